What follows belongs to an exercise in optimizing a design on an open flow for small area, a short achievable clock period and few clock cycles; a production flow would make more cautious choices. RTL that was checked went through simulation tests only; none was proved equivalent to the original. Order is by start time. A run may have started before the one above it ended, and the first run may already hold edits. Not every run is shown, and edits may drop behaviour that the tests do not exercise. No functional check of the RTL was part of runs 2 to 16, 23, 24, 26, 27, 33 to 35 and 37. Power is estimated from default activity; no workload was simulated.

===== design/flow/config.mk =====
export PLATFORM = sky130hd
export DESIGN_NAME = ung5_rxdec
export DESIGN_NICKNAME = ung5_rxdec
export VERILOG_FILES = /design/flow/design.v
export SDC_FILE = /design/flow/constraint.sdc
export NUM_CORES = 4
export LEC_CHECK = 0
export CAP_MARGIN = 20
export CORE_MARGIN = 2
export CORE_UTILIZATION = 30
export PLACE_DENSITY = 0.5
export SLEW_MARGIN = 20

===== design/flow/constraint.sdc =====
create_clock -name core_clock -period 7.5 [get_ports {clk}]
set_input_delay 1.5000 -clock core_clock [delete_from_list [all_inputs] [get_ports {clk}]]
set_output_delay 1.5000 -clock core_clock [all_outputs]
set_load 0.01 [all_outputs]

===== design/flow/design.v =====
module ung5_rx (
    input  wire        clk,
    input  wire        rst,
    input  wire        start,
    input  wire [7:0]  start_addr,
    input  wire [15:0] start_total,
    input  wire        rx_valid,
    input  wire [7:0]  rx_data,
    input  wire        tick,
    input  wire [5:0]  buf_idx,
    output wire [7:0]  buf_data,
    output reg  [1:0]  rx_state,
    output reg  [2:0]  rx_reason,
    output reg  [6:0]  rx_len,
    output wire        rx_ready,
    output wire        start_ok,
    output reg  [31:0] head,        
    output wire [31:0] tail,        
    output reg  [15:0] crc,         
    output wire        crc_ready,
    input  wire        dec_we,
    input  wire [3:0]  dec_err,
    output reg  [3:0]  err_code
);
    localparam ST_IDLE = 2'd0, ST_ACTIVE = 2'd1, ST_DONE = 2'd2;
    localparam R_NONE = 3'd0, R_TOTAL = 3'd1, R_SILENCE = 3'd2,
               R_STOP = 3'd3, R_NOISE = 3'd4, R_OVERFLOW = 3'd5;
    function [15:0] crc_step;
        input [15:0] c_in;
        input [7:0]  b;
        integer i;
        reg [15:0] c;
        begin
            c = c_in ^ {8'h00, b};
            for (i = 0; i < 8; i = i + 1)
                c = c[0] ? ((c >> 1) ^ 16'h8408) : (c >> 1);
            crc_step = c;
        end
    endfunction
    function [15:0] crc_unstep;
        input [15:0] c_in;
        input [7:0]  b;
        integer i;
        reg [15:0] c;
        begin
            c = c_in;
            for (i = 0; i < 8; i = i + 1)
                c = c[15] ? (((c ^ 16'h8408) << 1) | 16'h0001) : (c << 1);
            crc_unstep = c ^ {8'h00, b};
        end
    endfunction
    reg [511:0] sh;            
    reg [5:0]   phys;          
    reg [7:0]   rx_addr;
    reg [15:0]  t_left;        
    reg [5:0]   t_sil;         
    reg [3:0]   r81, rfa, ra;  
    assign rx_ready = (rx_state == ST_ACTIVE);
    assign start_ok = start && !rx_ready &&
                      (start_total != 16'd0) && (start_total != 16'hFFFF);
    wire [5:0] rd = phys + ~buf_idx;                
    assign buf_data = sh[{rd, 3'b000} +: 8];
    wire accept = rx_valid && rx_ready;
    wire collapsed = (rx_reason == R_NOISE);
    assign tail = collapsed ? sh[72 +: 32] : sh[0 +: 32];
    assign crc_ready = !(collapsed && t_sil < 6'd8);
    wire [7:0] rw_byte = (t_sil == 6'd1 || t_sil == 6'd4 || t_sil == 6'd7) ? 8'hFA :
                         (t_sil == 6'd2 || t_sil == 6'd5) ? 8'h81 : rx_addr;
    wire [15:0] crc_back = crc_unstep(crc, accept ? rx_addr : rw_byte);
    wire is_fa  = (rx_data == 8'hFA);
    wire is_81  = (rx_data == 8'h81);
    wire is_a   = (rx_data == rx_addr);
    wire run_found = is_81 && ra[3];
    wire [6:0] new_len = rx_len + 7'd1;
    wire [5:0] t_sil_n = t_sil + ((t_sil == 6'd63) ? 6'd0 : 6'd1);
    wire       last_fa = (sh[7:0] == 8'hFA);
    function [3:0] inc_sat;
        input [3:0] r;
        inc_sat = r[3] ? r : r + 4'd1;
    endfunction
    always @(posedge clk) begin
        if (accept)
            sh <= {sh[503:0], rx_data};
        if (accept && rx_len[6:2] == 5'd0)
            case (rx_len[1:0])
            2'd0: head[7:0]   <= rx_data;
            2'd1: head[15:8]  <= rx_data;
            2'd2: head[23:16] <= rx_data;
            default: head[31:24] <= rx_data;
            endcase
    end
    always @(posedge clk) begin
        if (rst) begin
            err_code  <= 4'd0;
            rx_state  <= ST_IDLE;
            rx_reason <= R_NONE;
            rx_len    <= 7'd0;
        end else if (start) begin
            if (rx_state == ST_ACTIVE) begin
                err_code <= 4'd7;                      
            end else if (!start_ok) begin
                err_code <= 4'd10;                     
            end else begin
                err_code  <= 4'd0;
                rx_state  <= ST_ACTIVE;
                rx_reason <= R_NONE;
                rx_len    <= 7'd0;
                phys      <= 6'd0;
                rx_addr   <= start_addr;
                t_left    <= start_total;
                t_sil     <= 6'd0;
                crc       <= 16'h0000;
                r81       <= 4'd0;
                rfa       <= 4'd0;
                ra        <= 4'd0;
            end
        end else if (accept) begin
            err_code <= 4'd0;
            phys     <= phys + 6'd1;
            r81      <= is_81 ? inc_sat(ra)  : 4'd0;
            rfa      <= is_fa ? inc_sat(r81) : 4'd0;
            ra       <= is_a  ? inc_sat(rfa) : 4'd0;
            if (run_found) begin
                t_sil     <= 6'd1;
                crc       <= crc_back;
                rx_len    <= (new_len == 7'd9) ? 7'd3 : (new_len - 7'd9);
                rx_state  <= ST_DONE;
                rx_reason <= R_NOISE;
            end else begin
                t_sil  <= 6'd0;
                crc    <= crc_step(crc, rx_data);
                rx_len <= new_len;
                if (new_len == 7'd64) begin
                    rx_state  <= ST_DONE;
                    rx_reason <= R_OVERFLOW;
                    err_code  <= 4'd8;                 
                end
            end
        end else if (tick && rx_ready) begin
            err_code <= 4'd0;
            t_sil    <= t_sil_n;
            t_left   <= t_left - 16'd1;
            if (t_left == 16'd0) begin
                rx_state  <= ST_DONE;
                rx_reason <= R_TOTAL;
            end else if (rx_len[6:3] != 4'd0 && last_fa && t_sil_n >= 6'd10) begin
                rx_state  <= ST_DONE;
                rx_reason <= R_STOP;
            end else if (rx_len != 7'd0 && t_sil_n >= 6'd50) begin
                rx_state  <= ST_DONE;
                rx_reason <= R_SILENCE;
            end
        end else begin
            if (dec_we)
                err_code <= dec_err;
            if (!crc_ready) begin
                t_sil <= t_sil + 6'd1;
                crc   <= crc_back;
            end
        end
    end
endmodule
module ung5_dec (
    input  wire        clk,
    input  wire        rst,
    input  wire        dec_start,
    input  wire        clear,         
    input  wire [6:0]  n_bytes,       
    input  wire [31:0] head,          
    input  wire [31:0] tail,          
    input  wire [15:0] crc,           
    input  wire        crc_ready,
    output reg         dec_valid,
    output wire [1:0]  dec_kind,      
    output wire [1:0]  dec_why,       
    output wire [1:0]  dec_class,     
    output wire [7:0]  dec_addr,
    output wire [7:0]  dec_ctrl,
    output wire [7:0]  dec_length,
    output wire [7:0]  dec_opc,
    output wire [15:0] dec_crc,
    output wire        dec_etx_ok,
    output wire        dec_stop_ok,
    output wire        dec_addr_ok,
    output wire        err_we,
    output wire [3:0]  err_val
);
    function [15:0] crc_step;
        input [15:0] c_in;
        input [7:0]  b;
        integer i;
        reg [15:0] c;
        begin
            c = c_in ^ {8'h00, b};
            for (i = 0; i < 8; i = i + 1)
                c = c[0] ? ((c >> 1) ^ 16'h8408) : (c >> 1);
            crc_step = c;
        end
    endfunction
    reg pend;
    wire [7:0] b0 = head[7:0];
    wire [7:0] b1 = head[15:8];
    wire [7:0] b2 = head[23:16];
    wire [7:0] b3 = head[31:24];
    wire [7:0] t0 = tail[7:0];
    wire [7:0] t1 = tail[15:8];
    wire [7:0] t2 = tail[23:16];
    wire [7:0] t3 = tail[31:24];
    wire short   = (n_bytes == 7'd3);
    wire dclass  = (n_bytes >= 7'd7) && (b1[3:0] == 4'd4);
    wire two     = (t0 == 8'hFA);                      
    wire span_bad = two && (n_bytes == 7'd7);          
    wire [15:0] crc_tail = two ? crc_step(crc_step(16'h0000, t1), t0)
                               : crc_step(16'h0000, t0);
    wire crc_bad = (crc != crc_tail);
    wire [6:0] span = n_bytes - (two ? 7'd4 : 7'd3);
    wire len_bad = (b2 == 8'h00) || ({1'b0, b2} + 9'd3 != {2'b00, span});
    assign dec_kind  = short ? 2'd0 :
                       (dclass && !span_bad && !crc_bad && !len_bad) ? 2'd1 : 2'd2;
    assign dec_why   = !dclass ? 2'd0 : span_bad ? 2'd1 : crc_bad ? 2'd2 : 2'd3;
    assign dec_class = (b1[3:0] == 4'd1) ? 2'd1 :
                       (b1[3:0] == 4'd2) ? 2'd2 :
                       (b1[3:0] == 4'd3) ? 2'd3 : 2'd0;
    assign dec_addr    = b0;
    assign dec_ctrl    = b1;
    assign dec_length  = b2;
    assign dec_opc     = b3;
    assign dec_crc     = two ? {t2, t3} : {t1, t2};
    assign dec_etx_ok  = (two ? t1 : t0) == 8'h03;
    assign dec_stop_ok = short ? (b2 == 8'hFA) : two;
    assign dec_addr_ok = (b0 >= 8'h50) && (b0 <= 8'h6F);
    wire fin = (dec_start || pend) && crc_ready;
    assign err_we  = fin;
    assign err_val = (dec_kind == 2'd2) ? 4'd4 : 4'd0;
    always @(posedge clk) begin
        if (rst || clear) begin
            dec_valid <= 1'b0;
            pend      <= 1'b0;
        end else if (dec_start) begin
            dec_valid <= crc_ready;
            pend      <= !crc_ready;
        end else if (fin) begin
            dec_valid <= 1'b1;
            pend      <= 1'b0;
        end
    end
endmodule
module ung5_rxdec (
    input  wire        clk,
    input  wire        rst,
    input  wire        start,
    input  wire [7:0]  start_addr,
    input  wire [15:0] start_total,
    input  wire        rx_valid,
    input  wire [7:0]  rx_data,
    output wire        rx_ready,
    input  wire        tick,
    input  wire        dec_start,
    input  wire [5:0]  buf_idx,
    output wire [7:0]  buf_data,
    output wire [1:0]  rx_state,
    output wire [2:0]  rx_reason,
    output wire [6:0]  rx_len,
    output wire [3:0]  err_code,
    output wire        dec_valid,
    output wire [1:0]  dec_kind,
    output wire [1:0]  dec_why,
    output wire [1:0]  dec_class,
    output wire [7:0]  dec_addr,
    output wire [7:0]  dec_ctrl,
    output wire [7:0]  dec_length,
    output wire [7:0]  dec_opc,
    output wire [15:0] dec_crc,
    output wire        dec_etx_ok,
    output wire        dec_stop_ok,
    output wire        dec_addr_ok
);
    wire [31:0] head, tail;
    wire [15:0] crc;
    wire        crc_ready, start_ok;
    wire        dec_we;
    wire [3:0]  dec_err;
    ung5_rx u_rx (
        .clk(clk), .rst(rst),
        .start(start), .start_addr(start_addr), .start_total(start_total),
        .rx_valid(rx_valid), .rx_data(rx_data), .tick(tick),
        .buf_idx(buf_idx), .buf_data(buf_data),
        .rx_state(rx_state), .rx_reason(rx_reason), .rx_len(rx_len),
        .rx_ready(rx_ready), .start_ok(start_ok),
        .head(head), .tail(tail), .crc(crc), .crc_ready(crc_ready),
        .dec_we(dec_we), .dec_err(dec_err), .err_code(err_code)
    );
    ung5_dec u_dec (
        .clk(clk), .rst(rst),
        .dec_start(dec_start), .clear(start_ok),
        .n_bytes(rx_len), .head(head), .tail(tail),
        .crc(crc), .crc_ready(crc_ready),
        .dec_valid(dec_valid), .dec_kind(dec_kind), .dec_why(dec_why),
        .dec_class(dec_class), .dec_addr(dec_addr), .dec_ctrl(dec_ctrl),
        .dec_length(dec_length), .dec_opc(dec_opc), .dec_crc(dec_crc),
        .dec_etx_ok(dec_etx_ok), .dec_stop_ok(dec_stop_ok),
        .dec_addr_ok(dec_addr_ok),
        .err_we(dec_we), .err_val(dec_err)
    );
endmodule

===== design/flow/run.sh =====
#!/bin/bash
# synth_recipe.tcl (not shown) runs the flow's synth.tcl, then flattens the netlist and writes it again
# the make line also repeats each setting of config.mk as NAME=value (left out here)
make -C /OpenROAD-flow-scripts/flow DESIGN_CONFIG=/design/flow/config.mk WORK_HOME=/design/flow/orfs CLKGATE_MAP_FILE= SYNTH_SCRIPT=/design/flow/synth_recipe.tcl finish

==> impl_metrics.json, run 1 <==
{
  "drive_gt1_frac": 0.1829,
  "ios": 127,
  "cts.sinks": 626,
  "yosysSeqAreaShare": 0.6526,
  "p_seq_frac": 0.477,
  "cts_tree": "done",
  "hpwl_mm": 42.28,
  "setup_violations": 0,
  "cts_hold_buf": 0,
  "dpl_worst_slack_ns": 0.4834,
  "routedWlPerCell_um": 20.64,
  "hp-start": "u_rx.sh[192]",
  "grt_pass1_wl_mm": 101.7,
  "post_cts_resized": 0,
  "skew_ns": 0.02507,
  "power_mw": 8.498,
  "drcViolationCount": 0,
  "area_delta_synth_final_pct": 18.35,
  "cts.clk_slew.worst_paths_ns": 0.06,
  "cp_max_fo": 45,
  "cts_buffers": 73,
  "yosys_warnings": 2,
  "syn-instance-count": 1736,
  "worstPathCellList": "clkdlybuf4s50_1, inv_1, ha_4, inv_1, fa_4, buf_12, buf_4, mux4_2, mux4_2, mux2i_1, a21oi_1, clkdlybuf4s50_1",
  "core-area_um2": 94590,
  "cap_violations": 0,
  "die_area_um2": 97580,
  "power.internal_mw": 6.455,
  "crit_buf_inv": 6,
  "hold_path_end": "u_rx.sh[200]",
  "final_common_cell": "edfxtp_1",
  "max_stage_delay_ns": 0.94,
  "synth_cell_types": 81,
  "grt_overflow": 0,
  "grt_pass1_vias": 16430,
  "maxSlewHeadroom": 0.3448,
  "rsz0062_at_grt": "false",
  "period_share": 0.9252,
  "tightestPinTransition_ns": 0.9793,
  "peakVddDrop_mv": 0.1692,
  "status": "finished clean",
  "tns_ns": 0,
  "via_per_inst": 4.911,
  "dr.pass1.iters": 5,
  "io_buffers": 126,
  "finalMaxSlewViolations": 0,
  "path_class": "in2out",
  "cts_max_path_buffers": 3,
  "p_leak_nw": 10.46,
  "clock_latency_ns": 0.63,
  "drt_iter0_drc": 1153,
  "cp-start-kind": "input pin",
  "fin_ws_ns": 0.5611,
  "cp_top_family": "buffers and inverters",
  "critPathCaptureType": "output pin",
  "ys_seq_elements": 626,
  "timing.rr.end": "u_rx.err_code[2]",
  "rows": 113,
  "reg2reg_setup_slack_ns": 3.58,
  "fin_area_um2": 33760,
  "cts_setup_buffers": 0,
  "whs_path_depth": 0,
  "grt_max_degree": 214,
  "placed_cell_area_um2": 31430,
  "fin_crit_ns": 6.939,
  "p_per_area_nw_per_um2": 251.7,
  "final_cell_mix": "edfxtp_1 (608), mux4_2 (160), clkdlybuf4s50_1 (125), nor2_1 (111), xnor2_1 (100)",
  "gp_congestion": 0.8479,
  "clockRootBuffer": "clkbuf_16",
  "worstPathRequired_ns": 6.00,
  "wirelength_mm": 65.98,
  "hold_viol": 0,
  "p_comb_frac": 0.117,
  "hp-class": "reg2reg",
  "avgSynthCellArea_um2": 16.43,
  "max_freq_mhz": 144.1,
  "r2r_start": "u_rx.sh[74]",
  "power_frac_clock": 0.406,
  "synth-edff-count": 608,
  "final_nets": 1944,
  "synth_ff_type": "edfxtp_1",
  "dr_total_vias": 15700,
  "postLayoutCoreUtil": 0.3569,
  "track_usage": 0.1343,
  "fp.dieH_um": 312.4,
  "worstRegToRegCells": 13,
  "worst_path_max_delay_cell": "fa_4",
  "start_util": 0.3016,
  "synthArstFlopShare": 0,
  "syn_area_um2": 28530,
  "worstPathArrival_ns": 5.44,
  "antenna_found_initial": 0,
  "cts_htree_levels": 3,
  "drtAntennaViolNets": 0,
  "power.share.switching": 0.2404,
  "net-switching-power_mw": 2.043,
  "die_x_um": 312.4
}
-- metal layers --
layer | wire length [µm] | GRT usage
met4 | 1481 | 0.04097
met1 | 29960 | 0.1821
met5 | 0 | 0
met3 | 3391 | 0.03119
met2 | 31150 | 0.2142
-- power groups by stage --
stage | clock network [mW] | registers, mW | logic (mW)
4_1_cts | 3.57 | 4.05 | 1.01
5_1_grt | 3.70 | 4.07 | 1.08
2_1_floorplan | 0 | 4.10 | 0.663
6_report | 3.45 | 4.05 | 0.991
3_5_place_dp | 0 | 4.12 | 1.01
3_3_place_gp | 0 | 4.12 | 0.997
-- cell usage after synthesis (5+ instances only) --
| cell type | count | area share |
|---|---|---|
| a211oi_1 | 12 | 0.0032 |
| a21o_1 | 5 | 0.0013 |
| a21oi_1 | 83 | 0.015 |
| a31oi_1 | 9 | 0.0020 |
| and2_1 | 5 | 0.0011 |
| and3_1 | 12 | 0.0026 |
| buf_1 | 8 | 0.0011 |
| buf_2 | 32 | 0.0056 |
| clkbuf_1 | 58 | 0.0076 |
| dfxtp_1 | 18 | 0.013 |
| edfxtp_1 | 608 | 0.64 |
| ha_1 | 25 | 0.011 |
| inv_1 | 29 | 0.0038 |
| mux2_2 | 19 | 0.0075 |
| mux2i_1 | 43 | 0.015 |
| mux4_2 | 160 | 0.13 |
| nand2_1 | 78 | 0.010 |
| nand2b_1 | 11 | 0.0024 |
| nand3_1 | 26 | 0.0046 |
| nand4_1 | 17 | 0.0037 |
| nor2_1 | 113 | 0.015 |
| nor2b_1 | 16 | 0.0035 |
| nor3_1 | 17 | 0.0030 |
| nor4_1 | 16 | 0.0035 |
| o21ai_0 | 47 | 0.0082 |
| or3_1 | 7 | 0.0015 |
| xnor2_1 | 104 | 0.032 |
| xnor3_1 | 10 | 0.0079 |
| xor2_1 | 54 | 0.017 |
-- sequential cells by signal, indices dropped and copies added, names as in the netlist --
| register | cells |
|---|---|
| u_rx.t_left | 16 |
| u_rx.crc | 16 |
| u_rx.err_code | 4 |
| u_rx.sh | 512 |
| u_dec.pend | 1 |
| u_rx.phys | 6 |
| u_rx.r81 | 4 |
| u_dec.dec_valid | 1 |
| u_rx.ra | 4 |
| u_rx.rx_reason | 3 |
| u_rx.rx_state | 2 |
| u_rx.rx_addr | 8 |
| u_rx.rx_len | 7 |
| u_rx.rfa | 4 |
| u_rx.head | 32 |
| u_rx.t_sil | 6 |
-- cells by family (layout without fill, tap and decap cells) --
family | Yosys count | count (layout) | synth area share
flip-flops | 626 | 626 | 0.6526
AND/OR/NAND/NOR | 346 | 346 | 0.06018
multiplexers | 224 | 224 | 0.1502
AO/OA/AOI/OAI | 205 | 205 | 0.04417
XOR/XNOR | 175 | 175 | 0.06066
buffers and inverters | 133 | 327 | 0.01982
adder cells (fa/ha/maj) | 27 | 27 | 0.01237
other | 0 | 1 | 0
-- worst max-delay path by stage --
stage	slack (ns)	endpoint	startpoint	depth (start not counted)
6_report	0.56	buf_data[2]	buf_idx[0]	12
5_1_grt	0.36	buf_data[3]	buf_idx[0]	11
4_1_cts	0.49	buf_data[7]	buf_idx[0]	11
3_5_place_dp	0.48	buf_data[7]	buf_idx[0]	12
3_3_place_gp	0.46	buf_data[6]	buf_idx[0]	12
2_1_floorplan	1.28	u_rx.rx_reason[0]	rx_valid	8
-- per-stage QoR --
stage | hold WS [ns] | cells
after floorplan | 0.4206 | 1736
after global placement | 0.4243 | 3062
after detailed placement | 0.4295 | 3062
after CTS | 0.4242 | 3194
after global routing | 0.4399 | 3195
final | 0.4332 | 3196
-- area by class of cell --
cell class / count / area [µm²]
Timing Repair Buffer: 164 / 1699
Clock buffer: 91 / 1894
Clock inverter: 41 / 405.4
Sequential cell: 626 / 18620
Fill cell: 8916 / 60830
Multi-Input combinational cell: 977 / 9417
Tap cell: 1265 / 1583
Inverter: 31 / 142.6
Antenna cell: 1 / 2.502
Testbench counts, summed over its fixed seeds: cycles 28,368.
==> run 2: changes to the inputs <==
--- a/design/flow/design.v
+++ b/design/flow/design.v
@@ -11,7 +11,7 @@
     output wire [7:0]  buf_data,
     output reg  [1:0]  rx_state,
     output reg  [2:0]  rx_reason,
-    output reg  [6:0]  rx_len,
+    output wire [6:0]  rx_len,
     output wire        rx_ready,
     output wire        start_ok,
     output reg  [31:0] head,        
@@ -50,39 +50,47 @@
         end
     endfunction
     reg [511:0] sh;            
-    reg [5:0]   phys;          
+    reg [6:0]   phys;          
     reg [7:0]   rx_addr;
     reg [15:0]  t_left;        
     reg [5:0]   t_sil;         
-    reg [3:0]   r81, rfa, ra;  
+    wire accept    = rx_valid && rx_ready;
+    wire collapsed = (rx_reason == R_NOISE);
     assign rx_ready = (rx_state == ST_ACTIVE);
     assign start_ok = start && !rx_ready &&
                       (start_total != 16'd0) && (start_total != 16'hFFFF);
-    wire [5:0] rd = phys + ~buf_idx;                
-    assign buf_data = sh[{rd, 3'b000} +: 8];
-    wire accept = rx_valid && rx_ready;
-    wire collapsed = (rx_reason == R_NOISE);
+    assign rx_len   = !collapsed ? phys :
+                      (phys == 7'd9) ? 7'd3 : phys - 7'd9;
+    wire [2:0] q_lo = phys[2:0] - 3'd1;
+    wire       q_bw = (phys[2:0] == 3'd0);
+    wire [3:0] lo_d = {1'b0, q_lo} - {1'b0, buf_idx[2:0]};
+    wire [2:0] hi   = phys[5:3] - {2'b00, q_bw} - buf_idx[5:3] - {2'b00, lo_d[3]};
+    wire [2:0] lo   = lo_d[2:0];
+    reg  [63:0] grp;           
+    integer g;
+    always @(*)
+        for (g = 0; g < 8; g = g + 1)
+            grp[8*g +: 8] = sh[64*g + 8*lo +: 8];
+    assign buf_data = grp[8*hi +: 8];
     assign tail = collapsed ? sh[72 +: 32] : sh[0 +: 32];
     assign crc_ready = !(collapsed && t_sil < 6'd8);
-    wire [7:0] rw_byte = (t_sil == 6'd1 || t_sil == 6'd4 || t_sil == 6'd7) ? 8'hFA :
-                         (t_sil == 6'd2 || t_sil == 6'd5) ? 8'h81 : rx_addr;
-    wire [15:0] crc_back = crc_unstep(crc, accept ? rx_addr : rw_byte);
-    wire is_fa  = (rx_data == 8'hFA);
-    wire is_81  = (rx_data == 8'h81);
-    wire is_a   = (rx_data == rx_addr);
-    wire run_found = is_81 && ra[3];
-    wire [6:0] new_len = rx_len + 7'd1;
+    wire [7:0] rw_byte = accept ? 8'hFA :
+                         (t_sil == 6'd7) ? sh[79:72] :
+                         (t_sil == 6'd3 || t_sil == 6'd6) ? 8'hFA :
+                         (t_sil == 6'd1 || t_sil == 6'd4) ? 8'h81 : rx_addr;
+    wire [15:0] crc_back = crc_unstep(crc, rw_byte);
+    wire run_found = (rx_data == 8'h81) && (phys[6:3] != 4'd0) &&
+                     (sh[7:0]   == rx_addr) && (sh[15:8]  == 8'hFA) &&
+                     (sh[23:16] == 8'h81)   && (sh[31:24] == rx_addr) &&
+                     (sh[39:32] == 8'hFA)   && (sh[47:40] == 8'h81) &&
+                     (sh[55:48] == rx_addr) && (sh[63:56] == 8'hFA);
     wire [5:0] t_sil_n = t_sil + ((t_sil == 6'd63) ? 6'd0 : 6'd1);
     wire       last_fa = (sh[7:0] == 8'hFA);
-    function [3:0] inc_sat;
-        input [3:0] r;
-        inc_sat = r[3] ? r : r + 4'd1;
-    endfunction
     always @(posedge clk) begin
         if (accept)
             sh <= {sh[503:0], rx_data};
-        if (accept && rx_len[6:2] == 5'd0)
-            case (rx_len[1:0])
+        if (accept && phys[6:2] == 5'd0)
+            case (phys[1:0])
             2'd0: head[7:0]   <= rx_data;
             2'd1: head[15:8]  <= rx_data;
             2'd2: head[23:16] <= rx_data;
@@ -94,7 +102,7 @@
             err_code  <= 4'd0;
             rx_state  <= ST_IDLE;
             rx_reason <= R_NONE;
-            rx_len    <= 7'd0;
+            phys      <= 7'd0;
         end else if (start) begin
             if (rx_state == ST_ACTIVE) begin
                 err_code <= 4'd7;                      
@@ -104,37 +112,27 @@
                 err_code  <= 4'd0;
                 rx_state  <= ST_ACTIVE;
                 rx_reason <= R_NONE;
-                rx_len    <= 7'd0;
-                phys      <= 6'd0;
+                phys      <= 7'd0;
                 rx_addr   <= start_addr;
                 t_left    <= start_total;
                 t_sil     <= 6'd0;
                 crc       <= 16'h0000;
-                r81       <= 4'd0;
-                rfa       <= 4'd0;
-                ra        <= 4'd0;
             end
         end else if (accept) begin
             err_code <= 4'd0;
-            phys     <= phys + 6'd1;
-            r81      <= is_81 ? inc_sat(ra)  : 4'd0;
-            rfa      <= is_fa ? inc_sat(r81) : 4'd0;
-            ra       <= is_a  ? inc_sat(rfa) : 4'd0;
+            phys     <= phys + 7'd1;
+            t_sil    <= 6'd0;
+            if (phys != 7'd0)
+                crc <= crc_step(crc, sh[7:0]);
             if (run_found) begin
                 t_sil     <= 6'd1;
                 crc       <= crc_back;
-                rx_len    <= (new_len == 7'd9) ? 7'd3 : (new_len - 7'd9);
                 rx_state  <= ST_DONE;
                 rx_reason <= R_NOISE;
-            end else begin
-                t_sil  <= 6'd0;
-                crc    <= crc_step(crc, rx_data);
-                rx_len <= new_len;
-                if (new_len == 7'd64) begin
-                    rx_state  <= ST_DONE;
-                    rx_reason <= R_OVERFLOW;
-                    err_code  <= 4'd8;                 
-                end
+            end else if (phys == 7'd63) begin
+                rx_state  <= ST_DONE;
+                rx_reason <= R_OVERFLOW;
+                err_code  <= 4'd8;                     
             end
         end else if (tick && rx_ready) begin
             err_code <= 4'd0;
@@ -143,10 +141,10 @@
             if (t_left == 16'd0) begin
                 rx_state  <= ST_DONE;
                 rx_reason <= R_TOTAL;
-            end else if (rx_len[6:3] != 4'd0 && last_fa && t_sil_n >= 6'd10) begin
+            end else if (phys[6:3] != 4'd0 && last_fa && t_sil_n >= 6'd10) begin
                 rx_state  <= ST_DONE;
                 rx_reason <= R_STOP;
-            end else if (rx_len != 7'd0 && t_sil_n >= 6'd50) begin
+            end else if (phys != 7'd0 && t_sil_n >= 6'd50) begin
                 rx_state  <= ST_DONE;
                 rx_reason <= R_SILENCE;
             end
@@ -210,9 +208,7 @@
     wire dclass  = (n_bytes >= 7'd7) && (b1[3:0] == 4'd4);
     wire two     = (t0 == 8'hFA);                      
     wire span_bad = two && (n_bytes == 7'd7);          
-    wire [15:0] crc_tail = two ? crc_step(crc_step(16'h0000, t1), t0)
-                               : crc_step(16'h0000, t0);
-    wire crc_bad = (crc != crc_tail);
+    wire crc_bad = two ? (crc != crc_step(16'h0000, t1)) : (crc != 16'h0000);
     wire [6:0] span = n_bytes - (two ? 7'd4 : 7'd3);
     wire len_bad = (b2 == 8'h00) || ({1'b0, b2} + 9'd3 != {2'b00, span});
     assign dec_kind  = short ? 2'd0 :
--- a/design/flow/config.mk
+++ b/design/flow/config.mk
@@ -9,4 +9,5 @@
 export CORE_MARGIN = 2
 export CORE_UTILIZATION = 30
 export PLACE_DENSITY = 0.5
+export SETUP_SLACK_MARGIN = 2.2
 export SLEW_MARGIN = 20
==> impl_metrics.json, run 2 <==
{
  "ios": 127,
  "maxSlewHeadroom": 0.2700,
  "r2r_start": "u_rx.sh[18]",
  "wl_met2_mm": 29.28,
  "tns_ns": 0,
  "status": "finished clean",
  "rows": 109,
  "via_per_inst": 5.096,
  "wl_met1_mm": 29.82,
  "cp_max_fo": 8,
  "synth-edff-count": 590,
  "whs_path_depth": 0,
  "cts.sinks": 608,
  "regMostFlops": "u_rx.sh",
  "largest_reg_flops": 512,
  "hpwl_mm": 41.53,
  "synth_top_area_share": 0.6592,
  "yosys.area.top_type": "edfxtp_1",
  "final_cell_mix": "edfxtp_1 (590), mux4_2 (168), clkdlybuf4s50_1 (111), nor2_1 (108), nand2_1 (96)",
  "gp_congestion": 0.8538,
  "ys_top_cells_by_count": "edfxtp_1 (590), mux4_2 (168), nor2_1 (111), nand2_1 (97), xnor2_1 (61)",
  "max_freq_mhz": 159.0,
  "grt_max_degree": 204,
  "yosysSeqAreaShare": 0.6726,
  "skew_ns": 0.02469,
  "period_share": 0.8383,
  "hp-start": "u_rx.sh[329]",
  "synth_most_common_cell": "edfxtp_1",
  "worstPathRequired_ns": 6.00,
  "area_delta_synth_final_pct": 20.77,
  "fp.dieH_um": 303.3,
  "synthArstFlopShare": 0,
  "dr.pass1.iters": 5,
  "worstSetupStartpoint": "buf_idx[1]",
  "tightestPinTransition_ns": 1.095,
  "timing.rr.end": "u_rx.crc[14]",
  "final_common_cell": "edfxtp_1",
  "core-area_um2": 88650,
  "cts_htree_levels": 3,
  "yosys_warnings": 2,
  "ys_top_cells_by_area": "edfxtp_1 (66%), mux4_2 (14%), xnor2_1 (2.0%), xor2_1 (1.6%), nor2_1 (1.6%)",
  "io_buffers": 126,
  "clockRootBuffer": "clkbuf_16",
  "cts.clk_slew.worst_paths_ns": 0.06,
  "final_nets": 1836,
  "postLayoutCoreUtil": 0.3662,
  "cts_tree": "done",
  "antenna_found_initial": 2,
  "cts_max_path_buffers": 3,
  "cap_violations": 0,
  "start_util": 0.3032,
  "worstRegToRegCells": 6,
  "topRoutingLayerUsed": "met4",
  "p_leak_nw": 10.01,
  "synth_cell_types": 74,
  "critPathCaptureType": "output pin",
  "routed-wl-met3_mm": 3.199,
  "die_x_um": 303.3,
  "crit_end": "buf_data[1]",
  "finalMaxSlewViolations": 0,
  "peakVddDrop_mv": 0.1647,
  "routedWlPerCell_um": 21.54,
  "track_usage": 0.1392,
  "cts_hold_buf": 0,
  "drcViolationCount": 0,
  "n_antenna_cell": 0,
  "setup_violations": 0,
  "fin_crit_ns": 6.288,
  "syn-instance-count": 1590,
  "grt_pass1_vias": 15690,
  "ys_seq_elements": 608,
  "drtAntennaViolNets": 0,
  "path_class": "in2out",
  "hp-class": "reg2reg",
  "clock_latency_ns": 0.60,
  "avgSynthCellArea_um2": 16.90,
  "nFillCells": 8257,
  "worstPathArrival_ns": 4.79,
  "drt_iter0_drc": 1256,
  "cts_buffers": 70,
  "top_regs": "u_rx.sh x512, u_rx.head x32",
  "reg2reg_setup_slack_ns": 3.70,
  "grt_overflow": 0,
  "synth_ff_type": "edfxtp_1",
  "rsz0062_at_grt": "true",
  "die_area_um2": 92010,
  "hold_viol": 0,
  "grt_pass1_wl_mm": 98.34,
  "dr_total_vias": 15210,
  "drive_gt1_frac": 0.2187,
  "wirelength_mm": 64.30,
  "cp-start-kind": "input pin",
  "syn_area_um2": 26880,
  "p_per_area_nw_per_um2": 246.7
}
[run 2: cell types whose count changed in the layout (fill, tap and decap cells not counted), moves of 13 or more]
cell	change
xnor2_1	-40
edfxtp_1	-18
clkdlybuf4s50_1	-14
a31oi_1	+13
a21oi_1	-42
mux2i_1	-20
nand2_1	+18
[run 2: report_power, final]
part           internal (mW)  leakage, nW  switching [mW]
clock                   1.89         1.05            1.38
combinational          0.407         3.75           0.423
sequential              3.84         5.21          0.0771
[run 2: area by class of cell]
| class | count | area [µm²] | area share |
|---|---|---|---|
| well taps | 1165 | 1458 | 0.04490 |
| clock buffers | 90 | 1848 | 0.05693 |
| repair buffers | 186 | 1977 | 0.06090 |
| flip-flops and latches | 608 | 18090 | 0.5572 |
| inverters | 29 | 151.4 | 0.004664 |
| multi-input cells | 871 | 8640 | 0.2662 |
| clock inverters | 36 | 301.5 | 0.009289 |
[run 2: layer usage]
layer  GRT usage  vias up
li1            -     6721
met1      0.2012     7913
met5           0        -
met3     0.02477      110
met2      0.2105      467
met4     0.05019        0
[run 2: cells by family after synthesis]
family | synth area share
XOR/XNOR | 0.03617
buffers and inverters | 0.01653
AO/OA/AOI/OAI | 0.03468
multiplexers | 0.1544
flip-flops | 0.6726
adder cells (fa/ha/maj) | 0.01364
AND/OR/NAND/NOR | 0.07206
[run 2: worst min-delay path by stage]
stage,to,slack (ns)
2_1_floorplan,u_rx.sh[8],0.42
3_3_place_gp,u_rx.sh[146],0.42
3_5_place_dp,u_rx.sh[115],0.43
4_1_cts,u_rx.sh[490],0.43
5_1_grt,u_rx.sh[490],0.45
6_report,u_rx.sh[337],0.44
[run 2: per-stage QoR]
stage	instance area (µm²)	hold slack (ns)	total power, mW	std cells	worst slack, ns
after CTS	32410	0.4324	8.138	2984	1.126
after global routing	32460	0.4459	8.321	2985	1.112
after floorplan	26950	0.4206	4.466	1590	1.642
after detailed placement	29850	0.4278	4.811	2836	0.2201
final	32460	0.4354	8.008	2985	1.212
after global placement	29850	0.4240	4.796	2836	0.2244
[run 2: what timing repair did]
item                                    in CTS  in global routing
cloned                                       0                  1
hold endpoints to repair                     0                  0
setup buffers                               22                  0
endpoints found under the setup margin      26                 12
pin swaps                                   12                  1
resized for setup                          110                  6
[run 2: critical path, stage by stage]
cell      delay, ns
buf_12         0.11
inv_8          0.04
ha_4           0.18
nor2b_4        0.12
o21ai_2        0.10
nand2b_1       0.08
fa_1           0.54
inv_2          0.07
fa_2           0.36
fa_2           0.38
xor2_4         0.18
xnor2_4        0.18
buf_12         0.19
mux4_2         0.59
buf_6          0.16
==> run 3: changes to the inputs <==
--- a/design/flow/config.mk
+++ b/design/flow/config.mk
@@ -5,9 +5,11 @@
 export SDC_FILE = /design/flow/constraint.sdc
 export NUM_CORES = 4
 export LEC_CHECK = 0
+export ABC_CLOCK_PERIOD_IN_PS = 5000
 export CAP_MARGIN = 20
 export CORE_MARGIN = 2
 export CORE_UTILIZATION = 30
+export CTS_BUF_LIST = sky130_fd_sc_hd__clkbuf_4 sky130_fd_sc_hd__clkbuf_8
 export PLACE_DENSITY = 0.5
 export SETUP_SLACK_MARGIN = 2.2
 export SLEW_MARGIN = 20
==> impl_metrics.json, run 3 <==
{
  "status": "finished clean",
  "crit_buf_inv": 5,
  "wirelength_mm": 65.48,
  "yosys.area_share.simple": 0.07206,
  "postLayoutCoreUtil": 0.3689,
  "hpwl_mm": 41.53,
  "max_freq_mhz": 157.7,
  "synth-xor-area-share": 0.03617,
  "final_cell_mix": "edfxtp_1 (590), mux4_2 (168), clkdlybuf4s50_1 (109), nor2_1 (108), clkbuf_8 (105)",
  "final_nets": 1882,
  "clock_latency_ns": 0.76,
  "cts_max_path_buffers": 3,
  "synthArstFlopShare": 0,
  "area_delta_synth_final_pct": 21.66,
  "use_met1": 0.1995,
  "grt_overflow": 0,
  "yosysSeqAreaShare": 0.6726,
  "dp.cells": 2836,
  "final_common_cell": "edfxtp_1",
  "cts_buffers": 105,
  "grt_pass1_wl_mm": 99.50,
  "cap_violations": 0,
  "p_leak_nw": 10.21,
  "ys_top_cells_by_count": "edfxtp_1 (590), mux4_2 (168), nor2_1 (111), nand2_1 (97), xnor2_1 (61)",
  "io_buffers": 126,
  "regMostFlops": "u_rx.sh",
  "max_stage_delay_ns": 0.59,
  "hold_viol": 0,
  "synth_ff_type": "edfxtp_1",
  "path_class": "in2out",
  "routedWlPerCell_um": 21.40,
  "dpl_worst_slack_ns": 0.2201,
  "cts.clk_slew.worst_paths_ns": 0.06,
  "worstPathCellList": "dlygate4sd2_1, ha_4, inv_2, fa_1, inv_2, fa_2, fa_2, xor2_4, xnor2_4, buf_12, mux4_2, buf_6",
  "dr_total_vias": 15470,
  "maxSlewHeadroom": 0.3172,
  "fin_ws_ns": 1.157,
  "synth_compound_area_frac": 0.03468,
  "largest_reg_flops": 512,
  "clockRootBuffer": "clkbuf_8",
  "track_usage": 0.1413,
  "top_regs": "u_rx.sh x512, u_rx.head x32",
  "worstPathArrival_ns": 4.84,
  "die_x_um": 303.3,
  "finalMaxSlewViolations": 0,
  "tightestPinTransition_ns": 1.024,
  "cp_top_family": "adder cells",
  "drtAntennaViolNets": 0,
  "peakVddDrop_mv": 0.1302,
  "ys_seq_elements": 608,
  "rows": 109,
  "synthAdderAreaFrac": 0.01364,
  "via_per_inst": 5.055,
  "fin_crit_ns": 6.343,
  "cp-start-kind": "input pin",
  "whs_path_depth": 0,
  "synth-edff-count": 590,
  "dr.pass1.iters": 6,
  "top_usage_layer": "met2",
  "avgSynthCellArea_um2": 16.90,
  "drt_iter0_drc": 1301,
  "worstRegToRegCells": 6,
  "cts_tree": "done",
  "yosys_warnings": 2,
  "synth_cell_types": 74,
  "setup_violations": 0,
  "rsz0062_at_grt": "true",
  "antenna_found_initial": 1,
  "fp.dieH_um": 303.3,
  "period_share": 0.8457,
  "grt_pass1_vias": 16070,
  "syn_area_um2": 26880,
  "cts_htree_levels": 3,
  "skew_ns": 0.08029,
  "hp-class": "reg2reg",
  "grt_max_degree": 204,
  "r2r_start": "u_rx.sh[18]",
  "timing.rr.end": "u_rx.crc[14]",
  "hold_path_end": "u_rx.sh[272]",
  "drcViolationCount": 0,
  "worstPathRequired_ns": 6.00,
  "reg2reg_setup_slack_ns": 3.73,
  "stdcell_count": 3060,
  "ys_top_cells_by_area": "edfxtp_1 (66%), mux4_2 (14%), xnor2_1 (2.0%), xor2_1 (1.6%), nor2_1 (1.6%)",
  "critPathCaptureType": "output pin",
  "start_util": 0.3032,
  "gp_congestion": 0.8538,
  "drive_gt1_frac": 0.2666,
  "synth_most_common_cell": "edfxtp_1",
  "synth_comb_area_leader": "multiplexers",
  "syn-instance-count": 1590,
  "power_mw": 7.909,
  "ios": 127,
  "p_per_area_nw_per_um2": 241.9,
  "core-area_um2": 88650,
  "synth_top_area_share": 0.6592,
  "met2_usage": 0.2131,
  "die_area_um2": 92010,
  "yosys.area.top_type": "edfxtp_1",
  "cts_hold_buf": 0,
  "met3_usage": 0.03156,
  "hp-start": "u_rx.sh[264]",
  "worst_path_max_delay_cell": "mux4_2",
  "cp_max_fo": 8,
  "synthMuxAreaShare": 0.1544,
  "tns_ns": 0,
  "cts.sinks": 608
}
[run 3: worst max path at each step]
stage | startpoint | endpoint | slack (ns) | cells past startpoint
final | buf_idx[3] | buf_data[1] | 1.16 | 12
after global routing | u_rx.phys[1] | buf_data[1] | 1.02 | 16
after CTS | u_rx.phys[1] | buf_data[1] | 1.12 | 16
after detailed placement | buf_idx[1] | buf_data[1] | 0.22 | 15
after global placement | buf_idx[1] | buf_data[1] | 0.22 | 15
after floorplan | buf_idx[1] | buf_data[0] | 1.64 | 12
[run 3: per-layer routing]
metal / routed length, µm / part of all wire
met3: 3810 / 0.058
met4: 2174 / 0.033
met5: 0 / 0
met2: 29840 / 0.46
met1: 29650 / 0.45
[run 3: power by group]
| part | switching (mW) | internal [mW] | leakage [nW] | total [mW] |
|---|---|---|---|---|
| Combinational | 0.427 | 0.408 | 3.85 | 0.836 |
| Sequential | 0.0776 | 3.84 | 5.21 | 3.91 |
| Clock | 1.43 | 1.73 | 1.14 | 3.16 |
[run 3: cells by family (layout without fill, tap and decap cells)]
family | after synthesis | in the layout
buf+inv | 111 | 415
fa+ha+maj | 27 | 27
mux | 203 | 203
compound gates | 149 | 149
xor+xnor | 111 | 111
other cells | 0 | 1
flops | 608 | 608
simple gates | 381 | 381
[run 3: final cells by class]
type                            count  area, µm²
Clock buffer                      137       1685
Tap cell                         1165       1458
Timing Repair Buffer              197       2082
Fill cell                        8293      55950
Clock inverter                     52      474.2
Sequential cell                   608      18090
Antenna cell                        1      2.502
Inverter                           29      155.1
Multi-Input combinational cell    871       8752
[run 3: metrics by stage]
step | hold WS [ns] | instance area [µm²]
after floorplan | 0.4206 | 26950
after global placement | 0.4240 | 29850
after detailed placement | 0.4278 | 29850
after CTS | 0.4167 | 32550
after global routing | 0.4387 | 32700
final | 0.4313 | 32700
[run 3: repair_timing]
item | in CTS | in global routing
pin swaps | 19 | 9
setup buffers | 27 | 5
gates resized for setup | 129 | 23
gates cloned | 1 | 0
endpoints found under the setup margin | 29 | 14
==> run 4: changes to the inputs <==
--- a/design/flow/design.v
+++ b/design/flow/design.v
@@ -61,11 +61,27 @@
                       (start_total != 16'd0) && (start_total != 16'hFFFF);
     assign rx_len   = !collapsed ? phys :
                       (phys == 7'd9) ? 7'd3 : phys - 7'd9;
-    wire [2:0] q_lo = phys[2:0] - 3'd1;
-    wire       q_bw = (phys[2:0] == 3'd0);
-    wire [3:0] lo_d = {1'b0, q_lo} - {1'b0, buf_idx[2:0]};
-    wire [2:0] hi   = phys[5:3] - {2'b00, q_bw} - buf_idx[5:3] - {2'b00, lo_d[3]};
+    function [3:0] sub3;           
+        input [2:0] a;
+        input [2:0] b;
+        input       c;
+        integer i;
+        reg bw;
+        begin
+            bw = c;
+            for (i = 0; i < 3; i = i + 1) begin
+                sub3[i] = a[i] ^ b[i] ^ bw;
+                bw = (~a[i] & (b[i] | bw)) | (b[i] & bw);
+            end
+            sub3[3] = bw;
+        end
+    endfunction
+    wire [3:0] q_lo = sub3(phys[2:0], 3'd0, 1'b1);
+    wire [3:0] q_hi = sub3(phys[5:3], 3'd0, q_lo[3]);
+    wire [3:0] lo_d = sub3(q_lo[2:0], buf_idx[2:0], 1'b0);
+    wire [3:0] hi_d = sub3(q_hi[2:0], buf_idx[5:3], lo_d[3]);
     wire [2:0] lo   = lo_d[2:0];
+    wire [2:0] hi   = hi_d[2:0];
     reg  [63:0] grp;           
     integer g;
     always @(*)
==> design/flow/config.mk (replaced) <==
export PLATFORM = sky130hd
export DESIGN_NAME = ung5_rxdec
export DESIGN_NICKNAME = ung5_rxdec
export VERILOG_FILES = /design/flow/design.v
export SDC_FILE = /design/flow/constraint.sdc
export NUM_CORES = 4
export LEC_CHECK = 0
export CAP_MARGIN = 20
export CORE_MARGIN = 2
export CORE_UTILIZATION = 30
export CTS_BUF_LIST = sky130_fd_sc_hd__clkbuf_4 sky130_fd_sc_hd__clkbuf_8
export PLACE_DENSITY = 0.5
export SETUP_SLACK_MARGIN = 2.5
export SLEW_MARGIN = 20
==> impl_metrics.json, run 4 <==
{
  "syn_area_um2": 26940,
  "worstRegToRegCells": 9,
  "ys_top_cells_by_count": "edfxtp_1 (590), mux4_2 (168), nor2_1 (83), nand2_1 (76), xnor2_1 (68)",
  "whs_path_depth": 0,
  "wirelength_mm": 66.36,
  "start_util": 0.3039,
  "whs_ns": 0.4290,
  "cts_max_path_buffers": 3,
  "area_delta_synth_final_pct": 21.02,
  "synth_top_area_share": 0.6576,
  "synthArstFlopShare": 0,
  "largest_reg_flops": 512,
  "period_share": 0.8226,
  "final_nets": 1853,
  "die_area_um2": 92220,
  "final_common_cell": "edfxtp_1",
  "dpl_worst_slack_ns": 0.3113,
  "grt_pass1_wl_mm": 100.9,
  "grt_max_degree": 206,
  "p_leak_nw": 10.15,
  "via_per_inst": 5.041,
  "rows": 109,
  "ios": 127,
  "top_regs": "u_rx.sh x512, u_rx.head x32",
  "antenna_found_initial": 2,
  "cts_tree": "done",
  "ys_seq_elements": 608,
  "peakVddDrop_mv": 0.1058,
  "worstPathArrival_ns": 4.67,
  "avgSynthCellArea_um2": 17.21,
  "cts_buffers": 104,
  "synth_most_common_cell": "edfxtp_1",
  "clockRootBuffer": "clkbuf_8",
  "gp_congestion": 0.8287,
  "hpwl_mm": 41.19,
  "reg2reg_setup_slack_ns": 3.64,
  "cts_hold_buf": 0,
  "grt_pass1_vias": 16000,
  "dr_total_vias": 15320,
  "stdcell_count": 3040,
  "path_class": "in2out",
  "cp_max_fo": 7,
  "die_x_um": 303.7,
  "drive_gt1_frac": 0.2607,
  "track_usage": 0.1419,
  "synth-edff-count": 590,
  "cts_htree_levels": 3,
  "worstPathRequired_ns": 6.00,
  "io_buffers": 126,
  "routedWlPerCell_um": 21.83,
  "power_mw": 7.788,
  "syn-instance-count": 1566,
  "hold_viol": 0,
  "clock_latency_ns": 0.72,
  "synth_cell_types": 78,
  "cts.clk_slew.worst_paths_ns": 0.06,
  "drtAntennaViolNets": 0,
  "yosys.area.top_type": "edfxtp_1",
  "drcViolationCount": 0,
  "yosys_warnings": 2,
  "rsz0062_at_grt": "true",
  "hp-class": "reg2reg",
  "final_cell_mix": "edfxtp_1 (590), mux4_2 (168), clkdlybuf4s50_1 (110), clkbuf_8 (105), nor2_1 (83)",
  "regMostFlops": "u_rx.sh",
  "ys_top_cells_by_area": "edfxtp_1 (66%), mux4_2 (14%), xnor2_1 (2.2%), xor2_1 (1.4%), dfxtp_1 (1.3%)",
  "drt_iter0_drc": 1265,
  "max_freq_mhz": 162.1,
  "tns_ns": 0,
  "dr.pass1.iters": 5,
  "core-area_um2": 88650,
  "grt_overflow": 0,
  "fin_crit_ns": 6.169,
  "cts.sinks": 608,
  "fin_ws_ns": 1.331,
  "cap_violations": 0,
  "finalMaxSlewViolations": 0,
  "tightestPinTransition_ns": 1.020,
  "p_per_area_nw_per_um2": 238.9,
  "setup_violations": 0,
  "yosysSeqAreaShare": 0.6709,
  "fp.dieH_um": 303.7,
  "dp.cells": 2800,
  "status": "finished clean",
  "synth_ff_type": "edfxtp_1",
  "critPathCaptureType": "output pin",
  "skew_ns": 0.04478,
  "maxSlewHeadroom": 0.3197,
  "cp-start-kind": "input pin"
}
## run 4: cell count changes in the layout (fill, tap and decap cells not counted), sizes merged, moves of 6 or more
| cell | previous run | this run |
|---|---|---|
| a31oi | 25 | 6 |
| a221oi | 0 | 9 |
| nor2 | 111 | 85 |
| clkinv | 36 | 53 |
| nand2 | 97 | 77 |
| xor2 | 50 | 43 |
| o211ai | 1 | 7 |
| mux2 | 9 | 19 |
| a21oi | 43 | 52 |
| xnor2 | 61 | 68 |
| clkbuf | 138 | 131 |
| a22oi | 1 | 7 |
## run 4: critical path, cell delays in order
cell and delay [ns]:
buf_8 0.11, ha_4 0.16, fa_4 0.42, fa_2 0.35, fa_2 0.36, fa_2 0.39, xor2_4 0.18, xnor2_4 0.19
buf_12 0.17, buf_12 0.12, mux4_2 0.55, buf_6 0.15
## run 4: repair_timing
item                                    in CTS  in global routing
gates cloned                                 5                  0
pin swaps                                   13                  7
setup buffers                               32                  6
endpoints found under the setup margin      31                 15
gates resized for setup                    103                 24
## run 4: layout make-up
cell class	instances	area [µm²]
antenna	3	7.507
clock buffer	130	1633
clock inverter	63	427.9
fill	8281	56040
inverter	30	136.4
multi-input combinational	840	8598
sequential	608	18100
tap	1165	1458
timing repair buffer	200	2241
timing repair inverter	1	8.758
## run 4: layer usage
| metal | share of wire | GRT usage | vias to the layer above |
|---|---|---|---|
| met2 | 0.47 | 0.2239 | 447 |
| met3 | 0.050 | 0.02969 | 130 |
| met4 | 0.031 | 0.05519 | 2 |
| li1 | - | - | 6766 |
| met5 | 0.00012 | 0 | - |
| met1 | 0.45 | 0.1923 | 7979 |
## run 4: kinds of logic after synthesis
| logic type | count (synthesis) | synth area share |
|---|---|---|
| buf+inv | 119 | 0.01783 |
| simple gates | 320 | 0.06144 |
| compound gates | 170 | 0.04305 |
| flops | 608 | 0.6709 |
| fa+ha+maj | 24 | 0.01226 |
| xor+xnor | 111 | 0.03608 |
| mux | 214 | 0.1584 |
## run 4: report_power, final
group	switching [mW]	total, mW	internal, mW
combinational	0.436	0.877	0.441
sequential	0.0810	3.92	3.84
clock	1.41	2.99	1.58
total	1.92	7.79	5.86
## run 4: worst paths after layout
kind / start / end
worst max-delay path: buf_idx[0] / buf_data[7]
worst min-delay path: u_rx.sh[457] / u_rx.sh[465]
worst max register to register: u_rx.sh[9] / u_rx.crc[10]
worst min register to register: u_rx.sh[457] / u_rx.sh[465]
## run 4: metrics by stage
stage / util / instance area, µm²
after floorplan: - / 27030
after global placement: 0.3363 / 29810
after detailed placement: 0.3363 / 29810
after CTS: 0.3659 / 32440
after global routing: 0.3678 / 32600
final: 0.3678 / 32610
==> run 5: changes to the inputs <==
--- a/design/flow/design.v
+++ b/design/flow/design.v
@@ -80,8 +80,8 @@
     wire [3:0] q_hi = sub3(phys[5:3], 3'd0, q_lo[3]);
     wire [3:0] lo_d = sub3(q_lo[2:0], buf_idx[2:0], 1'b0);
     wire [3:0] hi_d = sub3(q_hi[2:0], buf_idx[5:3], lo_d[3]);
-    wire [2:0] lo   = lo_d[2:0];
-    wire [2:0] hi   = hi_d[2:0];
+    wire [2:0] lo   = buf_idx[2:0];
+    wire [2:0] hi   = buf_idx[5:3];
     reg  [63:0] grp;           
     integer g;
     always @(*)
==> impl_metrics.json, run 5 <==
{
  "dr_total_vias": 15170,
  "area_delta_synth_final_pct": 22.27,
  "synth-edff-count": 590,
  "setup_violations": 0,
  "cts_htree_levels": 3,
  "cts_buffers": 104,
  "worstPathArrival_ns": 4.00,
  "avgSynthCellArea_um2": 17.99,
  "grt_max_degree": 184,
  "synth_ff_type": "edfxtp_1",
  "finalMaxSlewViolations": 0,
  "ios": 127,
  "final_cell_mix": "edfxtp_1 (590), mux4_2 (184), clkbuf_8 (107), clkdlybuf4s50_1 (92), nor2_1 (80)",
  "peakVddDrop_mv": 0.1385,
  "worst_path_max_delay_cell": "fa_2",
  "top_regs": "u_rx.sh x512, u_rx.head x32",
  "crit_buf_inv": 6,
  "start_util": 0.3014,
  "drt_iter0_drc": 1369,
  "clockRootBuffer": "clkbuf_8",
  "cts_hold_buf": 0,
  "regMostFlops": "u_rx.sh",
  "ys_top_cells_by_area": "edfxtp_1 (67%), mux4_2 (16%), xnor2_1 (1.9%), xor2_1 (1.5%), dfxtp_1 (1.4%)",
  "syn-instance-count": 1476,
  "status": "finished clean",
  "period_share": 0.7337,
  "hpwl_mm": 40.14,
  "fin_area_um2": 32460,
  "grt_pass1_wl_mm": 100.2,
  "rsz0062_at_grt": "true",
  "final_common_cell": "edfxtp_1",
  "synth_cell_types": 74,
  "ys_seq_elements": 608,
  "fin_ws_ns": 1.997,
  "track_usage": 0.1445,
  "max_freq_mhz": 181.7,
  "synth_most_common_cell": "edfxtp_1",
  "gp_congestion": 0.8334,
  "drcViolationCount": 0,
  "skew_ns": 0.05294,
  "die_area_um2": 90900,
  "clock_latency_ns": 0.74,
  "fp.dieH_um": 301.5,
  "cp_max_fo": 4,
  "drive_gt1_frac": 0.2919,
  "cts_tree": "done",
  "stdcell_count": 2975,
  "drtAntennaViolNets": 0,
  "cp-start-kind": "register",
  "synthArstFlopShare": 0,
  "max_stage_delay_ns": 0.39,
  "p_leak_nw": 10.10,
  "placed_cell_area_um2": 29240,
  "dpl_worst_slack_ns": 1.465,
  "worstPathCellList": "inv_4, ha_4, and3b_2, a21oi_2, nand2_1, a21boi_4, inv_2, ha_4, inv_2, fa_2, xnor2_4, o211ai_1, o21ai_1, nor2_1, a211oi_2, nand4_1, nor3_2, buf_4, buf_6, buf_6",
  "syn_area_um2": 26550,
  "cp_top_family": "compound AO/OA/AOI/OAI gates",
  "via_per_inst": 5.099,
  "critPathCaptureType": "output pin",
  "core-area_um2": 88100,
  "tightestPinTransition_ns": 1.083,
  "ys_top_cells_by_count": "edfxtp_1 (590), mux4_2 (184), nor2_1 (81), nand2_1 (59), xnor2_1 (57)",
  "largest_reg_flops": 512,
  "nFillCells": 8295,
  "cts.sinks": 608,
  "p_per_area_nw_per_um2": 235.5,
  "io_buffers": 126,
  "cap_violations": 0,
  "yosys_warnings": 2,
  "yosysSeqAreaShare": 0.6808,
  "antenna_found_initial": 4,
  "dp.cells": 2716,
  "grt_overflow": 0,
  "rows": 109,
  "synth_top_area_share": 0.6673,
  "whs_ns": 0.4288,
  "routedWlPerCell_um": 22.29,
  "fin_crit_ns": 5.503,
  "cts.clk_slew.worst_paths_ns": 0.06,
  "wirelength_mm": 66.31,
  "die_x_um": 301.5,
  "hp-class": "reg2reg",
  "path_class": "reg2out",
  "maxSlewHeadroom": 0.2777,
  "final_nets": 1788,
  "hold_viol": 0,
  "cts_max_path_buffers": 3,
  "worstPathRequired_ns": 6.00,
  "dr.pass1.iters": 5,
  "yosys.area.top_type": "edfxtp_1",
  "grt_pass1_vias": 15720
}
run 5: cell count changes after synthesis, moves of 11 or more:
cell and change:
mux4_2 +16, a21oi_1 -16, buf_1 -12, buf_2 +13, mux2_2 -17, xnor2_1 -11
clkbuf_1 -15, inv_1 -11, nand2_1 -17
run 5: stage by stage:
step           TNS (ns)  utilization  power [mW]
5_1_grt               0       0.3685       7.966
2_1_floorplan  -1203.63            -       4.397
6_report              0       0.3685       7.647
4_1_cts               0       0.3651       7.760
3_3_place_gp          0       0.3319       4.573
3_5_place_dp          0       0.3319       4.582
run 5: per-layer routing:
metal	routed length (µm)	vias to the layer above	global-route usage
li1	-	6561	-
met1	29940	7965	0.2008
met2	30170	516	0.2181
met3	4242	123	0.03818
met4	1924	4	0.05127
met5	26	-	0
run 5: final cells by class:
cell class              instances  area, µm²  share of cell area
diodes                          1      2.502          0.00007708
multi-input cells             775       8305              0.2558
clock buffers                 141       1722             0.05303
clock inverters                47      399.1             0.01229
flip-flops and latches        608      18100              0.5574
well taps                    1165       1458             0.04490
repair buffers                219       2400             0.07392
inverters                      19      81.33            0.002505
run 5: kinds of logic after synthesis:
kind of cell	after synthesis	share of synthesized area
flops	608	0.6808
fa+ha+maj	17	0.008294
simple gates	307	0.06225
compound gates	139	0.03369
xor+xnor	103	0.03449
mux	208	0.1656
buf+inv	94	0.01484
run 5: final timing paths:
| check | from | endpoint | slack, ns | cells past startpoint |
|---|---|---|---|---|
| max | u_rx.phys[1] | dec_kind[0] | 2.00 | 20 |
| min | u_rx.sh[175] | u_rx.sh[183] | 0.43 | 0 |
| max reg2reg | u_rx.sh[10] | u_rx.crc[0] | 3.93 | 9 |
| min reg2reg | u_rx.sh[175] | u_rx.sh[183] | 0.43 | 0 |
run 5: report_power, final:
group / internal [mW] / switching [mW]
Combinational: 0.301 / 0.324
Clock: 1.70 / 1.38
Sequential: 3.85 / 0.0869
Total: 5.85 / 1.79
run 5: what timing repair did:
| action | 4_1_cts | 5_1_grt |
|---|---|---|
| cloned | 8 | 5 |
| gates resized for setup | 135 | 65 |
| endpoints found under the setup margin | 30 | 28 |
| endpoints found under the hold margin | 0 | 0 |
| setup buffers | 40 | 17 |
| pin swaps | 14 | 15 |
==> run 6: changes to the inputs <==
--- a/design/flow/design.v
+++ b/design/flow/design.v
@@ -61,27 +61,21 @@
                       (start_total != 16'd0) && (start_total != 16'hFFFF);
     assign rx_len   = !collapsed ? phys :
                       (phys == 7'd9) ? 7'd3 : phys - 7'd9;
-    function [3:0] sub3;           
-        input [2:0] a;
-        input [2:0] b;
-        input       c;
-        integer i;
-        reg bw;
-        begin
-            bw = c;
-            for (i = 0; i < 3; i = i + 1) begin
-                sub3[i] = a[i] ^ b[i] ^ bw;
-                bw = (~a[i] & (b[i] | bw)) | (b[i] & bw);
-            end
-            sub3[3] = bw;
+    wire [2:0] q_lo = phys[2:0] - 3'd1;
+    wire [2:0] q_hi = phys[5:3] - {2'b00, (phys[2:0] == 3'd0)};
+    reg  [23:0] lo_c, hi0_c, hi1_c;
+    reg  [7:0]  bw_c;
+    integer j;
+    always @(*)
+        for (j = 0; j < 8; j = j + 1) begin
+            lo_c[3*j +: 3]  = q_lo - j[2:0];
+            bw_c[j]         = (q_lo < j[2:0]);
+            hi0_c[3*j +: 3] = q_hi - j[2:0];
+            hi1_c[3*j +: 3] = q_hi - j[2:0] - 3'd1;
         end
-    endfunction
-    wire [3:0] q_lo = sub3(phys[2:0], 3'd0, 1'b1);
-    wire [3:0] q_hi = sub3(phys[5:3], 3'd0, q_lo[3]);
-    wire [3:0] lo_d = sub3(q_lo[2:0], buf_idx[2:0], 1'b0);
-    wire [3:0] hi_d = sub3(q_hi[2:0], buf_idx[5:3], lo_d[3]);
-    wire [2:0] lo   = buf_idx[2:0];
-    wire [2:0] hi   = buf_idx[5:3];
+    wire [2:0] lo = lo_c[3*buf_idx[2:0] +: 3];
+    wire       bw = bw_c[buf_idx[2:0]];
+    wire [2:0] hi = bw ? hi1_c[3*buf_idx[5:3] +: 3] : hi0_c[3*buf_idx[5:3] +: 3];
     reg  [63:0] grp;           
     integer g;
     always @(*)
==> impl_metrics.json, run 6 <==
{
  "status": "finished clean",
  "grt_max_degree": 199,
  "peakVddDrop_mv": 0.1160,
  "synth_ff_type": "edfxtp_1",
  "synthArstFlopShare": 0,
  "postLayoutCoreUtil": 0.3688,
  "fin_area_um2": 33250,
  "worstPathRequired_ns": 6.00,
  "cap_violations": 0,
  "cts.clk_slew.worst_paths_ns": 0.06,
  "grt_pass1_wl_mm": 104.2,
  "cp-start-kind": "input pin",
  "final_common_cell": "edfxtp_1",
  "drive_gt1_frac": 0.2485,
  "routedWlPerCell_um": 21.46,
  "tightestPinTransition_ns": 1.014,
  "p_seq_frac": 0.499,
  "power.share.switching": 0.2489,
  "gp_congestion": 0.8369,
  "synth_top_area_share": 0.6473,
  "fin_crit_ns": 5.600,
  "yosys_warnings": 2,
  "grt_pass1_vias": 16400,
  "final_nets": 2006,
  "setup_violations": 0,
  "power_mw": 7.893,
  "die_x_um": 306.0,
  "hp-class": "reg2reg",
  "dp.cells": 2951,
  "drt_iter0_drc": 1381,
  "net-switching-power_mw": 1.965,
  "cts.sinks": 608,
  "cts_buffers": 103,
  "clock_latency_ns": 0.72,
  "avgSynthCellArea_um2": 16.01,
  "ys_top_cells_by_count": "edfxtp_1 (590), mux2i_1 (130), mux4_2 (129), nor2_1 (121), nand2_1 (108)",
  "wirelength_mm": 68.53,
  "dpl_worst_slack_ns": 0.6638,
  "grt_overflow": 0,
  "cts_hold_buf": 0,
  "drcViolationCount": 0,
  "final_cell_mix": "edfxtp_1 (590), mux4_2 (129), nor2_1 (119), mux2i_1 (113), nand2_1 (107)",
  "maxSlewHeadroom": 0.3141,
  "cts_htree_levels": 3,
  "dr.pass1.iters": 5,
  "syn_area_um2": 27370,
  "area_delta_synth_final_pct": 21.47,
  "regMostFlops": "u_rx.sh",
  "skew_ns": 0.05767,
  "clockRootBuffer": "clkbuf_8",
  "finalMaxSlewViolations": 0,
  "yosys.area.top_type": "edfxtp_1",
  "power_frac_clock": 0.386,
  "ios": 127,
  "top_regs": "u_rx.sh x512, u_rx.head x32",
  "drtAntennaViolNets": 0,
  "max_stage_delay_ns": 0.34,
  "synth_cell_types": 75,
  "worst_path_max_delay_cell": "a211oi_2",
  "hpwl_mm": 42.56,
  "crit_buf_inv": 4,
  "placed_cell_area_um2": 30120,
  "whs_ns": 0.4130,
  "fin_ws_ns": 1.900,
  "ys_seq_elements": 608,
  "dr_total_vias": 16050,
  "cts_max_path_buffers": 3,
  "start_util": 0.3036,
  "p_per_area_nw_per_um2": 237.4,
  "worstPathCellList": "buf_2, mux2i_1, o32ai_2, a211oi_2, or2_4, o21ai_2, mux2_4, xnor2_4, buf_12, buf_16, mux2i_1, mux2i_2, buf_2",
  "core-area_um2": 90150,
  "p_comb_frac": 0.115,
  "via_per_inst": 5.027,
  "p_leak_nw": 10.68,
  "die_area_um2": 93660,
  "critPathCaptureType": "output pin",
  "syn-instance-count": 1710,
  "max_freq_mhz": 178.6,
  "cp_top_family": "multiplexers",
  "path_class": "in2out",
  "tns_ns": 0,
  "period_share": 0.7467,
  "synth_most_common_cell": "edfxtp_1",
  "synth-edff-count": 590,
  "io_buffers": 126,
  "fp.dieH_um": 306.0,
  "hold_viol": 0,
  "power.internal_mw": 5.928,
  "antenna_found_initial": 1,
  "track_usage": 0.1446,
  "worstPathArrival_ns": 4.10,
  "yosysSeqAreaShare": 0.6605,
  "stdcell_count": 3193,
  "rows": 110,
  "rsz0062_at_grt": "true",
  "cts_tree": "done",
  "ys_top_cells_by_area": "edfxtp_1 (65%), mux4_2 (11%), mux2i_1 (4.8%), xnor2_1 (2.4%), nor2_1 (1.7%)",
  "cp_max_fo": 9,
  "largest_reg_flops": 512
}
## run 6: cell types whose count changed after synthesis, moves of 15 or more
| cell | before | now |
|---|---|---|
| mux2i_1 | 20 | 130 |
| mux4_2 | 184 | 129 |
| inv_1 | 18 | 33 |
| xnor2_1 | 57 | 76 |
| nand2_1 | 59 | 108 |
| nor2_1 | 81 | 121 |
| buf_1 | 3 | 19 |
## run 6: kinds of logic after synthesis
| kind of cell | share of synthesized area |
|---|---|
| AO/OA/AOI/OAI | 0.03895 |
| flip-flops | 0.6605 |
| AND/OR/NAND/NOR | 0.07191 |
| adder cells (fa/ha/maj) | 0.01326 |
| buffers and inverters | 0.01778 |
| multiplexers | 0.1595 |
| XOR/XNOR | 0.03813 |
## run 6: worst paths after layout
| path | from | to | slack (ns) | depth (start not counted) |
|---|---|---|---|---|
| setup / recovery | buf_idx[1] | buf_data[3] | 1.90 | 13 |
| hold / removal | u_rx.sh[243] | u_rx.sh[251] | 0.41 | 0 |
| hold reg to reg | u_rx.sh[243] | u_rx.sh[251] | 0.41 | 0 |
| setup reg to reg | u_rx.rx_reason[2] | u_rx.err_code[2] | 3.50 | 17 |
## run 6: layout make-up
type / instances / area, µm²
diodes: 1 / 2.502
clock buffers: 133 / 1649
clock inverters: 55 / 445.4
fillers: 8489 / 56900
inverters: 35 / 153.9
multi-input cells: 980 / 9301
flip-flops and latches: 608 / 18090
well taps: 1176 / 1471
repair buffers: 205 / 2130
## run 6: layer usage
layer  GRT usage  part of all wire  vias to the layer above
met3     0.02869             0.056                      120
li1            -                 -                     7192
met1      0.2020              0.45                     8239
met4     0.04743             0.025                        0
met5           0                 0                        -
met2      0.2260              0.47                      499
## run 6: what timing repair did
| action | CTS | global route |
|---|---|---|
| gates cloned | 6 | 0 |
| pin swaps | 27 | 11 |
| setup buffers | 42 | 5 |
| setup endpoints to repair | 31 | 30 |
| resized for setup | 176 | 55 |
## run 6: power groups by stage
stage | sequential (mW) | combinational [mW] | clock, mW
floorplan | 3.98 | 0.562 | 0
global placement | 4.00 | 0.833 | 0
detailed placement | 4.01 | 0.839 | 0
CTS | 3.93 | 0.929 | 3.16
global route | 3.95 | 0.986 | 3.29
finish | 3.94 | 0.912 | 3.05
==> run 7: changes to the inputs <==
--- a/design/flow/design.v
+++ b/design/flow/design.v
@@ -11,7 +11,7 @@
     output wire [7:0]  buf_data,
     output reg  [1:0]  rx_state,
     output reg  [2:0]  rx_reason,
-    output wire [6:0]  rx_len,
+    output reg  [6:0]  rx_len,
     output wire        rx_ready,
     output wire        start_ok,
     output reg  [31:0] head,        
@@ -59,8 +59,6 @@
     assign rx_ready = (rx_state == ST_ACTIVE);
     assign start_ok = start && !rx_ready &&
                       (start_total != 16'd0) && (start_total != 16'hFFFF);
-    assign rx_len   = !collapsed ? phys :
-                      (phys == 7'd9) ? 7'd3 : phys - 7'd9;
     wire [2:0] q_lo = phys[2:0] - 3'd1;
     wire [2:0] q_hi = phys[5:3] - {2'b00, (phys[2:0] == 3'd0)};
     reg  [23:0] lo_c, hi0_c, hi1_c;
@@ -112,6 +110,7 @@
             err_code  <= 4'd0;
             rx_state  <= ST_IDLE;
             rx_reason <= R_NONE;
+            rx_len    <= 7'd0;
             phys      <= 7'd0;
         end else if (start) begin
             if (rx_state == ST_ACTIVE) begin
@@ -122,6 +121,7 @@
                 err_code  <= 4'd0;
                 rx_state  <= ST_ACTIVE;
                 rx_reason <= R_NONE;
+                rx_len    <= 7'd0;
                 phys      <= 7'd0;
                 rx_addr   <= start_addr;
                 t_left    <= start_total;
@@ -131,12 +131,14 @@
         end else if (accept) begin
             err_code <= 4'd0;
             phys     <= phys + 7'd1;
+            rx_len   <= phys + 7'd1;
             t_sil    <= 6'd0;
             if (phys != 7'd0)
                 crc <= crc_step(crc, sh[7:0]);
             if (run_found) begin
                 t_sil     <= 6'd1;
                 crc       <= crc_back;
+                rx_len    <= (phys == 7'd8) ? 7'd3 : phys - 7'd8;
                 rx_state  <= ST_DONE;
                 rx_reason <= R_NOISE;
             end else if (phys == 7'd63) begin
==> impl_metrics.json, run 7 <==
{
  "status": "finished clean",
  "worstPathArrival_ns": 4.03,
  "cts_tree": "done",
  "period_share": 0.7378,
  "cp-start-kind": "input pin",
  "dp.cells": 2955,
  "track_usage": 0.1465,
  "synth_cell_types": 69,
  "synth-xor-area-share": 0.03473,
  "dr_total_vias": 16430,
  "path_class": "in2out",
  "routedWlPerCell_um": 21.73,
  "yosys_warnings": 2,
  "yosys.area_share.simple": 0.06828,
  "drcViolationCount": 0,
  "final_cell_mix": "edfxtp_1 (590), mux4_2 (128), mux2i_1 (123), clkbuf_8 (105), clkdlybuf4s50_1 (94)",
  "stdcell_count": 3206,
  "grt_pass1_vias": 16920,
  "peakVddDrop_mv": 0.1128,
  "rows": 110,
  "dr.pass1.iters": 7,
  "critPathCaptureType": "output pin",
  "synthAdderAreaFrac": 0.01533,
  "rsz0062_at_grt": "true",
  "finalMaxSlewViolations": 0,
  "syn_area_um2": 27420,
  "grt_pass1_wl_mm": 105.8,
  "maxSlewHeadroom": 0.2701,
  "synthArstFlopShare": 0,
  "die_area_um2": 93820,
  "synthMuxAreaShare": 0.1555,
  "fin_area_um2": 33600,
  "synth_compound_area_frac": 0.04505,
  "avgSynthCellArea_um2": 16.20,
  "yosys.area.top_type": "edfxtp_1",
  "drt_iter0_drc": 1202,
  "cts_max_path_buffers": 3,
  "ys_seq_elements": 615,
  "final_common_cell": "edfxtp_1",
  "synth_comb_area_leader": "multiplexers",
  "start_util": 0.3036,
  "io_buffers": 126,
  "max_stage_delay_ns": 0.41,
  "skew_ns": 0.03382,
  "worst_path_max_delay_cell": "or3_4",
  "ys_top_cells_by_area": "edfxtp_1 (65%), mux4_2 (11%), mux2i_1 (5.0%), xnor2_1 (1.9%), dfxtp_1 (1.8%)",
  "tightestPinTransition_ns": 1.095,
  "drtAntennaViolNets": 0,
  "p_per_area_nw_per_um2": 235.4,
  "largest_reg_flops": 512,
  "hpwl_mm": 43.98,
  "worstPathRequired_ns": 6.00,
  "max_freq_mhz": 180.7,
  "cp_max_fo": 14,
  "fin_crit_ns": 5.534,
  "worstPathCellList": "buf_4, or3_4, a32oi_4, buf_12, xnor2_4, buf_12, buf_12, buf_12, mux2i_4, mux2i_2, mux2i_1, mux2i_1, buf_2",
  "power_mw": 7.910,
  "final_nets": 2026,
  "top_regs": "u_rx.sh x512, u_rx.head x32",
  "synth_top_area_share": 0.6463,
  "drive_gt1_frac": 0.2452,
  "syn-instance-count": 1692,
  "synth-edff-count": 590,
  "regMostFlops": "u_rx.sh",
  "cts_buffers": 103,
  "grt_overflow": 0,
  "clockRootBuffer": "clkbuf_8",
  "synth_ff_type": "edfxtp_1",
  "ios": 127,
  "placed_cell_area_um2": 30340,
  "wirelength_mm": 69.67,
  "cts.sinks": 615,
  "p_leak_nw": 10.94,
  "clock_latency_ns": 0.73,
  "area_delta_synth_final_pct": 22.55,
  "ys_top_cells_by_count": "edfxtp_1 (590), mux2i_1 (138), mux4_2 (128), nand2_1 (90), nor2_1 (88)",
  "gp_congestion": 0.8380,
  "cts_hold_buf": 0,
  "hold_viol": 0,
  "cts.clk_slew.worst_paths_ns": 0.06,
  "die_x_um": 306.3,
  "cap_violations": 0,
  "antenna_found_initial": 5,
  "tns_ns": 0,
  "via_per_inst": 5.123,
  "hp-class": "reg2reg",
  "cp_common_cell": "buf_12",
  "grt_max_degree": 184,
  "core-area_um2": 90290,
  "reg2reg_setup_slack_ns": 3.18,
  "fp.dieH_um": 306.3,
  "yosysSeqAreaShare": 0.6645,
  "cts_htree_levels": 3,
  "setup_violations": 0,
  "synth_most_common_cell": "edfxtp_1"
}
==> run 7: changes by cell type after synthesis, sizes merged, moves of 8 or more <==
cell	change
o21ai	+18
xnor2	-15
nand2	-18
nor2	-33
a211oi	+8
buf	-10
and2	+19
mux2	-12
==> run 7: report_power, final <==
group          leakage (nW)  internal [mW]  total (mW)  switching (mW)
sequential             5.25           3.89        3.97          0.0830
clock                  1.07           1.61        3.01            1.40
combinational          4.62          0.443       0.927           0.484
==> run 7: logic make-up after synthesis <==
kind of cell,count (synthesis)
buf+inv,112
simple gates,367
xor+xnor,107
mux,266
fa+ha+maj,33
compound gates,192
flops,615
==> run 7: routing by layer <==
metal	wire length, µm	GRT usage
met5	13	0
met4	2087	0.05027
met3	4740	0.03788
met2	31300	0.2217
met1	31530	0.2043
==> run 7: final timing paths <==
| path | end | startpoint | cells after the start |
|---|---|---|---|
| setup / recovery | buf_data[1] | buf_idx[0] | 13 |
| hold / removal | u_rx.sh[201] | u_rx.sh[193] | 0 |
| setup reg to reg | u_rx.crc[0] | u_rx.sh[10] | 8 |
| hold reg to reg | u_rx.sh[201] | u_rx.sh[193] | 0 |
==> run 7: cell type report <==
type,count,area [µm²]
sequential,615,18230
clock buffer,146,1753
multi-input combinational,965,9215
timing repair buffer,234,2485
clock inverter,37,286.5
inverter,30,147.6
antenna,3,7.507
tap,1176,1471
fill,8492,56690
==> run 7: timing repair <==
item / CTS / global route
pin swaps: 19 / 7
setup buffers: 55 / 5
cloned: 4 / 0
setup endpoints to repair: 45 / 39
resized for setup: 162 / 26
==> run 7: worst max-delay path: cells and delay by family <==
kind	cells	cell delay, ns
simple gates	1	0.41
buf+inv	6	0.98
xor+xnor	1	0.07
compound gates	1	0.26
mux	4	0.77
==> run 7: metrics by stage <==
| stage | worst slack [ns] | utilization | hold slack [ns] |
|---|---|---|---|
| after floorplan | 2.479 | - | 0.4207 |
| after global placement | 0.6658 | 0.3360 | 0.4264 |
| after detailed placement | 0.5587 | 0.3360 | 0.4310 |
| after CTS | 1.932 | 0.3704 | 0.4120 |
| after global routing | 1.845 | 0.3721 | 0.4355 |
| final | 1.966 | 0.3721 | 0.4129 |
==> run 8: changes to the inputs <==
--- a/design/flow/design.v
+++ b/design/flow/design.v
@@ -61,25 +61,29 @@
                       (start_total != 16'd0) && (start_total != 16'hFFFF);
     wire [2:0] q_lo = phys[2:0] - 3'd1;
     wire [2:0] q_hi = phys[5:3] - {2'b00, (phys[2:0] == 3'd0)};
-    reg  [23:0] lo_c, hi0_c, hi1_c;
-    reg  [7:0]  bw_c;
+    wire       bw   = (buf_idx[2:0] > q_lo);        
+    reg  [7:0] lo_oh, hi_oh;
     integer j;
     always @(*)
         for (j = 0; j < 8; j = j + 1) begin
-            lo_c[3*j +: 3]  = q_lo - j[2:0];
-            bw_c[j]         = (q_lo < j[2:0]);
-            hi0_c[3*j +: 3] = q_hi - j[2:0];
-            hi1_c[3*j +: 3] = q_hi - j[2:0] - 3'd1;
+            lo_oh[j] = (buf_idx[2:0] == q_lo - j[2:0]);
+            hi_oh[j] = bw ? (buf_idx[5:3] == q_hi - j[2:0] - 3'd1)
+                          : (buf_idx[5:3] == q_hi - j[2:0]);
         end
-    wire [2:0] lo = lo_c[3*buf_idx[2:0] +: 3];
-    wire       bw = bw_c[buf_idx[2:0]];
-    wire [2:0] hi = bw ? hi1_c[3*buf_idx[5:3] +: 3] : hi0_c[3*buf_idx[5:3] +: 3];
     reg  [63:0] grp;           
-    integer g;
-    always @(*)
+    reg  [7:0]  rd_byte;
+    integer g, k;
+    always @(*) begin
+        for (g = 0; g < 8; g = g + 1) begin
+            grp[8*g +: 8] = 8'h00;
+            for (k = 0; k < 8; k = k + 1)
+                grp[8*g +: 8] = grp[8*g +: 8] | ({8{lo_oh[k]}} & sh[64*g + 8*k +: 8]);
+        end
+        rd_byte = 8'h00;
         for (g = 0; g < 8; g = g + 1)
-            grp[8*g +: 8] = sh[64*g + 8*lo +: 8];
-    assign buf_data = grp[8*hi +: 8];
+            rd_byte = rd_byte | ({8{hi_oh[g]}} & grp[8*g +: 8]);
+    end
+    assign buf_data = rd_byte;
     assign tail = collapsed ? sh[72 +: 32] : sh[0 +: 32];
     assign crc_ready = !(collapsed && t_sil < 6'd8);
     wire [7:0] rw_byte = accept ? 8'hFA :
==> impl_metrics.json, run 8 <==
{
  "status": "finished clean",
  "grt_pass1_wl_mm": 125.7,
  "final_common_cell": "edfxtp_1",
  "top_usage_layer": "met2",
  "critPathCaptureType": "output pin",
  "largest_reg_flops": 512,
  "clockRootBuffer": "clkbuf_8",
  "cts_hold_buf": 0,
  "regMostFlops": "u_rx.sh",
  "p_per_area_nw_per_um2": 241.9,
  "syn-instance-count": 1906,
  "tightestPinTransition_ns": 1.288,
  "synth_most_common_cell": "edfxtp_1",
  "max_freq_mhz": 168.1,
  "met3_usage": 0.03738,
  "worstPathCellList": "or2b_1, or4b_4, mux2_8, ha_4, inv_4, fa_2, a211o_1, nor3_2, xnor2_1, xnor2_1, nand4b_1, or4_4, nor2b_4, buf_6",
  "drtAntennaViolNets": 0,
  "ys_top_cells_by_area": "edfxtp_1 (66%), a22oi_1 (2.9%), nand2_1 (2.6%), xnor2_1 (2.3%), mux2i_1 (2.2%)",
  "cp_max_fo": 4,
  "skew_ns": 0.05467,
  "fin_crit_ns": 5.948,
  "cts_htree_levels": 3,
  "ios": 127,
  "yosysSeqAreaShare": 0.6807,
  "use_met1": 0.2513,
  "io_buffers": 126,
  "synth_top_area_share": 0.6620,
  "final_nets": 2282,
  "power.internal_mw": 6.063,
  "synth_ff_type": "edfxtp_1",
  "via_per_inst": 5.512,
  "dr_total_vias": 19080,
  "dr.pass1.iters": 9,
  "max_stage_delay_ns": 0.54,
  "cts_buffers": 106,
  "p_leak_nw": 10.99,
  "worst_path_max_delay_cell": "or4_4",
  "cap_violations": 0,
  "hpwl_mm": 51.70,
  "drt_iter0_drc": 2231,
  "cts_max_path_buffers": 3,
  "yosys.area.top_type": "edfxtp_1",
  "syn_area_um2": 26760,
  "synthArstFlopShare": 0,
  "p_comb_frac": 0.133,
  "antenna_found_initial": 2,
  "tns_ns": 0,
  "ys_seq_elements": 615,
  "ys_top_cells_by_count": "edfxtp_1 (590), nand2_1 (183), a22oi_1 (103), clkbuf_1 (100), xnor2_1 (69)",
  "hp-class": "reg2reg",
  "die_area_um2": 91610,
  "met2_usage": 0.2921,
  "net-switching-power_mw": 2.177,
  "rsz0062_at_grt": "true",
  "p_seq_frac": 0.484,
  "wirelength_mm": 86.25,
  "final_cell_mix": "edfxtp_1 (590), nand2_1 (181), buf_4 (108), clkbuf_8 (106), clkdlybuf4s50_1 (94)",
  "top_regs": "u_rx.sh x512, u_rx.head x32",
  "track_usage": 0.1837,
  "clock_latency_ns": 0.74,
  "yosys_warnings": 2,
  "fp.dieH_um": 302.7,
  "finalMaxSlewViolations": 0,
  "routedWlPerCell_um": 24.91,
  "start_util": 0.3028,
  "path_class": "reg2out",
  "worstPathArrival_ns": 4.45,
  "grt_overflow": 0,
  "cp_common_cell": "xnor2_1",
  "peakVddDrop_mv": 0.1272,
  "period_share": 0.7931,
  "grt_max_degree": 196,
  "power_mw": 8.240,
  "gp_congestion": 0.8412,
  "die_x_um": 302.7,
  "rows": 109,
  "synth-edff-count": 590,
  "setup_violations": 0,
  "drive_gt1_frac": 0.2292,
  "core-area_um2": 88370,
  "maxSlewHeadroom": 0.1412,
  "synth_cell_types": 85,
  "cts.sinks": 615,
  "power.share.switching": 0.2642,
  "area_delta_synth_final_pct": 27.30,
  "worstPathRequired_ns": 6.00,
  "cts_tree": "done",
  "power_frac_clock": 0.383,
  "cts.clk_slew.worst_paths_ns": 0.06,
  "avgSynthCellArea_um2": 14.04,
  "grt_pass1_vias": 18820,
  "drcViolationCount": 0,
  "cp-start-kind": "register",
  "hold_viol": 0
}
-- run 8: changes by cell type after synthesis, sizes merged, moves of 33 or more --
cell	before	now
a222oi	2	49
a22oi	6	103
clkbuf	52	100
mux2i	138	60
mux4	128	0
nand2	90	183
nand4	20	53
nor2	88	51
-- run 8: path summary, 6_finish.rpt --
check / cells past startpoint / slack, ns / startpoint / end
worst max register to register: 9 / 3.30 / u_rx.phys[4] / u_rx.crc[6]
worst min-delay path: 0 / 0.43 / u_rx.sh[300] / u_rx.sh[308]
worst min register to register: 0 / 0.43 / u_rx.sh[300] / u_rx.sh[308]
worst max-delay path: 14 / 1.55 / u_rx.sh[74] / dec_kind[1]
-- run 8: critical path: cells and delay by family (launching register included) --
| family | cells | cell delay, ns |
|---|---|---|
| AO/OA/AOI/OAI | 1 | 0.18 |
| XOR/XNOR | 2 | 0.29 |
| multiplexers | 1 | 0.36 |
| adder cells (fa/ha/maj) | 2 | 0.38 |
| AND/OR/NAND/NOR | 6 | 1.82 |
| buffers and inverters | 2 | 0.18 |
| flip-flops | 1 | 0.48 |
-- run 8: kinds of logic after synthesis --
family / count (synthesis) / synth area share
xor gates and xnor gates: 105 / 0.03591
DFF: 615 / 0.6807
AOI/OAI and AO/OA: 423 / 0.1194
muxes: 67 / 0.02553
buffers and inverters: 135 / 0.01945
and+or+nand+nor: 530 / 0.1043
adders and majority gates: 31 / 0.01477
-- run 8: power groups by stage --
stage | Sequential [mW] | Clock (mW) | Combinational [mW]
3_5_place_dp | 4.05 | 0 | 0.884
5_1_grt | 4.00 | 3.38 | 1.16
3_3_place_gp | 4.05 | 0 | 0.878
6_report | 3.99 | 3.16 | 1.09
2_1_floorplan | 4.01 | 0 | 0.511
4_1_cts | 3.98 | 3.24 | 1.07
-- run 8: final cells by class --
type / instances / area (µm²)
Sequential cell: 615 / 18230
Multi-Input combinational cell: 1162 / 9076
Fill cell: 8383 / 54310
Timing Repair Buffer: 297 / 3023
Tap cell: 1165 / 1458
Clock inverter: 55 / 437.9
Clock buffer: 141 / 1722
Inverter: 25 / 122.6
Antenna cell: 2 / 5.005
-- run 8: routing by layer --
| metal | vias to the layer above | routed length [µm] |
|---|---|---|
| met3 | 155 | 6653 |
| met1 | 9738 | 36640 |
| met5 | - | 13 |
| met4 | 2 | 2336 |
| met2 | 900 | 40610 |
| li1 | 8289 | - |
-- run 8: metrics by stage --
stage          hold WS, ns  cell area [µm²]  worst slack (ns)  utilization  instances
2_1_floorplan       0.4244            26810             2.503            -       1906
3_3_place_gp        0.4275            29670            0.9461       0.3358       3145
3_5_place_dp        0.4321            29670            0.9084       0.3358       3145
4_1_cts             0.4131            33670             1.464       0.3810       3442
5_1_grt             0.4332            34070             1.355       0.3855       3462
6_report            0.4310            34070             1.552       0.3855       3462
-- run 8: what timing repair did --
item,4_1_cts,5_1_grt
endpoints found under the setup margin,29,27
cloned,11,1
resized for setup,307,60
setup buffers,90,17
pin swaps,79,42
==> run 9: changes to the inputs <==
--- a/design/flow/design.v
+++ b/design/flow/design.v
@@ -185,8 +185,8 @@
     input  wire [15:0] crc,           
     input  wire        crc_ready,
     output reg         dec_valid,
-    output wire [1:0]  dec_kind,      
-    output wire [1:0]  dec_why,       
+    output reg  [1:0]  dec_kind,      
+    output reg  [1:0]  dec_why,       
     output wire [1:0]  dec_class,     
     output wire [7:0]  dec_addr,
     output wire [7:0]  dec_ctrl,
@@ -225,11 +225,13 @@
     wire two     = (t0 == 8'hFA);                      
     wire span_bad = two && (n_bytes == 7'd7);          
     wire crc_bad = two ? (crc != crc_step(16'h0000, t1)) : (crc != 16'h0000);
-    wire [6:0] span = n_bytes - (two ? 7'd4 : 7'd3);
-    wire len_bad = (b2 == 8'h00) || ({1'b0, b2} + 9'd3 != {2'b00, span});
-    assign dec_kind  = short ? 2'd0 :
-                       (dclass && !span_bad && !crc_bad && !len_bad) ? 2'd1 : 2'd2;
-    assign dec_why   = !dclass ? 2'd0 : span_bad ? 2'd1 : crc_bad ? 2'd2 : 2'd3;
+    wire [6:0] n_6 = n_bytes - 7'd6;
+    wire [6:0] n_7 = n_bytes - 7'd7;
+    wire len_bad = (b2 == 8'h00) ||
+                   (two ? (b2 != {1'b0, n_7}) : (b2 != {1'b0, n_6}));
+    wire [1:0] kind = short ? 2'd0 :
+                      (dclass && !span_bad && !crc_bad && !len_bad) ? 2'd1 : 2'd2;
+    wire [1:0] why  = !dclass ? 2'd0 : span_bad ? 2'd1 : crc_bad ? 2'd2 : 2'd3;
     assign dec_class = (b1[3:0] == 4'd1) ? 2'd1 :
                        (b1[3:0] == 4'd2) ? 2'd2 :
                        (b1[3:0] == 4'd3) ? 2'd3 : 2'd0;
@@ -243,7 +245,12 @@
     assign dec_addr_ok = (b0 >= 8'h50) && (b0 <= 8'h6F);
     wire fin = (dec_start || pend) && crc_ready;
     assign err_we  = fin;
-    assign err_val = (dec_kind == 2'd2) ? 4'd4 : 4'd0;
+    assign err_val = (kind == 2'd2) ? 4'd4 : 4'd0;
+    always @(posedge clk)
+        if (fin) begin
+            dec_kind <= kind;
+            dec_why  <= why;
+        end
     always @(posedge clk) begin
         if (rst || clear) begin
             dec_valid <= 1'b0;
--- a/design/flow/config.mk
+++ b/design/flow/config.mk
@@ -10,5 +10,5 @@
 export CORE_UTILIZATION = 30
 export CTS_BUF_LIST = sky130_fd_sc_hd__clkbuf_4 sky130_fd_sc_hd__clkbuf_8
 export PLACE_DENSITY = 0.5
-export SETUP_SLACK_MARGIN = 2.5
+export SETUP_SLACK_MARGIN = 3.2
 export SLEW_MARGIN = 20
==> impl_metrics.json, run 9 <==
{
  "p_per_area_nw_per_um2": 242.7,
  "finalMaxSlewViolations": 0,
  "cts_htree_levels": 3,
  "worst_path_max_delay_cell": "or4_4",
  "tns_ns": 0,
  "ios": 127,
  "fin_area_um2": 34780,
  "dp.cells": 3111,
  "largest_reg_flops": 512,
  "drcViolationCount": 0,
  "regMostFlops": "u_rx.sh",
  "ys_seq_elements": 619,
  "dr.pass1.iters": 8,
  "synth_ff_type": "edfxtp_1",
  "core-area_um2": 88510,
  "via_per_inst": 5.452,
  "fin_crit_ns": 5.572,
  "yosys_warnings": 2,
  "tightestPinTransition_ns": 0.9376,
  "skew_ns": 0.05382,
  "ys_top_cells_by_area": "edfxtp_1 (66%), nand2_1 (2.9%), a222oi_1 (2.4%), xnor2_1 (2.3%), mux2i_1 (2.2%)",
  "dr_total_vias": 18800,
  "io_buffers": 126,
  "fin_ws_ns": 1.928,
  "top_regs": "u_rx.sh x512, u_rx.head x32",
  "clockRootBuffer": "clkbuf_8",
  "postLayoutCoreUtil": 0.3930,
  "maxSlewHeadroom": 0.3726,
  "dpl_worst_slack_ns": 0.7071,
  "cts.clk_slew.worst_paths_ns": 0.06,
  "max_stage_delay_ns": 0.56,
  "cts_hold_buf": 0,
  "cts_max_path_buffers": 3,
  "die_x_um": 303.0,
  "synthArstFlopShare": 0,
  "syn_area_um2": 26830,
  "routedWlPerCell_um": 24.56,
  "final_common_cell": "edfxtp_1",
  "worstPathCellList": "buf_8, xnor3_2, buf_12, xnor2_4, buf_12, buf_4, mux2_2, a221oi_4, o22ai_2, or4_4, buf_6",
  "yosys.area.top_type": "edfxtp_1",
  "cts.sinks": 619,
  "hold_viol": 0,
  "synth-edff-count": 594,
  "cp_common_cell": "buf_12",
  "placed_cell_area_um2": 29720,
  "stdcell_count": 3448,
  "grt_overflow": 0,
  "drt_iter0_drc": 2457,
  "nFillCells": 8173,
  "cp_top_family": "buffers and inverters",
  "rsz0062_at_grt": "true",
  "wirelength_mm": 84.68,
  "hp-class": "reg2reg",
  "drtAntennaViolNets": 0,
  "area_delta_synth_final_pct": 29.66,
  "cts_tree": "done",
  "setup_violations": 0,
  "multiInputGateArea_um2": 9296,
  "cts_buffers": 106,
  "yosysSeqAreaShare": 0.6836,
  "peakVddDrop_mv": 0.1409,
  "cp_max_fo": 4,
  "reg2reg_setup_slack_ns": 3.86,
  "final_nets": 2265,
  "path_class": "in2out",
  "crit_buf_inv": 5,
  "worstPathArrival_ns": 4.07,
  "track_usage": 0.1807,
  "power_mw": 8.441,
  "fp.dieH_um": 303.0,
  "grt_pass1_wl_mm": 124.6,
  "period_share": 0.7429,
  "p_leak_nw": 11.28,
  "rows": 109,
  "drive_gt1_frac": 0.2677,
  "cp-start-kind": "input pin",
  "clock_latency_ns": 0.74,
  "syn-instance-count": 1886,
  "die_area_um2": 91830,
  "status": "finished clean",
  "synth_top_area_share": 0.6649,
  "synth_most_common_cell": "edfxtp_1",
  "synth_cell_types": 79,
  "avgSynthCellArea_um2": 14.22,
  "worstPathRequired_ns": 6.00,
  "grt_max_degree": 156,
  "seqCellArea_um2": 18350,
  "critPathCaptureType": "output pin",
  "hpwl_mm": 48.49,
  "grt_pass1_vias": 18730,
  "whs_ns": 0.4369,
  "cap_violations": 0,
  "antenna_found_initial": 1,
  "start_util": 0.3031,
  "gp_congestion": 0.8559,
  "max_freq_mhz": 179.5,
  "final_cell_mix": "edfxtp_1 (594), nand2_1 (186), clkbuf_8 (114), buf_4 (99), clkdlybuf4s50_1 (95)",
  "ys_top_cells_by_count": "edfxtp_1 (594), nand2_1 (208), nor2_1 (79), a22oi_1 (77), clkbuf_1 (75)"
}
## run 9: logic make-up after synthesis
| logic type | Yosys count | share of synthesized area |
|---|---|---|
| buffers and inverters | 134 | 0.02104 |
| AOI/OAI and AO/OA | 408 | 0.1167 |
| muxes | 87 | 0.03382 |
| and+or+nand+nor | 499 | 0.09254 |
| adders and majority gates | 26 | 0.01213 |
| DFF | 619 | 0.6836 |
| xor gates and xnor gates | 113 | 0.04016 |
## run 9: worst register-to-register path, stage by stage (launching register included)
cell and delay, ns:
dfxtp_1 0.34, nor2b_1 0.41, nand2_1 0.59, clkinv_8 0.73, nor2_1 0.27, a22o_1 0.25, a31oi_1 0.17, o21ai_2 0.13
or4_1 0.50, a21oi_1 0.15
## run 9: layer usage
| layer | global-route usage | wire length, µm | vias up |
|---|---|---|---|
| li1 | - | - | 8200 |
| met1 | 0.2529 | 36970 | 9620 |
| met2 | 0.2895 | 39870 | 878 |
| met3 | 0.03072 | 6241 | 102 |
| met4 | 0.04961 | 1595 | 0 |
| met5 | 0 | 0 | - |
## run 9: final timing paths
check                                      start           endpoint  cells past startpoint
worst max-delay path                  buf_idx[2]        buf_data[0]                     11
worst max register to register  u_rx.rx_state[0]  u_rx.rx_reason[0]                      9
worst min-delay path                u_rx.sh[411]       u_rx.sh[419]                      0
worst min register to register      u_rx.sh[411]       u_rx.sh[419]                      0
## run 9: what timing repair did
item                                    CTS  global route
pin swaps                                73            61
setup buffers                            84            37
endpoints found under the setup margin   26            29
resized for setup                       309           119
cloned                                   18             2
## run 9: area by class of cell
type	count	area share
sequential	619	0.5276
multi-input combinational	1140	0.2673
timing repair buffer	300	0.09594
clock buffer	146	0.05202
tap	1165	0.04191
clock inverter	49	0.01148
inverter	28	0.003741
antenna	1	0.00007195
## run 9: power breakdown
group          internal (mW)  total [mW]  switching (mW)
sequential              3.96        4.09           0.121
clock                   1.72        3.18            1.47
combinational          0.515        1.17           0.656
total                   6.20        8.44            2.24
==> run 10: changes to the inputs <==
--- a/design/flow/config.mk
+++ b/design/flow/config.mk
@@ -10,5 +10,5 @@
 export CORE_UTILIZATION = 30
 export CTS_BUF_LIST = sky130_fd_sc_hd__clkbuf_4 sky130_fd_sc_hd__clkbuf_8
 export PLACE_DENSITY = 0.5
-export SETUP_SLACK_MARGIN = 3.2
+export SETUP_SLACK_MARGIN = 2.5
 export SLEW_MARGIN = 20
==> impl_metrics.json, run 10 <==
{
  "status": "finished clean",
  "skew_ns": 0.06351,
  "yosys.area.top_type": "edfxtp_1",
  "synth_cell_types": 79,
  "cap_violations": 0,
  "hp-class": "reg2reg",
  "via_per_inst": 5.442,
  "cts.clk_slew.worst_paths_ns": 0.06,
  "worstPathRequired_ns": 6.00,
  "critPathCaptureType": "output pin",
  "grt_max_degree": 135,
  "maxSlewHeadroom": 0.3079,
  "core-area_um2": 88510,
  "rows": 109,
  "synth-edff-count": 594,
  "max_freq_mhz": 179.4,
  "wirelength_mm": 83.51,
  "fp.dieH_um": 303.0,
  "regMostFlops": "u_rx.sh",
  "worstPathArrival_ns": 4.07,
  "drcViolationCount": 0,
  "finalMaxSlewViolations": 0,
  "start_util": 0.3031,
  "io_buffers": 126,
  "largest_reg_flops": 512,
  "syn_area_um2": 26830,
  "rsz0062_at_grt": "true",
  "cts_htree_levels": 3,
  "grt_overflow": 0,
  "clockRootBuffer": "clkbuf_8",
  "cp_max_fo": 6,
  "period_share": 0.7433,
  "syn-instance-count": 1886,
  "synth_ff_type": "edfxtp_1",
  "drive_gt1_frac": 0.2233,
  "cts_buffers": 105,
  "fin_crit_ns": 5.575,
  "synthArstFlopShare": 0,
  "die_area_um2": 91830,
  "drt_iter0_drc": 2140,
  "final_nets": 2223,
  "nFillCells": 8311,
  "cp-start-kind": "input pin",
  "cts_tree": "done",
  "n_antenna_cell": 0,
  "cts_max_path_buffers": 3,
  "gp_congestion": 0.8870,
  "hpwl_mm": 49.59,
  "synth_most_common_cell": "edfxtp_1",
  "avgSynthCellArea_um2": 14.22,
  "tightestPinTransition_ns": 1.038,
  "fin_ws_ns": 1.925,
  "yosys_warnings": 2,
  "p_per_area_nw_per_um2": 245.8,
  "cts_hold_buf": 0,
  "ys_seq_elements": 619,
  "synth_top_area_share": 0.6649,
  "final_cell_mix": "edfxtp_1 (594), nand2_1 (205), clkbuf_8 (110), clkdlybuf4s50_1 (96), buf_4 (80)",
  "grt_pass1_vias": 18590,
  "routedWlPerCell_um": 24.53,
  "cts.sinks": 619,
  "area_delta_synth_final_pct": 26.59,
  "p_leak_nw": 10.92,
  "antenna_found_initial": 3,
  "dr_total_vias": 18530,
  "track_usage": 0.1772,
  "dpl_worst_slack_ns": 0.4226,
  "dr.pass1.iters": 6,
  "ys_top_cells_by_area": "edfxtp_1 (66%), nand2_1 (2.9%), a222oi_1 (2.4%), xnor2_1 (2.3%), mux2i_1 (2.2%)",
  "path_class": "in2out",
  "peakVddDrop_mv": 0.1519,
  "ys_top_cells_by_count": "edfxtp_1 (594), nand2_1 (208), nor2_1 (79), a22oi_1 (77), clkbuf_1 (75)",
  "final_common_cell": "edfxtp_1",
  "clock_latency_ns": 0.73,
  "die_x_um": 303.0,
  "hold_viol": 0,
  "yosysSeqAreaShare": 0.6836,
  "tns_ns": 0,
  "grt_pass1_wl_mm": 122.3,
  "setup_violations": 0,
  "top_regs": "u_rx.sh x512, u_rx.head x32",
  "ios": 127,
  "drtAntennaViolNets": 0
}
## run 10: logic make-up (layout without fill, tap and decap cells)
family          after synthesis  in the layout  share of synthesized area
compound gates              408            409                     0.1167
xor+xnor                    113            113                    0.04016
fa+ha+maj                    26             26                    0.01213
buf+inv                     134            483                    0.02104
flops                       619            619                     0.6836
mux                          87             87                    0.03382
simple gates                499            502                    0.09254
## run 10: final timing paths
check	from	to	slack, ns	cells past startpoint
max reg2reg	u_rx.rx_state[0]	u_rx.sh[161]	3.75	4
max	buf_idx[1]	buf_data[3]	1.93	13
min	u_rx.sh[492]	u_rx.sh[500]	0.39	0
min reg2reg	u_rx.sh[492]	u_rx.sh[500]	0.39	0
## run 10: metal layers
metal,track usage,vias up,routed length [µm]
met1,0.2552,9410,37290
met4,0.04762,0,1992
met5,0,-,0
li1,-,8113,-
met3,0.03093,137,6166
met2,0.2750,865,38060
## run 10: metrics by stage
step | util | instances | area (µm²) | hold WS (ns) | power (mW)
floorplan | - | 1886 | 26950 | 0.4204 | 4.669
global route | 0.3837 | 3404 | 33960 | 0.4028 | 8.672
global placement | 0.3349 | 3108 | 29640 | 0.4232 | 5.038
CTS | 0.3806 | 3390 | 33690 | 0.3973 | 8.399
finish | 0.3837 | 3404 | 33960 | 0.3945 | 8.346
detailed placement | 0.3349 | 3108 | 29640 | 0.4320 | 5.053
## run 10: final cells by class
class | count | area [µm²] | area share
multi-input combinational | 1137 | 9011 | 0.2654
timing repair buffer | 262 | 2861 | 0.08426
sequential | 619 | 18350 | 0.5403
clock buffer | 142 | 1754 | 0.05166
clock inverter | 51 | 402.9 | 0.01186
inverter | 28 | 123.9 | 0.003648
tap | 1165 | 1458 | 0.04292
## run 10: repair_timing
action	in CTS	in global routing
resized for setup	248	38
pin swaps	70	29
cloned	13	3
setup buffers	76	11
setup endpoints to repair	25	16
## run 10: worst max-delay path, cell delays in order
cell     delay, ns
buf_2         0.12
ha_4          0.30
nor2b_4       0.15
o21ai_2       0.07
buf_6         0.13
a21oi_4       0.21
buf_4         0.17
buf_4         0.12
nor4_2        0.05
a31o_4        0.28
a22o_1        0.25
or4_4         0.57
buf_6         0.15
## run 10: power breakdown
part	internal, mW	switching (mW)
registers	3.96	0.123
clock network	1.65	1.47
logic	0.492	0.645
total	6.11	2.24
==> run 11: changes to the inputs <==
--- a/design/flow/design.v
+++ b/design/flow/design.v
@@ -51,6 +51,7 @@
     endfunction
     reg [511:0] sh;            
     reg [6:0]   phys;          
+    reg [5:0]   q;             
     reg [7:0]   rx_addr;
     reg [15:0]  t_left;        
     reg [5:0]   t_sil;         
@@ -59,8 +60,8 @@
     assign rx_ready = (rx_state == ST_ACTIVE);
     assign start_ok = start && !rx_ready &&
                       (start_total != 16'd0) && (start_total != 16'hFFFF);
-    wire [2:0] q_lo = phys[2:0] - 3'd1;
-    wire [2:0] q_hi = phys[5:3] - {2'b00, (phys[2:0] == 3'd0)};
+    wire [2:0] q_lo = q[2:0];
+    wire [2:0] q_hi = q[5:3];
     wire       bw   = (buf_idx[2:0] > q_lo);        
     reg  [7:0] lo_oh, hi_oh;
     integer j;
@@ -116,6 +117,7 @@
             rx_reason <= R_NONE;
             rx_len    <= 7'd0;
             phys      <= 7'd0;
+            q         <= 6'd63;
         end else if (start) begin
             if (rx_state == ST_ACTIVE) begin
                 err_code <= 4'd7;                      
@@ -127,6 +129,7 @@
                 rx_reason <= R_NONE;
                 rx_len    <= 7'd0;
                 phys      <= 7'd0;
+                q         <= 6'd63;
                 rx_addr   <= start_addr;
                 t_left    <= start_total;
                 t_sil     <= 6'd0;
@@ -135,6 +138,7 @@
         end else if (accept) begin
             err_code <= 4'd0;
             phys     <= phys + 7'd1;
+            q        <= q + 6'd1;
             rx_len   <= phys + 7'd1;
             t_sil    <= 6'd0;
             if (phys != 7'd0)
==> impl_metrics.json, run 11 <==
{
  "rsz0062_at_grt": "true",
  "top_regs": "u_rx.sh x512, u_rx.head x32",
  "final_common_cell": "edfxtp_1",
  "yosysSeqAreaShare": 0.6966,
  "synth_top_area_share": 0.6732,
  "reg2reg_setup_slack_ns": 3.15,
  "peakVddDrop_mv": 0.1384,
  "final_nets": 2125,
  "placed_cell_area_um2": 29210,
  "grt_max_degree": 167,
  "cp_max_fo": 8,
  "max_freq_mhz": 186.2,
  "worstPathArrival_ns": 3.87,
  "yosys.area.top_type": "edfxtp_1",
  "fin_crit_ns": 5.370,
  "finalMaxSlewViolations": 0,
  "avgSynthCellArea_um2": 14.34,
  "ys_top_cells_by_area": "edfxtp_1 (67%), a222oi_1 (4.9%), xnor2_1 (2.7%), dfxtp_1 (2.3%), nand2_1 (2.1%)",
  "hp-class": "reg2reg",
  "synth-xor-area-share": 0.04028,
  "largest_reg_flops": 512,
  "drive_gt1_frac": 0.1646,
  "syn_area_um2": 26500,
  "synth_comb_area_leader": "compound AO/OA/AOI/OAI gates",
  "nFillCells": 8233,
  "synthArstFlopShare": 0,
  "synth-edff-count": 594,
  "met2_usage": 0.2749,
  "die_area_um2": 90720,
  "hpwl_mm": 46.89,
  "wirelength_mm": 81.63,
  "ys_seq_elements": 625,
  "drtAntennaViolNets": 0,
  "yosys.area_share.simple": 0.09307,
  "tns_ns": 0,
  "maxSlewHeadroom": 0.3004,
  "cts_buffers": 103,
  "r2r_start": "u_rx.sh[5]",
  "cts.clk_slew.worst_paths_ns": 0.06,
  "cts_tree": "done",
  "skew_ns": 0.03956,
  "routedWlPerCell_um": 24.82,
  "ys_top_cells_by_count": "edfxtp_1 (594), nand2_1 (146), a222oi_1 (129), clkbuf_1 (88), nor2_1 (88)",
  "status": "finished clean",
  "start_util": 0.3040,
  "top_usage_layer": "met2",
  "antenna_found_initial": 3,
  "cp_num_cells": 12,
  "grt_pass1_vias": 18200,
  "period_share": 0.7160,
  "cts_hold_buf": 0,
  "io_buffers": 126,
  "max_stage_delay_ns": 0.27,
  "p_per_area_nw_per_um2": 257.0,
  "drt_iter0_drc": 2640,
  "worstPathCellList": "buf_4, ha_4, nor2b_2, o21a_4, o211ai_1, o32ai_1, a22oi_1, buf_6, a31oi_1, a21oi_2, nand4_1, buf_2",
  "timing.rr.end": "u_rx.crc[2]",
  "dr_total_vias": 18210,
  "via_per_inst": 5.536,
  "p_leak_nw": 10.25,
  "cp_top_family": "compound AO/OA/AOI/OAI gates",
  "dr.pass1.iters": 9,
  "whs_ns": 0.4365,
  "hold_viol": 0,
  "synth_compound_area_frac": 0.1261,
  "use_met1": 0.2347,
  "crit_buf_inv": 3,
  "synth_ff_type": "edfxtp_1",
  "yosys_warnings": 2,
  "final_cell_mix": "edfxtp_1 (594), nand2_1 (145), a222oi_1 (129), clkbuf_8 (103), clkdlybuf4s50_1 (94)",
  "critPathCaptureType": "output pin",
  "synthMuxAreaShare": 0.01077,
  "whs_path_depth": 0,
  "ios": 127,
  "die_x_um": 301.2,
  "hp-start": "u_rx.sh[68]",
  "grt_pass1_wl_mm": 119.8,
  "regMostFlops": "u_rx.sh",
  "postLayoutCoreUtil": 0.3743,
  "worstRegToRegCells": 8,
  "cts.sinks": 625,
  "synth_most_common_cell": "edfxtp_1",
  "met3_usage": 0.05259,
  "tightestPinTransition_ns": 1.042,
  "gp_congestion": 0.8330,
  "clockRootBuffer": "clkbuf_8",
  "setup_violations": 0,
  "cts_htree_levels": 3,
  "area_delta_synth_final_pct": 23.10,
  "drcViolationCount": 0,
  "core-area_um2": 87160,
  "synth_cell_types": 87,
  "track_usage": 0.1765,
  "hold_path_end": "u_rx.sh[76]",
  "cts_max_path_buffers": 3,
  "grt_overflow": 0,
  "synthAdderAreaFrac": 0.01265,
  "fp.dieH_um": 301.2,
  "rows": 108,
  "fin_area_um2": 32620,
  "path_class": "in2out",
  "worst_path_max_delay_cell": "o211ai_1",
  "worstPathRequired_ns": 6.00,
  "clock_latency_ns": 0.74,
  "cap_violations": 0,
  "syn-instance-count": 1848,
  "cp-start-kind": "input pin"
}
run 11: power breakdown:
part	switching (mW)	internal (mW)
Sequential	0.116	3.96
Clock	1.44	1.64
Combinational	0.722	0.498
run 11: routing by layer:
metal / wire [µm] / part of all wire / vias to the layer above
met2: 37390 / 0.46 / 936
met3: 7818 / 0.096 / 148
met5: 28 / 0.00034 / -
met4: 2351 / 0.029 / 4
li1: - / - / 7945
met1: 34040 / 0.42 / 9174
run 11: cell type report:
cell class | count | area, µm² | share of cell area
flip-flops and latches | 625 | 18460 | 0.5659
multi-input cells | 1092 | 8087 | 0.2479
repair buffers | 211 | 2459 | 0.07537
clock buffers | 125 | 1583 | 0.04852
well taps | 1155 | 1445 | 0.04430
clock inverters | 58 | 475.5 | 0.01458
inverters | 22 | 108.9 | 0.003337
diodes | 1 | 2.502 | 0.00007671
run 11: cells by family after synthesis:
| kind of cell | count (synthesis) |
|---|---|
| AOI/OAI and AO/OA | 428 |
| and+or+nand+nor | 483 |
| DFF | 625 |
| xor gates and xnor gates | 121 |
| buffers and inverters | 136 |
| adders and majority gates | 27 |
| muxes | 28 |
run 11: per-stage QoR:
step | worst slack (ns) | cells | total power [mW]
finish | 2.130 | 3289 | 8.385
floorplan | 2.505 | 1848 | 4.694
global placement | 0.6761 | 3050 | 5.163
CTS | 2.097 | 3281 | 8.439
detailed placement | 0.6182 | 3050 | 5.173
global route | 1.992 | 3289 | 8.711
run 11: repair_timing:
| item | CTS | global route |
|---|---|---|
| endpoints found under the setup margin | 43 | 13 |
| pin swaps | 70 | 39 |
| gates cloned | 14 | 2 |
| setup buffers | 34 | 5 |
| resized for setup | 158 | 26 |
run 11: worst register-to-register path, stage by stage (launching register included):
cell       delay, ns
edfxtp_1        0.62
a21boi_0        0.28
a2111oi_0       0.72
nor4b_2         0.71
nand3_2         0.66
nand2_2         0.36
nor2_1          0.09
nor4_2          0.25
buf_4           0.31
run 11: worst max-delay path by stage:
stage	start	endpoint	slack [ns]
after floorplan	buf_idx[1]	buf_data[6]	2.51
after global placement	buf_idx[1]	buf_data[3]	0.68
after detailed placement	buf_idx[1]	buf_data[3]	0.62
after CTS	buf_idx[2]	buf_data[3]	2.10
after global routing	u_rx.q[1]	buf_data[3]	1.99
final	buf_idx[1]	buf_data[0]	2.13
==> run 12: changes to the inputs <==
--- a/design/flow/config.mk
+++ b/design/flow/config.mk
@@ -8,7 +8,6 @@
 export CAP_MARGIN = 20
 export CORE_MARGIN = 2
 export CORE_UTILIZATION = 30
-export CTS_BUF_LIST = sky130_fd_sc_hd__clkbuf_4 sky130_fd_sc_hd__clkbuf_8
 export PLACE_DENSITY = 0.5
-export SETUP_SLACK_MARGIN = 2.5
+export SETUP_SLACK_MARGIN = 3.0
 export SLEW_MARGIN = 20
==> impl_metrics.json, run 12 <==
{
  "status": "finished clean",
  "drcViolationCount": 0,
  "ys_seq_elements": 625,
  "grt_max_degree": 203,
  "dpl_worst_slack_ns": 0.8388,
  "worstPathRequired_ns": 6.00,
  "tns_ns": 0,
  "p_seq_frac": 0.470,
  "avgSynthCellArea_um2": 14.34,
  "fin_crit_ns": 5.363,
  "track_usage": 0.1779,
  "rsz0062_at_grt": "true",
  "power_mw": 8.675,
  "p_comb_frac": 0.144,
  "tightestPinTransition_ns": 1.174,
  "power.share.switching": 0.2667,
  "synth-edff-count": 594,
  "clockRootBuffer": "clkbuf_16",
  "fin_ws_ns": 2.137,
  "grt_overflow": 0,
  "grt_pass1_vias": 17920,
  "yosys_warnings": 2,
  "gp_congestion": 0.8739,
  "grt_pass1_wl_mm": 120.6,
  "hold_path_end": "u_rx.sh[113]",
  "syn_area_um2": 26500,
  "die_x_um": 301.2,
  "r2r_start": "u_rx.sh[8]",
  "cts_tree": "done",
  "hpwl_mm": 46.74,
  "cts_max_path_buffers": 3,
  "synth_cell_types": 87,
  "via_per_inst": 5.572,
  "top_regs": "u_rx.sh x512, u_rx.head x32",
  "skew_ns": 0.04987,
  "drt_iter0_drc": 2478,
  "finalMaxSlewViolations": 0,
  "yosys.area.top_type": "edfxtp_1",
  "cp-start-kind": "input pin",
  "clock_latency_ns": 0.63,
  "routedWlPerCell_um": 25.12,
  "p_leak_nw": 10.73,
  "drive_gt1_frac": 0.1993,
  "synthArstFlopShare": 0,
  "max_freq_mhz": 186.5,
  "final_cell_mix": "edfxtp_1 (594), a222oi_1 (129), nand2_1 (124), clkdlybuf4s50_1 (93), nor2_1 (85)",
  "hold_viol": 0,
  "synth_ff_type": "edfxtp_1",
  "synth_top_area_share": 0.6732,
  "maxSlewHeadroom": 0.2171,
  "path_class": "in2out",
  "fp.dieH_um": 301.2,
  "critPathCaptureType": "output pin",
  "cts_htree_levels": 3,
  "drtAntennaViolNets": 0,
  "cts_buffers": 71,
  "ios": 127,
  "ys_top_cells_by_area": "edfxtp_1 (67%), a222oi_1 (4.9%), xnor2_1 (2.7%), dfxtp_1 (2.3%), nand2_1 (2.1%)",
  "nFillCells": 8095,
  "antenna_found_initial": 1,
  "yosysSeqAreaShare": 0.6966,
  "dr.pass1.iters": 9,
  "cp_max_fo": 7,
  "die_area_um2": 90720,
  "power.internal_mw": 6.361,
  "worstPathArrival_ns": 3.86,
  "cts_hold_buf": 0,
  "dr_total_vias": 18380,
  "rows": 108,
  "peakVddDrop_mv": 0.2058,
  "timing.rr.end": "u_rx.crc[1]",
  "io_buffers": 126,
  "setup_violations": 0,
  "synth_most_common_cell": "edfxtp_1",
  "largest_reg_flops": 512,
  "final_common_cell": "edfxtp_1",
  "net-switching-power_mw": 2.314,
  "hp-start": "u_rx.sh[105]",
  "hp-class": "reg2reg",
  "final_nets": 2156,
  "cap_violations": 0,
  "ys_top_cells_by_count": "edfxtp_1 (594), nand2_1 (146), a222oi_1 (129), clkbuf_1 (88), nor2_1 (88)",
  "regMostFlops": "u_rx.sh",
  "core-area_um2": 87160,
  "power_frac_clock": 0.386,
  "syn-instance-count": 1848,
  "area_delta_synth_final_pct": 27.59,
  "period_share": 0.7151,
  "reg2reg_setup_slack_ns": 4.12,
  "wirelength_mm": 82.88,
  "whs_path_depth": 0,
  "worstRegToRegCells": 9,
  "p_per_area_nw_per_um2": 256.6,
  "start_util": 0.3040,
  "cts.clk_slew.worst_paths_ns": 0.06,
  "cts.sinks": 625
}
==> run 12: cell counts after synthesis <==
No cell type changed its count.
==> run 12: worst max-delay path, cell delays in order <==
cell and delay (ns):
buf_12 0.11, xnor2_4 0.13, xor2_2 0.18, nor3b_4 0.18
buf_12 0.14, buf_16 0.13, buf_12 0.14, a222oi_1 0.32
a31oi_1 0.17, a211oi_2 0.34, nand4_1 0.28, buf_2 0.23
==> run 12: final cells by class <==
cell class              instances  area [µm²]  area share
flip-flops and latches        625       18470      0.5462
multi-input cells            1093        8494      0.2512
repair buffers                273        3064     0.09063
clock buffers                  87        1868     0.05525
well taps                    1155        1445     0.04274
clock inverters                43       360.3     0.01066
inverters                      22       108.9    0.003220
diodes                          1       2.502  0.00007401
==> run 12: kinds of logic (layout without fill, tap and decap cells) <==
| family | count (synthesis) | after routing | synth area share |
|---|---|---|---|
| mux | 28 | 28 | 0.01077 |
| other cells | 0 | 1 | 0 |
| xor+xnor | 121 | 121 | 0.04028 |
| flops | 625 | 625 | 0.6966 |
| simple gates | 483 | 489 | 0.09307 |
| buf+inv | 136 | 425 | 0.02059 |
| compound gates | 428 | 428 | 0.1261 |
| fa+ha+maj | 27 | 27 | 0.01265 |
==> run 12: worst max path at each step <==
stage	to	cells after the start	from
final	buf_data[1]	12	buf_idx[2]
after detailed placement	buf_data[3]	11	buf_idx[1]
after floorplan	buf_data[5]	9	buf_idx[1]
after global placement	buf_data[6]	11	buf_idx[1]
after global routing	buf_data[1]	12	buf_idx[2]
after CTS	buf_data[7]	12	buf_idx[2]
==> run 12: metal layers <==
| metal | vias up | GRT usage | share of wire | wire (µm) |
|---|---|---|---|---|
| li1 | 8011 | - | - | - |
| met1 | 9255 | 0.2489 | 0.43 | 35420 |
| met2 | 1000 | 0.2647 | 0.44 | 36580 |
| met3 | 117 | 0.05389 | 0.11 | 8742 |
| met4 | 0 | 0.05366 | 0.026 | 2137 |
| met5 | - | 0 | 0 | 0 |
==> run 12: timing repair <==
| action | in CTS | in global routing |
|---|---|---|
| resized for setup | 260 | 93 |
| endpoints found under the setup margin | 26 | 43 |
| gates cloned | 16 | 2 |
| endpoints found under the hold margin | 0 | 0 |
| pin swaps | 70 | 48 |
| setup buffers | 68 | 38 |
==> run 12: power groups by stage <==
stage	Combinational (mW)	Sequential, mW	Clock, mW
3_5_place_dp	1.01	4.15	0
6_report	1.25	4.08	3.35
5_1_grt	1.33	4.09	3.55
3_3_place_gp	0.999	4.15	0
2_1_floorplan	0.623	4.09	0
4_1_cts	1.22	4.08	3.42
==> run 12: through the flow <==
stage	cells	hold slack [ns]	instance area (µm²)	utilization
after global routing	3298	0.4237	33810	0.3879
after floorplan	1848	0.4206	26700	-
final	3299	0.4116	33810	0.3879
after CTS	3258	0.4183	33050	0.3792
after detailed placement	3044	0.4341	29250	0.3356
after global placement	3044	0.4286	29250	0.3356
==> run 13: changes to the inputs <==
--- a/design/flow/design.v
+++ b/design/flow/design.v
@@ -62,15 +62,19 @@
                       (start_total != 16'd0) && (start_total != 16'hFFFF);
     wire [2:0] q_lo = q[2:0];
     wire [2:0] q_hi = q[5:3];
-    wire       bw   = (buf_idx[2:0] > q_lo);        
-    reg  [7:0] lo_oh, hi_oh;
+    reg  [7:0] lo_oh, hi_eq, hi_oh, lo_wrap;
+    reg        bw;                                   
     integer j;
-    always @(*)
+    always @(*) begin
         for (j = 0; j < 8; j = j + 1) begin
-            lo_oh[j] = (buf_idx[2:0] == q_lo - j[2:0]);
-            hi_oh[j] = bw ? (buf_idx[5:3] == q_hi - j[2:0] - 3'd1)
-                          : (buf_idx[5:3] == q_hi - j[2:0]);
+            lo_oh[j]   = (buf_idx[2:0] == q_lo - j[2:0]);
+            lo_wrap[j] = (j[2:0] > q_lo);
+            hi_eq[j]   = (buf_idx[5:3] == q_hi - j[2:0]);
         end
+        bw = |(lo_oh & lo_wrap);
+        for (j = 0; j < 8; j = j + 1)
+            hi_oh[j] = bw ? hi_eq[(j + 1) % 8] : hi_eq[j];
+    end
     reg  [63:0] grp;           
     reg  [7:0]  rd_byte;
     integer g, k;
--- a/design/flow/config.mk
+++ b/design/flow/config.mk
@@ -8,6 +8,9 @@
 export CAP_MARGIN = 20
 export CORE_MARGIN = 2
 export CORE_UTILIZATION = 30
+export CTS_BUF_LIST = sky130_fd_sc_hd__clkbuf_16
+export CTS_CLUSTER_DIAMETER = 60
+export CTS_CLUSTER_SIZE = 24
 export PLACE_DENSITY = 0.5
-export SETUP_SLACK_MARGIN = 3.0
+export SETUP_SLACK_MARGIN = 2.5
 export SLEW_MARGIN = 20
==> impl_metrics.json, run 13 <==
{
  "status": "finished clean",
  "start_util": 0.3026,
  "ys_top_cells_by_count": "edfxtp_1 (594), nand2_1 (241), a22oi_1 (140), nor2_1 (123), clkbuf_1 (107)",
  "ys_seq_elements": 625,
  "synth_compound_area_frac": 0.1249,
  "gp_congestion": 0.8705,
  "drt_iter0_drc": 1736,
  "cts_hold_buf": 0,
  "p_leak_nw": 10.82,
  "peakVddDrop_mv": 0.2027,
  "cts_tree": "done",
  "net-switching-power_mw": 2.358,
  "cap_violations": 0,
  "final_nets": 2293,
  "cts.sinks": 625,
  "worstPathRequired_ns": 6.00,
  "cts.clk_slew.worst_paths_ns": 0.07,
  "period_share": 0.7634,
  "power_frac_clock": 0.401,
  "setup_violations": 0,
  "fin_crit_ns": 5.725,
  "synth-xor-area-share": 0.03653,
  "rsz0062_at_grt": "true",
  "drcViolationCount": 0,
  "synthMuxAreaShare": 0.02475,
  "synth_top_area_share": 0.6559,
  "tightestPinTransition_ns": 1.022,
  "max_freq_mhz": 174.7,
  "ys_top_cells_by_area": "edfxtp_1 (66%), a22oi_1 (3.9%), nand2_1 (3.3%), dfxtp_1 (2.3%), mux2i_1 (2.1%)",
  "rows": 110,
  "dpl_worst_slack_ns": 0.2373,
  "synth-edff-count": 594,
  "worstPathArrival_ns": 4.23,
  "tns_ns": 0,
  "max_stage_delay_ns": 0.55,
  "routedWlPerCell_um": 24.23,
  "regMostFlops": "u_rx.sh",
  "ios": 127,
  "p_seq_frac": 0.468,
  "drive_gt1_frac": 0.1342,
  "syn_area_um2": 27190,
  "io_buffers": 126,
  "maxSlewHeadroom": 0.3187,
  "grt_pass1_wl_mm": 123.7,
  "p_per_area_nw_per_um2": 260.3,
  "die_area_um2": 93070,
  "whs_ns": 0.4269,
  "fp.dieH_um": 305.1,
  "grt_max_degree": 177,
  "cp-start-kind": "input pin",
  "yosysSeqAreaShare": 0.6787,
  "cts_buffers": 66,
  "worst_path_max_delay_cell": "a222oi_1",
  "fin_ws_ns": 1.775,
  "path_class": "in2out",
  "p_comb_frac": 0.130,
  "final_common_cell": "edfxtp_1",
  "clock_latency_ns": 0.62,
  "synth_cell_types": 79,
  "grt_overflow": 0,
  "cp_common_cell": "buf_12",
  "power.internal_mw": 6.290,
  "yosys.area_share.simple": 0.1022,
  "via_per_inst": 5.437,
  "worstPathCellList": "buf_12, o21bai_1, a32o_1, a222oi_1, o211ai_4, buf_6, mux2i_4, buf_12, buf_8, a31oi_4, a2111oi_4, nand4_1, buf_2",
  "hpwl_mm": 52.55,
  "cp_max_fo": 8,
  "synth_comb_area_leader": "compound AO/OA/AOI/OAI gates",
  "power_mw": 8.648,
  "cts_htree_levels": 3,
  "synthArstFlopShare": 0,
  "area_delta_synth_final_pct": 22.16,
  "yosys_warnings": 2,
  "track_usage": 0.1752,
  "cts_max_path_buffers": 3,
  "hp-class": "reg2reg",
  "top_regs": "u_rx.sh x512, u_rx.head x32",
  "final_cell_mix": "edfxtp_1 (594), nand2_1 (239), a22oi_1 (140), nor2_1 (116), clkdlybuf4s50_1 (101)",
  "dr_total_vias": 18750,
  "antenna_found_initial": 1,
  "die_x_um": 305.1,
  "avgSynthCellArea_um2": 13.28,
  "largest_reg_flops": 512,
  "yosys.area.top_type": "edfxtp_1",
  "clockRootBuffer": "clkbuf_16",
  "grt_pass1_vias": 18560,
  "wirelength_mm": 83.53,
  "nFillCells": 8580,
  "finalMaxSlewViolations": 0,
  "critPathCaptureType": "output pin",
  "synth_ff_type": "edfxtp_1",
  "skew_ns": 0.03526,
  "power.share.switching": 0.2726,
  "dr.pass1.iters": 6,
  "syn-instance-count": 2048,
  "n_antenna_cell": 0,
  "synth_most_common_cell": "edfxtp_1",
  "drtAntennaViolNets": 0,
  "synthAdderAreaFrac": 0.01196,
  "hold_viol": 0,
  "core-area_um2": 89870
}
## run 13: power by group through the flow
stage                     Clock [mW]  Sequential, mW  Combinational (mW)
after floorplan                    0            4.08               0.597
after global placement             0            4.12                1.04
after detailed placement           0            4.13                1.04
after CTS                       3.55            4.05                1.11
after global routing            3.68            4.06                1.21
final                           3.47            4.05                1.13
## run 13: per-layer routing
metal / part of all wire / track usage / up-vias / routed length [µm]
met2: 0.47 / 0.2793 / 742 / 38990
met4: 0.034 / 0.06033 / 0 / 2821
met5: 0 / 0 / - / 0
met3: 0.069 / 0.03804 / 146 / 5784
li1: - / - / 8285 / -
met1: 0.43 / 0.2359 / 9573 / 35940
## run 13: layout make-up
type | count | area [µm²] | area share
Timing Repair Buffer | 221 | 2171 | 0.06535
Clock inverter | 50 | 594.3 | 0.01789
Multi-Input combinational cell | 1275 | 8708 | 0.2621
Tap cell | 1176 | 1471 | 0.04429
Inverter | 34 | 135.1 | 0.004068
Sequential cell | 625 | 18460 | 0.5558
Clock buffer | 67 | 1677 | 0.05047
## run 13: logic make-up (layout without fill, tap and decap cells)
family / count (synthesis) / count (layout)
AOI/OAI and AO/OA: 483 / 483
xor gates and xnor gates: 110 / 110
adders and majority gates: 26 / 26
buffers and inverters: 151 / 372
DFF: 625 / 625
muxes: 66 / 66
and+or+nand+nor: 587 / 590
## run 13: what timing repair did
item,CTS,global route
setup endpoints to repair,49,22
pin swaps,21,15
setup buffers,34,12
cloned,3,0
resized for setup,107,38
## run 13: worst paths after layout
path | startpoint | end | slack [ns] | cells after the start
max | buf_idx[2] | buf_data[6] | 1.77 | 13
min | u_rx.sh[108] | u_rx.sh[116] | 0.43 | 0
max reg2reg | u_rx.rx_state[0] | u_rx.rx_reason[0] | 3.36 | 8
min reg2reg | u_rx.sh[108] | u_rx.sh[116] | 0.43 | 0
## run 13: metrics by stage
step	util	cells	area, µm²
2_1_floorplan	-	2048	27340
3_3_place_gp	0.3352	3282	30130
3_5_place_dp	0.3352	3282	30130
4_1_cts	0.3668	3436	32970
5_1_grt	0.3696	3448	33220
6_report	0.3696	3448	33220
## run 13: critical path, delay by kind of cell
family,cells,cell delay [ns]
and+or+nand+nor,1,0.18
buffers and inverters,5,0.78
muxes,1,0.25
AOI/OAI and AO/OA,6,1.51
==> run 14: changes to the inputs <==
--- a/design/flow/config.mk
+++ b/design/flow/config.mk
@@ -8,9 +8,7 @@
 export CAP_MARGIN = 20
 export CORE_MARGIN = 2
 export CORE_UTILIZATION = 30
-export CTS_BUF_LIST = sky130_fd_sc_hd__clkbuf_16
-export CTS_CLUSTER_DIAMETER = 60
-export CTS_CLUSTER_SIZE = 24
+export CTS_BUF_LIST = sky130_fd_sc_hd__clkbuf_4 sky130_fd_sc_hd__clkbuf_8
 export PLACE_DENSITY = 0.5
 export SETUP_SLACK_MARGIN = 2.5
 export SLEW_MARGIN = 20
==> impl_metrics.json, run 14 <==
{
  "grt_overflow": 0,
  "area_delta_synth_final_pct": 21.80,
  "antenna_found_initial": 3,
  "rows": 110,
  "peakVddDrop_mv": 0.1446,
  "yosys_warnings": 2,
  "p_leak_nw": 10.77,
  "largest_reg_flops": 512,
  "via_per_inst": 5.307,
  "worstPathArrival_ns": 4.25,
  "synth_top_area_share": 0.6559,
  "max_freq_mhz": 174.1,
  "avgSynthCellArea_um2": 13.28,
  "cts_buffers": 108,
  "yosys.area.top_type": "edfxtp_1",
  "cts_hold_buf": 0,
  "fin_ws_ns": 1.755,
  "final_common_cell": "edfxtp_1",
  "path_class": "in2out",
  "setup_violations": 0,
  "start_util": 0.3026,
  "ys_top_cells_by_count": "edfxtp_1 (594), nand2_1 (241), a22oi_1 (140), nor2_1 (123), clkbuf_1 (107)",
  "die_area_um2": 93070,
  "cts_max_path_buffers": 3,
  "drtAntennaViolNets": 0,
  "grt_pass1_vias": 19000,
  "cts_htree_levels": 3,
  "drcViolationCount": 0,
  "final_nets": 2341,
  "reg2reg_setup_slack_ns": 3.38,
  "fin_crit_ns": 5.745,
  "rsz0062_at_grt": "true",
  "syn_area_um2": 27190,
  "ys_seq_elements": 625,
  "routedWlPerCell_um": 23.84,
  "clockRootBuffer": "clkbuf_8",
  "ios": 127,
  "die_x_um": 305.1,
  "dpl_worst_slack_ns": 0.2373,
  "hpwl_mm": 52.55,
  "top_regs": "u_rx.sh x512, u_rx.head x32",
  "io_buffers": 126,
  "grt_max_degree": 177,
  "final_cell_mix": "edfxtp_1 (594), nand2_1 (239), a22oi_1 (140), nor2_1 (115), clkbuf_8 (113)",
  "period_share": 0.7661,
  "tns_ns": 0,
  "grt_pass1_wl_mm": 125.1,
  "synth_ff_type": "edfxtp_1",
  "status": "finished clean",
  "drive_gt1_frac": 0.1552,
  "syn-instance-count": 2048,
  "hp-class": "reg2reg",
  "ys_top_cells_by_area": "edfxtp_1 (66%), a22oi_1 (3.9%), nand2_1 (3.3%), dfxtp_1 (2.3%), mux2i_1 (2.1%)",
  "fp.dieH_um": 305.1,
  "regMostFlops": "u_rx.sh",
  "hold_viol": 0,
  "maxSlewHeadroom": 0.3297,
  "synth_cell_types": 79,
  "clock_latency_ns": 0.77,
  "synthArstFlopShare": 0,
  "nFillCells": 8612,
  "drt_iter0_drc": 1749,
  "worstPathRequired_ns": 6.00,
  "cp_max_fo": 7,
  "wirelength_mm": 84.37,
  "p_per_area_nw_per_um2": 252.7,
  "tightestPinTransition_ns": 1.005,
  "dr_total_vias": 18780,
  "finalMaxSlewViolations": 0,
  "cts_tree": "done",
  "synth-edff-count": 594,
  "cap_violations": 0,
  "skew_ns": 0.02601,
  "gp_congestion": 0.8705,
  "yosysSeqAreaShare": 0.6787,
  "synth_most_common_cell": "edfxtp_1",
  "cp-start-kind": "input pin",
  "track_usage": 0.1772,
  "cts.sinks": 625,
  "whs_ns": 0.4373,
  "cts.clk_slew.worst_paths_ns": 0.06,
  "core-area_um2": 89870,
  "critPathCaptureType": "output pin",
  "dr.pass1.iters": 6
}
## run 14: repair_timing
item,4_1_cts,5_1_grt
setup endpoints to repair,26,36
endpoints found under the hold margin,0,0
resized for setup,129,21
setup buffers,42,10
cloned,3,0
pin swaps,24,15
## run 14: path summary, 6_finish.rpt
kind / startpoint / end / cells past startpoint
worst min-delay path: u_rx.sh[237] / u_rx.sh[245] / 0
worst max register to register: u_rx.rx_state[0] / u_rx.rx_reason[0] / 8
worst max-delay path: buf_idx[2] / buf_data[2] / 13
worst min register to register: u_rx.sh[237] / u_rx.sh[245] / 0
## run 14: cell families (layout without fill, tap and decap cells)
| kind of cell | after synthesis | in the layout | synth area share |
|---|---|---|---|
| AO/OA/AOI/OAI | 483 | 483 | 0.1249 |
| XOR/XNOR | 110 | 110 | 0.03653 |
| adder cells (fa/ha/maj) | 26 | 26 | 0.01196 |
| buffers and inverters | 151 | 458 | 0.02093 |
| flip-flops | 625 | 625 | 0.6787 |
| multiplexers | 66 | 66 | 0.02475 |
| other | 0 | 5 | 0 |
| AND/OR/NAND/NOR | 587 | 590 | 0.1022 |
## run 14: power breakdown
| part | internal, mW | switching (mW) | total [mW] |
|---|---|---|---|
| combinational | 0.425 | 0.699 | 1.12 |
| sequential | 3.95 | 0.104 | 4.05 |
| clock | 1.71 | 1.49 | 3.19 |
| total | 6.08 | 2.29 | 8.37 |
## run 14: cell type report
type / count / area [µm²] / area share
clock buffers: 145 / 1795 / 0.05421
multi-input cells: 1275 / 8696 / 0.2625
clock inverters: 52 / 396.6 / 0.01197
inverters: 34 / 135.1 / 0.004080
flip-flops and latches: 625 / 18470 / 0.5576
repair buffers: 227 / 2147 / 0.06482
well taps: 1176 / 1471 / 0.04442
diodes: 5 / 12.51 / 0.0003777
## run 14: per-layer routing
metal  track usage  up-vias  share of wire
li1              -     8400              -
met1        0.2372     9444           0.43
met2        0.2814      788           0.46
met3       0.04283      150          0.077
met4       0.05952        0          0.029
met5             0        -              0
## run 14: worst max-delay path, cell delays in order
cell and delay [ns]:
buf_12 0.12, o21bai_1 0.15, a32o_1 0.26, a222oi_1 0.56, o211ai_4 0.20, buf_6 0.19
buf_6 0.11, mux2i_1 0.12, buf_4 0.18, o21ai_1 0.10, nand4_1 0.11, or4_4 0.48
buf_6 0.15
## run 14: per-stage QoR
step                      cell area, µm²  power (mW)  std cells  utilization
after floorplan                    27340       4.676       2048            -
after global placement             30130       5.159       3282       0.3352
after detailed placement           30130       5.163       3282       0.3352
after CTS                          32960       8.445       3524       0.3667
after global routing               33120       8.704       3536       0.3685
final                              33120       8.371       3539       0.3686
==> run 15: changes to the inputs <==
--- a/design/flow/design.v
+++ b/design/flow/design.v
@@ -16,6 +16,7 @@
     output wire        start_ok,
     output reg  [31:0] head,        
     output wire [31:0] tail,        
+    output reg         last_fa,     
     output reg  [15:0] crc,         
     output wire        crc_ready,
     input  wire        dec_we,
@@ -55,28 +56,23 @@
     reg [7:0]   rx_addr;
     reg [15:0]  t_left;        
     reg [5:0]   t_sil;         
+    reg         collapsed;     
     wire accept    = rx_valid && rx_ready;
-    wire collapsed = (rx_reason == R_NOISE);
     assign rx_ready = (rx_state == ST_ACTIVE);
     assign start_ok = start && !rx_ready &&
                       (start_total != 16'd0) && (start_total != 16'hFFFF);
     wire [2:0] q_lo = q[2:0];
     wire [2:0] q_hi = q[5:3];
-    reg  [7:0] lo_oh, hi_eq, hi_oh, lo_wrap;
-    reg        bw;                                   
+    wire       bw   = (buf_idx[2:0] > q_lo);
+    reg  [7:0] lo_oh, hi_oh;
     integer j;
-    always @(*) begin
+    always @(*)
         for (j = 0; j < 8; j = j + 1) begin
-            lo_oh[j]   = (buf_idx[2:0] == q_lo - j[2:0]);
-            lo_wrap[j] = (j[2:0] > q_lo);
-            hi_eq[j]   = (buf_idx[5:3] == q_hi - j[2:0]);
+            lo_oh[j] = (buf_idx[2:0] == q_lo - j[2:0]);
+            hi_oh[j] = (buf_idx[5:3] == q_hi - j[2:0]);
         end
-        bw = |(lo_oh & lo_wrap);
-        for (j = 0; j < 8; j = j + 1)
-            hi_oh[j] = bw ? hi_eq[(j + 1) % 8] : hi_eq[j];
-    end
     reg  [63:0] grp;           
-    reg  [7:0]  rd_byte;
+    reg  [7:0]  rd_nb, rd_bw;
     integer g, k;
     always @(*) begin
         for (g = 0; g < 8; g = g + 1) begin
@@ -84,11 +80,14 @@
             for (k = 0; k < 8; k = k + 1)
                 grp[8*g +: 8] = grp[8*g +: 8] | ({8{lo_oh[k]}} & sh[64*g + 8*k +: 8]);
         end
-        rd_byte = 8'h00;
-        for (g = 0; g < 8; g = g + 1)
-            rd_byte = rd_byte | ({8{hi_oh[g]}} & grp[8*g +: 8]);
+        rd_nb = 8'h00;
+        rd_bw = 8'h00;
+        for (g = 0; g < 8; g = g + 1) begin
+            rd_nb = rd_nb | ({8{hi_oh[g]}} & grp[8*g +: 8]);
+            rd_bw = rd_bw | ({8{hi_oh[(g + 1) % 8]}} & grp[8*g +: 8]);
+        end
     end
-    assign buf_data = rd_byte;
+    assign buf_data = bw ? rd_bw : rd_nb;
     assign tail = collapsed ? sh[72 +: 32] : sh[0 +: 32];
     assign crc_ready = !(collapsed && t_sil < 6'd8);
     wire [7:0] rw_byte = accept ? 8'hFA :
@@ -102,7 +101,6 @@
                      (sh[39:32] == 8'hFA)   && (sh[47:40] == 8'h81) &&
                      (sh[55:48] == rx_addr) && (sh[63:56] == 8'hFA);
     wire [5:0] t_sil_n = t_sil + ((t_sil == 6'd63) ? 6'd0 : 6'd1);
-    wire       last_fa = (sh[7:0] == 8'hFA);
     always @(posedge clk) begin
         if (accept)
             sh <= {sh[503:0], rx_data};
@@ -119,6 +117,7 @@
             err_code  <= 4'd0;
             rx_state  <= ST_IDLE;
             rx_reason <= R_NONE;
+            collapsed <= 1'b0;
             rx_len    <= 7'd0;
             phys      <= 7'd0;
             q         <= 6'd63;
@@ -131,13 +130,12 @@
                 err_code  <= 4'd0;
                 rx_state  <= ST_ACTIVE;
                 rx_reason <= R_NONE;
+                collapsed <= 1'b0;
                 rx_len    <= 7'd0;
                 phys      <= 7'd0;
                 q         <= 6'd63;
                 rx_addr   <= start_addr;
                 t_left    <= start_total;
-                t_sil     <= 6'd0;
-                crc       <= 16'h0000;
             end
         end else if (accept) begin
             err_code <= 4'd0;
@@ -145,14 +143,16 @@
             q        <= q + 6'd1;
             rx_len   <= phys + 7'd1;
             t_sil    <= 6'd0;
-            if (phys != 7'd0)
-                crc <= crc_step(crc, sh[7:0]);
+            last_fa  <= (rx_data == 8'hFA);
+            crc      <= (phys == 7'd0) ? 16'h0000 : crc_step(crc, sh[7:0]);
             if (run_found) begin
                 t_sil     <= 6'd1;
                 crc       <= crc_back;
                 rx_len    <= (phys == 7'd8) ? 7'd3 : phys - 7'd8;
                 rx_state  <= ST_DONE;
                 rx_reason <= R_NOISE;
+                collapsed <= 1'b1;
+                last_fa   <= (sh[71:64] == 8'hFA);       
             end else if (phys == 7'd63) begin
                 rx_state  <= ST_DONE;
                 rx_reason <= R_OVERFLOW;
@@ -190,6 +190,7 @@
     input  wire [6:0]  n_bytes,       
     input  wire [31:0] head,          
     input  wire [31:0] tail,          
+    input  wire        last_fa,       
     input  wire [15:0] crc,           
     input  wire        crc_ready,
     output reg         dec_valid,
@@ -230,7 +231,7 @@
     wire [7:0] t3 = tail[31:24];
     wire short   = (n_bytes == 7'd3);
     wire dclass  = (n_bytes >= 7'd7) && (b1[3:0] == 4'd4);
-    wire two     = (t0 == 8'hFA);                      
+    wire two     = last_fa;                            
     wire span_bad = two && (n_bytes == 7'd7);          
     wire crc_bad = two ? (crc != crc_step(16'h0000, t1)) : (crc != 16'h0000);
     wire [6:0] n_6 = n_bytes - 7'd6;
@@ -304,7 +305,7 @@
 );
     wire [31:0] head, tail;
     wire [15:0] crc;
-    wire        crc_ready, start_ok;
+    wire        crc_ready, start_ok, last_fa;
     wire        dec_we;
     wire [3:0]  dec_err;
     ung5_rx u_rx (
@@ -314,13 +315,14 @@
         .buf_idx(buf_idx), .buf_data(buf_data),
         .rx_state(rx_state), .rx_reason(rx_reason), .rx_len(rx_len),
         .rx_ready(rx_ready), .start_ok(start_ok),
-        .head(head), .tail(tail), .crc(crc), .crc_ready(crc_ready),
+        .head(head), .tail(tail), .last_fa(last_fa),
+        .crc(crc), .crc_ready(crc_ready),
         .dec_we(dec_we), .dec_err(dec_err), .err_code(err_code)
     );
     ung5_dec u_dec (
         .clk(clk), .rst(rst),
         .dec_start(dec_start), .clear(start_ok),
-        .n_bytes(rx_len), .head(head), .tail(tail),
+        .n_bytes(rx_len), .head(head), .tail(tail), .last_fa(last_fa),
         .crc(crc), .crc_ready(crc_ready),
         .dec_valid(dec_valid), .dec_kind(dec_kind), .dec_why(dec_why),
         .dec_class(dec_class), .dec_addr(dec_addr), .dec_ctrl(dec_ctrl),
==> impl_metrics.json, run 15 <==
{
  "drcViolationCount": 0,
  "worst_path_max_delay_cell": "mux2_2",
  "tightestPinTransition_ns": 1.006,
  "clock_latency_ns": 0.77,
  "power_mw": 9.065,
  "yosys.area.top_type": "edfxtp_1",
  "die_area_um2": 98030,
  "worstSetupStartpoint": "buf_idx[2]",
  "ios": 127,
  "cts_buffers": 110,
  "met3_usage": 0.03169,
  "ys_seq_elements": 627,
  "avgSynthCellArea_um2": 13.69,
  "hold_viol": 0,
  "area_delta_synth_final_pct": 23.25,
  "hp-start": "u_rx.sh[130]",
  "cts_hold_buf": 0,
  "ys_top_cells_by_area": "edfxtp_1 (62%), mux2i_1 (5.9%), dfxtp_1 (2.2%), xnor2_1 (2.1%), nor2_1 (2.0%)",
  "synth-edff-count": 595,
  "stdcell_count": 3710,
  "regMostFlops": "u_rx.sh",
  "final_common_cell": "edfxtp_1",
  "cts.sinks": 627,
  "hp-class": "reg2reg",
  "syn_area_um2": 28660,
  "cp_common_cell": "buf_12",
  "dp.cells": 3437,
  "postLayoutCoreUtil": 0.3724,
  "use_met1": 0.2586,
  "p_leak_nw": 11.69,
  "final_cell_mix": "edfxtp_1 (595), mux2i_1 (167), nor2_1 (146), nand2_1 (133), clkbuf_8 (113)",
  "core-area_um2": 94870,
  "gp_congestion": 0.8639,
  "skew_ns": 0.03810,
  "worstPathRequired_ns": 6.00,
  "cts_htree_levels": 3,
  "maxSlewHeadroom": 0.3291,
  "max_freq_mhz": 181.4,
  "yosysSeqAreaShare": 0.6457,
  "top_usage_layer": "met2",
  "antenna_found_initial": 3,
  "grt_pass1_wl_mm": 137.1,
  "largest_reg_flops": 512,
  "via_per_inst": 5.446,
  "syn-instance-count": 2094,
  "drt_iter0_drc": 2214,
  "peakVddDrop_mv": 0.1669,
  "critPathCaptureType": "output pin",
  "synthArstFlopShare": 0,
  "status": "finished clean",
  "grt_max_degree": 167,
  "r2r_start": "u_rx.rx_state[1]",
  "synth_cell_types": 91,
  "path_class": "in2out",
  "dr.pass1.iters": 6,
  "tns_ns": 0,
  "cp_top_family": "compound AO/OA/AOI/OAI gates",
  "drtAntennaViolNets": 0,
  "cap_violations": 0,
  "cts_tree": "done",
  "ys_top_cells_by_count": "edfxtp_1 (595), mux2i_1 (169), nor2_1 (152), nand2_1 (135), o21ai_0 (95)",
  "cp-start-kind": "input pin",
  "crit_buf_inv": 4,
  "p_per_area_nw_per_um2": 256.6,
  "io_buffers": 126,
  "cp_max_fo": 6,
  "worstPathArrival_ns": 4.01,
  "period_share": 0.7349,
  "cts.clk_slew.worst_paths_ns": 0.06,
  "top_regs": "u_rx.sh x512, u_rx.head x32",
  "rows": 113,
  "max_stage_delay_ns": 0.33,
  "grt_pass1_vias": 20100,
  "wirelength_mm": 94.28,
  "final_nets": 2415,
  "grt_overflow": 0,
  "start_util": 0.3021,
  "cts_max_path_buffers": 3,
  "die_x_um": 313.1,
  "synth_top_area_share": 0.6234,
  "clockRootBuffer": "clkbuf_8",
  "met2_usage": 0.2977,
  "finalMaxSlewViolations": 0,
  "fp.dieH_um": 313.1,
  "worstPathCellList": "buf_12, ha_4, buf_12, buf_8, mux2_2, a32o_1, a221o_1, a22o_1, a2111oi_2, nand4_1, o22a_2, buf_6",
  "dr_total_vias": 20210,
  "routedWlPerCell_um": 25.41,
  "fin_crit_ns": 5.511,
  "synth_ff_type": "edfxtp_1",
  "drive_gt1_frac": 0.1939,
  "rsz0062_at_grt": "true",
  "setup_violations": 0,
  "synth_most_common_cell": "edfxtp_1",
  "yosys_warnings": 2,
  "nFillCells": 9016,
  "hpwl_mm": 60.62,
  "track_usage": 0.1868
}
run 15: changes by cell type in the layout (fill, tap and decap cells not counted), sizes merged, moves of 17 or more:
cell | previous run | this run
a22oi | 140 | 14
mux2i | 56 | 170
nand2 | 241 | 135
o21ai | 64 | 98
a21oi | 80 | 47
a221o | 2 | 33
nor2 | 124 | 152
nand3 | 33 | 57
nor3 | 36 | 59
a31oi | 36 | 14
buf | 112 | 133
o22ai | 6 | 24
mux2 | 10 | 27
mux4 | 0 | 17
run 15: metrics by stage:
step                cell area (µm²)  setup slack (ns)  hold slack (ns)
finish                        35330             1.989           0.4204
detailed placement            31710            0.6904           0.4259
floorplan                     28740             2.505           0.4174
global placement              31710            0.7187           0.4249
CTS                           35080             1.963           0.4298
global route                  35330             1.872           0.4325
run 15: timing repair:
item                                    4_1_cts  5_1_grt
cloned                                        4        1
pin swaps                                    31       20
endpoints found under the setup margin        8        8
gates resized for setup                     145       25
setup buffers                                46       12
run 15: layer usage:
metal,vias up,wire (µm),part of all wire
met5,-,16,0.00017
met4,2,2698,0.029
met3,169,6373,0.068
met2,884,44080,0.47
met1,10340,41120,0.44
li1,8810,-,-
run 15: path summary, 6_finish.rpt:
| path | endpoint | slack, ns | cells past startpoint |
|---|---|---|---|
| setup / recovery | buf_data[1] | 1.99 | 12 |
| hold / removal | u_rx.sh[138] | 0.42 | 0 |
| setup reg to reg | u_rx.crc[0] | 3.64 | 7 |
| hold reg to reg | u_rx.sh[138] | 0.42 | 0 |
run 15: report_power, final:
part | switching [mW] | internal (mW)
registers | 0.108 | 3.97
clock network | 1.52 | 1.94
logic | 0.934 | 0.586
run 15: final cells by class:
cell class / count / area [µm²] / area share
flip-flops and latches: 627 / 18510 / 0.5240
multi-input cells: 1324 / 10110 / 0.2862
repair buffers: 255 / 2603 / 0.07367
clock buffers: 156 / 1878 / 0.05316
well taps: 1265 / 1583 / 0.04481
clock inverters: 52 / 516.7 / 0.01463
inverters: 30 / 122.6 / 0.003471
diodes: 1 / 2.502 / 0.00007084
run 15: cell families (layout without fill, tap and decap cells):
family,count (synthesis),in the layout,share of synthesized area
AO/OA/AOI/OAI,406,406,0.1029
XOR/XNOR,115,117,0.03894
adder cells (fa/ha/maj),23,23,0.01004
buffers and inverters,145,493,0.02122
flip-flops,627,627,0.6457
multiplexers,214,214,0.08347
other,0,1,0
AND/OR/NAND/NOR,564,564,0.09766
==> run 16: changes to the inputs <==
--- a/design/flow/design.v
+++ b/design/flow/design.v
@@ -63,16 +63,21 @@
                       (start_total != 16'd0) && (start_total != 16'hFFFF);
     wire [2:0] q_lo = q[2:0];
     wire [2:0] q_hi = q[5:3];
-    wire       bw   = (buf_idx[2:0] > q_lo);
-    reg  [7:0] lo_oh, hi_oh;
+    reg  [7:0] lo_oh, hi_eq, hi_oh, lo_wrap;
+    reg        bw;                                   
     integer j;
-    always @(*)
+    always @(*) begin
         for (j = 0; j < 8; j = j + 1) begin
-            lo_oh[j] = (buf_idx[2:0] == q_lo - j[2:0]);
-            hi_oh[j] = (buf_idx[5:3] == q_hi - j[2:0]);
+            lo_oh[j]   = (buf_idx[2:0] == q_lo - j[2:0]);
+            lo_wrap[j] = (j[2:0] > q_lo);
+            hi_eq[j]   = (buf_idx[5:3] == q_hi - j[2:0]);
         end
+        bw = |(lo_oh & lo_wrap);
+        for (j = 0; j < 8; j = j + 1)
+            hi_oh[j] = bw ? hi_eq[(j + 1) % 8] : hi_eq[j];
+    end
     reg  [63:0] grp;           
-    reg  [7:0]  rd_nb, rd_bw;
+    reg  [7:0]  rd_byte;
     integer g, k;
     always @(*) begin
         for (g = 0; g < 8; g = g + 1) begin
@@ -80,14 +85,11 @@
             for (k = 0; k < 8; k = k + 1)
                 grp[8*g +: 8] = grp[8*g +: 8] | ({8{lo_oh[k]}} & sh[64*g + 8*k +: 8]);
         end
-        rd_nb = 8'h00;
-        rd_bw = 8'h00;
-        for (g = 0; g < 8; g = g + 1) begin
-            rd_nb = rd_nb | ({8{hi_oh[g]}} & grp[8*g +: 8]);
-            rd_bw = rd_bw | ({8{hi_oh[(g + 1) % 8]}} & grp[8*g +: 8]);
-        end
+        rd_byte = 8'h00;
+        for (g = 0; g < 8; g = g + 1)
+            rd_byte = rd_byte | ({8{hi_oh[g]}} & grp[8*g +: 8]);
     end
-    assign buf_data = bw ? rd_bw : rd_nb;
+    assign buf_data = rd_byte;
     assign tail = collapsed ? sh[72 +: 32] : sh[0 +: 32];
     assign crc_ready = !(collapsed && t_sil < 6'd8);
     wire [7:0] rw_byte = accept ? 8'hFA :
==> impl_metrics.json, run 16 <==
{
  "track_usage": 0.1701,
  "cp_top_family": "simple AND/OR/NAND/NOR gates",
  "drt_iter0_drc": 1562,
  "whs_ns": 0.4182,
  "via_per_inst": 5.333,
  "met3_usage": 0.03623,
  "final_common_cell": "edfxtp_1",
  "fp.dieH_um": 302.7,
  "antenna_found_initial": 1,
  "tns_ns": 0,
  "cts.clk_slew.worst_paths_ns": 0.06,
  "grt_pass1_vias": 18330,
  "seqCellArea_um2": 18520,
  "multiInputGateArea_um2": 8149,
  "cp-start-kind": "input pin",
  "p_leak_nw": 10.26,
  "largest_reg_flops": 512,
  "synth_most_common_cell": "edfxtp_1",
  "yosysSeqAreaShare": 0.6916,
  "synth_compound_area_frac": 0.1242,
  "maxSlewHeadroom": 0.2341,
  "p_comb_frac": 0.096,
  "power.share.switching": 0.2573,
  "power_mw": 7.953,
  "p_seq_frac": 0.507,
  "regMostFlops": "u_rx.sh",
  "fin_crit_ns": 5.720,
  "yosys.area.top_type": "edfxtp_1",
  "die_area_um2": 91610,
  "cts_tree": "done",
  "synth-xor-area-share": 0.03782,
  "setup_violations": 0,
  "yosys.area_share.simple": 0.08154,
  "cap_violations": 0,
  "top_regs": "u_rx.sh x512, u_rx.head x32",
  "grt_max_degree": 116,
  "final_nets": 2143,
  "synth_top_area_share": 0.6676,
  "syn_area_um2": 26760,
  "skew_ns": 0.03875,
  "avgSynthCellArea_um2": 14.21,
  "ys_seq_elements": 627,
  "cp_common_cell": "buf_6",
  "worstPathRequired_ns": 6.00,
  "finalMaxSlewViolations": 0,
  "final_cell_mix": "edfxtp_1 (595), a22oi_1 (168), nand2_1 (160), clkdlybuf4s50_1 (114), clkbuf_8 (112)",
  "cts_hold_buf": 0,
  "ys_top_cells_by_area": "edfxtp_1 (67%), a22oi_1 (4.7%), dfxtp_1 (2.4%), nand2_1 (2.3%), xnor2_1 (2.1%)",
  "routedWlPerCell_um": 23.63,
  "cts_max_path_buffers": 3,
  "cp_max_fo": 8,
  "ys_top_cells_by_count": "edfxtp_1 (595), a22oi_1 (168), nand2_1 (161), nor2_1 (84), a21oi_1 (81)",
  "synth_cell_types": 74,
  "path_class": "in2out",
  "critPathCaptureType": "output pin",
  "hold_viol": 0,
  "hpwl_mm": 46.55,
  "power_frac_clock": 0.397,
  "clockRootBuffer": "clkbuf_8",
  "p_per_area_nw_per_um2": 246.9,
  "postLayoutCoreUtil": 0.3645,
  "dpl_worst_slack_ns": 0.5498,
  "dr_total_vias": 17780,
  "synthMuxAreaShare": 0.03530,
  "grt_overflow": 0,
  "ios": 127,
  "period_share": 0.7627,
  "fin_ws_ns": 1.780,
  "start_util": 0.3028,
  "worst_path_max_delay_cell": "or4b_4",
  "synth_comb_area_leader": "compound AO/OA/AOI/OAI gates",
  "clock_latency_ns": 0.74,
  "hp-class": "reg2reg",
  "gp_congestion": 0.8365,
  "drive_gt1_frac": 0.1491,
  "status": "finished clean",
  "core-area_um2": 88370,
  "syn-instance-count": 1883,
  "crit_buf_inv": 4,
  "max_stage_delay_ns": 0.56,
  "synth_ff_type": "edfxtp_1",
  "nFillCells": 8476,
  "rsz0062_at_grt": "true",
  "synthAdderAreaFrac": 0.01169,
  "dr.pass1.iters": 5,
  "yosys_warnings": 2,
  "tightestPinTransition_ns": 1.145,
  "top_usage_layer": "met2",
  "area_delta_synth_final_pct": 20.37,
  "rows": 109,
  "worstPathArrival_ns": 4.22,
  "io_buffers": 126,
  "use_met1": 0.2274,
  "synth-edff-count": 595,
  "cts.sinks": 627,
  "drtAntennaViolNets": 0,
  "max_freq_mhz": 174.8,
  "peakVddDrop_mv": 0.1345,
  "worstPathCellList": "buf_12, buf_8, xnor2_4, and3_4, a22o_1, nor4_4, buf_6, mux2_4, o21ai_2, nand4_1, or4b_4, buf_6",
  "die_x_um": 302.7,
  "met2_usage": 0.2698,
  "synthArstFlopShare": 0,
  "cts_buffers": 106,
  "drcViolationCount": 0,
  "power.internal_mw": 5.907,
  "cts_htree_levels": 3,
  "net-switching-power_mw": 2.046,
  "grt_pass1_wl_mm": 117.9,
  "wirelength_mm": 78.80
}
==> run 16: cell count changes in the layout (fill, tap and decap cells not counted), moves of 14 or more <==
cell and change:
a22oi_1 +155, mux2i_1 -119, nor2_1 -62, buf_4 -50
a21oi_1 +38, a221o_1 -33, nand2_1 +27, o21ai_0 -26
nand3_1 -25, nor3_1 -25, a22o_1 +23, mux2_2 -15
o22ai_1 -14
==> run 16: layout make-up <==
class,count,area share
Sequential cell,627,0.5749
Multi-Input combinational cell,1131,0.2530
Timing Repair Buffer,182,0.05554
Clock buffer,143,0.05508
Tap cell,1165,0.04525
Clock inverter,58,0.01270
Inverter,26,0.003379
Antenna cell,2,0.0001554
==> run 16: worst paths after layout <==
check	from	depth (start not counted)	end	slack [ns]
max	buf_idx[2]	12	buf_data[6]	1.78
max reg2reg	u_rx.rx_state[1]	7	u_rx.sh[372]	3.61
min	u_rx.sh[226]	0	u_rx.sh[234]	0.42
min reg2reg	u_rx.sh[226]	0	u_rx.sh[234]	0.42
==> run 16: repair_timing <==
item | CTS | global route
setup buffers | 18 | 5
pin swaps | 20 | 13
resized for setup | 101 | 16
cloned | 1 | 0
endpoints found under the setup margin | 8 | 8
==> run 16: logic make-up (layout without fill, tap and decap cells) <==
group | after synthesis | in the layout
adders and majority gates | 25 | 25
and+or+nand+nor | 441 | 441
buffers and inverters | 125 | 409
DFF | 627 | 627
xor gates and xnor gates | 109 | 109
AOI/OAI and AO/OA | 480 | 480
other | 0 | 2
muxes | 76 | 76
==> run 16: power by group through the flow <==
stage                     registers (mW)  logic (mW)  clock network [mW]
after floorplan                     4.07       0.415                   0
after global placement              4.10       0.721                   0
after detailed placement            4.10       0.724                   0
after CTS                           4.03       0.761                3.25
after global routing                4.04       0.824                3.41
final                               4.03       0.763                3.16
==> run 16: worst reg2reg max path: cells and delay by family, from the launching register on <==
kind | cells | cell delay (ns)
buffers and inverters | 5 | 2.70
AND/OR/NAND/NOR | 2 | 0.51
flip-flops | 1 | 0.31
==> run 16: metrics by stage <==
step | cells | cell area [µm²]
final | 3334 | 32210
after global routing | 3333 | 32210
after CTS | 3327 | 32080
after detailed placement | 3107 | 29510
after global placement | 3107 | 29510
after floorplan | 1883 | 26870
==> run 16: layer usage <==
layer / vias up / wire, µm
met3: 147 / 5431
met1: 9070 / 34030
li1: 7854 / -
met5: - / 0
met2: 708 / 36850
met4: 0 / 2478
==> run 17: changes to the inputs <==
--- a/design/flow/design.v
+++ b/design/flow/design.v
@@ -61,35 +61,9 @@
     assign rx_ready = (rx_state == ST_ACTIVE);
     assign start_ok = start && !rx_ready &&
                       (start_total != 16'd0) && (start_total != 16'hFFFF);
-    wire [2:0] q_lo = q[2:0];
-    wire [2:0] q_hi = q[5:3];
-    reg  [7:0] lo_oh, hi_eq, hi_oh, lo_wrap;
-    reg        bw;                                   
-    integer j;
-    always @(*) begin
-        for (j = 0; j < 8; j = j + 1) begin
-            lo_oh[j]   = (buf_idx[2:0] == q_lo - j[2:0]);
-            lo_wrap[j] = (j[2:0] > q_lo);
-            hi_eq[j]   = (buf_idx[5:3] == q_hi - j[2:0]);
-        end
-        bw = |(lo_oh & lo_wrap);
-        for (j = 0; j < 8; j = j + 1)
-            hi_oh[j] = bw ? hi_eq[(j + 1) % 8] : hi_eq[j];
-    end
-    reg  [63:0] grp;           
-    reg  [7:0]  rd_byte;
-    integer g, k;
-    always @(*) begin
-        for (g = 0; g < 8; g = g + 1) begin
-            grp[8*g +: 8] = 8'h00;
-            for (k = 0; k < 8; k = k + 1)
-                grp[8*g +: 8] = grp[8*g +: 8] | ({8{lo_oh[k]}} & sh[64*g + 8*k +: 8]);
-        end
-        rd_byte = 8'h00;
-        for (g = 0; g < 8; g = g + 1)
-            rd_byte = rd_byte | ({8{hi_oh[g]}} & grp[8*g +: 8]);
-    end
-    assign buf_data = rd_byte;
+    wire [7:0] lo_oh, hi_oh;
+    ung5_rdsel u_rdsel (.q(q), .idx(buf_idx), .lo_oh(lo_oh), .hi_oh(hi_oh));
+    ung5_rdmux u_rdmux (.sh(sh), .lo_oh(lo_oh), .hi_oh(hi_oh), .data(buf_data));
     assign tail = collapsed ? sh[72 +: 32] : sh[0 +: 32];
     assign crc_ready = !(collapsed && t_sil < 6'd8);
     wire [7:0] rw_byte = accept ? 8'hFA :
@@ -184,6 +158,40 @@
         end
     end
 endmodule
+module ung5_rdsel (
+    input  wire [5:0] q,
+    input  wire [5:0] idx,
+    output reg  [7:0] lo_oh,
+    output reg  [7:0] hi_oh
+);
+    wire bw = (idx[2:0] > q[2:0]);                  
+    integer j;
+    always @(*)
+        for (j = 0; j < 8; j = j + 1) begin
+            lo_oh[j] = (idx[2:0] == q[2:0] - j[2:0]);
+            hi_oh[j] = bw ? (idx[5:3] == q[5:3] - j[2:0] - 3'd1)
+                          : (idx[5:3] == q[5:3] - j[2:0]);
+        end
+endmodule
+module ung5_rdmux (
+    input  wire [511:0] sh,
+    input  wire [7:0]   lo_oh,
+    input  wire [7:0]   hi_oh,
+    output reg  [7:0]   data
+);
+    reg [63:0] grp;            
+    integer g, k;
+    always @(*) begin
+        for (g = 0; g < 8; g = g + 1) begin
+            grp[8*g +: 8] = 8'h00;
+            for (k = 0; k < 8; k = k + 1)
+                grp[8*g +: 8] = grp[8*g +: 8] | ({8{lo_oh[k]}} & sh[64*g + 8*k +: 8]);
+        end
+        data = 8'h00;
+        for (g = 0; g < 8; g = g + 1)
+            data = data | ({8{hi_oh[g]}} & grp[8*g +: 8]);
+    end
+endmodule
 module ung5_dec (
     input  wire        clk,
     input  wire        rst,
==> impl_metrics.json, run 17 <==
{
  "status": "finished clean",
  "io_buffers": 126,
  "final_nets": 2041,
  "cts_max_path_buffers": 3,
  "worst_path_max_delay_cell": "clkdlybuf4s15_1",
  "yosys.area_share.simple": 0.07471,
  "power.internal_mw": 6.004,
  "critPathCaptureType": "output pin",
  "tightestPinTransition_ns": 1.115,
  "final_common_cell": "edfxtp_1",
  "whs_path_depth": 0,
  "power_mw": 8.167,
  "grt_overflow": 0,
  "drtAntennaViolNets": 0,
  "die_area_um2": 89400,
  "wirelength_mm": 81.18,
  "multiInputGateArea_um2": 7561,
  "worstSetupStartpoint": "buf_idx[4]",
  "cap_violations": 0,
  "crit_end": "buf_data[6]",
  "drt_iter0_drc": 2543,
  "rows": 108,
  "synth_comb_area_leader": "compound AO/OA/AOI/OAI gates",
  "worstPathRequired_ns": 6.00,
  "yosys.area.top_type": "edfxtp_1",
  "p_seq_frac": 0.493,
  "drive_gt1_frac": 0.1814,
  "via_per_inst": 5.528,
  "ys_top_cells_by_area": "edfxtp_1 (68%), a222oi_1 (4.9%), dfxtp_1 (2.5%), a22oi_1 (2.2%), xnor2_1 (2.1%)",
  "top_regs": "u_rx.sh x512, u_rx.head x32",
  "setup_violations": 0,
  "cts_htree_levels": 3,
  "cts_hold_buf": 0,
  "timing.rr.end": "u_rx.crc[2]",
  "crit_buf_inv": 4,
  "antenna_found_initial": 4,
  "cts.sinks": 627,
  "cp-start-kind": "input pin",
  "routedWlPerCell_um": 25.27,
  "path_class": "in2out",
  "area_delta_synth_final_pct": 24.16,
  "cp_common_cell": "buf_12",
  "gp_congestion": 0.8705,
  "reg2reg_setup_slack_ns": 3.66,
  "dr.pass1.iters": 10,
  "avgSynthCellArea_um2": 15.17,
  "synthArstFlopShare": 0,
  "fin_crit_ns": 5.400,
  "synth_cell_types": 69,
  "synth_top_area_share": 0.6843,
  "track_usage": 0.1766,
  "p_leak_nw": 10.07,
  "synth-edff-count": 595,
  "net-switching-power_mw": 2.163,
  "seqCellArea_um2": 18520,
  "start_util": 0.3019,
  "clockRootBuffer": "clkbuf_8",
  "grt_pass1_wl_mm": 119.1,
  "tns_ns": 0,
  "hp-class": "reg2reg",
  "max_freq_mhz": 185.2,
  "power_frac_clock": 0.372,
  "maxSlewHeadroom": 0.2540,
  "fp.dieH_um": 299.0,
  "drcViolationCount": 0,
  "largest_reg_flops": 512,
  "period_share": 0.7200,
  "cts_tree": "done",
  "grt_max_degree": 192,
  "finalMaxSlewViolations": 0,
  "r2r_start": "u_rx.sh[15]",
  "cp_top_family": "buffers and inverters",
  "peakVddDrop_mv": 0.1483,
  "p_per_area_nw_per_um2": 251.9,
  "nFillCells": 8164,
  "syn-instance-count": 1721,
  "hold_viol": 0,
  "hpwl_mm": 45.35,
  "synth_compound_area_frac": 0.1260,
  "synth_most_common_cell": "edfxtp_1",
  "p_comb_frac": 0.135,
  "rsz0062_at_grt": "true",
  "clock_latency_ns": 0.73,
  "worstRegToRegCells": 7,
  "die_x_um": 299.0,
  "yosys_warnings": 4,
  "ios": 127,
  "synthMuxAreaShare": 0.02449,
  "regMostFlops": "u_rx.sh",
  "synthAdderAreaFrac": 0.01198,
  "worstPathCellList": "clkdlybuf4s15_1, xor2_4, mux2i_1, nor2_1, mux2i_4, buf_12, buf_12, a31oi_1, a211oi_2, nand4_1, buf_2",
  "power.share.switching": 0.2649,
  "cts.clk_slew.worst_paths_ns": 0.06,
  "synth_ff_type": "edfxtp_1",
  "final_cell_mix": "edfxtp_1 (595), a222oi_1 (128), clkdlybuf4s50_1 (112), clkbuf_8 (106), nand2_1 (77)",
  "cp_num_cells": 11,
  "core-area_um2": 86480,
  "skew_ns": 0.03204,
  "syn_area_um2": 26110,
  "whs_ns": 0.4275,
  "ys_top_cells_by_count": "edfxtp_1 (595), a222oi_1 (128), clkbuf_1 (88), nand2_1 (79), a22oi_1 (75)",
  "synth-xor-area-share": 0.03508,
  "yosysSeqAreaShare": 0.7089,
  "worstPathArrival_ns": 3.90,
  "cts_buffers": 104,
  "grt_pass1_vias": 17660,
  "dr_total_vias": 17760,
  "ys_seq_elements": 627,
  "max_stage_delay_ns": 0.38,
  "cp_max_fo": 8
}
[run 17: cell count changes after synthesis, moves of 14 or more]
| cell | delta |
|---|---|
| a22oi_1 | -93 |
| buf_1 | -17 |
| nor2_1 | -31 |
| o21ai_0 | -15 |
| mux2i_1 | -21 |
| nand3_1 | +26 |
| a31oi_1 | +22 |
| o211ai_1 | -22 |
| a22o_1 | -22 |
| a21oi_1 | -40 |
| clkbuf_1 | +14 |
| a222oi_1 | +128 |
| a221oi_1 | -26 |
| nand2_1 | -82 |
[run 17: worst min path at each step]
stage	startpoint	end	slack (ns)
after floorplan	u_rx.sh[2]	u_rx.sh[10]	0.42
after global placement	u_rx.sh[472]	u_rx.sh[480]	0.43
after detailed placement	u_rx.sh[275]	u_rx.sh[283]	0.43
after CTS	u_rx.sh[402]	u_rx.sh[410]	0.42
after global routing	u_rx.sh[118]	u_rx.sh[126]	0.44
final	u_rx.sh[402]	u_rx.sh[410]	0.43
[run 17: cell families after synthesis]
kind of cell	count (synthesis)
buffers and inverters	128
AO/OA/AOI/OAI	425
adder cells (fa/ha/maj)	25
flip-flops	627
AND/OR/NAND/NOR	366
multiplexers	47
XOR/XNOR	103
[run 17: final cells by class]
class / instances / share of cell area
antenna: 2 / 0.0001544
clock buffer: 148 / 0.05473
clock inverter: 42 / 0.008877
inverter: 32 / 0.003937
multi-input combinational: 967 / 0.2332
sequential: 627 / 0.5712
tap: 1155 / 0.04458
timing repair buffer: 240 / 0.08333
[run 17: timing repair]
| item | CTS | global route |
|---|---|---|
| resized for setup | 146 | 12 |
| pin swaps | 64 | 26 |
| cloned | 16 | 0 |
| setup buffers | 62 | 5 |
| endpoints found under the setup margin | 8 | 12 |
[run 17: per-stage QoR]
| step | utilization | setup slack [ns] | instance area [µm²] | instances |
|---|---|---|---|---|
| 2_1_floorplan | - | 2.503 | 26140 | 1721 |
| 4_1_cts | 0.3742 | 2.124 | 32360 | 3206 |
| 5_1_grt | 0.3748 | 2.019 | 32420 | 3213 |
| 6_report | 0.3748 | 2.100 | 32420 | 3213 |
| 3_5_place_dp | 0.3337 | 0.5955 | 28860 | 2938 |
| 3_3_place_gp | 0.3337 | 0.7546 | 28860 | 2938 |
[run 17: power groups by stage]
stage | registers [mW] | logic [mW] | clock network, mW
after floorplan | 4.06 | 0.474 | 0
after detailed placement | 4.09 | 0.861 | 0
final | 4.03 | 1.10 | 3.04
after global routing | 4.03 | 1.16 | 3.27
after global placement | 4.09 | 0.852 | 0
after CTS | 4.02 | 1.09 | 3.12
[run 17: metal layers]
layer	track usage	wire length, µm
met1	0.2479	34660
met2	0.2746	37370
met3	0.04057	7289
met4	0.04810	1851
met5	0	13
Testbench counts for the RTL of run 17, summed over its fixed seeds: cycles 28,368.
==> run 18: changes to the inputs <==
--- a/design/flow/config.mk
+++ b/design/flow/config.mk
@@ -12,3 +12,4 @@
 export PLACE_DENSITY = 0.5
 export SETUP_SLACK_MARGIN = 2.5
 export SLEW_MARGIN = 20
+export SYNTH_HIERARCHICAL = 1
==> impl_metrics.json, run 18 <==
{
  "status": "finished clean",
  "grt_pass1_wl_mm": 120.6,
  "clock_latency_ns": 0.75,
  "p_leak_nw": 10.41,
  "cts_htree_levels": 3,
  "skew_ns": 0.07340,
  "rsz0062_at_grt": "true",
  "routedWlPerCell_um": 24.46,
  "top_regs": "u_rx.sh x512, u_rx.head x32",
  "tightestPinTransition_ns": 1.026,
  "yosysSeqAreaShare": 0.6726,
  "p_per_area_nw_per_um2": 256.7,
  "synthArstFlopShare": 0,
  "final_nets": 2166,
  "cts_buffers": 110,
  "n_antenna_cell": 0,
  "dpl_worst_slack_ns": 0.8149,
  "ys_top_cells_by_count": "edfxtp_1 (595), a22oi_1 (261), nand2_1 (89), nand4_1 (89), xnor2_1 (66)",
  "clockRootBuffer": "clkbuf_8",
  "reg2reg_setup_slack_ns": 4.13,
  "worstPathArrival_ns": 3.69,
  "worstPathCellList": "dlygate4sd2_1, xnor2_2, nor2_1, a31oi_1, a31oi_2, buf_6, buf_4, a22oi_2, nand4_1, buf_2",
  "fin_ws_ns": 2.306,
  "tns_ns": 0,
  "cts.clk_slew.worst_paths_ns": 0.06,
  "die_area_um2": 94160,
  "largest_reg_flops": 512,
  "fp.dieH_um": 306.9,
  "final_cell_mix": "edfxtp_1 (595), a22oi_1 (211), clkbuf_8 (117), clkdlybuf4s50_1 (112), nand4_1 (89)",
  "dr_total_vias": 18310,
  "yosys_warnings": 10,
  "track_usage": 0.1697,
  "hpwl_mm": 48.39,
  "grt_max_degree": 167,
  "cp_max_fo": 8,
  "wirelength_mm": 82.31,
  "syn-instance-count": 1889,
  "ys_seq_elements": 627,
  "path_class": "in2out",
  "hold_viol": 0,
  "drtAntennaViolNets": 0,
  "core-area_um2": 91250,
  "cts_tree": "done",
  "drcViolationCount": 0,
  "stdcell_count": 3365,
  "synth_cell_types": 86,
  "cts_hold_buf": 0,
  "peakVddDrop_mv": 0.1400,
  "power_mw": 8.575,
  "final_common_cell": "edfxtp_1",
  "drive_gt1_frac": 0.2221,
  "ys_top_cells_by_area": "edfxtp_1 (65%), a22oi_1 (7.1%), dfxtp_1 (2.3%), xnor2_1 (2.1%), nand4_1 (2.0%)",
  "avgSynthCellArea_um2": 14.57,
  "cts.sinks": 627,
  "grt_pass1_vias": 18290,
  "regMostFlops": "u_rx.sh",
  "cp-start-kind": "input pin",
  "cap_violations": 0,
  "hp-class": "reg2reg",
  "cp_top_family": "buffers and inverters",
  "synth_most_common_cell": "edfxtp_1",
  "dr.pass1.iters": 5,
  "maxSlewHeadroom": 0.3137,
  "io_buffers": 126,
  "period_share": 0.6926,
  "gp_congestion": 0.8567,
  "syn_area_um2": 27520,
  "fin_crit_ns": 5.194,
  "finalMaxSlewViolations": 0,
  "ios": 127,
  "crit_buf_inv": 4,
  "antenna_found_initial": 2,
  "cts_max_path_buffers": 3,
  "worstPathRequired_ns": 6.00,
  "via_per_inst": 5.440,
  "max_freq_mhz": 192.5,
  "nFillCells": 8678,
  "synth_top_area_share": 0.6493,
  "rows": 111,
  "start_util": 0.3016,
  "max_stage_delay_ns": 0.35,
  "critPathCaptureType": "output pin",
  "synth_ff_type": "edfxtp_1",
  "area_delta_synth_final_pct": 21.41,
  "die_x_um": 306.9,
  "yosys.area.top_type": "edfxtp_1",
  "synth-edff-count": 595,
  "worst_path_max_delay_cell": "xnor2_2",
  "drt_iter0_drc": 2042,
  "dp.cells": 3109,
  "grt_overflow": 0,
  "setup_violations": 0
}
## run 18: cell types whose count changed after synthesis, sizes merged, moves of 29 or more
cell,previous run,this run
a222oi,128,0
a22oi,75,292
a31oi,39,6
buf,8,106
clkbuf,88,30
mux2,5,49
nand3,55,26
nand4,25,90
## run 18: layout make-up
cell class | instances | area [µm²] | share of cell area
clock buffer | 161 | 1941 | 0.05809
clock inverter | 33 | 186.4 | 0.005580
inverter | 32 | 133.9 | 0.004007
multi-input combinational | 1096 | 8532 | 0.2554
sequential | 627 | 18520 | 0.5543
tap | 1186 | 1484 | 0.04442
timing repair buffer | 230 | 2614 | 0.07824
## run 18: power by group
group	leakage (nW)	switching (mW)	total, mW	internal (mW)
Sequential	5.36	0.117	4.12	4.00
Combinational	3.91	0.814	1.38	0.563
Clock	1.14	1.42	3.08	1.66
## run 18: cell families (layout without fill, tap and decap cells)
family,Yosys count,count (layout),share of synthesized area
flip-flops,627,627,0.6726
AO/OA/AOI/OAI,470,470,0.1287
AND/OR/NAND/NOR,431,431,0.08853
buffers and inverters,168,456,0.03820
XOR/XNOR,106,106,0.03606
multiplexers,61,61,0.02442
adder cells (fa/ha/maj),25,25,0.01137
other,1,3,0.0001363
## run 18: worst register-to-register path: stages, from the launching register on
cell	delay, ns
edfxtp_1	0.64
ha_1	0.33
nand2_1	0.14
or3_1	0.42
ha_1	0.32
or3_1	0.38
a21oi_1	0.16
nor4_1	0.06
nor3_1	0.20
o211ai_1	0.17
o311a_1	0.18
o221a_2	0.28
## run 18: final timing paths
| kind | depth (start not counted) | startpoint | to |
|---|---|---|---|
| min | 0 | u_rx.sh[66] | u_rx.sh[74] |
| max reg2reg | 11 | u_rx.t_sil[1] | u_rx.rx_reason[1] |
| min reg2reg | 0 | u_rx.sh[66] | u_rx.sh[74] |
| max | 10 | buf_idx[3] | buf_data[2] |
## run 18: per-stage QoR
stage,instance area [µm²],hold WS [ns],util
final,33410,0.4113,0.3661
after detailed placement,29850,0.4329,0.3271
after floorplan,27540,0.4272,-
after global placement,29850,0.4292,0.3271
after CTS,33140,0.3930,0.3632
after global routing,33410,0.4043,0.3661
## run 18: layer usage
metal	global-route usage	up-vias	routed length, µm	part of all wire
met5	0	-	0	0
met4	0.05495	0	2327	0.028
met3	0.03067	145	5212	0.063
met2	0.2715	734	38360	0.47
met1	0.2331	9413	36410	0.44
li1	-	8015	-	-
## run 18: modules after synthesis (local to each module, per instance), a selection
module,flops+latches,copies in the design,area (µm²),cells inside
ung5_rdmux,0,1,3273,424
ung5_dec,6,1,1515,179
ung5_rx,621,1,22120,1206
ung5_rdsel,0,1,603.1,80
## run 18: timing repair
| action | in CTS | in global routing |
|---|---|---|
| cloned | 10 | 3 |
| gates resized for setup | 165 | 30 |
| endpoints found under the setup margin | 9 | 9 |
| hold endpoints to repair | 0 | 0 |
| pin swaps | 64 | 50 |
| setup buffers | 41 | 8 |
==> run 19: changes to the inputs <==
==> design/flow/flow/run.sh (new file) <==
#!/bin/bash
# The standard layout (standard.sh: standard synthesis, floorplan,
# placement, CTS, routing), with every input and output port buffered by
# sky130_fd_sc_hd__buf_2 instead of the cell buffer_ports picks by itself.
# make's full output goes to flow_make.log here; ORFS keeps each step's log
# under orfs/logs/.
set -euo pipefail
export BUFFER_PORTS_ARGS="-buffer_cell sky130_fd_sc_hd__buf_2"
bash standard.sh > flow_make.log 2>&1
==> design/flow/standard.sh (new file) <==
#!/bin/bash
# synth_recipe.tcl (not shown) runs the flow's synth.tcl, then flattens the netlist and writes it again
# the make line also repeats each setting of config.mk as NAME=value (left out here)
make -C /OpenROAD-flow-scripts/flow DESIGN_CONFIG=/design/flow/config.mk WORK_HOME=/design/flow/orfs CLKGATE_MAP_FILE= SYNTH_SCRIPT=/design/flow/synth_recipe.tcl "${@:-finish}"
removed: design/flow/run.sh
==> impl_metrics.json, run 19 <==
{
  "status": "finished clean",
  "cp-start-kind": "input pin",
  "core-area_um2": 91250,
  "cp_max_fo": 6,
  "power_frac_clock": 0.383,
  "drive_gt1_frac": 0.2538,
  "ios": 127,
  "wl_met1_mm": 35.77,
  "fin_crit_ns": 5.232,
  "final_common_cell": "edfxtp_1",
  "whs_path_depth": 0,
  "net-switching-power_mw": 2.377,
  "cap_violations": 0,
  "crit_buf_inv": 6,
  "syn_area_um2": 27520,
  "r2r_start": "u_rx.collapsed",
  "hpwl_mm": 48.35,
  "skew_ns": 0.05792,
  "cts.sinks": 627,
  "worst_path_max_delay_cell": "nand4_1",
  "synth_cell_types": 86,
  "area_delta_synth_final_pct": 18.27,
  "wirelength_mm": 80.99,
  "io_buffers": 126,
  "routed-wl-met3_mm": 5.387,
  "power_mw": 8.743,
  "period_share": 0.6976,
  "synth_ff_type": "edfxtp_1",
  "dr_total_vias": 18030,
  "cts_hold_buf": 0,
  "peakVddDrop_mv": 0.1330,
  "power.share.switching": 0.2719,
  "reg2reg_setup_slack_ns": 3.63,
  "max_freq_mhz": 191.1,
  "ys_top_cells_by_area": "edfxtp_1 (65%), a22oi_1 (7.1%), dfxtp_1 (2.3%), xnor2_1 (2.1%), nand4_1 (2.0%)",
  "topRoutingLayerUsed": "met5",
  "worstRegToRegCells": 10,
  "drt_iter0_drc": 1834,
  "p_per_area_nw_per_um2": 268.6,
  "ys_top_cells_by_count": "edfxtp_1 (595), a22oi_1 (261), nand2_1 (89), nand4_1 (89), xnor2_1 (66)",
  "via_per_inst": 5.409,
  "die_x_um": 306.9,
  "syn-instance-count": 1889,
  "worstPathArrival_ns": 3.73,
  "synth-edff-count": 595,
  "grt_pass1_vias": 18120,
  "maxSlewHeadroom": 0.3359,
  "drtAntennaViolNets": 0,
  "yosysSeqAreaShare": 0.6726,
  "final_nets": 2133,
  "start_util": 0.3016,
  "cts_max_path_buffers": 3,
  "critPathCaptureType": "output pin",
  "nFillCells": 8689,
  "power.internal_mw": 6.366,
  "antenna_found_initial": 4,
  "timing.rr.end": "u_rx.err_code[2]",
  "die_area_um2": 94160,
  "worstPathRequired_ns": 6.00,
  "yosys_warnings": 10,
  "dp.cells": 3098,
  "cts_buffers": 108,
  "finalMaxSlewViolations": 0,
  "yosys.area_share.simple": 0.08853,
  "cts_tree": "done",
  "fin_ws_ns": 2.268,
  "hp-class": "reg2reg",
  "cp_top_family": "buffers and inverters",
  "gp_congestion": 0.8464,
  "synth_compound_area_frac": 0.1287,
  "rsz0062_at_grt": "true",
  "routedWlPerCell_um": 24.29,
  "clock_latency_ns": 0.75,
  "cts.clk_slew.worst_paths_ns": 0.07,
  "hold_viol": 0,
  "synthArstFlopShare": 0,
  "regMostFlops": "u_rx.sh",
  "drcViolationCount": 0,
  "clockRootBuffer": "clkbuf_8",
  "synth_comb_area_leader": "compound AO/OA/AOI/OAI gates",
  "max_stage_delay_ns": 0.26,
  "largest_reg_flops": 512,
  "hp-start": "u_rx.sh[170]",
  "avgSynthCellArea_um2": 14.57,
  "path_class": "in2out",
  "synthMuxAreaShare": 0.02442,
  "grt_max_degree": 160,
  "synth_top_area_share": 0.6493,
  "synth-xor-area-share": 0.03606,
  "track_usage": 0.1658,
  "worstPathCellList": "buf_12, xnor2_4, buf_4, buf_6, xnor2_4, nor2_4, clkbuf_16, buf_12, a22oi_2, nand4_1, a22oi_2, nand4_1, buf_2",
  "cts_htree_levels": 3,
  "grt_overflow": 0,
  "tightestPinTransition_ns": 0.9925,
  "p_seq_frac": 0.471,
  "dpl_worst_slack_ns": 1.597,
  "top_regs": "u_rx.sh x512, u_rx.head x32",
  "rows": 111,
  "fp.dieH_um": 306.9,
  "ys_seq_elements": 627,
  "stdcell_count": 3334,
  "final_cell_mix": "edfxtp_1 (595), a22oi_1 (221), buf_2 (124), clkbuf_8 (114), nand4_1 (89)",
  "dr.pass1.iters": 7,
  "hold_path_end": "u_rx.sh[178]",
  "p_comb_frac": 0.145,
  "wl_met2_mm": 38.15,
  "synth_most_common_cell": "edfxtp_1",
  "setup_violations": 0,
  "p_leak_nw": 10.28,
  "synthAdderAreaFrac": 0.01137,
  "tns_ns": 0,
  "grt_pass1_wl_mm": 118.1,
  "yosys.area.top_type": "edfxtp_1"
}
-- run 19: cell types whose count changed in the layout (fill, tap and decap cells not counted), sizes merged, moves of 2 or more --
| cell | change |
|---|---|
| dlygate4sd2 | -2 |
| clkinv | +6 |
| clkdlybuf4s50 | -112 |
| buf | +82 |
| clkbuf | -16 |
| bufinv | +9 |
-- run 19: area by class of cell --
type                            count  area (µm²)  area share
Inverter                           32       133.9    0.004114
Clock buffer                      145        1802     0.05536
Tap cell                         1186        1484     0.04560
Clock inverter                     48       496.7     0.01526
Timing Repair Buffer              198        1664     0.05113
Multi-Input combinational cell   1097        8449      0.2596
Antenna cell                        1       2.502  0.00007689
Sequential cell                   627       18510      0.5688
-- run 19: cells by family (layout without fill, tap and decap cells) --
family	Yosys count	after routing
compound gates	470	470
mux	61	61
xor+xnor	106	106
other cells	1	4
flops	627	627
simple gates	431	432
buf+inv	168	423
fa+ha+maj	25	25
-- run 19: routing by layer --
layer  vias to the layer above  GRT usage
met5                         -          0
met4                         4    0.04423
met3                       129    0.03343
met2                       687     0.2700
met1                      9282     0.2253
li1                       7931          -
-- run 19: power by group through the flow --
stage / clock (mW) / combinational (mW) / sequential (mW)
after detailed placement: 0 / 1.05 / 4.19
final: 3.35 / 1.27 / 4.12
after global placement: 0 / 1.05 / 4.18
after global routing: 3.59 / 1.37 / 4.13
after floorplan: 0 / 0.683 / 4.14
after CTS: 3.45 / 1.25 / 4.12
-- run 19: worst max-delay path by stage --
stage,from,endpoint,slack [ns],cells after the start
after floorplan,rx_valid,u_rx.crc[0],2.65,5
after global placement,buf_idx[2],buf_data[1],1.62,10
after detailed placement,buf_idx[2],buf_data[1],1.60,10
after CTS,buf_idx[2],buf_data[1],2.35,11
after global routing,buf_idx[2],buf_data[1],2.20,12
final,buf_idx[2],buf_data[3],2.27,13
-- run 19: metrics by stage --
stage | hold slack (ns) | instance area, µm² | utilization
6_report | 0.3950 | 32550 | 0.3567
5_1_grt | 0.3981 | 32540 | 0.3566
4_1_cts | 0.3968 | 32320 | 0.3542
3_5_place_dp | 0.4347 | 29060 | 0.3185
3_3_place_gp | 0.4283 | 29060 | 0.3184
2_1_floorplan | 0.4272 | 27540 | -
-- run 19: timing repair --
| action | 4_1_cts | 5_1_grt |
|---|---|---|
| setup buffers | 24 | 8 |
| endpoints found under the setup margin | 8 | 8 |
| cloned | 8 | 2 |
| resized for setup | 104 | 29 |
| pin swaps | 47 | 42 |
-- run 19: Yosys stat by module (local to each module, per instance), excerpt --
module      cell area, µm²  cells  copies in the design
ung5_rx              22120   1206                     1
ung5_dec              1515    179                     1
ung5_rdmux            3273    424                     1
ung5_rdsel           603.1     80                     1
==> run 20: changes to the inputs <==
--- a/design/flow/design.v
+++ b/design/flow/design.v
@@ -51,7 +51,6 @@
         end
     endfunction
     reg [511:0] sh;            
-    reg [6:0]   phys;          
     reg [5:0]   q;             
     reg [7:0]   rx_addr;
     reg [15:0]  t_left;        
@@ -71,7 +70,7 @@
                          (t_sil == 6'd3 || t_sil == 6'd6) ? 8'hFA :
                          (t_sil == 6'd1 || t_sil == 6'd4) ? 8'h81 : rx_addr;
     wire [15:0] crc_back = crc_unstep(crc, rw_byte);
-    wire run_found = (rx_data == 8'h81) && (phys[6:3] != 4'd0) &&
+    wire run_found = (rx_data == 8'h81) && (rx_len[6:3] != 4'd0) &&
                      (sh[7:0]   == rx_addr) && (sh[15:8]  == 8'hFA) &&
                      (sh[23:16] == 8'h81)   && (sh[31:24] == rx_addr) &&
                      (sh[39:32] == 8'hFA)   && (sh[47:40] == 8'h81) &&
@@ -80,8 +79,8 @@
     always @(posedge clk) begin
         if (accept)
             sh <= {sh[503:0], rx_data};
-        if (accept && phys[6:2] == 5'd0)
-            case (phys[1:0])
+        if (accept && rx_len[6:2] == 5'd0)
+            case (rx_len[1:0])
             2'd0: head[7:0]   <= rx_data;
             2'd1: head[15:8]  <= rx_data;
             2'd2: head[23:16] <= rx_data;
@@ -95,7 +94,6 @@
             rx_reason <= R_NONE;
             collapsed <= 1'b0;
             rx_len    <= 7'd0;
-            phys      <= 7'd0;
             q         <= 6'd63;
         end else if (start) begin
             if (rx_state == ST_ACTIVE) begin
@@ -108,28 +106,26 @@
                 rx_reason <= R_NONE;
                 collapsed <= 1'b0;
                 rx_len    <= 7'd0;
-                phys      <= 7'd0;
-                q         <= 6'd63;
+                    q         <= 6'd63;
                 rx_addr   <= start_addr;
                 t_left    <= start_total;
             end
         end else if (accept) begin
             err_code <= 4'd0;
-            phys     <= phys + 7'd1;
             q        <= q + 6'd1;
-            rx_len   <= phys + 7'd1;
+            rx_len   <= rx_len + 7'd1;
             t_sil    <= 6'd0;
             last_fa  <= (rx_data == 8'hFA);
-            crc      <= (phys == 7'd0) ? 16'h0000 : crc_step(crc, sh[7:0]);
+            crc      <= (rx_len == 7'd0) ? 16'h0000 : crc_step(crc, sh[7:0]);
             if (run_found) begin
                 t_sil     <= 6'd1;
                 crc       <= crc_back;
-                rx_len    <= (phys == 7'd8) ? 7'd3 : phys - 7'd8;
+                rx_len    <= (rx_len == 7'd8) ? 7'd3 : rx_len - 7'd8;
                 rx_state  <= ST_DONE;
                 rx_reason <= R_NOISE;
                 collapsed <= 1'b1;
                 last_fa   <= (sh[71:64] == 8'hFA);       
-            end else if (phys == 7'd63) begin
+            end else if (rx_len == 7'd63) begin
                 rx_state  <= ST_DONE;
                 rx_reason <= R_OVERFLOW;
                 err_code  <= 4'd8;                     
@@ -141,10 +137,10 @@
             if (t_left == 16'd0) begin
                 rx_state  <= ST_DONE;
                 rx_reason <= R_TOTAL;
-            end else if (phys[6:3] != 4'd0 && last_fa && t_sil_n >= 6'd10) begin
+            end else if (rx_len[6:3] != 4'd0 && last_fa && t_sil_n >= 6'd10) begin
                 rx_state  <= ST_DONE;
                 rx_reason <= R_STOP;
-            end else if (phys != 7'd0 && t_sil_n >= 6'd50) begin
+            end else if (rx_len != 7'd0 && t_sil_n >= 6'd50) begin
                 rx_state  <= ST_DONE;
                 rx_reason <= R_SILENCE;
             end
@@ -212,8 +208,8 @@
     output wire [7:0]  dec_length,
     output wire [7:0]  dec_opc,
     output wire [15:0] dec_crc,
-    output wire        dec_etx_ok,
-    output wire        dec_stop_ok,
+    output reg         dec_etx_ok,
+    output reg         dec_stop_ok,
     output wire        dec_addr_ok,
     output wire        err_we,
     output wire [3:0]  err_val
@@ -259,16 +255,18 @@
     assign dec_length  = b2;
     assign dec_opc     = b3;
     assign dec_crc     = two ? {t2, t3} : {t1, t2};
-    assign dec_etx_ok  = (two ? t1 : t0) == 8'h03;
-    assign dec_stop_ok = short ? (b2 == 8'hFA) : two;
+    wire etx_ok  = (two ? t1 : t0) == 8'h03;
+    wire stop_ok = short ? (b2 == 8'hFA) : two;
     assign dec_addr_ok = (b0 >= 8'h50) && (b0 <= 8'h6F);
     wire fin = (dec_start || pend) && crc_ready;
     assign err_we  = fin;
     assign err_val = (kind == 2'd2) ? 4'd4 : 4'd0;
     always @(posedge clk)
         if (fin) begin
-            dec_kind <= kind;
-            dec_why  <= why;
+            dec_kind    <= kind;
+            dec_why     <= why;
+            dec_etx_ok  <= etx_ok;
+            dec_stop_ok <= stop_ok;
         end
     always @(posedge clk) begin
         if (rst || clear) begin
==> impl_metrics.json, run 20 <==
{
  "cp-start-kind": "input pin",
  "grt_max_degree": 208,
  "yosysSeqAreaShare": 0.6802,
  "drt_iter0_drc": 1792,
  "path_class": "in2out",
  "wirelength_mm": 76.86,
  "postLayoutCoreUtil": 0.3533,
  "drtAntennaViolNets": 0,
  "yosys_warnings": 10,
  "period_share": 0.6895,
  "worstPathArrival_ns": 3.67,
  "status": "finished clean",
  "finalMaxSlewViolations": 0,
  "power_mw": 8.469,
  "io_buffers": 126,
  "grt_pass1_wl_mm": 114.4,
  "dr_total_vias": 17320,
  "synth_top_area_share": 0.6617,
  "cts_buffers": 108,
  "grt_overflow": 0,
  "drcViolationCount": 0,
  "cts.sinks": 622,
  "antenna_found_initial": 6,
  "syn-instance-count": 1817,
  "p_leak_nw": 9.887,
  "timing.rr.end": "u_rx.sh[379]",
  "cts.clk_slew.worst_paths_ns": 0.06,
  "start_util": 0.3019,
  "fin_area_um2": 31700,
  "final_common_cell": "edfxtp_1",
  "synth_ff_type": "edfxtp_1",
  "rsz0062_at_grt": "true",
  "max_freq_mhz": 193.4,
  "hold_viol": 0,
  "routedWlPerCell_um": 23.72,
  "die_x_um": 304.5,
  "worstSetupStartpoint": "buf_idx[5]",
  "dr.pass1.iters": 5,
  "syn_area_um2": 27090,
  "critPathCaptureType": "output pin",
  "clock_latency_ns": 0.73,
  "tns_ns": 0,
  "area_delta_synth_final_pct": 17.01,
  "largest_reg_flops": 512,
  "avgSynthCellArea_um2": 14.91,
  "skew_ns": 0.04087,
  "worstRegToRegCells": 5,
  "top_regs": "u_rx.sh x512, u_rx.head x32",
  "ios": 127,
  "p_per_area_nw_per_um2": 267.1,
  "setup_violations": 0,
  "cp_max_fo": 8,
  "yosys.area.top_type": "edfxtp_1",
  "cts_htree_levels": 3,
  "cts_max_path_buffers": 3,
  "synth_most_common_cell": "edfxtp_1",
  "drive_gt1_frac": 0.2530,
  "final_nets": 2047,
  "dpl_worst_slack_ns": 1.671,
  "fin_crit_ns": 5.171,
  "die_area_um2": 92730,
  "worstPathRequired_ns": 6.00,
  "track_usage": 0.1621,
  "hp-start": "u_rx.sh[290]",
  "hp-class": "reg2reg",
  "clockRootBuffer": "clkbuf_8",
  "core-area_um2": 89740,
  "ys_top_cells_by_area": "edfxtp_1 (66%), a22oi_1 (7.2%), mux2_2 (2.0%), nand4_1 (2.0%), xnor2_1 (2.0%)",
  "fin_ws_ns": 2.329,
  "ys_top_cells_by_count": "edfxtp_1 (597), a22oi_1 (261), nand4_1 (87), nand2_1 (61), xnor2_1 (61)",
  "cts_tree": "done",
  "ys_seq_elements": 622,
  "synth-edff-count": 597,
  "r2r_start": "u_rx.rx_state[0]",
  "fp.dieH_um": 304.5,
  "synth_cell_types": 88,
  "peakVddDrop_mv": 0.1330,
  "crit_end": "buf_data[5]",
  "whs_ns": 0.4277,
  "rows": 110,
  "final_cell_mix": "edfxtp_1 (597), a22oi_1 (227), buf_2 (124), clkbuf_8 (109), nand4_1 (87)",
  "tightestPinTransition_ns": 1.082,
  "cap_violations": 0,
  "regMostFlops": "u_rx.sh",
  "synthArstFlopShare": 0,
  "dp.cells": 3016,
  "gp_congestion": 0.8396,
  "reg2reg_setup_slack_ns": 3.39,
  "hpwl_mm": 46.21,
  "grt_pass1_vias": 17700,
  "maxSlewHeadroom": 0.2784,
  "via_per_inst": 5.346,
  "placed_cell_area_um2": 28620,
  "stdcell_count": 3240
}
-- run 20: changes by cell type after synthesis, sizes merged, moves of 6 or more --
cell | previous run | this run
dfxtp | 32 | 25
nand3 | 26 | 34
nor2 | 55 | 39
inv | 32 | 26
a21oi | 42 | 31
a211oi | 9 | 17
nor4 | 27 | 21
o22ai | 13 | 6
nand2 | 89 | 61
-- run 20: power by group --
part,switching (mW),total [mW],internal [mW]
registers,0.114,4.09,3.98
clock network,1.45,3.17,1.73
logic,0.753,1.20,0.449
-- run 20: cells by family after synthesis --
family | share of synthesized area
adders and majority gates | 0.01201
buffers and inverters | 0.03870
muxes | 0.02517
other | 0.0001384
DFF | 0.6802
AOI/OAI and AO/OA | 0.1275
and+or+nand+nor | 0.08041
xor gates and xnor gates | 0.03593
-- run 20: metal layers --
layer / GRT usage / share of wire
met5: 0 / 0.00017
met4: 0.05768 / 0.028
met3: 0.03692 / 0.070
met2: 0.2531 / 0.46
met1: 0.2213 / 0.44
-- run 20: final cells by class --
type | count | area (µm²)
Antenna cell | 1 | 2.502
Clock buffer | 141 | 1740
Clock inverter | 55 | 439.2
Fill cell | 8659 | 58030
Inverter | 26 | 105.1
Multi-Input combinational cell | 1039 | 8102
Sequential cell | 622 | 18430
Tap cell | 1176 | 1471
Timing Repair Buffer | 180 | 1411
-- run 20: how the worst min path moves through the flow --
stage	to	slack, ns	depth (start not counted)
6_report	u_rx.sh[298]	0.43	0
2_1_floorplan	u_rx.sh[125]	0.43	0
4_1_cts	u_rx.sh[248]	0.40	0
3_5_place_dp	u_rx.sh[206]	0.43	0
3_3_place_gp	u_rx.sh[298]	0.43	0
5_1_grt	u_rx.sh[128]	0.43	0
-- run 20: worst max-delay path, cell delays in order --
cell and delay [ns]:
buf_2 0.15, xor3_4 0.56, xnor2_1 0.18, o211ai_1 0.10, o41ai_1 0.11, buf_4 0.22
a22oi_2 0.25, nand4_1 0.33, buf_2 0.26
-- run 20: repair_timing --
item / in CTS / in global routing
pin swaps: 30 / 11
gates cloned: 8 / 0
gates resized for setup: 79 / 14
setup buffers: 17 / 0
setup endpoints to repair: 8 / 8
hold buffers: 0 / 0
-- run 20: Yosys stat by module, one instance, submodules excluded, a selection --
| module | cells inside | flip-flops and latches |
|---|---|---|
| ung5_dec | 181 | 8 |
| ung5_rdmux | 424 | 0 |
| ung5_rdsel | 80 | 0 |
| ung5_rx | 1132 | 614 |
Testbench counts for the RTL of run 20, summed over its fixed seeds: cycles 28,368.
==> run 21: changes to the inputs <==
--- a/design/flow/config.mk
+++ b/design/flow/config.mk
@@ -7,9 +7,9 @@
 export LEC_CHECK = 0
 export CAP_MARGIN = 20
 export CORE_MARGIN = 2
-export CORE_UTILIZATION = 30
+export CORE_UTILIZATION = 45
 export CTS_BUF_LIST = sky130_fd_sc_hd__clkbuf_4 sky130_fd_sc_hd__clkbuf_8
-export PLACE_DENSITY = 0.5
+export PLACE_DENSITY = 0.65
 export SETUP_SLACK_MARGIN = 2.5
 export SLEW_MARGIN = 20
 export SYNTH_HIERARCHICAL = 1
==> impl_metrics.json, run 21 <==
{
  "status": "finished clean",
  "die_x_um": 249.4,
  "synth-edff-count": 597,
  "dpl_worst_slack_ns": 1.442,
  "finalMaxSlewViolations": 0,
  "ys_top_cells_by_count": "edfxtp_1 (597), a22oi_1 (261), nand4_1 (87), nand2_1 (61), xnor2_1 (61)",
  "syn-instance-count": 1817,
  "worstPathArrival_ns": 3.70,
  "rsz0062_at_grt": "true",
  "cp_max_fo": 8,
  "hp-class": "reg2reg",
  "antenna_found_initial": 1,
  "worstPathRequired_ns": 6.00,
  "track_usage": 0.2228,
  "critPathCaptureType": "output pin",
  "p_comb_frac": 0.152,
  "yosysSeqAreaShare": 0.6802,
  "final_common_cell": "edfxtp_1",
  "r2r_start": "u_rx.rx_state[0]",
  "path_class": "in2out",
  "grt_max_degree": 199,
  "nFillCells": 4771,
  "start_util": 0.4573,
  "die_area_um2": 62180,
  "hp-start": "u_rx.sh[131]",
  "clock_latency_ns": 0.73,
  "synth_cell_types": 88,
  "tns_ns": 0,
  "power_mw": 8.287,
  "fp.dieH_um": 249.4,
  "synth_top_area_share": 0.6617,
  "yosys.area.top_type": "edfxtp_1",
  "top_regs": "u_rx.sh x512, u_rx.head x32",
  "drcViolationCount": 0,
  "dr_total_vias": 17590,
  "yosys.area_share.simple": 0.08040,
  "gp_congestion": 0.9126,
  "cts_max_path_buffers": 3,
  "wirelength_mm": 70.72,
  "area_delta_synth_final_pct": 15.30,
  "via_per_inst": 6.204,
  "largest_reg_flops": 512,
  "dr.pass1.iters": 6,
  "tightestPinTransition_ns": 1.109,
  "ios": 127,
  "peakVddDrop_mv": 0.1754,
  "power.share.switching": 0.2740,
  "synth-xor-area-share": 0.03593,
  "drtAntennaViolNets": 0,
  "synth_comb_area_leader": "compound AO/OA/AOI/OAI gates",
  "synth_ff_type": "edfxtp_1",
  "whs_ns": 0.4314,
  "placed_cell_area_um2": 28040,
  "cts_tree": "done",
  "p_leak_nw": 9.906,
  "synth_compound_area_frac": 0.1275,
  "skew_ns": 0.05870,
  "final_cell_mix": "edfxtp_1 (597), a22oi_1 (224), buf_2 (123), clkbuf_8 (104), nand4_1 (87)",
  "core-area_um2": 59240,
  "cap_violations": 0,
  "synthMuxAreaShare": 0.02517,
  "max_freq_mhz": 192.3,
  "rows": 89,
  "hold_viol": 0,
  "period_share": 0.6933,
  "io_buffers": 126,
  "routedWlPerCell_um": 24.94,
  "synthAdderAreaFrac": 0.01201,
  "p_per_area_nw_per_um2": 265.3,
  "worstSetupStartpoint": "buf_idx[2]",
  "grt_pass1_wl_mm": 106.1,
  "avgSynthCellArea_um2": 14.91,
  "power.internal_mw": 6.017,
  "power_frac_clock": 0.355,
  "setup_violations": 0,
  "net-switching-power_mw": 2.270,
  "p_seq_frac": 0.494,
  "cts.sinks": 622,
  "synthArstFlopShare": 0,
  "grt_overflow": 0,
  "ys_seq_elements": 622,
  "final_nets": 2052,
  "cts.clk_slew.worst_paths_ns": 0.06,
  "fin_crit_ns": 5.200,
  "synth_most_common_cell": "edfxtp_1",
  "drive_gt1_frac": 0.2599,
  "drt_iter0_drc": 1758,
  "cts_buffers": 101,
  "grt_pass1_vias": 17450,
  "hpwl_mm": 40.94,
  "cts_hold_buf": 0,
  "regMostFlops": "u_rx.sh",
  "cp-start-kind": "input pin",
  "fin_ws_ns": 2.300,
  "fin_area_um2": 31240,
  "clockRootBuffer": "clkbuf_8",
  "syn_area_um2": 27090,
  "ys_top_cells_by_area": "edfxtp_1 (66%), a22oi_1 (7.2%), mux2_2 (2.0%), nand4_1 (2.0%), xnor2_1 (2.0%)",
  "cts_htree_levels": 3,
  "maxSlewHeadroom": 0.2604,
  "yosys_warnings": 10
}
[run 21: cell counts after synthesis]
No cell type changed its count.
[run 21: Yosys stat by module, one instance, submodules excluded, a selection]
module | cell area [µm²] | flops+latches
ung5_dec | 1546 | 8
ung5_rdmux | 3273 | 0
ung5_rdsel | 603.1 | 0
ung5_rx | 21670 | 614
[run 21: worst paths after layout]
| check | to | slack, ns | cells after the start |
|---|---|---|---|
| hold / removal | u_rx.sh[139] | 0.43 | 0 |
| setup reg to reg | u_rx.sh[442] | 2.89 | 5 |
| setup / recovery | buf_data[4] | 2.30 | 12 |
| hold reg to reg | u_rx.sh[139] | 0.43 | 0 |
[run 21: metrics by stage]
| stage | instances | utilization |
|---|---|---|
| 2_1_floorplan | 1819 | - |
| 3_3_place_gp | 2609 | 0.4733 |
| 3_5_place_dp | 2609 | 0.4733 |
| 4_1_cts | 2830 | 0.5246 |
| 5_1_grt | 2836 | 0.5273 |
| 6_report | 2836 | 0.5273 |
[run 21: per-layer routing]
layer  wire [µm]  global-route usage  up-vias
met2       32110              0.3376      893
li1            -                   -     7655
met3        6538             0.05831      140
met4        2528             0.08847        0
met1       29550              0.3070     8906
met5           0                   0        -
[run 21: layout make-up]
cell class / count / area, µm² / area share
clock buffer: 148 / 1762 / 0.05640
inverter: 26 / 105.1 / 0.003365
multi-input combinational: 1039 / 8127 / 0.2602
antenna: 1 / 2.502 / 0.00008011
sequential: 622 / 18430 / 0.5900
tap: 773 / 967.2 / 0.03096
timing repair buffer: 192 / 1615 / 0.05171
clock inverter: 35 / 230.2 / 0.007370
[run 21: kinds of logic (layout without fill, tap and decap cells)]
| group | count (synthesis) | in the layout |
|---|---|---|
| flops | 622 | 622 |
| compound gates | 459 | 459 |
| simple gates | 383 | 385 |
| buf+inv | 160 | 401 |
| xor+xnor | 104 | 104 |
| mux | 62 | 62 |
| fa+ha+maj | 26 | 26 |
| other cells | 1 | 4 |
[run 21: what timing repair did]
action / in CTS / in global routing
resized for setup: 94 / 24
setup endpoints to repair: 8 / 8
setup buffers: 27 / 5
pin swaps: 57 / 30
gates cloned: 11 / 0
[run 21: power by group through the flow]
stage	registers [mW]	clock network, mW	logic [mW]
2_1_floorplan	4.12	0	0.681
3_3_place_gp	4.15	0	0.997
3_5_place_dp	4.15	0	1.01
4_1_cts	4.09	3.00	1.22
5_1_grt	4.10	3.15	1.34
6_report	4.09	2.94	1.26
[run 21: critical path, stage by stage]
cell	delay (ns)
buf_12	0.11
xnor2_4	0.23
xor2_2	0.14
nor3b_4	0.18
buf_12	0.15
buf_12	0.12
buf_16	0.14
a22oi_2	0.16
nand4_1	0.29
a22oi_2	0.27
nand4_1	0.19
buf_2	0.20
==> run 22: changes to the inputs <==
==> design/flow/flow/run.sh (replaced) <==
#!/bin/bash
# The standard layout (standard.sh: standard synthesis, floorplan,
# placement, CTS, routing), with every input and output port buffered by
# sky130_fd_sc_hd__buf_2 instead of the cell buffer_ports picks by itself,
# and clock tree synthesis without dummy loads.
# make's full output goes to flow_make.log here; ORFS keeps each step's log
# under orfs/logs/.
set -euo pipefail
export BUFFER_PORTS_ARGS="-buffer_cell sky130_fd_sc_hd__buf_2"
export CTS_ARGS="-sink_clustering_enable -repair_clock_nets -dont_use_dummy_load -sink_clustering_size 16 -sink_clustering_max_diameter 60 -buf_list {sky130_fd_sc_hd__clkbuf_4 sky130_fd_sc_hd__clkbuf_8}"
bash standard.sh > flow_make.log 2>&1
--- a/design/flow/config.mk
+++ b/design/flow/config.mk
@@ -7,9 +7,9 @@
 export LEC_CHECK = 0
 export CAP_MARGIN = 20
 export CORE_MARGIN = 2
-export CORE_UTILIZATION = 45
+export CORE_UTILIZATION = 30
 export CTS_BUF_LIST = sky130_fd_sc_hd__clkbuf_4 sky130_fd_sc_hd__clkbuf_8
-export PLACE_DENSITY = 0.65
+export PLACE_DENSITY = 0.5
 export SETUP_SLACK_MARGIN = 2.5
 export SLEW_MARGIN = 20
 export SYNTH_HIERARCHICAL = 1
==> impl_metrics.json, run 22 <==
{
  "cts.clk_slew.worst_paths_ns": 0.10,
  "clockRootBuffer": "clkbuf_8",
  "power.share.switching": 0.2802,
  "peakVddDrop_mv": 0.1456,
  "critPathCaptureType": "output pin",
  "max_freq_mhz": 191.8,
  "final_nets": 2012,
  "avgSynthCellArea_um2": 14.91,
  "worstPathCellList": "buf_12, xnor2_4, buf_12, xnor2_4, nor3b_4, buf_12, buf_16, a22oi_2, nand4_1, a22oi_2, nand4_1, buf_2",
  "syn-instance-count": 1817,
  "status": "finished clean",
  "p_leak_nw": 9.318,
  "grt_overflow": 0,
  "power.internal_mw": 5.175,
  "ys_top_cells_by_count": "edfxtp_1 (597), a22oi_1 (261), nand4_1 (87), nand2_1 (61), xnor2_1 (61)",
  "yosys.area.top_type": "edfxtp_1",
  "rsz0062_at_grt": "true",
  "area_delta_synth_final_pct": 13.71,
  "regMostFlops": "u_rx.sh",
  "ios": 127,
  "io_buffers": 126,
  "ys_seq_elements": 622,
  "dr.pass1.iters": 6,
  "p_per_area_nw_per_um2": 233.4,
  "antenna_found_initial": 3,
  "drtAntennaViolNets": 0,
  "synth_most_common_cell": "edfxtp_1",
  "die_x_um": 304.5,
  "crit_buf_inv": 5,
  "p_comb_frac": 0.178,
  "rows": 110,
  "routedWlPerCell_um": 24.71,
  "yosysSeqAreaShare": 0.6802,
  "die_area_um2": 92730,
  "path_class": "in2out",
  "start_util": 0.3019,
  "gp_congestion": 0.8396,
  "cp-start-kind": "input pin",
  "power_frac_clock": 0.253,
  "yosys_warnings": 10,
  "track_usage": 0.1611,
  "grt_pass1_vias": 17170,
  "p_seq_frac": 0.569,
  "cap_violations": 0,
  "final_cell_mix": "edfxtp_1 (597), a22oi_1 (194), buf_2 (123), a22oi_2 (97), nand4_1 (87)",
  "net-switching-power_mw": 2.014,
  "worstPathArrival_ns": 3.71,
  "drcViolationCount": 0,
  "cts_tree": "done",
  "cts.sinks": 622,
  "cts_max_path_buffers": 3,
  "synth_cell_types": 88,
  "grt_max_degree": 208,
  "grt_pass1_wl_mm": 113.8,
  "skew_ns": 0.1186,
  "met2_usage": 0.2570,
  "cts_buffers": 60,
  "finalMaxSlewViolations": 0,
  "fp.dieH_um": 304.5,
  "period_share": 0.6953,
  "drt_iter0_drc": 1842,
  "power_mw": 7.189,
  "use_met1": 0.2282,
  "setup_violations": 0,
  "synthArstFlopShare": 0,
  "syn_area_um2": 27090,
  "ys_top_cells_by_area": "edfxtp_1 (66%), a22oi_1 (7.2%), mux2_2 (2.0%), nand4_1 (2.0%), xnor2_1 (2.0%)",
  "top_regs": "u_rx.sh x512, u_rx.head x32",
  "hp-class": "reg2reg",
  "max_stage_delay_ns": 0.30,
  "synth_ff_type": "edfxtp_1",
  "tightestPinTransition_ns": 1.079,
  "clock_latency_ns": 0.79,
  "worstPathRequired_ns": 6.00,
  "hold_viol": 0,
  "top_usage_layer": "met2",
  "dr_total_vias": 17110,
  "wirelength_mm": 77.01,
  "largest_reg_flops": 512,
  "cts_htree_levels": 2,
  "multiInputGateArea_um2": 8292,
  "maxSlewHeadroom": 0.2807,
  "cp_top_family": "buffers and inverters",
  "met3_usage": 0.02399,
  "fin_crit_ns": 5.215,
  "tns_ns": 0,
  "postLayoutCoreUtil": 0.3433,
  "synth-edff-count": 597,
  "synth_top_area_share": 0.6617,
  "cp_max_fo": 8,
  "worst_path_max_delay_cell": "a22oi_2",
  "core-area_um2": 89740,
  "final_common_cell": "edfxtp_1",
  "drive_gt1_frac": 0.2371,
  "nFillCells": 8673,
  "via_per_inst": 5.489,
  "hpwl_mm": 46.21,
  "seqCellArea_um2": 18430,
  "whs_ns": 0.3757,
  "cp_common_cell": "buf_12"
}
==> run 22: routing by layer <==
metal  up-vias  wire length (µm)
met1      8824             34240
met5         -                 0
met3       115              5048
met2       689             35800
li1       7482                 -
met4         0              1926
==> run 22: worst reg2reg max path, stage by stage (launching register included) <==
cell and delay, ns:
dfxtp_1 0.36, nor2b_1 0.65, nand2_1 0.66, inv_8 0.54, buf_4 0.68, buf_4 0.82
==> run 22: power by group through the flow <==
| stage | sequential (mW) | combinational, mW | clock [mW] |
|---|---|---|---|
| floorplan | 4.12 | 0.681 | 0 |
| global placement | 4.15 | 1.02 | 0 |
| detailed placement | 4.16 | 1.04 | 0 |
| CTS | 4.09 | 1.26 | 1.90 |
| global route | 4.10 | 1.37 | 2.02 |
| finish | 4.09 | 1.28 | 1.82 |
==> run 22: cells by family (layout without fill, tap and decap cells) <==
| logic type | after synthesis | in the layout | synth area share |
|---|---|---|---|
| AOI/OAI and AO/OA | 459 | 459 | 0.1275 |
| xor gates and xnor gates | 104 | 104 | 0.03593 |
| adders and majority gates | 26 | 26 | 0.01201 |
| buffers and inverters | 160 | 279 | 0.03870 |
| DFF | 622 | 622 | 0.6802 |
| muxes | 62 | 62 | 0.02517 |
| other | 1 | 4 | 0.0001384 |
| and+or+nand+nor | 383 | 385 | 0.08041 |
==> run 22: final timing paths <==
kind / from / endpoint / slack [ns] / depth (start not counted)
max: buf_idx[2] / buf_data[2] / 2.29 / 12
min: u_rx.sh[120] / u_rx.sh[128] / 0.38 / 0
max reg2reg: u_rx.rx_state[0] / u_rx.sh[120] / 3.40 / 5
min reg2reg: u_rx.sh[120] / u_rx.sh[128] / 0.38 / 0
==> run 22: final cells by class <==
type                    instances  share of cell area
well taps                    1176             0.04776
flip-flops and latches        622              0.5982
repair buffers                193             0.05455
diodes                          1          0.00008123
multi-input cells            1039              0.2692
inverters                      26            0.003412
clock buffers                  60             0.02681
==> run 22: what timing repair did <==
| action | CTS | global route |
|---|---|---|
| gates cloned | 12 | 2 |
| setup buffers | 24 | 0 |
| hold buffers | 0 | 0 |
| setup endpoints to repair | 8 | 8 |
| gates resized for setup | 121 | 20 |
| pin swaps | 60 | 21 |
==> run 22: stage by stage <==
| stage | worst slack (ns) | area, µm² | std cells |
|---|---|---|---|
| floorplan | 2.760 | 27120 | 1819 |
| global placement | 1.705 | 28620 | 3016 |
| detailed placement | 1.671 | 28620 | 3016 |
| CTS | 2.337 | 30610 | 3112 |
| global route | 2.259 | 30800 | 3116 |
| finish | 2.285 | 30810 | 3117 |
==> run 22: Yosys stat by module (local to each module, per instance), a selection <==
module	copies in the design	area, µm²	cells inside	flip-flops and latches
ung5_dec	1	1546	181	8
ung5_rdmux	1	3273	424	0
ung5_rx	1	21670	1132	614
ung5_rdsel	1	603.1	80	0
==> run 23: changes to the inputs <==
--- a/design/flow/design.v
+++ b/design/flow/design.v
@@ -60,9 +60,19 @@
     assign rx_ready = (rx_state == ST_ACTIVE);
     assign start_ok = start && !rx_ready &&
                       (start_total != 16'd0) && (start_total != 16'hFFFF);
-    wire [7:0] lo_oh, hi_oh;
-    ung5_rdsel u_rdsel (.q(q), .idx(buf_idx), .lo_oh(lo_oh), .hi_oh(hi_oh));
-    ung5_rdmux u_rdmux (.sh(sh), .lo_oh(lo_oh), .hi_oh(hi_oh), .data(buf_data));
+    wire [23:0] lo_key, hi_key;
+    wire [7:0]  hi_oh;
+    wire [63:0] grp;           
+    ung5_rdkey u_rdkey (.q(q), .lo_key(lo_key), .hi_key(hi_key));
+    ung5_rdhi  u_rdhi  (.idx(buf_idx), .q_lo(q[2:0]), .hi_key(hi_key), .hi_oh(hi_oh));
+    genvar gp;
+    generate
+        for (gp = 0; gp < 4; gp = gp + 1) begin : g_rd
+            ung5_rdgrp u_rdgrp (.slots(sh[128*gp +: 128]), .idx_lo(buf_idx[2:0]),
+                                .lo_key(lo_key), .grp(grp[16*gp +: 16]));
+        end
+    endgenerate
+    ung5_rdout u_rdout (.grp(grp), .hi_oh(hi_oh), .data(buf_data));
     assign tail = collapsed ? sh[72 +: 32] : sh[0 +: 32];
     assign crc_ready = !(collapsed && t_sil < 6'd8);
     wire [7:0] rw_byte = accept ? 8'hFA :
@@ -154,35 +164,59 @@
         end
     end
 endmodule
-module ung5_rdsel (
-    input  wire [5:0] q,
-    input  wire [5:0] idx,
-    output reg  [7:0] lo_oh,
-    output reg  [7:0] hi_oh
+module ung5_rdkey (
+    input  wire [5:0]  q,
+    output reg  [23:0] lo_key,
+    output reg  [23:0] hi_key
 );
-    wire bw = (idx[2:0] > q[2:0]);                  
     integer j;
     always @(*)
         for (j = 0; j < 8; j = j + 1) begin
-            lo_oh[j] = (idx[2:0] == q[2:0] - j[2:0]);
-            hi_oh[j] = bw ? (idx[5:3] == q[5:3] - j[2:0] - 3'd1)
-                          : (idx[5:3] == q[5:3] - j[2:0]);
+            lo_key[3*j +: 3] = q[2:0] - j[2:0];
+            hi_key[3*j +: 3] = q[5:3] - j[2:0];
         end
 endmodule
-module ung5_rdmux (
-    input  wire [511:0] sh,
-    input  wire [7:0]   lo_oh,
-    input  wire [7:0]   hi_oh,
-    output reg  [7:0]   data
+module ung5_rdhi (
+    input  wire [5:0]  idx,
+    input  wire [2:0]  q_lo,
+    input  wire [23:0] hi_key,
+    output reg  [7:0]  hi_oh
+);
+    wire bw = (idx[2:0] > q_lo);
+    reg [7:0] eq;
+    integer j;
+    always @(*) begin
+        for (j = 0; j < 8; j = j + 1)
+            eq[j] = (idx[5:3] == hi_key[3*j +: 3]);
+        for (j = 0; j < 8; j = j + 1)
+            hi_oh[j] = bw ? eq[(j + 1) % 8] : eq[j];
+    end
+endmodule
+module ung5_rdgrp (
+    input  wire [127:0] slots,
+    input  wire [2:0]   idx_lo,
+    input  wire [23:0]  lo_key,
+    output reg  [15:0]  grp
 );
-    reg [63:0] grp;            
+    reg [7:0] lo_oh;
     integer g, k;
     always @(*) begin
-        for (g = 0; g < 8; g = g + 1) begin
+        for (k = 0; k < 8; k = k + 1)
+            lo_oh[k] = (idx_lo == lo_key[3*k +: 3]);
+        for (g = 0; g < 2; g = g + 1) begin
             grp[8*g +: 8] = 8'h00;
             for (k = 0; k < 8; k = k + 1)
-                grp[8*g +: 8] = grp[8*g +: 8] | ({8{lo_oh[k]}} & sh[64*g + 8*k +: 8]);
+                grp[8*g +: 8] = grp[8*g +: 8] | ({8{lo_oh[k]}} & slots[64*g + 8*k +: 8]);
         end
+    end
+endmodule
+module ung5_rdout (
+    input  wire [63:0] grp,
+    input  wire [7:0]  hi_oh,
+    output reg  [7:0]  data
+);
+    integer g;
+    always @(*) begin
         data = 8'h00;
         for (g = 0; g < 8; g = g + 1)
             data = data | ({8{hi_oh[g]}} & grp[8*g +: 8]);
--- a/design/flow/flow/run.sh
+++ b/design/flow/flow/run.sh
@@ -7,5 +7,5 @@
 # under orfs/logs/.
 set -euo pipefail
 export BUFFER_PORTS_ARGS="-buffer_cell sky130_fd_sc_hd__buf_2"
-export CTS_ARGS="-sink_clustering_enable -repair_clock_nets -dont_use_dummy_load -sink_clustering_size 16 -sink_clustering_max_diameter 60 -buf_list {sky130_fd_sc_hd__clkbuf_4 sky130_fd_sc_hd__clkbuf_8}"
+export CTS_ARGS="-sink_clustering_enable -repair_clock_nets -dont_use_dummy_load -buf_list {sky130_fd_sc_hd__clkbuf_4 sky130_fd_sc_hd__clkbuf_8}"
 bash standard.sh > flow_make.log 2>&1
==> impl_metrics.json, run 23 <==
{
  "status": "finished clean",
  "synth_comb_area_leader": "simple AND/OR/NAND/NOR gates",
  "dpl_worst_slack_ns": 1.688,
  "hpwl_mm": 54.97,
  "grt_max_degree": 201,
  "drcViolationCount": 0,
  "cts_htree_levels": 3,
  "nFillCells": 9458,
  "timing.rr.end": "u_rx.crc[4]",
  "avgSynthCellArea_um2": 13.69,
  "cts_hold_buf": 0,
  "start_util": 0.3022,
  "synthMuxAreaShare": 0.02304,
  "core-area_um2": 98280,
  "cp_max_fo": 7,
  "hold_path_end": "u_rx.sh[170]",
  "tightestPinTransition_ns": 1.165,
  "clock_latency_ns": 0.77,
  "synth-xor-area-share": 0.07637,
  "cts.sinks": 622,
  "final_nets": 2398,
  "gp_congestion": 0.8321,
  "hp-class": "reg2reg",
  "syn_area_um2": 29700,
  "ios": 127,
  "ys_top_cells_by_count": "edfxtp_1 (597), nand4_1 (212), a22oi_1 (166), nand3_1 (101), inv_1 (100)",
  "drtAntennaViolNets": 0,
  "synth_most_common_cell": "edfxtp_1",
  "critPathCaptureType": "output pin",
  "grt_pass1_vias": 19870,
  "wirelength_mm": 87.28,
  "cap_violations": 0,
  "peakVddDrop_mv": 0.1260,
  "yosys.area.top_type": "edfxtp_1",
  "drt_iter0_drc": 2010,
  "p_leak_nw": 11.04,
  "synth_cell_types": 79,
  "antenna_found_initial": 5,
  "track_usage": 0.1662,
  "final_cell_mix": "edfxtp_1 (597), nand4_1 (212), a22oi_1 (139), buf_2 (123), clkbuf_8 (108)",
  "synthAdderAreaFrac": 0.009688,
  "skew_ns": 0.1217,
  "synth_ff_type": "edfxtp_1",
  "final_common_cell": "edfxtp_1",
  "cts_max_path_buffers": 3,
  "reg2reg_setup_slack_ns": 3.76,
  "worstRegToRegCells": 8,
  "r2r_start": "u_rx.rx_len[3]",
  "period_share": 0.6897,
  "grt_overflow": 0,
  "max_freq_mhz": 193.3,
  "yosys_warnings": 12,
  "area_delta_synth_final_pct": 16.68,
  "dp.cells": 3433,
  "dr.pass1.iters": 5,
  "fp.dieH_um": 318.7,
  "hold_viol": 0,
  "ys_top_cells_by_area": "edfxtp_1 (60%), nand4_1 (4.5%), a22oi_1 (4.2%), xor2_1 (2.7%), xnor2_1 (2.7%)",
  "regMostFlops": "u_rx.sh",
  "setup_violations": 0,
  "routedWlPerCell_um": 24.13,
  "cp-start-kind": "input pin",
  "rsz0062_at_grt": "true",
  "syn-instance-count": 2170,
  "yosysSeqAreaShare": 0.6204,
  "io_buffers": 126,
  "cts_tree": "done",
  "largest_reg_flops": 512,
  "maxSlewHeadroom": 0.2234,
  "p_per_area_nw_per_um2": 225.4,
  "top_regs": "u_rx.sh x512, u_rx.head x32",
  "stdcell_count": 3617,
  "whs_path_depth": 0,
  "synth_top_area_share": 0.6035,
  "synthArstFlopShare": 0,
  "dr_total_vias": 19850,
  "drive_gt1_frac": 0.2284,
  "die_x_um": 318.7,
  "rows": 115,
  "path_class": "in2out",
  "fin_crit_ns": 5.173,
  "tns_ns": 0,
  "worstPathRequired_ns": 6.00,
  "synth_compound_area_frac": 0.09937,
  "hp-start": "u_rx.sh[162]",
  "worstPathArrival_ns": 3.67,
  "finalMaxSlewViolations": 0,
  "fin_ws_ns": 2.327,
  "grt_pass1_wl_mm": 129.6,
  "ys_seq_elements": 622,
  "yosys.area_share.simple": 0.1186,
  "clockRootBuffer": "clkbuf_8",
  "cts.clk_slew.worst_paths_ns": 0.06,
  "via_per_inst": 5.489,
  "synth-edff-count": 597,
  "power_mw": 7.811,
  "cts_buffers": 108,
  "die_area_um2": 101500
}
## run 23: cell count changes after synthesis, sizes merged, moves of 15 or more
cell,delta
nand4,+125
a22oi,-122
inv,+74
nand3,+71
xnor2,+67
o2111a,+65
xor2,+54
buf,+49
nor3,+15
## run 23: worst max-delay path, stage by stage
cell and delay [ns]:
buf_12 0.11, ha_4 0.21, and2b_1 0.16, o21ai_2 0.16, a32oi_4 0.07, buf_12 0.16
buf_6 0.12, mux2i_4 0.21, buf_12 0.16, a22oi_2 0.32, nand4_1 0.26, buf_2 0.22
## run 23: where the power goes
part           switching, mW  leakage [nW]  internal (mW)  total, mW
clock network           1.29         0.777           1.26       2.54
registers              0.108          5.32           3.98       4.09
logic                  0.740          4.94          0.438       1.18
total                   2.13          11.0           5.68       7.81
## run 23: per-module statistics from Yosys (local to each module, per instance), excerpt
module      area (µm²)  cells  times used  flip-flops and latches
ung5_rx          21620   1140           1                     614
ung5_dec          1546    181           1                       8
ung5_rdgrp        1329    174           4                       0
ung5_rdhi        441.7     53           1                       0
ung5_rdkey       402.9     52           1                       0
ung5_rdout       379.1     48           1                       0
## run 23: routing by layer
layer | up-vias | part of all wire | global-route usage
li1 | 8763 | - | -
met1 | 10050 | 0.43 | 0.2265
met3 | 151 | 0.073 | 0.03294
met4 | 0 | 0.023 | 0.04950
met5 | - | 0 | 0
met2 | 885 | 0.47 | 0.2673
## run 23: cells by family (layout without fill, tap and decap cells)
kind of cell	count (synthesis)	in the layout
xor+xnor	224	226
buf+inv	278	433
flops	622	622
other cells	1	4
mux	62	62
compound gates	374	374
simple gates	586	586
fa+ha+maj	23	23
## run 23: worst max path at each step
| stage | start | to | slack (ns) | cells past startpoint |
|---|---|---|---|---|
| finish | buf_idx[1] | buf_data[7] | 2.33 | 12 |
| CTS | buf_idx[2] | buf_data[6] | 2.30 | 10 |
| global route | buf_idx[1] | buf_data[2] | 2.28 | 12 |
| floorplan | rx_valid | u_rx.crc[0] | 2.59 | 5 |
| global placement | buf_idx[1] | buf_data[3] | 1.69 | 9 |
| detailed placement | buf_idx[2] | buf_data[3] | 1.69 | 9 |
## run 23: stage by stage
| step | utilization | hold slack [ns] | instance area, µm² |
|---|---|---|---|
| final | 0.3527 | 0.3562 | 34660 |
| after global routing | 0.3527 | 0.3365 | 34660 |
| after CTS | 0.3459 | 0.3224 | 33990 |
| after detailed placement | 0.3157 | 0.4316 | 31030 |
| after global placement | 0.3154 | 0.4289 | 30990 |
| after floorplan | - | 0.4260 | 29730 |
## run 23: area by class of cell
type,count,area (µm²),area share
Multi-Input combinational cell,1274,10680,0.3081
Sequential cell,622,18430,0.5318
Antenna cell,1,2.502,0.00007220
Timing Repair Buffer,225,2053,0.05924
Inverter,100,396.6,0.01144
Clock buffer,108,1486,0.04289
Tap cell,1287,1610,0.04646
## run 23: repair_timing
action	in CTS	in global routing
endpoints found under the hold margin	0	0
gates resized for setup	120	41
pin swaps	32	36
cloned	4	1
setup buffers	42	27
endpoints found under the setup margin	8	8
==> run 24: changes to the inputs <==
--- a/design/flow/flow/run.sh
+++ b/design/flow/flow/run.sh
@@ -7,5 +7,5 @@
 # under orfs/logs/.
 set -euo pipefail
 export BUFFER_PORTS_ARGS="-buffer_cell sky130_fd_sc_hd__buf_2"
-export CTS_ARGS="-sink_clustering_enable -repair_clock_nets -dont_use_dummy_load -buf_list {sky130_fd_sc_hd__clkbuf_4 sky130_fd_sc_hd__clkbuf_8}"
+export CTS_ARGS="-sink_clustering_enable -repair_clock_nets -dont_use_dummy_load -sink_clustering_size 16 -sink_clustering_max_diameter 60 -buf_list {sky130_fd_sc_hd__clkbuf_4 sky130_fd_sc_hd__clkbuf_8}"
 bash standard.sh > flow_make.log 2>&1
==> impl_metrics.json, run 24 <==
{
  "clockRootBuffer": "clkbuf_8",
  "cts_max_path_buffers": 3,
  "drtAntennaViolNets": 0,
  "period_share": 0.6906,
  "power.internal_mw": 5.202,
  "clock_latency_ns": 0.68,
  "ys_top_cells_by_area": "edfxtp_1 (60%), nand4_1 (4.5%), a22oi_1 (4.2%), xor2_1 (2.7%), xnor2_1 (2.7%)",
  "start_util": 0.3022,
  "via_per_inst": 5.523,
  "power_frac_clock": 0.272,
  "hp-class": "reg2reg",
  "p_per_area_nw_per_um2": 212.3,
  "ys_top_cells_by_count": "edfxtp_1 (597), nand4_1 (212), a22oi_1 (166), nand3_1 (101), inv_1 (100)",
  "io_buffers": 126,
  "cp_top_family": "buffers and inverters",
  "final_nets": 2359,
  "tns_ns": 0,
  "cts.clk_slew.worst_paths_ns": 0.09,
  "synth_top_area_share": 0.6035,
  "cts_hold_buf": 0,
  "syn_area_um2": 29700,
  "crit_buf_inv": 5,
  "avgSynthCellArea_um2": 13.69,
  "core-area_um2": 98280,
  "grt_pass1_vias": 19490,
  "die_x_um": 318.7,
  "fp.dieH_um": 318.7,
  "worst_path_max_delay_cell": "a22oi_2",
  "final_common_cell": "edfxtp_1",
  "peakVddDrop_mv": 0.1293,
  "power.share.switching": 0.2794,
  "worstPathArrival_ns": 3.68,
  "largest_reg_flops": 512,
  "yosys.area.top_type": "edfxtp_1",
  "path_class": "in2out",
  "skew_ns": 0.08102,
  "maxSlewHeadroom": 0.2112,
  "cp-start-kind": "input pin",
  "synth_cell_types": 79,
  "rsz0062_at_grt": "true",
  "critPathCaptureType": "output pin",
  "tightestPinTransition_ns": 1.183,
  "wirelength_mm": 87.43,
  "dpl_worst_slack_ns": 1.688,
  "fin_crit_ns": 5.179,
  "yosys_warnings": 12,
  "cap_violations": 0,
  "ys_seq_elements": 622,
  "max_stage_delay_ns": 0.34,
  "ios": 127,
  "p_leak_nw": 10.73,
  "rows": 115,
  "grt_max_degree": 201,
  "die_area_um2": 101500,
  "hpwl_mm": 54.97,
  "synth_ff_type": "edfxtp_1",
  "regMostFlops": "u_rx.sh",
  "grt_pass1_wl_mm": 128.3,
  "area_delta_synth_final_pct": 14.47,
  "cts_buffers": 67,
  "synth-edff-count": 597,
  "worstPathCellList": "buf_12, ha_4, and2b_1, o21ai_2, a32oi_4, buf_12, buf_6, mux2i_4, buf_12, a22oi_2, nand4_1, buf_2",
  "top_regs": "u_rx.sh x512, u_rx.head x32",
  "cp_max_fo": 7,
  "dr.pass1.iters": 6,
  "p_seq_frac": 0.566,
  "max_freq_mhz": 193.1,
  "cts_htree_levels": 3,
  "net-switching-power_mw": 2.017,
  "grt_overflow": 0,
  "fin_ws_ns": 2.321,
  "finalMaxSlewViolations": 0,
  "drt_iter0_drc": 2073,
  "status": "finished clean",
  "syn-instance-count": 2170,
  "track_usage": 0.1648,
  "routedWlPerCell_um": 24.43,
  "worstPathRequired_ns": 6.00,
  "drcViolationCount": 0,
  "hold_viol": 0,
  "synthArstFlopShare": 0,
  "synth_most_common_cell": "edfxtp_1",
  "setup_violations": 0,
  "yosysSeqAreaShare": 0.6204,
  "final_cell_mix": "edfxtp_1 (597), nand4_1 (212), a22oi_1 (144), buf_2 (123), nand3_1 (100)",
  "gp_congestion": 0.8321,
  "cts_tree": "done",
  "antenna_found_initial": 5,
  "drive_gt1_frac": 0.2114,
  "p_comb_frac": 0.162,
  "cts.sinks": 622,
  "dr_total_vias": 19760,
  "cp_common_cell": "buf_12"
}
-- run 24: cell counts after synthesis --
Identical to the previous run, type by type.
-- run 24: cell type report --
cell class,instances,area [µm²]
fillers,9516,64270
flip-flops and latches,622,18430
multi-input cells,1277,10610
repair buffers,224,2026
well taps,1287,1610
clock buffers,67,922.1
inverters,100,396.6
diodes,1,2.502
-- run 24: modules after synthesis (local to each module, per instance), a selection --
| module | flops+latches | cell area, µm² | times used |
|---|---|---|---|
| ung5_rdkey | 0 | 402.9 | 1 |
| ung5_rdhi | 0 | 441.7 | 1 |
| ung5_rx | 614 | 21620 | 1 |
| ung5_rdgrp | 0 | 1329 | 4 |
| ung5_dec | 8 | 1546 | 1 |
| ung5_rdout | 0 | 379.1 | 1 |
-- run 24: kinds of logic (layout without fill, tap and decap cells) --
family                   after synthesis  count (layout)  share of synthesized area
other                                  1               4                  0.0001262
adder cells (fa/ha/maj)               23              23                   0.009688
multiplexers                          62              62                    0.02304
flip-flops                           622             622                     0.6204
buffers and inverters                278             391                    0.05244
XOR/XNOR                             224             228                    0.07637
AO/OA/AOI/OAI                        374             374                    0.09937
AND/OR/NAND/NOR                      586             587                     0.1186
-- run 24: worst reg2reg max path, delay by kind of cell (launching register included) --
family                     cells  cell delay (ns)
DFF                            1             0.70
adders and majority gates      1             0.30
buffers and inverters          1             0.13
and+or+nand+nor                3             1.61
AOI/OAI and AO/OA              3             0.86
-- run 24: power groups by stage --
stage          registers (mW)  logic, mW  clock network, mW
4_1_cts                  4.08       1.11               2.03
5_1_grt                  4.10       1.25               2.14
6_report                 4.08       1.17               1.96
3_5_place_dp             4.16      0.986                  0
3_3_place_gp             4.16      0.975                  0
2_1_floorplan            4.11      0.679                  0
-- run 24: stage by stage --
step / power [mW] / cell area (µm²) / util / hold WS [ns] / cells
2_1_floorplan: 4.792 / 29730 / - / 0.4260 / 2172
3_3_place_gp: 5.131 / 30990 / 0.3154 / 0.4289 / 3432
3_5_place_dp: 5.144 / 31030 / 0.3157 / 0.4316 / 3433
4_1_cts: 7.225 / 33330 / 0.3392 / 0.3780 / 3541
5_1_grt: 7.488 / 34000 / 0.3460 / 0.3732 / 3578
6_report: 7.219 / 34000 / 0.3460 / 0.3771 / 3578
-- run 24: path summary, 6_finish.rpt --
check | slack [ns] | startpoint | to | cells past startpoint
setup / recovery | 2.32 | buf_idx[1] | buf_data[2] | 12
hold / removal | 0.38 | u_rx.sh[235] | u_rx.sh[243] | 0
hold reg to reg | 0.38 | u_rx.sh[235] | u_rx.sh[243] | 0
setup reg to reg | 3.72 | u_rx.rx_len[3] | u_rx.crc[4] | 8
-- run 24: repair_timing --
| item | in CTS | in global routing |
|---|---|---|
| pin swaps | 32 | 36 |
| setup buffers | 38 | 29 |
| endpoints found under the setup margin | 8 | 8 |
| cloned | 3 | 6 |
| gates resized for setup | 115 | 29 |
-- run 24: layer usage --
layer / part of all wire / vias up / track usage
li1: - / 8690 / -
met1: 0.43 / 10080 / 0.2255
met2: 0.48 / 858 / 0.2677
met3: 0.067 / 137 / 0.02964
met4: 0.024 / 0 / 0.04550
met5: 0 / - / 0
==> run 25: changes to the inputs <==
==> design/flow/design.v: back to that of run 20 <==
--- a/design/flow/flow/run.sh
+++ b/design/flow/flow/run.sh
@@ -7,5 +7,5 @@
 # under orfs/logs/.
 set -euo pipefail
 export BUFFER_PORTS_ARGS="-buffer_cell sky130_fd_sc_hd__buf_2"
-export CTS_ARGS="-sink_clustering_enable -repair_clock_nets -dont_use_dummy_load -sink_clustering_size 16 -sink_clustering_max_diameter 60 -buf_list {sky130_fd_sc_hd__clkbuf_4 sky130_fd_sc_hd__clkbuf_8}"
+export CTS_ARGS="-sink_clustering_enable -repair_clock_nets -dont_use_dummy_load -buf_list {sky130_fd_sc_hd__clkbuf_4 sky130_fd_sc_hd__clkbuf_8}"
 bash standard.sh > flow_make.log 2>&1
==> impl_metrics.json, run 25 <==
{
  "cts.clk_slew.worst_paths_ns": 0.05,
  "drtAntennaViolNets": 0,
  "critPathCaptureType": "output pin",
  "clock_latency_ns": 0.73,
  "fin_crit_ns": 5.150,
  "io_buffers": 126,
  "grt_max_degree": 208,
  "core-area_um2": 89740,
  "drcViolationCount": 0,
  "hp-start": "u_rx.sh[208]",
  "crit_buf_inv": 4,
  "cp_max_fo": 23,
  "worstPathArrival_ns": 3.65,
  "synth_top_area_share": 0.6617,
  "setup_violations": 0,
  "maxSlewHeadroom": 0.2721,
  "grt_pass1_vias": 17480,
  "worstSetupStartpoint": "buf_idx[2]",
  "syn_area_um2": 27090,
  "skew_ns": 0.06899,
  "power_mw": 7.839,
  "cp_top_family": "buffers and inverters",
  "grt_overflow": 0,
  "worst_path_max_delay_cell": "nand4_1",
  "worstPathRequired_ns": 6.00,
  "path_class": "in2out",
  "yosys_warnings": 10,
  "ios": 127,
  "ys_seq_elements": 622,
  "multiInputGateArea_um2": 8199,
  "top_regs": "u_rx.sh x512, u_rx.head x32",
  "clockRootBuffer": "clkbuf_8",
  "synth_most_common_cell": "edfxtp_1",
  "antenna_found_initial": 5,
  "drive_gt1_frac": 0.2456,
  "p_leak_nw": 9.562,
  "fin_area_um2": 31180,
  "dpl_worst_slack_ns": 1.671,
  "rows": 110,
  "drt_iter0_drc": 1658,
  "cp-start-kind": "input pin",
  "area_delta_synth_final_pct": 15.08,
  "dr_total_vias": 17210,
  "synth_ff_type": "edfxtp_1",
  "ys_top_cells_by_area": "edfxtp_1 (66%), a22oi_1 (7.2%), mux2_2 (2.0%), nand4_1 (2.0%), xnor2_1 (2.0%)",
  "routedWlPerCell_um": 24.33,
  "gp_congestion": 0.8396,
  "final_nets": 2051,
  "status": "finished clean",
  "final_cell_mix": "edfxtp_1 (597), a22oi_1 (209), buf_2 (123), clkbuf_8 (108), nand4_1 (87)",
  "via_per_inst": 5.452,
  "cts_tree": "done",
  "fp.dieH_um": 304.5,
  "finalMaxSlewViolations": 0,
  "peakVddDrop_mv": 0.1207,
  "cts_max_path_buffers": 3,
  "synth_cell_types": 88,
  "die_area_um2": 92730,
  "grt_pass1_wl_mm": 113.5,
  "largest_reg_flops": 512,
  "postLayoutCoreUtil": 0.3474,
  "placed_cell_area_um2": 28620,
  "tns_ns": 0,
  "wirelength_mm": 76.78,
  "seqCellArea_um2": 18430,
  "synth-edff-count": 597,
  "cts_htree_levels": 3,
  "cts.sinks": 622,
  "hpwl_mm": 46.21,
  "yosysSeqAreaShare": 0.6802,
  "tightestPinTransition_ns": 1.092,
  "regMostFlops": "u_rx.sh",
  "synthArstFlopShare": 0,
  "max_freq_mhz": 194.2,
  "hp-class": "reg2reg",
  "stdcell_count": 3156,
  "fin_ws_ns": 2.350,
  "p_per_area_nw_per_um2": 251.4,
  "track_usage": 0.1614,
  "avgSynthCellArea_um2": 14.91,
  "syn-instance-count": 1817,
  "period_share": 0.6866,
  "dp.cells": 3016,
  "final_common_cell": "edfxtp_1",
  "dr.pass1.iters": 8,
  "cts_buffers": 108,
  "whs_ns": 0.4011,
  "cap_violations": 0,
  "max_stage_delay_ns": 0.30,
  "start_util": 0.3019,
  "ys_top_cells_by_count": "edfxtp_1 (597), a22oi_1 (261), nand4_1 (87), nand2_1 (61), xnor2_1 (61)",
  "hold_viol": 0,
  "yosys.area.top_type": "edfxtp_1",
  "r2r_start": "u_rx.rx_state[0]",
  "nFillCells": 8665,
  "die_x_um": 304.5,
  "worstPathCellList": "buf_12, xnor2_4, xor2_2, nor3_4, buf_12, buf_6, a22oi_1, nand4_1, a22oi_1, nand4_1, buf_2",
  "rsz0062_at_grt": "true"
}
## run 25: cell types whose count changed in the layout (fill, tap and decap cells not counted), moves of 41 or more
| cell | before | now |
|---|---|---|
| clkbuf_8 | 67 | 108 |
| nand3_1 | 100 | 34 |
| o2111a_1 | 65 | 0 |
| xor2_1 | 77 | 36 |
| a22oi_1 | 144 | 209 |
| inv_1 | 95 | 23 |
| nand4_1 | 212 | 87 |
| a22oi_2 | 25 | 82 |
## run 25: worst register-to-register path, cell delays in order, from the launching register on
cell and delay (ns):
dfxtp_1 0.35, nor2b_1 0.66, nand2_1 0.67, inv_8 0.53, buf_4 0.67, buf_4 0.81
## run 25: final cells by class
type	instances	share of cell area
well taps	1176	0.04719
multi-input cells	1039	0.2630
inverters	26	0.003371
clock buffers	108	0.04768
flip-flops and latches	622	0.5911
diodes	1	0.00008026
repair buffers	184	0.04756
## run 25: cells by family after synthesis
logic type                 share of synthesized area
xor gates and xnor gates                     0.03593
other                                      0.0001384
adders and majority gates                    0.01201
muxes                                        0.02517
and+or+nand+nor                              0.08041
buffers and inverters                        0.03870
DFF                                           0.6802
AOI/OAI and AO/OA                             0.1275
## run 25: per-layer routing
layer / up-vias / wire length [µm] / GRT usage
li1: 7564 / - / -
met1: 8795 / 33880 / 0.2213
met2: 688 / 34990 / 0.2502
met3: 158 / 5386 / 0.03658
met4: 2 / 2514 / 0.05883
met5: - / 13 / 0
## run 25: final timing paths
| kind | end | slack [ns] | cells past startpoint |
|---|---|---|---|
| setup / recovery | buf_data[5] | 2.35 | 11 |
| hold / removal | u_rx.sh[216] | 0.40 | 0 |
| setup reg to reg | u_rx.sh[120] | 3.37 | 5 |
| hold reg to reg | u_rx.sh[216] | 0.40 | 0 |
## run 25: power breakdown
group	internal, mW	switching, mW	total, mW
combinational	0.465	0.766	1.23
sequential	3.98	0.114	4.10
clock	1.26	1.26	2.51
total	5.70	2.14	7.84
## run 25: what timing repair did
action / in CTS / in global routing
hold buffers: 0 / 0
pin swaps: 42 / 33
setup buffers: 18 / 2
endpoints found under the setup margin: 8 / 8
cloned: 9 / 0
resized for setup: 93 / 25
## run 25: per-module statistics from Yosys (local to each module, per instance), excerpt
module      area [µm²]  cells inside
ung5_dec          1546           181
ung5_rx          21670          1132
ung5_rdsel       603.1            80
ung5_rdmux        3273           424
Testbench counts for the RTL of run 25, summed over its fixed seeds: cycles 28,368.
==> run 26: changes to the inputs <==
--- a/design/flow/design.v
+++ b/design/flow/design.v
@@ -60,9 +60,14 @@
     assign rx_ready = (rx_state == ST_ACTIVE);
     assign start_ok = start && !rx_ready &&
                       (start_total != 16'd0) && (start_total != 16'hFFFF);
-    wire [7:0] lo_oh, hi_oh;
-    ung5_rdsel u_rdsel (.q(q), .idx(buf_idx), .lo_oh(lo_oh), .hi_oh(hi_oh));
-    ung5_rdmux u_rdmux (.sh(sh), .lo_oh(lo_oh), .hi_oh(hi_oh), .data(buf_data));
+    wire [23:0] lo_key, hi_key;
+    wire [7:0]  lo_oh_a, lo_oh_b, hi_oh;
+    ung5_rdkey u_rdkey (.q(q), .lo_key(lo_key), .hi_key(hi_key));
+    ung5_rdlo  u_rdlo_a (.idx_lo(buf_idx[2:0]), .lo_key(lo_key), .lo_oh(lo_oh_a));
+    ung5_rdlo  u_rdlo_b (.idx_lo(buf_idx[2:0]), .lo_key(lo_key), .lo_oh(lo_oh_b));
+    ung5_rdhi  u_rdhi  (.idx(buf_idx), .q_lo(q[2:0]), .hi_key(hi_key), .hi_oh(hi_oh));
+    ung5_rdmux u_rdmux (.sh(sh), .lo_oh_a(lo_oh_a), .lo_oh_b(lo_oh_b), .hi_oh(hi_oh),
+                        .data(buf_data));
     assign tail = collapsed ? sh[72 +: 32] : sh[0 +: 32];
     assign crc_ready = !(collapsed && t_sil < 6'd8);
     wire [7:0] rw_byte = accept ? 8'hFA :
@@ -154,31 +159,57 @@
         end
     end
 endmodule
-module ung5_rdsel (
-    input  wire [5:0] q,
-    input  wire [5:0] idx,
-    output reg  [7:0] lo_oh,
-    output reg  [7:0] hi_oh
+module ung5_rdkey (
+    input  wire [5:0]  q,
+    output reg  [23:0] lo_key,
+    output reg  [23:0] hi_key
 );
-    wire bw = (idx[2:0] > q[2:0]);                  
     integer j;
     always @(*)
         for (j = 0; j < 8; j = j + 1) begin
-            lo_oh[j] = (idx[2:0] == q[2:0] - j[2:0]);
-            hi_oh[j] = bw ? (idx[5:3] == q[5:3] - j[2:0] - 3'd1)
-                          : (idx[5:3] == q[5:3] - j[2:0]);
+            lo_key[3*j +: 3] = q[2:0] - j[2:0];
+            hi_key[3*j +: 3] = q[5:3] - j[2:0];
         end
 endmodule
+module ung5_rdlo (
+    input  wire [2:0]  idx_lo,
+    input  wire [23:0] lo_key,
+    output reg  [7:0]  lo_oh
+);
+    integer j;
+    always @(*)
+        for (j = 0; j < 8; j = j + 1)
+            lo_oh[j] = (idx_lo == lo_key[3*j +: 3]);
+endmodule
+module ung5_rdhi (
+    input  wire [5:0]  idx,
+    input  wire [2:0]  q_lo,
+    input  wire [23:0] hi_key,
+    output reg  [7:0]  hi_oh
+);
+    wire bw = (idx[2:0] > q_lo);
+    reg [7:0] eq;
+    integer j;
+    always @(*) begin
+        for (j = 0; j < 8; j = j + 1)
+            eq[j] = (idx[5:3] == hi_key[3*j +: 3]);
+        for (j = 0; j < 8; j = j + 1)
+            hi_oh[j] = bw ? eq[(j + 1) % 8] : eq[j];
+    end
+endmodule
 module ung5_rdmux (
     input  wire [511:0] sh,
-    input  wire [7:0]   lo_oh,
+    input  wire [7:0]   lo_oh_a,
+    input  wire [7:0]   lo_oh_b,
     input  wire [7:0]   hi_oh,
     output reg  [7:0]   data
 );
     reg [63:0] grp;            
+    reg [7:0]  lo_oh;
     integer g, k;
     always @(*) begin
         for (g = 0; g < 8; g = g + 1) begin
+            lo_oh = (g < 4) ? lo_oh_a : lo_oh_b;
             grp[8*g +: 8] = 8'h00;
             for (k = 0; k < 8; k = k + 1)
                 grp[8*g +: 8] = grp[8*g +: 8] | ({8{lo_oh[k]}} & sh[64*g + 8*k +: 8]);
==> impl_metrics.json, run 26 <==
{
  "status": "finished clean",
  "tightestPinTransition_ns": 1.026,
  "peakVddDrop_mv": 0.1161,
  "die_x_um": 309.3,
  "die_area_um2": 95660,
  "grt_max_degree": 136,
  "p_per_area_nw_per_um2": 232.5,
  "cts.sinks": 622,
  "worstPathArrival_ns": 3.51,
  "net-switching-power_mw": 1.957,
  "hpwl_mm": 50.76,
  "path_class": "in2out",
  "synth_most_common_cell": "edfxtp_1",
  "cts_max_path_buffers": 3,
  "final_common_cell": "edfxtp_1",
  "cp_max_fo": 8,
  "syn_area_um2": 27960,
  "regMostFlops": "u_rx.sh",
  "cts_htree_levels": 3,
  "final_cell_mix": "edfxtp_1 (597), a22oi_1 (260), buf_2 (123), clkbuf_8 (106), nand4_1 (87)",
  "worstSetupStartpoint": "buf_idx[0]",
  "synth_top_area_share": 0.6412,
  "postLayoutCoreUtil": 0.3514,
  "final_nets": 2184,
  "power_frac_clock": 0.329,
  "period_share": 0.6681,
  "wirelength_mm": 79.36,
  "ys_top_cells_by_area": "edfxtp_1 (64%), a22oi_1 (7.5%), xor2_1 (2.9%), xnor2_1 (2.4%), mux2_2 (2.1%)",
  "track_usage": 0.1608,
  "gp_congestion": 0.8488,
  "worstPathRequired_ns": 6.00,
  "drive_gt1_frac": 0.2364,
  "yosys.area.top_type": "edfxtp_1",
  "hold_viol": 0,
  "grt_pass1_wl_mm": 116.5,
  "fin_crit_ns": 5.011,
  "yosys_warnings": 12,
  "routedWlPerCell_um": 23.62,
  "power.internal_mw": 5.567,
  "grt_overflow": 0,
  "synthArstFlopShare": 0,
  "cts_buffers": 106,
  "synth_cell_types": 95,
  "power_mw": 7.524,
  "nFillCells": 8873,
  "syn-instance-count": 1947,
  "cp-start-kind": "input pin",
  "cts_tree": "done",
  "r2r_start": "u_rx.rx_len[3]",
  "yosysSeqAreaShare": 0.6591,
  "hp-class": "reg2reg",
  "cts.clk_slew.worst_paths_ns": 0.06,
  "ios": 127,
  "cp_common_cell": "nand4_1",
  "dr_total_vias": 17770,
  "synth_ff_type": "edfxtp_1",
  "largest_reg_flops": 512,
  "via_per_inst": 5.289,
  "cts_hold_buf": 0,
  "cap_violations": 0,
  "worstPathCellList": "bufbuf_16, xor2_4, nor3_4, buf_12, a22oi_1, nand4_1, a22oi_2, nand4_1, buf_2",
  "power.share.switching": 0.2601,
  "grt_pass1_vias": 17920,
  "area_delta_synth_final_pct": 15.73,
  "ys_seq_elements": 622,
  "drt_iter0_drc": 1696,
  "worst_path_max_delay_cell": "nand4_1",
  "ys_top_cells_by_count": "edfxtp_1 (597), a22oi_1 (278), xor2_1 (94), nand4_1 (87), xnor2_1 (77)",
  "core-area_um2": 92080,
  "p_comb_frac": 0.126,
  "clock_latency_ns": 0.73,
  "reg2reg_setup_slack_ns": 3.75,
  "maxSlewHeadroom": 0.3111,
  "setup_violations": 0,
  "io_buffers": 126,
  "rows": 111,
  "rsz0062_at_grt": "true",
  "max_freq_mhz": 199.6,
  "p_seq_frac": 0.544,
  "max_stage_delay_ns": 0.35,
  "p_leak_nw": 10.11,
  "clockRootBuffer": "clkbuf_8",
  "hp-start": "u_rx.sh[238]",
  "top_regs": "u_rx.sh x512, u_rx.head x32",
  "drtAntennaViolNets": 0,
  "drcViolationCount": 0,
  "fp.dieH_um": 309.3,
  "skew_ns": 0.1024,
  "dr.pass1.iters": 8,
  "avgSynthCellArea_um2": 14.36,
  "synth-edff-count": 597,
  "start_util": 0.3036,
  "tns_ns": 0,
  "antenna_found_initial": 6,
  "finalMaxSlewViolations": 0,
  "critPathCaptureType": "output pin"
}
==> run 26: cell types whose count changed after synthesis, moves of 7 or more <==
| cell | before | now |
|---|---|---|
| xnor2_1 | 61 | 77 |
| nor3_2 | 1 | 17 |
| nor2_1 | 38 | 45 |
| buf_4 | 42 | 64 |
| nor2b_1 | 13 | 5 |
| buf_2 | 26 | 49 |
| a22oi_2 | 30 | 10 |
| buf_6 | 32 | 13 |
| a22oi_1 | 261 | 278 |
| xor2_1 | 38 | 94 |
| inv_1 | 26 | 38 |
| nand2_1 | 61 | 71 |
==> run 26: power by group through the flow <==
stage | Sequential [mW] | Clock [mW] | Combinational [mW]
after global placement | 4.16 | 0 | 0.820
after detailed placement | 4.16 | 0 | 0.828
after global routing | 4.11 | 2.70 | 1.02
after floorplan | 4.12 | 0 | 0.544
final | 4.10 | 2.48 | 0.951
after CTS | 4.09 | 2.57 | 0.917
==> run 26: what timing repair did <==
item	in CTS	in global routing
setup endpoints to repair	8	8
setup buffers	47	5
gates resized for setup	60	50
pin swaps	26	28
gates cloned	1	6
==> run 26: critical path, delay by kind of cell <==
kind	cells	cell delay (ns)
AOI/OAI and AO/OA	2	0.49
xor gates and xnor gates	1	0.19
buffers and inverters	3	0.66
and+or+nand+nor	3	0.66
==> run 26: final timing paths <==
check | cells after the start | end
worst max-delay path | 9 | buf_data[7]
worst min-delay path | 0 | u_rx.sh[246]
worst max register to register | 9 | u_rx.crc[10]
worst min register to register | 0 | u_rx.sh[246]
==> run 26: Yosys stat by module (local to each module, per instance), a selection <==
module      flops+latches  area (µm²)  cells
ung5_dec                8        1546    181
ung5_rdhi               0       441.7     53
ung5_rdkey              0       402.9     52
ung5_rdlo               0       324.1     35
ung5_rdmux              0        2963    416
ung5_rx               614       21960   1175
==> run 26: kinds of logic after synthesis <==
logic type                 Yosys count  synth area share
adders and majority gates           23           0.01029
xor gates and xnor gates           174           0.05580
other                                1         0.0001341
and+or+nand+nor                    408           0.08803
muxes                               67           0.02649
AOI/OAI and AO/OA                  452            0.1186
buffers and inverters              200           0.04153
DFF                                622            0.6591
==> run 26: final cells by class <==
type	count	area [µm²]	share of cell area
flip-flops and latches	622	18440	0.5699
multi-input cells	1127	8967	0.2771
repair buffers	221	1763	0.05448
well taps	1243	1555	0.04806
clock buffers	106	1459	0.04509
inverters	39	167.7	0.005182
diodes	2	5.005	0.0001547
==> run 26: per-stage QoR <==
step                setup WS (ns)  cells  hold WS [ns]  area [µm²]
detailed placement          1.622   3193        0.4351       29560
floorplan                   2.592   1949        0.4268       27980
CTS                         2.500   3347        0.3922       31850
global placement            1.748   3191        0.4293       29540
global route                2.420   3360        0.3987       32360
finish                      2.489   3360        0.4041       32360
==> run 26: metal layers <==
metal	routed length [µm]	vias up	global-route usage
met5	25	-	0
met3	4526	120	0.03006
met4	1812	4	0.04990
met1	34490	9087	0.2153
li1	-	7937	-
met2	38500	624	0.2641
==> run 27: changes to the inputs <==
--- a/design/flow/flow/run.sh
+++ b/design/flow/flow/run.sh
@@ -7,5 +7,5 @@
 # under orfs/logs/.
 set -euo pipefail
 export BUFFER_PORTS_ARGS="-buffer_cell sky130_fd_sc_hd__buf_2"
-export CTS_ARGS="-sink_clustering_enable -repair_clock_nets -dont_use_dummy_load -buf_list {sky130_fd_sc_hd__clkbuf_4 sky130_fd_sc_hd__clkbuf_8}"
+export CTS_ARGS="-sink_clustering_enable -repair_clock_nets -dont_use_dummy_load -sink_clustering_size 24 -sink_clustering_max_diameter 60 -buf_list {sky130_fd_sc_hd__clkbuf_16}"
 bash standard.sh > flow_make.log 2>&1
==> impl_metrics.json, run 27 <==
{
  "power.share.switching": 0.2542,
  "crit_buf_inv": 5,
  "synthArstFlopShare": 0,
  "grt_max_degree": 136,
  "avgSynthCellArea_um2": 14.36,
  "power.internal_mw": 5.536,
  "postLayoutCoreUtil": 0.3494,
  "final_common_cell": "edfxtp_1",
  "synth_most_common_cell": "edfxtp_1",
  "final_cell_mix": "edfxtp_1 (597), a22oi_1 (258), buf_2 (123), nand4_1 (87), xnor2_1 (76)",
  "routedWlPerCell_um": 23.74,
  "cts_tree": "done",
  "grt_pass1_wl_mm": 115.3,
  "ys_top_cells_by_area": "edfxtp_1 (64%), a22oi_1 (7.5%), xor2_1 (2.9%), xnor2_1 (2.4%), mux2_2 (2.1%)",
  "setup_violations": 0,
  "peakVddDrop_mv": 0.1590,
  "hold_viol": 0,
  "skew_ns": 0.1070,
  "synth_top_area_share": 0.6412,
  "nFillCells": 8838,
  "largest_reg_flops": 512,
  "start_util": 0.3036,
  "rsz0062_at_grt": "true",
  "syn-instance-count": 1947,
  "fin_ws_ns": 2.521,
  "cp_top_family": "buffers and inverters",
  "die_area_um2": 95660,
  "clock_latency_ns": 0.66,
  "gp_congestion": 0.8488,
  "drt_iter0_drc": 1623,
  "core-area_um2": 92080,
  "hpwl_mm": 50.76,
  "area_delta_synth_final_pct": 15.08,
  "worstPathArrival_ns": 3.48,
  "synth_cell_types": 95,
  "cts_buffers": 52,
  "cts_hold_buf": 0,
  "p_seq_frac": 0.551,
  "maxSlewHeadroom": 0.3036,
  "cp_common_cell": "buf_12",
  "via_per_inst": 5.348,
  "clockRootBuffer": "clkbuf_16",
  "power_frac_clock": 0.321,
  "critPathCaptureType": "output pin",
  "power_mw": 7.423,
  "p_comb_frac": 0.128,
  "track_usage": 0.1585,
  "syn_area_um2": 27960,
  "cts.clk_slew.worst_paths_ns": 0.09,
  "final_nets": 2137,
  "yosys_warnings": 12,
  "die_x_um": 309.3,
  "fp.dieH_um": 309.3,
  "regMostFlops": "u_rx.sh",
  "grt_pass1_vias": 17500,
  "drtAntennaViolNets": 0,
  "worst_path_max_delay_cell": "ha_4",
  "net-switching-power_mw": 1.887,
  "tightestPinTransition_ns": 1.038,
  "worstPathRequired_ns": 6.00,
  "p_leak_nw": 9.989,
  "max_freq_mhz": 200.9,
  "ios": 127,
  "wirelength_mm": 78.62,
  "yosysSeqAreaShare": 0.6591,
  "cts_htree_levels": 2,
  "drcViolationCount": 0,
  "grt_overflow": 0,
  "period_share": 0.6638,
  "ys_top_cells_by_count": "edfxtp_1 (597), a22oi_1 (278), xor2_1 (94), nand4_1 (87), xnor2_1 (77)",
  "worstPathCellList": "buf_16, ha_4, and2b_1, o21ai_2, a32oi_4, buf_12, buf_12, mux2i_4, buf_12, a22oi_2, nand4_1, buf_2",
  "tns_ns": 0,
  "synth-edff-count": 597,
  "io_buffers": 126,
  "max_stage_delay_ns": 0.23,
  "hp-class": "reg2reg",
  "status": "finished clean",
  "antenna_found_initial": 5,
  "cts_max_path_buffers": 3,
  "fin_crit_ns": 4.979,
  "path_class": "in2out",
  "synth_ff_type": "edfxtp_1",
  "rows": 111,
  "dr.pass1.iters": 5,
  "cap_violations": 0,
  "cp_max_fo": 8,
  "finalMaxSlewViolations": 0,
  "cts.sinks": 622,
  "yosys.area.top_type": "edfxtp_1",
  "drive_gt1_frac": 0.2191,
  "top_regs": "u_rx.sh x512, u_rx.head x32",
  "cp-start-kind": "input pin",
  "ys_seq_elements": 622,
  "p_per_area_nw_per_um2": 230.7,
  "dr_total_vias": 17710,
  "dpl_worst_slack_ns": 1.622
}
## run 27: changes by cell type in the layout (fill, tap and decap cells not counted), moves of 2 or more
| cell | delta |
|---|---|
| a22oi_1 | -2 |
| a22oi_2 | +2 |
| buf_4 | +10 |
| clkbuf_16 | +50 |
| clkbuf_8 | -106 |
## run 27: path summary, 6_finish.rpt
path,startpoint,to,slack (ns),cells after the start
max,buf_idx[1],buf_data[6],2.52,12
min,u_rx.sh[222],u_rx.sh[230],0.39,0
max reg2reg,u_rx.rx_len[3],u_rx.crc[9],3.79,9
min reg2reg,u_rx.sh[222],u_rx.sh[230],0.39,0
## run 27: logic make-up after synthesis
family	after synthesis	share of synthesized area
buffers and inverters	200	0.04153
adders and majority gates	23	0.01029
AOI/OAI and AO/OA	452	0.1186
DFF	622	0.6591
muxes	67	0.02649
other	1	0.0001341
xor gates and xnor gates	174	0.05580
and+or+nand+nor	408	0.08803
## run 27: what timing repair did
item | CTS | global route
pin swaps | 27 | 21
setup endpoints to repair | 8 | 8
resized for setup | 63 | 36
gates cloned | 0 | 4
setup buffers | 50 | 12
## run 27: modules after synthesis, one instance, submodules excluded, excerpt
module,cells inside,flip-flops and latches,area [µm²]
ung5_rdlo,35,0,324.1
ung5_rdkey,52,0,402.9
ung5_rx,1175,614,21960
ung5_rdmux,416,0,2963
ung5_rdhi,53,0,441.7
ung5_dec,181,8,1546
## run 27: through the flow
| stage | instances | cell area [µm²] | hold WS [ns] |
|---|---|---|---|
| 6_report | 3312 | 32170 | 0.3939 |
| 3_3_place_gp | 3191 | 29540 | 0.4293 |
| 3_5_place_dp | 3193 | 29560 | 0.4351 |
| 5_1_grt | 3312 | 32170 | 0.3878 |
| 2_1_floorplan | 1949 | 27980 | 0.4268 |
| 4_1_cts | 3295 | 31730 | 0.3781 |
## run 27: per-layer routing
| layer | share of wire | vias to the layer above | track usage | routed length [µm] |
|---|---|---|---|---|
| met5 | 0.00024 | - | 0 | 19 |
| met4 | 0.019 | 4 | 0.03906 | 1467 |
| met3 | 0.053 | 99 | 0.02418 | 4174 |
| met2 | 0.49 | 585 | 0.2662 | 38500 |
| met1 | 0.44 | 9165 | 0.2147 | 34470 |
| li1 | - | 7859 | - | - |
## run 27: power by group through the flow
stage	sequential, mW	combinational [mW]	clock [mW]
final	4.09	0.947	2.39
after global routing	4.10	1.02	2.57
after CTS	4.09	0.927	2.46
after detailed placement	4.16	0.828	0
after global placement	4.16	0.820	0
after floorplan	4.12	0.544	0
## run 27: final cells by class
type | count | area, µm² | share of cell area
flip-flops and latches | 622 | 18440 | 0.5730
multi-input cells | 1127 | 8959 | 0.2784
repair buffers | 228 | 1755 | 0.05456
well taps | 1243 | 1555 | 0.04834
clock buffers | 52 | 1301 | 0.04044
inverters | 39 | 165.2 | 0.005133
diodes | 1 | 2.502 | 0.00007778
==> run 28: changes to the inputs <==
--- a/design/flow/design.v
+++ b/design/flow/design.v
@@ -234,10 +234,6 @@
     output reg  [1:0]  dec_kind,      
     output reg  [1:0]  dec_why,       
     output wire [1:0]  dec_class,     
-    output wire [7:0]  dec_addr,
-    output wire [7:0]  dec_ctrl,
-    output wire [7:0]  dec_length,
-    output wire [7:0]  dec_opc,
     output wire [15:0] dec_crc,
     output reg         dec_etx_ok,
     output reg         dec_stop_ok,
@@ -281,10 +277,6 @@
     assign dec_class = (b1[3:0] == 4'd1) ? 2'd1 :
                        (b1[3:0] == 4'd2) ? 2'd2 :
                        (b1[3:0] == 4'd3) ? 2'd3 : 2'd0;
-    assign dec_addr    = b0;
-    assign dec_ctrl    = b1;
-    assign dec_length  = b2;
-    assign dec_opc     = b3;
     assign dec_crc     = two ? {t2, t3} : {t1, t2};
     wire etx_ok  = (two ? t1 : t0) == 8'h03;
     wire stop_ok = short ? (b2 == 8'hFA) : two;
@@ -364,10 +356,13 @@
         .n_bytes(rx_len), .head(head), .tail(tail), .last_fa(last_fa),
         .crc(crc), .crc_ready(crc_ready),
         .dec_valid(dec_valid), .dec_kind(dec_kind), .dec_why(dec_why),
-        .dec_class(dec_class), .dec_addr(dec_addr), .dec_ctrl(dec_ctrl),
-        .dec_length(dec_length), .dec_opc(dec_opc), .dec_crc(dec_crc),
+        .dec_class(dec_class), .dec_crc(dec_crc),
         .dec_etx_ok(dec_etx_ok), .dec_stop_ok(dec_stop_ok),
         .dec_addr_ok(dec_addr_ok),
         .err_we(dec_we), .err_val(dec_err)
     );
+    assign dec_addr   = head[7:0];
+    assign dec_ctrl   = head[15:8];
+    assign dec_length = head[23:16];
+    assign dec_opc    = head[31:24];
 endmodule
==> impl_metrics.json, run 28 <==
{
  "status": "finished clean",
  "clockRootBuffer": "clkbuf_16",
  "wirelength_mm": 76.04,
  "via_per_inst": 5.422,
  "routedWlPerCell_um": 23.59,
  "yosys.area.top_type": "edfxtp_1",
  "start_util": 0.3024,
  "grt_overflow": 0,
  "hp-class": "reg2reg",
  "maxSlewHeadroom": 0.3172,
  "final_common_cell": "edfxtp_1",
  "cts_buffers": 52,
  "grt_pass1_vias": 17490,
  "hold_viol": 0,
  "synth-xor-area-share": 0.05629,
  "p_per_area_nw_per_um2": 231.6,
  "synth_cell_types": 95,
  "yosysSeqAreaShare": 0.6648,
  "synth_compound_area_frac": 0.1197,
  "ios": 127,
  "crit_buf_inv": 3,
  "synthMuxAreaShare": 0.02672,
  "hp-start": "u_rx.sh[338]",
  "drive_gt1_frac": 0.2116,
  "tightestPinTransition_ns": 1.020,
  "ys_top_cells_by_area": "edfxtp_1 (65%), a22oi_1 (7.5%), xor2_1 (3.0%), xnor2_1 (2.4%), mux2_2 (2.1%)",
  "cts_hold_buf": 0,
  "r2r_start": "u_rx.t_sil[1]",
  "cts_htree_levels": 2,
  "track_usage": 0.1548,
  "drcViolationCount": 0,
  "dr.pass1.iters": 5,
  "nFillCells": 8782,
  "p_seq_frac": 0.554,
  "core-area_um2": 91660,
  "grt_pass1_wl_mm": 112.9,
  "max_freq_mhz": 199.7,
  "placed_cell_area_um2": 29430,
  "fin_area_um2": 31920,
  "synth-edff-count": 597,
  "drtAntennaViolNets": 0,
  "cp_max_fo": 32,
  "synth_most_common_cell": "edfxtp_1",
  "peakVddDrop_mv": 0.1490,
  "dpl_worst_slack_ns": 1.568,
  "cts.sinks": 622,
  "skew_ns": 0.1137,
  "power.share.switching": 0.2523,
  "final_nets": 2106,
  "ys_seq_elements": 622,
  "cp_common_cell": "nand4_1",
  "power_frac_clock": 0.322,
  "drt_iter0_drc": 1790,
  "largest_reg_flops": 512,
  "rsz0062_at_grt": "true",
  "ys_top_cells_by_count": "edfxtp_1 (597), a22oi_1 (278), xor2_1 (94), nand4_1 (87), xnor2_1 (77)",
  "cts_max_path_buffers": 3,
  "worstPathArrival_ns": 3.51,
  "worstSetupStartpoint": "buf_idx[0]",
  "grt_max_degree": 167,
  "synthAdderAreaFrac": 0.01038,
  "fin_ws_ns": 2.493,
  "cp-start-kind": "input pin",
  "hpwl_mm": 48.17,
  "synth_top_area_share": 0.6467,
  "cap_violations": 0,
  "die_x_um": 308.0,
  "regMostFlops": "u_rx.sh",
  "max_stage_delay_ns": 0.33,
  "p_leak_nw": 9.828,
  "finalMaxSlewViolations": 0,
  "multiInputGateArea_um2": 8992,
  "tns_ns": 0,
  "worstPathRequired_ns": 6.00,
  "power.internal_mw": 5.526,
  "worst_path_max_delay_cell": "a22oi_2",
  "gp_congestion": 0.8537,
  "cts.clk_slew.worst_paths_ns": 0.08,
  "power_mw": 7.391,
  "clock_latency_ns": 0.67,
  "fin_crit_ns": 5.007,
  "io_buffers": 126,
  "path_class": "in2out",
  "yosys.area_share.simple": 0.08879,
  "die_area_um2": 94850,
  "dr_total_vias": 17480,
  "p_comb_frac": 0.125,
  "cts_tree": "done",
  "antenna_found_initial": 3,
  "top_regs": "u_rx.sh x512, u_rx.head x32",
  "final_cell_mix": "edfxtp_1 (597), a22oi_1 (254), buf_2 (123), nand4_1 (87), xnor2_1 (77)",
  "n_antenna_cell": 0,
  "syn_area_um2": 27720,
  "synthArstFlopShare": 0,
  "yosys_warnings": 12,
  "synth_comb_area_leader": "compound AO/OA/AOI/OAI gates",
  "whs_ns": 0.3914,
  "area_delta_synth_final_pct": 15.14,
  "cp_top_family": "buffers and inverters",
  "critPathCaptureType": "output pin",
  "synth_ff_type": "edfxtp_1",
  "period_share": 0.6677,
  "net-switching-power_mw": 1.864,
  "syn-instance-count": 1915,
  "rows": 111,
  "avgSynthCellArea_um2": 14.47,
  "setup_violations": 0,
  "fp.dieH_um": 308.0,
  "worstPathCellList": "bufbuf_16, xor2_1, nor3_4, buf_6, a22oi_1, nand4_1, a22oi_2, nand4_1, buf_2",
  "seqCellArea_um2": 18440
}
run 28: cell types whose count changed after synthesis, sizes merged:
cell / previous run / this run
buf: 132 / 100
run 28: final timing paths:
check / to / slack (ns) / depth (start not counted)
worst max-delay path: buf_data[0] / 2.49 / 9
worst min-delay path: u_rx.sh[346] / 0.39 / 0
worst max register to register: u_rx.rx_reason[0] / 3.77 / 12
worst min register to register: u_rx.sh[346] / 0.39 / 0
run 28: repair_timing:
| action | in CTS | in global routing |
|---|---|---|
| pin swaps | 13 | 28 |
| endpoints found under the setup margin | 8 | 8 |
| cloned | 2 | 2 |
| resized for setup | 61 | 61 |
| setup buffers | 28 | 10 |
run 28: modules after synthesis (local to each module, per instance), a selection:
module / flip-flops and latches / copies in the design / cells inside
ung5_rdmux: 0 / 1 / 416
ung5_dec: 8 / 1 / 149
ung5_rdkey: 0 / 1 / 52
ung5_rdhi: 0 / 1 / 53
ung5_rdlo: 0 / 2 / 35
ung5_rx: 614 / 1 / 1175
run 28: kinds of logic (layout without fill, tap and decap cells):
family	Yosys count	count (layout)
flops	622	622
compound gates	452	452
simple gates	408	408
xor+xnor	174	174
buf+inv	168	288
mux	67	67
fa+ha+maj	23	23
other cells	1	3
run 28: stage by stage:
step,util,cells
after floorplan,-,1917
after global placement,0.3210,3129
after detailed placement,0.3210,3129
after CTS,0.3425,3211
after global routing,0.3482,3223
final,0.3482,3223
run 28: layout make-up:
cell class / instances / share of cell area
multi-input cells: 1127 / 0.2818
inverters: 39 / 0.005253
well taps: 1186 / 0.04650
clock buffers: 52 / 0.04077
flip-flops and latches: 622 / 0.5777
repair buffers: 197 / 0.04806
run 28: worst register-to-register path: stages (launching register included):
cell,delay [ns]
edfxtp_1,0.66
ha_1,0.33
nand2_1,0.12
inv_1,0.10
nand4_1,0.14
ha_1,0.34
and2_1,0.22
or3b_2,0.44
a31oi_1,0.21
nor4_1,0.11
a211oi_2,0.63
nor3b_1,0.11
a41o_1,0.22
run 28: metal layers:
layer  up-vias  GRT usage  share of wire
li1       7799          -              -
met1      8968     0.2134           0.45
met2       607     0.2526           0.47
met3       101    0.02673          0.058
met4         0    0.03891          0.020
met5         -          0              0
run 28: power groups by stage:
| stage | clock network [mW] | registers (mW) | logic (mW) |
|---|---|---|---|
| final | 2.38 | 4.09 | 0.920 |
| after global routing | 2.56 | 4.10 | 0.997 |
| after CTS | 2.46 | 4.09 | 0.880 |
| after detailed placement | 0 | 4.16 | 0.815 |
| after global placement | 0 | 4.16 | 0.806 |
| after floorplan | 0 | 4.12 | 0.539 |
Testbench counts for the RTL of run 28, summed over its fixed seeds: cycles 28,368.
==> run 29: changes to the inputs <==
--- a/design/flow/flow/run.sh
+++ b/design/flow/flow/run.sh
@@ -7,5 +7,5 @@
 # under orfs/logs/.
 set -euo pipefail
 export BUFFER_PORTS_ARGS="-buffer_cell sky130_fd_sc_hd__buf_2"
-export CTS_ARGS="-sink_clustering_enable -repair_clock_nets -dont_use_dummy_load -sink_clustering_size 24 -sink_clustering_max_diameter 60 -buf_list {sky130_fd_sc_hd__clkbuf_16}"
+export CTS_ARGS="-sink_clustering_enable -repair_clock_nets -dont_use_dummy_load -buf_list {sky130_fd_sc_hd__clkbuf_4 sky130_fd_sc_hd__clkbuf_8}"
 bash standard.sh > flow_make.log 2>&1
==> impl_metrics.json, run 29 <==
{
  "grt_max_degree": 167,
  "gp_congestion": 0.8537,
  "yosysSeqAreaShare": 0.6648,
  "dp.cells": 3129,
  "tightestPinTransition_ns": 0.9750,
  "cts.sinks": 622,
  "track_usage": 0.1579,
  "synthArstFlopShare": 0,
  "cp_max_fo": 8,
  "cp-start-kind": "input pin",
  "drive_gt1_frac": 0.2242,
  "placed_cell_area_um2": 29430,
  "fin_area_um2": 31880,
  "stdcell_count": 3269,
  "io_buffers": 126,
  "tns_ns": 0,
  "fin_crit_ns": 5.002,
  "ys_seq_elements": 622,
  "fin_ws_ns": 2.498,
  "whs_ns": 0.3864,
  "worstRegToRegCells": 10,
  "clockRootBuffer": "clkbuf_8",
  "wirelength_mm": 76.52,
  "p_comb_frac": 0.120,
  "antenna_found_initial": 3,
  "crit_end": "buf_data[6]",
  "syn_area_um2": 27720,
  "max_freq_mhz": 199.9,
  "via_per_inst": 5.412,
  "critPathCaptureType": "output pin",
  "status": "finished clean",
  "n_antenna_cell": 0,
  "routedWlPerCell_um": 23.41,
  "start_util": 0.3024,
  "core-area_um2": 91660,
  "dpl_worst_slack_ns": 1.568,
  "finalMaxSlewViolations": 0,
  "rsz0062_at_grt": "true",
  "ys_top_cells_by_area": "edfxtp_1 (65%), a22oi_1 (7.5%), xor2_1 (3.0%), xnor2_1 (2.4%), mux2_2 (2.1%)",
  "synth_ff_type": "edfxtp_1",
  "r2r_start": "u_rx.collapsed",
  "maxSlewHeadroom": 0.3456,
  "p_leak_nw": 9.890,
  "worstSetupStartpoint": "buf_idx[1]",
  "nFillCells": 8807,
  "dr_total_vias": 17690,
  "cts_tree": "done",
  "timing.rr.end": "u_rx.err_code[2]",
  "cts_buffers": 106,
  "cap_violations": 0,
  "p_per_area_nw_per_um2": 234.3,
  "top_regs": "u_rx.sh x512, u_rx.head x32",
  "avgSynthCellArea_um2": 14.47,
  "synth_top_area_share": 0.6467,
  "syn-instance-count": 1915,
  "largest_reg_flops": 512,
  "dr.pass1.iters": 5,
  "setup_violations": 0,
  "hpwl_mm": 48.17,
  "postLayoutCoreUtil": 0.3478,
  "cts_hold_buf": 0,
  "final_cell_mix": "edfxtp_1 (597), a22oi_1 (265), buf_2 (123), clkbuf_8 (106), nand4_1 (87)",
  "skew_ns": 0.08605,
  "die_area_um2": 94850,
  "power_mw": 7.468,
  "power_frac_clock": 0.331,
  "die_x_um": 308.0,
  "grt_overflow": 0,
  "worstPathArrival_ns": 3.50,
  "worstPathRequired_ns": 6.00,
  "ys_top_cells_by_count": "edfxtp_1 (597), a22oi_1 (278), xor2_1 (94), nand4_1 (87), xnor2_1 (77)",
  "ios": 127,
  "yosys_warnings": 12,
  "cts_htree_levels": 3,
  "hp-class": "reg2reg",
  "drtAntennaViolNets": 0,
  "drcViolationCount": 0,
  "grt_pass1_wl_mm": 114.8,
  "synth_cell_types": 95,
  "final_nets": 2152,
  "yosys.area.top_type": "edfxtp_1",
  "peakVddDrop_mv": 0.1317,
  "synth-edff-count": 597,
  "path_class": "in2out",
  "rows": 111,
  "fp.dieH_um": 308.0,
  "synth_most_common_cell": "edfxtp_1",
  "area_delta_synth_final_pct": 15.00,
  "reg2reg_setup_slack_ns": 3.81,
  "hold_viol": 0,
  "regMostFlops": "u_rx.sh",
  "final_common_cell": "edfxtp_1",
  "clock_latency_ns": 0.74,
  "p_seq_frac": 0.549,
  "power.share.switching": 0.2582,
  "cts.clk_slew.worst_paths_ns": 0.06,
  "net-switching-power_mw": 1.928,
  "grt_pass1_vias": 18030,
  "period_share": 0.6669,
  "power.internal_mw": 5.540,
  "cts_max_path_buffers": 3,
  "drt_iter0_drc": 1694
}
[run 29: critical path, stage by stage]
cell     delay (ns)
buf_16         0.12
ha_4           0.21
and2b_1        0.16
o21ai_2        0.16
a32oi_4        0.07
buf_12         0.17
mux2i_4        0.20
buf_12         0.16
a22oi_2        0.28
nand4_1        0.24
buf_2          0.21
[run 29: layer usage]
metal	global-route usage	up-vias	routed length, µm
li1	-	7868	-
met1	0.2155	8938	33810
met2	0.2544	729	35930
met3	0.03051	158	4887
met4	0.04651	0	1899
met5	0	-	0
[run 29: power groups by stage]
stage	clock network, mW	registers, mW	logic, mW
2_1_floorplan	0	4.12	0.539
3_3_place_gp	0	4.16	0.806
3_5_place_dp	0	4.16	0.815
4_1_cts	2.57	4.09	0.889
5_1_grt	2.70	4.11	0.974
6_report	2.48	4.10	0.896
[run 29: final cells by class]
type,instances,area [µm²],share of cell area
clock buffer,106,1459,0.04576
inverter,39,163.9,0.005142
multi-input combinational,1127,8922,0.2799
sequential,622,18440,0.5784
tap,1186,1484,0.04655
timing repair buffer,189,1411,0.04427
[run 29: worst min path at each step]
stage                      start            to  slack [ns]  depth (start not counted)
floorplan           u_rx.sh[262]  u_rx.sh[270]        0.43                          0
global placement    u_rx.sh[138]  u_rx.sh[146]        0.43                          0
detailed placement  u_rx.sh[240]  u_rx.sh[248]        0.43                          0
CTS                 u_rx.sh[269]  u_rx.sh[277]        0.38                          0
global route        u_rx.sh[269]  u_rx.sh[277]        0.39                          0
finish              u_rx.sh[269]  u_rx.sh[277]        0.39                          0
[run 29: kinds of logic (layout without fill, tap and decap cells)]
kind of cell | count (synthesis) | in the layout | share of synthesized area
muxes | 67 | 67 | 0.02672
buffers and inverters | 168 | 334 | 0.03322
adders and majority gates | 23 | 23 | 0.01038
DFF | 622 | 622 | 0.6648
AOI/OAI and AO/OA | 452 | 452 | 0.1197
and+or+nand+nor | 408 | 408 | 0.08879
other | 1 | 3 | 0.0001353
xor gates and xnor gates | 174 | 174 | 0.05629
[run 29: per-module statistics from Yosys, one instance, submodules excluded, a selection]
module / cells inside / area [µm²]
ung5_rdkey: 52 / 402.9
ung5_rdhi: 53 / 441.7
ung5_rx: 1175 / 21960
ung5_rdlo: 35 / 324.1
ung5_rdmux: 416 / 2963
ung5_dec: 149 / 1306
[run 29: what timing repair did]
action | CTS | global route
setup buffers | 31 | 1
gates resized for setup | 64 | 41
pin swaps | 14 | 14
gates cloned | 2 | 0
hold endpoints to repair | 0 | 0
endpoints found under the setup margin | 8 | 8
==> run 30: changes to the inputs <==
--- a/design/flow/config.mk
+++ b/design/flow/config.mk
@@ -5,6 +5,7 @@
 export SDC_FILE = /design/flow/constraint.sdc
 export NUM_CORES = 4
 export LEC_CHECK = 0
+export ABC_CLOCK_PERIOD_IN_PS = 2500
 export CAP_MARGIN = 20
 export CORE_MARGIN = 2
 export CORE_UTILIZATION = 30
==> impl_metrics.json, run 30 <==
{
  "period_share": 0.6669,
  "wl_met2_mm": 35.93,
  "drcViolationCount": 0,
  "cts_tree": "done",
  "p_leak_nw": 9.890,
  "maxSlewHeadroom": 0.3456,
  "tightestPinTransition_ns": 0.9750,
  "p_per_area_nw_per_um2": 234.3,
  "rows": 111,
  "wirelength_mm": 76.52,
  "final_nets": 2152,
  "cts.clk_slew.worst_paths_ns": 0.06,
  "regMostFlops": "u_rx.sh",
  "synth_comb_area_leader": "compound AO/OA/AOI/OAI gates",
  "whs_path_depth": 0,
  "drive_gt1_frac": 0.2242,
  "synth-edff-count": 597,
  "yosysSeqAreaShare": 0.6648,
  "fin_crit_ns": 5.002,
  "dr.pass1.iters": 5,
  "drtAntennaViolNets": 0,
  "reg2reg_setup_slack_ns": 3.81,
  "cts_max_path_buffers": 3,
  "synth_top_area_share": 0.6467,
  "routedWlPerCell_um": 23.41,
  "wl_met1_mm": 33.81,
  "synthMuxAreaShare": 0.02672,
  "worstPathRequired_ns": 6.00,
  "dr_total_vias": 17690,
  "ys_top_cells_by_area": "edfxtp_1 (65%), a22oi_1 (7.5%), xor2_1 (3.0%), xnor2_1 (2.4%), mux2_2 (2.1%)",
  "core-area_um2": 91660,
  "synth-xor-area-share": 0.05629,
  "yosys_warnings": 12,
  "cp_max_fo": 8,
  "cts_htree_levels": 3,
  "max_freq_mhz": 199.9,
  "synthArstFlopShare": 0,
  "avgSynthCellArea_um2": 14.47,
  "skew_ns": 0.08605,
  "syn-instance-count": 1915,
  "synthAdderAreaFrac": 0.01038,
  "cts_hold_buf": 0,
  "final_cell_mix": "edfxtp_1 (597), a22oi_1 (265), buf_2 (123), clkbuf_8 (106), nand4_1 (87)",
  "grt_max_degree": 167,
  "finalMaxSlewViolations": 0,
  "grt_pass1_wl_mm": 114.8,
  "grt_pass1_vias": 18030,
  "topRoutingLayerUsed": "met4",
  "ys_top_cells_by_count": "edfxtp_1 (597), a22oi_1 (278), xor2_1 (94), nand4_1 (87), xnor2_1 (77)",
  "synth_compound_area_frac": 0.1197,
  "die_area_um2": 94850,
  "hold_viol": 0,
  "synth_cell_types": 95,
  "clock_latency_ns": 0.74,
  "n_antenna_cell": 0,
  "hpwl_mm": 48.17,
  "final_common_cell": "edfxtp_1",
  "io_buffers": 126,
  "status": "finished clean",
  "track_usage": 0.1579,
  "routed-wl-met3_mm": 4.887,
  "top_regs": "u_rx.sh x512, u_rx.head x32",
  "cts.sinks": 622,
  "antenna_found_initial": 3,
  "tns_ns": 0,
  "drt_iter0_drc": 1694,
  "path_class": "in2out",
  "setup_violations": 0,
  "cap_violations": 0,
  "ios": 127,
  "whs_ns": 0.3864,
  "gp_congestion": 0.8537,
  "cts_buffers": 106,
  "start_util": 0.3024,
  "syn_area_um2": 27720,
  "synth_ff_type": "edfxtp_1",
  "yosys.area_share.simple": 0.08879,
  "die_x_um": 308.0,
  "rsz0062_at_grt": "true",
  "worstRegToRegCells": 10,
  "worstPathArrival_ns": 3.50,
  "nFillCells": 8807,
  "ys_seq_elements": 622,
  "area_delta_synth_final_pct": 15.00,
  "via_per_inst": 5.412,
  "synth_most_common_cell": "edfxtp_1",
  "cp-start-kind": "input pin",
  "clockRootBuffer": "clkbuf_8",
  "hp-class": "reg2reg",
  "fp.dieH_um": 308.0,
  "yosys.area.top_type": "edfxtp_1",
  "largest_reg_flops": 512,
  "peakVddDrop_mv": 0.1317,
  "critPathCaptureType": "output pin",
  "grt_overflow": 0
}
[run 30: power by group]
part           internal [mW]  total [mW]  switching (mW)
registers               3.98        4.10           0.113
logic                  0.322       0.896           0.574
clock network           1.23        2.48            1.24
[run 30: area by class of cell]
cell class / count / area [µm²] / area share
multi-input combinational: 1127 / 8922 / 0.2799
clock buffer: 106 / 1459 / 0.04576
timing repair buffer: 189 / 1411 / 0.04427
tap: 1186 / 1484 / 0.04655
inverter: 39 / 163.9 / 0.005142
sequential: 622 / 18440 / 0.5784
[run 30: stage by stage]
| step | power (mW) | util | setup slack [ns] | instance area (µm²) | std cells |
|---|---|---|---|---|---|
| 4_1_cts | 7.554 | 0.3449 | 2.501 | 31620 | 3268 |
| 3_5_place_dp | 4.977 | 0.3210 | 1.568 | 29430 | 3129 |
| 6_report | 7.468 | 0.3478 | 2.498 | 31880 | 3269 |
| 2_1_floorplan | 4.657 | - | 2.592 | 27740 | 1917 |
| 3_3_place_gp | 4.965 | 0.3210 | 1.628 | 29430 | 3129 |
| 5_1_grt | 7.785 | 0.3478 | 2.380 | 31880 | 3269 |
[run 30: cells by family after synthesis]
family | Yosys count
flops | 622
simple gates | 408
xor+xnor | 174
compound gates | 452
other cells | 1
fa+ha+maj | 23
buf+inv | 168
mux | 67
[run 30: path summary, 6_finish.rpt]
path / endpoint / startpoint
min: u_rx.sh[277] / u_rx.sh[269]
max reg2reg: u_rx.err_code[2] / u_rx.collapsed
max: buf_data[6] / buf_idx[1]
min reg2reg: u_rx.sh[277] / u_rx.sh[269]
[run 30: critical path, cell delays in order]
cell and delay, ns:
buf_16 0.12, ha_4 0.21, and2b_1 0.16, o21ai_2 0.16
a32oi_4 0.07, buf_12 0.17, mux2i_4 0.20, buf_12 0.16
a22oi_2 0.28, nand4_1 0.24, buf_2 0.21
[run 30: repair_timing]
item / in CTS / in global routing
endpoints found under the setup margin: 8 / 8
gates resized for setup: 64 / 41
setup buffers: 31 / 1
gates cloned: 2 / 0
pin swaps: 14 / 14
[run 30: per-module statistics from Yosys (local to each module, per instance), excerpt]
module,area [µm²],cells,copies in the design,flops+latches
ung5_rdhi,441.7,53,1,0
ung5_rdkey,402.9,52,1,0
ung5_dec,1306,149,1,8
ung5_rdmux,2963,416,1,0
ung5_rdlo,324.1,35,2,0
ung5_rx,21960,1175,1,614
[run 30: per-layer routing]
metal,GRT usage,vias up
li1,-,7868
met1,0.2155,8938
met2,0.2544,729
met3,0.03051,158
met4,0.04651,0
met5,0,-
==> run 31: changes to the inputs <==
--- a/design/flow/config.mk
+++ b/design/flow/config.mk
@@ -5,7 +5,7 @@
 export SDC_FILE = /design/flow/constraint.sdc
 export NUM_CORES = 4
 export LEC_CHECK = 0
-export ABC_CLOCK_PERIOD_IN_PS = 2500
+export ABC_AREA = 1
 export CAP_MARGIN = 20
 export CORE_MARGIN = 2
 export CORE_UTILIZATION = 30
==> impl_metrics.json, run 31 <==
{
  "dr_total_vias": 21370,
  "hold_viol": 0,
  "io_buffers": 126,
  "p_leak_nw": 13.87,
  "antenna_found_initial": 5,
  "fp.dieH_um": 319.8,
  "status": "finished clean",
  "syn_area_um2": 29920,
  "peakVddDrop_mv": 0.1248,
  "grt_max_degree": 171,
  "hpwl_mm": 52.89,
  "critPathCaptureType": "output pin",
  "maxSlewHeadroom": 0.3037,
  "worstPathRequired_ns": 6.00,
  "tightestPinTransition_ns": 1.034,
  "avgSynthCellArea_um2": 9.379,
  "drtAntennaViolNets": 0,
  "cts_hold_buf": 0,
  "regMostFlops": "u_rx.sh",
  "core-area_um2": 98560,
  "yosysSeqAreaShare": 0.6159,
  "track_usage": 0.1609,
  "drcViolationCount": 0,
  "top_regs": "u_rx.sh x512, u_rx.head x32",
  "clock_latency_ns": 0.78,
  "period_share": 0.6525,
  "yosys_warnings": 12,
  "rows": 115,
  "cap_violations": 0,
  "clockRootBuffer": "clkbuf_8",
  "grt_pass1_wl_mm": 126.1,
  "worstPathArrival_ns": 3.39,
  "cts_buffers": 108,
  "max_freq_mhz": 204.3,
  "synth_top_area_share": 0.5992,
  "path_class": "in2out",
  "largest_reg_flops": 512,
  "gp_congestion": 0.8411,
  "synthArstFlopShare": 0,
  "ys_seq_elements": 622,
  "synth_cell_types": 53,
  "cp-start-kind": "input pin",
  "power_mw": 7.836,
  "yosys.area.top_type": "edfxtp_1",
  "ys_top_cells_by_area": "edfxtp_1 (60%), nand2_1 (19%), nor2_1 (3.4%), inv_1 (2.5%), xnor2_1 (2.0%)",
  "via_per_inst": 4.559,
  "synth_most_common_cell": "nand2_1",
  "die_x_um": 319.8,
  "ys_top_cells_by_count": "nand2_1 (1523), edfxtp_1 (597), nor2_1 (271), inv_1 (198), nand3_1 (72)",
  "tns_ns": 0,
  "skew_ns": 0.07856,
  "cts_htree_levels": 3,
  "cts_max_path_buffers": 3,
  "syn-instance-count": 3190,
  "ios": 127,
  "synth-edff-count": 597,
  "grt_pass1_vias": 20750,
  "synth_ff_type": "edfxtp_1",
  "die_area_um2": 102300,
  "cts.sinks": 622,
  "wirelength_mm": 82.99,
  "routedWlPerCell_um": 17.70,
  "area_delta_synth_final_pct": 14.67,
  "setup_violations": 0,
  "cts_tree": "done",
  "rsz0062_at_grt": "true",
  "cp_max_fo": 17,
  "drive_gt1_frac": 0.1339,
  "final_nets": 3468,
  "grt_overflow": 0,
  "drt_iter0_drc": 1809,
  "cts.clk_slew.worst_paths_ns": 0.06,
  "hp-class": "reg2reg",
  "fin_crit_ns": 4.894,
  "final_common_cell": "nand2_1",
  "final_cell_mix": "nand2_1 (1498), edfxtp_1 (597), nor2_1 (256), inv_1 (194), buf_2 (123)",
  "start_util": 0.3036,
  "finalMaxSlewViolations": 0,
  "p_per_area_nw_per_um2": 228.4,
  "dr.pass1.iters": 5
}
## run 31: cell count changes after synthesis, moves of 23 or more
cell / change
nor2_1: +226
inv_1: +160
xor2_1: -45
nand4_1: -65
buf_2: -24
a22oi_1: -276
nand3_1: +38
mux2_2: -51
nor2_2: +23
nand2_1: +1452
## run 31: final cells by class
cell class,instances,area (µm²)
clock buffers,108,1486
fillers,10010,64260
repair buffers,208,1572
well taps,1287,1610
flip-flops and latches,622,18440
inverters,216,867.1
multi-input cells,2245,10330
diodes,2,5.005
## run 31: worst max-delay path, stage by stage
cell     delay [ns]
buf_16         0.17
ha_1           0.35
a21oi_1        0.14
nand2_1        0.10
nand2_4        0.12
inv_2          0.09
nand2_1        0.09
nand2_2        0.16
nand2_1        0.12
nand2_1        0.09
nor2_4         0.14
nand2_2        0.13
buf_2          0.16
## run 31: per-module statistics from Yosys, one instance, submodules excluded, excerpt
module,copies in the design,flip-flops and latches,cell area (µm²),cells
ung5_rx,1,614,21980,1376
ung5_rdhi,1,0,783.3,164
ung5_rdkey,1,0,425.4,78
ung5_rdlo,2,0,379.1,68
ung5_rdmux,1,0,4476,1136
ung5_dec,1,8,1495,300
## run 31: where the power goes
part	total, mW	internal (mW)	leakage, nW	switching, mW
logic	1.28	0.424	7.78	0.854
clock network	2.54	1.26	0.777	1.29
registers	4.02	3.93	5.31	0.0831
total	7.84	5.61	13.9	2.22
## run 31: kinds of logic after synthesis
family | after synthesis | synth area share
flops | 622 | 0.6159
fa+ha+maj | 23 | 0.009618
other cells | 1 | 0.0001253
compound gates | 130 | 0.02421
simple gates | 1961 | 0.2587
buf+inv | 333 | 0.05612
xor+xnor | 116 | 0.03396
mux | 4 | 0.001338
## run 31: repair_timing
| action | in CTS | in global routing |
|---|---|---|
| gates cloned | 8 | 0 |
| setup buffers | 43 | 11 |
| pin swaps | 19 | 11 |
| resized for setup | 72 | 37 |
| hold endpoints to repair | 0 | 0 |
| endpoints found under the setup margin | 8 | 8 |
## run 31: worst paths after layout
check,start,endpoint,slack (ns),depth (start not counted)
worst max-delay path,buf_idx[2],buf_data[7],2.61,13
worst min-delay path,u_rx.sh[193],u_rx.sh[201],0.37,0
worst max register to register,u_rx.collapsed,u_rx.err_code[2],4.24,15
worst min register to register,u_rx.sh[193],u_rx.sh[201],0.37,0
## run 31: per-stage QoR
step / hold slack [ns] / instance area [µm²] / instances / worst slack [ns] / utilization
finish: 0.3667 / 34310 / 4688 / 2.606 / 0.3481
global route: 0.3683 / 34310 / 4688 / 2.466 / 0.3481
CTS: 0.3622 / 34010 / 4675 / 2.449 / 0.3450
detailed placement: 0.4326 / 31620 / 4516 / 1.818 / 0.3209
global placement: 0.4289 / 31610 / 4516 / 1.749 / 0.3207
floorplan: 0.4262 / 29940 / 3192 / 3.275 / -
## run 31: routing by layer
layer | vias to the layer above | GRT usage | part of all wire
li1 | 10630 | - | -
met1 | 10090 | 0.2141 | 0.46
met2 | 498 | 0.2623 | 0.46
met3 | 151 | 0.03014 | 0.050
met4 | 0 | 0.05577 | 0.029
met5 | - | 0 | 0
==> run 32: changes to the inputs <==
--- a/design/flow/config.mk
+++ b/design/flow/config.mk
@@ -5,12 +5,11 @@
 export SDC_FILE = /design/flow/constraint.sdc
 export NUM_CORES = 4
 export LEC_CHECK = 0
-export ABC_AREA = 1
 export CAP_MARGIN = 20
 export CORE_MARGIN = 2
 export CORE_UTILIZATION = 30
 export CTS_BUF_LIST = sky130_fd_sc_hd__clkbuf_4 sky130_fd_sc_hd__clkbuf_8
 export PLACE_DENSITY = 0.5
-export SETUP_SLACK_MARGIN = 2.5
+export SETUP_SLACK_MARGIN = 3.0
 export SLEW_MARGIN = 20
 export SYNTH_HIERARCHICAL = 1
==> impl_metrics.json, run 32 <==
{
  "status": "finished clean",
  "path_class": "in2out",
  "hp-class": "reg2reg",
  "timing.rr.end": "u_rx.crc[10]",
  "max_freq_mhz": 198.4,
  "hold_viol": 0,
  "r2r_start": "u_rx.rx_len[3]",
  "top_usage_layer": "met2",
  "grt_max_degree": 205,
  "p_leak_nw": 9.963,
  "wirelength_mm": 77.75,
  "cp-start-kind": "input pin",
  "yosys.area.top_type": "edfxtp_1",
  "largest_reg_flops": 512,
  "antenna_found_initial": 5,
  "max_stage_delay_ns": 0.36,
  "synth_ff_type": "edfxtp_1",
  "cts_tree": "done",
  "maxSlewHeadroom": 0.2796,
  "period_share": 0.6721,
  "synth_most_common_cell": "edfxtp_1",
  "worstSetupStartpoint": "buf_idx[1]",
  "fp.dieH_um": 308.0,
  "drtAntennaViolNets": 0,
  "clock_latency_ns": 0.73,
  "top_regs": "u_rx.sh x512, u_rx.head x32",
  "crit_end": "buf_data[6]",
  "worstPathCellList": "buf_16, buf_4, xor2_2, nor3_4, buf_12, a22oi_2, nand4_1, a22oi_2, nand4_1, buf_2",
  "setup_violations": 0,
  "worstPathRequired_ns": 6.00,
  "grt_overflow": 0,
  "final_common_cell": "edfxtp_1",
  "tightestPinTransition_ns": 1.081,
  "start_util": 0.3024,
  "final_nets": 2159,
  "use_met1": 0.2206,
  "rows": 111,
  "hpwl_mm": 48.74,
  "via_per_inst": 5.430,
  "routedWlPerCell_um": 23.73,
  "ys_seq_elements": 622,
  "worstRegToRegCells": 9,
  "crit_buf_inv": 4,
  "met3_usage": 0.02797,
  "drt_iter0_drc": 1783,
  "critPathCaptureType": "output pin",
  "cts_buffers": 105,
  "ios": 127,
  "track_usage": 0.1604,
  "cap_violations": 0,
  "cts_max_path_buffers": 3,
  "ys_top_cells_by_count": "edfxtp_1 (597), a22oi_1 (278), xor2_1 (94), nand4_1 (87), xnor2_1 (77)",
  "yosys_warnings": 12,
  "dr_total_vias": 17790,
  "syn_area_um2": 27720,
  "gp_congestion": 0.8639,
  "yosysSeqAreaShare": 0.6648,
  "worst_path_max_delay_cell": "nand4_1",
  "drive_gt1_frac": 0.2306,
  "rsz0062_at_grt": "true",
  "p_per_area_nw_per_um2": 233.4,
  "clockRootBuffer": "clkbuf_8",
  "cp_max_fo": 32,
  "worstPathArrival_ns": 3.54,
  "cts_hold_buf": 0,
  "fin_area_um2": 32120,
  "synth_top_area_share": 0.6467,
  "finalMaxSlewViolations": 0,
  "skew_ns": 0.07260,
  "cp_top_family": "buffers and inverters",
  "met2_usage": 0.2608,
  "cp_num_cells": 10,
  "placed_cell_area_um2": 29430,
  "grt_pass1_wl_mm": 116.0,
  "peakVddDrop_mv": 0.1294,
  "syn-instance-count": 1915,
  "avgSynthCellArea_um2": 14.47,
  "synthArstFlopShare": 0,
  "die_x_um": 308.0,
  "synth-edff-count": 597,
  "io_buffers": 126,
  "core-area_um2": 91660,
  "regMostFlops": "u_rx.sh",
  "final_cell_mix": "edfxtp_1 (597), a22oi_1 (251), buf_2 (123), clkbuf_8 (105), nand4_1 (87)",
  "grt_pass1_vias": 17930,
  "fin_crit_ns": 5.040,
  "reg2reg_setup_slack_ns": 3.80,
  "ys_top_cells_by_area": "edfxtp_1 (65%), a22oi_1 (7.5%), xor2_1 (3.0%), xnor2_1 (2.4%), mux2_2 (2.1%)",
  "cts.sinks": 622,
  "die_area_um2": 94850,
  "tns_ns": 0,
  "cts.clk_slew.worst_paths_ns": 0.06,
  "synth_cell_types": 95,
  "area_delta_synth_final_pct": 15.86,
  "dr.pass1.iters": 5,
  "cts_htree_levels": 3,
  "drcViolationCount": 0
}
[run 32: changes by cell type after synthesis, sizes merged, moves of 15 or more]
cell   previous run  this run
nor2            298        45
nand4            22        88
nand2          1532        72
nand3            76        35
o21ai            74        57
nor4              4        26
a22oi             2       288
mux2              0        53
xor2             49        95
inv             215        38
or3               1        16
nor3             14        48
[run 32: cell families after synthesis]
family,synth area share
AOI/OAI and AO/OA,0.1197
xor gates and xnor gates,0.05629
adders and majority gates,0.01038
buffers and inverters,0.03322
DFF,0.6648
muxes,0.02672
other,0.0001353
and+or+nand+nor,0.08879
[run 32: power by group]
part	switching, mW	total (mW)	internal [mW]
clock	1.24	2.46	1.22
combinational	0.593	0.940	0.347
sequential	0.113	4.10	3.98
total	1.94	7.50	5.55
[run 32: final cells by class]
| class | instances | area, µm² |
|---|---|---|
| Fill cell | 8904 | 59550 |
| Tap cell | 1186 | 1484 |
| Inverter | 39 | 165.2 |
| Timing Repair Buffer | 197 | 1594 |
| Multi-Input combinational cell | 1127 | 8985 |
| Clock buffer | 105 | 1445 |
| Antenna cell | 1 | 2.502 |
| Sequential cell | 622 | 18440 |
[run 32: per-module statistics from Yosys (local to each module, per instance), excerpt]
module | cells | flip-flops and latches
ung5_rdlo | 35 | 0
ung5_rdkey | 52 | 0
ung5_dec | 149 | 8
ung5_rx | 1175 | 614
ung5_rdmux | 416 | 0
ung5_rdhi | 53 | 0
[run 32: metal layers]
metal  up-vias  wire, µm  part of all wire
met3       132      4558             0.059
met4         0      1755             0.023
met5         -         0                 0
met2       636     37070              0.48
met1      9138     34360              0.44
li1       7888         -                 -
[run 32: per-stage QoR]
step	instances	total power, mW	utilization	setup WS, ns	hold slack [ns]
floorplan	1917	4.660	-	3.005	0.4268
global placement	3129	4.969	0.3210	1.624	0.4278
detailed placement	3129	4.982	0.3210	1.571	0.4347
CTS	3272	7.564	0.3470	2.488	0.3926
global route	3277	7.809	0.3504	2.375	0.4132
finish	3277	7.496	0.3504	2.460	0.4056
[run 32: repair_timing]
action,CTS,global route
setup endpoints to repair,8,8
pin swaps,31,22
setup buffers,36,3
resized for setup,90,38
gates cloned,2,0
[run 32: how the worst min path moves through the flow]
stage / from / endpoint / cells past startpoint
floorplan: u_rx.sh[262] / u_rx.sh[270] / 0
global placement: u_rx.sh[342] / u_rx.sh[350] / 0
detailed placement: u_rx.sh[482] / u_rx.sh[490] / 0
CTS: u_rx.sh[107] / u_rx.sh[115] / 0
global route: u_rx.sh[129] / u_rx.sh[137] / 0
finish: u_rx.sh[167] / u_rx.sh[175] / 0
==> run 33: changes to the inputs <==
--- a/design/flow/design.v
+++ b/design/flow/design.v
@@ -50,7 +50,7 @@
             crc_unstep = c ^ {8'h00, b};
         end
     endfunction
-    reg [511:0] sh;            
+    reg [479:0] sh;            
     reg [5:0]   q;             
     reg [7:0]   rx_addr;
     reg [15:0]  t_left;        
@@ -66,7 +66,8 @@
     ung5_rdlo  u_rdlo_a (.idx_lo(buf_idx[2:0]), .lo_key(lo_key), .lo_oh(lo_oh_a));
     ung5_rdlo  u_rdlo_b (.idx_lo(buf_idx[2:0]), .lo_key(lo_key), .lo_oh(lo_oh_b));
     ung5_rdhi  u_rdhi  (.idx(buf_idx), .q_lo(q[2:0]), .hi_key(hi_key), .hi_oh(hi_oh));
-    ung5_rdmux u_rdmux (.sh(sh), .lo_oh_a(lo_oh_a), .lo_oh_b(lo_oh_b), .hi_oh(hi_oh),
+    ung5_rdmux u_rdmux (.sh(sh), .head(head), .idx(buf_idx),
+                        .lo_oh_a(lo_oh_a), .lo_oh_b(lo_oh_b), .hi_oh(hi_oh),
                         .data(buf_data));
     assign tail = collapsed ? sh[72 +: 32] : sh[0 +: 32];
     assign crc_ready = !(collapsed && t_sil < 6'd8);
@@ -83,7 +84,7 @@
     wire [5:0] t_sil_n = t_sil + ((t_sil == 6'd63) ? 6'd0 : 6'd1);
     always @(posedge clk) begin
         if (accept)
-            sh <= {sh[503:0], rx_data};
+            sh <= {sh[471:0], rx_data};
         if (accept && rx_len[6:2] == 5'd0)
             case (rx_len[1:0])
             2'd0: head[7:0]   <= rx_data;
@@ -198,25 +199,34 @@
     end
 endmodule
 module ung5_rdmux (
-    input  wire [511:0] sh,
+    input  wire [479:0] sh,
+    input  wire [31:0]  head,
+    input  wire [5:0]   idx,
     input  wire [7:0]   lo_oh_a,
     input  wire [7:0]   lo_oh_b,
     input  wire [7:0]   hi_oh,
     output reg  [7:0]   data
 );
+    wire hsel = (idx[5:2] == 4'd0);
     reg [63:0] grp;            
     reg [7:0]  lo_oh;
     integer g, k;
     always @(*) begin
-        for (g = 0; g < 8; g = g + 1) begin
+        for (g = 0; g < 7; g = g + 1) begin
             lo_oh = (g < 4) ? lo_oh_a : lo_oh_b;
             grp[8*g +: 8] = 8'h00;
             for (k = 0; k < 8; k = k + 1)
                 grp[8*g +: 8] = grp[8*g +: 8] | ({8{lo_oh[k]}} & sh[64*g + 8*k +: 8]);
         end
+        grp[63:56] = 8'h00;
+        for (k = 0; k < 4; k = k + 1)
+            grp[63:56] = grp[63:56] |
+                         ({8{lo_oh_b[k] & !hsel}} & sh[448 + 8*k +: 8]) |
+                         ({8{hsel && idx[1:0] == k[1:0]}} & head[8*k +: 8]);
         data = 8'h00;
-        for (g = 0; g < 8; g = g + 1)
-            data = data | ({8{hi_oh[g]}} & grp[8*g +: 8]);
+        for (g = 0; g < 7; g = g + 1)
+            data = data | ({8{hi_oh[g] & !hsel}} & grp[8*g +: 8]);
+        data = data | ({8{hi_oh[7] | hsel}} & grp[63:56]);
     end
 endmodule
 module ung5_dec (
--- a/design/flow/config.mk
+++ b/design/flow/config.mk
@@ -10,6 +10,6 @@
 export CORE_UTILIZATION = 30
 export CTS_BUF_LIST = sky130_fd_sc_hd__clkbuf_4 sky130_fd_sc_hd__clkbuf_8
 export PLACE_DENSITY = 0.5
-export SETUP_SLACK_MARGIN = 3.0
+export SETUP_SLACK_MARGIN = 2.5
 export SLEW_MARGIN = 20
 export SYNTH_HIERARCHICAL = 1
==> impl_metrics.json, run 33 <==
{
  "track_usage": 0.1676,
  "ys_seq_elements": 590,
  "antenna_found_initial": 4,
  "skew_ns": 0.08836,
  "synth-edff-count": 565,
  "cts.sinks": 590,
  "gp_congestion": 0.8209,
  "largest_reg_flops": 480,
  "dr_total_vias": 17240,
  "avgSynthCellArea_um2": 14.28,
  "clockRootBuffer": "clkbuf_8",
  "hpwl_mm": 49.95,
  "max_freq_mhz": 192.8,
  "die_area_um2": 90860,
  "die_x_um": 301.4,
  "worstPathCellList": "bufbuf_16, xor2_2, nor3_4, buf_4, a22oi_1, nand4_1, a222oi_1, nand3_1, a211o_1, buf_2",
  "synth_most_common_cell": "edfxtp_1",
  "postLayoutCoreUtil": 0.3550,
  "fp.dieH_um": 301.4,
  "cts_tree": "done",
  "hold_viol": 0,
  "yosysSeqAreaShare": 0.6581,
  "area_delta_synth_final_pct": 17.65,
  "fin_area_um2": 31220,
  "cp-start-kind": "input pin",
  "syn-instance-count": 1859,
  "final_nets": 2098,
  "cts_hold_buf": 0,
  "period_share": 0.6916,
  "power_mw": 7.478,
  "tns_ns": 0,
  "grt_max_degree": 177,
  "grt_overflow": 0,
  "cap_violations": 0,
  "synthArstFlopShare": 0,
  "ys_top_cells_by_area": "edfxtp_1 (64%), a22oi_1 (7.4%), xnor2_1 (2.9%), xor2_1 (2.7%), mux2_2 (2.1%)",
  "setup_violations": 0,
  "ios": 127,
  "final_cell_mix": "edfxtp_1 (565), a22oi_1 (242), buf_2 (120), clkbuf_8 (95), xnor2_1 (86)",
  "synth_top_area_share": 0.6393,
  "yosys_warnings": 12,
  "rsz0062_at_grt": "true",
  "drive_gt1_frac": 0.2475,
  "p_leak_nw": 9.766,
  "hp-class": "reg2reg",
  "maxSlewHeadroom": 0.2585,
  "placed_cell_area_um2": 28270,
  "clock_latency_ns": 0.72,
  "regMostFlops": "u_rx.sh",
  "io_buffers": 126,
  "critPathCaptureType": "output pin",
  "dr.pass1.iters": 7,
  "fin_crit_ns": 5.187,
  "yosys.area.top_type": "edfxtp_1",
  "top_regs": "u_rx.sh x480, u_rx.head x32",
  "worstPathArrival_ns": 3.69,
  "cts_htree_levels": 3,
  "max_stage_delay_ns": 0.36,
  "cp_max_fo": 12,
  "start_util": 0.3017,
  "drcViolationCount": 0,
  "ys_top_cells_by_count": "edfxtp_1 (565), a22oi_1 (260), xnor2_1 (89), xor2_1 (82), nand4_1 (72)",
  "synth_ff_type": "edfxtp_1",
  "cts_max_path_buffers": 3,
  "worstPathRequired_ns": 6.00,
  "routedWlPerCell_um": 24.27,
  "status": "finished clean",
  "p_per_area_nw_per_um2": 239.5,
  "cts_buffers": 95,
  "cts.clk_slew.worst_paths_ns": 0.06,
  "peakVddDrop_mv": 0.1819,
  "final_common_cell": "edfxtp_1",
  "grt_pass1_wl_mm": 115.0,
  "grt_pass1_vias": 17290,
  "core-area_um2": 87970,
  "crit_buf_inv": 3,
  "drt_iter0_drc": 1627,
  "rows": 109,
  "path_class": "in2out",
  "wirelength_mm": 77.54,
  "syn_area_um2": 26540,
  "synth_cell_types": 88,
  "finalMaxSlewViolations": 0,
  "via_per_inst": 5.395,
  "drtAntennaViolNets": 0,
  "tightestPinTransition_ns": 1.110,
  "worst_path_max_delay_cell": "a222oi_1",
  "cp_top_family": "compound AO/OA/AOI/OAI gates",
  "whs_ns": 0.4022
}
## run 33: cell types whose count changed after synthesis, moves of 10 or more
cell | before | now
clkbuf_1 | 27 | 71
buf_2 | 49 | 10
edfxtp_1 | 597 | 565
a22oi_1 | 278 | 260
nand4_1 | 87 | 72
o21ai_0 | 53 | 38
a21oi_1 | 26 | 39
nor2b_1 | 5 | 18
xnor2_1 | 77 | 89
xor2_1 | 94 | 82
a22oi_2 | 10 | 0
and3_1 | 10 | 20
## run 33: final timing paths
check	start	endpoint	slack [ns]	depth (start not counted)
hold / removal	u_rx.sh[120]	u_rx.sh[128]	0.40	0
setup / recovery	buf_idx[1]	buf_data[1]	2.31	10
hold reg to reg	u_rx.sh[120]	u_rx.sh[128]	0.40	0
setup reg to reg	u_rx.rx_len[3]	u_rx.rx_reason[2]	3.55	10
## run 33: worst reg2reg max path, delay by kind of cell (launching register included)
| family | cells | cell delay [ns] |
|---|---|---|
| flops | 1 | 0.72 |
| compound gates | 1 | 0.49 |
| mux | 1 | 0.32 |
| simple gates | 5 | 1.61 |
| fa+ha+maj | 1 | 0.25 |
| buf+inv | 2 | 0.48 |
## run 33: layout make-up
class                           instances  area [µm²]
Fill cell                            8438       56740
Sequential cell                       590       17480
Multi-Input combinational cell       1103        9163
Timing Repair Buffer                  204        1662
Tap cell                             1165        1458
Clock buffer                           95        1308
Inverter                               36       152.6
Antenna cell                            2       5.005
## run 33: logic make-up (layout without fill, tap and decap cells)
logic type                 count (synthesis)  in the layout  synth area share
AOI/OAI and AO/OA                        426            426            0.1170
xor gates and xnor gates                 174            174           0.05879
and+or+nand+nor                          398            400           0.08689
DFF                                      590            590            0.6581
muxes                                     76             76           0.03493
adders and majority gates                 24             24           0.01131
buffers and inverters                    170            335           0.03281
other                                      1              5         0.0001413
## run 33: timing repair
action | CTS | global route
hold endpoints to repair | 0 | 0
gates resized for setup | 132 | 50
gates cloned | 6 | 3
setup buffers | 26 | 15
endpoints found under the setup margin | 8 | 8
pin swaps | 16 | 31
## run 33: power by group
part	internal [mW]	switching, mW
Clock	1.11	1.17
Combinational	0.491	0.806
Sequential	3.78	0.116
## run 33: routing by layer
metal | vias up | track usage | routed length (µm)
li1 | 7616 | - | -
met5 | - | 0 | 13
met1 | 8867 | 0.2279 | 33870
met2 | 639 | 0.2682 | 36740
met3 | 112 | 0.03761 | 5053
met4 | 2 | 0.04726 | 1865
## run 33: Yosys stat by module, one instance, submodules excluded, a selection
module / cells / flops+latches
ung5_rdmux: 423 / 0
ung5_dec: 149 / 8
ung5_rdlo: 35 / 0
ung5_rdkey: 52 / 0
ung5_rx: 1112 / 582
ung5_rdhi: 53 / 0
## run 33: metrics by stage
step,cells,setup WS (ns)
floorplan,1861,2.602
global placement,3048,1.482
detailed placement,3048,1.369
CTS,3175,2.335
global route,3195,2.198
finish,3195,2.313
==> run 34: changes to the inputs <==
--- a/design/flow/flow/run.sh
+++ b/design/flow/flow/run.sh
@@ -7,5 +7,5 @@
 # under orfs/logs/.
 set -euo pipefail
 export BUFFER_PORTS_ARGS="-buffer_cell sky130_fd_sc_hd__buf_2"
-export CTS_ARGS="-sink_clustering_enable -repair_clock_nets -dont_use_dummy_load -buf_list {sky130_fd_sc_hd__clkbuf_4 sky130_fd_sc_hd__clkbuf_8}"
+export CTS_ARGS="-sink_clustering_enable -repair_clock_nets -dont_use_dummy_load -sink_clustering_size 24 -sink_clustering_max_diameter 60 -buf_list {sky130_fd_sc_hd__clkbuf_16}"
 bash standard.sh > flow_make.log 2>&1
==> impl_metrics.json, run 34 <==
{
  "status": "finished clean",
  "hp-start": "u_rx.sh[109]",
  "power_mw": 7.212,
  "clockRootBuffer": "clkbuf_16",
  "cts_hold_buf": 0,
  "tightestPinTransition_ns": 1.088,
  "syn-instance-count": 1859,
  "cts_max_path_buffers": 3,
  "p_per_area_nw_per_um2": 233.6,
  "cts.sinks": 590,
  "gp_congestion": 0.8209,
  "power.internal_mw": 5.227,
  "synth_ff_type": "edfxtp_1",
  "ios": 127,
  "synth_top_area_share": 0.6393,
  "peakVddDrop_mv": 0.1540,
  "dr.pass1.iters": 6,
  "rsz0062_at_grt": "true",
  "die_x_um": 301.4,
  "dr_total_vias": 16840,
  "net-switching-power_mw": 1.984,
  "critPathCaptureType": "output pin",
  "io_buffers": 126,
  "synth-edff-count": 565,
  "die_area_um2": 90860,
  "final_nets": 2041,
  "synth_cell_types": 88,
  "cts.clk_slew.worst_paths_ns": 0.07,
  "area_delta_synth_final_pct": 16.34,
  "synth_most_common_cell": "edfxtp_1",
  "clock_latency_ns": 0.61,
  "power_frac_clock": 0.283,
  "rows": 109,
  "grt_overflow": 0,
  "power.share.switching": 0.2752,
  "hpwl_mm": 49.95,
  "start_util": 0.3017,
  "top_regs": "u_rx.sh x480, u_rx.head x32",
  "p_comb_frac": 0.178,
  "cts_tree": "done",
  "fp.dieH_um": 301.4,
  "regMostFlops": "u_rx.sh",
  "p_seq_frac": 0.539,
  "grt_pass1_vias": 16850,
  "max_stage_delay_ns": 0.34,
  "r2r_start": "u_rx.rx_len[3]",
  "yosysSeqAreaShare": 0.6581,
  "wirelength_mm": 76.18,
  "reg2reg_setup_slack_ns": 3.53,
  "p_leak_nw": 9.574,
  "drtAntennaViolNets": 0,
  "crit_buf_inv": 3,
  "fin_crit_ns": 5.154,
  "worstPathRequired_ns": 6.00,
  "largest_reg_flops": 480,
  "final_cell_mix": "edfxtp_1 (565), a22oi_1 (250), buf_2 (120), xnor2_1 (86), nand4_1 (72)",
  "track_usage": 0.1636,
  "hp-class": "reg2reg",
  "cp_max_fo": 32,
  "postLayoutCoreUtil": 0.3510,
  "drt_iter0_drc": 1655,
  "final_common_cell": "edfxtp_1",
  "ys_seq_elements": 590,
  "synthArstFlopShare": 0,
  "worstPathCellList": "bufbuf_16, xor2_4, nor3_4, buf_12, a22oi_1, nand4_1, a222oi_1, nand3_1, a211o_1, buf_2",
  "antenna_found_initial": 1,
  "setup_violations": 0,
  "drive_gt1_frac": 0.2182,
  "cts_buffers": 41,
  "hold_viol": 0,
  "syn_area_um2": 26540,
  "maxSlewHeadroom": 0.2733,
  "finalMaxSlewViolations": 0,
  "period_share": 0.6873,
  "stdcell_count": 3137,
  "avgSynthCellArea_um2": 14.28,
  "worstRegToRegCells": 10,
  "routedWlPerCell_um": 24.28,
  "dp.cells": 3048,
  "timing.rr.end": "u_rx.rx_reason[2]",
  "grt_pass1_wl_mm": 112.9,
  "whs_ns": 0.3894,
  "worstPathArrival_ns": 3.65,
  "cap_violations": 0,
  "cp_top_family": "compound AO/OA/AOI/OAI gates",
  "max_freq_mhz": 194.0,
  "core-area_um2": 87970,
  "whs_path_depth": 0,
  "yosys.area.top_type": "edfxtp_1",
  "drcViolationCount": 0,
  "worst_path_max_delay_cell": "a222oi_1",
  "tns_ns": 0,
  "via_per_inst": 5.369,
  "yosys_warnings": 12,
  "ys_top_cells_by_area": "edfxtp_1 (64%), a22oi_1 (7.4%), xnor2_1 (2.9%), xor2_1 (2.7%), mux2_2 (2.1%)",
  "hold_path_end": "u_rx.sh[117]",
  "grt_max_degree": 177,
  "path_class": "in2out",
  "cp-start-kind": "input pin",
  "skew_ns": 0.07766,
  "cts_htree_levels": 2,
  "ys_top_cells_by_count": "edfxtp_1 (565), a22oi_1 (260), xnor2_1 (89), xor2_1 (82), nand4_1 (72)"
}
-- run 34: cell types whose count changed in the layout (fill, tap and decap cells not counted), sizes merged --
cell / before / now
buf: 199 / 196
diode: 2 / 1
clkbuf: 98 / 44
-- run 34: per-module statistics from Yosys, one instance, submodules excluded, excerpt --
module,copies in the design,area (µm²),flip-flops and latches
ung5_rdhi,1,441.7,0
ung5_rdlo,2,324.1,0
ung5_dec,1,1306,8
ung5_rdmux,1,3035,0
ung5_rx,1,20700,582
ung5_rdkey,1,402.9,0
-- run 34: power groups by stage --
stage          clock, mW  combinational (mW)  sequential (mW)
6_report            2.04                1.28             3.89
3_5_place_dp           0                1.10             3.96
2_1_floorplan          0               0.704             3.91
4_1_cts             2.10                1.22             3.89
5_1_grt             2.21                1.38             3.90
3_3_place_gp           0                1.09             3.95
-- run 34: kinds of logic (layout without fill, tap and decap cells) --
kind of cell / count (synthesis) / count (layout) / synth area share
AND/OR/NAND/NOR: 398 / 400 / 0.08689
multiplexers: 76 / 76 / 0.03493
buffers and inverters: 170 / 278 / 0.03281
XOR/XNOR: 174 / 174 / 0.05879
other: 1 / 4 / 0.0001413
flip-flops: 590 / 590 / 0.6581
AO/OA/AOI/OAI: 426 / 426 / 0.1170
adder cells (fa/ha/maj): 24 / 24 / 0.01131
-- run 34: area by class of cell --
type                            instances  area [µm²]
Fill cell                            8453       57090
Sequential cell                       590       17470
Multi-Input combinational cell       1103        9100
Timing Repair Buffer                  201        1664
Tap cell                             1165        1458
Clock buffer                           41        1026
Inverter                               36       150.1
Antenna cell                            1       2.502
-- run 34: metrics by stage --
stage,setup slack [ns],instance area [µm²]
4_1_cts,2.335,30440
6_report,2.346,30870
5_1_grt,2.226,30870
3_3_place_gp,1.482,28270
3_5_place_dp,1.369,28270
2_1_floorplan,2.602,26570
-- run 34: routing by layer --
layer | part of all wire | vias up | wire [µm] | track usage
li1 | - | 7507 | - | -
met1 | 0.45 | 8679 | 34080 | 0.2280
met5 | 0 | - | 0 | 0
met3 | 0.056 | 93 | 4244 | 0.02536
met4 | 0.025 | 0 | 1886 | 0.04205
met2 | 0.47 | 564 | 35960 | 0.2661
-- run 34: worst reg2reg max path, stage by stage, from the launching register on --
cell,delay [ns]
dfxtp_1,0.72
inv_1,0.17
ha_1,0.25
nor3b_1,0.18
or3_1,0.41
nor4_2,0.37
and4_1,0.53
buf_4,0.31
nor2_2,0.10
a221o_2,0.49
mux2_4,0.32
-- run 34: worst max path at each step --
stage	start	end	slack, ns	depth (start not counted)
floorplan	buf_idx[1]	buf_data[1]	2.60	10
global placement	buf_idx[0]	buf_data[0]	1.48	12
detailed placement	buf_idx[0]	buf_data[6]	1.37	12
CTS	buf_idx[0]	buf_data[1]	2.34	13
global route	u_rx.q[0]	buf_data[1]	2.23	13
finish	buf_idx[1]	buf_data[1]	2.35	10
-- run 34: what timing repair did --
| action | in CTS | in global routing |
|---|---|---|
| gates cloned | 6 | 3 |
| pin swaps | 15 | 23 |
| endpoints found under the setup margin | 8 | 8 |
| setup buffers | 27 | 10 |
| gates resized for setup | 124 | 40 |
==> run 35: changes to the inputs <==
--- a/design/flow/design.v
+++ b/design/flow/design.v
@@ -18,7 +18,6 @@
     output wire [31:0] tail,        
     output reg         last_fa,     
     output reg  [15:0] crc,         
-    output wire        crc_ready,
     input  wire        dec_we,
     input  wire [3:0]  dec_err,
     output reg  [3:0]  err_code
@@ -38,23 +37,12 @@
             crc_step = c;
         end
     endfunction
-    function [15:0] crc_unstep;
-        input [15:0] c_in;
-        input [7:0]  b;
-        integer i;
-        reg [15:0] c;
-        begin
-            c = c_in;
-            for (i = 0; i < 8; i = i + 1)
-                c = c[15] ? (((c ^ 16'h8408) << 1) | 16'h0001) : (c << 1);
-            crc_unstep = c ^ {8'h00, b};
-        end
-    endfunction
-    reg [479:0] sh;            
+    reg [511:0] sh;            
     reg [5:0]   q;             
     reg [7:0]   rx_addr;
     reg [15:0]  t_left;        
     reg [5:0]   t_sil;         
+    reg [15:0]  crc_lag;       
     reg         collapsed;     
     wire accept    = rx_valid && rx_ready;
     assign rx_ready = (rx_state == ST_ACTIVE);
@@ -66,16 +54,9 @@
     ung5_rdlo  u_rdlo_a (.idx_lo(buf_idx[2:0]), .lo_key(lo_key), .lo_oh(lo_oh_a));
     ung5_rdlo  u_rdlo_b (.idx_lo(buf_idx[2:0]), .lo_key(lo_key), .lo_oh(lo_oh_b));
     ung5_rdhi  u_rdhi  (.idx(buf_idx), .q_lo(q[2:0]), .hi_key(hi_key), .hi_oh(hi_oh));
-    ung5_rdmux u_rdmux (.sh(sh), .head(head), .idx(buf_idx),
-                        .lo_oh_a(lo_oh_a), .lo_oh_b(lo_oh_b), .hi_oh(hi_oh),
+    ung5_rdmux u_rdmux (.sh(sh), .lo_oh_a(lo_oh_a), .lo_oh_b(lo_oh_b), .hi_oh(hi_oh),
                         .data(buf_data));
     assign tail = collapsed ? sh[72 +: 32] : sh[0 +: 32];
-    assign crc_ready = !(collapsed && t_sil < 6'd8);
-    wire [7:0] rw_byte = accept ? 8'hFA :
-                         (t_sil == 6'd7) ? sh[79:72] :
-                         (t_sil == 6'd3 || t_sil == 6'd6) ? 8'hFA :
-                         (t_sil == 6'd1 || t_sil == 6'd4) ? 8'h81 : rx_addr;
-    wire [15:0] crc_back = crc_unstep(crc, rw_byte);
     wire run_found = (rx_data == 8'h81) && (rx_len[6:3] != 4'd0) &&
                      (sh[7:0]   == rx_addr) && (sh[15:8]  == 8'hFA) &&
                      (sh[23:16] == 8'h81)   && (sh[31:24] == rx_addr) &&
@@ -84,7 +65,7 @@
     wire [5:0] t_sil_n = t_sil + ((t_sil == 6'd63) ? 6'd0 : 6'd1);
     always @(posedge clk) begin
         if (accept)
-            sh <= {sh[471:0], rx_data};
+            sh <= {sh[503:0], rx_data};
         if (accept && rx_len[6:2] == 5'd0)
             case (rx_len[1:0])
             2'd0: head[7:0]   <= rx_data;
@@ -123,9 +104,9 @@
             t_sil    <= 6'd0;
             last_fa  <= (rx_data == 8'hFA);
             crc      <= (rx_len == 7'd0) ? 16'h0000 : crc_step(crc, sh[7:0]);
+            crc_lag  <= (rx_len < 7'd9) ? 16'h0000 : crc_step(crc_lag, sh[71:64]);
             if (run_found) begin
-                t_sil     <= 6'd1;
-                crc       <= crc_back;
+                crc       <= crc_lag;            
                 rx_len    <= (rx_len == 7'd8) ? 7'd3 : rx_len - 7'd8;
                 rx_state  <= ST_DONE;
                 rx_reason <= R_NOISE;
@@ -153,10 +134,6 @@
         end else begin
             if (dec_we)
                 err_code <= dec_err;
-            if (!crc_ready) begin
-                t_sil <= t_sil + 6'd1;
-                crc   <= crc_back;
-            end
         end
     end
 endmodule
@@ -199,34 +176,25 @@
     end
 endmodule
 module ung5_rdmux (
-    input  wire [479:0] sh,
-    input  wire [31:0]  head,
-    input  wire [5:0]   idx,
+    input  wire [511:0] sh,
     input  wire [7:0]   lo_oh_a,
     input  wire [7:0]   lo_oh_b,
     input  wire [7:0]   hi_oh,
     output reg  [7:0]   data
 );
-    wire hsel = (idx[5:2] == 4'd0);
     reg [63:0] grp;            
     reg [7:0]  lo_oh;
     integer g, k;
     always @(*) begin
-        for (g = 0; g < 7; g = g + 1) begin
+        for (g = 0; g < 8; g = g + 1) begin
             lo_oh = (g < 4) ? lo_oh_a : lo_oh_b;
             grp[8*g +: 8] = 8'h00;
             for (k = 0; k < 8; k = k + 1)
                 grp[8*g +: 8] = grp[8*g +: 8] | ({8{lo_oh[k]}} & sh[64*g + 8*k +: 8]);
         end
-        grp[63:56] = 8'h00;
-        for (k = 0; k < 4; k = k + 1)
-            grp[63:56] = grp[63:56] |
-                         ({8{lo_oh_b[k] & !hsel}} & sh[448 + 8*k +: 8]) |
-                         ({8{hsel && idx[1:0] == k[1:0]}} & head[8*k +: 8]);
         data = 8'h00;
-        for (g = 0; g < 7; g = g + 1)
-            data = data | ({8{hi_oh[g] & !hsel}} & grp[8*g +: 8]);
-        data = data | ({8{hi_oh[7] | hsel}} & grp[63:56]);
+        for (g = 0; g < 8; g = g + 1)
+            data = data | ({8{hi_oh[g]}} & grp[8*g +: 8]);
     end
 endmodule
 module ung5_dec (
@@ -239,7 +207,6 @@
     input  wire [31:0] tail,          
     input  wire        last_fa,       
     input  wire [15:0] crc,           
-    input  wire        crc_ready,
     output reg         dec_valid,
     output reg  [1:0]  dec_kind,      
     output reg  [1:0]  dec_why,       
@@ -263,7 +230,6 @@
             crc_step = c;
         end
     endfunction
-    reg pend;
     wire [7:0] b0 = head[7:0];
     wire [7:0] b1 = head[15:8];
     wire [7:0] b2 = head[23:16];
@@ -291,7 +257,7 @@
     wire etx_ok  = (two ? t1 : t0) == 8'h03;
     wire stop_ok = short ? (b2 == 8'hFA) : two;
     assign dec_addr_ok = (b0 >= 8'h50) && (b0 <= 8'h6F);
-    wire fin = (dec_start || pend) && crc_ready;
+    wire fin = dec_start;
     assign err_we  = fin;
     assign err_val = (kind == 2'd2) ? 4'd4 : 4'd0;
     always @(posedge clk)
@@ -302,16 +268,10 @@
             dec_stop_ok <= stop_ok;
         end
     always @(posedge clk) begin
-        if (rst || clear) begin
+        if (rst || clear)
             dec_valid <= 1'b0;
-            pend      <= 1'b0;
-        end else if (dec_start) begin
-            dec_valid <= crc_ready;
-            pend      <= !crc_ready;
-        end else if (fin) begin
+        else if (dec_start)
             dec_valid <= 1'b1;
-            pend      <= 1'b0;
-        end
     end
 endmodule
 module ung5_rxdec (
@@ -346,7 +306,7 @@
 );
     wire [31:0] head, tail;
     wire [15:0] crc;
-    wire        crc_ready, start_ok, last_fa;
+    wire        start_ok, last_fa;
     wire        dec_we;
     wire [3:0]  dec_err;
     ung5_rx u_rx (
@@ -357,14 +317,14 @@
         .rx_state(rx_state), .rx_reason(rx_reason), .rx_len(rx_len),
         .rx_ready(rx_ready), .start_ok(start_ok),
         .head(head), .tail(tail), .last_fa(last_fa),
-        .crc(crc), .crc_ready(crc_ready),
+        .crc(crc),
         .dec_we(dec_we), .dec_err(dec_err), .err_code(err_code)
     );
     ung5_dec u_dec (
         .clk(clk), .rst(rst),
         .dec_start(dec_start), .clear(start_ok),
         .n_bytes(rx_len), .head(head), .tail(tail), .last_fa(last_fa),
-        .crc(crc), .crc_ready(crc_ready),
+        .crc(crc),
         .dec_valid(dec_valid), .dec_kind(dec_kind), .dec_why(dec_why),
         .dec_class(dec_class), .dec_crc(dec_crc),
         .dec_etx_ok(dec_etx_ok), .dec_stop_ok(dec_stop_ok),
--- a/design/flow/flow/run.sh
+++ b/design/flow/flow/run.sh
@@ -7,5 +7,5 @@
 # under orfs/logs/.
 set -euo pipefail
 export BUFFER_PORTS_ARGS="-buffer_cell sky130_fd_sc_hd__buf_2"
-export CTS_ARGS="-sink_clustering_enable -repair_clock_nets -dont_use_dummy_load -sink_clustering_size 24 -sink_clustering_max_diameter 60 -buf_list {sky130_fd_sc_hd__clkbuf_16}"
+export CTS_ARGS="-sink_clustering_enable -repair_clock_nets -dont_use_dummy_load -buf_list {sky130_fd_sc_hd__clkbuf_4 sky130_fd_sc_hd__clkbuf_8}"
 bash standard.sh > flow_make.log 2>&1
==> impl_metrics.json, run 35 <==
{
  "cp-start-kind": "input pin",
  "die_x_um": 308.3,
  "track_usage": 0.1574,
  "cp_common_cell": "buf_12",
  "grt_max_degree": 180,
  "setup_violations": 0,
  "nFillCells": 8661,
  "worstPathCellList": "buf_12, ha_1, o21ai_2, a32oi_4, buf_12, mux2i_4, buf_12, a22oi_2, nand4_1, buf_2",
  "synth_top_area_share": 0.6626,
  "grt_overflow": 0,
  "worstPathRequired_ns": 6.00,
  "cts_max_path_buffers": 3,
  "synth_ff_type": "edfxtp_1",
  "fin_ws_ns": 2.444,
  "cts_tree": "done",
  "final_common_cell": "edfxtp_1",
  "cts_hold_buf": 0,
  "grt_pass1_wl_mm": 113.3,
  "crit_buf_inv": 4,
  "timing.rr.end": "u_rx.sh[172]",
  "ys_top_cells_by_count": "edfxtp_1 (613), a22oi_1 (281), xor2_1 (92), nand4_1 (91), xnor2_1 (89)",
  "fp.dieH_um": 308.3,
  "synthArstFlopShare": 0,
  "maxSlewHeadroom": 0.3113,
  "drt_iter0_drc": 1820,
  "synth_cell_types": 80,
  "met2_usage": 0.2441,
  "finalMaxSlewViolations": 0,
  "r2r_start": "u_rx.rx_state[1]",
  "multiInputGateArea_um2": 8900,
  "worstRegToRegCells": 7,
  "antenna_found_initial": 8,
  "syn_area_um2": 27780,
  "worst_path_max_delay_cell": "ha_1",
  "skew_ns": 0.09177,
  "drtAntennaViolNets": 0,
  "status": "finished clean",
  "cts.sinks": 637,
  "wirelength_mm": 77.93,
  "clock_latency_ns": 0.75,
  "hold_viol": 0,
  "p_per_area_nw_per_um2": 242.4,
  "routedWlPerCell_um": 24.02,
  "ys_top_cells_by_area": "edfxtp_1 (66%), a22oi_1 (7.6%), xor2_1 (2.9%), xnor2_1 (2.8%), mux2_2 (2.1%)",
  "die_area_um2": 95060,
  "hpwl_mm": 48.01,
  "cap_violations": 0,
  "grt_pass1_vias": 17680,
  "drive_gt1_frac": 0.2431,
  "max_stage_delay_ns": 0.37,
  "use_met1": 0.2113,
  "clockRootBuffer": "clkbuf_8",
  "cp_max_fo": 17,
  "cp_num_cells": 10,
  "period_share": 0.6741,
  "fin_crit_ns": 5.056,
  "met3_usage": 0.04741,
  "dpl_worst_slack_ns": 1.593,
  "worstSetupStartpoint": "buf_idx[2]",
  "peakVddDrop_mv": 0.1400,
  "ios": 127,
  "area_delta_synth_final_pct": 17.22,
  "final_cell_mix": "edfxtp_1 (613), a22oi_1 (245), buf_2 (123), clkbuf_8 (107), nand4_1 (91)",
  "synth-edff-count": 613,
  "cp_top_family": "buffers and inverters",
  "syn-instance-count": 1878,
  "cts_buffers": 107,
  "whs_ns": 0.4130,
  "hp-class": "reg2reg",
  "io_buffers": 126,
  "rows": 111,
  "final_nets": 2124,
  "yosysSeqAreaShare": 0.6799,
  "avgSynthCellArea_um2": 14.79,
  "tightestPinTransition_ns": 1.033,
  "yosys.area.top_type": "edfxtp_1",
  "cts_htree_levels": 3,
  "dr_total_vias": 17400,
  "via_per_inst": 5.362,
  "cts.clk_slew.worst_paths_ns": 0.06,
  "regMostFlops": "u_rx.sh",
  "dr.pass1.iters": 6,
  "path_class": "in2out",
  "yosys_warnings": 12,
  "synth_most_common_cell": "edfxtp_1",
  "max_freq_mhz": 197.8,
  "ys_seq_elements": 637,
  "start_util": 0.3031,
  "worstPathArrival_ns": 3.56,
  "core-area_um2": 91660,
  "crit_end": "buf_data[5]",
  "reg2reg_setup_slack_ns": 3.88,
  "seqCellArea_um2": 18900,
  "rsz0062_at_grt": "true",
  "top_usage_layer": "met2",
  "largest_reg_flops": 512,
  "p_leak_nw": 10.06,
  "drcViolationCount": 0,
  "gp_congestion": 0.8919,
  "critPathCaptureType": "output pin",
  "top_regs": "u_rx.sh x512, u_rx.head x32"
}
run 35: power by group:
group / total [mW] / internal [mW] / leakage (nW) / switching, mW
clock network: 2.53 / 1.25 / 0.769 / 1.28
logic: 1.22 / 0.462 / 3.87 / 0.754
registers: 4.15 / 4.04 / 5.42 / 0.108
total: 7.89 / 5.75 / 10.1 / 2.14
run 35: through the flow:
step | TNS (ns) | std cells | total power [mW] | area, µm² | utilization
after floorplan | -1288.00 | 1880 | 4.876 | 27820 | -
final | 0 | 3245 | 7.893 | 32570 | 0.3553
after global placement | 0 | 3093 | 5.215 | 29530 | 0.3222
after detailed placement | 0 | 3093 | 5.226 | 29540 | 0.3223
after global routing | 0 | 3245 | 8.205 | 32570 | 0.3553
after CTS | 0 | 3226 | 7.899 | 31930 | 0.3483
run 35: cell families after synthesis:
| kind of cell | count (synthesis) | share of synthesized area |
|---|---|---|
| multiplexers | 65 | 0.02594 |
| buffers and inverters | 154 | 0.03085 |
| AO/OA/AOI/OAI | 394 | 0.1056 |
| XOR/XNOR | 182 | 0.05787 |
| AND/OR/NAND/NOR | 424 | 0.09025 |
| flip-flops | 637 | 0.6799 |
| adder cells (fa/ha/maj) | 21 | 0.009458 |
| other | 1 | 0.0001350 |
run 35: worst min-delay path by stage:
| stage | startpoint | endpoint | slack, ns | cells after the start |
|---|---|---|---|---|
| finish | u_rx.sh[297] | u_rx.sh[305] | 0.41 | 0 |
| global route | u_rx.sh[104] | u_rx.sh[112] | 0.42 | 0 |
| CTS | u_rx.sh[107] | u_rx.sh[115] | 0.41 | 0 |
| detailed placement | u_rx.sh[194] | u_rx.sh[202] | 0.43 | 0 |
| global placement | u_rx.sh[226] | u_rx.sh[234] | 0.43 | 0 |
| floorplan | u_rx.sh[262] | u_rx.sh[270] | 0.43 | 0 |
run 35: cell type report:
cell class	count	area share
antenna	2	0.0001537
sequential	637	0.5803
inverter	28	0.003765
multi-input combinational	1090	0.2733
clock buffer	107	0.04522
tap	1186	0.04557
timing repair buffer	195	0.05168
run 35: per-layer routing:
metal / vias to the layer above / wire length [µm]
li1: 7715 / -
met4: 14 / 1882
met3: 141 / 6338
met2: 687 / 36010
met5: - / 83
met1: 8843 / 33610
run 35: Yosys stat by module, one instance, submodules excluded, a selection:
module | area, µm² | flops+latches | times used
ung5_rx | 22100 | 630 | 1
ung5_rdmux | 2963 | 0 | 1
ung5_rdhi | 441.7 | 0 | 1
ung5_dec | 1221 | 7 | 1
ung5_rdlo | 324.1 | 0 | 2
ung5_rdkey | 402.9 | 0 | 1
run 35: timing repair:
item,in CTS,in global routing
endpoints found under the setup margin,8,8
endpoints found under the hold margin,0,0
setup buffers,23,11
pin swaps,23,44
gates cloned,3,5
gates resized for setup,98,65
==> run 36: changes to the inputs <==
--- a/design/flow/design.v
+++ b/design/flow/design.v
@@ -37,7 +37,7 @@
             crc_step = c;
         end
     endfunction
-    reg [511:0] sh;            
+    reg [479:0] sh;            
     reg [5:0]   q;             
     reg [7:0]   rx_addr;
     reg [15:0]  t_left;        
@@ -54,7 +54,8 @@
     ung5_rdlo  u_rdlo_a (.idx_lo(buf_idx[2:0]), .lo_key(lo_key), .lo_oh(lo_oh_a));
     ung5_rdlo  u_rdlo_b (.idx_lo(buf_idx[2:0]), .lo_key(lo_key), .lo_oh(lo_oh_b));
     ung5_rdhi  u_rdhi  (.idx(buf_idx), .q_lo(q[2:0]), .hi_key(hi_key), .hi_oh(hi_oh));
-    ung5_rdmux u_rdmux (.sh(sh), .lo_oh_a(lo_oh_a), .lo_oh_b(lo_oh_b), .hi_oh(hi_oh),
+    ung5_rdmux u_rdmux (.sh(sh), .head(head), .idx(buf_idx),
+                        .lo_oh_a(lo_oh_a), .lo_oh_b(lo_oh_b), .hi_oh(hi_oh),
                         .data(buf_data));
     assign tail = collapsed ? sh[72 +: 32] : sh[0 +: 32];
     wire run_found = (rx_data == 8'h81) && (rx_len[6:3] != 4'd0) &&
@@ -65,7 +66,7 @@
     wire [5:0] t_sil_n = t_sil + ((t_sil == 6'd63) ? 6'd0 : 6'd1);
     always @(posedge clk) begin
         if (accept)
-            sh <= {sh[503:0], rx_data};
+            sh <= {sh[471:0], rx_data};
         if (accept && rx_len[6:2] == 5'd0)
             case (rx_len[1:0])
             2'd0: head[7:0]   <= rx_data;
@@ -176,25 +177,34 @@
     end
 endmodule
 module ung5_rdmux (
-    input  wire [511:0] sh,
+    input  wire [479:0] sh,
+    input  wire [31:0]  head,
+    input  wire [5:0]   idx,
     input  wire [7:0]   lo_oh_a,
     input  wire [7:0]   lo_oh_b,
     input  wire [7:0]   hi_oh,
     output reg  [7:0]   data
 );
+    wire hsel = (idx[5:2] == 4'd0);
     reg [63:0] grp;            
     reg [7:0]  lo_oh;
     integer g, k;
     always @(*) begin
-        for (g = 0; g < 8; g = g + 1) begin
+        for (g = 0; g < 7; g = g + 1) begin
             lo_oh = (g < 4) ? lo_oh_a : lo_oh_b;
             grp[8*g +: 8] = 8'h00;
             for (k = 0; k < 8; k = k + 1)
                 grp[8*g +: 8] = grp[8*g +: 8] | ({8{lo_oh[k]}} & sh[64*g + 8*k +: 8]);
         end
+        grp[63:56] = 8'h00;
+        for (k = 0; k < 4; k = k + 1)
+            grp[63:56] = grp[63:56] |
+                         ({8{lo_oh_b[k] & !hsel}} & sh[448 + 8*k +: 8]) |
+                         ({8{hsel && idx[1:0] == k[1:0]}} & head[8*k +: 8]);
         data = 8'h00;
-        for (g = 0; g < 8; g = g + 1)
-            data = data | ({8{hi_oh[g]}} & grp[8*g +: 8]);
+        for (g = 0; g < 7; g = g + 1)
+            data = data | ({8{hi_oh[g] & !hsel}} & grp[8*g +: 8]);
+        data = data | ({8{hi_oh[7] | hsel}} & grp[63:56]);
     end
 endmodule
 module ung5_dec (
--- a/design/flow/flow/run.sh
+++ b/design/flow/flow/run.sh
@@ -7,5 +7,5 @@
 # under orfs/logs/.
 set -euo pipefail
 export BUFFER_PORTS_ARGS="-buffer_cell sky130_fd_sc_hd__buf_2"
-export CTS_ARGS="-sink_clustering_enable -repair_clock_nets -dont_use_dummy_load -buf_list {sky130_fd_sc_hd__clkbuf_4 sky130_fd_sc_hd__clkbuf_8}"
+export CTS_ARGS="-sink_clustering_enable -repair_clock_nets -dont_use_dummy_load -sink_clustering_size 24 -sink_clustering_max_diameter 60 -buf_list {sky130_fd_sc_hd__clkbuf_16}"
 bash standard.sh > flow_make.log 2>&1
==> impl_metrics.json, run 36 <==
{
  "synth_most_common_cell": "edfxtp_1",
  "yosys.area.top_type": "edfxtp_1",
  "multiInputGateArea_um2": 8768,
  "cts_max_path_buffers": 3,
  "ios": 127,
  "worstRegToRegCells": 11,
  "syn-instance-count": 1831,
  "max_freq_mhz": 192.3,
  "gp_congestion": 0.8724,
  "hp-start": "u_rx.sh[116]",
  "drive_gt1_frac": 0.2144,
  "power.internal_mw": 5.230,
  "path_class": "in2out",
  "skew_ns": 0.05679,
  "fp.dieH_um": 302.9,
  "grt_pass1_wl_mm": 113.2,
  "maxSlewHeadroom": 0.3190,
  "cts_hold_buf": 0,
  "die_area_um2": 91730,
  "final_cell_mix": "edfxtp_1 (581), a22oi_1 (244), buf_2 (120), xnor2_1 (92), nand4_1 (75)",
  "routedWlPerCell_um": 24.84,
  "antenna_found_initial": 3,
  "largest_reg_flops": 480,
  "yosysSeqAreaShare": 0.6690,
  "grt_pass1_vias": 16590,
  "drcViolationCount": 0,
  "hold_viol": 0,
  "p_leak_nw": 9.543,
  "worstPathArrival_ns": 3.70,
  "ys_top_cells_by_area": "edfxtp_1 (65%), a22oi_1 (7.2%), xnor2_1 (3.1%), xor2_1 (2.8%), mux2_2 (2.1%)",
  "final_nets": 2012,
  "cts.clk_slew.worst_paths_ns": 0.08,
  "start_util": 0.3028,
  "fin_crit_ns": 5.200,
  "cts.sinks": 605,
  "synth_ff_type": "edfxtp_1",
  "cts_buffers": 41,
  "clockRootBuffer": "clkbuf_16",
  "worstPathRequired_ns": 6.00,
  "cp-start-kind": "input pin",
  "cts_tree": "done",
  "dr.pass1.iters": 22,
  "critPathCaptureType": "output pin",
  "power_frac_clock": 0.290,
  "seqCellArea_um2": 17940,
  "ys_seq_elements": 605,
  "track_usage": 0.1640,
  "hpwl_mm": 50.96,
  "hp-class": "reg2reg",
  "tns_ns": 0,
  "power.share.switching": 0.2613,
  "nFillCells": 8480,
  "avgSynthCellArea_um2": 14.64,
  "grt_overflow": 0,
  "setup_violations": 0,
  "synth-edff-count": 581,
  "cp_max_fo": 16,
  "worst_path_max_delay_cell": "nand4_1",
  "cap_violations": 0,
  "p_seq_frac": 0.564,
  "p_comb_frac": 0.146,
  "area_delta_synth_final_pct": 15.25,
  "tightestPinTransition_ns": 1.021,
  "via_per_inst": 5.456,
  "timing.rr.end": "u_rx.err_code[2]",
  "max_stage_delay_ns": 0.32,
  "whs_path_depth": 0,
  "period_share": 0.6934,
  "hold_path_end": "u_rx.sh[124]",
  "synth_cell_types": 84,
  "die_x_um": 302.9,
  "regMostFlops": "u_rx.sh",
  "status": "finished clean",
  "p_per_area_nw_per_um2": 229.2,
  "finalMaxSlewViolations": 0,
  "drt_iter0_drc": 1843,
  "reg2reg_setup_slack_ns": 4.07,
  "rsz0062_at_grt": "true",
  "n_antenna_cell": 0,
  "synthArstFlopShare": 0,
  "yosys_warnings": 12,
  "dp.cells": 3030,
  "final_common_cell": "edfxtp_1",
  "io_buffers": 126,
  "clock_latency_ns": 0.60,
  "core-area_um2": 88510,
  "rows": 109,
  "cts_htree_levels": 2,
  "peakVddDrop_mv": 0.1523,
  "drtAntennaViolNets": 0,
  "grt_max_degree": 177,
  "synth_top_area_share": 0.6511,
  "wirelength_mm": 77.26,
  "top_regs": "u_rx.sh x480, u_rx.head x32",
  "syn_area_um2": 26800,
  "net-switching-power_mw": 1.850,
  "dr_total_vias": 16970,
  "r2r_start": "u_rx.collapsed",
  "stdcell_count": 3110,
  "worstPathCellList": "bufbuf_16, xor2_4, nor3_4, buf_12, a22oi_2, nand4_1, a222oi_1, nand3_1, a211o_1, buf_2",
  "ys_top_cells_by_count": "edfxtp_1 (581), a22oi_1 (258), xnor2_1 (95), xor2_1 (86), nand2_1 (78)"
}
==> run 36: cell count changes after synthesis, sizes merged, moves of 8 or more <==
cell,delta
a22oi,-33
nand2,+17
clkbuf,+33
buf,-35
nand4,-16
a21o,-11
and3,+8
nor2b,+8
a211oi,+10
mux4,+8
edfxtp,-32
nor3,-17
nor2,-9
a222oi,+8
==> run 36: critical path, delay by kind of cell <==
| family | cells | cell delay (ns) |
|---|---|---|
| AOI/OAI and AO/OA | 3 | 0.83 |
| buffers and inverters | 3 | 0.62 |
| xor gates and xnor gates | 1 | 0.19 |
| and+or+nand+nor | 3 | 0.53 |
==> run 36: cell type report <==
type	instances	area share
Inverter	29	0.004740
Sequential cell	605	0.5807
Timing Repair Buffer	195	0.05019
Multi-Input combinational cell	1075	0.2839
Clock buffer	41	0.03322
Tap cell	1165	0.04720
==> run 36: cells by family after synthesis <==
kind of cell | after synthesis | synth area share
XOR/XNOR | 182 | 0.06000
adder cells (fa/ha/maj) | 21 | 0.009805
other | 1 | 0.0001399
flip-flops | 605 | 0.6690
AND/OR/NAND/NOR | 415 | 0.09278
multiplexers | 73 | 0.03352
buffers and inverters | 153 | 0.03058
AO/OA/AOI/OAI | 381 | 0.1042
==> run 36: per-stage QoR <==
step / worst slack (ns) / hold slack (ns) / total power, mW / cell area (µm²) / utilization
after detailed placement: 1.337 / 0.4345 / 4.976 / 28550 / 0.3226
after CTS: 2.330 / 0.4073 / 7.119 / 30570 / 0.3453
final: 2.300 / 0.4098 / 7.080 / 30880 / 0.3489
after floorplan: 2.602 / 0.4267 / 4.609 / 26810 / -
after global routing: 2.227 / 0.4241 / 7.345 / 30880 / 0.3489
after global placement: 1.347 / 0.4306 / 4.964 / 28540 / 0.3224
==> run 36: worst max-delay path by stage <==
stage,from,cells past startpoint,endpoint,slack [ns]
finish,buf_idx[0],10,buf_data[1],2.30
global route,buf_idx[0],10,buf_data[1],2.23
CTS,buf_idx[1],12,buf_data[1],2.33
detailed placement,buf_idx[0],12,buf_data[5],1.34
global placement,buf_idx[0],12,buf_data[5],1.35
floorplan,buf_idx[1],10,buf_data[1],2.60
==> run 36: timing repair <==
action / 4_1_cts / 5_1_grt
cloned: 4 / 2
setup endpoints to repair: 8 / 8
hold endpoints to repair: 0 / 0
pin swaps: 23 / 13
setup buffers: 27 / 6
gates resized for setup: 113 / 36
==> run 36: power by group through the flow <==
stage          combinational [mW]  sequential [mW]  clock, mW
2_1_floorplan               0.593             4.02          0
3_3_place_gp                0.902             4.06          0
3_5_place_dp                0.911             4.06          0
4_1_cts                      1.01             3.99       2.12
5_1_grt                      1.12             4.01       2.22
6_report                     1.04             3.99       2.05
==> run 36: layer usage <==
metal	part of all wire	GRT usage
met2	0.48	0.2649
met4	0.020	0.03741
met1	0.44	0.2333
met3	0.064	0.02385
met5	0.00035	0
==> run 36: per-module statistics from Yosys (local to each module, per instance), excerpt <==
module	flip-flops and latches	area [µm²]	cells	times used
ung5_rx	598	21050	1092	1
ung5_rdmux	0	3035	423	1
ung5_dec	7	1221	141	1
ung5_rdhi	0	441.7	53	1
ung5_rdkey	0	402.9	52	1
ung5_rdlo	0	324.1	35	2
Testbench counts for the RTL of run 36, summed over its fixed seeds: cycles 27,745.
==> run 37: changes to the inputs <==
--- a/design/flow/design.v
+++ b/design/flow/design.v
@@ -49,11 +49,12 @@
     assign start_ok = start && !rx_ready &&
                       (start_total != 16'd0) && (start_total != 16'hFFFF);
     wire [23:0] lo_key, hi_key;
+    wire [7:0]  bw_mask;
     wire [7:0]  lo_oh_a, lo_oh_b, hi_oh;
-    ung5_rdkey u_rdkey (.q(q), .lo_key(lo_key), .hi_key(hi_key));
+    ung5_rdkey u_rdkey (.q(q), .lo_key(lo_key), .hi_key(hi_key), .bw_mask(bw_mask));
     ung5_rdlo  u_rdlo_a (.idx_lo(buf_idx[2:0]), .lo_key(lo_key), .lo_oh(lo_oh_a));
     ung5_rdlo  u_rdlo_b (.idx_lo(buf_idx[2:0]), .lo_key(lo_key), .lo_oh(lo_oh_b));
-    ung5_rdhi  u_rdhi  (.idx(buf_idx), .q_lo(q[2:0]), .hi_key(hi_key), .hi_oh(hi_oh));
+    ung5_rdhi  u_rdhi  (.idx(buf_idx), .bw_mask(bw_mask), .hi_key(hi_key), .hi_oh(hi_oh));
     ung5_rdmux u_rdmux (.sh(sh), .head(head), .idx(buf_idx),
                         .lo_oh_a(lo_oh_a), .lo_oh_b(lo_oh_b), .hi_oh(hi_oh),
                         .data(buf_data));
@@ -141,13 +142,15 @@
 module ung5_rdkey (
     input  wire [5:0]  q,
     output reg  [23:0] lo_key,
-    output reg  [23:0] hi_key
+    output reg  [23:0] hi_key,
+    output reg  [7:0]  bw_mask
 );
     integer j;
     always @(*)
         for (j = 0; j < 8; j = j + 1) begin
             lo_key[3*j +: 3] = q[2:0] - j[2:0];
             hi_key[3*j +: 3] = q[5:3] - j[2:0];
+            bw_mask[j]       = (j[2:0] > q[2:0]);
         end
 endmodule
 module ung5_rdlo (
@@ -162,18 +165,23 @@
 endmodule
 module ung5_rdhi (
     input  wire [5:0]  idx,
-    input  wire [2:0]  q_lo,
+    input  wire [7:0]  bw_mask,
     input  wire [23:0] hi_key,
     output reg  [7:0]  hi_oh
 );
-    wire bw = (idx[2:0] > q_lo);
+    wire hsel = (idx[5:2] == 4'd0);
     reg [7:0] eq;
+    reg       bw;
     integer j;
     always @(*) begin
-        for (j = 0; j < 8; j = j + 1)
+        bw = 1'b0;
+        for (j = 0; j < 8; j = j + 1) begin
             eq[j] = (idx[5:3] == hi_key[3*j +: 3]);
+            bw = bw | ((idx[2:0] == j[2:0]) & bw_mask[j]);
+        end
         for (j = 0; j < 8; j = j + 1)
-            hi_oh[j] = bw ? eq[(j + 1) % 8] : eq[j];
+            hi_oh[j] = !hsel & (bw ? eq[(j + 1) % 8] : eq[j]);
+        hi_oh[7] = hi_oh[7] | hsel;
     end
 endmodule
 module ung5_rdmux (
@@ -202,9 +210,8 @@
                          ({8{lo_oh_b[k] & !hsel}} & sh[448 + 8*k +: 8]) |
                          ({8{hsel && idx[1:0] == k[1:0]}} & head[8*k +: 8]);
         data = 8'h00;
-        for (g = 0; g < 7; g = g + 1)
-            data = data | ({8{hi_oh[g] & !hsel}} & grp[8*g +: 8]);
-        data = data | ({8{hi_oh[7] | hsel}} & grp[63:56]);
+        for (g = 0; g < 8; g = g + 1)
+            data = data | ({8{hi_oh[g]}} & grp[8*g +: 8]);
     end
 endmodule
 module ung5_dec (
==> impl_metrics.json, run 37 <==
{
  "status": "finished clean",
  "syn-instance-count": 1840,
  "critPathCaptureType": "output pin",
  "grt_pass1_wl_mm": 110.9,
  "seqCellArea_um2": 17930,
  "yosys.area.top_type": "edfxtp_1",
  "worstPathArrival_ns": 3.64,
  "die_area_um2": 92090,
  "yosysSeqAreaShare": 0.6663,
  "timing.rr.end": "u_rx.sh[362]",
  "routedWlPerCell_um": 23.94,
  "crit_buf_inv": 4,
  "die_x_um": 303.5,
  "syn_area_um2": 26900,
  "dr.pass1.iters": 5,
  "start_util": 0.3035,
  "tightestPinTransition_ns": 1.079,
  "fp.dieH_um": 303.5,
  "cp_top_family": "compound AO/OA/AOI/OAI gates",
  "stdcell_count": 3133,
  "power_frac_clock": 0.314,
  "cts_htree_levels": 2,
  "setup_violations": 0,
  "hold_path_end": "u_rx.sh[350]",
  "dr_total_vias": 16860,
  "avgSynthCellArea_um2": 14.62,
  "largest_reg_flops": 480,
  "synth-edff-count": 581,
  "worstPathRequired_ns": 6.00,
  "gp_congestion": 0.8427,
  "final_nets": 2037,
  "whs_path_depth": 0,
  "power.share.switching": 0.2670,
  "hp-start": "u_rx.sh[342]",
  "ys_top_cells_by_area": "edfxtp_1 (65%), a22oi_1 (6.9%), xor2_1 (3.0%), xnor2_1 (2.8%), mux2_2 (2.1%)",
  "area_delta_synth_final_pct": 17.16,
  "drt_iter0_drc": 1612,
  "synth_top_area_share": 0.6485,
  "cts_max_path_buffers": 3,
  "drive_gt1_frac": 0.2359,
  "cts_hold_buf": 0,
  "clock_latency_ns": 0.66,
  "maxSlewHeadroom": 0.2810,
  "cap_violations": 0,
  "rows": 109,
  "reg2reg_setup_slack_ns": 3.74,
  "synth_cell_types": 84,
  "yosys_warnings": 12,
  "max_stage_delay_ns": 0.51,
  "synth_most_common_cell": "edfxtp_1",
  "synth_ff_type": "edfxtp_1",
  "cts.clk_slew.worst_paths_ns": 0.09,
  "final_cell_mix": "edfxtp_1 (581), a22oi_1 (226), buf_2 (113), xnor2_1 (84), nand2_1 (82)",
  "top_regs": "u_rx.sh x480, u_rx.head x32",
  "via_per_inst": 5.381,
  "period_share": 0.6858,
  "track_usage": 0.1587,
  "ys_seq_elements": 605,
  "finalMaxSlewViolations": 0,
  "multiInputGateArea_um2": 9107,
  "whs_ns": 0.3559,
  "clockRootBuffer": "clkbuf_16",
  "cp_max_fo": 32,
  "p_seq_frac": 0.520,
  "skew_ns": 0.1074,
  "net-switching-power_mw": 2.047,
  "drcViolationCount": 0,
  "antenna_found_initial": 1,
  "dp.cells": 3043,
  "final_common_cell": "edfxtp_1",
  "worst_path_max_delay_cell": "a2111oi_4",
  "p_leak_nw": 9.714,
  "ys_top_cells_by_count": "edfxtp_1 (581), a22oi_1 (246), xor2_1 (91), xnor2_1 (85), nand2_1 (82)",
  "power.internal_mw": 5.620,
  "max_freq_mhz": 194.4,
  "hp-class": "reg2reg",
  "ios": 127,
  "cp-start-kind": "input pin",
  "grt_overflow": 0,
  "hpwl_mm": 48.75,
  "cts_tree": "done",
  "tns_ns": 0,
  "grt_pass1_vias": 16940,
  "path_class": "in2out",
  "fin_crit_ns": 5.144,
  "hold_viol": 0,
  "cts.sinks": 605,
  "core-area_um2": 88650,
  "regMostFlops": "u_rx.sh",
  "worstRegToRegCells": 6,
  "drtAntennaViolNets": 0,
  "io_buffers": 126,
  "wirelength_mm": 74.99,
  "grt_max_degree": 152,
  "synthArstFlopShare": 0,
  "nFillCells": 8477,
  "r2r_start": "u_rx.rx_state[1]",
  "worstPathCellList": "buf_16, clkbuf_16, xor2_4, nor3_4, buf_12, a22oi_2, nand4_1, a2111oi_4, nand3_2, buf_6",
  "rsz0062_at_grt": "true",
  "p_comb_frac": 0.166,
  "cts_buffers": 54,
  "p_per_area_nw_per_um2": 243.3,
  "peakVddDrop_mv": 0.1688
}
run 37: cell families after synthesis:
| group | share of synthesized area |
|---|---|
| flip-flops | 0.6663 |
| AND/OR/NAND/NOR | 0.08580 |
| multiplexers | 0.03441 |
| buffers and inverters | 0.03111 |
| other | 0.0001394 |
| adder cells (fa/ha/maj) | 0.01116 |
| XOR/XNOR | 0.05813 |
| AO/OA/AOI/OAI | 0.1129 |
run 37: routing by layer:
metal / vias to the layer above / routed length [µm] / global-route usage
li1: 7509 / - / -
met1: 8685 / 33610 / 0.2194
met5: - / 0 / 0
met2: 538 / 35270 / 0.2561
met4: 0 / 2380 / 0.05135
met3: 126 / 3736 / 0.02427
run 37: worst max path at each step:
| stage | startpoint | to | slack, ns | cells after the start |
|---|---|---|---|---|
| after CTS | buf_idx[0] | buf_data[4] | 2.41 | 11 |
| final | buf_idx[0] | buf_data[2] | 2.36 | 10 |
| after detailed placement | buf_idx[1] | buf_data[6] | 1.30 | 9 |
| after global routing | buf_idx[0] | buf_data[6] | 2.29 | 10 |
| after floorplan | rx_valid | u_rx.rx_len[5] | 2.60 | 7 |
| after global placement | buf_idx[1] | buf_data[0] | 1.31 | 9 |
run 37: per-stage QoR:
stage	utilization	power, mW	area, µm²	setup WS (ns)
2_1_floorplan	-	4.675	26930	2.601
3_3_place_gp	0.3238	5.078	28710	1.307
3_5_place_dp	0.3238	5.091	28710	1.296
4_1_cts	0.3520	7.718	31200	2.407
5_1_grt	0.3555	7.955	31520	2.289
6_report	0.3556	7.667	31520	2.356
run 37: cell type report:
class | instances | area share
Sequential cell | 605 | 0.5690
Antenna cell | 1 | 0.00007939
Tap cell | 1165 | 0.04624
Inverter | 36 | 0.005359
Timing Repair Buffer | 195 | 0.04752
Clock buffer | 54 | 0.04287
Multi-Input combinational cell | 1077 | 0.2889
run 37: modules after synthesis, one instance, submodules excluded, excerpt:
module / cell area (µm²) / copies in the design / cells inside / flops+latches
ung5_rdmux: 3008 / 1 / 400 / 0
ung5_rdhi: 452.9 / 1 / 51 / 0
ung5_rx: 21110 / 1 / 1115 / 598
ung5_rdkey: 460.4 / 1 / 63 / 0
ung5_dec: 1221 / 1 / 141 / 7
ung5_rdlo: 324.1 / 2 / 35 / 0
run 37: what timing repair did:
| item | CTS | global route |
|---|---|---|
| pin swaps | 28 | 15 |
| setup endpoints to repair | 8 | 8 |
| setup buffers | 30 | 3 |
| endpoints found under the hold margin | 0 | 0 |
| gates cloned | 0 | 1 |
| gates resized for setup | 157 | 38 |
run 37: power by group through the flow:
stage / logic [mW] / clock network (mW) / registers, mW
floorplan: 0.664 / 0 / 4.01
global placement: 1.02 / 0 / 4.05
detailed placement: 1.04 / 0 / 4.06
CTS: 1.25 / 2.48 / 3.98
global route: 1.37 / 2.59 / 4.00
finish: 1.27 / 2.41 / 3.99
run 37: worst reg2reg max path, delay by kind of cell (launching register included):
kind / cells / cell delay [ns]
flops: 1 / 0.34
buf+inv: 4 / 2.46
simple gates: 2 / 0.57
==> run 38: changes to the inputs <==
==> design/flow/design.v: back to that of run 36 <==
--- a/design/flow/flow/run.sh
+++ b/design/flow/flow/run.sh
@@ -7,5 +7,5 @@
 # under orfs/logs/.
 set -euo pipefail
 export BUFFER_PORTS_ARGS="-buffer_cell sky130_fd_sc_hd__buf_2"
-export CTS_ARGS="-sink_clustering_enable -repair_clock_nets -dont_use_dummy_load -sink_clustering_size 24 -sink_clustering_max_diameter 60 -buf_list {sky130_fd_sc_hd__clkbuf_16}"
+export CTS_ARGS="-sink_clustering_enable -repair_clock_nets -dont_use_dummy_load -buf_list {sky130_fd_sc_hd__clkbuf_4 sky130_fd_sc_hd__clkbuf_8}"
 bash standard.sh > flow_make.log 2>&1
==> impl_metrics.json, run 38 <==
{
  "rsz0062_at_grt": "true",
  "die_x_um": 302.9,
  "hp-class": "reg2reg",
  "ios": 127,
  "skew_ns": 0.1336,
  "syn-instance-count": 1831,
  "antenna_found_initial": 6,
  "die_area_um2": 91730,
  "track_usage": 0.1671,
  "regMostFlops": "u_rx.sh",
  "r2r_start": "u_rx.collapsed",
  "avgSynthCellArea_um2": 14.64,
  "crit_buf_inv": 4,
  "worstPathRequired_ns": 6.00,
  "cts.sinks": 605,
  "cts_htree_levels": 3,
  "worstPathCellList": "buf_16, ha_4, and2b_1, o21ai_2, a32oi_4, buf_12, mux2i_1, nor2b_4, buf_4, a22oi_2, and3_4, nand2_2, buf_6",
  "cts_tree": "done",
  "p_seq_frac": 0.540,
  "grt_pass1_wl_mm": 114.9,
  "io_buffers": 126,
  "largest_reg_flops": 480,
  "hold_path_end": "u_rx.sh[119]",
  "hpwl_mm": 50.96,
  "worstSetupStartpoint": "buf_idx[1]",
  "cp_top_family": "simple AND/OR/NAND/NOR gates",
  "worstPathArrival_ns": 3.63,
  "grt_max_degree": 177,
  "tightestPinTransition_ns": 1.080,
  "whs_path_depth": 0,
  "power.internal_mw": 5.449,
  "dr.pass1.iters": 22,
  "cp_max_fo": 8,
  "drtAntennaViolNets": 0,
  "hp-start": "u_rx.sh[111]",
  "final_nets": 2071,
  "met3_usage": 0.02957,
  "tns_ns": 0,
  "via_per_inst": 5.438,
  "yosysSeqAreaShare": 0.6690,
  "max_stage_delay_ns": 0.29,
  "start_util": 0.3028,
  "synth_top_area_share": 0.6511,
  "synth_cell_types": 84,
  "syn_area_um2": 26800,
  "hold_viol": 0,
  "synth_ff_type": "edfxtp_1",
  "grt_overflow": 0,
  "setup_violations": 0,
  "synthArstFlopShare": 0,
  "cp-start-kind": "input pin",
  "clock_latency_ns": 0.76,
  "worst_path_max_delay_cell": "nor2b_4",
  "cap_violations": 0,
  "power.share.switching": 0.2658,
  "power_mw": 7.422,
  "p_comb_frac": 0.143,
  "synth_most_common_cell": "edfxtp_1",
  "cts_max_path_buffers": 3,
  "yosys.area.top_type": "edfxtp_1",
  "yosys_warnings": 12,
  "critPathCaptureType": "output pin",
  "drive_gt1_frac": 0.2440,
  "ys_seq_elements": 605,
  "met2_usage": 0.2653,
  "core-area_um2": 88510,
  "ys_top_cells_by_area": "edfxtp_1 (65%), a22oi_1 (7.2%), xnor2_1 (3.1%), xor2_1 (2.8%), mux2_2 (2.1%)",
  "rows": 109,
  "timing.rr.end": "u_rx.err_code[2]",
  "p_leak_nw": 9.775,
  "period_share": 0.6842,
  "peakVddDrop_mv": 0.1131,
  "synth-edff-count": 581,
  "dr_total_vias": 17240,
  "use_met1": 0.2328,
  "fp.dieH_um": 302.9,
  "status": "finished clean",
  "cts_buffers": 99,
  "finalMaxSlewViolations": 0,
  "cts.clk_slew.worst_paths_ns": 0.06,
  "grt_pass1_vias": 17200,
  "path_class": "in2out",
  "clockRootBuffer": "clkbuf_8",
  "power_frac_clock": 0.317,
  "fin_crit_ns": 5.132,
  "fin_ws_ns": 2.368,
  "maxSlewHeadroom": 0.2798,
  "ys_top_cells_by_count": "edfxtp_1 (581), a22oi_1 (258), xnor2_1 (95), xor2_1 (86), nand2_1 (78)",
  "net-switching-power_mw": 1.973,
  "p_per_area_nw_per_um2": 236.7,
  "final_cell_mix": "edfxtp_1 (581), a22oi_1 (236), buf_2 (118), clkbuf_8 (99), xnor2_1 (92)",
  "routedWlPerCell_um": 24.69,
  "reg2reg_setup_slack_ns": 4.08,
  "wirelength_mm": 78.28,
  "top_usage_layer": "met2",
  "drcViolationCount": 0,
  "max_freq_mhz": 194.9,
  "area_delta_synth_final_pct": 17.01,
  "worstRegToRegCells": 11,
  "gp_congestion": 0.8724,
  "top_regs": "u_rx.sh x480, u_rx.head x32",
  "drt_iter0_drc": 1956,
  "final_common_cell": "edfxtp_1",
  "dpl_worst_slack_ns": 1.337
}
==> run 38: cell type report <==
cell class	count	area, µm²
fill	8472	57160
timing repair buffer	196	1564
sequential	605	17940
tap	1165	1458
antenna	1	2.502
inverter	29	146.4
multi-input combinational	1075	8882
clock buffer	99	1363
==> run 38: logic make-up after synthesis <==
logic type      share of synthesized area
compound gates                     0.1042
fa+ha+maj                        0.009805
simple gates                      0.09278
xor+xnor                          0.06000
flops                              0.6690
other cells                     0.0001399
mux                               0.03352
buf+inv                           0.03058
==> run 38: worst reg2reg max path, delay by kind of cell (launching register included) <==
kind	cells	cell delay, ns
AO/OA/AOI/OAI	4	1.24
XOR/XNOR	1	0.30
buffers and inverters	1	0.39
flip-flops	1	0.34
multiplexers	1	0.49
AND/OR/NAND/NOR	4	0.53
==> run 38: power groups by stage <==
stage	clock network [mW]	logic, mW	registers [mW]
after floorplan	0	0.593	4.02
after global placement	0	0.902	4.06
after detailed placement	0	0.911	4.06
after CTS	2.44	1.05	4.00
after global routing	2.55	1.14	4.02
final	2.35	1.06	4.00
==> run 38: stage by stage <==
step	utilization	cell area, µm²	hold slack, ns	cells
3_5_place_dp	0.3226	28550	0.4345	3030
2_1_floorplan	-	26810	0.4267	1833
4_1_cts	0.3511	31080	0.3544	3162
6_report	0.3542	31350	0.3713	3170
3_3_place_gp	0.3224	28540	0.4306	3029
5_1_grt	0.3542	31350	0.3660	3170
==> run 38: routing by layer <==
metal,share of wire,vias to the layer above
met1,0.44,8878
met5,0.00052,-
met4,0.026,6
li1,-,7512
met2,0.47,695
met3,0.061,149
==> run 38: per-module statistics from Yosys, one instance, submodules excluded, excerpt <==
| module | area, µm² | flops+latches |
|---|---|---|
| ung5_dec | 1221 | 7 |
| ung5_rdhi | 441.7 | 0 |
| ung5_rdkey | 402.9 | 0 |
| ung5_rdlo | 324.1 | 0 |
| ung5_rdmux | 3035 | 0 |
| ung5_rx | 21050 | 598 |
==> run 38: how the worst max path moves through the flow <==
stage,endpoint,cells after the start
after CTS,buf_data[1],12
after floorplan,buf_data[1],10
after global placement,buf_data[5],12
after detailed placement,buf_data[5],12
after global routing,buf_data[1],10
final,buf_data[6],13
==> run 38: timing repair <==
| item | in CTS | in global routing |
|---|---|---|
| pin swaps | 34 | 15 |
| setup buffers | 29 | 6 |
| endpoints found under the setup margin | 8 | 8 |
| hold buffers | 0 | 0 |
| cloned | 4 | 1 |
| gates resized for setup | 142 | 30 |
Testbench counts for the RTL of run 38, summed over its fixed seeds: cycles 27,745.
==> run 39: changes to the inputs <==
--- a/design/flow/flow/run.sh
+++ b/design/flow/flow/run.sh
@@ -7,5 +7,5 @@
 # under orfs/logs/.
 set -euo pipefail
 export BUFFER_PORTS_ARGS="-buffer_cell sky130_fd_sc_hd__buf_2"
-export CTS_ARGS="-sink_clustering_enable -repair_clock_nets -dont_use_dummy_load -buf_list {sky130_fd_sc_hd__clkbuf_4 sky130_fd_sc_hd__clkbuf_8}"
+export CTS_ARGS="-sink_clustering_enable -repair_clock_nets -dont_use_dummy_load -sink_clustering_size 24 -sink_clustering_max_diameter 60 -buf_list {sky130_fd_sc_hd__clkbuf_16}"
 bash standard.sh > flow_make.log 2>&1
--- a/design/flow/config.mk
+++ b/design/flow/config.mk
@@ -10,6 +10,6 @@
 export CORE_UTILIZATION = 30
 export CTS_BUF_LIST = sky130_fd_sc_hd__clkbuf_4 sky130_fd_sc_hd__clkbuf_8
 export PLACE_DENSITY = 0.5
-export SETUP_SLACK_MARGIN = 2.5
+export SETUP_SLACK_MARGIN = 2.0
 export SLEW_MARGIN = 20
 export SYNTH_HIERARCHICAL = 1
==> impl_metrics.json, run 39 <==
{
  "routedWlPerCell_um": 24.62,
  "status": "finished clean",
  "yosysSeqAreaShare": 0.6690,
  "max_stage_delay_ns": 0.40,
  "ios": 127,
  "tns_ns": 0,
  "top_regs": "u_rx.sh x480, u_rx.head x32",
  "yosys.area.top_type": "edfxtp_1",
  "syn_area_um2": 26800,
  "power_frac_clock": 0.297,
  "drt_iter0_drc": 1620,
  "hp-start": "u_rx.sh[165]",
  "cts_max_path_buffers": 3,
  "worstPathArrival_ns": 3.89,
  "grt_pass1_vias": 16670,
  "start_util": 0.3028,
  "r2r_start": "u_rx.collapsed",
  "synthAdderAreaFrac": 0.009805,
  "cp-start-kind": "input pin",
  "grt_overflow": 0,
  "synth_cell_types": 84,
  "path_class": "in2out",
  "cp_top_family": "simple AND/OR/NAND/NOR gates",
  "tightestPinTransition_ns": 1.157,
  "synth_comb_area_leader": "compound AO/OA/AOI/OAI gates",
  "worstPathCellList": "buf_16, ha_4, and2b_1, o21ai_2, a32oi_4, buf_12, mux2i_1, nor2b_2, a22oi_1, and3_1, nand2_1, buf_2",
  "core-area_um2": 88510,
  "power_mw": 7.038,
  "fp.dieH_um": 302.9,
  "crit_buf_inv": 3,
  "skew_ns": 0.07222,
  "met2_usage": 0.2696,
  "yosys.area_share.simple": 0.09278,
  "final_cell_mix": "edfxtp_1 (581), a22oi_1 (257), buf_2 (123), xnor2_1 (95), nand2_1 (78)",
  "antenna_found_initial": 1,
  "wirelength_mm": 76.32,
  "largest_reg_flops": 480,
  "net-switching-power_mw": 1.835,
  "synth-xor-area-share": 0.06000,
  "cts_hold_buf": 0,
  "hp-class": "reg2reg",
  "p_leak_nw": 9.337,
  "worstPathRequired_ns": 6.00,
  "max_freq_mhz": 185.6,
  "n_antenna_cell": 0,
  "critPathCaptureType": "output pin",
  "met3_usage": 0.02112,
  "rsz0062_at_grt": "false",
  "period_share": 0.7183,
  "synth_most_common_cell": "edfxtp_1",
  "top_usage_layer": "met2",
  "hpwl_mm": 51.39,
  "cts_htree_levels": 2,
  "ys_seq_elements": 605,
  "grt_pass1_wl_mm": 112.9,
  "die_x_um": 302.9,
  "drcViolationCount": 0,
  "hold_viol": 0,
  "dr_total_vias": 16790,
  "power.share.switching": 0.2608,
  "synth_top_area_share": 0.6511,
  "yosys_warnings": 12,
  "syn-instance-count": 1831,
  "cts.clk_slew.worst_paths_ns": 0.10,
  "synth_ff_type": "edfxtp_1",
  "peakVddDrop_mv": 0.1418,
  "postLayoutCoreUtil": 0.3415,
  "rows": 109,
  "cts_tree": "done",
  "io_buffers": 126,
  "synthMuxAreaShare": 0.03352,
  "setup_violations": 0,
  "p_comb_frac": 0.136,
  "clock_latency_ns": 0.63,
  "via_per_inst": 5.416,
  "area_delta_synth_final_pct": 12.79,
  "avgSynthCellArea_um2": 14.64,
  "p_per_area_nw_per_um2": 232.8,
  "regMostFlops": "u_rx.sh",
  "maxSlewHeadroom": 0.2285,
  "drive_gt1_frac": 0.1819,
  "die_area_um2": 91730,
  "ys_top_cells_by_area": "edfxtp_1 (65%), a22oi_1 (7.2%), xnor2_1 (3.1%), xor2_1 (2.8%), mux2_2 (2.1%)",
  "power.internal_mw": 5.202,
  "synth-edff-count": 581,
  "cts.sinks": 605,
  "cp_max_fo": 25,
  "stdcell_count": 3100,
  "worst_path_max_delay_cell": "nor2b_2",
  "final_common_cell": "edfxtp_1",
  "use_met1": 0.2295,
  "dr.pass1.iters": 7,
  "gp_congestion": 0.8589,
  "grt_max_degree": 195,
  "track_usage": 0.1633,
  "synthArstFlopShare": 0,
  "clockRootBuffer": "clkbuf_16",
  "cts_buffers": 42,
  "final_nets": 2002,
  "cap_violations": 0,
  "p_seq_frac": 0.567,
  "finalMaxSlewViolations": 0,
  "synth_compound_area_frac": 0.1042,
  "dp.cells": 3031,
  "fin_crit_ns": 5.387,
  "worstSetupStartpoint": "buf_idx[1]",
  "ys_top_cells_by_count": "edfxtp_1 (581), a22oi_1 (258), xnor2_1 (95), xor2_1 (86), nand2_1 (78)",
  "drtAntennaViolNets": 0
}
-- run 39: cell counts after synthesis --
Identical to the previous run, type by type.
-- run 39: layout make-up --
| class | count | area, µm² |
|---|---|---|
| clock buffers | 42 | 1051 |
| fillers | 8493 | 58290 |
| inverters | 29 | 146.4 |
| multi-input cells | 1078 | 8418 |
| flip-flops and latches | 605 | 17930 |
| well taps | 1165 | 1458 |
| repair buffers | 181 | 1219 |
-- run 39: worst paths after layout --
path / cells past startpoint / slack (ns) / to
setup reg to reg: 11 / 4.05 / u_rx.err_code[2]
hold reg to reg: 0 / 0.41 / u_rx.sh[173]
hold / removal: 0 / 0.41 / u_rx.sh[173]
setup / recovery: 12 / 2.11 / buf_data[3]
-- run 39: metal layers --
layer | vias to the layer above | routed length, µm
met4 | 0 | 1440
met5 | - | 0
met1 | 8699 | 34020
met2 | 605 | 36700
met3 | 90 | 4159
li1 | 7397 | -
-- run 39: timing repair --
action                     in CTS  in global routing
setup endpoints to repair       8                  8
gates cloned                    2                  1
gates resized for setup        24                 35
setup buffers                  10                 14
pin swaps                       8                  9
-- run 39: worst register-to-register path, delay by kind of cell (launching register included) --
family | cells | cell delay (ns)
compound gates | 4 | 1.23
simple gates | 4 | 0.53
mux | 1 | 0.51
buf+inv | 1 | 0.38
flops | 1 | 0.35
xor+xnor | 1 | 0.29
-- run 39: cells by family (layout without fill, tap and decap cells) --
logic type | Yosys count | after routing
adders and majority gates | 21 | 21
buffers and inverters | 153 | 252
xor gates and xnor gates | 182 | 182
AOI/OAI and AO/OA | 381 | 381
DFF | 605 | 605
muxes | 73 | 73
other | 1 | 3
and+or+nand+nor | 415 | 418
-- run 39: modules after synthesis (local to each module, per instance), excerpt --
| module | area (µm²) | cells inside |
|---|---|---|
| ung5_rdhi | 441.7 | 53 |
| ung5_rdkey | 402.9 | 52 |
| ung5_rdlo | 324.1 | 35 |
| ung5_dec | 1221 | 141 |
| ung5_rdmux | 3035 | 423 |
| ung5_rx | 21050 | 1092 |
-- run 39: power groups by stage --
stage                     clock network [mW]  logic [mW]  registers, mW
final                                   2.09       0.956           3.99
after global routing                    2.26        1.04           4.01
after CTS                               2.15       0.940           3.99
after detailed placement                   0       0.908           4.06
after global placement                     0       0.898           4.06
after floorplan                            0       0.593           4.02
-- run 39: through the flow --
stage / worst slack (ns) / hold WS (ns) / area, µm²
floorplan: 2.082 / 0.4267 / 26810
global placement: 1.379 / 0.4305 / 28550
detailed placement: 1.307 / 0.4329 / 28550
CTS: 2.002 / 0.4043 / 29860
global route: 2.001 / 0.4151 / 30220
finish: 2.113 / 0.4107 / 30220
==> run 40: changes to the inputs <==
--- a/design/flow/flow/run.sh
+++ b/design/flow/flow/run.sh
@@ -7,5 +7,5 @@
 # under orfs/logs/.
 set -euo pipefail
 export BUFFER_PORTS_ARGS="-buffer_cell sky130_fd_sc_hd__buf_2"
-export CTS_ARGS="-sink_clustering_enable -repair_clock_nets -dont_use_dummy_load -sink_clustering_size 24 -sink_clustering_max_diameter 60 -buf_list {sky130_fd_sc_hd__clkbuf_16}"
+export CTS_ARGS="-sink_clustering_enable -repair_clock_nets -dont_use_dummy_load -sink_clustering_size 32 -sink_clustering_max_diameter 80 -buf_list {sky130_fd_sc_hd__clkbuf_16}"
 bash standard.sh > flow_make.log 2>&1
--- a/design/flow/config.mk
+++ b/design/flow/config.mk
@@ -10,6 +10,6 @@
 export CORE_UTILIZATION = 30
 export CTS_BUF_LIST = sky130_fd_sc_hd__clkbuf_4 sky130_fd_sc_hd__clkbuf_8
 export PLACE_DENSITY = 0.5
-export SETUP_SLACK_MARGIN = 2.0
+export SETUP_SLACK_MARGIN = 2.5
 export SLEW_MARGIN = 20
 export SYNTH_HIERARCHICAL = 1
==> impl_metrics.json, run 40 <==
{
  "worstRegToRegCells": 11,
  "yosysSeqAreaShare": 0.6690,
  "synthAdderAreaFrac": 0.009805,
  "cp-start-kind": "input pin",
  "hpwl_mm": 50.96,
  "critPathCaptureType": "output pin",
  "grt_max_degree": 177,
  "fin_crit_ns": 5.127,
  "ys_seq_elements": 605,
  "drtAntennaViolNets": 0,
  "drt_iter0_drc": 1959,
  "cts_htree_levels": 1,
  "regMostFlops": "u_rx.sh",
  "avgSynthCellArea_um2": 14.64,
  "cts_buffers": 28,
  "via_per_inst": 5.401,
  "rsz0062_at_grt": "true",
  "ys_top_cells_by_count": "edfxtp_1 (581), a22oi_1 (258), xnor2_1 (95), xor2_1 (86), nand2_1 (78)",
  "cts_tree": "done",
  "worstSetupStartpoint": "buf_idx[1]",
  "period_share": 0.6836,
  "cp_max_fo": 8,
  "ios": 127,
  "syn_area_um2": 26800,
  "r2r_start": "u_rx.collapsed",
  "clock_latency_ns": 0.62,
  "tightestPinTransition_ns": 1.061,
  "peakVddDrop_mv": 0.1725,
  "setup_violations": 0,
  "maxSlewHeadroom": 0.2927,
  "ys_top_cells_by_area": "edfxtp_1 (65%), a22oi_1 (7.2%), xnor2_1 (3.1%), xor2_1 (2.8%), mux2_2 (2.1%)",
  "final_nets": 2012,
  "syn-instance-count": 1831,
  "cts.clk_slew.worst_paths_ns": 0.11,
  "synthArstFlopShare": 0,
  "synth_most_common_cell": "edfxtp_1",
  "p_leak_nw": 9.492,
  "io_buffers": 126,
  "synth-xor-area-share": 0.06000,
  "drcViolationCount": 0,
  "synthMuxAreaShare": 0.03352,
  "grt_pass1_wl_mm": 112.6,
  "crit_end": "buf_data[0]",
  "hold_viol": 0,
  "status": "finished clean",
  "clockRootBuffer": "clkbuf_16",
  "dp.cells": 3030,
  "die_x_um": 302.9,
  "cts.sinks": 605,
  "yosys_warnings": 12,
  "core-area_um2": 88510,
  "cts_max_path_buffers": 3,
  "power_mw": 6.781,
  "gp_congestion": 0.8724,
  "largest_reg_flops": 480,
  "synth_comb_area_leader": "compound AO/OA/AOI/OAI gates",
  "n_antenna_cell": 0,
  "synth_top_area_share": 0.6511,
  "worstPathArrival_ns": 3.63,
  "fp.dieH_um": 302.9,
  "rows": 109,
  "start_util": 0.3028,
  "synth_cell_types": 84,
  "hp-class": "reg2reg",
  "drive_gt1_frac": 0.2252,
  "top_regs": "u_rx.sh x480, u_rx.head x32",
  "die_area_um2": 91730,
  "yosys.area_share.simple": 0.09278,
  "placed_cell_area_um2": 28550,
  "synth-edff-count": 581,
  "dr_total_vias": 16800,
  "reg2reg_setup_slack_ns": 4.11,
  "grt_overflow": 0,
  "postLayoutCoreUtil": 0.3490,
  "final_cell_mix": "edfxtp_1 (581), a22oi_1 (234), buf_2 (117), xnor2_1 (92), nand4_1 (75)",
  "routedWlPerCell_um": 24.75,
  "synth_compound_area_frac": 0.1042,
  "tns_ns": 0,
  "path_class": "in2out",
  "area_delta_synth_final_pct": 15.27,
  "stdcell_count": 3110,
  "track_usage": 0.1620,
  "cts_hold_buf": 0,
  "final_common_cell": "edfxtp_1",
  "timing.rr.end": "u_rx.err_code[2]",
  "antenna_found_initial": 3,
  "wirelength_mm": 76.98,
  "skew_ns": 0.06189,
  "grt_pass1_vias": 16470,
  "dr.pass1.iters": 22,
  "synth_ff_type": "edfxtp_1",
  "cap_violations": 0,
  "fin_area_um2": 30890,
  "worstPathRequired_ns": 6.00,
  "yosys.area.top_type": "edfxtp_1",
  "finalMaxSlewViolations": 0,
  "max_freq_mhz": 195.1,
  "p_per_area_nw_per_um2": 219.5
}
[run 40: cell counts after synthesis]
No cell type changed its count.
[run 40: logic make-up (layout without fill, tap and decap cells)]
logic type,count (synthesis),in the layout
flops,605,605
simple gates,415,415
compound gates,381,381
xor+xnor,182,182
buf+inv,153,265
mux,73,73
fa+ha+maj,21,21
other cells,1,3
[run 40: cell type report]
type / count / area, µm²
Timing Repair Buffer: 208 / 1702
Sequential cell: 605 / 17940
Clock buffer: 28 / 700.7
Multi-Input combinational cell: 1075 / 8945
Tap cell: 1165 / 1458
Fill cell: 8467 / 57620
Inverter: 29 / 146.4
[run 40: power by group]
part	total, mW	switching [mW]	internal [mW]
combinational	1.09	0.662	0.433
clock	1.69	1.02	0.667
sequential	3.99	0.124	3.87
total	6.78	1.81	4.97
[run 40: layer usage]
| metal | vias to the layer above | global-route usage | routed length [µm] |
|---|---|---|---|
| met4 | 4 | 0.02850 | 1445 |
| met5 | - | 0 | 27 |
| met3 | 97 | 0.02034 | 4745 |
| met1 | 8649 | 0.2332 | 34040 |
| li1 | 7392 | - | - |
| met2 | 656 | 0.2647 | 36720 |
[run 40: how the worst min path moves through the flow]
stage          slack (ns)  depth (start not counted)          from      endpoint
6_report             0.43                          0  u_rx.sh[149]  u_rx.sh[157]
5_1_grt              0.44                          0  u_rx.sh[149]  u_rx.sh[157]
4_1_cts              0.44                          0  u_rx.sh[458]  u_rx.sh[466]
3_5_place_dp         0.43                          0  u_rx.sh[322]  u_rx.sh[330]
3_3_place_gp         0.43                          0  u_rx.sh[166]  u_rx.sh[174]
2_1_floorplan        0.43                          0  u_rx.sh[449]  u_rx.sh[457]
[run 40: repair_timing]
action | CTS | global route
gates resized for setup | 116 | 70
hold endpoints to repair | 0 | 0
cloned | 4 | 3
endpoints found under the setup margin | 8 | 8
pin swaps | 19 | 39
setup buffers | 26 | 19
[run 40: critical path, stage by stage]
cell and delay (ns):
buf_16 0.13, ha_4 0.27, and2b_1 0.13, o21ai_2 0.07, a32oi_4 0.18, buf_12 0.17, buf_6 0.09, mux2i_1 0.19
nor2b_4 0.30, buf_4 0.16, a22oi_2 0.05, and3_4 0.20, nand2_2 0.09, buf_6 0.11
[run 40: metrics by stage]
stage	hold WS (ns)	setup WS [ns]
global route	0.4444	2.236
floorplan	0.4267	2.602
CTS	0.4371	2.331
detailed placement	0.4345	1.337
finish	0.4314	2.373
global placement	0.4306	1.347
[run 40: Yosys stat by module, one instance, submodules excluded, excerpt]
module      cells inside  copies in the design  area, µm²  flops+latches
ung5_rdhi             53                     1      441.7              0
ung5_dec             141                     1       1221              7
ung5_rx             1092                     1      21050            598
ung5_rdlo             35                     2      324.1              0
ung5_rdmux           423                     1       3035              0
ung5_rdkey            52                     1      402.9              0
==> run 41: changes to the inputs <==
--- a/design/flow/flow/run.sh
+++ b/design/flow/flow/run.sh
@@ -7,5 +7,5 @@
 # under orfs/logs/.
 set -euo pipefail
 export BUFFER_PORTS_ARGS="-buffer_cell sky130_fd_sc_hd__buf_2"
-export CTS_ARGS="-sink_clustering_enable -repair_clock_nets -dont_use_dummy_load -sink_clustering_size 32 -sink_clustering_max_diameter 80 -buf_list {sky130_fd_sc_hd__clkbuf_16}"
+export CTS_ARGS="-sink_clustering_enable -repair_clock_nets -dont_use_dummy_load -sink_clustering_size 16 -sink_clustering_max_diameter 50 -buf_list {sky130_fd_sc_hd__clkbuf_8}"
 bash standard.sh > flow_make.log 2>&1
==> impl_metrics.json, run 41 <==
{
  "synth_top_area_share": 0.6511,
  "synthArstFlopShare": 0,
  "whs_path_depth": 0,
  "synth_cell_types": 84,
  "critPathCaptureType": "output pin",
  "regMostFlops": "u_rx.sh",
  "start_util": 0.3028,
  "via_per_inst": 5.438,
  "rsz0062_at_grt": "true",
  "clock_latency_ns": 0.72,
  "ys_seq_elements": 605,
  "final_common_cell": "edfxtp_1",
  "cts_htree_levels": 2,
  "worstPathRequired_ns": 6.00,
  "path_class": "in2out",
  "skew_ns": 0.07420,
  "finalMaxSlewViolations": 0,
  "worstPathArrival_ns": 3.67,
  "rows": 109,
  "syn-instance-count": 1831,
  "grt_pass1_wl_mm": 113.9,
  "area_delta_synth_final_pct": 14.68,
  "grt_overflow": 0,
  "max_stage_delay_ns": 0.32,
  "cts_max_path_buffers": 3,
  "cap_violations": 0,
  "fin_crit_ns": 5.169,
  "peakVddDrop_mv": 0.1132,
  "p_per_area_nw_per_um2": 220.8,
  "crit_buf_inv": 4,
  "stdcell_count": 3124,
  "cts_buffers": 58,
  "routedWlPerCell_um": 24.80,
  "yosys.area.top_type": "edfxtp_1",
  "antenna_found_initial": 4,
  "die_area_um2": 91730,
  "dr.pass1.iters": 21,
  "cp_top_family": "compound AO/OA/AOI/OAI gates",
  "r2r_start": "u_rx.collapsed",
  "synth_most_common_cell": "edfxtp_1",
  "period_share": 0.6893,
  "drcViolationCount": 0,
  "core-area_um2": 88510,
  "status": "finished clean",
  "grt_pass1_vias": 16860,
  "gp_congestion": 0.8724,
  "reg2reg_setup_slack_ns": 4.05,
  "cts.clk_slew.worst_paths_ns": 0.06,
  "cp_max_fo": 9,
  "syn_area_um2": 26800,
  "tightestPinTransition_ns": 1.074,
  "cp-start-kind": "input pin",
  "hp-start": "u_rx.sh[125]",
  "final_cell_mix": "edfxtp_1 (581), a22oi_1 (243), buf_2 (120), xnor2_1 (92), nand4_1 (75)",
  "die_x_um": 302.9,
  "track_usage": 0.1646,
  "max_freq_mhz": 193.4,
  "drt_iter0_drc": 1897,
  "wirelength_mm": 77.48,
  "setup_violations": 0,
  "dr_total_vias": 16990,
  "cts_hold_buf": 0,
  "largest_reg_flops": 480,
  "drive_gt1_frac": 0.2211,
  "ios": 127,
  "fp.dieH_um": 302.9,
  "ys_top_cells_by_area": "edfxtp_1 (65%), a22oi_1 (7.2%), xnor2_1 (3.1%), xor2_1 (2.8%), mux2_2 (2.1%)",
  "worst_path_max_delay_cell": "a222oi_1",
  "hold_path_end": "u_rx.sh[133]",
  "hpwl_mm": 50.96,
  "drtAntennaViolNets": 0,
  "dp.cells": 3030,
  "io_buffers": 126,
  "tns_ns": 0,
  "top_regs": "u_rx.sh x480, u_rx.head x32",
  "yosys_warnings": 12,
  "ys_top_cells_by_count": "edfxtp_1 (581), a22oi_1 (258), xnor2_1 (95), xor2_1 (86), nand2_1 (78)",
  "cts.sinks": 605,
  "grt_max_degree": 177,
  "hp-class": "reg2reg",
  "p_leak_nw": 9.453,
  "synth_ff_type": "edfxtp_1",
  "final_nets": 2025,
  "synth-edff-count": 581,
  "hold_viol": 0,
  "cts_tree": "done",
  "clockRootBuffer": "clkbuf_8",
  "timing.rr.end": "u_rx.err_code[2]",
  "worstPathCellList": "bufbuf_16, xor2_4, nor3_4, buf_12, buf_6, a22oi_2, nand4_1, a222oi_1, nand3_1, a211o_1, buf_2",
  "yosysSeqAreaShare": 0.6690,
  "worstRegToRegCells": 11,
  "avgSynthCellArea_um2": 14.64,
  "maxSlewHeadroom": 0.2843
}
-- run 41: changes by cell type in the layout (fill, tap and decap cells not counted), moves of 3 or more --
cell / previous run / this run
a211oi_1: 5 / 8
a211oi_2: 7 / 4
a22oi_1: 234 / 243
a22oi_2: 24 / 15
and3_1: 19 / 25
and3_4: 6 / 0
buf_2: 117 / 120
buf_4: 49 / 36
buf_6: 16 / 11
clkbuf_16: 31 / 2
clkbuf_8: 0 / 58
-- run 41: routing by layer --
layer  share of wire  vias up  global-route usage
met2            0.48      724              0.2665
li1                -     7408                   -
met3           0.065      128             0.02470
met4           0.023        4             0.03976
met5         0.00035        -                   0
met1            0.44     8724              0.2322
-- run 41: cells by family (layout without fill, tap and decap cells) --
family,count (synthesis),after routing,share of synthesized area
xor gates and xnor gates,182,182,0.06000
adders and majority gates,21,21,0.009805
other,1,4,0.0001399
buffers and inverters,153,278,0.03058
and+or+nand+nor,415,415,0.09278
AOI/OAI and AO/OA,381,381,0.1042
muxes,73,73,0.03352
DFF,605,605,0.6690
-- run 41: worst max-delay path by stage --
stage | startpoint | endpoint | cells after the start | slack [ns]
detailed placement | buf_idx[0] | buf_data[5] | 12 | 1.34
global route | buf_idx[0] | buf_data[1] | 10 | 2.24
floorplan | buf_idx[1] | buf_data[1] | 10 | 2.60
CTS | buf_idx[1] | buf_data[1] | 12 | 2.33
finish | buf_idx[1] | buf_data[1] | 11 | 2.33
global placement | buf_idx[0] | buf_data[5] | 12 | 1.35
-- run 41: worst register-to-register path, delay by kind of cell (launching register included) --
kind / cells / cell delay, ns
flops: 1 / 0.36
buf+inv: 1 / 0.39
simple gates: 4 / 0.53
xor+xnor: 1 / 0.29
mux: 1 / 0.49
compound gates: 4 / 1.24
-- run 41: stage by stage --
| step | setup slack (ns) | power [mW] | area, µm² | utilization | hold WS (ns) |
|---|---|---|---|---|---|
| 2_1_floorplan | 2.602 | 4.609 | 26810 | - | 0.4267 |
| 3_3_place_gp | 1.347 | 4.964 | 28540 | 0.3224 | 0.4306 |
| 3_5_place_dp | 1.337 | 4.976 | 28550 | 0.3226 | 0.4345 |
| 4_1_cts | 2.329 | 6.829 | 30420 | 0.3437 | 0.3891 |
| 5_1_grt | 2.237 | 7.055 | 30730 | 0.3472 | 0.4119 |
| 6_report | 2.331 | 6.785 | 30730 | 0.3472 | 0.4093 |
-- run 41: per-module statistics from Yosys, one instance, submodules excluded, excerpt --
module,area (µm²),flops+latches,cells inside
ung5_rdkey,402.9,0,52
ung5_rx,21050,598,1092
ung5_rdlo,324.1,0,35
ung5_rdhi,441.7,0,53
ung5_rdmux,3035,0,423
ung5_dec,1221,7,141
-- run 41: area by class of cell --
class,count,area [µm²]
fill,8495,57780
sequential,605,17940
antenna,1,2.502
tap,1165,1458
clock buffer,58,798.3
inverter,29,146.4
timing repair buffer,191,1533
multi-input combinational,1075,8853
-- run 41: power by group --
part	total (mW)	internal, mW	switching (mW)
Clock	1.75	0.684	1.07
Sequential	3.99	3.87	0.123
Combinational	1.04	0.390	0.648
Total	6.79	4.95	1.84
-- run 41: timing repair --
item	in CTS	in global routing
pin swaps	24	13
resized for setup	121	38
setup buffers	28	1
gates cloned	4	2
endpoints found under the setup margin	8	8
==> run 42: changes to the inputs <==
--- a/design/flow/config.mk
+++ b/design/flow/config.mk
@@ -10,6 +10,6 @@
 export CORE_UTILIZATION = 30
 export CTS_BUF_LIST = sky130_fd_sc_hd__clkbuf_4 sky130_fd_sc_hd__clkbuf_8
 export PLACE_DENSITY = 0.5
-export SETUP_SLACK_MARGIN = 2.5
+export SETUP_SLACK_MARGIN = 2.7
 export SLEW_MARGIN = 20
 export SYNTH_HIERARCHICAL = 1
==> impl_metrics.json, run 42 <==
{
  "rows": 109,
  "cts.clk_slew.worst_paths_ns": 0.07,
  "max_freq_mhz": 193.6,
  "track_usage": 0.1711,
  "hpwl_mm": 51.24,
  "regMostFlops": "u_rx.sh",
  "cap_violations": 0,
  "critPathCaptureType": "output pin",
  "cts_hold_buf": 0,
  "syn-instance-count": 1831,
  "hp-class": "reg2reg",
  "synth_ff_type": "edfxtp_1",
  "worstSetupStartpoint": "buf_idx[1]",
  "cts.sinks": 605,
  "fp.dieH_um": 302.9,
  "drt_iter0_drc": 1854,
  "wirelength_mm": 79.69,
  "max_stage_delay_ns": 0.35,
  "fin_crit_ns": 5.165,
  "avgSynthCellArea_um2": 14.64,
  "maxSlewHeadroom": 0.2801,
  "ios": 127,
  "dr.pass1.iters": 18,
  "worstPathRequired_ns": 6.00,
  "grt_pass1_wl_mm": 116.9,
  "grt_max_degree": 195,
  "final_cell_mix": "edfxtp_1 (581), a22oi_1 (244), buf_2 (123), xnor2_1 (92)",
  "routedWlPerCell_um": 25.27,
  "worst_path_max_delay_cell": "nand4_1",
  "worstPathCellList": "bufbuf_16, xor2_2, nor3_4, buf_12, a22oi_1, nand4_1, a22oi_2, and3_1, nand2_1, buf_2",
  "gp_congestion": 0.8683,
  "core-area_um2": 88510,
  "antenna_found_initial": 5,
  "r2r_start": "u_rx.collapsed",
  "dr_total_vias": 17130,
  "yosys.area.top_type": "edfxtp_1",
  "grt_pass1_vias": 16860,
  "cts_tree": "done",
  "period_share": 0.6886,
  "synth_cell_types": 84,
  "yosysSeqAreaShare": 0.6690,
  "cts_htree_levels": 2,
  "hp-start": "u_rx.sh[365]",
  "cts_max_path_buffers": 3,
  "worstPathArrival_ns": 3.66,
  "finalMaxSlewViolations": 0,
  "die_area_um2": 91730,
  "synth-edff-count": 581,
  "drtAntennaViolNets": 0,
  "synthArstFlopShare": 0,
  "p_leak_nw": 9.692,
  "via_per_inst": 5.432,
  "cts_buffers": 60,
  "peakVddDrop_mv": 0.1308,
  "synth_most_common_cell": "edfxtp_1",
  "p_per_area_nw_per_um2": 220.5,
  "ys_top_cells_by_count": "edfxtp_1 (581), a22oi_1 (258), xnor2_1 (95), xor2_1 (86), nand2_1 (78)",
  "tightestPinTransition_ns": 1.080,
  "power_mw": 6.902,
  "area_delta_synth_final_pct": 16.79,
  "top_regs": "u_rx.sh x480, u_rx.head x32",
  "tns_ns": 0,
  "cp-start-kind": "input pin",
  "rsz0062_at_grt": "true",
  "drcViolationCount": 0,
  "cp_max_fo": 32,
  "synth_top_area_share": 0.6511,
  "final_common_cell": "edfxtp_1",
  "largest_reg_flops": 480,
  "die_x_um": 302.9,
  "drive_gt1_frac": 0.2310,
  "clock_latency_ns": 0.73,
  "path_class": "in2out",
  "start_util": 0.3028,
  "postLayoutCoreUtil": 0.3536,
  "io_buffers": 126,
  "reg2reg_setup_slack_ns": 3.99,
  "grt_overflow": 0,
  "status": "finished clean",
  "clockRootBuffer": "clkbuf_8",
  "yosys_warnings": 12,
  "cp_top_family": "simple AND/OR/NAND/NOR gates",
  "final_nets": 2054,
  "ys_top_cells_by_area": "edfxtp_1 (65%), a22oi_1 (7.2%), xnor2_1 (3.1%), xor2_1 (2.8%), mux2_2 (2.1%)",
  "crit_buf_inv": 3,
  "syn_area_um2": 26800,
  "ys_seq_elements": 605,
  "skew_ns": 0.08729,
  "hold_viol": 0,
  "setup_violations": 0
}
-- run 42: cell counts after synthesis --
Identical to the previous run, type by type.
-- run 42: per-layer routing --
metal | routed length, µm | global-route usage | part of all wire | vias up
met3 | 4613 | 0.02714 | 0.058 | 110
met4 | 1615 | 0.04011 | 0.020 | 6
met1 | 35020 | 0.2373 | 0.44 | 8895
li1 | - | - | - | 7490
met2 | 38410 | 0.2814 | 0.48 | 627
met5 | 34 | 0 | 0.00043 | -
-- run 42: worst paths after layout --
check,endpoint,cells past startpoint
setup reg to reg,u_rx.err_code[2],11
setup / recovery,buf_data[4],10
hold reg to reg,u_rx.sh[373],0
hold / removal,u_rx.sh[373],0
-- run 42: layout make-up --
| class | count | area, µm² |
|---|---|---|
| Inverter | 29 | 148.9 |
| Timing Repair Buffer | 216 | 1929 |
| Multi-Input combinational cell | 1077 | 8994 |
| Antenna cell | 1 | 2.502 |
| Tap cell | 1165 | 1458 |
| Fill cell | 8391 | 57210 |
| Sequential cell | 605 | 17940 |
| Clock buffer | 60 | 825.8 |
-- run 42: metrics by stage --
stage / setup WS [ns] / area, µm² / hold slack (ns) / instances
floorplan: 2.604 / 26830 / 0.4267 / 1833
global placement: 1.396 / 28570 / 0.4282 / 3029
detailed placement: 1.323 / 28570 / 0.4336 / 3029
CTS: 2.380 / 31230 / 0.3753 / 3152
global route: 2.288 / 31300 / 0.3911 / 3153
finish: 2.335 / 31300 / 0.3868 / 3153
-- run 42: what timing repair did --
item / in CTS / in global routing
gates cloned: 13 / 0
endpoints found under the hold margin: 0 / 0
pin swaps: 45 / 6
setup endpoints to repair: 8 / 8
setup buffers: 50 / 0
resized for setup: 166 / 12
-- run 42: kinds of logic (layout without fill, tap and decap cells) --
| kind of cell | count (synthesis) | after routing | synth area share |
|---|---|---|---|
| adder cells (fa/ha/maj) | 21 | 21 | 0.009805 |
| flip-flops | 605 | 605 | 0.6690 |
| XOR/XNOR | 182 | 182 | 0.06000 |
| buffers and inverters | 153 | 305 | 0.03058 |
| AND/OR/NAND/NOR | 415 | 417 | 0.09278 |
| multiplexers | 73 | 73 | 0.03352 |
| other | 1 | 4 | 0.0001399 |
| AO/OA/AOI/OAI | 381 | 381 | 0.1042 |
-- run 42: power breakdown --
part	internal, mW	total (mW)	leakage [nW]	switching (mW)
clock	0.706	1.79	0.431	1.09
sequential	3.87	3.99	5.29	0.122
combinational	0.423	1.11	3.97	0.689
total	5.00	6.90	9.69	1.90
-- run 42: modules after synthesis, one instance, submodules excluded, excerpt --
module	times used	cells inside	flip-flops and latches	cell area (µm²)
ung5_dec	1	141	7	1221
ung5_rdhi	1	53	0	441.7
ung5_rdkey	1	52	0	402.9
ung5_rdlo	2	35	0	324.1
ung5_rdmux	1	423	0	3035
ung5_rx	1	1092	598	21050

## separate check: timing with driven ports
No port has a modelled driver above. Below, the same layouts with a new extraction and two added sets of constraints. Step 1, drivers: a clkbuf_16 drives clk and a buf_2 each remaining input, both assumed. Step 2 times the ports against the registers' clock, not the clock port: input delays grow and output delays shrink by t, the midpoint of the rising clock arrivals with the driver on. a / b / c = ideal ports / drivers / drivers and shift; a / b = the first two.
run	t, ns	slack for setup (ns)	slew at the worst register clock pin (ns)
run 1	0.685	0.561 / 0.538 / 0.538	0.06 / 0.06
run 2	0.655	1.212 / 1.158 / 1.158	0.07 / 0.07
run 3	0.781	1.157 / 1.094 / 1.094	0.07 / 0.07
run 4	0.764	1.331 / 1.292 / 1.292	0.07 / 0.07
run 5	0.770	1.997 / 1.937 / 2.079	0.07 / 0.07
run 6	0.760	1.900 / 1.842 / 1.842	0.06 / 0.06
run 7	0.779	1.966 / 1.936 / 1.929	0.07 / 0.07
run 8	0.772	1.552 / 1.493 / 1.898	0.07 / 0.07
run 9	0.770	1.928 / 1.833 / 1.833	0.08 / 0.08
run 10	0.780	1.925 / 1.840 / 1.840	0.07 / 0.07
run 11	0.780	2.130 / 2.092 / 1.991	0.07 / 0.07
run 12	0.670	2.137 / 2.071 / 2.071	0.07 / 0.07
run 13	0.668	1.775 / 1.705 / 1.705	0.08 / 0.08
run 14	0.812	1.755 / 1.677 / 1.677	0.07 / 0.07
run 15	0.810	1.989 / 1.914 / 1.914	0.07 / 0.07
run 16	0.782	1.780 / 1.726 / 1.726	0.07 / 0.07
run 17	0.786	2.100 / 2.048 / 1.871	0.07 / 0.07
run 18	0.769	2.306 / 2.246 / 2.246	0.06 / 0.06
run 19	0.785	2.268 / 2.212 / 2.212	0.07 / 0.07
run 20	0.766	2.329 / 2.275 / 2.275	0.07 / 0.07
run 21	0.754	2.300 / 2.253 / 2.253	0.07 / 0.07
run 22	0.767	2.285 / 2.228 / 2.228	0.11 / 0.11
run 23	0.779	2.327 / 2.248 / 2.248	0.07 / 0.07
run 24	0.722	2.321 / 2.227 / 2.227	0.11 / 0.11
run 25	0.738	2.350 / 2.293 / 2.293	0.06 / 0.06
run 26	0.736	2.489 / 2.338 / 2.338	0.07 / 0.07
run 27	0.659	2.521 / 2.360 / 2.360	0.09 / 0.09
run 28	0.679	2.493 / 2.362 / 2.362	0.09 / 0.09
run 29	0.737	2.498 / 2.392 / 2.392	0.07 / 0.07
run 30	0.737	2.498 / 2.392 / 2.392	0.07 / 0.07
run 31	0.789	2.606 / 2.464 / 2.464	0.06 / 0.06
run 32	0.740	2.460 / 2.330 / 2.330	0.06 / 0.06
run 33	0.740	2.313 / 2.107 / 2.107	0.07 / 0.07
run 34	0.636	2.346 / 2.123 / 2.123	0.10 / 0.10
run 35	0.766	2.444 / 2.258 / 2.258	0.06 / 0.06
run 36	0.630	2.300 / 2.103 / 2.103	0.09 / 0.09
run 37	0.647	2.356 / 2.272 / 2.272	0.09 / 0.09
run 38	0.753	2.368 / 2.163 / 2.163	0.07 / 0.07
run 39	0.641	2.113 / 2.047 / 2.047	0.10 / 0.10
run 40	0.656	2.373 / 2.141 / 2.141	0.13 / 0.13
run 41	0.731	2.331 / 2.145 / 2.145	0.10 / 0.10
run 42	0.742	2.335 / 2.127 / 2.127	0.10 / 0.10
After both steps setup and hold are still met in every run listed. For run 40, which loses most, drivers alone change the setup slack by -0.232 ns; drivers and shift together by -0.232 ns.
